Background: an optimization exercise with open tools, aiming at small area, a short achievable clock period and few clock cycles. Do not read the settings as production practice.
RTL that was checked went through simulation tests only; none was proved equivalent to the original.
Order is by start time. A run may have started before the one above it ended, and the first run may already hold edits.
Some runs may be left out. An edit can pass the tests and still lose a function that they never use.
For runs 1 to 7, 14, 22 and 23, only the layout was checked, not whether the RTL still works.
No driver is modelled on the clock port, so clocking that relies on it looks cheaper here than on a real chip.

`flow/run.sh`:
```
#!/bin/bash
# synth_recipe.tcl (not shown) runs the flow's synth.tcl, then flattens the netlist and writes it again
# the make line also repeats each setting of config.mk as NAME=value (left out here)
make -C /OpenROAD-flow-scripts/flow DESIGN_CONFIG=/design/flow/config.mk WORK_HOME=/design/flow/orfs CLKGATE_MAP_FILE= SYNTH_SCRIPT=/design/flow/synth_recipe.tcl finish
```
`flow/config.mk`:
```
export PLATFORM = sky130hd
export DESIGN_NAME = somagic_video_core
export DESIGN_NICKNAME = somagic_video_core
export VERILOG_FILES = /design/flow/design.v
export SDC_FILE = /design/flow/constraint.sdc
export NUM_CORES = 4
export LEC_CHECK = 0
export CAP_MARGIN = 20
export CORE_MARGIN = 2
export CORE_UTILIZATION = 40
export SLEW_MARGIN = 20
```
`flow/constraint.sdc`:
```
create_clock -name core_clock -period 10.5 [get_ports {clk}]
set_input_delay 2.1000 -clock core_clock [delete_from_list [all_inputs] [get_ports {clk}]]
set_output_delay 2.1000 -clock core_clock [all_outputs]
set_load 0.01 [all_outputs]
```
`flow/design.v`:
```
module somagic_video_core (
    input  wire        clk,
    input  wire        rst,           
    input  wire [11:0] cfg_bpl,       
    input  wire [9:0]  cfg_lpf,       
    input  wire        in_valid,
    input  wire [7:0]  in_data,
    output wire        in_ready,
    input  wire        ret_valid,
    input  wire [1:0]  ret_buf,
    output reg         wr_valid,
    output reg  [1:0]  wr_buf,
    output reg  [22:0] wr_off,
    output reg  [7:0]  wr_data,
    output reg         done_valid,
    output reg  [1:0]  done_buf,
    output reg  [31:0] done_seq,
    output reg  [22:0] done_bytes,
    output reg         done_err,
    output reg  [2:0]  done_reason
);
    localparam [1:0] S_HUNT = 2'd0, S_SYNC1 = 2'd1, S_SYNC2 = 2'd2, S_TRC = 2'd3;
    localparam [2:0] R_OK = 3'd0, R_OVERFLOW = 3'd4, R_SHORT = 3'd5;
    reg  [9:0]  blk_pos;       
    reg  [23:0] tag_sr;        
    reg         blk_video;     
    reg  [1:0]  pend_cnt;
    reg  [7:0]  pend0, pend1;
    assign in_ready = (pend_cnt == 2'd0);
    wire take      = in_valid && in_ready;
    wire is_hdr    = (blk_pos < 10'd4);
    wire tag_video = ({tag_sr, in_data} == 32'hAAAA0000);
    wire vsm_step  = take && !is_hdr && blk_video;
    reg  [1:0]  sync_state;
    reg  [1:0]  sync_next;
    reg         vsm_pix;        
    reg  [7:0]  vsm_pix_val;
    reg         vsm_trc;        
    reg  [1:0]  vsm_push;       
    reg  [7:0]  vsm_push0, vsm_push1;
    always @(*) begin
        sync_next   = sync_state;
        vsm_pix     = 1'b0;
        vsm_pix_val = in_data;
        vsm_trc     = 1'b0;
        vsm_push    = 2'd0;
        vsm_push0   = in_data;
        vsm_push1   = in_data;
        if (vsm_step) begin
            case (sync_state)
                S_HUNT: begin
                    if (in_data == 8'hFF) sync_next = S_SYNC1;
                    else vsm_pix = 1'b1;
                end
                S_SYNC1: begin
                    if (in_data == 8'h00) sync_next = S_SYNC2;
                    else begin
                        sync_next   = S_HUNT;
                        vsm_pix     = 1'b1;
                        vsm_pix_val = 8'hFF;
                        vsm_push    = 2'd1;
                        vsm_push0   = in_data;
                    end
                end
                S_SYNC2: begin
                    if (in_data == 8'h00) sync_next = S_TRC;
                    else begin
                        sync_next   = S_HUNT;
                        vsm_pix     = 1'b1;
                        vsm_pix_val = 8'hFF;
                        vsm_push    = 2'd2;
                        vsm_push0   = 8'h00;
                        vsm_push1   = in_data;
                    end
                end
                default: begin
                    sync_next = S_HUNT;
                    if (in_data != 8'h00) vsm_trc = 1'b1;
                end
            endcase
        end
    end
    wire       ev_pix     = (pend_cnt != 2'd0) ? 1'b1 : vsm_pix;
    wire [7:0] ev_pix_val = (pend_cnt != 2'd0) ? pend0 : vsm_pix_val;
    wire       ev_trc     = (pend_cnt == 2'd0) && vsm_trc;
    wire [7:0] ev_code    = in_data;
    reg         in_blank;
    reg         cur_valid;
    reg  [1:0]  cur_buf;
    reg         on_second;
    reg  [11:0] col;            
    reg  [9:0]  line;           
    reg  [10:0] alc;            
    reg  [22:0] bytes_written;
    reg  [31:0] seq;
    reg  [1:0]  avail_q [0:3];
    reg  [1:0]  av_rd, av_wr;
    reg  [2:0]  av_cnt;
    wire        av_empty = (av_cnt == 3'd0);
    wire [10:0] frame_line = {line, on_second};
    wire [23:0] pix_off    = frame_line * cfg_bpl + {12'd0, col};
    wire [23:0] cap        = {cfg_lpf, 1'b0} * cfg_bpl;
    wire        overflow   = (pix_off >= cap);
    wire pix_live = ev_pix && !in_blank && cur_valid;
    wire sav   = ev_trc && !ev_code[4];
    wire eav   = ev_trc &&  ev_code[4];
    wire sav_f = ev_code[6];
    wire sav_v = ev_code[5];
    wire short_field = sav && cur_valid && sav_f && !on_second && (alc < {1'b0, cfg_lpf});
    wire field_two   = sav && cur_valid && sav_f && !on_second && !(alc < {1'b0, cfg_lpf});
    wire frame_done  = sav && cur_valid && !sav_f && on_second;
    wire pix_ovf     = pix_live && overflow;
    wire pix_write   = pix_live && !overflow;
    wire finalize    = short_field || frame_done || pix_ovf;
    wire cur_after   = cur_valid && !finalize;
    wire acquire     = sav && !cur_after && !sav_f && !sav_v && !av_empty;
    wire ret_push    = ret_valid;
    always @(posedge clk) begin
        if (rst) begin
            blk_pos    <= 10'd0;
            tag_sr     <= 24'd0;
            blk_video  <= 1'b0;
            pend_cnt   <= 2'd0;
            pend0      <= 8'd0;
            pend1      <= 8'd0;
            sync_state <= S_HUNT;
            in_blank   <= 1'b1;
            cur_valid  <= 1'b0;
            cur_buf    <= 2'd0;
            on_second  <= 1'b0;
            col        <= 12'd0;
            line       <= 10'd0;
            alc        <= 11'd0;
            bytes_written <= 23'd0;
            seq        <= 32'd0;
            avail_q[0] <= 2'd0;
            avail_q[1] <= 2'd1;
            avail_q[2] <= 2'd2;
            avail_q[3] <= 2'd3;
            av_rd      <= 2'd0;
            av_wr      <= 2'd0;
            av_cnt     <= 3'd4;
            wr_valid   <= 1'b0;
            wr_buf     <= 2'd0;
            wr_off     <= 23'd0;
            wr_data    <= 8'd0;
            done_valid <= 1'b0;
            done_buf   <= 2'd0;
            done_seq   <= 32'd0;
            done_bytes <= 23'd0;
            done_err   <= 1'b0;
            done_reason <= R_OK;
        end else begin
            if (take) begin
                blk_pos <= blk_pos + 10'd1;
                if (is_hdr) begin
                    tag_sr <= {tag_sr[15:0], in_data};
                    if (blk_pos == 10'd3) blk_video <= tag_video;
                end
            end
            sync_state <= sync_next;
            if (pend_cnt != 2'd0) begin
                pend_cnt <= pend_cnt - 2'd1;
                pend0    <= pend1;
            end else if (vsm_push != 2'd0) begin
                pend_cnt <= vsm_push;
                pend0    <= vsm_push0;
                pend1    <= vsm_push1;
            end
            wr_valid   <= pix_write;
            done_valid <= finalize;
            if (pix_write) begin
                wr_buf  <= cur_buf;
                wr_off  <= pix_off[22:0];
                wr_data <= ev_pix_val;
                bytes_written <= bytes_written + 23'd1;
                if (col == cfg_bpl - 12'd1) begin
                    col  <= 12'd0;
                    line <= line + 10'd1;
                end else begin
                    col <= col + 12'd1;
                end
            end
            if (finalize) begin
                done_buf    <= cur_buf;
                done_seq    <= seq;
                done_bytes  <= bytes_written;
                done_err    <= !frame_done;
                done_reason <= frame_done ? R_OK : (pix_ovf ? R_OVERFLOW : R_SHORT);
                seq         <= seq + 32'd1;
                cur_valid   <= 1'b0;
            end
            if (eav) begin
                if (cur_valid && !in_blank && alc != 11'h7FF) alc <= alc + 11'd1;
                in_blank <= 1'b1;
            end
            if (sav) in_blank <= sav_v;
            if (field_two) begin
                on_second <= 1'b1;
                col       <= 12'd0;
                line      <= 10'd0;
                alc       <= 11'd0;
            end
            if (acquire) begin
                cur_valid     <= 1'b1;
                cur_buf       <= avail_q[av_rd];
                on_second     <= 1'b0;
                col           <= 12'd0;
                line          <= 10'd0;
                alc           <= 11'd0;
                bytes_written <= 23'd0;
            end
            if (ret_push) begin
                avail_q[av_wr] <= ret_buf;
                av_wr <= av_wr + 2'd1;
            end
            if (acquire) av_rd <= av_rd + 2'd1;
            av_cnt <= av_cnt + {2'd0, ret_push} - {2'd0, acquire};
        end
    end
endmodule
```
==> results of run 1 <==
## flip-flops by register name (all words and copies together) (netlist names), 3 cells and up
signal / count
done_seq: 32
seq: 32
tag_sr: 24
bytes_written: 23
done_bytes: 23
wr_off: 23
col: 12
alc: 11
blk_pos: 10
line: 10
avail_q: 8
pend0: 8
pend1: 8
wr_data: 8
av_cnt: 3
## per-layer routing
metal  up-vias  wire length, microns
met5         -                     0
met4         0                  1500
met3        83                  2990
met2       431                 27300
met1      8663                 25600
li1       8702                     -
## synthesized netlist by cell type, drive strengths merged (11+ instances only)
| cell type | number |
|---|---|
| clkbuf | 117 |
| nand3 | 105 |
| inv | 263 |
| mux2 | 30 |
| o31ai | 21 |
| o21ai | 104 |
| a21o | 15 |
| nor4b | 12 |
| nand4 | 41 |
| or4 | 27 |
| xor2 | 27 |
| and3 | 20 |
| ha | 165 |
| buf | 38 |
| dfxtp | 249 |
| o21a | 12 |
| nor2 | 151 |
| nor3 | 25 |
| and2 | 116 |
| mux2i | 15 |
| nand2 | 292 |
| fa | 181 |
| a211oi | 18 |
| xnor2 | 41 |
| nand2b | 11 |
| nor2b | 39 |
| or3 | 33 |
| a21oi | 212 |
## timing repair
item / in CTS / in global routing
gates cloned: 0 / 0
setup buffers: 0 / 0
pin swaps: 0 / 3
endpoints found under the hold margin: 0 / 0
resized for setup: 1 / 39
endpoints found under the setup margin: 1 / 2
## worst min-delay path, delay by kind of cell, from the launching register on
kind | cells | cell delay, ns
AND/OR/NAND/NOR | 1 | 0.05
AO/OA/AOI/OAI | 1 | 0.05
flip-flops | 1 | 0.31
## cell families after synthesis
logic type	after synthesis
AO/OA/AOI/OAI	454
XOR/XNOR	68
adder cells (fa/ha/maj)	346
buffers and inverters	420
flip-flops	257
multiplexers	47
other	1
AND/OR/NAND/NOR	906
## how the worst max path moves through the flow
stage               cells after the start         to  startpoint  slack (ns)
floorplan                              40  av_cnt[2]  cfg_bpl[7]        0.02
global placement                       36  av_cnt[2]  cfg_bpl[5]       -0.49
detailed placement                     36  av_cnt[2]  cfg_bpl[5]       -0.55
CTS                                    36  av_cnt[2]  cfg_bpl[5]       0.002
global route                           34  av_cnt[2]  cfg_lpf[6]       -0.04
finish                                 34  av_cnt[2]  cfg_lpf[6]        0.36
## area by class of cell
cell class	count	area, sq um	area share [%]
Clock buffer	31	743	2.98
Clock inverter	23	179	0.718
Inverter	265	995	3.99
Multi-Input combinational cell	1822	14300	57.4
Sequential cell	257	5230	21.0
Tap cell	680	851	3.41
Timing Repair Buffer	291	2620	10.5
## metrics by stage
| stage | hold WS [ns] | util [%] | setup TNS, ns |
|---|---|---|---|
| 6_report | 0.454 | 48.3 | 0 |
| 5_1_grt | 0.477 | 48.3 | -0.0357 |
| 4_1_cts | 0.457 | 48.0 | 0 |
| 3_5_place_dp | 0.448 | 46.2 | -0.989 |
| 3_3_place_gp | 0.439 | 46.2 | -0.733 |
| 2_1_floorplan | 0.431 | - | 0 |
==> flow_summary_export.csv, run 1 <==
group,metric,value,unit
floorplan,die_w,233,microns
logic_synthesis,ys_seq_area_share,24.9,%
detailed_routing,dr.pass1.iters,8,
sta,tightest_slew,1.03,ns
logic_synthesis,synth_top_area_share,23.7,%
logic_synthesis,syn_area,21000,sq um
global_route,gr-usage-met3,3.48,%
floorplan,io_pins,133,
setup_path,timing.rr.start,"line[9]",
setup_path,reg2regPathDepth,36,
setup_path,crit_arrival,10.57,ns
detailed_routing,drt_iter0_drc,1255,
final_layout,area_growth,18.6,%
global_route,grt_pass1_vias,18300,
logic_synthesis,ys.flop_type,"dfxtp_1",
clock_tree,clockBufferDepth,3,
logic_synthesis,synth_area_leaders,"dfxtp_1 24%, fa_1 17%, ha_1 9.8%",
setup_path,worst_path_largest_cell_delay,0.60,ns
sta,finalCritPeriodShare,96.6,%
logic_synthesis,synth-simple-area-share,21.7,%
setup_path,startpoint_type,"input port",
logic_synthesis,synth_xor_area_share,2.83,%
sta,slew_headroom,30.5,%
run_status,status,"finished clean",
setup_path,worst-setup-path-type,"input port to register",
setup_path,crit_buf_inv,6,
hold_path,hold_class,"register to register",
setup_path,crit_top_cell,"fa_1",
global_route,grt_max_degree,100,
logic_synthesis,synth_edf_count,8,
setup_path,path_delay_family,"adder cells",
placed_design,dp_slack,-0.554,ns
setup_path,required,10.93,ns
global_route,grt_pass1_wl,95100,microns
detailed_routing,wl_per_cell,17.1,microns
hold_path,hold_end,"wr_off[0]",
logic_synthesis,synth_compound_area_share,13.2,%
setup_path,endpoint_kind,"register",
global_route,track_usage,21.5,%
logic_synthesis,synth.largest_area_cell,"dfxtp_1",
final_layout,fillerInstances,4921,
final_layout,drive_gt1_share,11.0,%
sta,report.final.slew_viol_count,0,
floorplan,chipHeight,233,microns
clock_tree,cts_tree,"done",
sta,max_clock_freq,98.6,MHz
detailed_routing,via_per_inst,5.31,
logic_synthesis,synthDistinctLibCells,85,
sta,finalSetupViolCount,0,
clock_tree,cts_made_buffers,29,
logic_synthesis,ys_seq_elements,257,
hold_path,whs_path_depth,2,
placed_design,hpwl,43700,microns
final_layout,nets,3048,
hold_path,hp-start,"wr_off[0]",
floorplan,die-area,54400,sq um
clock_tree,cts.clk_slew.worst_paths,0.06,ns
placed_design,gp_congestion,0.872,
sta,setup_ws,0.357,ns
floorplan,start_util,40.7,%
detailed_routing,dr_total_vias,17900,
setup_path,critPathSlowestCell,"fa_1",
setup_path,reg2reg_setup_slack,1.67,ns
global_route,grt_util_met2,35.8,%
logic_synthesis,synth_fa_ha_area_share,27.1,%
clock_tree,holdBufCountCts,0,
sta,hold_viol,0,
setup_path,path_max_fanout,9,
placed_design,place.port_buffers,131,
final_layout,final_cell_mix,"289 x nand2_1, 263 x inv_1, 249 x dfxtp_1",
logic_synthesis,yosysWarningCount,1,
logic_synthesis,async_reset_ff_share,0,%
detailed_routing,drcViolationCount,0,
clock_tree,cts_root_buffer,"clkbuf_16",
setup_path,reg2reg_to,"av_cnt[2]",
sta,period_minus_slack,10.14,ns
final_layout,diodes,0,
final_layout,final_common_cell,"nand2_1",
final_layout,instances_no_fill,3369,
logic_synthesis,synth_comb_area_leader,"adder cells",
final_layout,final_cell_area,24900,sq um
logic_synthesis,synthMuxAreaShare,2.54,%
detailed_routing,wl,57400,microns
placed_design,placed_area,23800,sq um
floorplan,fp-row-count,83,
logic_synthesis,syn_nets,2881,
logic_synthesis,avgSynthCellArea,8.41,sq um
flow_run,maxCapViolations,0,
placed_design,dp.cells,3315,
clock_tree,clk_latency,0.59,ns
global_route,grtUsageMet1,28.7,%
detailed_routing,ant_nets,0,
global_route,antenna_found_initial,0,
logic_synthesis,synth_cells,2499,
floorplan,core-area,51600,sq um
clock_tree,cts_max_level,1,
clock_tree,clock-sinks,257,
global_route,busiest_layer,"met2",
global_route,overflow,0,
sta,skew,0.0385,ns
Power of run 1 is not shown: the default activity estimate is doubtful for this run.
==> run 2, diff against run 1 <==
==> flow/design.v (replaced) <==
module somagic_video_core (
    input  wire        clk,
    input  wire        rst,           
    input  wire [11:0] cfg_bpl,       
    input  wire [9:0]  cfg_lpf,       
    input  wire        in_valid,
    input  wire [7:0]  in_data,
    output wire        in_ready,
    input  wire        ret_valid,
    input  wire [1:0]  ret_buf,
    output reg         wr_valid,
    output wire [1:0]  wr_buf,
    output reg  [22:0] wr_off,
    output reg  [7:0]  wr_data,
    output reg         done_valid,
    output wire [1:0]  done_buf,
    output reg  [31:0] done_seq,
    output wire [22:0] done_bytes,
    output reg         done_err,
    output wire [2:0]  done_reason
);
    localparam [1:0] S_HUNT = 2'd0, S_SYNC1 = 2'd1, S_SYNC2 = 2'd2, S_TRC = 2'd3;
    reg  [9:0]  blk_pos;
    reg         blk_video;      
    wire is_hdr = (blk_pos[9:2] == 8'd0);
    wire d_ff   = (in_data == 8'hFF);
    wire d_00   = (in_data == 8'h00);
    wire d_aa   = (in_data == 8'hAA);
    wire take   = in_valid && in_ready;
    wire vb     = take && !is_hdr && blk_video;
    reg  [1:0]  sync_state;
    reg         bk1, bk2;       
    reg  [7:0]  bk_d;
    reg         ev_pix, ev_trc;
    reg  [7:0]  ev_d;
    assign in_ready = !bk2;
    wire h_pix  = vb && sync_state == S_HUNT  && !d_ff;           
    wire s1_f   = vb && sync_state == S_SYNC1 && !d_00;           
    wire s2_f   = vb && sync_state == S_SYNC2 && !d_00;           
    wire trc    = vb && sync_state == S_TRC   && !d_00;
    wire fail   = s1_f || s2_f;
    always @(posedge clk) begin
        if (rst) begin
            blk_pos    <= 10'd0;
            sync_state <= S_HUNT;
            bk1        <= 1'b0;
            bk2        <= 1'b0;
            ev_pix     <= 1'b0;
            ev_trc     <= 1'b0;
        end else begin
            if (take) blk_pos <= blk_pos + 10'd1;
            if (vb) begin
                case (sync_state)
                    S_HUNT:  if (d_ff) sync_state <= S_SYNC1;
                    S_SYNC1: sync_state <= d_00 ? S_SYNC2 : S_HUNT;
                    S_SYNC2: sync_state <= d_00 ? S_TRC : S_HUNT;
                    default: sync_state <= S_HUNT;
                endcase
            end
            ev_pix <= bk1 || bk2 || h_pix || fail;
            ev_trc <= trc;
            bk2    <= s2_f;
            bk1    <= bk2 || (bk1 ? h_pix : s1_f);
        end
        if (take && blk_pos[9:2] == 8'd0)
            blk_video <= (blk_pos[1] ? d_00 : d_aa) && (blk_pos[1:0] == 2'd0 || blk_video);
        ev_d <= bk2 ? 8'h00 : (bk1 ? bk_d : (fail ? 8'hFF : in_data));
        if (!bk2) bk_d <= in_data;
    end
    reg         in_blank;
    reg         cur_valid;
    reg  [1:0]  cur_buf;
    reg         on_second;
    reg  [11:0] col_left;       
    reg  [9:0]  lines_left;     
    reg  [9:0]  alc_left;       
    reg         jump;           
    reg  [22:0] bytes_written;
    reg         done_short;
    reg  [11:0] bpl;            
    reg         acq_d;          
    reg  [1:0]  avail_q [0:3];
    reg  [2:0]  av_rd, av_wr;
    wire        av_empty = (av_rd == av_wr);
    wire sav   = ev_trc && !ev_d[4];
    wire eav   = ev_trc &&  ev_d[4];
    wire sav_f = ev_d[6];
    wire sav_v = ev_d[5];
    wire live        = ev_pix && !in_blank && cur_valid;
    wire full        = (lines_left == 10'd0);
    wire eol         = (col_left == 12'd1);
    wire pix_write   = live && !full;
    wire pix_ovf     = live && full;
    wire alc_short   = (alc_left != 10'd0);
    wire f2_sav      = sav && cur_valid && sav_f && !on_second;
    wire short_field = f2_sav && alc_short;
    wire field_two   = f2_sav && !alc_short;
    wire frame_done  = sav && cur_valid && !sav_f && on_second;
    wire finalize    = short_field || frame_done || pix_ovf;
    wire acquire     = sav && !sav_f && !sav_v && (!cur_valid || frame_done) && !av_empty;
    wire fstart      = acquire || field_two;
    assign wr_buf      = cur_buf;
    assign done_buf    = cur_buf;
    assign done_bytes  = bytes_written;
    assign done_reason = {done_err, 1'b0, done_short};
    wire [22:0] off_step = jump ? {11'd0, bpl} : 23'd0;
    always @(posedge clk) begin
        if (rst) begin
            in_blank   <= 1'b1;
            cur_valid  <= 1'b0;
            wr_valid   <= 1'b0;
            done_valid <= 1'b0;
            done_seq   <= 32'd0;
            avail_q[0] <= 2'd0;
            avail_q[1] <= 2'd1;
            avail_q[2] <= 2'd2;
            avail_q[3] <= 2'd3;
            av_rd      <= 3'd0;
            av_wr      <= 3'd4;
        end else begin
            wr_valid   <= pix_write;
            done_valid <= finalize;
            done_seq   <= done_seq + {31'd0, done_valid};
            if (eav) in_blank <= 1'b1;
            if (sav) in_blank <= sav_v;
            if (finalize) cur_valid <= 1'b0;
            if (acquire) cur_valid <= 1'b1;
            if (acq_d) av_rd <= av_rd + 3'd1;
            if (ret_valid) begin
                avail_q[av_wr[1:0]] <= ret_buf;
                av_wr <= av_wr + 3'd1;
            end
        end
        wr_data    <= ev_d;
        bpl        <= cfg_bpl;
        acq_d      <= acquire;
        done_err   <= short_field || pix_ovf;
        done_short <= short_field;
        if (acq_d) cur_buf <= avail_q[av_rd[1:0]];
        if (acquire) on_second <= 1'b0;
        else if (field_two) on_second <= 1'b1;
        if (pix_write)
            bytes_written <= (done_valid || !cur_valid) ? 23'd1 : bytes_written + 23'd1;
        else if (done_valid || !cur_valid)
            bytes_written <= 23'd0;
        if (fstart) begin
            col_left   <= bpl;
            lines_left <= cfg_lpf;
            alc_left   <= cfg_lpf;
            jump       <= field_two;
            wr_off     <= 23'h7FFFFF;
        end else begin
            if (pix_write) begin
                wr_off <= wr_off + off_step + 23'd1;
                jump   <= eol;
                if (eol) begin
                    col_left   <= bpl;
                    lines_left <= lines_left - 10'd1;
                end else begin
                    col_left <= col_left - 12'd1;
                end
            end
            if (eav && cur_valid && !in_blank && alc_short)
                alc_left <= alc_left - 10'd1;
        end
    end
endmodule
==> flow/flow/run.sh (new file) <==
#!/bin/bash
export BUFFER_PORTS_ARGS="-buffer_cell sky130_fd_sc_hd__buf_1"
cp standard.sh standard.sh.txt
bash standard.sh > standard.log 2>&1
==> flow/standard.sh (new file) <==
#!/bin/bash
# synth_recipe.tcl (not shown) runs the flow's synth.tcl, then flattens the netlist and writes it again
# the make line also repeats each setting of config.mk as NAME=value (left out here)
make -C /OpenROAD-flow-scripts/flow DESIGN_CONFIG=/design/flow/config.mk WORK_HOME=/design/flow/orfs CLKGATE_MAP_FILE= SYNTH_SCRIPT=/design/flow/synth_recipe.tcl "${@:-finish}"
removed: flow/run.sh
==> run 2 against run 1 <==
  * Non-clock buffer count is 156 lower
  * Die area shrank 57%
  * Clock skew is 0.027 ns lower
  * Fmax grew to 2.6 times the previous value
  * Via count is 62% lower
  * Synthesized cell count down 64%
  * First-iteration DRC count decreased by 73%
  * Critical path depth is 27 lower
  * Flip-flop and latch count down 69
  * Final cell count shrank 61%
  * Largest cell class is now flip-flops and latches
==> flow_summary_export.csv, run 2 <==
group,metric,value,unit
run_status,status,"finished clean",
detailed_routing,wl_per_cell,14.2,microns
global_route,grt_pass1_wl,31200,microns
placed_design,hpwl,13500,microns
logic_synthesis,synth.largest_area_cell,"dfxtp_1",
clock_tree,clk_latency,0.43,ns
clock_tree,ctsResizeCount,0,
final_layout,final_cell_mix,"130 x buf_1, 122 x nor2_1, 113 x dfxtp_1",
sta,report.final.slew_viol_count,0,
logic_synthesis,yosysWarningCount,1,
clock_tree,post_cts_buffers,0,
clock_tree,cts_max_level,4,
clock_tree,holdBufCountCts,0,
setup_path,worst-setup-path-type,"register to register",
global_route,grt_max_degree,57,
logic_synthesis,ys_seq_area_share,51.0,%
clock_tree,cts_root_buffer,"clkbuf_16",
final_layout,top_register,"done_seq",
setup_path,crit_arrival,3.88,ns
final_layout,largest_reg_flops,32,
final_layout,instances_no_fill,1320,
logic_synthesis,async_reset_ff_share,0,%
logic_synthesis,ys.flop_type,"dfxtp_1",
floorplan,io_pins,133,
setup_path,startpoint_type,"register",
final_layout,drive_gt1_share,4.52,%
logic_synthesis,synth_top_area_share,25.6,%
detailed_routing,drt_iter0_drc,337,
floorplan,fp-row-count,54,
final_layout,final_common_cell,"buf_1",
final_layout,area_growth,14.7,%
sta,finalCritPeriodShare,36.5,%
sta,rsz0062_at_grt,"false",
sta,setup_ws,6.67,ns
clock_tree,cts_made_buffers,17,
floorplan,chipHeight,153,microns
logic_synthesis,synth_commonest_cells,"122 x nor2_1, 113 x dfxtp_1, 75 x edfxtp_1",
logic_synthesis,synth.most_common_cell,"nor2_1",
setup_path,endpoint_kind,"register",
global_route,track_usage,16.3,%
clock_tree,clockBufferDepth,2,
logic_synthesis,synthDistinctLibCells,65,
detailed_routing,dr_total_vias,6705,
flow_run,maxCapViolations,0,
sta,fin_setup_tns,0,ns
logic_synthesis,avgSynthCellArea,9.73,sq um
clock_tree,cts_tree,"done",
logic_synthesis,syn_nets,969,
sta,hold_viol,0,
sta,finalSetupViolCount,0,
final_layout,largestRegisters,"done_seq: 32 flops, bytes_written: 23 flops, wr_off: 23 flops",
sta,period_minus_slack,3.83,ns
detailed_routing,drcViolationCount,0,
floorplan,start_util,40.7,%
global_route,overflow,0,
placed_design,dp_slack,6.57,ns
placed_design,place.port_buffers,131,
logic_synthesis,ys_seq_elements,188,
clock_tree,cts.clk_slew.worst_paths,0.07,ns
global_route,grt_pass1_vias,6373,
sta,skew,0.0114,ns
detailed_routing,via_per_inst,5.08,
logic_synthesis,synth_cells,909,
placed_design,gp_congestion,0.777,
sta,max_clock_freq,261,MHz
floorplan,core-area,21800,sq um
sta,tightest_slew,0.967,ns
clock_tree,clock-sinks,188,
sta,slew_headroom,35.4,%
detailed_routing,ant_nets,0,
setup_path,path_max_fanout,25,
final_layout,diodes,0,
final_layout,nets,1087,
global_route,antenna_found_initial,0,
hold_path,hold_class,"register to register",
logic_synthesis,synth_edf_count,75,
placed_design,dp.cells,1288,
final_layout,fillerInstances,2120,
logic_synthesis,synth_area_leaders,"dfxtp_1 26%, edfxtp_1 25%, nor2_1 5.2%",
floorplan,die_w,153,microns
floorplan,die-area,23300,sq um
logic_synthesis,syn_area,8850,sq um
detailed_routing,dr.pass1.iters,6,
detailed_routing,wl,18700,microns
setup_path,required,10.55,ns
## run 2: changes by cell type in the layout (fill, tap and decap cells not counted), sizes merged, moves of 100 or more
cell and delta:
and2 -100, clkdlybuf4s50 -120, inv -220, nand2 -222, fa -180, ha -142, dfxtp -136, a21oi -154
## run 2: path summary, 6_finish.rpt
path	from	to	slack [ns]	cells past startpoint
setup reg to reg	alc_left[0]	lines_left[5]	6.67	7
setup / recovery	alc_left[0]	lines_left[5]	6.67	7
hold reg to reg	ev_d[2]	wr_data[2]	0.33	0
hold / removal	ev_d[2]	wr_data[2]	0.33	0
## run 2: area by class of cell
cell class	instances	area (sq um)	share of cell area, %
clock inverter	12	150	1.48
clock buffer	20	437	4.30
inverter	40	150	1.48
timing repair buffer	135	523	5.15
multi-input combinational	645	4020	39.6
tap	280	350	3.45
sequential	188	4510	44.5
## run 2: cells by family after synthesis
family | count (synthesis) | synth area share, %
and+or+nand+nor | 380 | 21.4
buffers and inverters | 76 | 3.76
muxes | 9 | 1.32
other | 1 | 0.0424
adders and majority gates | 24 | 3.48
AOI/OAI and AO/OA | 143 | 10.3
xor gates and xnor gates | 88 | 8.71
DFF | 188 | 51.0
## run 2: per-stage QoR
step / area (sq um) / hold WS (ns) / utilization, %
3_3_place_gp: 9560 / 0.310 / 43.9
4_1_cts: 10100 / 0.328 / 46.6
2_1_floorplan: 8850 / 0.310 / -
3_5_place_dp: 9560 / 0.312 / 43.9
5_1_grt: 10100 / 0.336 / 46.6
6_report: 10100 / 0.328 / 46.6
## run 2: critical path: stages (launching register included)
cell	delay, ns
edfxtp_1	0.41
inv_1	0.08
ha_1	0.17
or3b_1	0.42
or4_4	0.54
o22ai_4	0.54
a41oi_2	0.34
a21oi_1	0.94
## run 2: routing by layer
metal	vias to the layer above	global-route usage (%)	share of wire (%)
met2	132	27.1	47
met5	-	0	0
met3	18	3.58	4.6
li1	3449	-	-
met1	3106	21.1	47
met4	0	5.16	1.3
Power of run 2 is not shown: the default activity estimate is doubtful for this run.
==> run 3, diff against run 2 <==
==> flow/run.sh (new file) <==
#!/bin/bash
# synth_recipe.tcl (not shown) runs the flow's synth.tcl, then flattens the netlist and writes it again
# the make line also repeats each setting of config.mk as NAME=value (left out here)
make -C /OpenROAD-flow-scripts/flow DESIGN_CONFIG=/design/flow/config.mk WORK_HOME=/design/flow/orfs CLKGATE_MAP_FILE= SYNTH_SCRIPT=/design/flow/synth_recipe.tcl finish
removed: flow/flow/run.sh
removed: flow/standard.sh
==> run 3 against run 2 <==
  * Clock skew is 0.00068 ns lower
  * Final cell count is essentially flat
  * First-iteration DRC count shrank 13%
  * Still clean
  * Routed wire length grew 3.4%
  * Global-route usage increased by 0.38 points
  * Sequential share of layout area decreased by 3.2 points
  * Design area up 7.8%
  * Flip-flop and latch count unchanged
  * Count of clock-buffer cells in the layout decreased by 2
  * Core utilization grew 3.7 points
  * Synthesized area stayed put
  * Worst setup slack got worse by 0.15 ns
==> flow_summary_export.csv, run 3 <==
group,metric,value,unit
final_layout,register_area,4510,sq um
global_route,track_usage,16.6,%
logic_synthesis,yosysWarningCount,1,
setup_path,path_cells,"inv_1 -> clkdlybuf4s50_1",
setup_path,path_max_fanout,12,
logic_synthesis,synth_xor_area_share,8.71,%
detailed_routing,wl_per_cell,14.7,microns
clock_tree,post_cts_buffers,0,
logic_synthesis,syn_area,8850,sq um
final_layout,multi_input_area,4020,sq um
placed_design,place.port_buffers,131,
setup_path,crit_buf_inv,2,
detailed_routing,via_per_inst,5.12,
detailed_routing,dr_total_vias,6764,
detailed_routing,drt_iter0_drc,294,
clock_tree,clk_latency,0.43,ns
global_route,overflow,0,
sta,rsz0062_at_grt,"false",
logic_synthesis,synthDistinctLibCells,65,
placed_design,hpwl,13700,microns
sta,period_minus_slack,3.98,ns
logic_synthesis,synth-simple-area-share,21.4,%
final_layout,drive_gt1_share,4.71,%
setup_path,required,8.40,ns
logic_synthesis,synthMuxAreaShare,1.32,%
sta,max_clock_freq,251,MHz
placed_design,gp_congestion,0.795,
sta,report.final.slew_viol_count,0,
sta,worst_hold_slack,0.327,ns
logic_synthesis,ys_seq_area_share,51.0,%
final_layout,largestRegisters,"done_seq: 32 flops, bytes_written: 23 flops, wr_off: 23 flops",
global_route,grt_max_degree,69,
detailed_routing,top_layer,"met4",
logic_synthesis,async_reset_ff_share,0,%
sta,finalCritPeriodShare,37.9,%
setup_path,worst_path_largest_cell_delay,0.60,ns
floorplan,die_w,153,microns
detailed_routing,dr_wl_met2,9000,microns
setup_path,critPathSlowestCell,"dfxtp_1",
clock_tree,cts_tree,"done",
logic_synthesis,synth_cells,909,
clock_tree,clockBufferDepth,2,
final_layout,top_register,"done_seq",
logic_synthesis,avgSynthCellArea,9.73,sq um
logic_synthesis,synth_fa_ha_area_share,3.48,%
sta,slew_headroom,31.4,%
final_layout,post-route-util,50.3,%
logic_synthesis,synth_edf_count,75,
logic_synthesis,synth.most_common_cell,"nor2_1",
hold_path,hold_class,"register to register",
global_route,antenna_found_initial,0,
logic_synthesis,synth_area_leaders,"dfxtp_1 26%, edfxtp_1 25%, nor2_1 5.2%",
clock_tree,clock-sinks,188,
setup_path,startpoint_type,"register",
logic_synthesis,synth.largest_area_cell,"dfxtp_1",
clock_tree,cts_root_buffer,"clkbuf_16",
clock_tree,ctsResizeCount,0,
floorplan,chipHeight,153,microns
logic_synthesis,syn_nets,969,
setup_path,path_delay_family,"buffers and inverters",
final_layout,diodes,0,
detailed_routing,m1WireLength,9400,microns
detailed_routing,dr.pass1.iters,4,
logic_synthesis,ys_seq_elements,188,
logic_synthesis,synth_top_area_share,25.6,%
floorplan,core-area,21800,sq um
final_layout,final_cell_mix,"130 x clkdlybuf4s50_1, 122 x nor2_1, 113 x dfxtp_1",
detailed_routing,wl,19400,microns
flow_run,maxCapViolations,0,
setup_path,crit_arrival,1.88,ns
floorplan,start_util,40.7,%
detailed_routing,drcViolationCount,0,
sta,hold_viol,0,
setup_path,worst-setup-path-type,"register to output pin",
final_layout,nets,1088,
logic_synthesis,ys.flop_type,"dfxtp_1",
logic_synthesis,synth_compound_area_share,10.3,%
clock_tree,cts_max_level,4,
final_layout,fillerInstances,2090,
logic_synthesis,synth_comb_area_leader,"simple AND/OR/NAND/NOR gates",
clock_tree,cts.clk_slew.worst_paths,0.07,ns
final_layout,final_common_cell,"clkdlybuf4s50_1",
setup_path,endpoint_kind,"output pin",
sta,fin_setup_tns,0,ns
sta,skew,0.0107,ns
sta,finalSetupViolCount,0,
clock_tree,holdBufCountCts,0,
logic_synthesis,synth_commonest_cells,"122 x nor2_1, 113 x dfxtp_1, 75 x edfxtp_1",
global_route,grt_pass1_vias,6552,
global_route,grt_pass1_wl,32100,microns
detailed_routing,route.met3.wl,840,microns
floorplan,fp-row-count,54,
floorplan,die-area,23300,sq um
final_layout,largest_reg_flops,32,
final_layout,area_growth,23.7,%
run_status,status,"finished clean",
placed_design,dp.cells,1289,
detailed_routing,ant_nets,0,
final_layout,instances_no_fill,1321,
setup_path,reg2reg_setup_slack,6.55,ns
clock_tree,cts_made_buffers,17,
floorplan,io_pins,133,
sta,tightest_slew,1.03,ns
## run 3: changes by cell type in the layout (fill, tap and decap cells not counted), sizes merged
cell / before / now
inv: 47 / 48
clkdlybuf4s50: 0 / 130
bufinv: 2 / 0
buf: 134 / 6
clkbuf: 21 / 18
clkinvlp: 2 / 0
clkinv: 1 / 6
## run 3: cell families (layout without fill, tap and decap cells)
logic type      count (synthesis)  in the layout
other cells                     1              1
compound gates                143            143
mux                             9              9
flops                         188            188
buf+inv                        76            208
simple gates                  380            380
fa+ha+maj                      24             24
xor+xnor                       88             88
## run 3: routing by layer
layer	global-route usage [%]	vias to the layer above
li1	-	3450
met1	21.9	3186
met2	27.5	118
met3	4.44	10
met4	3.84	0
met5	0	-
## run 3: final timing paths
kind                   end   startpoint  cells past startpoint
min reg2reg     wr_data[0]      ev_d[0]                      0
max               in_ready          bk2                      2
min             wr_data[0]      ev_d[0]                      0
max reg2reg  lines_left[2]  alc_left[0]                      7
## run 3: worst reg2reg max path: stages (launching register included)
cell and delay (ns):
edfxtp_1 0.40, inv_1 0.07, ha_1 0.17, or3b_1 0.41, or4_4 0.54, o22ai_4 0.59, a41oi_2 0.38, a21oi_1 1.01
## run 3: final cells by class
cell class                      count  area share, %
Inverter                           40           1.37
Tap cell                          280           3.20
Clock inverter                     14           1.12
Clock buffer                       18           4.01
Sequential cell                   188           41.3
Timing Repair Buffer              136           12.3
Multi-Input combinational cell    645           36.8
## run 3: per-stage QoR
step,setup WS (ns),instance area [sq um]
6_report,6.52,10900
4_1_cts,6.51,10900
3_5_place_dp,6.25,10400
5_1_grt,6.25,10900
3_3_place_gp,6.23,10400
2_1_floorplan,7.15,8850
Power of run 3 is not shown: the default activity estimate is doubtful for this run.
==> run 4, diff against run 3 <==
==> flow/flow/run.sh (new file) <==
#!/bin/bash
export BUFFER_PORTS_ARGS="-buffer_cell sky130_fd_sc_hd__buf_1"
export SETUP_SLACK_MARGIN=7.5
bash standard.sh > standard.log 2>&1
==> flow/standard.sh (new file) <==
#!/bin/bash
# synth_recipe.tcl (not shown) runs the flow's synth.tcl, then flattens the netlist and writes it again
# the make line also repeats each setting of config.mk as NAME=value (left out here)
make -C /OpenROAD-flow-scripts/flow DESIGN_CONFIG=/design/flow/config.mk WORK_HOME=/design/flow/orfs CLKGATE_MAP_FILE= SYNTH_SCRIPT=/design/flow/synth_recipe.tcl "${@:-finish}"
removed: flow/run.sh
==> run 4 against run 3 <==
  * Still clean on timing, DRC and antenna
  * Final cell count increased by 7.0%
  * Synthesized area unchanged
  * Core utilization up 3.3 points
  * Register-to-register slack improved by 1.2 ns
  * Synthesized cell count did not move
  * Worst hold slack about the same
  * Routed wire length rose by 5.5%
  * First-iteration DRC count up 18%
  * Highest routed layer unchanged
==> flow_summary_export.csv, run 4 <==
group,metric,value,unit
setup_path,worst_path_largest_cell_delay,0.45,ns
logic_synthesis,ys.flop_type,"dfxtp_1",
detailed_routing,via_per_inst,5.09,
floorplan,die-area,23300,sq um
run_status,status,"finished clean",
setup_path,endpoint_kind,"output pin",
final_layout,drive_gt1_share,27.5,%
setup_path,crit_arrival,1.03,ns
clock_tree,cts_root_buffer,"clkbuf_16",
detailed_routing,drt_iter0_drc,346,
floorplan,io_pins,133,
logic_synthesis,async_reset_ff_share,0,%
floorplan,start_util,40.7,%
final_layout,largestRegisters,"done_seq: 32 flops, bytes_written: 23 flops, wr_off: 23 flops",
global_route,antenna_found_initial,0,
setup_path,timing.rr.start,"alc_left[0]",
logic_synthesis,ys_seq_elements,188,
sta,hold_viol,0,
logic_synthesis,synth.largest_area_cell,"dfxtp_1",
global_route,grt_max_degree,69,
placed_design,hpwl,13300,microns
floorplan,core-area,21800,sq um
clock_tree,clk_latency,0.44,ns
logic_synthesis,synth_area_leaders,"dfxtp_1 26%, edfxtp_1 25%, nor2_1 5.2%",
sta,rsz0062_at_grt,"true",
sta,tightest_slew,0.940,ns
hold_path,hp-start,"ev_d[2]",
final_layout,diodes,0,
sta,skew,0.0144,ns
final_layout,final_common_cell,"nor2_1",
clock_tree,clockBufferDepth,2,
sta,max_clock_freq,319,MHz
setup_path,required,8.40,ns
final_layout,final_cell_mix,"121 x nor2_1, 95 x buf_4, 75 x edfxtp_1",
floorplan,die_w,153,microns
floorplan,chipHeight,153,microns
clock_tree,cts_tree,"done",
logic_synthesis,synth_edf_count,75,
detailed_routing,wl,20500,microns
setup_path,crit_start,"cur_buf[0]",
clock_tree,cts_made_buffers,17,
clock_tree,clock-sinks,188,
floorplan,fp-row-count,54,
logic_synthesis,synth_top_area_share,25.6,%
clock_tree,holdBufCountCts,0,
setup_path,path_max_fanout,2,
setup_path,startpoint_type,"register",
setup_path,path_delay_family,"flip-flops",
hold_path,hold_class,"register to register",
placed_design,gp_congestion,0.829,
logic_synthesis,avgSynthCellArea,9.73,sq um
placed_design,dp_slack,6.69,ns
logic_synthesis,syn_area,8850,sq um
sta,report.final.slew_viol_count,0,
logic_synthesis,ys_seq_area_share,51.0,%
sta,period_minus_slack,3.13,ns
final_layout,top_register,"done_seq",
clock_tree,cts_max_level,4,
sta,finalSetupViolCount,0,
logic_synthesis,synth.most_common_cell,"nor2_1",
setup_path,critPathSlowestCell,"edfxtp_1",
flow_run,maxCapViolations,0,
logic_synthesis,syn_nets,969,
sta,fin_setup_tns,0,ns
global_route,grt_pass1_vias,6825,
setup_path,worst-setup-path-type,"register to output pin",
placed_design,place.port_buffers,131,
logic_synthesis,synthDistinctLibCells,65,
setup_path,crit_buf_inv,1,
detailed_routing,dr.pass1.iters,5,
setup_path,reg2reg_setup_slack,7.71,ns
setup_path,path_cells,"clkbuf_2",
logic_synthesis,synth_commonest_cells,"122 x nor2_1, 113 x dfxtp_1, 75 x edfxtp_1",
sta,finalCritPeriodShare,29.8,%
global_route,overflow,0,
final_layout,largest_reg_flops,32,
detailed_routing,dr_total_vias,7191,
sta,slew_headroom,37.2,%
logic_synthesis,synth_cells,909,
clock_tree,cts.clk_slew.worst_paths,0.07,ns
logic_synthesis,yosysWarningCount,1,
final_layout,area_growth,31.8,%
detailed_routing,ant_nets,0,
final_layout,post-route-util,53.6,%
detailed_routing,wl_per_cell,14.5,microns
sta,setup_ws,7.37,ns
detailed_routing,drcViolationCount,0,
global_route,grt_pass1_wl,33200,microns
global_route,track_usage,17.4,%
final_layout,nets,1181,
==> run 4: cells by family after synthesis <==
kind of cell | synth area share, %
XOR/XNOR | 8.71
buffers and inverters | 3.76
multiplexers | 1.32
AND/OR/NAND/NOR | 21.4
adder cells (fa/ha/maj) | 3.48
flip-flops | 51.0
AO/OA/AOI/OAI | 10.3
other | 0.0424
==> run 4: cell type report <==
type,count,area (sq um)
fillers,1981,10100
flip-flops and latches,188,4640
multi-input cells,647,4180
repair buffers,227,1730
clock buffers,21,503
well taps,280,350
inverters,40,154
clock inverters,11,111
==> run 4: path summary, 6_finish.rpt <==
check | to | depth (start not counted)
setup / recovery | done_buf[0] | 1
hold / removal | wr_data[2] | 0
hold reg to reg | wr_data[2] | 0
setup reg to reg | lines_left[4] | 8
==> run 4: through the flow <==
stage | instances | instance area (sq um) | hold WS, ns
floorplan | 909 | 8930 | 0.310
global placement | 1288 | 9630 | 0.311
detailed placement | 1288 | 9630 | 0.314
CTS | 1400 | 11400 | 0.332
global route | 1414 | 11700 | 0.334
finish | 1414 | 11700 | 0.327
==> run 4: metal layers <==
layer / part of all wire, % / GRT usage (%) / wire [microns] / up-vias
met4: 1.6 / 5.29 / 331 / 0
met3: 5.5 / 4.04 / 1120 / 25
met5: 0 / 0 / 0 / -
met1: 46 / 23.1 / 9360 / 3349
met2: 47 / 28.2 / 9640 / 169
li1: - / - / - / 3648
==> run 4: what timing repair did <==
item                       4_1_cts  5_1_grt
setup buffers                   79       13
gates resized for setup        206       39
cloned                           1        1
setup endpoints to repair      143      141
pin swaps                        1        2
Power of run 4 is not shown: the default activity estimate is doubtful for this run.
==> run 5, diff against run 4 <==
==> flow/flow/run.sh (replaced) <==
#!/bin/bash
export BUFFER_PORTS_ARGS="-buffer_cell sky130_fd_sc_hd__buf_1"
export SETUP_SLACK_MARGIN=6.5
bash standard.sh > standard.log 2>&1
==> run 5 against run 4 <==
  * Core utilization fell by 7.0 points
  * Clock skew is 0.0032 ns lower
  * Final cell count down 6.6%
  * Non-clock buffer count fell by 92
  * Critical endpoint is now in_ready
  * Highest routed layer unchanged
==> flow_summary_export.csv, run 5 <==
group,metric,value,unit
detailed_routing,ant_nets,0,
global_route,track_usage,16.3,%
floorplan,die_w,153,microns
sta,finalSetupViolCount,0,
clock_tree,clk_latency,0.43,ns
clock_tree,clockBufferDepth,2,
placed_design,placed_area,9560,sq um
global_route,grt_pass1_wl,31200,microns
detailed_routing,dr_total_vias,6708,
logic_synthesis,avgSynthCellArea,9.73,sq um
sta,report.final.slew_viol_count,0,
placed_design,hpwl,13500,microns
sta,period_minus_slack,3.62,ns
floorplan,die-area,23300,sq um
logic_synthesis,syn_area,8850,sq um
hold_path,hold_class,"register to register",
clock_tree,cts_made_buffers,17,
setup_path,worst-setup-path-type,"register to output pin",
sta,setup_ws,6.88,ns
final_layout,largestRegisters,"done_seq: 32 flops, bytes_written: 23 flops, wr_off: 23 flops",
logic_synthesis,synth_comb_area_leader,"simple AND/OR/NAND/NOR gates",
detailed_routing,drcViolationCount,0,
logic_synthesis,synth_cells,909,
sta,fin_setup_tns,0,ns
logic_synthesis,ys_seq_elements,188,
floorplan,io_pins,133,
logic_synthesis,synth_fa_ha_area_share,3.48,%
logic_synthesis,synth_top_area_share,25.6,%
clock_tree,cts_tree,"done",
logic_synthesis,synth_edf_count,75,
final_layout,area_growth,14.7,%
floorplan,chipHeight,153,microns
global_route,grt_max_degree,57,
clock_tree,post_cts_buffers,0,
final_layout,final_common_cell,"buf_1",
logic_synthesis,syn_nets,969,
detailed_routing,wl,18800,microns
detailed_routing,via_per_inst,5.08,
clock_tree,clock-sinks,188,
logic_synthesis,ys_seq_area_share,51.0,%
logic_synthesis,yosysWarningCount,1,
sta,skew,0.0111,ns
logic_synthesis,synth_compound_area_share,10.3,%
placed_design,dp_slack,6.57,ns
clock_tree,cts.clk_slew.worst_paths,0.06,ns
sta,slew_headroom,35.4,%
logic_synthesis,synth_area_leaders,"dfxtp_1 26%, edfxtp_1 25%, nor2_1 5.2%",
final_layout,final_cell_area,10100,sq um
clock_tree,cts_root_buffer,"clkbuf_16",
sta,tightest_slew,0.966,ns
clock_tree,holdBufCountCts,0,
setup_path,path_max_fanout,12,
detailed_routing,drt_iter0_drc,319,
final_layout,nets,1087,
global_route,grt_pass1_vias,6373,
sta,hold_viol,0,
final_layout,fillerInstances,2122,
global_route,overflow,0,
final_layout,diodes,0,
logic_synthesis,synth_xor_area_share,8.71,%
logic_synthesis,ys.flop_type,"dfxtp_1",
sta,finalCritPeriodShare,34.5,%
floorplan,fp-row-count,54,
detailed_routing,wl_per_cell,14.2,microns
setup_path,endpoint_kind,"output pin",
final_layout,largest_reg_flops,32,
floorplan,core-area,21800,sq um
sta,worst_hold_slack,0.328,ns
detailed_routing,dr.pass1.iters,5,
sta,rsz0062_at_grt,"false",
sta,max_clock_freq,276,MHz
final_layout,drive_gt1_share,4.62,%
global_route,antenna_found_initial,0,
flow_run,maxCapViolations,0,
logic_synthesis,synth.largest_area_cell,"dfxtp_1",
logic_synthesis,synth_commonest_cells,"122 x nor2_1, 113 x dfxtp_1, 75 x edfxtp_1",
final_layout,final_cell_mix,"130 x buf_1, 122 x nor2_1, 113 x dfxtp_1",
floorplan,start_util,40.7,%
setup_path,startpoint_type,"register",
logic_synthesis,synth.most_common_cell,"nor2_1",
logic_synthesis,async_reset_ff_share,0,%
logic_synthesis,synth-simple-area-share,21.4,%
run_status,status,"finished clean",
final_layout,top_register,"done_seq",
clock_tree,cts_max_level,4,
placed_design,gp_congestion,0.777,
setup_path,crit_arrival,1.52,ns
logic_synthesis,synthDistinctLibCells,65,
placed_design,place.port_buffers,131,
setup_path,required,8.40,ns
logic_synthesis,synthMuxAreaShare,1.32,%
==> run 5: final timing paths <==
path / startpoint / endpoint / slack, ns / depth (start not counted)
min: ev_d[2] / wr_data[2] / 0.33 / 0
min reg2reg: ev_d[2] / wr_data[2] / 0.33 / 0
max: bk2 / in_ready / 6.88 / 2
max reg2reg: alc_left[0] / lines_left[5] / 6.97 / 7
==> run 5: kinds of logic after synthesis <==
family          Yosys count
buf+inv                  76
compound gates          143
xor+xnor                 88
mux                       9
simple gates            380
fa+ha+maj                24
flops                   188
other cells               1
==> run 5: final cells by class <==
type,instances,area (sq um),area share (%)
Sequential cell,188,4510,44.5
Clock buffer,20,437,4.30
Tap cell,280,350,3.45
Inverter,40,150,1.48
Clock inverter,12,150,1.48
Timing Repair Buffer,135,523,5.15
Multi-Input combinational cell,645,4030,39.7
==> run 5: timing repair <==
action                                  CTS  global route
hold endpoints to repair                  0             0
gates resized for setup                   0             1
endpoints found under the setup margin    0            10
==> run 5: metrics by stage <==
step	cells	util (%)
after floorplan	909	-
after global placement	1288	43.9
after detailed placement	1288	43.9
after CTS	1320	46.6
after global routing	1320	46.7
final	1320	46.7
==> run 5: worst max-delay path, stage by stage (launching register included) <==
cell and delay, ns:
dfxtp_1 0.60, inv_1 0.31, buf_1 0.20
==> run 5: metal layers <==
| layer | wire length, microns | vias to the layer above | track usage, % |
|---|---|---|---|
| met2 | 8710 | 149 | 27.1 |
| li1 | - | 3449 | - |
| met5 | 0 | - | 0 |
| met1 | 8890 | 3092 | 21.1 |
| met3 | 918 | 18 | 3.58 |
| met4 | 245 | 0 | 5.16 |
Power of run 5 is not shown: the default activity estimate is doubtful for this run.
==> run 6, diff against run 5 <==
--- a/flow/design.v
+++ b/flow/design.v
@@ -75,6 +75,9 @@
     reg  [9:0]  lines_left;     
     reg  [9:0]  alc_left;       
     reg         jump;           
+    reg         full;           
+    reg         eol;            
+    reg         alc_short;      
     reg  [22:0] bytes_written;
     reg         done_short;
     reg  [11:0] bpl;            
@@ -87,11 +90,8 @@
     wire sav_f = ev_d[6];
     wire sav_v = ev_d[5];
     wire live        = ev_pix && !in_blank && cur_valid;
-    wire full        = (lines_left == 10'd0);
-    wire eol         = (col_left == 12'd1);
     wire pix_write   = live && !full;
     wire pix_ovf     = live && full;
-    wire alc_short   = (alc_left != 10'd0);
     wire f2_sav      = sav && cur_valid && sav_f && !on_second;
     wire short_field = f2_sav && alc_short;
     wire field_two   = f2_sav && !alc_short;
@@ -149,6 +149,9 @@
             alc_left   <= cfg_lpf;
             jump       <= field_two;
             wr_off     <= 23'h7FFFFF;
+            full       <= 1'b0;       
+            eol        <= 1'b0;       
+            alc_short  <= 1'b1;
         end else begin
             if (pix_write) begin
                 wr_off <= wr_off + off_step + 23'd1;
@@ -156,12 +159,17 @@
                 if (eol) begin
                     col_left   <= bpl;
                     lines_left <= lines_left - 10'd1;
+                    full       <= (lines_left == 10'd1);
+                    eol        <= 1'b0;
                 end else begin
                     col_left <= col_left - 12'd1;
+                    eol      <= (col_left == 12'd2);
                 end
             end
-            if (eav && cur_valid && !in_blank && alc_short)
-                alc_left <= alc_left - 10'd1;
+            if (eav && cur_valid && !in_blank && alc_short) begin
+                alc_left  <= alc_left - 10'd1;
+                alc_short <= (alc_left != 10'd1);
+            end
         end
     end
 endmodule
==> flow/flow/run.sh (replaced) <==
#!/bin/bash
export BUFFER_PORTS_ARGS="-buffer_cell sky130_fd_sc_hd__buf_1"
export SETUP_SLACK_MARGIN=7.0
bash standard.sh > standard.log 2>&1
==> run 6 against run 5 <==
  * Design area is 0.27% higher
  * Critical endpoint unchanged
  * Non-clock buffer count stayed put
  * Count of clock-buffer cells in the layout is 1 lower
  * Global-route usage is 0.33 points lower
  * Sequential share of layout area is 0.48 points higher
  * Still clean
  * Fmax is 5.6% higher
==> flow_summary_export.csv, run 6 <==
group,metric,value,unit
final_layout,nets,1082,
clock_tree,ctsResizeCount,1,
floorplan,io_pins,133,
logic_synthesis,ys.flop_type,"dfxtp_1",
logic_synthesis,synth.most_common_cell,"dfxtp_1",
final_layout,final_common_cell,"buf_1",
clock_tree,clock-sinks,191,
logic_synthesis,ys_seq_area_share,51.9,%
global_route,track_usage,15.9,%
sta,skew,0.0127,ns
run_status,status,"finished clean",
clock_tree,cts.clk_slew.worst_paths,0.07,ns
final_layout,largest_reg_flops,32,
detailed_routing,dr_total_vias,6634,
floorplan,core-area,21800,sq um
sta,period_minus_slack,3.43,ns
detailed_routing,route.met3.wl,806,microns
sta,report.final.slew_viol_count,0,
global_route,grt_pass1_vias,6303,
global_route,grt_max_degree,69,
logic_synthesis,yosysWarningCount,1,
logic_synthesis,ys_seq_elements,191,
final_layout,fillerInstances,2132,
clock_tree,cts_max_level,4,
setup_path,crit_arrival,1.33,ns
final_layout,multi_input_area,3920,sq um
logic_synthesis,avgSynthCellArea,9.80,sq um
clock_tree,clockBufferDepth,2,
detailed_routing,drcViolationCount,0,
global_route,grt_pass1_wl,30900,microns
final_layout,diodes,0,
logic_synthesis,synth_edf_count,75,
setup_path,path_max_fanout,12,
floorplan,die_w,152,microns
final_layout,drive_gt1_share,4.94,%
setup_path,worst-setup-path-type,"register to output pin",
sta,max_clock_freq,292,MHz
sta,fin_setup_tns,0,ns
sta,tightest_slew,0.992,ns
placed_design,place.port_buffers,131,
placed_design,hpwl,13000,microns
floorplan,start_util,40.5,%
clock_tree,holdBufCountCts,0,
logic_synthesis,synth_area_leaders,"dfxtp_1 26%, edfxtp_1 26%, xnor2_1 5.1%",
logic_synthesis,syn_nets,961,
final_layout,area_growth,15.5,%
logic_synthesis,synthDistinctLibCells,65,
detailed_routing,via_per_inst,5.05,
detailed_routing,wl_per_cell,13.9,microns
logic_synthesis,synth_top_area_share,26.4,%
global_route,antenna_found_initial,0,
clock_tree,post_cts_buffers,0,
detailed_routing,dr.pass1.iters,5,
sta,worst_hold_slack,0.329,ns
logic_synthesis,async_reset_ff_share,0,%
floorplan,die-area,23200,sq um
logic_synthesis,synth_commonest_cells,"116 x dfxtp_1, 97 x nor2_1, 85 x nand2_1",
logic_synthesis,syn_area,8810,sq um
sta,finalCritPeriodShare,32.7,%
detailed_routing,m1WireLength,8880,microns
detailed_routing,drt_iter0_drc,322,
sta,slew_headroom,33.7,%
setup_path,required,8.40,ns
final_layout,register_area,4580,sq um
final_layout,final_cell_area,10200,sq um
flow_run,maxCapViolations,0,
floorplan,fp-row-count,54,
placed_design,gp_congestion,0.789,
clock_tree,cts_root_buffer,"clkbuf_16",
detailed_routing,wl,18300,microns
sta,finalSetupViolCount,0,
setup_path,endpoint_kind,"output pin",
placed_design,placed_area,9510,sq um
clock_tree,clk_latency,0.43,ns
sta,rsz0062_at_grt,"false",
logic_synthesis,synth.largest_area_cell,"dfxtp_1",
hold_path,hold_class,"register to register",
floorplan,chipHeight,152,microns
detailed_routing,top_layer,"met4",
global_route,overflow,0,
detailed_routing,ant_nets,0,
setup_path,startpoint_type,"register",
final_layout,top_register,"done_seq",
clock_tree,cts_tree,"done",
detailed_routing,dr_wl_met2,8420,microns
logic_synthesis,synth_cells,899,
clock_tree,cts_made_buffers,17,
final_layout,final_cell_mix,"130 x buf_1, 115 x dfxtp_1, 96 x nor2_1",
final_layout,largestRegisters,"done_seq: 32 flops, bytes_written: 23 flops, wr_off: 23 flops",
sta,hold_viol,0,
run 6: cells by family after synthesis:
group                      after synthesis  share of synthesized area [%]
buffers and inverters                   74                           3.69
DFF                                    191                           51.9
muxes                                    6                          0.965
xor gates and xnor gates                91                           9.04
and+or+nand+nor                        361                           20.5
other                                    1                         0.0426
adders and majority gates               26                           3.78
AOI/OAI and AO/OA                      149                           10.0
run 6: path summary, 6_finish.rpt:
path | start | to | slack, ns | cells past startpoint
hold reg to reg | ev_d[2] | wr_data[2] | 0.33 | 0
hold / removal | ev_d[2] | wr_data[2] | 0.33 | 0
setup / recovery | bk2 | in_ready | 7.07 | 2
setup reg to reg | jump | wr_off[20] | 7.56 | 10
run 6: area by class of cell:
type / instances / share of cell area [%]
Clock inverter: 13 / 1.92
Clock buffer: 19 / 4.56
Sequential cell: 191 / 45.0
Multi-Input combinational cell: 634 / 38.5
Inverter: 41 / 1.51
Tap cell: 280 / 3.44
Timing Repair Buffer: 135 / 5.14
run 6: critical path, stage by stage, from the launching register on:
cell and delay, ns:
dfxtp_2 0.39, inv_1 0.31, buf_1 0.19
run 6: routing by layer:
metal / global-route usage, % / vias up
met1: 21.4 / 3104
met4: 4.89 / 0
met3: 3.75 / 15
li1: - / 3380
met2: 25.6 / 135
met5: 0 / -
run 6: stage by stage:
step                worst slack, ns  utilization [%]  std cells
floorplan                      7.16                -        899
global placement               6.72             43.7       1281
detailed placement             6.67             43.7       1281
CTS                            7.05             46.8       1313
global route                   7.00             46.8       1313
finish                         7.07             46.8       1313
Power of run 6 is not shown: the default activity estimate is doubtful for this run.
==> run 7, diff against run 6 <==
==> flow/flow/run.sh (replaced) <==
#!/bin/bash
export BUFFER_PORTS_ARGS="-buffer_cell sky130_fd_sc_hd__buf_1"
export SETUP_SLACK_MARGIN=7.5
bash standard.sh > standard.log 2>&1
==> run 7 against run 6 <==
  * Synthesized cell count is the same
  * Routed wire length up 12%
  * Worst hold slack got worse by 0.00056 ns
  * Still clean
  * Flip-flop and latch count stayed put
  * Fmax up 9.7%
  * Register-to-register slack improved by 0.17 ns
  * Via count up 6.8%
==> flow_summary_export.csv, run 7 <==
group,metric,value,unit
setup_path,crit_arrival,1.03,ns
sta,tightest_slew,0.963,ns
logic_synthesis,synthDistinctLibCells,65,
flow_run,maxCapViolations,0,
sta,report.final.slew_viol_count,0,
logic_synthesis,syn_nets,961,
sta,setup_ws,7.37,ns
setup_path,endpoint_kind,"output pin",
clock_tree,cts_tree,"done",
final_layout,post-route-util,53.0,%
detailed_routing,dr_total_vias,7086,
sta,hold_viol,0,
floorplan,start_util,40.5,%
placed_design,hpwl,13000,microns
sta,slew_headroom,35.6,%
final_layout,nets,1180,
floorplan,die_w,152,microns
final_layout,final_common_cell,"buf_4",
floorplan,io_pins,133,
clock_tree,cts_made_buffers,17,
sta,worst_hold_slack,0.329,ns
setup_path,path_delay_family,"flip-flops",
setup_path,path_cells,"clkbuf_2",
logic_synthesis,async_reset_ff_share,0,%
global_route,grt_max_degree,69,
sta,period_minus_slack,3.13,ns
setup_path,worst-setup-path-type,"register to output pin",
detailed_routing,ant_nets,0,
detailed_routing,wl_per_cell,14.5,microns
logic_synthesis,ys_seq_area_share,51.9,%
hold_path,hp-start,"ev_d[1]",
logic_synthesis,syn_area,8810,sq um
placed_design,gp_congestion,0.796,
sta,max_clock_freq,320,MHz
setup_path,path_depth,1,
clock_tree,cts_max_level,4,
placed_design,dp_slack,6.99,ns
logic_synthesis,ys_seq_elements,191,
logic_synthesis,synth_comb_area_leader,"simple AND/OR/NAND/NOR gates",
final_layout,top_register,"done_seq",
setup_path,cp-endpoint,"done_bytes[2]",
global_route,grt_pass1_wl,33200,microns
sta,fin_setup_tns,0,ns
final_layout,drive_gt1_share,27.8,%
logic_synthesis,yosysWarningCount,1,
clock_tree,clk_latency,0.44,ns
logic_synthesis,synth_fa_ha_area_share,3.78,%
final_layout,largest_reg_flops,32,
logic_synthesis,synth_edf_count,75,
detailed_routing,dr.pass1.iters,4,
setup_path,critPathSlowestCell,"edfxtp_1",
clock_tree,clock-sinks,191,
detailed_routing,wl,20400,microns
detailed_routing,drt_iter0_drc,227,
floorplan,core-area,21800,sq um
setup_path,crit_buf_inv,1,
logic_synthesis,synth.most_common_cell,"dfxtp_1",
global_route,track_usage,17.4,%
logic_synthesis,synth_compound_area_share,10.0,%
logic_synthesis,synth.largest_area_cell,"dfxtp_1",
sta,finalCritPeriodShare,29.8,%
setup_path,reg2regPathDepth,10,
global_route,grt_pass1_vias,6865,
logic_synthesis,synth_top_area_share,26.4,%
floorplan,chipHeight,152,microns
floorplan,fp-row-count,54,
logic_synthesis,ys.flop_type,"dfxtp_1",
global_route,overflow,0,
run_status,status,"finished clean",
detailed_routing,via_per_inst,5.02,
global_route,antenna_found_initial,0,
setup_path,timing.rr.start,"jump",
logic_synthesis,synthMuxAreaShare,0.965,%
logic_synthesis,synth-simple-area-share,20.5,%
clock_tree,cts.clk_slew.worst_paths,0.08,ns
logic_synthesis,synth_area_leaders,"dfxtp_1 26%, edfxtp_1 26%, xnor2_1 5.1%",
sta,rsz0062_at_grt,"true",
setup_path,startpoint_type,"register",
final_layout,largestRegisters,"done_seq: 32 flops, bytes_written: 23 flops, wr_off: 23 flops",
logic_synthesis,synth_cells,899,
detailed_routing,drcViolationCount,0,
setup_path,worst_path_largest_cell_delay,0.43,ns
final_layout,diodes,0,
sta,finalSetupViolCount,0,
sta,skew,0.0126,ns
clock_tree,clockBufferDepth,2,
clock_tree,cts_root_buffer,"clkbuf_16",
floorplan,die-area,23200,sq um
setup_path,reg2reg_to,"wr_off[20]",
final_layout,final_cell_mix,"102 x buf_4, 96 x nor2_1, 83 x nand2_1",
logic_synthesis,avgSynthCellArea,9.80,sq um
final_layout,area_growth,30.8,%
setup_path,crit_start,"bytes_written[2]",
hold_path,hold_class,"register to register",
setup_path,reg2reg_setup_slack,7.73,ns
logic_synthesis,synth_xor_area_share,9.04,%
logic_synthesis,synth_commonest_cells,"116 x dfxtp_1, 97 x nor2_1, 85 x nand2_1",
setup_path,required,8.40,ns
setup_path,path_max_fanout,2,
clock_tree,holdBufCountCts,0,
placed_design,place.port_buffers,131,
-- run 7: cell counts after synthesis --
No cell type changed its count.
-- run 7: per-stage QoR --
stage	area, sq um	cells
floorplan	8860	899
global route	11500	1411
finish	11500	1411
global placement	9550	1281
detailed placement	9550	1281
CTS	11200	1389
-- run 7: layer usage --
layer	share of wire, %	GRT usage, %	wire length (microns)	up-vias
met5	0	0	0	-
li1	-	-	-	3586
met2	47	28.3	9600	163
met4	1.8	6.22	371	0
met3	5.4	4.04	1100	24
met1	46	22.9	9380	3313
-- run 7: layout make-up --
| cell class | count | area [sq um] |
|---|---|---|
| inverter | 41 | 158 |
| fill | 1930 | 10200 |
| multi-input combinational | 634 | 3980 |
| clock buffer | 17 | 425 |
| sequential | 191 | 4700 |
| clock inverter | 15 | 129 |
| timing repair buffer | 233 | 1790 |
| tap | 280 | 350 |
-- run 7: worst min path at each step --
stage	end	cells past startpoint
floorplan	wr_data[0]	0
global placement	wr_data[0]	0
detailed placement	wr_data[1]	0
CTS	wr_data[1]	0
global route	wr_data[1]	0
finish	wr_data[1]	0
-- run 7: timing repair --
| item | in CTS | in global routing |
|---|---|---|
| gates cloned | 0 | 0 |
| endpoints found under the setup margin | 103 | 119 |
| gates resized for setup | 206 | 45 |
| pin swaps | 1 | 0 |
| setup buffers | 76 | 22 |
-- run 7: cells by family after synthesis --
| family | Yosys count |
|---|---|
| simple gates | 361 |
| flops | 191 |
| compound gates | 149 |
| xor+xnor | 91 |
| buf+inv | 74 |
| fa+ha+maj | 26 |
| mux | 6 |
| other cells | 1 |
Power of run 7 is not shown: the default activity estimate is doubtful for this run.
==> run 8, diff against run 7 <==
--- a/flow/design.v
+++ b/flow/design.v
@@ -26,14 +26,16 @@
     wire d_ff   = (in_data == 8'hFF);
     wire d_00   = (in_data == 8'h00);
     wire d_aa   = (in_data == 8'hAA);
-    wire take   = in_valid && in_ready;
+    wire take   = in_valid && !bk2;
+    wire [9:0] blk_pos_inc = blk_pos + 10'd1;
     wire vb     = take && !is_hdr && blk_video;
     reg  [1:0]  sync_state;
     reg         bk1, bk2;       
     reg  [7:0]  bk_d;
+    reg         rdy;            
     reg         ev_pix, ev_trc;
     reg  [7:0]  ev_d;
-    assign in_ready = !bk2;
+    assign in_ready = rdy;
     wire h_pix  = vb && sync_state == S_HUNT  && !d_ff;           
     wire s1_f   = vb && sync_state == S_SYNC1 && !d_00;           
     wire s2_f   = vb && sync_state == S_SYNC2 && !d_00;           
@@ -45,10 +47,11 @@
             sync_state <= S_HUNT;
             bk1        <= 1'b0;
             bk2        <= 1'b0;
+            rdy        <= 1'b1;
             ev_pix     <= 1'b0;
             ev_trc     <= 1'b0;
         end else begin
-            if (take) blk_pos <= blk_pos + 10'd1;
+            if (take) blk_pos <= blk_pos_inc;
             if (vb) begin
                 case (sync_state)
                     S_HUNT:  if (d_ff) sync_state <= S_SYNC1;
@@ -60,11 +63,12 @@
             ev_pix <= bk1 || bk2 || h_pix || fail;
             ev_trc <= trc;
             bk2    <= s2_f;
+            rdy    <= !s2_f;
             bk1    <= bk2 || (bk1 ? h_pix : s1_f);
         end
         if (take && blk_pos[9:2] == 8'd0)
             blk_video <= (blk_pos[1] ? d_00 : d_aa) && (blk_pos[1:0] == 2'd0 || blk_video);
-        ev_d <= bk2 ? 8'h00 : (bk1 ? bk_d : (fail ? 8'hFF : in_data));
+        ev_d <= bk2 ? 8'h00 : (bk1 ? bk_d : (sync_state[0] ^ sync_state[1] ? 8'hFF : in_data));
         if (!bk2) bk_d <= in_data;
     end
     reg         in_blank;
==> flow/flow/run.sh (replaced) <==
#!/bin/bash
export BUFFER_PORTS_ARGS="-buffer_cell sky130_fd_sc_hd__buf_1"
export SETUP_SLACK_MARGIN=7.0
bash standard.sh > standard.log 2>&1
--- a/flow/config.mk
+++ b/flow/config.mk
@@ -5,6 +5,7 @@
 export SDC_FILE = /design/flow/constraint.sdc
 export NUM_CORES = 4
 export LEC_CHECK = 0
+export ABC_CLOCK_PERIOD_IN_PS = 2500
 export CAP_MARGIN = 20
 export CORE_MARGIN = 2
 export CORE_UTILIZATION = 40
==> run 8 against run 7 <==
  * Largest cell class unchanged
  * Design area is 11% lower
  * Worst setup slack worse by 0.16 ns
  * Count of clock-buffer cells in the layout is 1 higher
  * Critical path depth is 4 higher
  * Fmax is 4.7% lower
  * Final cell count is 6.6% lower
  * Synthesized area is 1.3% higher
  * Via count is 5.5% lower
  * Highest routed layer unchanged
  * Still clean
  * Global-route usage is 1.2 points lower
==> flow_summary_export.csv, run 8 <==
group,metric,value,unit
run_status,status,"finished clean",
final_layout,nets,1092,
final_layout,area_growth,14.9,%
final_layout,final_common_cell,"nor2_1",
detailed_routing,via_per_inst,5.08,
global_route,overflow,0,
setup_path,timing.rr.start,"jump",
setup_path,reg2regPathDepth,10,
setup_path,crit_buf_inv,1,
hold_path,whs_path_depth,0,
clock_tree,cts_tree,"done",
clock_tree,post_cts_buffers,0,
global_route,busiest_layer,"met2",
placed_design,dp_slack,6.63,ns
setup_path,worst_path_largest_cell_delay,0.55,ns
floorplan,start_util,40.8,%
global_route,grt_max_degree,68,
final_layout,drive_gt1_share,5.68,%
floorplan,die_w,153,microns
final_layout,diodes,0,
logic_synthesis,synth.most_common_cell,"nor2_1",
sta,finalSetupViolCount,0,
setup_path,reg2reg_to,"wr_off[10]",
setup_path,worst-setup-path-type,"input port to register",
sta,max_clock_freq,305,MHz
placed_design,gp_congestion,0.813,
logic_synthesis,synthDistinctLibCells,63,
logic_synthesis,synth_commonest_cells,"138 x nor2_1, 117 x dfxtp_1, 81 x nand2_1",
setup_path,path_cells,"buf_1 -> or4_4 -> or2_0 -> or4_1 -> a21oi_1",
logic_synthesis,synth_top_area_share,26.2,%
detailed_routing,dr.pass1.iters,4,
logic_synthesis,synth_cells,903,
clock_tree,cts_root_buffer,"clkbuf_16",
logic_synthesis,yosysWarningCount,1,
floorplan,core-area,21900,sq um
logic_synthesis,ys_seq_area_share,51.5,%
global_route,grt_pass1_vias,6394,
detailed_routing,wl_per_cell,14.3,microns
hold_path,hold_end,"wr_data[2]",
detailed_routing,wl,18800,microns
logic_synthesis,synth_edf_count,75,
setup_path,path_delay_family,"simple AND/OR/NAND/NOR gates",
logic_synthesis,ys.flop_type,"dfxtp_1",
sta,period_minus_slack,3.28,ns
final_layout,top_register,"done_seq",
global_route,track_usage,16.2,%
final_layout,largest_reg_flops,32,
final_layout,instances_no_fill,1318,
sta,setup_ws,7.22,ns
placed_design,hpwl,13400,microns
final_layout,fillerInstances,2142,
logic_synthesis,synth.largest_area_cell,"dfxtp_1",
setup_path,path_max_fanout,4,
clock_tree,clockBufferDepth,2,
setup_path,crit_arrival,3.64,ns
sta,hold_viol,0,
detailed_routing,drcViolationCount,0,
logic_synthesis,avgSynthCellArea,9.89,sq um
clock_tree,clock-sinks,192,
sta,report.final.slew_viol_count,0,
logic_synthesis,ys_seq_elements,192,
flow_run,maxCapViolations,0,
sta,finalCritPeriodShare,31.2,%
global_route,grt_pass1_wl,31100,microns
sta,tightest_slew,0.975,ns
floorplan,chipHeight,153,microns
logic_synthesis,syn_area,8930,sq um
placed_design,placed_area,9660,sq um
global_route,antenna_found_initial,0,
floorplan,fp-row-count,54,
logic_synthesis,synth_area_leaders,"dfxtp_1 26%, edfxtp_1 25%, nor2_1 5.8%",
detailed_routing,drt_iter0_drc,335,
hold_path,hp-start,"ev_d[2]",
clock_tree,cts_made_buffers,17,
final_layout,largestRegisters,"done_seq: 32 flops, bytes_written: 23 flops, wr_off: 23 flops",
global_route,gr-usage-met3,4.17,%
placed_design,dp.cells,1286,
sta,skew,0.00915,ns
hold_path,hold_class,"register to register",
clock_tree,cts.clk_slew.worst_paths,0.08,ns
setup_path,reg2reg_setup_slack,7.79,ns
placed_design,place.port_buffers,131,
final_layout,final_cell_area,10300,sq um
global_route,grt_util_met2,26.8,%
sta,slew_headroom,34.8,%
sta,fin_setup_tns,0,ns
sta,rsz0062_at_grt,"false",
global_route,grtUsageMet1,21.1,%
setup_path,required,10.86,ns
setup_path,startpoint_type,"input port",
logic_synthesis,syn_nets,970,
setup_path,endpoint_kind,"register",
floorplan,die-area,23500,sq um
final_layout,final_cell_mix,"138 x nor2_1, 130 x buf_1, 117 x dfxtp_1",
floorplan,io_pins,133,
detailed_routing,dr_total_vias,6693,
logic_synthesis,async_reset_ff_share,0,%
clock_tree,holdBufCountCts,0,
detailed_routing,ant_nets,0,
clock_tree,clk_latency,0.43,ns
setup_path,critPathSlowestCell,"or4_4",
clock_tree,cts_max_level,4,
==> run 8: worst max-delay path by stage <==
stage               slack, ns       endpoint  startpoint  cells past startpoint
floorplan                7.01  sync_state[1]  in_data[0]                      4
global placement         6.68  sync_state[1]    in_valid                      6
detailed placement       6.63  sync_state[1]    in_valid                      6
CTS                      7.09  sync_state[1]    in_valid                      6
global route             7.15  sync_state[1]  in_data[0]                      5
finish                   7.22  sync_state[1]  in_data[0]                      5
==> run 8: final cells by class <==
type                            instances  area, sq um  share of cell area (%)
Clock buffer                           18          450                    4.39
Clock inverter                         14          136                    1.33
Inverter                               23         86.3                   0.842
Multi-Input combinational cell        656         4120                    40.1
Sequential cell                       192         4590                    44.8
Tap cell                              280          350                    3.42
Timing Repair Buffer                  135          523                    5.10
==> run 8: cell families after synthesis <==
kind of cell             Yosys count  synth area share, %
AO/OA/AOI/OAI                    125                 8.87
XOR/XNOR                         100                 9.81
adder cells (fa/ha/maj)           31                 4.43
buffers and inverters             55                 2.56
flip-flops                       192                 51.5
multiplexers                       6                0.995
other                              1               0.0420
AND/OR/NAND/NOR                  393                 21.8
==> run 8: what timing repair did <==
action,CTS,global route
hold endpoints to repair,0,0
endpoints found under the setup margin,0,3
gates resized for setup,0,1
==> run 8: metal layers <==
metal	up-vias	part of all wire [%]
li1	3402	-
met1	3147	46
met2	125	48
met3	19	4.7
met4	0	1.3
met5	-	0
==> run 8: through the flow <==
| stage | utilization (%) | hold slack [ns] |
|---|---|---|
| 2_1_floorplan | - | 0.310 |
| 3_3_place_gp | 44.1 | 0.310 |
| 3_5_place_dp | 44.1 | 0.314 |
| 4_1_cts | 46.8 | 0.334 |
| 5_1_grt | 46.9 | 0.341 |
| 6_report | 46.9 | 0.327 |
Testbench counts for the RTL of run 8, summed over its fixed seeds: cycles 1,179,648.
Power of run 8 is not shown: the default activity estimate is doubtful for this run.
==> run 9, diff against run 8 <==
--- a/flow/config.mk
+++ b/flow/config.mk
@@ -5,7 +5,6 @@
 export SDC_FILE = /design/flow/constraint.sdc
 export NUM_CORES = 4
 export LEC_CHECK = 0
-export ABC_CLOCK_PERIOD_IN_PS = 2500
 export CAP_MARGIN = 20
 export CORE_MARGIN = 2
 export CORE_UTILIZATION = 40
==> run 9 against run 8 <==
  * Non-clock buffer count is the same
  * Critical path depth is the same
  * Clock skew is the same
  * Count of clock-buffer cells in the layout is the same
  * Design area is the same
  * Still clean on timing, DRC and antenna
  * Register-to-register slack is essentially flat
  * Synthesized area is the same
  * Final cell count is the same
  * Sequential share of layout area is the same
  * Flip-flop and latch count is the same
==> flow_summary_export.csv, run 9 <==
group,metric,value,unit
run_status,status,"finished clean",
setup_path,endpoint_kind,"register",
detailed_routing,via_per_inst,5.08,
detailed_routing,ant_nets,0,
final_layout,drive_gt1_share,5.68,%
setup_path,reg2reg_setup_slack,7.79,ns
sta,fin_setup_tns,0,ns
clock_tree,cts_tree,"done",
logic_synthesis,synth.most_common_cell,"nor2_1",
sta,finalSetupViolCount,0,
logic_synthesis,synth_edf_count,75,
sta,rsz0062_at_grt,"false",
placed_design,dp_slack,6.63,ns
setup_path,reg2regPathDepth,10,
detailed_routing,wl_per_cell,14.3,microns
sta,finalCritPeriodShare,31.2,%
logic_synthesis,ys_seq_area_share,51.5,%
clock_tree,cts.clk_slew.worst_paths,0.08,ns
placed_design,gp_congestion,0.813,
detailed_routing,drcViolationCount,0,
logic_synthesis,synth_area_leaders,"dfxtp_1 26%, edfxtp_1 25%, nor2_1 5.8%",
clock_tree,ctsResizeCount,0,
global_route,overflow,0,
sta,hold_viol,0,
placed_design,place.port_buffers,131,
floorplan,die_w,153,microns
final_layout,final_cell_area,10300,sq um
sta,period_minus_slack,3.28,ns
setup_path,crit_start,"in_data[0]",
logic_synthesis,synth_top_area_share,26.2,%
setup_path,timing.rr.start,"jump",
sta,skew,0.00915,ns
setup_path,path_cells,"buf_1 -> or4_4 -> or2_0 -> or4_1 -> a21oi_1",
final_layout,diodes,0,
logic_synthesis,ys_seq_elements,192,
placed_design,placed_area,9660,sq um
clock_tree,holdBufCountCts,0,
hold_path,hold_class,"register to register",
final_layout,top_register,"done_seq",
sta,report.final.slew_viol_count,0,
final_layout,largest_reg_flops,32,
setup_path,path_max_fanout,4,
logic_synthesis,synth_commonest_cells,"138 x nor2_1, 117 x dfxtp_1, 81 x nand2_1",
clock_tree,post_cts_buffers,0,
clock_tree,cts_made_buffers,17,
setup_path,critPathSlowestCell,"or4_4",
logic_synthesis,synthDistinctLibCells,63,
setup_path,startpoint_type,"input port",
final_layout,largestRegisters,"done_seq: 32 flops, bytes_written: 23 flops, wr_off: 23 flops",
logic_synthesis,synth.largest_area_cell,"dfxtp_1",
logic_synthesis,yosysWarningCount,1,
sta,max_clock_freq,305,MHz
setup_path,required,10.86,ns
detailed_routing,dr_total_vias,6693,
setup_path,crit_arrival,3.64,ns
global_route,grt_max_degree,68,
global_route,track_usage,16.2,%
final_layout,nets,1092,
logic_synthesis,syn_nets,970,
sta,setup_ws,7.22,ns
detailed_routing,route.met3.wl,880,microns
logic_synthesis,async_reset_ff_share,0,%
floorplan,start_util,40.8,%
sta,slew_headroom,34.8,%
clock_tree,clock-sinks,192,
detailed_routing,top_layer,"met4",
sta,tightest_slew,0.975,ns
floorplan,fp-row-count,54,
logic_synthesis,synth_cells,903,
floorplan,die-area,23500,sq um
detailed_routing,dr_wl_met2,9010,microns
floorplan,io_pins,133,
final_layout,final_cell_mix,"138 x nor2_1, 130 x buf_1, 117 x dfxtp_1",
detailed_routing,dr.pass1.iters,4,
logic_synthesis,avgSynthCellArea,9.89,sq um
detailed_routing,wl,18800,microns
clock_tree,cts_max_level,4,
logic_synthesis,syn_area,8930,sq um
flow_run,maxCapViolations,0,
global_route,grt_pass1_vias,6394,
floorplan,chipHeight,153,microns
setup_path,worst_path_largest_cell_delay,0.55,ns
global_route,antenna_found_initial,0,
logic_synthesis,ys.flop_type,"dfxtp_1",
final_layout,final_common_cell,"nor2_1",
placed_design,hpwl,13400,microns
setup_path,worst-setup-path-type,"input port to register",
detailed_routing,m1WireLength,8670,microns
clock_tree,clockBufferDepth,2,
hold_path,whs_path_depth,0,
setup_path,cp-endpoint,"sync_state[1]",
final_layout,area_growth,14.9,%
clock_tree,clk_latency,0.43,ns
global_route,grt_pass1_wl,31100,microns
hold_path,hp-start,"ev_d[2]",
detailed_routing,drt_iter0_drc,335,
clock_tree,cts_root_buffer,"clkbuf_16",
setup_path,reg2reg_to,"wr_off[10]",
floorplan,core-area,21900,sq um
==> run 9: worst min-delay path by stage <==
stage	endpoint
final	wr_data[2]
after global placement	wr_data[3]
after global routing	wr_data[3]
after detailed placement	wr_data[2]
after floorplan	wr_data[0]
after CTS	wr_data[2]
==> run 9: layout make-up <==
class	count	area, sq um
clock buffers	18	450
clock inverters	14	136
fillers	2142	11600
inverters	23	86.3
multi-input cells	656	4120
flip-flops and latches	192	4590
well taps	280	350
repair buffers	135	523
==> run 9: metal layers <==
layer	global-route usage, %	vias to the layer above
met5	0	-
met4	4.54	0
met3	4.17	19
met2	26.8	125
met1	21.1	3147
li1	-	3402
==> run 9: worst max-delay path: cells and delay by family <==
family                 cells  cell delay (ns)
AO/OA/AOI/OAI              1             0.14
buffers and inverters      1             0.11
AND/OR/NAND/NOR            3             1.27
==> run 9: metrics by stage <==
step / instances / hold slack (ns) / utilization, %
after floorplan: 903 / 0.310 / -
after global placement: 1286 / 0.310 / 44.1
after detailed placement: 1286 / 0.314 / 44.1
after CTS: 1318 / 0.334 / 46.8
after global routing: 1318 / 0.341 / 46.9
final: 1318 / 0.327 / 46.9
==> run 9: cells by family (layout without fill, tap and decap cells) <==
family / after synthesis / in the layout / synth area share [%]
and+or+nand+nor: 393 / 393 / 21.8
DFF: 192 / 192 / 51.5
AOI/OAI and AO/OA: 125 / 125 / 8.87
xor gates and xnor gates: 100 / 100 / 9.81
buffers and inverters: 55 / 190 / 2.56
adders and majority gates: 31 / 31 / 4.43
muxes: 6 / 6 / 0.995
other: 1 / 1 / 0.0420
Power of run 9 is not shown: the default activity estimate is doubtful for this run.
==> run 10, diff against run 9 <==
==> flow/flow/run.sh (replaced) <==
#!/bin/bash
export BUFFER_PORTS_ARGS="-buffer_cell sky130_fd_sc_hd__buf_1"
export SETUP_SLACK_MARGIN=7.2
bash standard.sh > standard.log 2>&1
==> run 10 against run 9 <==
  * Register-to-register slack got worse by 0.14 ns
  * Worst setup slack improved by 0.010 ns
  * Clock skew increased by 0.0047 ns
  * Core utilization about the same
  * Global-route usage increased by 0.081 points
  * Flip-flop and latch count unchanged
  * Design area about the same
  * Die area unchanged
  * Non-clock buffer count decreased by 1
  * First-iteration DRC count decreased by 21%
  * Worst hold slack improved by 0.0060 ns
  * Critical path type unchanged
  * Critical endpoint unchanged
  * Largest cell class unchanged
  * Highest routed layer unchanged
==> flow_summary_export.csv, run 10 <==
group,metric,value,unit
final_layout,drive_gt1_share,5.79,%
clock_tree,cts_made_buffers,17,
logic_synthesis,synth_comb_area_leader,"simple AND/OR/NAND/NOR gates",
sta,fin_setup_tns,0,ns
sta,report.final.slew_viol_count,0,
setup_path,crit_arrival,3.63,ns
logic_synthesis,synth_xor_area_share,9.81,%
detailed_routing,dr.pass1.iters,4,
floorplan,chipHeight,153,microns
setup_path,endpoint_kind,"register",
floorplan,core-area,21900,sq um
final_layout,final_common_cell,"nor2_1",
logic_synthesis,async_reset_ff_share,0,%
final_layout,diodes,0,
floorplan,io_pins,133,
global_route,grt_pass1_vias,6159,
logic_synthesis,ys_seq_area_share,51.5,%
setup_path,required,10.86,ns
final_layout,final_cell_mix,"138 x nor2_1, 130 x buf_1, 117 x dfxtp_1",
sta,setup_ws,7.23,ns
global_route,grt_pass1_wl,31300,microns
clock_tree,cts_root_buffer,"clkbuf_16",
sta,finalCritPeriodShare,31.1,%
hold_path,hold_class,"register to register",
floorplan,die_w,153,microns
logic_synthesis,synth_area_leaders,"dfxtp_1 26%, edfxtp_1 25%, nor2_1 5.8%",
placed_design,place.port_buffers,131,
logic_synthesis,yosysWarningCount,1,
sta,hold_viol,0,
global_route,grt_max_degree,68,
clock_tree,clk_latency,0.43,ns
detailed_routing,drt_iter0_drc,264,
floorplan,start_util,40.8,%
detailed_routing,via_per_inst,4.99,
detailed_routing,dr_total_vias,6574,
floorplan,fp-row-count,54,
final_layout,largestRegisters,"done_seq: 32 flops, bytes_written: 23 flops, wr_off: 23 flops",
flow_run,maxCapViolations,0,
placed_design,hpwl,13600,microns
logic_synthesis,ys.flop_type,"dfxtp_1",
clock_tree,clock-sinks,192,
logic_synthesis,synthDistinctLibCells,63,
final_layout,largest_reg_flops,32,
clock_tree,cts.clk_slew.worst_paths,0.08,ns
clock_tree,clockBufferDepth,2,
sta,period_minus_slack,3.27,ns
placed_design,placed_area,9660,sq um
detailed_routing,wl,19100,microns
detailed_routing,wl_per_cell,14.5,microns
clock_tree,cts_tree,"done",
logic_synthesis,synth_fa_ha_area_share,4.43,%
sta,max_clock_freq,306,MHz
placed_design,dp_slack,6.65,ns
global_route,overflow,0,
setup_path,startpoint_type,"input port",
final_layout,area_growth,14.9,%
logic_synthesis,synth-simple-area-share,21.8,%
setup_path,path_max_fanout,4,
run_status,status,"finished clean",
detailed_routing,drcViolationCount,0,
sta,finalSetupViolCount,0,
final_layout,nets,1091,
final_layout,final_cell_area,10300,sq um
logic_synthesis,synth.largest_area_cell,"dfxtp_1",
sta,tightest_slew,1.02,ns
global_route,antenna_found_initial,0,
logic_synthesis,avgSynthCellArea,9.89,sq um
logic_synthesis,synth_edf_count,75,
clock_tree,post_cts_buffers,0,
clock_tree,cts_max_level,4,
floorplan,die-area,23500,sq um
detailed_routing,ant_nets,0,
sta,worst_hold_slack,0.334,ns
logic_synthesis,synth.most_common_cell,"nor2_1",
final_layout,top_register,"done_seq",
logic_synthesis,synth_commonest_cells,"138 x nor2_1, 117 x dfxtp_1, 81 x nand2_1",
logic_synthesis,ys_seq_elements,192,
clock_tree,holdBufCountCts,0,
global_route,track_usage,16.3,%
sta,rsz0062_at_grt,"false",
logic_synthesis,syn_nets,970,
logic_synthesis,synth_top_area_share,26.2,%
logic_synthesis,syn_area,8930,sq um
logic_synthesis,synthMuxAreaShare,0.995,%
sta,slew_headroom,31.9,%
logic_synthesis,synth_cells,903,
placed_design,gp_congestion,0.807,
logic_synthesis,synth_compound_area_share,8.87,%
setup_path,worst-setup-path-type,"input port to register",
sta,skew,0.0138,ns
## run 10: worst paths after layout
check / from / slack [ns] / depth (start not counted) / endpoint
max reg2reg: av_wr[1] / 7.65 / 6 / lines_left[0]
max: in_data[0] / 7.23 / 5 / sync_state[1]
min reg2reg: ev_d[3] / 0.33 / 0 / wr_data[3]
min: ev_d[3] / 0.33 / 0 / wr_data[3]
## run 10: repair_timing
item	4_1_cts	5_1_grt
gates resized for setup	1	1
setup endpoints to repair	1	1
hold endpoints to repair	0	0
## run 10: per-layer routing
layer / track usage, % / wire length [microns] / vias up
met5: 0 / 0 / -
met4: 3.89 / 173 / 0
met3: 4.51 / 921 / 15
met2: 25.9 / 8780 / 116
met1: 22.1 / 9250 / 3042
li1: - / - / 3401
## run 10: through the flow
| step | util (%) | cells |
|---|---|---|
| after floorplan | - | 903 |
| after global placement | 44.1 | 1285 |
| after global routing | 46.9 | 1317 |
| final | 46.9 | 1317 |
| after detailed placement | 44.1 | 1285 |
| after CTS | 46.8 | 1317 |
## run 10: area by class of cell
| cell class | instances | area [sq um] |
|---|---|---|
| fillers | 2090 | 11600 |
| flip-flops and latches | 192 | 4590 |
| multi-input cells | 656 | 4130 |
| repair buffers | 134 | 515 |
| clock buffers | 17 | 425 |
| well taps | 280 | 350 |
| clock inverters | 15 | 160 |
| inverters | 23 | 86.3 |
## run 10: cells by family (layout without fill, tap and decap cells)
| group | count (synthesis) | after routing |
|---|---|---|
| xor gates and xnor gates | 100 | 100 |
| AOI/OAI and AO/OA | 125 | 125 |
| muxes | 6 | 6 |
| other | 1 | 1 |
| adders and majority gates | 31 | 31 |
| and+or+nand+nor | 393 | 393 |
| buffers and inverters | 55 | 189 |
| DFF | 192 | 192 |
## run 10: worst max-delay path, cell delays in order
cell	delay, ns
buf_1	0.11
or4_4	0.55
or2_1	0.26
or4_1	0.47
a21oi_1	0.13
Power of run 10 is not shown: the default activity estimate is doubtful for this run.
==> run 11, diff against run 10 <==
==> flow/flow/run.sh (replaced) <==
#!/bin/bash
export BUFFER_PORTS_ARGS="-buffer_cell sky130_fd_sc_hd__buf_1"
export SETUP_SLACK_MARGIN=7.3
bash standard.sh > standard.log 2>&1
==> run 11 against run 10 <==
  * Worst hold slack worse by 0.0047 ns
  * Fmax is 0.44% lower
  * Routed wire length is 0.59% higher
  * Die area stayed put
  * Critical path type unchanged
  * Critical endpoint unchanged
==> flow_summary_export.csv, run 11 <==
group,metric,value,unit
run_status,status,"finished clean",
placed_design,place.port_buffers,131,
floorplan,fp-row-count,54,
floorplan,die-area,23500,sq um
setup_path,path_delay_family,"simple AND/OR/NAND/NOR gates",
logic_synthesis,synth_area_leaders,"dfxtp_1 26%, edfxtp_1 25%, nor2_1 5.8%",
clock_tree,cts_root_buffer,"clkbuf_16",
sta,hold_viol,0,
logic_synthesis,synthDistinctLibCells,63,
final_layout,diodes,0,
floorplan,chipHeight,153,microns
setup_path,required,10.85,ns
sta,fin_setup_tns,0,ns
sta,period_minus_slack,3.29,ns
clock_tree,cts_max_level,4,
setup_path,crit_top_cell,"or4_4",
global_route,busiest_layer,"met2",
global_route,grt_pass1_wl,31400,microns
global_route,track_usage,16.3,%
logic_synthesis,syn_area,8930,sq um
sta,max_clock_freq,304,MHz
placed_design,hpwl,13500,microns
logic_synthesis,ys_seq_area_share,51.5,%
detailed_routing,via_per_inst,5.02,
final_layout,top_register,"done_seq",
final_layout,nets,1112,
logic_synthesis,syn_nets,970,
detailed_routing,ant_nets,0,
logic_synthesis,avgSynthCellArea,9.89,sq um
global_route,overflow,0,
sta,finalCritPeriodShare,31.3,%
final_layout,largestRegisters,"done_seq: 32 flops, bytes_written: 23 flops, wr_off: 23 flops",
sta,report.final.slew_viol_count,0,
logic_synthesis,ys.flop_type,"dfxtp_1",
final_layout,final_common_cell,"nor2_1",
sta,finalSetupViolCount,0,
clock_tree,clockBufferDepth,2,
logic_synthesis,synth.largest_area_cell,"dfxtp_1",
detailed_routing,drcViolationCount,0,
logic_synthesis,synth_cells,903,
global_route,grt_util_met2,26.6,%
global_route,antenna_found_initial,0,
final_layout,drive_gt1_share,8.60,%
global_route,grtUsageMet1,21.4,%
clock_tree,cts.clk_slew.worst_paths,0.07,ns
global_route,gr-usage-met3,4.65,%
logic_synthesis,ys_seq_elements,192,
logic_synthesis,synth_top_area_share,26.2,%
flow_run,maxCapViolations,0,
logic_synthesis,synth_edf_count,75,
placed_design,dp_slack,6.63,ns
logic_synthesis,synth_commonest_cells,"138 x nor2_1, 117 x dfxtp_1, 81 x nand2_1",
detailed_routing,wl_per_cell,14.4,microns
floorplan,io_pins,133,
clock_tree,clock-sinks,192,
sta,skew,0.0169,ns
clock_tree,cts_tree,"done",
detailed_routing,dr.pass1.iters,5,
setup_path,worst_path_largest_cell_delay,0.54,ns
sta,worst_hold_slack,0.329,ns
floorplan,core-area,21900,sq um
hold_path,hold_class,"register to register",
final_layout,final_cell_mix,"137 x nor2_1, 127 x buf_1, 111 x dfxtp_1",
detailed_routing,drt_iter0_drc,297,
final_layout,fillerInstances,2094,
sta,rsz0062_at_grt,"true",
global_route,grt_max_degree,68,
setup_path,startpoint_type,"input port",
setup_path,endpoint_kind,"register",
detailed_routing,wl,19200,microns
logic_synthesis,async_reset_ff_share,0,%
global_route,grt_pass1_vias,6336,
detailed_routing,dr_total_vias,6715,
setup_path,crit_arrival,3.64,ns
setup_path,critPathSlowestCell,"or4_4",
floorplan,start_util,40.8,%
final_layout,post-route-util,47.7,%
clock_tree,holdBufCountCts,0,
clock_tree,cts_made_buffers,17,
sta,tightest_slew,0.983,ns
floorplan,die_w,153,microns
sta,slew_headroom,34.3,%
setup_path,worst-setup-path-type,"input port to register",
setup_path,path_cells,"clkbuf_2 -> or4_4 -> or2_1 -> or4_4 -> a21oi_2",
setup_path,crit_buf_inv,1,
final_layout,largest_reg_flops,32,
setup_path,path_max_fanout,4,
logic_synthesis,yosysWarningCount,1,
final_layout,area_growth,17.0,%
placed_design,gp_congestion,0.779,
sta,setup_ws,7.21,ns
logic_synthesis,synth.most_common_cell,"nor2_1",
clock_tree,clk_latency,0.43,ns
[run 11: through the flow]
| step | instances | cell area, sq um |
|---|---|---|
| final | 1338 | 10400 |
| after global routing | 1338 | 10400 |
| after CTS | 1322 | 10300 |
| after detailed placement | 1286 | 9670 |
| after global placement | 1286 | 9670 |
| after floorplan | 903 | 8940 |
[run 11: metal layers]
metal	part of all wire, %	up-vias	wire length [microns]
met5	0	-	0
met4	0.69	0	133
met3	4.5	11	874
met2	47	126	9110
met1	47	3134	9120
li1	-	3444	-
[run 11: final cells by class]
| cell class | count | area (sq um) | area share (%) |
|---|---|---|---|
| multi-input cells | 656 | 4140 | 39.6 |
| well taps | 280 | 350 | 3.36 |
| clock buffers | 18 | 439 | 4.21 |
| flip-flops and latches | 192 | 4600 | 44.1 |
| repair buffers | 155 | 677 | 6.48 |
| inverters | 23 | 86.3 | 0.827 |
| clock inverters | 14 | 148 | 1.41 |
[run 11: path summary, 6_finish.rpt]
path	slack (ns)	to	startpoint	cells past startpoint
worst min register to register	0.33	wr_data[3]	ev_d[3]	0
worst min-delay path	0.33	wr_data[3]	ev_d[3]	0
worst max register to register	7.67	lines_left[9]	av_wr[1]	6
worst max-delay path	7.21	sync_state[1]	in_data[6]	5
[run 11: cells by family (layout without fill, tap and decap cells)]
group,count (synthesis),after routing,synth area share (%)
fa+ha+maj,31,31,4.43
flops,192,192,51.5
simple gates,393,393,21.8
buf+inv,55,210,2.56
xor+xnor,100,100,9.81
mux,6,6,0.995
compound gates,125,125,8.87
other cells,1,1,0.0420
[run 11: what timing repair did]
| action | 4_1_cts | 5_1_grt |
|---|---|---|
| pin swaps | 2 | 2 |
| endpoints found under the setup margin | 7 | 18 |
| setup buffers | 4 | 16 |
| resized for setup | 3 | 13 |
Power of run 11 is not shown: the default activity estimate is doubtful for this run.
==> run 12, diff against run 11 <==
==> flow/flow/run.sh (replaced) <==
#!/bin/bash
export BUFFER_PORTS_ARGS="-buffer_cell sky130_fd_sc_hd__buf_1"
export SETUP_SLACK_MARGIN=7.2
bash standard.sh > standard.log 2>&1
--- a/flow/config.mk
+++ b/flow/config.mk
@@ -8,4 +8,7 @@
 export CAP_MARGIN = 20
 export CORE_MARGIN = 2
 export CORE_UTILIZATION = 40
+export CTS_BUF_LIST = sky130_fd_sc_hd__clkbuf_8
+export CTS_CLUSTER_DIAMETER = 150
+export CTS_CLUSTER_SIZE = 50
 export SLEW_MARGIN = 20
==> run 12 against run 11 <==
  * Design area fell by 3.4%
  * Clock skew up 0.0052 ns
  * Largest cell class unchanged
  * Still clean
  * First-iteration DRC count decreased by 22%
==> flow_summary_export.csv, run 12 <==
group,metric,value,unit
run_status,status,"finished clean",
clock_tree,clk_latency,0.48,ns
logic_synthesis,synth_cells,903,
clock_tree,cts_tree,"done",
logic_synthesis,synth.most_common_cell,"nor2_1",
logic_synthesis,syn_nets,970,
detailed_routing,wl,19100,microns
setup_path,required,8.40,ns
final_layout,largest_reg_flops,32,
logic_synthesis,ys.flop_type,"dfxtp_1",
final_layout,diodes,0,
setup_path,reg2regPathDepth,6,
logic_synthesis,synth_edf_count,75,
global_route,track_usage,16.4,%
logic_synthesis,synthDistinctLibCells,63,
final_layout,final_cell_mix,"138 x nor2_1, 130 x buf_1, 117 x dfxtp_1",
floorplan,die-area,23500,sq um
clock_tree,cts_max_level,4,
logic_synthesis,synth_top_area_share,26.2,%
detailed_routing,drt_iter0_drc,232,
final_layout,nets,1094,
setup_path,crit_buf_inv,1,
final_layout,final_common_cell,"nor2_1",
logic_synthesis,async_reset_ff_share,0,%
sta,slew_headroom,32.2,%
setup_path,path_delay_family,"flip-flops",
sta,tightest_slew,1.01,ns
final_layout,top_register,"done_seq",
detailed_routing,via_per_inst,5.00,
setup_path,path_depth,1,
sta,finalSetupViolCount,0,
detailed_routing,drcViolationCount,0,
global_route,antenna_found_initial,0,
sta,skew,0.0221,ns
detailed_routing,wl_per_cell,14.5,microns
placed_design,place.port_buffers,131,
setup_path,path_max_fanout,6,
sta,finalCritPeriodShare,30.9,%
detailed_routing,ant_nets,0,
logic_synthesis,synth.largest_area_cell,"dfxtp_1",
clock_tree,clockBufferDepth,2,
logic_synthesis,synth_commonest_cells,"138 x nor2_1, 117 x dfxtp_1, 81 x nand2_1",
hold_path,hold_class,"register to register",
setup_path,worst_path_largest_cell_delay,0.51,ns
global_route,overflow,0,
floorplan,io_pins,133,
sta,hold_viol,0,
logic_synthesis,avgSynthCellArea,9.89,sq um
clock_tree,cts_made_buffers,17,
detailed_routing,dr.pass1.iters,4,
setup_path,startpoint_type,"register",
sta,fin_setup_tns,0,ns
setup_path,path_cells,"buf_1",
detailed_routing,dr_total_vias,6596,
final_layout,largestRegisters,"done_seq: 32 flops, bytes_written: 23 flops, wr_off: 23 flops",
sta,rsz0062_at_grt,"false",
sta,report.final.slew_viol_count,0,
logic_synthesis,ys_seq_area_share,51.5,%
logic_synthesis,synth_area_leaders,"dfxtp_1 26%, edfxtp_1 25%, nor2_1 5.8%",
placed_design,gp_congestion,0.807,
floorplan,fp-row-count,54,
setup_path,endpoint_kind,"output pin",
setup_path,reg2reg_to,"lines_left[0]",
flow_run,maxCapViolations,0,
placed_design,hpwl,13600,microns
logic_synthesis,yosysWarningCount,1,
floorplan,die_w,153,microns
clock_tree,cts_root_buffer,"clkbuf_8",
global_route,grt_pass1_vias,6199,
floorplan,chipHeight,153,microns
logic_synthesis,ys_seq_elements,192,
sta,period_minus_slack,3.24,ns
setup_path,critPathSlowestCell,"edfxtp_1",
final_layout,drive_gt1_share,6.06,%
setup_path,reg2reg_setup_slack,7.64,ns
final_layout,area_growth,13.0,%
global_route,grt_max_degree,68,
final_layout,post-route-util,46.1,%
setup_path,timing.rr.start,"av_wr[1]",
setup_path,worst-setup-path-type,"register to output pin",
global_route,grt_pass1_wl,31300,microns
setup_path,cp-endpoint,"done_bytes[0]",
floorplan,start_util,40.8,%
setup_path,crit_arrival,1.14,ns
setup_path,crit_start,"bytes_written[0]",
clock_tree,clock-sinks,192,
floorplan,core-area,21900,sq um
sta,max_clock_freq,308,MHz
clock_tree,cts.clk_slew.worst_paths,0.11,ns
logic_synthesis,syn_area,8930,sq um
[run 12: cell count changes in the layout (fill, tap and decap cells not counted), sizes merged]
cell    before  now
bufinv       1    0
clkbuf      22   18
inv         28   35
clkinv       7    2
buf        151  136
[run 12: area by class of cell]
type / instances / area, sq um
Fill cell: 2113 / 11800
Sequential cell: 192 / 4590
Tap cell: 280 / 350
Clock buffer: 17 / 234
Inverter: 23 / 86.3
Timing Repair Buffer: 137 / 538
Clock inverter: 15 / 160
Multi-Input combinational cell: 656 / 4130
[run 12: how the worst min path moves through the flow]
stage | depth (start not counted) | slack [ns] | end | startpoint
CTS | 0 | 0.35 | wr_data[0] | ev_d[0]
finish | 0 | 0.34 | wr_data[0] | ev_d[0]
global route | 0 | 0.35 | wr_data[7] | ev_d[7]
detailed placement | 0 | 0.31 | wr_data[3] | ev_d[3]
floorplan | 0 | 0.31 | wr_data[0] | ev_d[0]
global placement | 0 | 0.31 | wr_data[0] | ev_d[0]
[run 12: what timing repair did]
item / in CTS / in global routing
pin swaps: 0 / 0
setup endpoints to repair: 2 / 2
hold buffers: 0 / 0
gates resized for setup: 1 / 0
setup buffers: 1 / 2
[run 12: logic make-up (layout without fill, tap and decap cells)]
family	count (synthesis)	count (layout)	share of synthesized area (%)
xor+xnor	100	100	9.81
fa+ha+maj	31	31	4.43
simple gates	393	393	21.8
mux	6	6	0.995
flops	192	192	51.5
compound gates	125	125	8.87
other cells	1	1	0.0420
buf+inv	55	192	2.56
[run 12: per-stage QoR]
step                area [sq um]  setup WS, ns  hold slack, ns  instances
floorplan                   8940          7.01           0.310        903
global placement            9660          6.67           0.311       1285
detailed placement          9660          6.65           0.313       1285
CTS                        10100          7.20           0.348       1318
global route               10100          7.20           0.350       1320
finish                     10100          7.26           0.342       1320
[run 12: routing by layer]
layer	routed length, microns	vias to the layer above	track usage [%]
li1	-	3403	-
met1	9290	3057	22.2
met2	8690	118	25.7
met3	906	18	4.28
met4	262	0	5.20
met5	0	-	0
Power of run 12 is not shown: the default activity estimate is doubtful for this run.
==> run 13, diff against run 12 <==
--- a/flow/config.mk
+++ b/flow/config.mk
@@ -9,6 +9,4 @@
 export CORE_MARGIN = 2
 export CORE_UTILIZATION = 40
 export CTS_BUF_LIST = sky130_fd_sc_hd__clkbuf_8
-export CTS_CLUSTER_DIAMETER = 150
-export CTS_CLUSTER_SIZE = 50
 export SLEW_MARGIN = 20
==> run 13 against run 12 <==
  * Worst hold slack stayed put
  * Routed wire length stayed put
  * Non-clock buffer count stayed put
  * Design area stayed put
  * Sequential share of layout area stayed put
  * Critical path type unchanged
  * Critical endpoint unchanged
  * Highest routed layer unchanged
==> flow_summary_export.csv, run 13 <==
group,metric,value,unit
clock_tree,clock-sinks,192,
global_route,antenna_found_initial,0,
setup_path,critPathSlowestCell,"edfxtp_1",
logic_synthesis,synth_cells,903,
setup_path,crit_arrival,1.14,ns
logic_synthesis,synth_area_leaders,"dfxtp_1 26%, edfxtp_1 25%, nor2_1 5.8%",
clock_tree,cts_max_level,4,
logic_synthesis,ys.flop_type,"dfxtp_1",
final_layout,largestRegisters,"done_seq: 32 flops, bytes_written: 23 flops, wr_off: 23 flops",
detailed_routing,via_per_inst,5.00,
logic_synthesis,synth.largest_area_cell,"dfxtp_1",
final_layout,final_cell_area,10100,sq um
logic_synthesis,ys_seq_area_share,51.5,%
final_layout,instances_no_fill,1320,
detailed_routing,wl_per_cell,14.5,microns
detailed_routing,drcViolationCount,0,
placed_design,place.port_buffers,131,
sta,max_clock_freq,308,MHz
setup_path,endpoint_kind,"output pin",
logic_synthesis,async_reset_ff_share,0,%
sta,hold_viol,0,
detailed_routing,wl,19100,microns
final_layout,largest_reg_flops,32,
logic_synthesis,synth_edf_count,75,
global_route,grt_pass1_wl,31300,microns
global_route,grt_max_degree,68,
clock_tree,cts_made_buffers,17,
global_route,overflow,0,
global_route,grt_util_met2,25.7,%
logic_synthesis,synthDistinctLibCells,63,
floorplan,die-area,23500,sq um
global_route,gr-usage-met3,4.28,%
detailed_routing,dr.pass1.iters,4,
floorplan,io_pins,133,
flow_run,maxCapViolations,0,
final_layout,drive_gt1_share,6.06,%
clock_tree,cts_tree,"done",
placed_design,dp.cells,1285,
global_route,track_usage,16.4,%
global_route,busiest_layer,"met2",
logic_synthesis,ys_seq_elements,192,
final_layout,final_common_cell,"nor2_1",
final_layout,top_register,"done_seq",
global_route,grtUsageMet1,22.2,%
sta,finalSetupViolCount,0,
detailed_routing,ant_nets,0,
sta,skew,0.0221,ns
floorplan,chipHeight,153,microns
run_status,status,"finished clean",
sta,tightest_slew,1.01,ns
placed_design,placed_area,9660,sq um
sta,report.final.slew_viol_count,0,
logic_synthesis,syn_nets,970,
setup_path,crit_buf_inv,1,
logic_synthesis,syn_area,8930,sq um
placed_design,hpwl,13600,microns
sta,fin_setup_tns,0,ns
detailed_routing,drt_iter0_drc,232,
final_layout,area_growth,13.0,%
clock_tree,holdBufCountCts,0,
setup_path,path_max_fanout,6,
sta,slew_headroom,32.2,%
floorplan,fp-row-count,54,
clock_tree,cts_root_buffer,"clkbuf_8",
logic_synthesis,synth_commonest_cells,"138 x nor2_1, 117 x dfxtp_1, 81 x nand2_1",
detailed_routing,dr_total_vias,6596,
setup_path,startpoint_type,"register",
floorplan,core-area,21900,sq um
setup_path,worst_path_largest_cell_delay,0.51,ns
global_route,grt_pass1_vias,6199,
placed_design,gp_congestion,0.807,
logic_synthesis,yosysWarningCount,1,
floorplan,die_w,153,microns
clock_tree,clk_latency,0.48,ns
setup_path,required,8.40,ns
sta,rsz0062_at_grt,"false",
floorplan,start_util,40.8,%
final_layout,nets,1094,
final_layout,final_cell_mix,"138 x nor2_1, 130 x buf_1, 117 x dfxtp_1",
logic_synthesis,avgSynthCellArea,9.89,sq um
clock_tree,cts.clk_slew.worst_paths,0.11,ns
logic_synthesis,synth.most_common_cell,"nor2_1",
logic_synthesis,synth_top_area_share,26.2,%
setup_path,worst-setup-path-type,"register to output pin",
clock_tree,clockBufferDepth,2,
hold_path,hold_class,"register to register",
final_layout,diodes,0,
sta,finalCritPeriodShare,30.9,%
setup_path,path_delay_family,"flip-flops",
setup_path,path_cells,"buf_1",
sta,period_minus_slack,3.24,ns
[run 13: through the flow]
| stage | hold WS [ns] | utilization, % | setup slack [ns] |
|---|---|---|---|
| 3_3_place_gp | 0.311 | 44.1 | 6.67 |
| 6_report | 0.342 | 46.1 | 7.26 |
| 4_1_cts | 0.348 | 46.0 | 7.20 |
| 2_1_floorplan | 0.310 | - | 7.01 |
| 3_5_place_dp | 0.313 | 44.1 | 6.65 |
| 5_1_grt | 0.350 | 46.1 | 7.20 |
[run 13: repair_timing]
item,CTS,global route
resized for setup,1,0
endpoints found under the setup margin,2,2
cloned,0,0
setup buffers,1,2
endpoints found under the hold margin,0,0
pin swaps,0,0
[run 13: per-layer routing]
layer	share of wire [%]	routed length, microns	up-vias
met5	0	0	-
met3	4.7	906	18
met4	1.4	262	0
met2	45	8690	118
met1	49	9290	3057
li1	-	-	3403
[run 13: final cells by class]
class | instances | area, sq um
Fill cell | 2113 | 11800
Sequential cell | 192 | 4590
Multi-Input combinational cell | 656 | 4130
Timing Repair Buffer | 137 | 538
Tap cell | 280 | 350
Clock buffer | 17 | 234
Clock inverter | 15 | 160
Inverter | 23 | 86.3
[run 13: final timing paths]
check	cells after the start	startpoint	end	slack, ns
min reg2reg	0	ev_d[0]	wr_data[0]	0.34
min	0	ev_d[0]	wr_data[0]	0.34
max	1	bytes_written[0]	done_bytes[0]	7.26
max reg2reg	6	av_wr[1]	lines_left[0]	7.64
[run 13: cell families after synthesis]
family / count (synthesis) / synth area share (%)
buf+inv: 55 / 2.56
compound gates: 125 / 8.87
xor+xnor: 100 / 9.81
other cells: 1 / 0.0420
fa+ha+maj: 31 / 4.43
simple gates: 393 / 21.8
mux: 6 / 0.995
flops: 192 / 51.5
Power of run 13 is not shown: the default activity estimate is doubtful for this run.
==> run 14, diff against run 13 <==
--- a/flow/design.v
+++ b/flow/design.v
@@ -84,7 +84,6 @@
     reg         alc_short;      
     reg  [22:0] bytes_written;
     reg         done_short;
-    reg  [11:0] bpl;            
     reg         acq_d;          
     reg  [1:0]  avail_q [0:3];
     reg  [2:0]  av_rd, av_wr;
@@ -107,7 +106,9 @@
     assign done_buf    = cur_buf;
     assign done_bytes  = bytes_written;
     assign done_reason = {done_err, 1'b0, done_short};
-    wire [22:0] off_step = jump ? {11'd0, bpl} : 23'd0;
+    wire [12:0] off_lo   = {1'b0, wr_off[11:0]} + (jump ? {1'b0, cfg_bpl} : 13'd0) + 13'd1;
+    wire [10:0] off_hi1  = wr_off[22:12] + 11'd1;
+    wire [22:0] off_next = {off_lo[12] ? off_hi1 : wr_off[22:12], off_lo[11:0]};
     always @(posedge clk) begin
         if (rst) begin
             in_blank   <= 1'b1;
@@ -136,7 +137,6 @@
             end
         end
         wr_data    <= ev_d;
-        bpl        <= cfg_bpl;
         acq_d      <= acquire;
         done_err   <= short_field || pix_ovf;
         done_short <= short_field;
@@ -148,7 +148,7 @@
         else if (done_valid || !cur_valid)
             bytes_written <= 23'd0;
         if (fstart) begin
-            col_left   <= bpl;
+            col_left   <= cfg_bpl;
             lines_left <= cfg_lpf;
             alc_left   <= cfg_lpf;
             jump       <= field_two;
@@ -158,10 +158,10 @@
             alc_short  <= 1'b1;
         end else begin
             if (pix_write) begin
-                wr_off <= wr_off + off_step + 23'd1;
+                wr_off <= off_next;
                 jump   <= eol;
                 if (eol) begin
-                    col_left   <= bpl;
+                    col_left   <= cfg_bpl;
                     lines_left <= lines_left - 10'd1;
                     full       <= (lines_left == 10'd1);
                     eol        <= 1'b0;
==> run 14 against run 13 <==
  * First-iteration DRC count up 16%
  * Clock skew up 0.00071 ns
  * Synthesized cell count down 0.33%
  * Non-clock buffer count up 10
  * Worst hold slack worse by 0.0041 ns
  * Register-to-register slack better by 0.20 ns
  * Design area up 0.24%
  * Die area down 2.6%
  * Critical path depth up 10
  * Routed wire length down 2.7%
  * Critical path type is now input port to register
  * Largest cell class unchanged
==> flow_summary_export.csv, run 14 <==
group,metric,value,unit
run_status,status,"finished clean",
placed_design,gp_congestion,0.786,
setup_path,timing.rr.start,"cur_valid",
clock_tree,cts.clk_slew.worst_paths,0.10,ns
detailed_routing,via_per_inst,5.05,
sta,hold_viol,0,
sta,finalSetupViolCount,0,
final_layout,register_area,4360,sq um
sta,report.final.slew_viol_count,0,
sta,slew_headroom,29.5,%
logic_synthesis,async_reset_ff_share,0,%
hold_path,hold_end,"wr_data[1]",
sta,worst_hold_slack,0.338,ns
logic_synthesis,synth_edf_count,75,
logic_synthesis,syn_area,8690,sq um
logic_synthesis,synthDistinctLibCells,63,
global_route,grt_pass1_wl,30400,microns
flow_run,maxCapViolations,0,
floorplan,fp-row-count,53,
detailed_routing,dr.pass1.iters,4,
global_route,grt_pass1_vias,6219,
detailed_routing,ant_nets,0,
global_route,grt_max_degree,69,
final_layout,multi_input_area,4280,sq um
setup_path,worst-setup-path-type,"input port to register",
detailed_routing,wl_per_cell,14.1,microns
setup_path,worst_path_largest_cell_delay,0.40,ns
floorplan,die-area,22900,sq um
final_layout,diodes,0,
logic_synthesis,synth_top_area_share,25.9,%
setup_path,startpoint_type,"input port",
setup_path,reg2reg_setup_slack,7.84,ns
logic_synthesis,synth.most_common_cell,"nor2_1",
clock_tree,cts_tree,"done",
setup_path,crit_top_cell,"buf_4",
sta,tightest_slew,1.05,ns
detailed_routing,dr_total_vias,6657,
final_layout,nets,1098,
hold_path,hp-start,"ev_d[1]",
setup_path,crit_arrival,3.88,ns
global_route,overflow,0,
clock_tree,clockBufferDepth,2,
clock_tree,clock-sinks,180,
setup_path,required,10.83,ns
final_layout,largestRegisters,"done_seq: 32 flops, bytes_written: 23 flops, wr_off: 23 flops",
detailed_routing,drcViolationCount,0,
setup_path,reg2regPathDepth,4,
logic_synthesis,syn_nets,968,
clock_tree,cts_max_level,4,
detailed_routing,wl,18600,microns
floorplan,chipHeight,151,microns
sta,max_clock_freq,282,MHz
final_layout,area_growth,16.4,%
placed_design,hpwl,12900,microns
logic_synthesis,yosysWarningCount,1,
logic_synthesis,synth_area_leaders,"edfxtp_1 26%, dfxtp_1 24%, nor2_1 5.5%",
logic_synthesis,ys.flop_type,"dfxtp_1",
global_route,antenna_found_initial,0,
floorplan,io_pins,133,
logic_synthesis,ys_seq_area_share,50.1,%
setup_path,reg2reg_to,"bytes_written[10]",
floorplan,core-area,21200,sq um
logic_synthesis,synth.largest_area_cell,"edfxtp_1",
final_layout,drive_gt1_share,9.97,%
final_layout,largest_reg_flops,32,
final_layout,top_register,"done_seq",
sta,fin_setup_tns,0,ns
floorplan,start_util,41.1,%
global_route,track_usage,16.5,%
logic_synthesis,avgSynthCellArea,9.65,sq um
sta,skew,0.0228,ns
floorplan,die_w,151,microns
final_layout,final_common_cell,"buf_1",
logic_synthesis,synth_cells,900,
hold_path,hold_class,"register to register",
hold_path,whs_path_depth,0,
setup_path,critPathSlowestCell,"ha_1",
logic_synthesis,synth_commonest_cells,"128 x nor2_1, 105 x dfxtp_1, 81 x nand2_1",
placed_design,place.port_buffers,131,
clock_tree,clk_latency,0.46,ns
setup_path,path_max_fanout,6,
final_layout,fillerInstances,2042,
setup_path,crit_buf_inv,3,
setup_path,path_cells,"buf_1 -> and2_1 -> ha_1 -> a211oi_2 -> o211ai_1 -> buf_4 -> buf_4 -> nand3_4 -> a21oi_1 -> xnor2_1 -> nand2_1",
sta,period_minus_slack,3.55,ns
sta,rsz0062_at_grt,"true",
final_layout,final_cell_mix,"129 x buf_1, 127 x nor2_1, 102 x dfxtp_1",
setup_path,endpoint_kind,"register",
setup_path,path_delay_family,"compound AO/OA/AOI/OAI gates",
logic_synthesis,ys_seq_elements,180,
detailed_routing,drt_iter0_drc,269,
sta,finalCritPeriodShare,33.8,%
clock_tree,cts_made_buffers,17,
clock_tree,cts_root_buffer,"clkbuf_8",
## run 14: cell types whose count changed in the layout (fill, tap and decap cells not counted), moves of 6 or more
cell | before | now
buf_4 | 6 | 16
dfxtp_1 | 117 | 102
nand4_1 | 17 | 23
and2_1 | 19 | 13
nand2b_1 | 9 | 3
nor2_1 | 138 | 127
a21o_1 | 9 | 3
a21oi_1 | 56 | 66
o21ai_0 | 15 | 27
or3_1 | 10 | 17
xnor2_1 | 50 | 44
## run 14: cells by family (layout without fill, tap and decap cells)
family                   Yosys count  count (layout)  synth area share [%]
buffers and inverters             60             203                  3.26
multiplexers                       6               6                  1.08
flip-flops                       180             180                  50.1
other                              1               1                0.0432
AND/OR/NAND/NOR                  390             390                  22.5
adder cells (fa/ha/maj)           32              32                  4.70
AO/OA/AOI/OAI                    140             140                  9.13
XOR/XNOR                          91              91                  9.18
## run 14: area by class of cell
cell class / instances / area share (%)
Timing Repair Buffer: 147 / 6.17
Clock buffer: 17 / 2.31
Clock inverter: 15 / 1.79
Inverter: 24 / 0.891
Multi-Input combinational cell: 660 / 42.3
Sequential cell: 180 / 43.1
Tap cell: 275 / 3.40
## run 14: repair_timing
item	in CTS	in global routing
resized for setup	11	18
hold buffers	0	0
endpoints found under the hold margin	0	0
pin swaps	12	20
gates cloned	0	0
setup endpoints to repair	18	23
setup buffers	3	9
## run 14: worst max path at each step
stage                from          to  slack, ns  depth (start not counted)
2_1_floorplan  cfg_bpl[0]  wr_off[19]       6.81                         10
3_3_place_gp   cfg_bpl[0]  wr_off[15]       6.33                         11
3_5_place_dp   cfg_bpl[0]  wr_off[15]       6.31                         11
4_1_cts        cfg_bpl[0]  wr_off[20]       6.96                         12
5_1_grt        cfg_bpl[6]  wr_off[20]       6.87                          9
6_report       cfg_bpl[2]  wr_off[17]       6.95                         11
## run 14: stage by stage
| stage | instances | cell area, sq um | util [%] | worst slack [ns] |
|---|---|---|---|---|
| final | 1318 | 10100 | 47.8 | 6.95 |
| after global routing | 1318 | 10100 | 47.8 | 6.87 |
| after CTS | 1309 | 9960 | 47.1 | 6.96 |
| after detailed placement | 1274 | 9480 | 44.8 | 6.31 |
| after global placement | 1274 | 9480 | 44.8 | 6.33 |
| after floorplan | 900 | 8810 | - | 6.81 |
## run 14: worst reg2reg max path, cell delays in order (launching register included)
cell and delay [ns]:
dfxtp_1 0.42, nand3b_1 0.16, nor2_1 0.82, nand2_1 0.76, a21oi_1 0.34
## run 14: layer usage
layer | share of wire, % | up-vias | track usage, %
li1 | - | 3432 | -
met5 | 0 | - | 0
met3 | 3.7 | 16 | 3.37
met4 | 1.3 | 0 | 4.53
met1 | 48 | 3088 | 21.9
met2 | 47 | 121 | 27.4
Power of run 14 is not shown: the default activity estimate is doubtful for this run.
==> run 15, diff against run 14 <==
--- a/flow/design.v
+++ b/flow/design.v
@@ -84,6 +84,7 @@
     reg         alc_short;      
     reg  [22:0] bytes_written;
     reg         done_short;
+    reg  [11:0] bpl;            
     reg         acq_d;          
     reg  [1:0]  avail_q [0:3];
     reg  [2:0]  av_rd, av_wr;
@@ -106,9 +107,7 @@
     assign done_buf    = cur_buf;
     assign done_bytes  = bytes_written;
     assign done_reason = {done_err, 1'b0, done_short};
-    wire [12:0] off_lo   = {1'b0, wr_off[11:0]} + (jump ? {1'b0, cfg_bpl} : 13'd0) + 13'd1;
-    wire [10:0] off_hi1  = wr_off[22:12] + 11'd1;
-    wire [22:0] off_next = {off_lo[12] ? off_hi1 : wr_off[22:12], off_lo[11:0]};
+    wire [22:0] off_step = jump ? {11'd0, bpl} : 23'd0;
     always @(posedge clk) begin
         if (rst) begin
             in_blank   <= 1'b1;
@@ -137,6 +136,7 @@
             end
         end
         wr_data    <= ev_d;
+        bpl        <= cfg_bpl;
         acq_d      <= acquire;
         done_err   <= short_field || pix_ovf;
         done_short <= short_field;
@@ -148,7 +148,7 @@
         else if (done_valid || !cur_valid)
             bytes_written <= 23'd0;
         if (fstart) begin
-            col_left   <= cfg_bpl;
+            col_left   <= bpl;
             lines_left <= cfg_lpf;
             alc_left   <= cfg_lpf;
             jump       <= field_two;
@@ -158,10 +158,10 @@
             alc_short  <= 1'b1;
         end else begin
             if (pix_write) begin
-                wr_off <= off_next;
+                wr_off <= wr_off + off_step + 23'd1;
                 jump   <= eol;
                 if (eol) begin
-                    col_left   <= cfg_bpl;
+                    col_left   <= bpl;
                     lines_left <= lines_left - 10'd1;
                     full       <= (lines_left == 10'd1);
                     eol        <= 1'b0;
--- a/flow/config.mk
+++ b/flow/config.mk
@@ -8,5 +8,5 @@
 export CAP_MARGIN = 20
 export CORE_MARGIN = 2
 export CORE_UTILIZATION = 40
-export CTS_BUF_LIST = sky130_fd_sc_hd__clkbuf_8
+export CTS_BUF_LIST = sky130_fd_sc_hd__clkbuf_4 sky130_fd_sc_hd__clkbuf_16
 export SLEW_MARGIN = 20
==> run 15 against run 14 <==
  * Worst setup slack better by 0.28 ns
  * Design area up 1.4%
  * Register-to-register slack worse by 0.19 ns
==> flow_summary_export.csv, run 15 <==
group,metric,value,unit
logic_synthesis,ys.flop_type,"dfxtp_1",
placed_design,gp_congestion,0.807,
floorplan,start_util,40.8,%
detailed_routing,dr.pass1.iters,4,
detailed_routing,drcViolationCount,0,
logic_synthesis,synth.largest_area_cell,"dfxtp_1",
clock_tree,cts.clk_slew.worst_paths,0.08,ns
final_layout,largestRegisters,"done_seq: 32 flops, bytes_written: 23 flops, wr_off: 23 flops",
sta,period_minus_slack,3.27,ns
logic_synthesis,yosysWarningCount,1,
floorplan,core-area,21900,sq um
final_layout,area_growth,14.9,%
floorplan,chipHeight,153,microns
logic_synthesis,syn_area,8930,sq um
logic_synthesis,syn_nets,970,
logic_synthesis,async_reset_ff_share,0,%
logic_synthesis,synth_cells,903,
sta,skew,0.0138,ns
final_layout,largest_reg_flops,32,
detailed_routing,via_per_inst,4.99,
sta,fin_setup_tns,0,ns
clock_tree,cts_max_level,4,
sta,finalCritPeriodShare,31.1,%
logic_synthesis,synth_commonest_cells,"138 x nor2_1, 117 x dfxtp_1, 81 x nand2_1",
final_layout,final_common_cell,"nor2_1",
global_route,grt_pass1_vias,6159,
clock_tree,cts_root_buffer,"clkbuf_16",
sta,hold_viol,0,
setup_path,crit_arrival,3.63,ns
clock_tree,clock-sinks,192,
hold_path,hold_class,"register to register",
clock_tree,cts_tree,"done",
setup_path,reg2regPathDepth,6,
setup_path,endpoint_kind,"register",
detailed_routing,ant_nets,0,
setup_path,cp-endpoint,"sync_state[1]",
final_layout,nets,1091,
setup_path,worst-setup-path-type,"input port to register",
final_layout,drive_gt1_share,5.79,%
sta,slew_headroom,31.9,%
final_layout,diodes,0,
setup_path,crit_start,"in_data[0]",
detailed_routing,dr_total_vias,6574,
logic_synthesis,synthDistinctLibCells,63,
global_route,grt_pass1_wl,31300,microns
floorplan,fp-row-count,54,
detailed_routing,wl_per_cell,14.5,microns
clock_tree,cts_made_buffers,17,
logic_synthesis,synth_edf_count,75,
logic_synthesis,synth.most_common_cell,"nor2_1",
flow_run,maxCapViolations,0,
global_route,antenna_found_initial,0,
final_layout,fillerInstances,2090,
clock_tree,holdBufCountCts,0,
placed_design,hpwl,13600,microns
final_layout,final_cell_mix,"138 x nor2_1, 130 x buf_1, 117 x dfxtp_1",
floorplan,io_pins,133,
setup_path,startpoint_type,"input port",
logic_synthesis,ys_seq_area_share,51.5,%
final_layout,top_register,"done_seq",
clock_tree,clk_latency,0.43,ns
global_route,overflow,0,
detailed_routing,wl,19100,microns
setup_path,required,10.86,ns
sta,finalSetupViolCount,0,
sta,report.final.slew_viol_count,0,
setup_path,timing.rr.start,"av_wr[1]",
placed_design,place.port_buffers,131,
global_route,track_usage,16.3,%
setup_path,path_max_fanout,4,
sta,rsz0062_at_grt,"false",
global_route,grt_max_degree,68,
logic_synthesis,avgSynthCellArea,9.89,sq um
run_status,status,"finished clean",
sta,tightest_slew,1.02,ns
floorplan,die_w,153,microns
sta,max_clock_freq,306,MHz
detailed_routing,drt_iter0_drc,264,
logic_synthesis,ys_seq_elements,192,
logic_synthesis,synth_top_area_share,26.2,%
setup_path,reg2reg_to,"lines_left[0]",
floorplan,die-area,23500,sq um
clock_tree,clockBufferDepth,2,
setup_path,reg2reg_setup_slack,7.65,ns
logic_synthesis,synth_area_leaders,"dfxtp_1 26%, edfxtp_1 25%, nor2_1 5.8%",
==> run 15: cell types whose count changed after synthesis, moves of 5 or more <==
cell      change
a21oi_1      -15
o21ai_0      -15
dfxtp_1      +12
nor2_1       +10
or3_1         -7
a21o_1        +6
nand2b_1      +6
nand3_1       -6
nand4_1       -6
xnor2_1       +6
and4_1        +5
o211ai_1      +5
o21a_1        -5
==> run 15: logic make-up (layout without fill, tap and decap cells) <==
group | Yosys count | after routing | synth area share (%)
compound gates | 125 | 125 | 8.87
buf+inv | 55 | 189 | 2.56
xor+xnor | 100 | 100 | 9.81
flops | 192 | 192 | 51.5
mux | 6 | 6 | 0.995
other cells | 1 | 1 | 0.0420
simple gates | 393 | 393 | 21.8
fa+ha+maj | 31 | 31 | 4.43
==> run 15: cell type report <==
cell class	instances	area [sq um]	area share (%)
Clock buffer	17	425	4.15
Timing Repair Buffer	134	515	5.03
Sequential cell	192	4590	44.8
Clock inverter	15	160	1.56
Inverter	23	86.3	0.842
Multi-Input combinational cell	656	4130	40.2
Tap cell	280	350	3.42
==> run 15: how the worst min path moves through the flow <==
stage,from,endpoint,slack (ns),cells past startpoint
CTS,ev_d[3],wr_data[3],0.34,0
detailed placement,ev_d[3],wr_data[3],0.31,0
floorplan,ev_d[0],wr_data[0],0.31,0
finish,ev_d[3],wr_data[3],0.33,0
global route,ev_d[7],wr_data[7],0.34,0
global placement,ev_d[0],wr_data[0],0.31,0
==> run 15: metal layers <==
metal	global-route usage, %	part of all wire [%]
met1	22.1	48
met2	25.9	46
met3	4.51	4.8
met4	3.89	0.90
met5	0	0
==> run 15: timing repair <==
| action | 4_1_cts | 5_1_grt |
|---|---|---|
| resized for setup | 1 | 1 |
| setup endpoints to repair | 1 | 1 |
| pin swaps | 0 | 0 |
| setup buffers | 0 | 0 |
==> run 15: through the flow <==
stage	utilization, %	instance area, sq um	std cells	setup slack, ns	hold slack, ns
after floorplan	-	8940	903	7.01	0.310
after global placement	44.1	9660	1285	6.67	0.311
after detailed placement	44.1	9660	1285	6.65	0.313
after CTS	46.8	10200	1317	7.27	0.338
after global routing	46.9	10300	1317	7.21	0.342
final	46.9	10300	1317	7.23	0.334
==> run 15: worst max-delay path: stages <==
cell	delay, ns
buf_1	0.11
or4_4	0.55
or2_1	0.26
or4_1	0.47
a21oi_1	0.13
Testbench counts for the RTL of run 15, summed over its fixed seeds: cycles 1,179,648.
Power of run 15 is not shown: the default activity estimate is doubtful for this run.
==> run 16, diff against run 15 <==
--- a/flow/design.v
+++ b/flow/design.v
@@ -79,12 +79,8 @@
     reg  [9:0]  lines_left;     
     reg  [9:0]  alc_left;       
     reg         jump;           
-    reg         full;           
-    reg         eol;            
-    reg         alc_short;      
     reg  [22:0] bytes_written;
     reg         done_short;
-    reg  [11:0] bpl;            
     reg         acq_d;          
     reg  [1:0]  avail_q [0:3];
     reg  [2:0]  av_rd, av_wr;
@@ -93,6 +89,9 @@
     wire eav   = ev_trc &&  ev_d[4];
     wire sav_f = ev_d[6];
     wire sav_v = ev_d[5];
+    wire full        = (lines_left == 10'd0);
+    wire eol         = (col_left == 12'd1);
+    wire alc_short   = (alc_left != 10'd0);
     wire live        = ev_pix && !in_blank && cur_valid;
     wire pix_write   = live && !full;
     wire pix_ovf     = live && full;
@@ -107,7 +106,7 @@
     assign done_buf    = cur_buf;
     assign done_bytes  = bytes_written;
     assign done_reason = {done_err, 1'b0, done_short};
-    wire [22:0] off_step = jump ? {11'd0, bpl} : 23'd0;
+    wire [22:0] off_next = wr_off + (jump ? {11'd0, col_left} : 23'd0) + 23'd1;
     always @(posedge clk) begin
         if (rst) begin
             in_blank   <= 1'b1;
@@ -136,7 +135,6 @@
             end
         end
         wr_data    <= ev_d;
-        bpl        <= cfg_bpl;
         acq_d      <= acquire;
         done_err   <= short_field || pix_ovf;
         done_short <= short_field;
@@ -148,31 +146,24 @@
         else if (done_valid || !cur_valid)
             bytes_written <= 23'd0;
         if (fstart) begin
-            col_left   <= bpl;
+            col_left   <= cfg_bpl;
             lines_left <= cfg_lpf;
             alc_left   <= cfg_lpf;
             jump       <= field_two;
             wr_off     <= 23'h7FFFFF;
-            full       <= 1'b0;       
-            eol        <= 1'b0;       
-            alc_short  <= 1'b1;
         end else begin
             if (pix_write) begin
-                wr_off <= wr_off + off_step + 23'd1;
+                wr_off <= off_next;
                 jump   <= eol;
                 if (eol) begin
-                    col_left   <= bpl;
+                    col_left   <= cfg_bpl;
                     lines_left <= lines_left - 10'd1;
-                    full       <= (lines_left == 10'd1);
-                    eol        <= 1'b0;
                 end else begin
                     col_left <= col_left - 12'd1;
-                    eol      <= (col_left == 12'd2);
                 end
             end
             if (eav && cur_valid && !in_blank && alc_short) begin
                 alc_left  <= alc_left - 10'd1;
-                alc_short <= (alc_left != 10'd1);
             end
         end
     end
--- a/flow/config.mk
+++ b/flow/config.mk
@@ -8,5 +8,5 @@
 export CAP_MARGIN = 20
 export CORE_MARGIN = 2
 export CORE_UTILIZATION = 40
-export CTS_BUF_LIST = sky130_fd_sc_hd__clkbuf_4 sky130_fd_sc_hd__clkbuf_16
+export CTS_BUF_LIST = sky130_fd_sc_hd__clkbuf_8
 export SLEW_MARGIN = 20
==> run 16 against run 15 <==
  * Routed wire length down 7.7%
  * Synthesized area decreased by 3.6%
  * Core utilization shrank 0.65 points
  * Die area down 3.5%
  * Critical endpoint is now done_bytes[3]
  * Final cell count is 3.2% lower
  * Worst setup slack better by 0.067 ns
  * First-iteration DRC count increased by 23%
==> flow_summary_export.csv, run 16 <==
group,metric,value,unit
global_route,antenna_found_initial,0,
logic_synthesis,synthDistinctLibCells,66,
setup_path,startpoint_type,"register",
logic_synthesis,async_reset_ff_share,0,%
global_route,grt_max_degree,69,
detailed_routing,ant_nets,0,
sta,slew_headroom,33.9,%
setup_path,worst_path_largest_cell_delay,0.49,ns
clock_tree,clockBufferDepth,2,
final_layout,top_register,"done_seq",
logic_synthesis,ys_seq_area_share,49.9,%
clock_tree,cts_root_buffer,"clkbuf_8",
sta,fin_setup_tns,0,ns
placed_design,gp_congestion,0.773,
final_layout,drive_gt1_share,7.10,%
logic_synthesis,synth-simple-area-share,22.1,%
run_status,status,"finished clean",
final_layout,largestRegisters,"done_seq: 32 flops, bytes_written: 23 flops, wr_off: 23 flops",
sta,rsz0062_at_grt,"false",
floorplan,start_util,40.8,%
floorplan,die-area,22700,sq um
clock_tree,cts_made_buffers,17,
logic_synthesis,synth_area_leaders,"edfxtp_1 26%, dfxtp_1 24%, xor2_1 6.7%",
logic_synthesis,synth.most_common_cell,"nor2_1",
detailed_routing,via_per_inst,4.96,
sta,tightest_slew,0.989,ns
clock_tree,cts_max_level,4,
sta,skew,0.0172,ns
setup_path,path_delay_family,"flip-flops",
final_layout,instances_no_fill,1275,
logic_synthesis,synth_commonest_cells,"126 x nor2_1, 102 x dfxtp_1, 75 x edfxtp_1",
flow_run,maxCapViolations,0,
sta,finalCritPeriodShare,30.5,%
placed_design,hpwl,12700,microns
placed_design,place.port_buffers,131,
floorplan,io_pins,133,
logic_synthesis,synthMuxAreaShare,2.70,%
setup_path,required,8.40,ns
final_layout,fillerInstances,2103,
setup_path,worst-setup-path-type,"register to output pin",
logic_synthesis,avgSynthCellArea,9.94,sq um
logic_synthesis,synth_comb_area_leader,"simple AND/OR/NAND/NOR gates",
global_route,overflow,0,
logic_synthesis,syn_nets,931,
setup_path,crit_buf_inv,1,
final_layout,final_common_cell,"buf_1",
setup_path,critPathSlowestCell,"edfxtp_1",
logic_synthesis,ys_seq_elements,177,
final_layout,final_cell_mix,"130 x buf_1, 126 x nor2_1, 101 x dfxtp_1",
placed_design,dp.cells,1241,
clock_tree,clock-sinks,177,
setup_path,crit_arrival,1.10,ns
final_layout,area_growth,13.2,%
detailed_routing,drt_iter0_drc,324,
global_route,grt_pass1_wl,29200,microns
clock_tree,holdBufCountCts,0,
sta,finalSetupViolCount,0,
floorplan,chipHeight,151,microns
logic_synthesis,yosysWarningCount,1,
logic_synthesis,synth_xor_area_share,9.87,%
clock_tree,clk_latency,0.45,ns
logic_synthesis,syn_area,8610,sq um
setup_path,path_cells,"buf_1",
sta,report.final.slew_viol_count,0,
final_layout,nets,1052,
hold_path,hold_class,"register to register",
logic_synthesis,synth_fa_ha_area_share,4.30,%
final_layout,diodes,0,
clock_tree,cts_tree,"done",
global_route,track_usage,16.1,%
floorplan,core-area,21100,sq um
sta,hold_viol,0,
detailed_routing,dr.pass1.iters,4,
logic_synthesis,synth_edf_count,75,
logic_synthesis,ys.flop_type,"dfxtp_1",
floorplan,die_w,151,microns
setup_path,endpoint_kind,"output pin",
global_route,grt_pass1_vias,5985,
logic_synthesis,synth_cells,866,
floorplan,fp-row-count,53,
logic_synthesis,synth_compound_area_share,8.04,%
setup_path,path_max_fanout,6,
sta,period_minus_slack,3.20,ns
detailed_routing,wl,17700,microns
detailed_routing,wl_per_cell,13.9,microns
logic_synthesis,synth_top_area_share,26.2,%
logic_synthesis,synth.largest_area_cell,"edfxtp_1",
detailed_routing,dr_total_vias,6324,
sta,max_clock_freq,312,MHz
final_layout,largest_reg_flops,32,
clock_tree,cts.clk_slew.worst_paths,0.09,ns
detailed_routing,drcViolationCount,0,
## run 16: cell count changes after synthesis, moves of 6 or more
cell      before  now
xor2_1        50   66
nand3_1       27   35
nor2_1       138  126
xnor2_1       50   31
a21oi_1       56   43
clkbuf_1      23   16
buf_2          3    9
dfxtp_1      117  102
o21ai_0       15   26
mux2_4         0    9
nand2_1       81   69
## run 16: path summary, 6_finish.rpt
path | from | endpoint | slack (ns) | cells after the start
max | bytes_written[3] | done_bytes[3] | 7.30 | 1
min | ev_d[0] | wr_data[0] | 0.34 | 0
max reg2reg | lines_left[0] | bytes_written[11] | 7.47 | 6
min reg2reg | ev_d[0] | wr_data[0] | 0.34 | 0
## run 16: final cells by class
type / count / area, sq um / area share (%)
flip-flops and latches: 177 / 4300 / 44.1
multi-input cells: 634 / 4080 / 41.9
repair buffers: 137 / 538 / 5.52
well taps: 275 / 344 / 3.53
clock buffers: 19 / 262 / 2.68
clock inverters: 13 / 148 / 1.52
inverters: 20 / 75.1 / 0.771
## run 16: per-layer routing
layer	vias up	global-route usage (%)	part of all wire, %
li1	3290	-	-
met1	2918	21.4	48
met2	109	26.5	48
met3	7	3.73	4.2
met4	0	4.11	0.55
met5	-	0	0
## run 16: what timing repair did
action,in CTS,in global routing
setup endpoints to repair,10,20
setup buffers,0,2
pin swaps,0,0
endpoints found under the hold margin,0,0
gates resized for setup,1,3
cloned,0,0
## run 16: kinds of logic (layout without fill, tap and decap cells)
| kind of cell | count (synthesis) | count (layout) |
|---|---|---|
| XOR/XNOR | 97 | 97 |
| AND/OR/NAND/NOR | 380 | 380 |
| AO/OA/AOI/OAI | 111 | 111 |
| flip-flops | 177 | 177 |
| other | 1 | 1 |
| adder cells (fa/ha/maj) | 29 | 29 |
| multiplexers | 16 | 16 |
| buffers and inverters | 55 | 189 |
## run 16: per-stage QoR
step           hold WS (ns)  utilization (%)  instance area [sq um]  worst slack (ns)
2_1_floorplan         0.310                -                   8610              7.25
3_3_place_gp          0.311             44.1                   9310              6.75
3_5_place_dp          0.312             44.1                   9310              6.73
4_1_cts               0.337             46.1                   9720              7.21
5_1_grt               0.349             46.2                   9740              7.21
6_report              0.335             46.2                   9740              7.30
Testbench counts for the RTL of run 16, summed over its fixed seeds: cycles 1,179,648.
Power of run 16 is not shown: the default activity estimate is doubtful for this run.
==> run 17, diff against run 16 <==
==> flow/flow/run.sh (replaced) <==
#!/bin/bash
export BUFFER_PORTS_ARGS="-buffer_cell sky130_fd_sc_hd__buf_1"
export SETUP_SLACK_MARGIN=7.3
bash standard.sh > standard.log 2>&1
==> run 17 against run 16 <==
  * Still clean
  * Register-to-register slack better by 0.07 ns
  * Non-clock buffer count increased by 14
  * Worst setup slack gained 0.049 ns
  * Sequential share of layout area fell by 0.42 points
  * Via count rose by 0.74%
  * Worst hold slack about the same
  * Flip-flop and latch count stayed put
  * Critical path type unchanged
  * Highest routed layer unchanged
==> flow_summary_export.csv, run 17 <==
group,metric,value,unit
run_status,status,"finished clean",
logic_synthesis,synth_area_leaders,"edfxtp_1 26%, dfxtp_1 24%, xor2_1 6.7%",
logic_synthesis,synth.most_common_cell,"nor2_1",
clock_tree,cts_root_buffer,"clkbuf_8",
setup_path,path_max_fanout,4,
sta,report.final.slew_viol_count,0,
final_layout,area_growth,14.9,%
final_layout,drive_gt1_share,10.8,%
sta,tightest_slew,0.802,ns
sta,period_minus_slack,3.15,ns
floorplan,die-area,22700,sq um
logic_synthesis,yosysWarningCount,1,
logic_synthesis,synth_edf_count,75,
logic_synthesis,synthDistinctLibCells,66,
final_layout,final_cell_area,9890,sq um
sta,max_clock_freq,317,MHz
setup_path,critPathSlowestCell,"edfxtp_1",
placed_design,placed_area,9310,sq um
placed_design,place.port_buffers,131,
logic_synthesis,synth_top_area_share,26.2,%
floorplan,fp-row-count,53,
sta,skew,0.0186,ns
logic_synthesis,ys_seq_area_share,49.9,%
detailed_routing,wl_per_cell,13.8,microns
clock_tree,clock-sinks,177,
clock_tree,clockBufferDepth,2,
sta,finalCritPeriodShare,30.0,%
placed_design,gp_congestion,0.793,
final_layout,largestRegisters,"done_seq: 32 flops, bytes_written: 23 flops, wr_off: 23 flops",
final_layout,top_register,"done_seq",
floorplan,core-area,21100,sq um
setup_path,path_delay_family,"flip-flops",
setup_path,endpoint_kind,"output pin",
detailed_routing,drt_iter0_drc,236,
final_layout,diodes,0,
detailed_routing,dr.pass1.iters,4,
setup_path,crit_arrival,1.05,ns
setup_path,worst-setup-path-type,"register to output pin",
flow_run,maxCapViolations,0,
sta,rsz0062_at_grt,"true",
final_layout,nets,1066,
detailed_routing,via_per_inst,4.94,
placed_design,hpwl,12700,microns
global_route,overflow,0,
setup_path,worst_path_largest_cell_delay,0.46,ns
logic_synthesis,synth.largest_area_cell,"edfxtp_1",
sta,fin_setup_tns,0,ns
sta,hold_viol,0,
setup_path,startpoint_type,"register",
detailed_routing,ant_nets,0,
clock_tree,cts.clk_slew.worst_paths,0.09,ns
global_route,antenna_found_initial,0,
floorplan,die_w,151,microns
floorplan,chipHeight,151,microns
clock_tree,clk_latency,0.45,ns
logic_synthesis,syn_area,8610,sq um
clock_tree,cts_made_buffers,17,
clock_tree,cts_max_level,4,
clock_tree,cts_tree,"done",
final_layout,instances_no_fill,1289,
final_layout,largest_reg_flops,32,
logic_synthesis,synth_cells,866,
logic_synthesis,synth_commonest_cells,"126 x nor2_1, 102 x dfxtp_1, 75 x edfxtp_1",
global_route,grt_pass1_vias,5912,
logic_synthesis,ys.flop_type,"dfxtp_1",
global_route,grt_pass1_wl,28600,microns
final_layout,final_cell_mix,"126 x nor2_1, 126 x buf_1, 83 x dfxtp_1",
logic_synthesis,async_reset_ff_share,0,%
hold_path,hold_class,"register to register",
setup_path,crit_buf_inv,1,
global_route,grt_max_degree,69,
logic_synthesis,avgSynthCellArea,9.94,sq um
setup_path,required,8.40,ns
logic_synthesis,syn_nets,931,
floorplan,io_pins,133,
floorplan,start_util,40.8,%
detailed_routing,drcViolationCount,0,
sta,finalSetupViolCount,0,
setup_path,path_cells,"buf_1",
sta,slew_headroom,46.0,%
detailed_routing,dr_total_vias,6371,
global_route,track_usage,15.7,%
logic_synthesis,ys_seq_elements,177,
detailed_routing,wl,17800,microns
placed_design,dp.cells,1240,
[run 17: cell count changes in the layout (fill, tap and decap cells not counted), sizes merged]
cell      previous run  this run
bufinv               2         1
clkbuf              20        22
inv                 27        32
clkinv               3         2
buf                136       146
clkinvlp             1         0
[run 17: logic make-up after synthesis]
logic type / after synthesis / share of synthesized area [%]
buffers and inverters: 55 / 3.01
other: 1 / 0.0436
AOI/OAI and AO/OA: 111 / 8.04
DFF: 177 / 49.9
adders and majority gates: 29 / 4.30
and+or+nand+nor: 380 / 22.1
muxes: 16 / 2.70
xor gates and xnor gates: 97 / 9.87
[run 17: layout make-up]
cell class              count  area [sq um]
well taps                 275           344
fillers                  2052         11200
repair buffers            151           661
clock inverters            15           145
multi-input cells         634          4110
clock buffers              17           234
inverters                  20          75.1
flip-flops and latches    177          4320
[run 17: final timing paths]
path,end,slack [ns],from,cells past startpoint
worst max-delay path,done_bytes[0],7.35,bytes_written[0],1
worst min-delay path,wr_data[0],0.33,ev_d[0],0
worst max register to register,lines_left[6],7.54,alc_left[0],9
worst min register to register,wr_data[0],0.33,ev_d[0],0
[run 17: through the flow]
stage / worst slack [ns] / utilization, % / hold WS (ns)
after global routing: 7.28 / 46.9 / 0.344
after floorplan: 7.30 / - / 0.310
after global placement: 6.74 / 44.2 / 0.311
final: 7.35 / 46.9 / 0.335
after CTS: 7.30 / 46.3 / 0.336
after detailed placement: 6.74 / 44.2 / 0.312
[run 17: metal layers]
metal  vias up  part of all wire [%]  track usage, %
met1      2939                    48            21.3
li1       3306                     -               -
met3        12                   4.1            3.27
met5         -                     0               0
met4         0                  0.85            3.64
met2       114                    47            25.9
[run 17: repair_timing]
item,CTS,global route
hold buffers,0,0
setup endpoints to repair,23,69
hold endpoints to repair,0,0
resized for setup,6,25
setup buffers,8,9
Power of run 17 is not shown: the default activity estimate is doubtful for this run.
==> run 18, diff against run 17 <==
==> flow/flow/run.sh (replaced) <==
#!/bin/bash
export BUFFER_PORTS_ARGS="-buffer_cell sky130_fd_sc_hd__buf_1"
export SETUP_SLACK_MARGIN=7.2
bash standard.sh > standard.log 2>&1
--- a/flow/config.mk
+++ b/flow/config.mk
@@ -7,6 +7,6 @@
 export LEC_CHECK = 0
 export CAP_MARGIN = 20
 export CORE_MARGIN = 2
-export CORE_UTILIZATION = 40
+export CORE_UTILIZATION = 60
 export CTS_BUF_LIST = sky130_fd_sc_hd__clkbuf_8
 export SLEW_MARGIN = 20
==> run 18 against run 17 <==
  * Routed wire length up 2.1%
  * Non-clock buffer count down 17
  * Design area fell by 3.1%
  * Synthesized cell count unchanged
  * Critical endpoint is now done_bytes[7]
  * Still clean on timing, DRC and antenna
  * Clock skew down 0.0085 ns
  * Global-route usage increased by 8.6 points
==> flow_summary_export.csv, run 18 <==
group,metric,value,unit
global_route,antenna_found_initial,0,
sta,max_clock_freq,311,MHz
global_route,grtUsageMet1,31.6,%
logic_synthesis,ys_seq_elements,177,
final_layout,instances_no_fill,1177,
global_route,grt_util_met2,39.7,%
final_layout,nets,1049,
logic_synthesis,yosysWarningCount,1,
floorplan,core-area,13900,sq um
logic_synthesis,avgSynthCellArea,9.94,sq um
hold_path,hold_class,"register to register",
final_layout,largestRegisters,"done_seq: 32 flops, bytes_written: 23 flops, wr_off: 23 flops",
final_layout,drive_gt1_share,6.42,%
clock_tree,cts_made_buffers,17,
clock_tree,cts.clk_slew.worst_paths,0.09,ns
sta,report.final.slew_viol_count,0,
placed_design,gp_congestion,0.882,
floorplan,fp-row-count,43,
run_status,status,"finished clean",
floorplan,die-area,15300,sq um
detailed_routing,dr.pass1.iters,5,
clock_tree,cts_max_level,4,
final_layout,multi_input_area,4090,sq um
setup_path,path_delay_family,"flip-flops",
global_route,grt_pass1_vias,6231,
placed_design,placed_area,9180,sq um
clock_tree,cts_tree,"done",
logic_synthesis,synth.largest_area_cell,"edfxtp_1",
detailed_routing,wl,18200,microns
setup_path,startpoint_type,"register",
sta,hold_viol,0,
logic_synthesis,syn_area,8610,sq um
clock_tree,clockBufferDepth,2,
detailed_routing,wl_per_cell,15.5,microns
sta,skew,0.0101,ns
final_layout,area_growth,11.4,%
logic_synthesis,ys_seq_area_share,49.9,%
setup_path,path_cells,"buf_1",
sta,period_minus_slack,3.22,ns
sta,slew_headroom,37.4,%
floorplan,io_pins,133,
sta,rsz0062_at_grt,"false",
sta,finalCritPeriodShare,30.7,%
sta,finalSetupViolCount,0,
final_layout,fillerInstances,1108,
sta,tightest_slew,0.937,ns
setup_path,critPathSlowestCell,"edfxtp_1",
global_route,gr-usage-met3,6.04,%
clock_tree,clk_latency,0.46,ns
placed_design,hpwl,13100,microns
clock_tree,post_cts_buffers,0,
final_layout,top_register,"done_seq",
logic_synthesis,synthDistinctLibCells,66,
setup_path,endpoint_kind,"output pin",
final_layout,final_cell_mix,"130 x buf_1, 126 x nor2_1, 102 x dfxtp_1",
final_layout,diodes,0,
logic_synthesis,ys.flop_type,"dfxtp_1",
final_layout,register_area,4290,sq um
final_layout,final_cell_area,9590,sq um
detailed_routing,via_per_inst,5.68,
logic_synthesis,syn_nets,931,
sta,fin_setup_tns,0,ns
floorplan,die_w,124,microns
global_route,grt_pass1_wl,29400,microns
logic_synthesis,synth_edf_count,75,
flow_run,maxCapViolations,0,
logic_synthesis,synth_area_leaders,"edfxtp_1 26%, dfxtp_1 24%, xor2_1 6.7%",
global_route,busiest_layer,"met2",
clock_tree,clock-sinks,177,
global_route,grt_max_degree,69,
setup_path,crit_arrival,1.12,ns
detailed_routing,ant_nets,0,
final_layout,final_common_cell,"buf_1",
detailed_routing,drcViolationCount,0,
setup_path,path_max_fanout,7,
setup_path,worst_path_largest_cell_delay,0.49,ns
logic_synthesis,synth_commonest_cells,"126 x nor2_1, 102 x dfxtp_1, 75 x edfxtp_1",
floorplan,start_util,61.8,%
clock_tree,holdBufCountCts,0,
detailed_routing,drt_iter0_drc,389,
placed_design,place.port_buffers,131,
clock_tree,ctsResizeCount,2,
floorplan,chipHeight,124,microns
logic_synthesis,async_reset_ff_share,0,%
final_layout,post-route-util,68.8,%
logic_synthesis,synth.most_common_cell,"nor2_1",
setup_path,required,8.40,ns
global_route,overflow,0,
logic_synthesis,synth_top_area_share,26.2,%
setup_path,crit_buf_inv,1,
placed_design,dp.cells,1145,
detailed_routing,dr_total_vias,6688,
clock_tree,cts_root_buffer,"clkbuf_8",
final_layout,largest_reg_flops,32,
setup_path,worst-setup-path-type,"register to output pin",
global_route,track_usage,24.3,%
logic_synthesis,synth_cells,866,
==> run 18: cell types whose count changed in the layout (fill, tap and decap cells not counted), moves of 2 or more <==
cell / delta
nand2_1: +2
inv_8: -3
dfxtp_2: -18
clkinv_2: +4
dfxtp_1: +19
nor4_2: -2
bufinv_16: +2
nor4_1: +2
buf_1: +4
buf_4: -16
clkbuf_2: -4
nand2_2: -2
inv_6: -7
==> run 18: kinds of logic after synthesis <==
| logic type | Yosys count | synth area share (%) |
|---|---|---|
| xor+xnor | 97 | 9.87 |
| compound gates | 111 | 8.04 |
| fa+ha+maj | 29 | 4.30 |
| simple gates | 380 | 22.1 |
| buf+inv | 55 | 3.01 |
| mux | 16 | 2.70 |
| flops | 177 | 49.9 |
| other cells | 1 | 0.0436 |
==> run 18: per-layer routing <==
layer / share of wire, % / vias to the layer above
met5: 0 / -
met4: 2.0 / 0
met3: 5.7 / 35
met2: 47 / 188
met1: 45 / 3188
li1: - / 3277
==> run 18: path summary, 6_finish.rpt <==
kind	startpoint	endpoint	slack (ns)	cells past startpoint
setup / recovery	bytes_written[7]	done_bytes[7]	7.28	1
hold / removal	ev_d[3]	wr_data[3]	0.33	0
setup reg to reg	alc_left[0]	col_left[6]	7.37	8
hold reg to reg	ev_d[3]	wr_data[3]	0.33	0
==> run 18: cell type report <==
cell class	count	area share, %
clock inverters	14	1.53
clock buffers	18	2.58
inverters	20	0.783
well taps	180	2.35
flip-flops and latches	177	44.8
repair buffers	134	5.38
multi-input cells	634	42.6
==> run 18: through the flow <==
stage	hold WS, ns	worst slack (ns)
detailed placement	0.312	6.63
finish	0.327	7.28
CTS	0.332	7.25
global placement	0.311	6.77
floorplan	0.310	7.25
global route	0.333	7.20
Power of run 18 is not shown: the default activity estimate is doubtful for this run.
==> run 19, diff against run 18 <==
--- a/flow/design.v
+++ b/flow/design.v
@@ -26,27 +26,29 @@
     wire d_ff   = (in_data == 8'hFF);
     wire d_00   = (in_data == 8'h00);
     wire d_aa   = (in_data == 8'hAA);
-    wire take   = in_valid && !bk2;
+    wire take   = in_valid && rdy;
     wire [9:0] blk_pos_inc = blk_pos + 10'd1;
     wire vb     = take && !is_hdr && blk_video;
     reg  [1:0]  sync_state;
-    reg         bk1, bk2;       
-    reg  [7:0]  bk_d;
+    reg         inj_ff;         
+    reg         inj_00;         
     reg         rdy;            
     reg         ev_pix, ev_trc;
     reg  [7:0]  ev_d;
     assign in_ready = rdy;
-    wire h_pix  = vb && sync_state == S_HUNT  && !d_ff;           
-    wire s1_f   = vb && sync_state == S_SYNC1 && !d_00;           
-    wire s2_f   = vb && sync_state == S_SYNC2 && !d_00;           
+    wire hold   = inj_ff || inj_00;
+    wire h_pix  = vb && sync_state == S_HUNT  && !d_ff;
+    wire s1_f   = vb && sync_state == S_SYNC1 && !d_00;
+    wire s2_f   = vb && sync_state == S_SYNC2 && !d_00;
     wire trc    = vb && sync_state == S_TRC   && !d_00;
     wire fail   = s1_f || s2_f;
+    wire inj_00_n = s2_f || (inj_00 && inj_ff);
     always @(posedge clk) begin
         if (rst) begin
             blk_pos    <= 10'd0;
             sync_state <= S_HUNT;
-            bk1        <= 1'b0;
-            bk2        <= 1'b0;
+            inj_ff     <= 1'b0;
+            inj_00     <= 1'b0;
             rdy        <= 1'b1;
             ev_pix     <= 1'b0;
             ev_trc     <= 1'b0;
@@ -60,16 +62,15 @@
                     default: sync_state <= S_HUNT;
                 endcase
             end
-            ev_pix <= bk1 || bk2 || h_pix || fail;
+            if (!hold) ev_pix <= h_pix || fail;
             ev_trc <= trc;
-            bk2    <= s2_f;
-            rdy    <= !s2_f;
-            bk1    <= bk2 || (bk1 ? h_pix : s1_f);
+            inj_ff <= fail;
+            inj_00 <= inj_00_n;
+            rdy    <= !(fail || inj_00_n);
         end
         if (take && blk_pos[9:2] == 8'd0)
             blk_video <= (blk_pos[1] ? d_00 : d_aa) && (blk_pos[1:0] == 2'd0 || blk_video);
-        ev_d <= bk2 ? 8'h00 : (bk1 ? bk_d : (sync_state[0] ^ sync_state[1] ? 8'hFF : in_data));
-        if (!bk2) bk_d <= in_data;
+        if (!hold) ev_d <= in_data;
     end
     reg         in_blank;
     reg         cur_valid;
@@ -85,14 +86,15 @@
     reg  [1:0]  avail_q [0:3];
     reg  [2:0]  av_rd, av_wr;
     wire        av_empty = (av_rd == av_wr);
-    wire sav   = ev_trc && !ev_d[4];
+    wire sav   = ev_trc && !ev_d[4];      
     wire eav   = ev_trc &&  ev_d[4];
     wire sav_f = ev_d[6];
     wire sav_v = ev_d[5];
     wire full        = (lines_left == 10'd0);
     wire eol         = (col_left == 12'd1);
     wire alc_short   = (alc_left != 10'd0);
-    wire live        = ev_pix && !in_blank && cur_valid;
+    wire a_pix       = ev_pix || hold;      
+    wire live        = a_pix && !in_blank && cur_valid;
     wire pix_write   = live && !full;
     wire pix_ovf     = live && full;
     wire f2_sav      = sav && cur_valid && sav_f && !on_second;
@@ -134,7 +136,7 @@
                 av_wr <= av_wr + 3'd1;
             end
         end
-        wr_data    <= ev_d;
+        wr_data    <= inj_ff ? 8'hFF : (inj_00 ? 8'h00 : ev_d);
         acq_d      <= acquire;
         done_err   <= short_field || pix_ovf;
         done_short <= short_field;
--- a/flow/config.mk
+++ b/flow/config.mk
@@ -7,6 +7,6 @@
 export LEC_CHECK = 0
 export CAP_MARGIN = 20
 export CORE_MARGIN = 2
-export CORE_UTILIZATION = 60
+export CORE_UTILIZATION = 40
 export CTS_BUF_LIST = sky130_fd_sc_hd__clkbuf_8
 export SLEW_MARGIN = 20
==> run 19 against run 18 <==
  * Critical path depth stayed put
  * Design area shrank 0.39%
  * Synthesized area shrank 2.2%
  * First-iteration DRC count fell by 40%
  * Clock skew is 0.0089 ns higher
  * Synthesized cell count fell by 2.9%
  * Worst hold slack better by 0.13 ns
  * Final cell count grew 6.4%
  * Count of clock-buffer cells in the layout shrank 1
  * Highest routed layer is now met5
  * Flip-flop and latch count is 8 lower
  * Via count shrank 5.3%
==> flow_summary_export.csv, run 19 <==
group,metric,value,unit
run_status,status,"finished clean",
setup_path,path_cells,"buf_1",
setup_path,critPathSlowestCell,"edfxtp_1",
logic_synthesis,synth_edf_count,75,
detailed_routing,drcViolationCount,0,
sta,finalSetupViolCount,0,
global_route,antenna_found_initial,3,
logic_synthesis,synth-simple-area-share,22.2,%
setup_path,crit_start,"bytes_written[2]",
sta,tightest_slew,0.995,ns
setup_path,crit_arrival,1.12,ns
global_route,overflow,0,
setup_path,cp-endpoint,"done_bytes[2]",
floorplan,die-area,22200,sq um
detailed_routing,wl,17800,microns
global_route,grt_max_degree,70,
clock_tree,clockBufferDepth,2,
setup_path,worst-setup-path-type,"register to output pin",
logic_synthesis,syn_area,8410,sq um
placed_design,dp_slack,6.86,ns
detailed_routing,via_per_inst,5.06,
logic_synthesis,syn_nets,901,
logic_synthesis,synth_fa_ha_area_share,3.66,%
floorplan,io_pins,133,
flow_run,maxCapViolations,0,
logic_synthesis,ys.flop_type,"dfxtp_1",
hold_path,hold_class,"register to register",
placed_design,place.port_buffers,131,
setup_path,reg2reg_setup_slack,7.44,ns
floorplan,die_w,149,microns
logic_synthesis,synth_top_area_share,26.8,%
placed_design,placed_area,9080,sq um
final_layout,largestRegisters,"done_seq: 32 flops, bytes_written: 23 flops, wr_off: 23 flops",
detailed_routing,wl_per_cell,14.2,microns
logic_synthesis,synthMuxAreaShare,2.77,%
logic_synthesis,ys_seq_area_share,49.1,%
setup_path,required,8.40,ns
floorplan,start_util,40.4,%
logic_synthesis,async_reset_ff_share,0,%
detailed_routing,ant_nets,0,
sta,period_minus_slack,3.22,ns
logic_synthesis,synth_area_leaders,"edfxtp_1 27%, dfxtp_1 22%, xor2_1 5.9%",
final_layout,largest_reg_flops,32,
final_layout,area_growth,13.5,%
logic_synthesis,yosysWarningCount,1,
detailed_routing,dr.pass1.iters,6,
global_route,grt_pass1_vias,5898,
logic_synthesis,synth_xor_area_share,9.58,%
final_layout,final_common_cell,"buf_1",
sta,report.final.slew_viol_count,0,
floorplan,core-area,20800,sq um
sta,max_clock_freq,310,MHz
clock_tree,cts_made_buffers,17,
logic_synthesis,synth_cells,841,
setup_path,endpoint_kind,"output pin",
setup_path,path_delay_family,"flip-flops",
final_layout,nets,1023,
final_layout,post-route-util,45.9,%
setup_path,reg2reg_to,"lines_left[8]",
floorplan,chipHeight,149,microns
clock_tree,cts_tree,"done",
sta,setup_ws,7.28,ns
final_layout,final_cell_area,9550,sq um
detailed_routing,drt_iter0_drc,232,
logic_synthesis,ys_seq_elements,169,
sta,finalCritPeriodShare,30.7,%
setup_path,startpoint_type,"register",
clock_tree,cts_root_buffer,"clkbuf_8",
placed_design,hpwl,12800,microns
final_layout,top_register,"done_seq",
setup_path,reg2regPathDepth,9,
setup_path,worst_path_largest_cell_delay,0.49,ns
final_layout,drive_gt1_share,7.48,%
sta,hold_viol,0,
clock_tree,clk_latency,0.46,ns
setup_path,crit_buf_inv,1,
floorplan,fp-row-count,53,
logic_synthesis,synth_comb_area_leader,"simple AND/OR/NAND/NOR gates",
logic_synthesis,synth_commonest_cells,"94 x dfxtp_1, 90 x nor2_1, 75 x edfxtp_1, 75 x nand2_1, 57 x xor2_1",
sta,rsz0062_at_grt,"false",
final_layout,final_cell_mix,"130 x buf_1, 93 x dfxtp_1, 90 x nor2_1",
logic_synthesis,synth.largest_area_cell,"edfxtp_1",
clock_tree,cts_max_level,4,
clock_tree,cts.clk_slew.worst_paths,0.10,ns
clock_tree,clock-sinks,169,
logic_synthesis,avgSynthCellArea,10.0,sq um
detailed_routing,dr_total_vias,6335,
setup_path,path_max_fanout,6,
logic_synthesis,synth_compound_area_share,9.28,%
setup_path,timing.rr.start,"alc_left[0]",
global_route,track_usage,16.0,%
placed_design,gp_congestion,0.801,
sta,fin_setup_tns,0,ns
global_route,grt_pass1_wl,28500,microns
logic_synthesis,synthDistinctLibCells,63,
sta,skew,0.0190,ns
setup_path,path_depth,1,
logic_synthesis,synth.most_common_cell,"dfxtp_1",
sta,slew_headroom,33.5,%
run 19: changes by cell type after synthesis, moves of 6 or more:
cell     previous run  this run
nor2_4              0         8
nor4_1              6        12
nand2_1            69        75
dfxtp_1           102        94
and3_1             19        26
buf_2               9         3
nand4_1            20        12
o21ai_0            26        35
xor2_1             66        57
a21oi_1            43        50
nor2_1            126        90
run 19: layout make-up:
type | instances | area [sq um]
clock buffer | 17 | 234
antenna | 1 | 2.50
fill | 2061 | 11300
multi-input combinational | 618 | 4030
sequential | 169 | 4140
inverter | 22 | 82.6
timing repair buffer | 135 | 536
tap | 275 | 344
clock inverter | 15 | 194
run 19: timing repair:
action | in CTS | in global routing
setup endpoints to repair | 11 | 32
setup buffers | 0 | 1
hold endpoints to repair | 0 | 0
cloned | 0 | 0
gates resized for setup | 3 | 4
hold buffers | 0 | 0
run 19: kinds of logic (layout without fill, tap and decap cells):
logic type	after synthesis	count (layout)
compound gates	131	131
xor+xnor	92	92
fa+ha+maj	24	24
buf+inv	54	189
flops	169	169
mux	16	16
other cells	1	2
simple gates	354	354
run 19: how the worst min path moves through the flow:
stage            start          to  slack [ns]  depth (start not counted)
6_report       ev_d[7]  wr_data[7]        0.46                          1
3_3_place_gp   ev_d[0]  wr_data[0]        0.44                          1
3_5_place_dp   ev_d[2]  wr_data[2]        0.43                          1
5_1_grt        ev_d[0]  wr_data[0]        0.48                          1
2_1_floorplan  ev_d[0]  wr_data[0]        0.42                          1
4_1_cts        ev_d[7]  wr_data[7]        0.46                          1
run 19: metal layers:
layer | vias to the layer above | track usage [%] | part of all wire (%) | routed length [microns]
met2 | 109 | 26.4 | 47 | 8350
met3 | 21 | 4.22 | 4.8 | 862
li1 | 3221 | - | - | -
met1 | 2980 | 20.5 | 46 | 8260
met4 | 4 | 5.43 | 1.7 | 295
met5 | - | 0 | 0.15 | 27
run 19: per-stage QoR:
stage	std cells	hold slack (ns)
6_report	1252	0.457
5_1_grt	1251	0.481
4_1_cts	1250	0.461
2_1_floorplan	841	0.424
3_5_place_dp	1218	0.435
3_3_place_gp	1218	0.436
Testbench counts for the RTL of run 19, summed over its fixed seeds: cycles 1,179,870.
Power of run 19 is not shown: the default activity estimate is doubtful for this run.
==> run 20, diff against run 19 <==
==> flow/flow/run.sh (replaced) <==
#!/bin/bash
export BUFFER_PORTS_ARGS="-buffer_cell sky130_fd_sc_hd__buf_1"
export SETUP_SLACK_MARGIN=7.3
bash standard.sh > standard.log 2>&1
==> run 20 against run 19 <==
  * Critical path type unchanged
  * Flip-flop and latch count did not move
  * Worst setup slack better by 0.047 ns
  * Worst hold slack about the same
  * Core utilization increased by 0.88 points
  * Clock skew hardly changed
  * Critical endpoint is now done_bytes[20]
  * Die area stayed put
  * Fmax up 1.5%
  * Via count is 1.3% higher
  * Synthesized cell count unchanged
  * Design area is 1.9% higher
  * Register-to-register slack better by 0.02 ns
==> flow_summary_export.csv, run 20 <==
group,metric,value,unit
final_layout,largestRegisters,"done_seq: 32 flops, bytes_written: 23 flops, wr_off: 23 flops",
floorplan,die-area,22200,sq um
sta,fin_setup_tns,0,ns
hold_path,hold_class,"register to register",
clock_tree,clk_latency,0.47,ns
floorplan,core-area,20800,sq um
sta,hold_viol,0,
clock_tree,clockBufferDepth,2,
final_layout,nets,1042,
setup_path,required,8.40,ns
setup_path,startpoint_type,"register",
sta,rsz0062_at_grt,"true",
detailed_routing,ant_nets,0,
detailed_routing,drcViolationCount,0,
logic_synthesis,syn_area,8410,sq um
sta,tightest_slew,0.993,ns
setup_path,path_max_fanout,4,
setup_path,critPathSlowestCell,"edfxtp_1",
clock_tree,cts_root_buffer,"clkbuf_8",
floorplan,die_w,149,microns
final_layout,largest_reg_flops,32,
detailed_routing,dr.pass1.iters,6,
logic_synthesis,synth.largest_area_cell,"edfxtp_1",
floorplan,start_util,40.4,%
logic_synthesis,syn_nets,901,
clock_tree,cts_made_buffers,17,
detailed_routing,wl,18000,microns
setup_path,worst_path_largest_cell_delay,0.46,ns
logic_synthesis,yosysWarningCount,1,
detailed_routing,via_per_inst,5.05,
sta,max_clock_freq,315,MHz
sta,period_minus_slack,3.18,ns
final_layout,drive_gt1_share,12.0,%
clock_tree,cts_tree,"done",
detailed_routing,wl_per_cell,14.2,microns
clock_tree,cts.clk_slew.worst_paths,0.10,ns
global_route,antenna_found_initial,3,
final_layout,fillerInstances,2042,
sta,worst_hold_slack,0.457,ns
logic_synthesis,synth_area_leaders,"edfxtp_1 27%, dfxtp_1 22%, xor2_1 5.9%",
setup_path,path_delay_family,"flip-flops",
logic_synthesis,avgSynthCellArea,10.0,sq um
logic_synthesis,synth_cells,841,
clock_tree,cts_max_level,4,
sta,slew_headroom,33.6,%
run_status,status,"finished clean",
logic_synthesis,ys_seq_area_share,49.1,%
global_route,overflow,0,
sta,report.final.slew_viol_count,0,
final_layout,area_growth,15.7,%
setup_path,crit_arrival,1.08,ns
logic_synthesis,synth.most_common_cell,"dfxtp_1",
floorplan,fp-row-count,53,
global_route,track_usage,16.2,%
final_layout,final_common_cell,"buf_1",
placed_design,hpwl,12800,microns
setup_path,path_cells,"buf_1",
detailed_routing,drt_iter0_drc,251,
setup_path,crit_buf_inv,1,
floorplan,chipHeight,149,microns
sta,finalCritPeriodShare,30.3,%
logic_synthesis,synth_commonest_cells,"94 x dfxtp_1, 90 x nor2_1, 75 x edfxtp_1, 75 x nand2_1, 57 x xor2_1",
sta,finalSetupViolCount,0,
global_route,grt_pass1_wl,28700,microns
flow_run,maxCapViolations,0,
clock_tree,holdBufCountCts,0,
final_layout,final_cell_mix,"123 x buf_1, 90 x nor2_1, 75 x edfxtp_1",
detailed_routing,dr_total_vias,6419,
placed_design,gp_congestion,0.801,
logic_synthesis,async_reset_ff_share,0,%
placed_design,place.port_buffers,131,
global_route,grt_max_degree,70,
sta,skew,0.0191,ns
logic_synthesis,synthDistinctLibCells,63,
logic_synthesis,ys.flop_type,"dfxtp_1",
clock_tree,clock-sinks,169,
final_layout,top_register,"done_seq",
global_route,grt_pass1_vias,5985,
logic_synthesis,synth_top_area_share,26.8,%
logic_synthesis,ys_seq_elements,169,
logic_synthesis,synth_edf_count,75,
setup_path,endpoint_kind,"output pin",
floorplan,io_pins,133,
setup_path,worst-setup-path-type,"register to output pin",
==> run 20: what timing repair did <==
item                                    4_1_cts  5_1_grt
pin swaps                                     0        1
endpoints found under the setup margin       57       54
setup buffers                                15        5
gates resized for setup                      16       20
==> run 20: final cells by class <==
class | instances | area [sq um] | share of cell area, %
antenna | 1 | 2.50 | 0.0257
clock buffer | 17 | 234 | 2.40
clock inverter | 15 | 194 | 1.99
inverter | 22 | 82.6 | 0.848
multi-input combinational | 618 | 4030 | 41.4
sequential | 169 | 4160 | 42.8
tap | 275 | 344 | 3.53
timing repair buffer | 154 | 687 | 7.05
==> run 20: cells by family after synthesis <==
logic type / synth area share (%)
adder cells (fa/ha/maj): 3.66
AND/OR/NAND/NOR: 22.2
flip-flops: 49.1
buffers and inverters: 3.30
multiplexers: 2.77
XOR/XNOR: 9.58
other: 0.0446
AO/OA/AOI/OAI: 9.28
==> run 20: through the flow <==
stage / setup WS, ns / utilization (%) / instance area (sq um) / std cells
detailed placement: 6.86 / 43.6 / 9080 / 1218
global placement: 6.89 / 43.6 / 9080 / 1218
CTS: 7.29 / 46.4 / 9650 / 1265
finish: 7.32 / 46.8 / 9740 / 1271
global route: 7.27 / 46.7 / 9730 / 1270
floorplan: 7.30 / - / 8410 / 841
==> run 20: per-layer routing <==
layer	routed length (microns)	up-vias	share of wire, %	GRT usage [%]
met5	27	-	0.15	0
met4	295	4	1.6	5.43
met3	827	21	4.6	4.22
met2	8500	113	47	26.8
met1	8390	3013	47	20.5
li1	-	3268	-	-
==> run 20: final timing paths <==
path / startpoint / to / slack [ns] / cells after the start
min reg2reg: ev_d[7] / wr_data[7] / 0.46 / 1
max reg2reg: alc_left[0] / alc_left[0] / 7.46 / 8
max: bytes_written[20] / done_bytes[20] / 7.32 / 1
min: ev_d[7] / wr_data[7] / 0.46 / 1
Power of run 20 is not shown: the default activity estimate is doubtful for this run.
==> run 21, diff against run 20 <==
--- a/flow/design.v
+++ b/flow/design.v
@@ -74,7 +74,6 @@
     end
     reg         in_blank;
     reg         cur_valid;
-    reg  [1:0]  cur_buf;
     reg         on_second;
     reg  [11:0] col_left;       
     reg  [9:0]  lines_left;     
@@ -82,10 +81,9 @@
     reg         jump;           
     reg  [22:0] bytes_written;
     reg         done_short;
-    reg         acq_d;          
-    reg  [1:0]  avail_q [0:3];
-    reg  [2:0]  av_rd, av_wr;
-    wire        av_empty = (av_rd == av_wr);
+    reg  [1:0]  q0, q1, q2, q3;
+    reg  [2:0]  av_cnt;         
+    wire        av_ok = cur_valid ? (av_cnt[2] || av_cnt[1]) : (av_cnt != 3'd0);
     wire sav   = ev_trc && !ev_d[4];      
     wire eav   = ev_trc &&  ev_d[4];
     wire sav_f = ev_d[6];
@@ -102,10 +100,10 @@
     wire field_two   = f2_sav && !alc_short;
     wire frame_done  = sav && cur_valid && !sav_f && on_second;
     wire finalize    = short_field || frame_done || pix_ovf;
-    wire acquire     = sav && !sav_f && !sav_v && (!cur_valid || frame_done) && !av_empty;
+    wire acquire     = sav && !sav_f && !sav_v && (!cur_valid || frame_done) && av_ok;
     wire fstart      = acquire || field_two;
-    assign wr_buf      = cur_buf;
-    assign done_buf    = cur_buf;
+    assign wr_buf      = q0;
+    assign done_buf    = q0;
     assign done_bytes  = bytes_written;
     assign done_reason = {done_err, 1'b0, done_short};
     wire [22:0] off_next = wr_off + (jump ? {11'd0, col_left} : 23'd0) + 23'd1;
@@ -116,12 +114,11 @@
             wr_valid   <= 1'b0;
             done_valid <= 1'b0;
             done_seq   <= 32'd0;
-            avail_q[0] <= 2'd0;
-            avail_q[1] <= 2'd1;
-            avail_q[2] <= 2'd2;
-            avail_q[3] <= 2'd3;
-            av_rd      <= 3'd0;
-            av_wr      <= 3'd4;
+            q0         <= 2'd0;
+            q1         <= 2'd1;
+            q2         <= 2'd2;
+            q3         <= 2'd3;
+            av_cnt     <= 3'd4;
         end else begin
             wr_valid   <= pix_write;
             done_valid <= finalize;
@@ -130,17 +127,24 @@
             if (sav) in_blank <= sav_v;
             if (finalize) cur_valid <= 1'b0;
             if (acquire) cur_valid <= 1'b1;
-            if (acq_d) av_rd <= av_rd + 3'd1;
+            if (done_valid) begin
+                q0 <= q1;
+                q1 <= q2;
+                q2 <= q3;
+            end
             if (ret_valid) begin
-                avail_q[av_wr[1:0]] <= ret_buf;
-                av_wr <= av_wr + 3'd1;
+                case (av_cnt[1:0] - {1'b0, done_valid})
+                    2'd0: q0 <= ret_buf;
+                    2'd1: q1 <= ret_buf;
+                    2'd2: q2 <= ret_buf;
+                    default: q3 <= ret_buf;
+                endcase
             end
+            av_cnt <= av_cnt + {2'd0, ret_valid} - {2'd0, done_valid};
         end
         wr_data    <= inj_ff ? 8'hFF : (inj_00 ? 8'h00 : ev_d);
-        acq_d      <= acquire;
         done_err   <= short_field || pix_ovf;
         done_short <= short_field;
-        if (acq_d) cur_buf <= avail_q[av_rd[1:0]];
         if (acquire) on_second <= 1'b0;
         else if (field_two) on_second <= 1'b1;
         if (pix_write)
==> flow/flow/run.sh (replaced) <==
#!/bin/bash
export BUFFER_PORTS_ARGS="-buffer_cell sky130_fd_sc_hd__buf_1"
export SETUP_SLACK_MARGIN=7.2
bash standard.sh > standard.log 2>&1
==> run 21 against run 20 <==
  * Count of clock-buffer cells in the layout is the same
  * First-iteration DRC count fell by 14%
  * Synthesized cell count decreased by 0.12%
  * Critical path type unchanged
  * Largest cell class unchanged
==> flow_summary_export.csv, run 21 <==
group,metric,value,unit
flow_run,maxCapViolations,0,
logic_synthesis,synth_area_leaders,"dfxtp_1 25%, edfxtp_1 24%, xnor2_1 5.8%",
detailed_routing,dr_total_vias,6078,
clock_tree,cts_tree,"done",
setup_path,path_max_fanout,6,
clock_tree,clk_latency,0.45,ns
clock_tree,ctsResizeCount,2,
setup_path,worst_path_largest_cell_delay,0.49,ns
sta,report.final.slew_viol_count,0,
clock_tree,holdBufCountCts,0,
sta,finalSetupViolCount,0,
hold_path,hold_class,"register to register",
placed_design,place.port_buffers,131,
final_layout,area_growth,14.1,%
final_layout,drive_gt1_share,5.62,%
clock_tree,post_cts_buffers,0,
floorplan,die_w,145,microns
floorplan,fp-row-count,51,
final_layout,largestRegisters,"done_seq: 32 flops, bytes_written: 23 flops, wr_off: 23 flops",
final_layout,largest_reg_flops,32,
floorplan,die-area,21200,sq um
logic_synthesis,yosysWarningCount,1,
clock_tree,cts_max_level,4,
detailed_routing,drt_iter0_drc,215,
setup_path,reg2regPathDepth,4,
logic_synthesis,synth.largest_area_cell,"dfxtp_1",
global_route,grt_pass1_wl,28200,microns
sta,rsz0062_at_grt,"false",
detailed_routing,wl_per_cell,13.7,microns
sta,slew_headroom,42.6,%
logic_synthesis,avgSynthCellArea,9.53,sq um
clock_tree,clockBufferDepth,2,
logic_synthesis,synth_commonest_cells,"106 x nor2_1, 98 x dfxtp_1, 87 x nand2_1",
setup_path,crit_arrival,1.11,ns
setup_path,path_depth,1,
clock_tree,cts.clk_slew.worst_paths,0.10,ns
setup_path,critPathSlowestCell,"edfxtp_1",
placed_design,gp_congestion,0.795,
clock_tree,cts_root_buffer,"clkbuf_8",
clock_tree,clock-sinks,163,
sta,period_minus_slack,3.21,ns
final_layout,fillerInstances,1916,
setup_path,path_delay_family,"flip-flops",
logic_synthesis,synth_compound_area_share,9.62,%
logic_synthesis,async_reset_ff_share,0,%
final_layout,diodes,0,
logic_synthesis,ys_seq_area_share,48.9,%
final_layout,top_register,"done_seq",
run_status,status,"finished clean",
sta,fin_setup_tns,0,ns
placed_design,hpwl,12200,microns
logic_synthesis,synth_fa_ha_area_share,4.41,%
sta,max_clock_freq,311,MHz
logic_synthesis,synth.most_common_cell,"nor2_1",
sta,skew,0.0222,ns
final_layout,final_cell_mix,"129 x buf_1, 106 x nor2_1, 97 x dfxtp_1",
logic_synthesis,synth_edf_count,65,
clock_tree,cts_made_buffers,17,
global_route,antenna_found_initial,0,
hold_path,whs_path_depth,1,
detailed_routing,drcViolationCount,0,
setup_path,crit_buf_inv,1,
logic_synthesis,synthMuxAreaShare,1.02,%
detailed_routing,ant_nets,0,
setup_path,worst-setup-path-type,"register to output pin",
logic_synthesis,synth_top_area_share,24.5,%
sta,hold_viol,0,
logic_synthesis,synth-simple-area-share,22.0,%
setup_path,startpoint_type,"register",
global_route,grt_max_degree,65,
global_route,track_usage,16.2,%
sta,tightest_slew,0.858,ns
logic_synthesis,synthDistinctLibCells,58,
logic_synthesis,ys_seq_elements,163,
floorplan,io_pins,133,
floorplan,core-area,19500,sq um
logic_synthesis,syn_area,8000,sq um
detailed_routing,via_per_inst,4.89,
floorplan,chipHeight,145,microns
setup_path,required,8.40,ns
logic_synthesis,ys.flop_type,"dfxtp_1",
logic_synthesis,synth_xor_area_share,10.6,%
logic_synthesis,synth_cells,840,
floorplan,start_util,41.0,%
setup_path,endpoint_kind,"output pin",
global_route,overflow,0,
setup_path,path_cells,"buf_1",
logic_synthesis,synth_comb_area_leader,"simple AND/OR/NAND/NOR gates",
final_layout,nets,1028,
logic_synthesis,syn_nets,903,
detailed_routing,wl,17000,microns
detailed_routing,dr.pass1.iters,4,
global_route,grt_pass1_vias,5839,
sta,finalCritPeriodShare,30.6,%
final_layout,final_common_cell,"buf_1",
## run 21: changes by cell type after synthesis, sizes merged, moves of 7 or more
cell / change
nand2: +11
edfxtp: -10
nor2: +7
a21oi: -8
xor2: -13
and3: -10
and4: -11
inv: +10
mux2: -10
xnor2: +18
## run 21: final timing paths
kind | from | to | slack, ns
worst max register to register | lines_left[4] | col_left[1] | 7.43
worst max-delay path | bytes_written[6] | done_bytes[6] | 7.29
worst min register to register | ev_d[7] | wr_data[7] | 0.45
worst min-delay path | ev_d[7] | wr_data[7] | 0.45
## run 21: cell families (layout without fill, tap and decap cells)
group           Yosys count  count (layout)
compound gates          126             126
xor+xnor                 97              97
fa+ha+maj                27              27
buf+inv                  61             199
flops                   163             163
mux                       8               8
other cells               1               1
simple gates            357             357
## run 21: cell type report
type,count,area (sq um),area share (%)
multi-input cells,616,3830,42.0
clock buffers,17,234,2.56
well taps,265,332,3.63
inverters,32,120,1.32
clock inverters,15,170,1.86
repair buffers,135,524,5.74
flip-flops and latches,163,3920,42.9
## run 21: per-stage QoR
step	util [%]	std cells	area [sq um]	hold slack (ns)	setup slack [ns]
after floorplan	-	840	8010	0.424	7.10
after global placement	44.6	1211	8710	0.431	6.95
after detailed placement	44.6	1211	8710	0.434	6.91
after CTS	46.7	1243	9120	0.451	7.16
after global routing	46.7	1243	9130	0.469	7.22
final	46.7	1243	9130	0.451	7.29
## run 21: routing by layer
| metal | GRT usage (%) | vias to the layer above | wire, microns |
|---|---|---|---|
| met5 | 0 | - | 0 |
| met4 | 3.68 | 0 | 114 |
| met3 | 4.80 | 6 | 940 |
| met2 | 25.9 | 118 | 7740 |
| met1 | 21.9 | 2774 | 8170 |
| li1 | - | 3180 | - |
Testbench counts for the RTL of run 21, summed over its fixed seeds: cycles 1,179,870.
Power of run 21 is not shown: the default activity estimate is doubtful for this run.
==> run 22, diff against run 21 <==
--- a/flow/design.v
+++ b/flow/design.v
@@ -147,10 +147,7 @@
         done_short <= short_field;
         if (acquire) on_second <= 1'b0;
         else if (field_two) on_second <= 1'b1;
-        if (pix_write)
-            bytes_written <= (done_valid || !cur_valid) ? 23'd1 : bytes_written + 23'd1;
-        else if (done_valid || !cur_valid)
-            bytes_written <= 23'd0;
+        bytes_written <= ((done_valid || !cur_valid) ? 23'd0 : bytes_written) + {22'd0, pix_write};
         if (fstart) begin
             col_left   <= cfg_bpl;
             lines_left <= cfg_lpf;
@@ -161,16 +158,11 @@
             if (pix_write) begin
                 wr_off <= off_next;
                 jump   <= eol;
-                if (eol) begin
-                    col_left   <= cfg_bpl;
-                    lines_left <= lines_left - 10'd1;
-                end else begin
-                    col_left <= col_left - 12'd1;
-                end
             end
-            if (eav && cur_valid && !in_blank && alc_short) begin
-                alc_left  <= alc_left - 10'd1;
-            end
+            if (pix_write && eol) col_left <= cfg_bpl;
+            else col_left <= col_left - {11'd0, pix_write};
+            lines_left <= lines_left - {9'd0, pix_write && eol};
+            alc_left   <= alc_left - {9'd0, eav && cur_valid && !in_blank && alc_short};
         end
     end
 endmodule
==> run 22 against run 21 <==
  * Highest routed layer unchanged
  * Core utilization down 0.28 points
  * Synthesized cell count grew 1.9%
  * Critical path depth unchanged
  * Fmax shrank 0.14%
  * Largest cell class is now multi-input combinational cells
  * Global-route usage rose by 0.73 points
  * Routed wire length grew 2.7%
  * Critical path type unchanged
  * Flip-flop and latch count did not move
  * Still clean on timing, DRC and antenna
  * Worst setup slack got worse by 0.0044 ns
  * Via count up 2.8%
  * Sequential share of layout area down 5.3 points
  * Critical endpoint is now done_valid
  * Count of clock-buffer cells in the layout increased by 1
  * Clock skew down 0.0097 ns
==> flow_summary_export.csv, run 22 <==
group,metric,value,unit
global_route,gr-usage-met3,4.03,%
logic_synthesis,synthDistinctLibCells,69,
run_status,status,"finished clean",
logic_synthesis,synth_top_area_share,39.3,%
logic_synthesis,yosysWarningCount,1,
clock_tree,cts_max_level,4,
setup_path,endpoint_kind,"output pin",
logic_synthesis,synth_edf_count,10,
setup_path,reg2reg_setup_slack,7.49,ns
setup_path,path_max_fanout,14,
global_route,track_usage,17.0,%
global_route,grt_pass1_vias,5735,
clock_tree,clock-sinks,163,
logic_synthesis,synth.most_common_cell,"dfxtp_1",
logic_synthesis,synth_commonest_cells,"153 x dfxtp_1, 101 x nor2_1, 62 x nand2_1",
final_layout,largestRegisters,"done_seq: 32 flops, bytes_written: 23 flops, wr_off: 23 flops",
logic_synthesis,ys_seq_area_share,43.1,%
detailed_routing,drcViolationCount,0,
setup_path,critPathSlowestCell,"dfxtp_4",
global_route,grtUsageMet1,23.6,%
global_route,antenna_found_initial,0,
sta,rsz0062_at_grt,"false",
logic_synthesis,ys_seq_elements,163,
setup_path,startpoint_type,"register",
logic_synthesis,syn_area,7790,sq um
floorplan,io_pins,133,
final_layout,final_cell_mix,"150 x dfxtp_1, 130 x buf_1, 101 x nor2_1",
logic_synthesis,synth_cells,856,
placed_design,gp_congestion,0.798,
final_layout,multi_input_area,4210,sq um
sta,period_minus_slack,3.22,ns
final_layout,top_register,"done_seq",
final_layout,nets,1044,
detailed_routing,wl,17400,microns
hold_path,whs_path_depth,1,
final_layout,register_area,3370,sq um
floorplan,die_w,144,microns
sta,skew,0.0124,ns
global_route,busiest_layer,"met2",
sta,fin_setup_tns,0,ns
sta,worst_hold_slack,0.469,ns
floorplan,fp-row-count,51,
global_route,grt_max_degree,65,
final_layout,diodes,0,
setup_path,crit_buf_inv,1,
logic_synthesis,avgSynthCellArea,9.11,sq um
sta,tightest_slew,0.859,ns
logic_synthesis,synth_area_leaders,"dfxtp_1 39%, xnor2_1 5.8%, nor2_1 4.9%",
detailed_routing,via_per_inst,4.97,
placed_design,hpwl,12500,microns
final_layout,final_common_cell,"dfxtp_1",
logic_synthesis,synth.largest_area_cell,"dfxtp_1",
setup_path,worst-setup-path-type,"register to output pin",
sta,max_clock_freq,311,MHz
clock_tree,clockBufferDepth,2,
logic_synthesis,async_reset_ff_share,0,%
detailed_routing,dr_total_vias,6246,
detailed_routing,dr.pass1.iters,4,
clock_tree,cts_root_buffer,"clkbuf_8",
final_layout,largest_reg_flops,32,
sta,finalSetupViolCount,0,
setup_path,path_cells,"buf_1",
global_route,grt_util_met2,26.2,%
floorplan,die-area,20600,sq um
hold_path,hold_class,"register to register",
setup_path,path_depth,1,
logic_synthesis,syn_nets,922,
flow_run,maxCapViolations,0,
global_route,grt_pass1_wl,28000,microns
final_layout,area_growth,14.9,%
floorplan,core-area,19300,sq um
global_route,overflow,0,
sta,hold_viol,0,
final_layout,drive_gt1_share,6.86,%
clock_tree,clk_latency,0.46,ns
sta,report.final.slew_viol_count,0,
clock_tree,cts_tree,"done",
sta,slew_headroom,42.7,%
detailed_routing,ant_nets,0,
setup_path,required,8.40,ns
placed_design,place.port_buffers,131,
detailed_routing,wl_per_cell,13.9,microns
detailed_routing,drt_iter0_drc,231,
logic_synthesis,ys.flop_type,"dfxtp_1",
floorplan,chipHeight,144,microns
setup_path,reg2regPathDepth,11,
clock_tree,cts_made_buffers,17,
sta,finalCritPeriodShare,30.7,%
setup_path,worst_path_largest_cell_delay,0.47,ns
clock_tree,cts.clk_slew.worst_paths,0.10,ns
setup_path,path_delay_family,"flip-flops",
floorplan,start_util,40.4,%
setup_path,crit_arrival,1.12,ns
final_layout,fillerInstances,1932,
==> run 22: cell types whose count changed in the layout (fill, tap and decap cells not counted), sizes merged, moves of 11 or more <==
cell,change
edfxtp,-55
o21ai,-13
nand2,-25
a21oi,-13
nor4,+11
dfxtp,+55
==> run 22: what timing repair did <==
item / CTS / global route
pin swaps: 0 / 1
hold buffers: 0 / 0
setup buffers: 0 / 2
gates resized for setup: 3 / 4
endpoints found under the hold margin: 0 / 0
endpoints found under the setup margin: 3 / 5
==> run 22: area by class of cell <==
type                            instances  area share, %
Multi-Input combinational cell        628           47.0
Clock buffer                           18           2.77
Sequential cell                       163           37.6
Inverter                               32           1.34
Tap cell                              265           3.70
Timing Repair Buffer                  136           5.93
Clock inverter                         14           1.63
==> run 22: cell families after synthesis <==
| family | after synthesis | share of synthesized area [%] |
|---|---|---|
| AOI/OAI and AO/OA | 122 | 10.4 |
| xor gates and xnor gates | 88 | 9.89 |
| adders and majority gates | 30 | 5.01 |
| buffers and inverters | 65 | 3.66 |
| DFF | 163 | 43.1 |
| muxes | 24 | 3.64 |
| other | 1 | 0.0481 |
| and+or+nand+nor | 363 | 24.2 |
==> run 22: through the flow <==
stage	utilization, %	instances	setup slack, ns	area, sq um
floorplan	-	856	7.22	7840
global placement	44.2	1222	6.94	8520
detailed placement	44.2	1222	6.91	8520
CTS	46.3	1254	7.23	8920
global route	46.5	1256	7.20	8950
finish	46.5	1256	7.28	8950
==> run 22: final timing paths <==
check	from	end
worst max-delay path	done_valid	done_valid
worst min-delay path	ev_d[7]	wr_data[7]
worst max register to register	lines_left[7]	bytes_written[13]
worst min register to register	ev_d[7]	wr_data[7]
==> run 22: layer usage <==
| layer | vias to the layer above | share of wire (%) |
|---|---|---|
| li1 | 3258 | - |
| met1 | 2882 | 51 |
| met2 | 91 | 44 |
| met3 | 15 | 3.9 |
| met4 | 0 | 1.0 |
| met5 | - | 0 |
Power of run 22 is not shown: the default activity estimate is doubtful for this run.
==> run 23, diff against run 22 <==
--- a/flow/design.v
+++ b/flow/design.v
@@ -155,10 +155,8 @@
             jump       <= field_two;
             wr_off     <= 23'h7FFFFF;
         end else begin
-            if (pix_write) begin
-                wr_off <= off_next;
-                jump   <= eol;
-            end
+            wr_off <= wr_off + {11'd0, col_left & {12{jump && pix_write}}} + {22'd0, pix_write};
+            if (pix_write) jump <= eol;
             if (pix_write && eol) col_left <= cfg_bpl;
             else col_left <= col_left - {11'd0, pix_write};
             lines_left <= lines_left - {9'd0, pix_write && eol};
==> run 23 against run 22 <==
  * Fmax rose by 0.55%
  * Highest routed layer is now met5
  * Synthesized cell count is 1.1% lower
  * Sequential share of layout area up 0.32 points
  * Core utilization is 0.86 points higher
  * Worst setup slack better by 0.018 ns
  * Via count down 1.1%
  * Critical path type unchanged
==> flow_summary_export.csv, run 23 <==
group,metric,value,unit
sta,slew_headroom,47.0,%
floorplan,start_util,41.0,%
detailed_routing,dr_total_vias,6177,
sta,skew,0.0164,ns
setup_path,timing.rr.start,"lines_left[3]",
detailed_routing,wl_per_cell,13.7,microns
final_layout,fillerInstances,1903,
setup_path,endpoint_kind,"output pin",
setup_path,cp-endpoint,"done_seq[25]",
setup_path,crit_arrival,1.10,ns
logic_synthesis,synth_top_area_share,39.8,%
clock_tree,cts_max_level,4,
logic_synthesis,synthDistinctLibCells,59,
clock_tree,clk_latency,0.45,ns
floorplan,die-area,20400,sq um
final_layout,final_cell_area,8880,sq um
final_layout,diodes,0,
detailed_routing,dr.pass1.iters,4,
final_layout,final_cell_mix,"149 x dfxtp_1, 130 x buf_1, 105 x nor2_1",
setup_path,path_max_fanout,7,
setup_path,reg2regPathDepth,12,
final_layout,largestRegisters,"done_seq: 32 flops, bytes_written: 23 flops, wr_off: 23 flops",
sta,rsz0062_at_grt,"true",
logic_synthesis,synth_cells,847,
sta,fin_setup_tns,0,ns
detailed_routing,ant_nets,0,
clock_tree,cts_root_buffer,"clkbuf_8",
logic_synthesis,async_reset_ff_share,0,%
logic_synthesis,syn_area,7690,sq um
placed_design,hpwl,12000,microns
floorplan,core-area,18800,sq um
global_route,track_usage,16.7,%
sta,max_clock_freq,312,MHz
setup_path,reg2reg_setup_slack,7.38,ns
sta,hold_viol,0,
final_layout,register_area,3370,sq um
final_layout,drive_gt1_share,9.06,%
clock_tree,cts_tree,"done",
clock_tree,cts.clk_slew.worst_paths,0.09,ns
logic_synthesis,synth_edf_count,10,
clock_tree,clock-sinks,163,
final_layout,area_growth,15.4,%
clock_tree,clockBufferDepth,2,
setup_path,critPathSlowestCell,"dfxtp_1",
setup_path,path_cells,"buf_1",
setup_path,crit_start,"done_seq[25]",
placed_design,gp_congestion,0.797,
hold_path,hold_class,"register to register",
setup_path,reg2reg_to,"wr_off[19]",
final_layout,nets,1035,
logic_synthesis,syn_nets,913,
global_route,overflow,0,
setup_path,required,8.40,ns
logic_synthesis,ys.flop_type,"dfxtp_1",
final_layout,multi_input_area,4200,sq um
global_route,grt_pass1_vias,5849,
final_layout,final_common_cell,"dfxtp_1",
flow_run,maxCapViolations,0,
sta,finalSetupViolCount,0,
logic_synthesis,avgSynthCellArea,9.08,sq um
logic_synthesis,synth.largest_area_cell,"dfxtp_1",
floorplan,fp-row-count,50,
logic_synthesis,ys_seq_area_share,43.7,%
setup_path,worst-setup-path-type,"register to output pin",
placed_design,place.port_buffers,131,
global_route,grt_max_degree,66,
setup_path,path_delay_family,"flip-flops",
run_status,status,"finished clean",
floorplan,die_w,143,microns
global_route,antenna_found_initial,1,
logic_synthesis,synth.most_common_cell,"dfxtp_1",
final_layout,largest_reg_flops,32,
clock_tree,cts_made_buffers,17,
logic_synthesis,ys_seq_elements,163,
sta,finalCritPeriodShare,30.5,%
sta,period_minus_slack,3.20,ns
setup_path,startpoint_type,"register",
logic_synthesis,synth_commonest_cells,"153 x dfxtp_1, 108 x nor2_1, 54 x nand2_1",
floorplan,io_pins,133,
floorplan,chipHeight,143,microns
logic_synthesis,yosysWarningCount,1,
detailed_routing,via_per_inst,5.08,
placed_design,placed_area,8360,sq um
sta,tightest_slew,0.796,ns
setup_path,worst_path_largest_cell_delay,0.47,ns
setup_path,crit_buf_inv,1,
detailed_routing,drcViolationCount,0,
setup_path,path_depth,1,
detailed_routing,drt_iter0_drc,224,
detailed_routing,wl,16700,microns
sta,report.final.slew_viol_count,0,
global_route,grt_pass1_wl,27700,microns
final_layout,top_register,"done_seq",
logic_synthesis,synth_area_leaders,"dfxtp_1 40%, nor2_1 5.3%, xnor2_1 5.2%",
## run 23: cell types whose count changed in the layout (fill, tap and decap cells not counted), moves of 7 or more
cell     change
nor4_1       +7
and3_1       -8
nor4_2       -7
nand2_1      -8
nand4_1      -9
mux2i_1      +7
a21oi_1      +9
## run 23: timing repair
action | CTS | global route
gates resized for setup | 10 | 23
hold buffers | 0 | 0
setup buffers | 2 | 0
pin swaps | 1 | 2
endpoints found under the setup margin | 34 | 28
## run 23: per-layer routing
layer  share of wire [%]  GRT usage (%)  vias to the layer above  routed length [microns]
met5               0.078              0                        -                       13
met4                 1.2           4.48                        2                      193
met3                 3.7           4.36                       14                      623
met2                  48           27.9                       91                     8020
met1                  47           21.5                     2898                     7860
li1                    -              -                     3172                        -
## run 23: per-stage QoR
| stage | std cells | worst slack, ns | hold WS (ns) | utilization (%) |
|---|---|---|---|---|
| finish | 1216 | 7.30 | 0.472 | 47.3 |
| global route | 1216 | 7.18 | 0.498 | 47.3 |
| CTS | 1216 | 7.21 | 0.468 | 46.9 |
| detailed placement | 1182 | 6.81 | 0.448 | 44.6 |
| global placement | 1182 | 6.89 | 0.460 | 44.6 |
| floorplan | 847 | 7.17 | 0.424 | - |
## run 23: cells by family after synthesis
family / after synthesis / share of synthesized area [%]
simple gates: 358 / 23.9
flops: 163 / 43.7
compound gates: 114 / 9.14
xor+xnor: 86 / 9.79
buf+inv: 64 / 3.64
mux: 31 / 4.60
fa+ha+maj: 30 / 5.17
other cells: 1 / 0.0487
## run 23: worst min path at each step
stage	start	end	slack, ns	depth (start not counted)
finish	ev_d[1]	wr_data[1]	0.47	1
detailed placement	ev_d[1]	wr_data[1]	0.45	1
global placement	ev_d[1]	wr_data[1]	0.46	1
CTS	ev_d[1]	wr_data[1]	0.47	1
floorplan	ev_d[0]	wr_data[0]	0.42	1
global route	ev_d[3]	wr_data[3]	0.50	1
## run 23: layout make-up
class	instances	area share, %
Tap cell	234	3.30
Multi-Input combinational cell	620	47.3
Sequential cell	163	38.0
Clock inverter	13	1.31
Inverter	32	1.35
Clock buffer	19	2.94
Timing Repair Buffer	135	5.89
Power of run 23 is not shown: the default activity estimate is doubtful for this run.
==> run 24, diff against run 23 <==
--- a/flow/design.v
+++ b/flow/design.v
@@ -53,7 +53,7 @@
             ev_pix     <= 1'b0;
             ev_trc     <= 1'b0;
         end else begin
-            if (take) blk_pos <= blk_pos_inc;
+            blk_pos <= blk_pos + {9'd0, take};
             if (vb) begin
                 case (sync_state)
                     S_HUNT:  if (d_ff) sync_state <= S_SYNC1;
==> run 24 against run 23 <==
  * Die area fell by 3.1%
  * Worst setup slack improved by 0.0018 ns
  * Highest routed layer is now met4
  * Sequential share of layout area rose by 1.1 points
  * Clock skew fell by 0.0014 ns
  * Count of clock-buffer cells in the layout fell by 1
  * Design area fell by 2.9%
  * Final cell count fell by 2.1%
  * Global-route usage fell by 0.34 points
  * Critical path type unchanged
==> flow_summary_export.csv, run 24 <==
group,metric,value,unit
global_route,grt_max_degree,65,
setup_path,startpoint_type,"register",
clock_tree,clock-sinks,163,
detailed_routing,drcViolationCount,0,
clock_tree,cts_root_buffer,"clkbuf_8",
setup_path,endpoint_kind,"output pin",
detailed_routing,wl_per_cell,13.5,microns
setup_path,critPathSlowestCell,"dfxtp_1",
logic_synthesis,ys_seq_area_share,45.2,%
clock_tree,clockBufferDepth,2,
clock_tree,cts_made_buffers,17,
sta,skew,0.0150,ns
logic_synthesis,synth_edf_count,10,
detailed_routing,drt_iter0_drc,224,
final_layout,drive_gt1_share,8.22,%
logic_synthesis,synth.largest_area_cell,"dfxtp_1",
detailed_routing,dr.pass1.iters,5,
placed_design,placed_area,8110,sq um
clock_tree,cts_max_level,4,
sta,fin_setup_tns,0,ns
floorplan,fp-row-count,49,
setup_path,crit_arrival,1.10,ns
detailed_routing,ant_nets,0,
final_layout,final_common_cell,"dfxtp_1",
floorplan,die-area,19700,sq um
detailed_routing,dr_total_vias,5855,
logic_synthesis,syn_nets,882,
floorplan,start_util,41.0,%
sta,finalCritPeriodShare,30.5,%
final_layout,area_growth,15.8,%
floorplan,core-area,18100,sq um
logic_synthesis,synth_cells,816,
final_layout,diodes,0,
final_layout,nets,1014,
logic_synthesis,syn_area,7450,sq um
setup_path,required,8.40,ns
final_layout,largest_reg_flops,32,
sta,period_minus_slack,3.20,ns
logic_synthesis,synthDistinctLibCells,54,
logic_synthesis,synth.most_common_cell,"dfxtp_1",
clock_tree,cts.clk_slew.worst_paths,0.10,ns
sta,slew_headroom,49.8,%
global_route,antenna_found_initial,0,
global_route,grt_pass1_wl,26300,microns
logic_synthesis,avgSynthCellArea,9.13,sq um
clock_tree,holdBufCountCts,0,
final_layout,final_cell_area,8630,sq um
detailed_routing,via_per_inst,4.92,
placed_design,hpwl,11500,microns
logic_synthesis,synth_commonest_cells,"153 x dfxtp_1, 99 x nor2_1, 62 x nand2_1",
clock_tree,cts_tree,"done",
sta,finalSetupViolCount,0,
final_layout,post-route-util,47.5,%
flow_run,maxCapViolations,0,
logic_synthesis,synth_top_area_share,41.1,%
logic_synthesis,yosysWarningCount,1,
setup_path,path_delay_family,"flip-flops",
logic_synthesis,ys.flop_type,"dfxtp_1",
sta,hold_viol,0,
placed_design,gp_congestion,0.777,
final_layout,largestRegisters,"done_seq: 32 flops, bytes_written: 23 flops, wr_off: 23 flops",
logic_synthesis,async_reset_ff_share,0,%
setup_path,worst-setup-path-type,"register to output pin",
setup_path,path_cells,"buf_1",
logic_synthesis,synth_area_leaders,"dfxtp_1 41%, xnor2_1 5.6%, xor2_1 5.1%",
sta,report.final.slew_viol_count,0,
final_layout,final_cell_mix,"148 x dfxtp_1, 130 x buf_1, 97 x nor2_1",
global_route,grt_pass1_vias,5297,
floorplan,chipHeight,140,microns
global_route,track_usage,16.4,%
final_layout,top_register,"done_seq",
sta,rsz0062_at_grt,"true",
floorplan,die_w,140,microns
sta,max_clock_freq,313,MHz
sta,tightest_slew,0.749,ns
logic_synthesis,ys_seq_elements,163,
placed_design,place.port_buffers,131,
floorplan,io_pins,133,
setup_path,path_max_fanout,6,
sta,worst_hold_slack,0.477,ns
hold_path,hold_class,"register to register",
run_status,status,"finished clean",
setup_path,worst_path_largest_cell_delay,0.43,ns
global_route,overflow,0,
clock_tree,clk_latency,0.46,ns
detailed_routing,wl,16100,microns
setup_path,crit_buf_inv,1,
==> run 24: cell types whose count changed after synthesis, moves of 7 or more <==
cell and delta:
and2_1 -7, and3_1 +9, clkbuf_1 -9, mux2_1 +8
mux2_4 -8, mux2i_1 -10, nand2_1 +8, nor2_1 -9
nor4_1 -13
==> run 24: final cells by class <==
class / count / area (sq um)
Fill cell: 1764 / 9520
Multi-Input combinational cell: 595 / 3920
Sequential cell: 163 / 3370
Timing Repair Buffer: 141 / 568
Tap cell: 229 / 287
Clock buffer: 18 / 248
Clock inverter: 14 / 118
Inverter: 30 / 113
==> run 24: repair_timing <==
item	4_1_cts	5_1_grt
gates cloned	0	0
endpoints found under the setup margin	21	18
resized for setup	10	17
setup buffers	4	4
pin swaps	2	3
==> run 24: worst reg2reg max path, stage by stage, from the launching register on <==
cell	delay [ns]
dfxtp_2	0.34
or3_4	0.40
nor3_4	0.15
nand3_2	0.13
nand2b_4	0.13
buf_4	0.14
fa_2	0.21
inv_1	0.05
fa_2	0.34
a21o_1	0.20
a221o_1	0.33
a21o_1	0.20
a21oi_2	0.14
xor2_1	0.16
nand2_1	0.07
==> run 24: cell families after synthesis <==
group           share of synthesized area, %
flops                                   45.2
other cells                           0.0503
mux                                     3.01
buf+inv                                 3.54
simple gates                            23.7
xor+xnor                                10.7
compound gates                          8.53
fa+ha+maj                               5.34
==> run 24: final timing paths <==
path	start	end	slack, ns	depth (start not counted)
setup reg to reg	lines_left[6]	wr_off[8]	7.39	14
hold reg to reg	ev_d[7]	wr_data[7]	0.48	1
hold / removal	ev_d[7]	wr_data[7]	0.48	1
setup / recovery	done_seq[2]	done_seq[2]	7.30	1
==> run 24: stage by stage <==
stage          std cells  setup WS [ns]
2_1_floorplan        816           7.10
3_3_place_gp        1150           6.88
3_5_place_dp        1150           6.69
4_1_cts             1186           7.17
5_1_grt             1190           7.20
6_report            1190           7.30
==> run 24: metal layers <==
layer | vias up | wire length, microns | track usage (%)
met5 | - | 0 | 0
met4 | 0 | 165 | 4.58
met3 | 13 | 675 | 4.44
met2 | 108 | 7090 | 24.7
met1 | 2666 | 8130 | 23.1
li1 | 3068 | - | -
Testbench counts for the RTL of run 24, summed over its fixed seeds: cycles 1,179,870.
Power of run 24 is not shown: the default activity estimate is doubtful for this run.
==> run 25, diff against run 24 <==
==> flow/flow/run.sh (replaced) <==
#!/bin/bash
export BUFFER_PORTS_ARGS="-buffer_cell sky130_fd_sc_hd__buf_1"
export SETUP_SLACK_MARGIN=7.0
bash standard.sh > standard.log 2>&1
==> run 25 against run 24 <==
  * Worst setup slack got worse by 0.062 ns
  * Via count increased by 0.36%
  * Still clean
  * First-iteration DRC count rose by 13%
  * Synthesized cell count unchanged
  * Flip-flop and latch count stayed put
==> flow_summary_export.csv, run 25 <==
group,metric,value,unit
clock_tree,cts_max_level,4,
clock_tree,cts_made_buffers,17,
logic_synthesis,ys.flop_type,"dfxtp_1",
clock_tree,clk_latency,0.45,ns
detailed_routing,drt_iter0_drc,254,
setup_path,startpoint_type,"register",
logic_synthesis,synthDistinctLibCells,54,
hold_path,hp-start,"ev_d[7]",
global_route,grt_pass1_wl,25500,microns
floorplan,chipHeight,140,microns
logic_synthesis,async_reset_ff_share,0,%
hold_path,whs_path_depth,1,
sta,hold_viol,0,
global_route,overflow,0,
logic_synthesis,synth_cells,816,
logic_synthesis,synth.most_common_cell,"dfxtp_1",
sta,rsz0062_at_grt,"false",
sta,tightest_slew,0.757,ns
floorplan,core-area,18100,sq um
logic_synthesis,synth_edf_count,10,
global_route,track_usage,15.9,%
detailed_routing,dr_total_vias,5876,
sta,skew,0.0148,ns
final_layout,final_common_cell,"dfxtp_1",
final_layout,instances_no_fill,1184,
sta,report.final.slew_viol_count,0,
floorplan,io_pins,133,
flow_run,maxCapViolations,0,
sta,max_clock_freq,307,MHz
floorplan,die-area,19700,sq um
setup_path,reg2reg_setup_slack,7.24,ns
setup_path,worst_path_largest_cell_delay,0.52,ns
setup_path,path_max_fanout,12,
setup_path,reg2regPathDepth,15,
final_layout,nets,1008,
placed_design,gp_congestion,0.788,
floorplan,fp-row-count,49,
sta,fin_setup_tns,0,ns
run_status,status,"finished clean",
detailed_routing,via_per_inst,4.96,
floorplan,die_w,140,microns
global_route,antenna_found_initial,0,
final_layout,top_register,"done_seq",
logic_synthesis,syn_area,7450,sq um
placed_design,place.port_buffers,131,
global_route,grt_pass1_vias,5134,
placed_design,hpwl,11300,microns
final_layout,diodes,0,
sta,finalSetupViolCount,0,
hold_path,hold_class,"register to register",
setup_path,path_cells,"buf_1",
clock_tree,cts.clk_slew.worst_paths,0.10,ns
hold_path,hold_end,"wr_data[7]",
clock_tree,clock-sinks,163,
detailed_routing,wl,15700,microns
clock_tree,cts_root_buffer,"clkbuf_8",
final_layout,largestRegisters,"done_seq: 32 flops, bytes_written: 23 flops, wr_off: 23 flops",
final_layout,largest_reg_flops,32,
logic_synthesis,syn_nets,882,
setup_path,required,8.40,ns
setup_path,path_delay_family,"flip-flops",
setup_path,reg2reg_to,"wr_off[22]",
logic_synthesis,ys_seq_area_share,45.2,%
sta,period_minus_slack,3.26,ns
setup_path,crit_arrival,1.16,ns
detailed_routing,dr.pass1.iters,5,
logic_synthesis,synth_commonest_cells,"153 x dfxtp_1, 99 x nor2_1, 62 x nand2_1",
logic_synthesis,ys_seq_elements,163,
logic_synthesis,synth_top_area_share,41.1,%
detailed_routing,drcViolationCount,0,
setup_path,worst-setup-path-type,"register to output pin",
setup_path,timing.rr.start,"lines_left[6]",
logic_synthesis,synth.largest_area_cell,"dfxtp_1",
setup_path,crit_buf_inv,1,
clock_tree,cts_tree,"done",
setup_path,critPathSlowestCell,"dfxtp_2",
placed_design,dp.cells,1150,
global_route,grt_max_degree,65,
logic_synthesis,avgSynthCellArea,9.13,sq um
setup_path,endpoint_kind,"output pin",
sta,slew_headroom,49.2,%
final_layout,drive_gt1_share,6.39,%
logic_synthesis,synth_area_leaders,"dfxtp_1 41%, xnor2_1 5.6%, xor2_1 5.1%",
clock_tree,clockBufferDepth,2,
sta,finalCritPeriodShare,31.1,%
logic_synthesis,yosysWarningCount,1,
detailed_routing,ant_nets,0,
final_layout,area_growth,14.8,%
floorplan,start_util,41.0,%
detailed_routing,wl_per_cell,13.3,microns
final_layout,final_cell_mix,"151 x dfxtp_1, 130 x buf_1, 98 x nor2_1",
==> run 25: cell type report <==
class | instances | area [sq um]
fillers | 1809 | 9600
multi-input cells | 595 | 3870
flip-flops and latches | 163 | 3370
repair buffers | 135 | 523
well taps | 229 | 287
clock buffers | 18 | 248
clock inverters | 14 | 141
inverters | 30 | 113
==> run 25: cell families after synthesis <==
logic type      Yosys count  share of synthesized area [%]
other cells               1                         0.0503
simple gates            346                           23.7
flops                   163                           45.2
mux                      21                           3.01
fa+ha+maj                30                           5.34
buf+inv                  58                           3.54
compound gates          106                           8.53
xor+xnor                 91                           10.7
==> run 25: timing repair <==
action                     CTS  global route
setup buffers                0             2
pin swaps                    0             2
hold buffers                 0             0
resized for setup            4             9
setup endpoints to repair   14            18
==> run 25: per-layer routing <==
metal,share of wire (%),track usage [%]
met1,51,22.8
met2,43,23.5
met3,4.6,4.07
met4,1.1,4.89
met5,0,0
==> run 25: worst max-delay path by stage <==
stage,startpoint,end,depth (start not counted)
after floorplan,in_data[0],sync_state[1],4
after global placement,in_data[0],sync_state[1],5
after detailed placement,lines_left[6],wr_off[20],15
after CTS,lines_left[6],wr_off[20],15
after global routing,cur_valid,wr_off[22],13
final,done_valid,done_valid,1
==> run 25: per-stage QoR <==
step	hold WS, ns	setup WS (ns)	utilization (%)	instance area, sq um
floorplan	0.424	7.03	-	7450
global placement	0.470	6.87	44.6	8100
detailed placement	0.460	6.76	44.6	8100
CTS	0.472	7.00	46.8	8500
global route	0.502	7.00	47.1	8550
finish	0.471	7.24	47.1	8550
Power of run 25 is not shown: the default activity estimate is doubtful for this run.
==> run 26, diff against run 25 <==
==> flow/flow/run.sh (replaced) <==
#!/bin/bash
export BUFFER_PORTS_ARGS="-buffer_cell sky130_fd_sc_hd__buf_1"
export SETUP_SLACK_MARGIN=7.2
bash standard.sh > standard.log 2>&1
--- a/flow/config.mk
+++ b/flow/config.mk
@@ -8,5 +8,4 @@
 export CAP_MARGIN = 20
 export CORE_MARGIN = 2
 export CORE_UTILIZATION = 40
-export CTS_BUF_LIST = sky130_fd_sc_hd__clkbuf_8
 export SLEW_MARGIN = 20
==> run 26 against run 25 <==
  * Routed wire length up 2.8%
  * Worst hold slack improved by 0.0036 ns
  * Synthesized area stayed put
  * Count of clock-buffer cells in the layout stayed put
  * Design area increased by 3.0%
  * Global-route usage increased by 0.57 points
  * Non-clock buffer count up 5
  * Critical path depth stayed put
  * Fmax rose by 3.0%
  * Critical endpoint is now done_seq[2]
==> flow_summary_export.csv, run 26 <==
group,metric,value,unit
run_status,status,"finished clean",
detailed_routing,dr_wl_met2,7210,microns
sta,tightest_slew,0.748,ns
final_layout,final_common_cell,"dfxtp_1",
detailed_routing,ant_nets,0,
flow_run,maxCapViolations,0,
sta,period_minus_slack,3.17,ns
setup_path,crit_buf_inv,1,
logic_synthesis,synth_cells,816,
sta,skew,0.00895,ns
hold_path,whs_path_depth,1,
sta,slew_headroom,49.8,%
logic_synthesis,synth_top_area_share,41.1,%
sta,fin_setup_tns,0,ns
logic_synthesis,synth_edf_count,10,
clock_tree,cts_max_level,4,
clock_tree,clock-sinks,163,
final_layout,area_growth,18.2,%
clock_tree,cts_root_buffer,"clkbuf_16",
floorplan,io_pins,133,
setup_path,worst-setup-path-type,"register to output pin",
setup_path,endpoint_kind,"output pin",
global_route,grt_pass1_vias,5300,
detailed_routing,drcViolationCount,0,
setup_path,crit_arrival,1.07,ns
logic_synthesis,synth_commonest_cells,"153 x dfxtp_1, 99 x nor2_1, 62 x nand2_1",
sta,report.final.slew_viol_count,0,
floorplan,die-area,19700,sq um
detailed_routing,wl_per_cell,13.6,microns
floorplan,die_w,140,microns
hold_path,hp-start,"ev_d[2]",
global_route,overflow,0,
detailed_routing,via_per_inst,4.91,
global_route,grt_pass1_wl,26400,microns
floorplan,core-area,18100,sq um
detailed_routing,top_layer,"met4",
logic_synthesis,ys_seq_area_share,45.2,%
sta,finalSetupViolCount,0,
logic_synthesis,synth.largest_area_cell,"dfxtp_1",
global_route,grt_max_degree,65,
clock_tree,clockBufferDepth,2,
setup_path,timing.rr.start,"lines_left[6]",
setup_path,path_cells,"buf_1",
logic_synthesis,synth_area_leaders,"dfxtp_1 41%, xnor2_1 5.6%, xor2_1 5.1%",
clock_tree,clk_latency,0.43,ns
placed_design,place.port_buffers,131,
sta,hold_viol,0,
setup_path,required,8.40,ns
logic_synthesis,ys_seq_elements,163,
floorplan,start_util,41.0,%
global_route,track_usage,16.5,%
setup_path,startpoint_type,"register",
hold_path,hold_class,"register to register",
logic_synthesis,ys.flop_type,"dfxtp_1",
logic_synthesis,async_reset_ff_share,0,%
setup_path,reg2reg_to,"wr_off[8]",
logic_synthesis,syn_nets,882,
detailed_routing,drt_iter0_drc,200,
logic_synthesis,syn_area,7450,sq um
final_layout,top_register,"done_seq",
sta,max_clock_freq,316,MHz
placed_design,gp_congestion,0.777,
detailed_routing,route.met3.wl,679,microns
final_layout,drive_gt1_share,7.81,%
detailed_routing,dr_total_vias,5835,
final_layout,largest_reg_flops,32,
logic_synthesis,synthDistinctLibCells,54,
logic_synthesis,yosysWarningCount,1,
final_layout,diodes,0,
setup_path,path_max_fanout,6,
logic_synthesis,avgSynthCellArea,9.13,sq um
global_route,antenna_found_initial,0,
logic_synthesis,synth.most_common_cell,"dfxtp_1",
detailed_routing,wl,16200,microns
clock_tree,cts_tree,"done",
sta,finalCritPeriodShare,30.2,%
detailed_routing,m1WireLength,8150,microns
clock_tree,cts_made_buffers,17,
setup_path,reg2reg_setup_slack,7.34,ns
placed_design,hpwl,11500,microns
clock_tree,cts.clk_slew.worst_paths,0.07,ns
setup_path,critPathSlowestCell,"dfxtp_1",
setup_path,worst_path_largest_cell_delay,0.42,ns
floorplan,fp-row-count,49,
setup_path,reg2regPathDepth,14,
floorplan,chipHeight,140,microns
setup_path,path_delay_family,"flip-flops",
final_layout,largestRegisters,"done_seq: 32 flops, bytes_written: 23 flops, wr_off: 23 flops",
hold_path,hold_end,"wr_data[2]",
final_layout,final_cell_mix,"150 x dfxtp_1, 130 x buf_1, 97 x nor2_1",
sta,rsz0062_at_grt,"false",
clock_tree,holdBufCountCts,0,
detailed_routing,dr.pass1.iters,5,
final_layout,nets,1013,
-- run 26: kinds of logic (layout without fill, tap and decap cells) --
family | count (synthesis) | after routing | share of synthesized area, %
buf+inv | 58 | 202 | 3.54
fa+ha+maj | 30 | 30 | 5.34
xor+xnor | 91 | 91 | 10.7
compound gates | 106 | 106 | 8.53
simple gates | 346 | 346 | 23.7
mux | 21 | 21 | 3.01
flops | 163 | 163 | 45.2
other cells | 1 | 1 | 0.0503
-- run 26: how the worst max path moves through the flow --
| stage | from | endpoint | slack [ns] | cells past startpoint |
|---|---|---|---|---|
| 2_1_floorplan | in_data[0] | sync_state[1] | 7.10 | 4 |
| 3_3_place_gp | inj_ff | wr_off[20] | 6.88 | 13 |
| 3_5_place_dp | lines_left[6] | wr_off[20] | 6.69 | 15 |
| 4_1_cts | cur_valid | wr_off[22] | 7.21 | 13 |
| 5_1_grt | lines_left[6] | wr_off[8] | 7.19 | 15 |
| 6_report | done_seq[2] | done_seq[2] | 7.33 | 1 |
-- run 26: cell type report --
class                   instances  area [sq um]
clock inverters                14           118
inverters                      30           113
clock buffers                  18           439
fillers                      1740          9340
multi-input cells             595          3920
flip-flops and latches        163          3370
repair buffers                140           561
well taps                     229           287
-- run 26: metrics by stage --
| step | utilization [%] | area [sq um] | cells | setup slack, ns | hold slack [ns] |
|---|---|---|---|---|---|
| after floorplan | - | 7460 | 816 | 7.10 | 0.424 |
| after global placement | 44.7 | 8110 | 1150 | 6.88 | 0.469 |
| after detailed placement | 44.7 | 8110 | 1150 | 6.69 | 0.465 |
| after CTS | 48.1 | 8730 | 1185 | 7.21 | 0.478 |
| after global routing | 48.5 | 8800 | 1189 | 7.19 | 0.502 |
| final | 48.5 | 8800 | 1189 | 7.33 | 0.475 |
-- run 26: routing by layer --
layer | vias up | track usage [%]
met5 | - | 0
met2 | 98 | 24.8
li1 | 3068 | -
met3 | 12 | 4.75
met1 | 2657 | 23.2
met4 | 0 | 4.42
-- run 26: timing repair --
item / CTS / global route
pin swaps: 2 / 2
cloned: 0 / 0
gates resized for setup: 10 / 14
setup buffers: 3 / 4
setup endpoints to repair: 21 / 18
Power of run 26 is not shown: the default activity estimate is doubtful for this run.
==> run 27, diff against run 26 <==
--- a/flow/design.v
+++ b/flow/design.v
@@ -27,7 +27,6 @@
     wire d_00   = (in_data == 8'h00);
     wire d_aa   = (in_data == 8'hAA);
     wire take   = in_valid && rdy;
-    wire [9:0] blk_pos_inc = blk_pos + 10'd1;
     wire vb     = take && !is_hdr && blk_video;
     reg  [1:0]  sync_state;
     reg         inj_ff;         
@@ -106,7 +105,6 @@
     assign done_buf    = q0;
     assign done_bytes  = bytes_written;
     assign done_reason = {done_err, 1'b0, done_short};
-    wire [22:0] off_next = wr_off + (jump ? {11'd0, col_left} : 23'd0) + 23'd1;
     always @(posedge clk) begin
         if (rst) begin
             in_blank   <= 1'b1;
--- a/flow/config.mk
+++ b/flow/config.mk
@@ -8,4 +8,5 @@
 export CAP_MARGIN = 20
 export CORE_MARGIN = 2
 export CORE_UTILIZATION = 40
+export CTS_BUF_LIST = sky130_fd_sc_hd__clkbuf_8
 export SLEW_MARGIN = 20
==> run 27 against run 26 <==
  * Largest cell class unchanged
  * Critical path type unchanged
  * Still clean
  * Design area decreased by 2.5%
  * Critical endpoint is now done_seq[6]
  * Clock skew increased by 0.0058 ns
  * Via count decreased by 0.79%
  * Worst hold slack got worse by 0.012 ns
  * Die area about the same
  * Flip-flop and latch count unchanged
  * Worst setup slack got worse by 0.022 ns
  * Synthesized cell count decreased by 0.12%
  * Critical path depth unchanged
==> flow_summary_export.csv, run 27 <==
group,metric,value,unit
placed_design,gp_congestion,0.764,
global_route,grt_pass1_wl,25900,microns
floorplan,io_pins,133,
logic_synthesis,synth_compound_area_share,7.43,%
setup_path,path_depth,1,
global_route,overflow,0,
setup_path,endpoint_kind,"output pin",
setup_path,reg2regPathDepth,15,
floorplan,core-area,18100,sq um
clock_tree,clock-sinks,163,
global_route,antenna_found_initial,0,
setup_path,worst_path_largest_cell_delay,0.45,ns
detailed_routing,drt_iter0_drc,151,
global_route,grt_pass1_vias,5389,
flow_run,maxCapViolations,0,
placed_design,dp.cells,1145,
final_layout,diodes,0,
clock_tree,cts_root_buffer,"clkbuf_8",
logic_synthesis,synthDistinctLibCells,52,
setup_path,crit_arrival,1.09,ns
detailed_routing,wl_per_cell,13.3,microns
run_status,status,"finished clean",
logic_synthesis,ys_seq_area_share,45.2,%
setup_path,critPathSlowestCell,"dfxtp_1",
hold_path,hold_class,"register to register",
setup_path,path_cells,"buf_1",
clock_tree,clockBufferDepth,2,
sta,max_clock_freq,314,MHz
logic_synthesis,synthMuxAreaShare,3.68,%
sta,finalCritPeriodShare,30.4,%
final_layout,fillerInstances,1823,
final_layout,final_cell_mix,"150 x dfxtp_1, 130 x buf_1, 96 x nor2_1",
clock_tree,clk_latency,0.46,ns
logic_synthesis,async_reset_ff_share,0,%
clock_tree,cts.clk_slew.worst_paths,0.10,ns
sta,tightest_slew,0.846,ns
logic_synthesis,syn_nets,881,
floorplan,die_w,140,microns
logic_synthesis,syn_area,7440,sq um
sta,report.final.slew_viol_count,0,
placed_design,hpwl,11100,microns
final_layout,largestRegisters,"done_seq: 32 flops, bytes_written: 23 flops, wr_off: 23 flops",
final_layout,multi_input_area,3890,sq um
detailed_routing,ant_nets,0,
sta,fin_setup_tns,0,ns
detailed_routing,wl,15700,microns
sta,period_minus_slack,3.19,ns
clock_tree,cts_tree,"done",
final_layout,final_common_cell,"dfxtp_1",
logic_synthesis,synth_top_area_share,41.2,%
clock_tree,cts_max_level,4,
sta,skew,0.0147,ns
sta,finalSetupViolCount,0,
floorplan,fp-row-count,49,
detailed_routing,dr_total_vias,5789,
logic_synthesis,yosysWarningCount,1,
detailed_routing,drcViolationCount,0,
setup_path,path_max_fanout,6,
global_route,track_usage,16.1,%
setup_path,path_delay_family,"flip-flops",
final_layout,register_area,3370,sq um
logic_synthesis,ys.flop_type,"dfxtp_1",
logic_synthesis,synth_cells,815,
final_layout,instances_no_fill,1183,
floorplan,chipHeight,140,microns
logic_synthesis,synth.most_common_cell,"dfxtp_1",
sta,slew_headroom,43.6,%
logic_synthesis,synth_commonest_cells,"153 x dfxtp_1, 98 x nor2_1, 69 x nand2_1",
clock_tree,cts_made_buffers,17,
sta,hold_viol,0,
global_route,grt_max_degree,65,
detailed_routing,dr.pass1.iters,4,
floorplan,start_util,41.1,%
logic_synthesis,synth.largest_area_cell,"dfxtp_1",
setup_path,worst-setup-path-type,"register to output pin",
final_layout,post-route-util,47.5,%
setup_path,crit_buf_inv,1,
logic_synthesis,ys_seq_elements,163,
final_layout,nets,1007,
hold_path,whs_path_depth,1,
clock_tree,holdBufCountCts,0,
setup_path,startpoint_type,"register",
logic_synthesis,synth_fa_ha_area_share,5.35,%
logic_synthesis,synth_area_leaders,"dfxtp_1 41%, xor2_1 6.5%, nor2_1 4.9%",
final_layout,top_register,"done_seq",
final_layout,largest_reg_flops,32,
logic_synthesis,synth_comb_area_leader,"simple AND/OR/NAND/NOR gates",
final_layout,drive_gt1_share,8.07,%
logic_synthesis,synth_xor_area_share,11.2,%
logic_synthesis,synth-simple-area-share,23.7,%
placed_design,place.port_buffers,131,
sta,rsz0062_at_grt,"false",
logic_synthesis,avgSynthCellArea,9.13,sq um
setup_path,required,8.40,ns
floorplan,die-area,19700,sq um
final_layout,area_growth,15.3,%
detailed_routing,via_per_inst,4.89,
logic_synthesis,synth_edf_count,10,
-- run 27: changes by cell type after synthesis, moves of 5 or more --
cell | before | now
xor2_1 | 43 | 55
mux2_1 | 8 | 0
mux2_4 | 0 | 8
xnor2_1 | 48 | 40
nand2_1 | 62 | 69
nand3b_1 | 2 | 8
a21oi_1 | 43 | 38
-- run 27: through the flow --
stage / hold slack (ns) / setup slack [ns] / instance area (sq um)
2_1_floorplan: 0.424 / 7.21 / 7450
3_3_place_gp: 0.469 / 6.82 / 8090
3_5_place_dp: 0.450 / 6.78 / 8090
4_1_cts: 0.470 / 7.20 / 8520
5_1_grt: 0.473 / 7.15 / 8580
6_report: 0.463 / 7.31 / 8580
-- run 27: cells by family (layout without fill, tap and decap cells) --
group / Yosys count / after routing
adders and majority gates: 30 / 30
muxes: 23 / 23
DFF: 163 / 163
AOI/OAI and AO/OA: 94 / 94
and+or+nand+nor: 350 / 350
xor gates and xnor gates: 95 / 95
other: 1 / 1
buffers and inverters: 59 / 198
-- run 27: area by class of cell --
class	count	area share, %
clock inverters	15	1.56
flip-flops and latches	163	39.3
clock buffers	17	2.73
well taps	229	3.34
inverters	27	1.18
multi-input cells	593	45.4
repair buffers	139	6.59
-- run 27: routing by layer --
| layer | vias up | GRT usage (%) | share of wire, % | wire (microns) |
|---|---|---|---|---|
| met2 | 106 | 25.4 | 46 | 7220 |
| met4 | 0 | 4.47 | 1.1 | 180 |
| met1 | 2652 | 21.5 | 49 | 7630 |
| met3 | 14 | 4.99 | 4.3 | 669 |
| li1 | 3017 | - | - | - |
| met5 | - | 0 | 0 | 0 |
-- run 27: path summary, 6_finish.rpt --
check                    from          end  slack (ns)
setup / recovery  done_seq[6]  done_seq[6]        7.31
hold / removal        ev_d[7]   wr_data[7]        0.46
setup reg to reg    cur_valid   wr_off[16]        7.36
hold reg to reg       ev_d[7]   wr_data[7]        0.46
-- run 27: repair_timing --
| action | CTS | global route |
|---|---|---|
| gates resized for setup | 9 | 11 |
| setup buffers | 3 | 3 |
| pin swaps | 2 | 4 |
| endpoints found under the setup margin | 16 | 16 |
| endpoints found under the hold margin | 0 | 0 |
Testbench counts for the RTL of run 27, summed over its fixed seeds: cycles 1,179,870.
Power of run 27 is not shown: the default activity estimate is doubtful for this run.
==> run 28, diff against run 27 <==
--- a/flow/config.mk
+++ b/flow/config.mk
@@ -7,6 +7,6 @@
 export LEC_CHECK = 0
 export CAP_MARGIN = 20
 export CORE_MARGIN = 2
-export CORE_UTILIZATION = 40
+export CORE_UTILIZATION = 60
 export CTS_BUF_LIST = sky130_fd_sc_hd__clkbuf_8
 export SLEW_MARGIN = 20
==> run 28 against run 27 <==
  * Register-to-register slack better by 0.03 ns
  * Synthesized area unchanged
  * Count of clock-buffer cells in the layout stayed put
  * Synthesized cell count did not move
  * Clock skew down 0.0060 ns
  * Worst hold slack got worse by 0.0086 ns
  * First-iteration DRC count is 81% higher
  * Largest cell class unchanged
  * Still clean on timing, DRC and antenna
  * Final cell count down 5.3%
  * Global-route usage grew 7.3 points
  * Flip-flop and latch count unchanged
  * Die area decreased by 32%
==> flow_summary_export.csv, run 28 <==
group,metric,value,unit
setup_path,path_delay_family,"flip-flops",
sta,setup_ws,7.30,ns
floorplan,chipHeight,115,microns
logic_synthesis,ys_seq_area_share,45.2,%
logic_synthesis,syn_nets,881,
detailed_routing,drt_iter0_drc,273,
logic_synthesis,ys_seq_elements,163,
clock_tree,holdBufCountCts,0,
setup_path,crit_buf_inv,1,
global_route,grt_max_degree,65,
logic_synthesis,synth_xor_area_share,11.2,%
setup_path,crit_start,"done_valid",
clock_tree,clk_latency,0.46,ns
run_status,status,"finished clean",
final_layout,area_growth,14.0,%
hold_path,whs_path_depth,1,
placed_design,placed_area,8010,sq um
floorplan,fp-row-count,40,
clock_tree,cts_tree,"done",
logic_synthesis,synth_cells,815,
logic_synthesis,synth-simple-area-share,23.7,%
sta,max_clock_freq,312,MHz
setup_path,worst-setup-path-type,"register to output pin",
setup_path,endpoint_kind,"output pin",
logic_synthesis,synthDistinctLibCells,52,
detailed_routing,dr.pass1.iters,4,
clock_tree,cts.clk_slew.worst_paths,0.08,ns
setup_path,required,8.40,ns
final_layout,final_cell_area,8480,sq um
flow_run,maxCapViolations,0,
sta,report.final.slew_viol_count,0,
clock_tree,cts_max_level,4,
detailed_routing,dr_total_vias,5947,
setup_path,timing.rr.start,"cur_valid",
detailed_routing,wl,15100,microns
detailed_routing,ant_nets,0,
logic_synthesis,synth.largest_area_cell,"dfxtp_1",
setup_path,worst_path_largest_cell_delay,0.47,ns
floorplan,die-area,13300,sq um
final_layout,top_register,"done_seq",
detailed_routing,drcViolationCount,0,
clock_tree,clockBufferDepth,2,
setup_path,crit_arrival,1.10,ns
logic_synthesis,ys.flop_type,"dfxtp_1",
placed_design,dp_slack,6.74,ns
global_route,grt_pass1_wl,25000,microns
global_route,grt_pass1_vias,5501,
final_layout,drive_gt1_share,7.35,%
logic_synthesis,synth_commonest_cells,"153 x dfxtp_1, 98 x nor2_1, 69 x nand2_1",
logic_synthesis,synth_compound_area_share,7.43,%
global_route,overflow,0,
sta,period_minus_slack,3.20,ns
floorplan,core-area,12100,sq um
sta,finalCritPeriodShare,30.5,%
global_route,track_usage,23.5,%
setup_path,critPathSlowestCell,"dfxtp_4",
sta,finalSetupViolCount,0,
setup_path,path_cells,"buf_1",
sta,fin_setup_tns,0,ns
hold_path,hold_class,"register to register",
placed_design,hpwl,10900,microns
final_layout,largest_reg_flops,32,
logic_synthesis,synth_top_area_share,41.2,%
logic_synthesis,synth_fa_ha_area_share,5.35,%
sta,skew,0.00869,ns
logic_synthesis,synth_area_leaders,"dfxtp_1 41%, xor2_1 6.5%, nor2_1 4.9%",
setup_path,startpoint_type,"register",
clock_tree,cts_root_buffer,"clkbuf_8",
setup_path,reg2regPathDepth,15,
detailed_routing,via_per_inst,5.31,
sta,slew_headroom,44.3,%
logic_synthesis,synth_edf_count,10,
placed_design,gp_congestion,0.849,
final_layout,nets,1005,
floorplan,die_w,115,microns
final_layout,largestRegisters,"done_seq: 32 flops, bytes_written: 23 flops, wr_off: 23 flops",
logic_synthesis,synthMuxAreaShare,3.68,%
placed_design,place.port_buffers,131,
sta,tightest_slew,0.835,ns
sta,rsz0062_at_grt,"false",
global_route,antenna_found_initial,0,
logic_synthesis,avgSynthCellArea,9.13,sq um
final_layout,diodes,0,
setup_path,reg2reg_setup_slack,7.39,ns
setup_path,path_max_fanout,13,
logic_synthesis,synth.most_common_cell,"dfxtp_1",
sta,hold_viol,0,
detailed_routing,wl_per_cell,13.5,microns
hold_path,hp-start,"ev_d[2]",
floorplan,start_util,61.7,%
floorplan,io_pins,133,
logic_synthesis,synth_comb_area_leader,"simple AND/OR/NAND/NOR gates",
logic_synthesis,yosysWarningCount,1,
logic_synthesis,async_reset_ff_share,0,%
setup_path,path_depth,1,
final_layout,final_common_cell,"dfxtp_1",
clock_tree,cts_made_buffers,17,
final_layout,final_cell_mix,"150 x dfxtp_1, 130 x buf_1, 96 x nor2_1",
clock_tree,clock-sinks,163,
logic_synthesis,syn_area,7440,sq um
## run 28: cell types whose count changed in the layout (fill, tap and decap cells not counted), sizes merged
cell    previous run  this run
inv               38        29
clkinv             1         8
buf              138       136
bufinv             0         2
## run 28: worst paths after layout
kind                                    to
worst max register to register  wr_off[16]
worst min-delay path            wr_data[2]
worst min register to register  wr_data[2]
worst max-delay path            done_valid
## run 28: what timing repair did
item / in CTS / in global routing
setup endpoints to repair: 16 / 15
pin swaps: 2 / 5
resized for setup: 11 / 8
gates cloned: 0 / 0
setup buffers: 1 / 3
## run 28: metal layers
layer	vias to the layer above	routed length, microns	share of wire, %	track usage, %
met3	15	592	3.9	6.06
met2	109	7540	50	39.8
met1	2803	6810	45	29.7
li1	3020	-	-	-
met4	0	155	1.0	6.27
met5	-	0	0	0
## run 28: area by class of cell
cell class | count | area (sq um)
clock buffers | 17 | 234
clock inverters | 15 | 141
fillers | 1024 | 3580
inverters | 27 | 101
multi-input cells | 593 | 3870
flip-flops and latches | 163 | 3370
well taps | 168 | 210
repair buffers | 137 | 551
## run 28: metrics by stage
stage / cells / utilization, % / hold slack, ns
6_report: 1120 / 70.3 / 0.454
4_1_cts: 1117 / 69.9 / 0.456
2_1_floorplan: 815 / - / 0.424
3_3_place_gp: 1084 / 66.4 / 0.442
3_5_place_dp: 1084 / 66.4 / 0.430
5_1_grt: 1120 / 70.3 / 0.484
## run 28: kinds of logic (layout without fill, tap and decap cells)
group,Yosys count,after routing
adder cells (fa/ha/maj),30,30
AO/OA/AOI/OAI,94,94
XOR/XNOR,95,95
multiplexers,23,23
flip-flops,163,163
AND/OR/NAND/NOR,350,350
other,1,1
buffers and inverters,59,196
Power of run 28 is not shown: the default activity estimate is doubtful for this run.
==> run 29, diff against run 28 <==
==> flow/flow/run.sh (replaced) <==
#!/bin/bash
export BUFFER_PORTS_ARGS="-buffer_cell sky130_fd_sc_hd__buf_1"
export SETUP_SLACK_MARGIN=7.2
export CTS_ARGS="-sink_clustering_enable -repair_clock_nets -buf_list sky130_fd_sc_hd__clkbuf_8 -root_buf sky130_fd_sc_hd__clkbuf_16"
bash standard.sh > standard.log 2>&1
--- a/flow/config.mk
+++ b/flow/config.mk
@@ -7,6 +7,6 @@
 export LEC_CHECK = 0
 export CAP_MARGIN = 20
 export CORE_MARGIN = 2
-export CORE_UTILIZATION = 60
+export CORE_UTILIZATION = 40
 export CTS_BUF_LIST = sky130_fd_sc_hd__clkbuf_8
 export SLEW_MARGIN = 20
==> run 29 against run 28 <==
  * Count of clock-buffer cells in the layout is the same
  * Critical path depth unchanged
  * Synthesized area did not move
  * Non-clock buffer count increased by 1
  * Core utilization is 23 points lower
  * Flip-flop and latch count unchanged
  * Highest routed layer unchanged
==> flow_summary_export.csv, run 29 <==
group,metric,value,unit
run_status,status,"finished clean",
sta,slew_headroom,43.7,%
placed_design,hpwl,11100,microns
logic_synthesis,syn_area,7440,sq um
sta,rsz0062_at_grt,"false",
logic_synthesis,synth.largest_area_cell,"dfxtp_1",
global_route,antenna_found_initial,0,
logic_synthesis,synth_edf_count,10,
setup_path,path_cells,"buf_1",
final_layout,final_cell_mix,"150 x dfxtp_1, 130 x buf_1, 96 x nor2_1",
flow_run,maxCapViolations,0,
clock_tree,holdBufCountCts,0,
setup_path,crit_arrival,1.04,ns
placed_design,gp_congestion,0.764,
sta,finalSetupViolCount,0,
detailed_routing,dr.pass1.iters,4,
logic_synthesis,synth_area_leaders,"dfxtp_1 41%, xor2_1 6.5%, nor2_1 4.9%",
setup_path,required,8.40,ns
detailed_routing,dr_total_vias,5782,
setup_path,path_delay_family,"flip-flops",
logic_synthesis,synth_commonest_cells,"153 x dfxtp_1, 98 x nor2_1, 69 x nand2_1",
global_route,grt_max_degree,65,
clock_tree,cts_tree,"done",
logic_synthesis,synthDistinctLibCells,52,
sta,period_minus_slack,3.14,ns
sta,tightest_slew,0.844,ns
floorplan,io_pins,133,
sta,skew,0.0140,ns
logic_synthesis,ys_seq_elements,163,
sta,hold_viol,0,
logic_synthesis,async_reset_ff_share,0,%
global_route,grt_util_met2,25.3,%
setup_path,startpoint_type,"register",
detailed_routing,ant_nets,0,
final_layout,area_growth,15.3,%
final_layout,nets,1006,
logic_synthesis,synth_top_area_share,41.2,%
detailed_routing,drcViolationCount,0,
logic_synthesis,yosysWarningCount,1,
floorplan,die_w,140,microns
sta,fin_setup_tns,0,ns
logic_synthesis,syn_nets,881,
clock_tree,clock-sinks,163,
final_layout,top_register,"done_seq",
floorplan,die-area,19700,sq um
setup_path,worst_path_largest_cell_delay,0.47,ns
logic_synthesis,synth_cells,815,
final_layout,final_common_cell,"dfxtp_1",
sta,report.final.slew_viol_count,0,
final_layout,register_area,3370,sq um
global_route,track_usage,16.0,%
logic_synthesis,avgSynthCellArea,9.13,sq um
detailed_routing,via_per_inst,4.89,
logic_synthesis,ys_seq_area_share,45.2,%
final_layout,drive_gt1_share,7.97,%
setup_path,endpoint_kind,"output pin",
placed_design,place.port_buffers,131,
setup_path,path_max_fanout,13,
detailed_routing,wl,15600,microns
detailed_routing,drt_iter0_drc,155,
final_layout,multi_input_area,3890,sq um
final_layout,largestRegisters,"done_seq: 32 flops, bytes_written: 23 flops, wr_off: 23 flops",
global_route,overflow,0,
floorplan,start_util,41.1,%
setup_path,worst-setup-path-type,"register to output pin",
global_route,grt_pass1_wl,25800,microns
sta,max_clock_freq,319,MHz
global_route,gr-usage-met3,4.79,%
floorplan,chipHeight,140,microns
logic_synthesis,synth.most_common_cell,"dfxtp_1",
setup_path,critPathSlowestCell,"dfxtp_4",
logic_synthesis,ys.flop_type,"dfxtp_1",
final_layout,diodes,0,
clock_tree,cts_max_level,4,
final_layout,fillerInstances,1826,
floorplan,fp-row-count,49,
clock_tree,cts_made_buffers,17,
clock_tree,cts.clk_slew.worst_paths,0.09,ns
final_layout,largest_reg_flops,32,
global_route,busiest_layer,"met2",
clock_tree,cts_root_buffer,"clkbuf_16",
global_route,grt_pass1_vias,5369,
clock_tree,clk_latency,0.39,ns
clock_tree,clockBufferDepth,2,
hold_path,hold_class,"register to register",
detailed_routing,wl_per_cell,13.2,microns
floorplan,core-area,18100,sq um
setup_path,crit_buf_inv,1,
sta,finalCritPeriodShare,29.9,%
global_route,grtUsageMet1,21.4,%
==> run 29: cell types whose count changed in the layout (fill, tap and decap cells not counted), moves of 2 or more <==
cell / before / now
inv_6: 1 / 7
inv_8: 0 / 4
clkinv_2: 5 / 1
bufinv_16: 2 / 0
buf_4: 5 / 7
clkinv_4: 2 / 0
==> run 29: logic make-up (layout without fill, tap and decap cells) <==
| logic type | after synthesis | in the layout | synth area share, % |
|---|---|---|---|
| adders and majority gates | 30 | 30 | 5.35 |
| muxes | 23 | 23 | 3.68 |
| and+or+nand+nor | 350 | 350 | 23.7 |
| DFF | 163 | 163 | 45.2 |
| xor gates and xnor gates | 95 | 95 | 11.2 |
| other | 1 | 1 | 0.0504 |
| AOI/OAI and AO/OA | 94 | 94 | 7.43 |
| buffers and inverters | 59 | 197 | 3.46 |
==> run 29: cell type report <==
| type | instances | share of cell area (%) |
|---|---|---|
| clock inverters | 15 | 1.56 |
| clock buffers | 17 | 2.86 |
| multi-input cells | 593 | 45.4 |
| repair buffers | 138 | 6.36 |
| flip-flops and latches | 163 | 39.3 |
| well taps | 229 | 3.34 |
| inverters | 27 | 1.18 |
==> run 29: final timing paths <==
kind | slack, ns | to | start | cells past startpoint
worst max register to register | 7.37 | wr_off[16] | lines_left[2] | 16
worst max-delay path | 7.36 | done_valid | done_valid | 1
worst min register to register | 0.46 | wr_data[7] | ev_d[7] | 1
worst min-delay path | 0.46 | wr_data[7] | ev_d[7] | 1
==> run 29: per-layer routing <==
| layer | vias up | wire (microns) | part of all wire [%] |
|---|---|---|---|
| met5 | - | 0 | 0 |
| met2 | 112 | 7210 | 46 |
| met4 | 0 | 174 | 1.1 |
| li1 | 3016 | - | - |
| met3 | 15 | 685 | 4.4 |
| met1 | 2639 | 7550 | 48 |
==> run 29: worst reg2reg max path: cells and delay by family, from the launching register on <==
kind	cells	cell delay, ns
compound gates	4	0.73
fa+ha+maj	2	0.59
buf+inv	2	0.25
flops	1	0.39
simple gates	8	1.11
==> run 29: through the flow <==
step           setup slack (ns)  hold WS (ns)  cells  cell area (sq um)  util, %
5_1_grt                    7.18         0.472   1182               8580     47.4
3_5_place_dp               6.78         0.450   1145               8090     44.7
6_report                   7.36         0.464   1182               8580     47.4
4_1_cts                    7.12         0.469   1178               8500     47.0
2_1_floorplan              7.21         0.424    815               7450        -
3_3_place_gp               6.82         0.469   1145               8090     44.7
==> run 29: repair_timing <==
item,in CTS,in global routing
gates cloned,0,0
endpoints found under the setup margin,16,17
setup buffers,1,4
gates resized for setup,9,13
pin swaps,1,3
Power of run 29 is not shown: the default activity estimate is doubtful for this run.
==> run 30, diff against run 29 <==
==> flow/flow/run.sh (replaced) <==
#!/bin/bash
export BUFFER_PORTS_ARGS="-buffer_cell sky130_fd_sc_hd__buf_1"
export SETUP_SLACK_MARGIN=7.2
export POST_CTS_TCL="$(pwd)/flow/downsize.tcl"
bash standard.sh > standard.log 2>&1
==> flow/flow/downsize.tcl (new file) <==
# Run after clock tree synthesis and its timing repair (POST_CTS_TCL hook).
# Greedy area recovery: move each logic cell to the smallest drive strength
# of its own function that keeps the worst setup slack at or above the
# target (the repair's own target, or the slack it reached if less). Port
# buffers and clock tree cells are left alone.
proc my_downsize {target} {
  set n 0
  set lib_names {}
  foreach lc [get_lib_cells */sky130_fd_sc_hd__*] { dict set lib_names [get_name $lc] 1 }
  foreach dbinst [[ord::get_db_block] getInsts] {
    set iname [$dbinst getName]
    if {[string match "input*" $iname] || [string match "output*" $iname] || [string match "clkbuf_*" $iname]} continue
    set cname [[$dbinst getMaster] getName]
    if {![dict exists $lib_names $cname]} continue
    if {[string match "*clkbuf*" $cname] || [string match "*clkinv*" $cname] || [string match "*conb*" $cname]} continue
    if {![regexp {^(.*)_([0-9]+)$} $cname -> base drive]} continue
    set inst [get_cells $iname]
    foreach d {0 1 2 4} {
      if {$d >= $drive} break
      set cand ${base}_$d
      if {![dict exists $lib_names $cand]} continue
      replace_cell $inst $cand
      if {[sta::worst_slack_cmd max] >= $target} {
        incr n
        break
      }
      replace_cell $inst $cname
    }
  }
  puts "my_downsize: $n cells made smaller"
}

estimate_parasitics -placement
set ws0 [sta::worst_slack_cmd max]
set target [expr {min($ws0, $::env(SETUP_SLACK_MARGIN) * 1e-9)}]
puts "my_downsize: worst slack [format %.3f [expr {$ws0 * 1e9}]] ns, target [format %.3f [expr {$target * 1e9}]] ns"
my_downsize $target
report_worst_slack -max
detailed_placement
check_placement -verbose
==> run 30 against run 29 <==
  * Worst setup slack got worse by 0.054 ns
  * Sequential share of layout area rose by 0.66 points
  * Register-to-register slack hardly changed
  * Worst hold slack worse by 0.021 ns
  * Design area shrank 1.7%
  * Core utilization fell by 0.79 points
  * Critical path depth is the same
  * First-iteration DRC count fell by 9.0%
  * Routed wire length is 0.23% higher
  * Critical endpoint unchanged
==> flow_summary_export.csv, run 30 <==
group,metric,value,unit
global_route,track_usage,16.1,%
setup_path,crit_arrival,1.09,ns
detailed_routing,via_per_inst,4.91,
placed_design,hpwl,11100,microns
final_layout,largest_reg_flops,32,
detailed_routing,ant_nets,0,
setup_path,worst_path_largest_cell_delay,0.47,ns
global_route,grt_pass1_vias,5398,
detailed_routing,drt_iter0_drc,141,
global_route,grt_pass1_wl,25900,microns
logic_synthesis,synthDistinctLibCells,52,
logic_synthesis,ys_seq_area_share,45.2,%
placed_design,dp.cells,1145,
sta,report.final.slew_viol_count,0,
logic_synthesis,ys_seq_elements,163,
sta,finalSetupViolCount,0,
global_route,overflow,0,
sta,period_minus_slack,3.19,ns
sta,skew,0.0283,ns
logic_synthesis,synth_edf_count,10,
floorplan,die-area,19700,sq um
sta,finalCritPeriodShare,30.4,%
clock_tree,clk_latency,0.46,ns
setup_path,path_max_fanout,13,
sta,fin_setup_tns,0,ns
logic_synthesis,synth_commonest_cells,"153 x dfxtp_1, 98 x nor2_1, 69 x nand2_1",
floorplan,fp-row-count,49,
final_layout,final_common_cell,"dfxtp_1",
floorplan,io_pins,133,
flow_run,maxCapViolations,0,
sta,hold_viol,0,
detailed_routing,wl,15700,microns
logic_synthesis,yosysWarningCount,1,
sta,max_clock_freq,313,MHz
final_layout,area_growth,13.4,%
floorplan,core-area,18100,sq um
setup_path,path_cells,"buf_1",
logic_synthesis,synth.most_common_cell,"dfxtp_1",
logic_synthesis,syn_nets,881,
detailed_routing,drcViolationCount,0,
logic_synthesis,async_reset_ff_share,0,%
final_layout,drive_gt1_share,4.51,%
placed_design,place.port_buffers,131,
hold_path,hold_class,"register to register",
global_route,grt_max_degree,65,
placed_design,gp_congestion,0.764,
final_layout,largestRegisters,"done_seq: 32 flops, bytes_written: 23 flops, wr_off: 23 flops",
logic_synthesis,synth_area_leaders,"dfxtp_1 41%, xor2_1 6.5%, nor2_1 4.9%",
final_layout,final_cell_mix,"150 x dfxtp_1, 131 x buf_1, 96 x nor2_1",
setup_path,startpoint_type,"register",
final_layout,nets,1006,
setup_path,endpoint_kind,"output pin",
final_layout,top_register,"done_seq",
logic_synthesis,avgSynthCellArea,9.13,sq um
setup_path,path_delay_family,"flip-flops",
floorplan,die_w,140,microns
detailed_routing,wl_per_cell,13.2,microns
setup_path,critPathSlowestCell,"dfxtp_4",
final_layout,instances_no_fill,1182,
setup_path,crit_buf_inv,1,
clock_tree,cts_tree,"done",
logic_synthesis,synth_cells,815,
run_status,status,"finished clean",
logic_synthesis,syn_area,7440,sq um
detailed_routing,dr.pass1.iters,4,
setup_path,worst-setup-path-type,"register to output pin",
sta,slew_headroom,51.0,%
sta,worst_hold_slack,0.443,ns
floorplan,chipHeight,140,microns
logic_synthesis,synth.largest_area_cell,"dfxtp_1",
detailed_routing,dr_total_vias,5806,
sta,rsz0062_at_grt,"false",
setup_path,required,8.40,ns
clock_tree,clock-sinks,163,
global_route,antenna_found_initial,0,
sta,tightest_slew,0.728,ns
logic_synthesis,ys.flop_type,"dfxtp_1",
final_layout,diodes,0,
logic_synthesis,synth_top_area_share,41.2,%
clock_tree,cts.clk_slew.worst_paths,0.09,ns
floorplan,start_util,41.1,%
run 30: cell type report:
cell class | count | area, sq um
repair buffers | 138 | 557
flip-flops and latches | 163 | 3370
fillers | 1844 | 9650
inverters | 27 | 101
clock inverters | 15 | 68.8
well taps | 229 | 287
multi-input cells | 593 | 3810
clock buffers | 17 | 234
run 30: final timing paths:
check | from | endpoint | slack, ns | cells past startpoint
worst max-delay path | done_valid | done_valid | 7.31 | 1
worst min-delay path | ev_d[7] | wr_data[7] | 0.44 | 1
worst max register to register | lines_left[2] | wr_off[16] | 7.37 | 16
worst min register to register | ev_d[7] | wr_data[7] | 0.44 | 1
run 30: kinds of logic (layout without fill, tap and decap cells):
family	Yosys count	count (layout)	synth area share (%)
fa+ha+maj	30	30	5.35
mux	23	23	3.68
compound gates	94	94	7.43
xor+xnor	95	95	11.2
flops	163	163	45.2
simple gates	350	350	23.7
buf+inv	59	197	3.46
other cells	1	1	0.0504
run 30: routing by layer:
metal | global-route usage (%) | vias up | share of wire [%]
met5 | 0 | - | 0
met4 | 4.31 | 0 | 0.94
met3 | 4.99 | 10 | 4.6
met2 | 25.4 | 113 | 46
met1 | 21.5 | 2669 | 48
li1 | - | 3014 | -
run 30: through the flow:
stage	util, %	setup WS, ns	cell area, sq um
floorplan	-	7.21	7450
detailed placement	44.7	6.78	8090
global route	46.6	7.20	8440
finish	46.6	7.31	8440
global placement	44.7	6.82	8090
Power of run 30 is not shown: the default activity estimate is doubtful for this run.
==> run 31, diff against run 30 <==
==> flow/flow/run.sh (replaced) <==
#!/bin/bash
export BUFFER_PORTS_ARGS="-buffer_cell sky130_fd_sc_hd__buf_1"
export SETUP_SLACK_MARGIN=7.2
export CTS_ARGS="-sink_clustering_enable -repair_clock_nets -buf_list sky130_fd_sc_hd__clkbuf_8 -root_buf sky130_fd_sc_hd__clkbuf_16"
export POST_CTS_TCL="$(pwd)/flow/downsize.tcl"
bash standard.sh > standard.log 2>&1
==> run 31 against run 30 <==
  * Still clean
  * Clock skew is 0.0021 ns lower
  * Final cell count hardly changed
  * First-iteration DRC count is 19% higher
  * Flip-flop and latch count stayed put
  * Count of clock-buffer cells in the layout stayed put
  * Worst setup slack worse by 0.020 ns
  * Routed wire length is 0.43% lower
  * Core utilization hardly changed
  * Design area hardly changed
  * Die area stayed put
  * Synthesized area stayed put
==> flow_summary_export.csv, run 31 <==
group,metric,value,unit
sta,skew,0.0262,ns
global_route,grt_pass1_vias,5377,
setup_path,worst-setup-path-type,"register to output pin",
setup_path,path_cells,"buf_1",
setup_path,timing.rr.start,"lines_left[2]",
logic_synthesis,synth.largest_area_cell,"dfxtp_1",
logic_synthesis,syn_area,7440,sq um
sta,finalSetupViolCount,0,
floorplan,io_pins,133,
setup_path,reg2reg_setup_slack,7.41,ns
final_layout,diodes,0,
sta,tightest_slew,0.732,ns
setup_path,endpoint_kind,"output pin",
setup_path,reg2reg_to,"wr_off[16]",
final_layout,final_common_cell,"dfxtp_1",
clock_tree,clk_latency,0.39,ns
floorplan,start_util,41.1,%
sta,period_minus_slack,3.21,ns
logic_synthesis,synth_edf_count,10,
logic_synthesis,synthDistinctLibCells,52,
hold_path,hold_class,"register to register",
detailed_routing,dr.pass1.iters,5,
run_status,status,"finished clean",
flow_run,maxCapViolations,0,
final_layout,area_growth,13.5,%
setup_path,crit_arrival,1.11,ns
global_route,grt_max_degree,65,
sta,rsz0062_at_grt,"false",
hold_path,whs_path_depth,1,
clock_tree,cts_tree,"done",
final_layout,drive_gt1_share,4.61,%
setup_path,path_max_fanout,13,
setup_path,worst_path_largest_cell_delay,0.54,ns
floorplan,fp-row-count,49,
logic_synthesis,synth_commonest_cells,"153 x dfxtp_1, 98 x nor2_1, 69 x nand2_1",
logic_synthesis,synth_area_leaders,"dfxtp_1 41%, xor2_1 6.5%, nor2_1 4.9%",
logic_synthesis,synth_cells,815,
setup_path,crit_start,"done_valid",
final_layout,fillerInstances,1849,
logic_synthesis,synth.most_common_cell,"dfxtp_1",
logic_synthesis,synth_top_area_share,41.2,%
global_route,grt_pass1_wl,25800,microns
floorplan,core-area,18100,sq um
placed_design,place.port_buffers,131,
detailed_routing,ant_nets,0,
logic_synthesis,ys.flop_type,"dfxtp_1",
sta,report.final.slew_viol_count,0,
setup_path,reg2regPathDepth,16,
logic_synthesis,ys_seq_area_share,45.2,%
final_layout,largestRegisters,"done_seq: 32 flops, bytes_written: 23 flops, wr_off: 23 flops",
final_layout,top_register,"done_seq",
final_layout,largest_reg_flops,32,
setup_path,required,8.40,ns
setup_path,critPathSlowestCell,"dfxtp_2",
logic_synthesis,ys_seq_elements,163,
logic_synthesis,avgSynthCellArea,9.13,sq um
global_route,track_usage,16.0,%
clock_tree,cts.clk_slew.worst_paths,0.09,ns
setup_path,cp-endpoint,"done_valid",
setup_path,path_delay_family,"flip-flops",
global_route,overflow,0,
floorplan,die_w,140,microns
logic_synthesis,syn_nets,881,
detailed_routing,drt_iter0_drc,168,
detailed_routing,wl,15600,microns
setup_path,startpoint_type,"register",
placed_design,hpwl,11100,microns
sta,finalCritPeriodShare,30.6,%
sta,max_clock_freq,311,MHz
detailed_routing,wl_per_cell,13.2,microns
floorplan,chipHeight,140,microns
sta,fin_setup_tns,0,ns
final_layout,final_cell_mix,"150 x dfxtp_1, 130 x buf_1, 96 x nor2_1",
clock_tree,clock-sinks,163,
detailed_routing,dr_total_vias,5807,
final_layout,nets,1007,
placed_design,gp_congestion,0.764,
sta,hold_viol,0,
logic_synthesis,yosysWarningCount,1,
sta,slew_headroom,50.7,%
detailed_routing,drcViolationCount,0,
logic_synthesis,async_reset_ff_share,0,%
detailed_routing,via_per_inst,4.91,
setup_path,path_depth,1,
setup_path,crit_buf_inv,1,
floorplan,die-area,19700,sq um
global_route,antenna_found_initial,0,
## run 31: cell type report
type / instances / area [sq um] / area share, %
Multi-Input combinational cell: 593 / 3810 / 45.1
Sequential cell: 163 / 3370 / 39.9
Timing Repair Buffer: 139 / 563 / 6.67
Tap cell: 229 / 287 / 3.39
Clock buffer: 17 / 245 / 2.90
Inverter: 27 / 101 / 1.20
Clock inverter: 15 / 68.8 / 0.815
## run 31: how the worst min path moves through the flow
| stage | slack, ns | to | start |
|---|---|---|---|
| detailed placement | 0.45 | wr_data[7] | ev_d[7] |
| global route | 0.45 | wr_data[7] | ev_d[7] |
| global placement | 0.47 | q3[0] | q3[0] |
| floorplan | 0.42 | wr_data[0] | ev_d[0] |
| finish | 0.44 | wr_data[7] | ev_d[7] |
## run 31: cells by family after synthesis
logic type | count (synthesis) | share of synthesized area, %
fa+ha+maj | 30 | 5.35
simple gates | 350 | 23.7
flops | 163 | 45.2
buf+inv | 59 | 3.46
other cells | 1 | 0.0504
mux | 23 | 3.68
compound gates | 94 | 7.43
xor+xnor | 95 | 11.2
## run 31: per-layer routing
layer,global-route usage (%),vias to the layer above,wire (microns)
met5,0,-,0
met4,4.15,0,142
met3,4.79,10,800
met2,25.3,121,7190
met1,21.4,2663,7450
li1,-,3013,-
## run 31: metrics by stage
stage | std cells | area [sq um] | setup WS [ns] | hold slack (ns) | util, %
2_1_floorplan | 815 | 7450 | 7.21 | 0.424 | -
3_3_place_gp | 1145 | 8090 | 6.82 | 0.469 | 44.7
6_report | 1183 | 8440 | 7.29 | 0.444 | 46.7
5_1_grt | 1183 | 8440 | 7.20 | 0.451 | 46.7
3_5_place_dp | 1145 | 8090 | 6.78 | 0.450 | 44.7
Power of run 31 is not shown: the default activity estimate is doubtful for this run.
==> run 32, diff against run 31 <==
==> flow/run.sh (new file) <==
#!/bin/bash
# synth_recipe.tcl (not shown) runs the flow's synth.tcl, then flattens the netlist and writes it again
# the make line also repeats each setting of config.mk as NAME=value (left out here)
make -C /OpenROAD-flow-scripts/flow DESIGN_CONFIG=/design/flow/config.mk WORK_HOME=/design/flow/orfs CLKGATE_MAP_FILE= SYNTH_SCRIPT=/design/flow/synth_recipe.tcl finish
removed: flow/flow/run.sh
removed: flow/flow/downsize.tcl
removed: flow/standard.sh
==> run 32 against run 31 <==
  * Critical endpoint unchanged
  * Sequential share of layout area fell by 3.6 points
  * Routed wire length rose by 2.4%
  * Synthesized cell count did not move
  * Still clean on timing, DRC and antenna
  * First-iteration DRC count rose by 30%
  * Worst hold slack improved by 0.019 ns
  * Critical path type unchanged
  * Register-to-register slack got worse by 0.77 ns
  * Final cell count fell by 0.51%
==> flow_summary_export.csv, run 32 <==
group,metric,value,unit
run_status,status,"finished clean",
detailed_routing,wl_per_cell,13.6,microns
setup_path,worst-setup-path-type,"register to output pin",
logic_synthesis,ys_seq_elements,163,
logic_synthesis,synthDistinctLibCells,52,
setup_path,crit_buf_inv,1,
logic_synthesis,synth_area_leaders,"dfxtp_1 41%, xor2_1 6.5%, nor2_1 4.9%",
detailed_routing,wl,16000,microns
logic_synthesis,synth_top_area_share,41.2,%
logic_synthesis,synth.most_common_cell,"dfxtp_1",
setup_path,critPathSlowestCell,"dfxtp_1",
sta,finalSetupViolCount,0,
sta,skew,0.0149,ns
clock_tree,ctsResizeCount,0,
floorplan,chipHeight,140,microns
detailed_routing,dr_total_vias,5710,
final_layout,largestRegisters,"done_seq: 32 flops, bytes_written: 23 flops, wr_off: 23 flops",
detailed_routing,drt_iter0_drc,219,
setup_path,path_max_fanout,13,
global_route,overflow,0,
placed_design,place.port_buffers,131,
setup_path,path_cells,"clkdlybuf4s50_1",
logic_synthesis,synth.largest_area_cell,"dfxtp_1",
logic_synthesis,yosysWarningCount,1,
setup_path,endpoint_kind,"output pin",
logic_synthesis,syn_area,7440,sq um
placed_design,hpwl,11500,microns
setup_path,crit_arrival,1.81,ns
sta,tightest_slew,0.894,ns
clock_tree,cts_made_buffers,17,
floorplan,core-area,18100,sq um
flow_run,maxCapViolations,0,
sta,period_minus_slack,3.91,ns
floorplan,start_util,41.1,%
setup_path,worst_path_largest_cell_delay,0.69,ns
global_route,antenna_found_initial,0,
logic_synthesis,synth_cells,815,
final_layout,largest_reg_flops,32,
final_layout,drive_gt1_share,5.80,%
sta,finalCritPeriodShare,37.2,%
clock_tree,clk_latency,0.45,ns
final_layout,final_common_cell,"dfxtp_1",
logic_synthesis,ys.flop_type,"dfxtp_1",
clock_tree,cts_max_level,4,
sta,hold_viol,0,
sta,rsz0062_at_grt,"false",
floorplan,fp-row-count,49,
sta,fin_setup_tns,0,ns
final_layout,diodes,0,
clock_tree,post_cts_buffers,0,
floorplan,die_w,140,microns
detailed_routing,dr.pass1.iters,4,
floorplan,die-area,19700,sq um
final_layout,top_register,"done_seq",
global_route,grt_max_degree,65,
detailed_routing,drcViolationCount,0,
placed_design,gp_congestion,0.770,
global_route,grt_pass1_vias,5417,
clock_tree,clock-sinks,163,
detailed_routing,ant_nets,0,
clock_tree,cts_tree,"done",
logic_synthesis,synth_commonest_cells,"153 x dfxtp_1, 98 x nor2_1, 69 x nand2_1",
sta,slew_headroom,40.4,%
clock_tree,holdBufCountCts,0,
sta,max_clock_freq,256,MHz
logic_synthesis,syn_nets,881,
setup_path,startpoint_type,"register",
clock_tree,cts.clk_slew.worst_paths,0.09,ns
global_route,track_usage,16.7,%
global_route,grt_pass1_wl,26900,microns
final_layout,area_growth,24.4,%
final_layout,final_cell_mix,"153 x dfxtp_1, 130 x clkdlybuf4s50_1, 98 x nor2_1",
sta,report.final.slew_viol_count,0,
clock_tree,clockBufferDepth,2,
sta,worst_hold_slack,0.463,ns
detailed_routing,via_per_inst,4.85,
floorplan,io_pins,133,
logic_synthesis,async_reset_ff_share,0,%
final_layout,nets,1001,
setup_path,required,8.40,ns
setup_path,path_delay_family,"flip-flops",
logic_synthesis,ys_seq_area_share,45.2,%
clock_tree,cts_root_buffer,"clkbuf_8",
logic_synthesis,synth_edf_count,10,
hold_path,hold_class,"register to register",
logic_synthesis,avgSynthCellArea,9.13,sq um
==> run 32: cell counts after synthesis <==
Identical to the previous run, type by type.
==> run 32: path summary, 6_finish.rpt <==
kind,cells after the start,to,start,slack (ns)
worst max-delay path,1,done_valid,done_valid,6.59
worst min-delay path,1,wr_data[7],ev_d[7],0.46
worst max register to register,14,wr_off[14],lines_left[6],6.64
worst min register to register,1,wr_data[7],ev_d[7],0.46
==> run 32: cells by family (layout without fill, tap and decap cells) <==
logic type,Yosys count,after routing,synth area share [%]
simple gates,350,350,23.7
flops,163,163,45.2
xor+xnor,95,95,11.2
compound gates,94,94,7.43
buf+inv,59,192,3.46
fa+ha+maj,30,30,5.35
mux,23,23,3.68
other cells,1,1,0.0504
==> run 32: layer usage <==
| metal | share of wire (%) | track usage (%) | up-vias | routed length (microns) |
|---|---|---|---|---|
| met2 | 45 | 25.7 | 100 | 7120 |
| met5 | 0 | 0 | - | 0 |
| met3 | 4.3 | 4.55 | 9 | 690 |
| met1 | 50 | 23.2 | 2600 | 8020 |
| li1 | - | - | 3001 | - |
| met4 | 0.86 | 4.63 | 0 | 138 |
==> run 32: cell type report <==
class                      instances  area, sq um
timing repair buffer             133         1320
tap                              229          287
clock buffer                      19          262
fill                            1713         8830
clock inverter                    13          100
sequential                       163         3360
multi-input combinational        593         3820
inverter                          27          101
==> run 32: through the flow <==
stage,area [sq um],worst slack [ns],std cells,utilization [%]
global route,9260,6.26,1177,51.2
detailed placement,8890,6.53,1145,49.2
global placement,8890,6.57,1145,49.2
CTS,9260,6.52,1177,51.2
finish,9260,6.59,1177,51.2
floorplan,7440,7.12,815,-
Power of run 32 is not shown: the default activity estimate is doubtful for this run.
==> run 33, diff against run 32 <==
==> flow/flow/run.sh (new file) <==
#!/bin/bash
export BUFFER_PORTS_ARGS="-buffer_cell sky130_fd_sc_hd__buf_1"
export SETUP_SLACK_MARGIN=7.3
export POST_CTS_TCL="$(pwd)/flow/downsize.tcl"
bash standard.sh > standard.log 2>&1
==> flow/flow/downsize.tcl (new file) <==
# Run after clock tree synthesis and its timing repair (POST_CTS_TCL hook).
# Greedy area recovery: move each logic cell to the smallest drive strength
# of its own function that keeps the worst setup slack at or above the
# target (the repair's own target, or the slack it reached if less). Port
# buffers and clock tree cells are left alone.
proc my_downsize {target} {
  set n 0
  set lib_names {}
  foreach lc [get_lib_cells */sky130_fd_sc_hd__*] { dict set lib_names [get_name $lc] 1 }
  foreach dbinst [[ord::get_db_block] getInsts] {
    set iname [$dbinst getName]
    if {[string match "input*" $iname] || [string match "output*" $iname] || [string match "clkbuf_*" $iname]} continue
    set cname [[$dbinst getMaster] getName]
    if {![dict exists $lib_names $cname]} continue
    if {[string match "*clkbuf*" $cname] || [string match "*clkinv*" $cname] || [string match "*conb*" $cname]} continue
    if {![regexp {^(.*)_([0-9]+)$} $cname -> base drive]} continue
    set inst [get_cells $iname]
    foreach d {0 1 2 4} {
      if {$d >= $drive} break
      set cand ${base}_$d
      if {![dict exists $lib_names $cand]} continue
      replace_cell $inst $cand
      if {[sta::worst_slack_cmd max] >= $target} {
        incr n
        break
      }
      replace_cell $inst $cname
    }
  }
  puts "my_downsize: $n cells made smaller"
}

estimate_parasitics -placement
set ws0 [sta::worst_slack_cmd max]
set target [expr {min($ws0, $::env(SETUP_SLACK_MARGIN) * 1e-9)}]
puts "my_downsize: worst slack [format %.3f [expr {$ws0 * 1e9}]] ns, target [format %.3f [expr {$target * 1e9}]] ns"
my_downsize $target
report_worst_slack -max
detailed_placement
check_placement -verbose
==> flow/standard.sh (new file) <==
#!/bin/bash
# synth_recipe.tcl (not shown) runs the flow's synth.tcl, then flattens the netlist and writes it again
# the make line also repeats each setting of config.mk as NAME=value (left out here)
make -C /OpenROAD-flow-scripts/flow DESIGN_CONFIG=/design/flow/config.mk WORK_HOME=/design/flow/orfs CLKGATE_MAP_FILE= SYNTH_SCRIPT=/design/flow/synth_recipe.tcl "${@:-finish}"
removed: flow/run.sh
==> run 33 against run 32 <==
  * Count of clock-buffer cells in the layout down 1
  * Register-to-register slack better by 0.83 ns
  * Critical endpoint is now done_bytes[11]
  * Fmax up 25%
  * Die area unchanged
  * Non-clock buffer count up 6
  * Routed wire length down 0.36%
  * Clock skew up 0.017 ns
  * Largest cell class unchanged
  * Global-route usage down 0.16 points
  * Via count up 1.4%
  * Synthesized area unchanged
  * Still clean
  * Highest routed layer unchanged
  * Synthesized cell count unchanged
==> flow_summary_export.csv, run 33 <==
group,metric,value,unit
sta,fin_setup_tns,0,ns
logic_synthesis,synth_area_leaders,"dfxtp_1 41%, xor2_1 6.5%, nor2_1 4.9%",
detailed_routing,wl_per_cell,13.4,microns
detailed_routing,via_per_inst,4.89,
global_route,grt_util_met2,25.6,%
global_route,gr-usage-met3,4.14,%
logic_synthesis,synth.most_common_cell,"dfxtp_1",
clock_tree,cts.clk_slew.worst_paths,0.10,ns
logic_synthesis,syn_area,7440,sq um
placed_design,hpwl,11200,microns
final_layout,area_growth,15.0,%
final_layout,largest_reg_flops,32,
global_route,overflow,0,
logic_synthesis,yosysWarningCount,1,
setup_path,crit_buf_inv,1,
logic_synthesis,synth_top_area_share,41.2,%
floorplan,start_util,41.1,%
floorplan,core-area,18100,sq um
setup_path,path_cells,"buf_1",
setup_path,critPathSlowestCell,"dfxtp_1",
logic_synthesis,synth_cells,815,
run_status,status,"finished clean",
setup_path,path_delay_family,"flip-flops",
clock_tree,clk_latency,0.46,ns
detailed_routing,wl,15900,microns
sta,finalCritPeriodShare,29.8,%
placed_design,dp_slack,6.83,ns
clock_tree,cts_tree,"done",
setup_path,crit_arrival,1.03,ns
detailed_routing,dr.pass1.iters,4,
global_route,grt_max_degree,65,
final_layout,register_area,3420,sq um
global_route,grt_pass1_wl,26500,microns
setup_path,worst_path_largest_cell_delay,0.40,ns
placed_design,dp.cells,1145,
logic_synthesis,syn_nets,881,
setup_path,worst-setup-path-type,"register to output pin",
sta,tightest_slew,0.752,ns
logic_synthesis,async_reset_ff_share,0,%
detailed_routing,drt_iter0_drc,238,
floorplan,io_pins,133,
placed_design,place.port_buffers,131,
final_layout,final_cell_mix,"128 x buf_1, 119 x dfxtp_1, 96 x nor2_1",
global_route,busiest_layer,"met2",
setup_path,path_max_fanout,3,
global_route,grt_pass1_vias,5477,
floorplan,die-area,19700,sq um
setup_path,endpoint_kind,"output pin",
logic_synthesis,synthDistinctLibCells,52,
global_route,grtUsageMet1,22.8,%
logic_synthesis,ys_seq_area_share,45.2,%
sta,setup_ws,7.37,ns
sta,report.final.slew_viol_count,0,
flow_run,maxCapViolations,0,
final_layout,final_common_cell,"buf_1",
sta,period_minus_slack,3.13,ns
global_route,antenna_found_initial,0,
clock_tree,clock-sinks,163,
floorplan,die_w,140,microns
setup_path,required,8.40,ns
logic_synthesis,ys.flop_type,"dfxtp_1",
final_layout,post-route-util,47.3,%
detailed_routing,ant_nets,0,
final_layout,drive_gt1_share,9.01,%
global_route,track_usage,16.6,%
sta,skew,0.0322,ns
floorplan,fp-row-count,49,
logic_synthesis,synth.largest_area_cell,"dfxtp_1",
logic_synthesis,synth_edf_count,10,
placed_design,gp_congestion,0.771,
sta,hold_viol,0,
logic_synthesis,ys_seq_elements,163,
sta,slew_headroom,49.4,%
detailed_routing,drcViolationCount,0,
final_layout,nets,1008,
hold_path,hold_class,"register to register",
final_layout,instances_no_fill,1184,
setup_path,startpoint_type,"register",
final_layout,multi_input_area,3830,sq um
final_layout,diodes,0,
final_layout,fillerInstances,1780,
final_layout,largestRegisters,"done_seq: 32 flops, bytes_written: 23 flops, wr_off: 23 flops",
sta,rsz0062_at_grt,"true",
logic_synthesis,avgSynthCellArea,9.13,sq um
detailed_routing,dr_total_vias,5789,
final_layout,top_register,"done_seq",
floorplan,chipHeight,140,microns
logic_synthesis,synth_commonest_cells,"153 x dfxtp_1, 98 x nor2_1, 69 x nand2_1",
sta,finalSetupViolCount,0,
sta,max_clock_freq,320,MHz
-- run 33: cell counts after synthesis --
Identical to the previous run, type by type.
-- run 33: through the flow --
| stage | area (sq um) | hold WS (ns) |
|---|---|---|
| detailed placement | 8100 | 0.463 |
| finish | 8560 | 0.472 |
| floorplan | 7470 | 0.424 |
| global placement | 8100 | 0.459 |
| global route | 8560 | 0.494 |
-- run 33: cell type report --
| cell class | instances | area share (%) |
|---|---|---|
| Clock buffer | 18 | 2.90 |
| Clock inverter | 14 | 1.45 |
| Inverter | 27 | 1.18 |
| Multi-Input combinational cell | 594 | 44.7 |
| Sequential cell | 163 | 39.9 |
| Tap cell | 229 | 3.35 |
| Timing Repair Buffer | 139 | 6.48 |
-- run 33: cell families after synthesis --
| logic type | synth area share [%] |
|---|---|
| simple gates | 23.7 |
| flops | 45.2 |
| xor+xnor | 11.2 |
| compound gates | 7.43 |
| buf+inv | 3.46 |
| fa+ha+maj | 5.35 |
| mux | 3.68 |
| other cells | 0.0504 |
-- run 33: per-layer routing --
metal | share of wire [%] | routed length, microns
met5 | 0 | 0
met4 | 1.1 | 168
met3 | 4.1 | 653
met2 | 46 | 7250
met1 | 49 | 7840
-- run 33: path summary, 6_finish.rpt --
path	slack, ns	startpoint	depth (start not counted)	to
hold reg to reg	0.47	ev_d[7]	1	wr_data[7]
setup / recovery	7.37	bytes_written[11]	1	done_bytes[11]
hold / removal	0.47	ev_d[7]	1	wr_data[7]
setup reg to reg	7.47	cur_valid	15	wr_off[16]
Power of run 33 is not shown: the default activity estimate is doubtful for this run.
==> run 34, diff against run 33 <==
==> flow/flow/run.sh (replaced) <==
#!/bin/bash
export BUFFER_PORTS_ARGS="-buffer_cell sky130_fd_sc_hd__buf_1"
export SETUP_SLACK_MARGIN=7.4
export POST_CTS_TCL="$(pwd)/flow/downsize.tcl"
bash standard.sh > standard.log 2>&1
==> run 34 against run 33 <==
  * Critical endpoint is now wr_off[18]
  * Routed wire length increased by 6.3%
  * Still clean
  * Core utilization increased by 3.7 points
  * Sequential share of layout area decreased by 2.4 points
==> flow_summary_export.csv, run 34 <==
group,metric,value,unit
sta,finalCritPeriodShare,29.4,%
logic_synthesis,yosysWarningCount,1,
final_layout,drive_gt1_share,24.1,%
logic_synthesis,synth_area_leaders,"dfxtp_1 41%, xor2_1 6.5%, nor2_1 4.9%",
floorplan,die_w,140,microns
flow_run,maxCapViolations,0,
logic_synthesis,synth.largest_area_cell,"dfxtp_1",
setup_path,path_cells,"or3_4 -> nor4_4 -> nand2b_4 -> nor2_4 -> nand2_2 -> fa_2 -> inv_2 -> fa_2 -> a21oi_2 -> o21ai_1 -> a21oi_2 -> o31a_1 -> buf_6 -> nor3_2 -> nand3b_1",
setup_path,timing.rr.start,"lines_left[5]",
floorplan,die-area,19700,sq um
logic_synthesis,syn_nets,881,
final_layout,final_cell_mix,"94 x nor2_1, 89 x dfxtp_1, 77 x buf_1",
final_layout,nets,1064,
clock_tree,cts.clk_slew.worst_paths,0.10,ns
placed_design,placed_area,8110,sq um
logic_synthesis,ys_seq_elements,163,
final_layout,top_register,"done_seq",
detailed_routing,dr_total_vias,6104,
clock_tree,cts_tree,"done",
placed_design,dp.cells,1145,
final_layout,final_common_cell,"nor2_1",
global_route,grt_max_degree,65,
setup_path,worst_path_largest_cell_delay,0.40,ns
setup_path,crit_arrival,3.43,ns
logic_synthesis,synth-simple-area-share,23.7,%
placed_design,hpwl,11300,microns
logic_synthesis,ys_seq_area_share,45.2,%
setup_path,crit_start,"lines_left[5]",
floorplan,start_util,41.1,%
floorplan,core-area,18100,sq um
final_layout,area_growth,24.1,%
detailed_routing,drcViolationCount,0,
logic_synthesis,synthDistinctLibCells,52,
logic_synthesis,ys.flop_type,"dfxtp_1",
logic_synthesis,synth_edf_count,10,
setup_path,path_max_fanout,6,
clock_tree,clock-sinks,163,
logic_synthesis,syn_area,7440,sq um
setup_path,required,10.84,ns
sta,tightest_slew,0.744,ns
placed_design,gp_congestion,0.770,
setup_path,reg2reg_setup_slack,7.41,ns
logic_synthesis,synth_cells,815,
sta,skew,0.0318,ns
final_layout,final_cell_area,9230,sq um
global_route,antenna_found_initial,0,
sta,report.final.slew_viol_count,0,
detailed_routing,wl,16900,microns
final_layout,instances_no_fill,1240,
setup_path,endpoint_kind,"register",
logic_synthesis,synth_fa_ha_area_share,5.35,%
logic_synthesis,synth_comb_area_leader,"simple AND/OR/NAND/NOR gates",
global_route,overflow,0,
setup_path,cp-endpoint,"wr_off[18]",
sta,finalSetupViolCount,0,
logic_synthesis,synth_top_area_share,41.2,%
logic_synthesis,synth_xor_area_share,11.2,%
sta,period_minus_slack,3.09,ns
sta,max_clock_freq,324,MHz
global_route,grt_pass1_wl,27300,microns
logic_synthesis,synthMuxAreaShare,3.68,%
clock_tree,clk_latency,0.46,ns
logic_synthesis,async_reset_ff_share,0,%
floorplan,fp-row-count,49,
setup_path,worst-setup-path-type,"register to register",
logic_synthesis,synth_compound_area_share,7.43,%
logic_synthesis,avgSynthCellArea,9.13,sq um
setup_path,critPathSlowestCell,"or3_4",
global_route,track_usage,17.0,%
detailed_routing,dr.pass1.iters,5,
final_layout,largest_reg_flops,32,
logic_synthesis,synth_commonest_cells,"153 x dfxtp_1, 98 x nor2_1, 69 x nand2_1",
detailed_routing,via_per_inst,4.92,
floorplan,io_pins,133,
final_layout,diodes,0,
run_status,status,"finished clean",
detailed_routing,wl_per_cell,13.6,microns
setup_path,reg2reg_to,"wr_off[18]",
final_layout,post-route-util,51.0,%
sta,rsz0062_at_grt,"true",
setup_path,reg2regPathDepth,15,
hold_path,hold_class,"register to register",
sta,fin_setup_tns,0,ns
global_route,grt_pass1_vias,5725,
sta,hold_viol,0,
placed_design,place.port_buffers,131,
sta,slew_headroom,50.4,%
detailed_routing,drt_iter0_drc,219,
floorplan,chipHeight,140,microns
final_layout,largestRegisters,"done_seq: 32 flops, bytes_written: 23 flops, wr_off: 23 flops",
logic_synthesis,synth.most_common_cell,"dfxtp_1",
setup_path,startpoint_type,"register",
detailed_routing,ant_nets,0,
hold_path,whs_path_depth,1,
-- run 34: cell count changes in the layout (fill, tap and decap cells not counted), sizes merged --
cell / delta
bufinv: -2
buf: +53
clkinv: -1
inv: +3
clkbuf: +2
clkinvlp: +1
-- run 34: through the flow --
stage               setup slack, ns  hold slack [ns]
floorplan                      7.25            0.424
global placement               7.03            0.470
detailed placement             6.95            0.458
global route                   7.25            0.461
finish                         7.41            0.443
-- run 34: layout make-up --
class | instances | area [sq um]
fill | 1761 | 8850
multi-input combinational | 594 | 3990
sequential | 163 | 3460
timing repair buffer | 195 | 1090
tap | 229 | 287
clock buffer | 17 | 234
inverter | 27 | 101
clock inverter | 15 | 73.8
-- run 34: metal layers --
metal / track usage, % / wire length (microns)
met1: 22.2 / 8060
met2: 27.7 / 7990
met3: 4.55 / 700
met4: 4.63 / 164
met5: 0 / 0
-- run 34: kinds of logic after synthesis --
kind of cell,count (synthesis)
AOI/OAI and AO/OA,94
xor gates and xnor gates,95
adders and majority gates,30
buffers and inverters,59
DFF,163
muxes,23
other,1
and+or+nand+nor,350
-- run 34: worst max-delay path, delay by kind of cell (launching register included) --
kind,cells,cell delay (ns)
flip-flops,1,0.34
AO/OA/AOI/OAI,4,0.68
buffers and inverters,2,0.19
adder cells (fa/ha/maj),2,0.60
AND/OR/NAND/NOR,7,1.16
-- run 34: worst min-delay path by stage --
stage | from | end
after floorplan | ev_d[0] | wr_data[0]
final | ev_d[1] | wr_data[1]
after global placement | q3[0] | q3[0]
after detailed placement | ev_d[0] | wr_data[0]
after global routing | ev_d[1] | wr_data[1]
Power of run 34 is not shown: the default activity estimate is doubtful for this run.
==> run 35, diff against run 34 <==
==> flow/flow/run.sh (replaced) <==
#!/bin/bash
export BUFFER_PORTS_ARGS="-buffer_cell sky130_fd_sc_hd__buf_1"
export SETUP_SLACK_MARGIN=7.3
export POST_CTS_TCL="$(pwd)/flow/downsize.tcl"
bash standard.sh > standard.log 2>&1
--- a/flow/config.mk
+++ b/flow/config.mk
@@ -7,6 +7,6 @@
 export LEC_CHECK = 0
 export CAP_MARGIN = 20
 export CORE_MARGIN = 2
-export CORE_UTILIZATION = 40
+export CORE_UTILIZATION = 60
 export CTS_BUF_LIST = sky130_fd_sc_hd__clkbuf_8
 export SLEW_MARGIN = 20
==> run 35 against run 34 <==
  * Still clean on timing, DRC and antenna
  * Routed wire length is 8.4% lower
  * First-iteration DRC count grew 53%
  * Clock skew fell by 0.023 ns
  * Fmax decreased by 1.3%
  * Global-route usage up 6.7 points
  * Count of clock-buffer cells in the layout increased by 1
  * Worst hold slack improved by 0.022 ns
  * Worst setup slack got worse by 0.042 ns
  * Critical endpoint is now done_seq[3]
  * Highest routed layer unchanged
==> flow_summary_export.csv, run 35 <==
group,metric,value,unit
sta,report.final.slew_viol_count,0,
sta,slew_headroom,40.7,%
logic_synthesis,yosysWarningCount,1,
global_route,grt_max_degree,65,
sta,rsz0062_at_grt,"true",
floorplan,chipHeight,115,microns
floorplan,io_pins,133,
sta,period_minus_slack,3.13,ns
final_layout,drive_gt1_share,7.55,%
setup_path,worst_path_largest_cell_delay,0.39,ns
logic_synthesis,async_reset_ff_share,0,%
detailed_routing,wl,15500,microns
setup_path,startpoint_type,"register",
final_layout,top_register,"done_seq",
setup_path,critPathSlowestCell,"dfxtp_1",
logic_synthesis,synth_top_area_share,41.2,%
logic_synthesis,synth.most_common_cell,"dfxtp_1",
sta,hold_viol,0,
placed_design,gp_congestion,0.819,
sta,tightest_slew,0.882,ns
global_route,track_usage,23.7,%
final_layout,diodes,0,
detailed_routing,dr.pass1.iters,5,
placed_design,place.port_buffers,131,
logic_synthesis,ys.flop_type,"dfxtp_1",
sta,skew,0.00902,ns
floorplan,fp-row-count,40,
logic_synthesis,ys_seq_elements,163,
clock_tree,cts_tree,"done",
sta,worst_hold_slack,0.465,ns
final_layout,largestRegisters,"done_seq: 32 flops, bytes_written: 23 flops, wr_off: 23 flops",
logic_synthesis,syn_area,7440,sq um
final_layout,final_cell_mix,"134 x dfxtp_1, 130 x buf_1, 95 x nor2_1",
floorplan,die-area,13300,sq um
flow_run,maxCapViolations,0,
setup_path,path_max_fanout,4,
setup_path,required,8.40,ns
setup_path,reg2regPathDepth,13,
setup_path,path_cells,"buf_1",
detailed_routing,drcViolationCount,0,
setup_path,reg2reg_setup_slack,7.49,ns
final_layout,fillerInstances,972,
logic_synthesis,synth_edf_count,10,
global_route,grt_pass1_wl,25300,microns
run_status,status,"finished clean",
floorplan,core-area,12100,sq um
final_layout,largest_reg_flops,32,
global_route,overflow,0,
final_layout,final_common_cell,"dfxtp_1",
sta,fin_setup_tns,0,ns
setup_path,endpoint_kind,"output pin",
logic_synthesis,synthDistinctLibCells,52,
setup_path,path_delay_family,"flip-flops",
setup_path,reg2reg_to,"wr_off[10]",
hold_path,hold_end,"wr_data[0]",
global_route,antenna_found_initial,0,
sta,finalSetupViolCount,0,
clock_tree,clock-sinks,163,
clock_tree,clk_latency,0.45,ns
logic_synthesis,syn_nets,881,
hold_path,hp-start,"ev_d[0]",
setup_path,worst-setup-path-type,"register to output pin",
clock_tree,cts.clk_slew.worst_paths,0.08,ns
detailed_routing,drt_iter0_drc,334,
floorplan,start_util,61.7,%
global_route,grt_pass1_vias,5593,
logic_synthesis,ys_seq_area_share,45.2,%
final_layout,area_growth,14.9,%
sta,finalCritPeriodShare,29.8,%
placed_design,hpwl,11300,microns
hold_path,whs_path_depth,1,
setup_path,crit_buf_inv,1,
floorplan,die_w,115,microns
logic_synthesis,avgSynthCellArea,9.13,sq um
detailed_routing,via_per_inst,5.26,
logic_synthesis,synth_commonest_cells,"153 x dfxtp_1, 98 x nor2_1, 69 x nand2_1",
hold_path,hold_class,"register to register",
setup_path,crit_arrival,1.03,ns
detailed_routing,wl_per_cell,13.8,microns
sta,setup_ws,7.37,ns
logic_synthesis,synth_cells,815,
detailed_routing,dr_total_vias,5907,
placed_design,dp_slack,6.84,ns
logic_synthesis,synth.largest_area_cell,"dfxtp_1",
detailed_routing,ant_nets,0,
sta,max_clock_freq,319,MHz
setup_path,timing.rr.start,"lines_left[6]",
final_layout,nets,1007,
logic_synthesis,synth_area_leaders,"dfxtp_1 41%, xor2_1 6.5%, nor2_1 4.9%",
run 35: cell type report:
class	count	area [sq um]	share of cell area, %
Inverter	27	101	1.19
Tap cell	168	210	2.46
Clock buffer	18	248	2.90
Sequential cell	163	3390	39.7
Clock inverter	14	218	2.55
Timing Repair Buffer	138	557	6.51
Multi-Input combinational cell	594	3820	44.7
run 35: worst max-delay path by stage:
stage,start,end,slack (ns),cells past startpoint
2_1_floorplan,in_data[6],ev_pix,7.25,6
3_3_place_gp,lines_left[6],wr_off[14],6.93,14
3_5_place_dp,lines_left[6],wr_off[22],6.84,14
5_1_grt,lines_left[6],wr_off[10],7.26,13
6_report,done_seq[3],done_seq[3],7.37,1
run 35: kinds of logic after synthesis:
kind of cell / count (synthesis) / share of synthesized area (%)
AOI/OAI and AO/OA: 94 / 7.43
xor gates and xnor gates: 95 / 11.2
adders and majority gates: 30 / 5.35
buffers and inverters: 59 / 3.46
DFF: 163 / 45.2
muxes: 23 / 3.68
other: 1 / 0.0504
and+or+nand+nor: 350 / 23.7
run 35: routing by layer:
metal | track usage, % | part of all wire, % | routed length [microns]
met3 | 6.80 | 4.3 | 666
met4 | 7.15 | 1.3 | 198
met1 | 30.1 | 47 | 7320
met5 | 0 | 0 | 0
met2 | 39.2 | 47 | 7310
run 35: through the flow:
step	std cells	utilization [%]	cell area, sq um
floorplan	815	-	7470
global placement	1083	66.5	8020
detailed placement	1083	66.5	8020
global route	1122	70.9	8550
finish	1122	70.9	8550
Power of run 35 is not shown: the default activity estimate is doubtful for this run.
==> run 36, diff against run 35 <==
--- a/flow/config.mk
+++ b/flow/config.mk
@@ -7,6 +7,7 @@
 export LEC_CHECK = 0
 export CAP_MARGIN = 20
 export CORE_MARGIN = 2
-export CORE_UTILIZATION = 60
+export CORE_UTILIZATION = 40
 export CTS_BUF_LIST = sky130_fd_sc_hd__clkbuf_8
+export PLACE_DENSITY = 0.8
 export SLEW_MARGIN = 20
==> run 36 against run 35 <==
  * Count of clock-buffer cells in the layout is 1 lower
  * Register-to-register slack got worse by 0.12 ns
  * Critical path depth stayed put
  * First-iteration DRC count shrank 14%
  * Non-clock buffer count increased by 4
  * Via count increased by 1.3%
  * Routed wire length grew 6.3%
  * Die area increased by 48%
  * Clock skew increased by 0.024 ns
  * Worst hold slack improved by 0.017 ns
  * Highest routed layer unchanged
==> flow_summary_export.csv, run 36 <==
group,metric,value,unit
run_status,status,"finished clean",
final_layout,final_cell_mix,"131 x buf_1, 126 x dfxtp_1, 95 x nor2_1",
floorplan,core-area,18100,sq um
setup_path,worst_path_largest_cell_delay,0.40,ns
clock_tree,cts.clk_slew.worst_paths,0.10,ns
sta,rsz0062_at_grt,"true",
clock_tree,clk_latency,0.45,ns
global_route,busiest_layer,"met2",
setup_path,path_delay_family,"flip-flops",
logic_synthesis,synth_edf_count,10,
logic_synthesis,synth.most_common_cell,"dfxtp_1",
floorplan,die-area,19700,sq um
detailed_routing,dr.pass1.iters,4,
sta,tightest_slew,0.829,ns
placed_design,placed_area,8100,sq um
final_layout,nets,1010,
setup_path,path_max_fanout,4,
detailed_routing,dr_total_vias,5983,
floorplan,die_w,140,microns
logic_synthesis,ys_seq_area_share,45.2,%
setup_path,crit_arrival,1.03,ns
logic_synthesis,synth_comb_area_leader,"simple AND/OR/NAND/NOR gates",
logic_synthesis,synth_commonest_cells,"153 x dfxtp_1, 98 x nor2_1, 69 x nand2_1",
final_layout,top_register,"done_seq",
global_route,grt_max_degree,65,
sta,period_minus_slack,3.13,ns
logic_synthesis,synth_fa_ha_area_share,5.35,%
detailed_routing,wl_per_cell,13.9,microns
final_layout,largest_reg_flops,32,
placed_design,hpwl,11600,microns
logic_synthesis,synthMuxAreaShare,3.68,%
setup_path,required,8.40,ns
clock_tree,clock-sinks,163,
sta,finalSetupViolCount,0,
global_route,grtUsageMet1,20.9,%
setup_path,critPathSlowestCell,"dfxtp_1",
final_layout,diodes,0,
final_layout,drive_gt1_share,8.99,%
placed_design,place.port_buffers,131,
sta,slew_headroom,44.8,%
placed_design,gp_congestion,0.798,
final_layout,area_growth,15.9,%
logic_synthesis,synth.largest_area_cell,"dfxtp_1",
final_layout,register_area,3400,sq um
flow_run,maxCapViolations,0,
floorplan,io_pins,133,
logic_synthesis,syn_area,7440,sq um
logic_synthesis,ys_seq_elements,163,
logic_synthesis,avgSynthCellArea,9.13,sq um
sta,skew,0.0328,ns
setup_path,startpoint_type,"register",
logic_synthesis,synth_compound_area_share,7.43,%
logic_synthesis,synth_area_leaders,"dfxtp_1 41%, xor2_1 6.5%, nor2_1 4.9%",
final_layout,fillerInstances,1673,
floorplan,start_util,41.1,%
detailed_routing,wl,16500,microns
hold_path,hold_class,"register to register",
global_route,overflow,0,
global_route,grt_util_met2,27.5,%
detailed_routing,drcViolationCount,0,
floorplan,chipHeight,140,microns
sta,finalCritPeriodShare,29.8,%
final_layout,largestRegisters,"done_seq: 32 flops, bytes_written: 23 flops, wr_off: 23 flops",
global_route,track_usage,16.6,%
final_layout,final_common_cell,"buf_1",
final_layout,final_cell_area,8620,sq um
logic_synthesis,syn_nets,881,
clock_tree,cts_tree,"done",
global_route,grt_pass1_vias,5713,
setup_path,crit_buf_inv,1,
logic_synthesis,synth_xor_area_share,11.2,%
logic_synthesis,async_reset_ff_share,0,%
logic_synthesis,synth-simple-area-share,23.7,%
global_route,gr-usage-met3,4.41,%
sta,report.final.slew_viol_count,0,
detailed_routing,ant_nets,0,
global_route,grt_pass1_wl,26700,microns
logic_synthesis,synth_top_area_share,41.2,%
setup_path,path_cells,"buf_1",
sta,hold_viol,0,
setup_path,worst-setup-path-type,"register to output pin",
logic_synthesis,synthDistinctLibCells,52,
sta,max_clock_freq,320,MHz
detailed_routing,drt_iter0_drc,286,
detailed_routing,via_per_inst,5.04,
final_layout,multi_input_area,3890,sq um
sta,fin_setup_tns,0,ns
global_route,antenna_found_initial,0,
floorplan,fp-row-count,49,
logic_synthesis,yosysWarningCount,1,
logic_synthesis,synth_cells,815,
logic_synthesis,ys.flop_type,"dfxtp_1",
setup_path,endpoint_kind,"output pin",
==> run 36: cell count changes in the layout (fill, tap and decap cells not counted), moves of 4 or more <==
| cell | before | now |
|---|---|---|
| bufinv_16 | 6 | 2 |
| clkinv_2 | 6 | 2 |
| dfxtp_1 | 134 | 126 |
| dfxtp_2 | 18 | 27 |
| ha_1 | 27 | 20 |
| ha_4 | 0 | 4 |
| inv_1 | 29 | 35 |
==> run 36: cell type report <==
class,instances,area share [%]
Inverter,27,1.18
Timing Repair Buffer,142,6.78
Tap cell,229,3.32
Multi-Input combinational cell,593,45.2
Clock inverter,15,1.45
Clock buffer,17,2.71
Sequential cell,163,39.4
==> run 36: kinds of logic (layout without fill, tap and decap cells) <==
group                      count (synthesis)  count (layout)
other                                      1               1
DFF                                      163             163
xor gates and xnor gates                  95              95
buffers and inverters                     59             201
AOI/OAI and AO/OA                         94              94
and+or+nand+nor                          350             350
muxes                                     23              23
adders and majority gates                 30              30
==> run 36: per-layer routing <==
| layer | part of all wire (%) | wire length [microns] |
|---|---|---|
| met5 | 0 | 0 |
| met4 | 2.0 | 322 |
| met3 | 4.9 | 814 |
| met2 | 48 | 7900 |
| met1 | 45 | 7440 |
==> run 36: final timing paths <==
| path | cells past startpoint | end | slack (ns) | from |
|---|---|---|---|---|
| hold / removal | 1 | wr_data[1] | 0.48 | ev_d[1] |
| setup / recovery | 1 | wr_off[18] | 7.37 | wr_off[18] |
| setup reg to reg | 12 | wr_off[16] | 7.37 | lines_left[4] |
| hold reg to reg | 1 | wr_data[1] | 0.48 | ev_d[1] |
==> run 36: through the flow <==
stage	hold slack [ns]	utilization [%]	std cells	setup slack [ns]
2_1_floorplan	0.424	-	815	7.25
3_3_place_gp	0.461	44.8	1145	6.95
3_5_place_dp	0.467	44.8	1145	6.83
5_1_grt	0.498	47.7	1186	7.20
6_report	0.482	47.7	1186	7.37
Power of run 36 is not shown: the default activity estimate is doubtful for this run.
==> run 37, diff against run 36 <==
==> flow/flow/run.sh (replaced) <==
#!/bin/bash
export BUFFER_PORTS_ARGS="-buffer_cell sky130_fd_sc_hd__buf_1"
export SETUP_SLACK_MARGIN=7.3
export POST_CTS_TCL="$(pwd)/flow/downsize.tcl"
export POST_GLOBAL_ROUTE_TCL="$(pwd)/flow/downsize_grt.tcl"
bash standard.sh > standard.log 2>&1
==> flow/flow/downsize.tcl (replaced) <==
# Run after clock tree synthesis and its timing repair (POST_CTS_TCL hook).
source [file join [file dirname [info script]] downsize_proc.tcl]

estimate_parasitics -placement
set ws0 [sta::worst_slack_cmd max]
set target [expr {min($ws0, $::env(SETUP_SLACK_MARGIN) * 1e-9)}]
puts "my_downsize: worst slack [format %.3f [expr {$ws0 * 1e9}]] ns, target [format %.3f [expr {$target * 1e9}]] ns"
my_downsize $target
report_worst_slack -max
detailed_placement
check_placement -verbose
==> flow/flow/downsize_grt.tcl (new file) <==
# Run after global routing and its timing repair (POST_GLOBAL_ROUTE_TCL
# hook): the same area recovery on global-route parasitics, then the changed
# nets are routed again and the route guides written again.
source [file join [file dirname [info script]] downsize_proc.tcl]

estimate_parasitics -global_routing
set ws0 [sta::worst_slack_cmd max]
set target [expr {min($ws0, $::env(SETUP_SLACK_MARGIN) * 1e-9)}]
puts "my_downsize: worst slack [format %.3f [expr {$ws0 * 1e9}]] ns, target [format %.3f [expr {$target * 1e9}]] ns"
global_route -start_incremental
my_downsize $target
detailed_placement
global_route -end_incremental
estimate_parasitics -global_routing
report_worst_slack -max
check_placement -verbose
write_guides $::env(RESULTS_DIR)/route.guide
==> flow/flow/downsize_proc.tcl (new file) <==
# Area recovery used by downsize.tcl and downsize_grt.tcl.
# Greedy area recovery: move each logic cell to the smallest drive strength
# of its own function that keeps the worst setup slack at or above the
# target (the repair's own target, or the slack it reached if less). Port
# buffers and clock tree cells are left alone.
proc my_downsize {target} {
  set n 0
  set lib_names {}
  foreach lc [get_lib_cells */sky130_fd_sc_hd__*] { dict set lib_names [get_name $lc] 1 }
  foreach dbinst [[ord::get_db_block] getInsts] {
    set iname [$dbinst getName]
    if {[string match "input*" $iname] || [string match "output*" $iname] || [string match "clkbuf_*" $iname]} continue
    set cname [[$dbinst getMaster] getName]
    if {![dict exists $lib_names $cname]} continue
    if {[string match "*clkbuf*" $cname] || [string match "*clkinv*" $cname] || [string match "*conb*" $cname]} continue
    if {![regexp {^(.*)_([0-9]+)$} $cname -> base drive]} continue
    set inst [get_cells $iname]
    foreach d {0 1 2 4} {
      if {$d >= $drive} break
      set cand ${base}_$d
      if {![dict exists $lib_names $cand]} continue
      replace_cell $inst $cand
      if {[sta::worst_slack_cmd max] >= $target} {
        incr n
        break
      }
      replace_cell $inst $cname
    }
  }
  puts "my_downsize: $n cells made smaller"
}

--- a/flow/config.mk
+++ b/flow/config.mk
@@ -9,5 +9,4 @@
 export CORE_MARGIN = 2
 export CORE_UTILIZATION = 40
 export CTS_BUF_LIST = sky130_fd_sc_hd__clkbuf_8
-export PLACE_DENSITY = 0.8
 export SLEW_MARGIN = 20
==> run 37 against run 36 <==
  * Global-route usage is essentially flat
  * Design area decreased by 2.0%
  * Synthesized cell count stayed put
  * Fmax is 4.9% lower
  * Worst hold slack worse by 0.011 ns
  * Critical path depth is 14 higher
  * Non-clock buffer count fell by 3
  * Die area unchanged
  * Worst setup slack worse by 0.16 ns
  * Critical path type is now register to register
  * Critical endpoint is now wr_off[16]
  * Largest cell class unchanged
  * Highest routed layer unchanged
==> flow_summary_export.csv, run 37 <==
group,metric,value,unit
detailed_routing,drt_iter0_drc,217,
setup_path,reg2regPathDepth,15,
logic_synthesis,async_reset_ff_share,0,%
sta,period_minus_slack,3.29,ns
logic_synthesis,ys.flop_type,"dfxtp_1",
setup_path,reg2reg_to,"wr_off[16]",
setup_path,critPathSlowestCell,"dfxtp_1",
hold_path,hold_end,"wr_data[7]",
logic_synthesis,synth.largest_area_cell,"dfxtp_1",
global_route,overflow,0,
sta,fin_setup_tns,0,ns
clock_tree,clock-sinks,163,
setup_path,endpoint_kind,"register",
logic_synthesis,yosysWarningCount,1,
global_route,track_usage,16.6,%
logic_synthesis,synth-simple-area-share,23.7,%
detailed_routing,ant_nets,0,
logic_synthesis,syn_nets,881,
final_layout,nets,1008,
setup_path,crit_arrival,3.68,ns
placed_design,gp_congestion,0.771,
final_layout,top_register,"done_seq",
final_layout,area_growth,13.6,%
run_status,status,"finished clean",
detailed_routing,wl_per_cell,13.4,microns
setup_path,startpoint_type,"register",
logic_synthesis,synthDistinctLibCells,52,
clock_tree,cts.clk_slew.worst_paths,0.09,ns
logic_synthesis,synth_cells,815,
detailed_routing,dr_total_vias,5788,
floorplan,core-area,18100,sq um
sta,max_clock_freq,304,MHz
hold_path,hp-start,"ev_d[7]",
global_route,antenna_found_initial,0,
setup_path,path_cells,"nor3_1 -> nor2_1 -> nand2b_4 -> nor2_2 -> nand2_1 -> fa_1 -> inv_1 -> fa_1 -> a21oi_1 -> o21ai_0 -> a21oi_1 -> o31a_1 -> buf_4 -> or3_1 -> nand3_1",
flow_run,maxCapViolations,0,
logic_synthesis,avgSynthCellArea,9.13,sq um
floorplan,die-area,19700,sq um
floorplan,start_util,41.1,%
placed_design,place.port_buffers,131,
global_route,grt_pass1_wl,26500,microns
placed_design,hpwl,11200,microns
floorplan,die_w,140,microns
final_layout,post-route-util,46.7,%
sta,skew,0.0327,ns
final_layout,diodes,0,
setup_path,worst_path_largest_cell_delay,0.53,ns
sta,finalSetupViolCount,0,
global_route,grt_max_degree,65,
setup_path,required,10.89,ns
hold_path,hold_class,"register to register",
logic_synthesis,syn_area,7440,sq um
logic_synthesis,synth_fa_ha_area_share,5.35,%
final_layout,final_common_cell,"dfxtp_1",
hold_path,whs_path_depth,1,
sta,hold_viol,0,
floorplan,io_pins,133,
logic_synthesis,synth.most_common_cell,"dfxtp_1",
final_layout,fillerInstances,1807,
sta,slew_headroom,20.9,%
setup_path,reg2reg_setup_slack,7.21,ns
logic_synthesis,synth_commonest_cells,"153 x dfxtp_1, 98 x nor2_1, 69 x nand2_1",
setup_path,timing.rr.start,"inj_ff",
logic_synthesis,synth_comb_area_leader,"simple AND/OR/NAND/NOR gates",
floorplan,chipHeight,140,microns
sta,report.final.slew_viol_count,0,
sta,worst_hold_slack,0.472,ns
clock_tree,cts_tree,"done",
detailed_routing,via_per_inst,4.89,
logic_synthesis,synth_compound_area_share,7.43,%
final_layout,largest_reg_flops,32,
logic_synthesis,ys_seq_elements,163,
final_layout,largestRegisters,"done_seq: 32 flops, bytes_written: 23 flops, wr_off: 23 flops",
logic_synthesis,synth_area_leaders,"dfxtp_1 41%, xor2_1 6.5%, nor2_1 4.9%",
logic_synthesis,synthMuxAreaShare,3.68,%
global_route,grt_pass1_vias,5477,
floorplan,fp-row-count,49,
sta,tightest_slew,1.18,ns
detailed_routing,wl,15900,microns
detailed_routing,dr.pass1.iters,4,
setup_path,path_max_fanout,12,
detailed_routing,drcViolationCount,0,
logic_synthesis,ys_seq_area_share,45.2,%
sta,finalCritPeriodShare,31.3,%
final_layout,drive_gt1_share,4.29,%
logic_synthesis,synth_edf_count,10,
clock_tree,clk_latency,0.46,ns
logic_synthesis,synth_xor_area_share,11.2,%
logic_synthesis,synth_top_area_share,41.2,%
setup_path,worst-setup-path-type,"register to register",
final_layout,final_cell_mix,"152 x dfxtp_1, 130 x buf_1, 98 x nor2_1",
-- run 37: cell counts after synthesis --
No cell type changed its count.
-- run 37: cell families (layout without fill, tap and decap cells) --
| family | after synthesis | in the layout |
|---|---|---|
| AOI/OAI and AO/OA | 94 | 94 |
| xor gates and xnor gates | 95 | 95 |
| adders and majority gates | 30 | 30 |
| buffers and inverters | 59 | 198 |
| DFF | 163 | 163 |
| muxes | 23 | 23 |
| other | 1 | 1 |
| and+or+nand+nor | 350 | 351 |
-- run 37: layout make-up --
type / instances / area [sq um] / share of cell area [%]
clock buffer: 18 / 248 / 2.93
sequential: 163 / 3360 / 39.8
multi-input combinational: 594 / 3790 / 44.9
timing repair buffer: 139 / 536 / 6.34
clock inverter: 14 / 124 / 1.47
tap: 229 / 287 / 3.39
inverter: 27 / 101 / 1.20
-- run 37: layer usage --
layer / share of wire, % / track usage, % / up-vias
met5: 0 / 0 / -
li1: - / - / 3018
met2: 46 / 25.6 / 95
met1: 49 / 22.8 / 2665
met3: 4.1 / 4.14 / 10
met4: 1.1 / 5.37 / 0
-- run 37: stage by stage --
stage | cells | worst slack [ns] | cell area (sq um)
detailed placement | 1145 | 6.83 | 8100
finish | 1184 | 7.21 | 8450
floorplan | 815 | 7.25 | 7470
global placement | 1145 | 6.90 | 8100
-- run 37: how the worst max path moves through the flow --
| stage | depth (start not counted) | slack (ns) | start | endpoint |
|---|---|---|---|---|
| 2_1_floorplan | 6 | 7.25 | in_data[6] | ev_pix |
| 3_3_place_gp | 14 | 6.90 | lines_left[6] | wr_off[16] |
| 3_5_place_dp | 14 | 6.83 | lines_left[6] | wr_off[20] |
| 6_report | 15 | 7.21 | inj_ff | wr_off[16] |
-- run 37: worst max-delay path: cells and delay by family (launching register included) --
family | cells | cell delay [ns]
AND/OR/NAND/NOR | 7 | 1.19
flip-flops | 1 | 0.53
AO/OA/AOI/OAI | 4 | 0.66
adder cells (fa/ha/maj) | 2 | 0.58
buffers and inverters | 2 | 0.25
Power of run 37 is not shown: the default activity estimate is doubtful for this run.
==> run 38, diff against run 37 <==
==> flow/flow/run.sh (replaced) <==
#!/bin/bash
export BUFFER_PORTS_ARGS="-buffer_cell sky130_fd_sc_hd__buf_1"
export SETUP_SLACK_MARGIN=7.35
export POST_CTS_TCL="$(pwd)/flow/downsize.tcl"
bash standard.sh > standard.log 2>&1
--- a/flow/flow/downsize.tcl
+++ b/flow/flow/downsize.tcl
@@ -1,5 +1,34 @@
 # Run after clock tree synthesis and its timing repair (POST_CTS_TCL hook).
-source [file join [file dirname [info script]] downsize_proc.tcl]
+# Greedy area recovery: move each logic cell to the smallest drive strength
+# of its own function that keeps the worst setup slack at or above the
+# target (the repair's own target, or the slack it reached if less). Port
+# buffers and clock tree cells are left alone.
+proc my_downsize {target} {
+  set n 0
+  set lib_names {}
+  foreach lc [get_lib_cells */sky130_fd_sc_hd__*] { dict set lib_names [get_name $lc] 1 }
+  foreach dbinst [[ord::get_db_block] getInsts] {
+    set iname [$dbinst getName]
+    if {[string match "input*" $iname] || [string match "output*" $iname] || [string match "clkbuf_*" $iname]} continue
+    set cname [[$dbinst getMaster] getName]
+    if {![dict exists $lib_names $cname]} continue
+    if {[string match "*clkbuf*" $cname] || [string match "*clkinv*" $cname] || [string match "*conb*" $cname]} continue
+    if {![regexp {^(.*)_([0-9]+)$} $cname -> base drive]} continue
+    set inst [get_cells $iname]
+    foreach d {0 1 2 4} {
+      if {$d >= $drive} break
+      set cand ${base}_$d
+      if {![dict exists $lib_names $cand]} continue
+      replace_cell $inst $cand
+      if {[sta::worst_slack_cmd max] >= $target} {
+        incr n
+        break
+      }
+      replace_cell $inst $cname
+    }
+  }
+  puts "my_downsize: $n cells made smaller"
+}
 
 estimate_parasitics -placement
 set ws0 [sta::worst_slack_cmd max]
removed: flow/flow/downsize_grt.tcl
removed: flow/flow/downsize_proc.tcl
==> run 38 against run 37 <==
  * First-iteration DRC count rose by 14%
  * Register-to-register slack better by 0.21 ns
  * Clock skew shrank 0.0034 ns
==> flow_summary_export.csv, run 38 <==
group,metric,value,unit
logic_synthesis,synth_top_area_share,41.2,%
setup_path,path_cells,"buf_1",
floorplan,chipHeight,140,microns
setup_path,startpoint_type,"register",
logic_synthesis,ys.flop_type,"dfxtp_1",
sta,report.final.slew_viol_count,0,
final_layout,instances_no_fill,1187,
setup_path,path_max_fanout,4,
floorplan,start_util,41.1,%
detailed_routing,wl_per_cell,13.8,microns
sta,hold_viol,0,
logic_synthesis,synth_commonest_cells,"153 x dfxtp_1, 98 x nor2_1, 69 x nand2_1",
hold_path,hp-start,"q3[0]",
logic_synthesis,syn_nets,881,
detailed_routing,dr_total_vias,5904,
global_route,antenna_found_initial,0,
floorplan,die_w,140,microns
detailed_routing,dr.pass1.iters,4,
placed_design,place.port_buffers,131,
setup_path,timing.rr.start,"lines_left[4]",
placed_design,dp.cells,1145,
final_layout,diodes,0,
clock_tree,cts_tree,"done",
logic_synthesis,synth.most_common_cell,"dfxtp_1",
setup_path,required,8.40,ns
sta,rsz0062_at_grt,"true",
sta,tightest_slew,0.716,ns
logic_synthesis,syn_area,7440,sq um
detailed_routing,drcViolationCount,0,
final_layout,nets,1011,
logic_synthesis,async_reset_ff_share,0,%
placed_design,gp_congestion,0.758,
sta,finalSetupViolCount,0,
final_layout,top_register,"done_seq",
detailed_routing,wl,16400,microns
sta,skew,0.0293,ns
final_layout,final_cell_mix,"101 x dfxtp_1, 95 x nor2_1, 91 x buf_1",
global_route,grt_pass1_wl,26500,microns
setup_path,crit_start,"done_seq[28]",
setup_path,crit_buf_inv,1,
logic_synthesis,ys_seq_area_share,45.2,%
sta,period_minus_slack,3.09,ns
clock_tree,cts.clk_slew.worst_paths,0.09,ns
floorplan,core-area,18100,sq um
logic_synthesis,synthDistinctLibCells,52,
detailed_routing,via_per_inst,4.97,
sta,worst_hold_slack,0.490,ns
global_route,track_usage,16.5,%
sta,setup_ws,7.41,ns
logic_synthesis,synth.largest_area_cell,"dfxtp_1",
placed_design,dp_slack,6.90,ns
logic_synthesis,yosysWarningCount,1,
final_layout,drive_gt1_share,17.2,%
logic_synthesis,synth_area_leaders,"dfxtp_1 41%, xor2_1 6.5%, nor2_1 4.9%",
global_route,overflow,0,
hold_path,hold_class,"register to register",
global_route,grt_pass1_vias,5413,
final_layout,multi_input_area,3940,sq um
floorplan,io_pins,133,
final_layout,fillerInstances,1771,
setup_path,worst_path_largest_cell_delay,0.38,ns
logic_synthesis,synth_cells,815,
placed_design,hpwl,11300,microns
sta,finalCritPeriodShare,29.5,%
setup_path,crit_arrival,0.99,ns
clock_tree,clock-sinks,163,
final_layout,area_growth,18.3,%
final_layout,register_area,3460,sq um
floorplan,fp-row-count,49,
clock_tree,clk_latency,0.45,ns
setup_path,path_delay_family,"flip-flops",
sta,max_clock_freq,323,MHz
floorplan,die-area,19700,sq um
setup_path,endpoint_kind,"output pin",
setup_path,critPathSlowestCell,"dfxtp_1",
sta,slew_headroom,52.2,%
setup_path,worst-setup-path-type,"register to output pin",
final_layout,largest_reg_flops,32,
run_status,status,"finished clean",
logic_synthesis,synth_edf_count,10,
sta,fin_setup_tns,0,ns
flow_run,maxCapViolations,0,
logic_synthesis,avgSynthCellArea,9.13,sq um
final_layout,final_common_cell,"dfxtp_1",
global_route,grt_max_degree,65,
detailed_routing,ant_nets,0,
logic_synthesis,ys_seq_elements,163,
final_layout,largestRegisters,"done_seq: 32 flops, bytes_written: 23 flops, wr_off: 23 flops",
detailed_routing,drt_iter0_drc,248,
-- run 38: cell families after synthesis --
family	Yosys count	share of synthesized area [%]
buf+inv	59	3.46
compound gates	94	7.43
flops	163	45.2
mux	23	3.68
xor+xnor	95	11.2
fa+ha+maj	30	5.35
simple gates	350	23.7
other cells	1	0.0504
-- run 38: path summary, 6_finish.rpt --
path | end | slack, ns | depth (start not counted)
hold / removal | q3[0] | 0.49 | 2
hold reg to reg | q3[0] | 0.49 | 2
setup reg to reg | wr_off[10] | 7.42 | 15
setup / recovery | done_seq[28] | 7.41 | 1
-- run 38: cell type report --
type                            count  area share, %
Multi-Input combinational cell    594           44.7
Sequential cell                   163           39.3
Timing Repair Buffer              142           7.09
Tap cell                          229           3.25
Clock buffer                       18           2.81
Clock inverter                     14           1.72
Inverter                           27           1.15
-- run 38: routing by layer --
metal / vias up / part of all wire (%) / routed length, microns / global-route usage (%)
met2: 103 / 47 / 7650 / 26.5
met3: 14 / 4.4 / 721 / 3.97
met1: 2762 / 48 / 7860 / 22.2
met4: 0 / 1.2 / 201 / 4.78
met5: - / 0 / 0 / 0
li1: 3025 / - / - / -
-- run 38: per-stage QoR --
stage / cell area (sq um) / utilization, %
final: 8810 / 48.7
after global routing: 8810 / 48.7
after detailed placement: 8110 / 44.8
after global placement: 8110 / 44.8
after floorplan: 7480 / -
Power of run 38 is not shown: the default activity estimate is doubtful for this run.
==> run 39, diff against run 38 <==
==> flow/flow/run.sh (replaced) <==
#!/bin/bash
export BUFFER_PORTS_ARGS="-buffer_cell sky130_fd_sc_hd__buf_1"
export SETUP_SLACK_MARGIN=7.3
export POST_CTS_TCL="$(pwd)/flow/downsize.tcl"
bash standard.sh > standard.log 2>&1
--- a/flow/config.mk
+++ b/flow/config.mk
@@ -9,4 +9,5 @@
 export CORE_MARGIN = 2
 export CORE_UTILIZATION = 40
 export CTS_BUF_LIST = sky130_fd_sc_hd__clkbuf_8
+export GPL_TIMING_DRIVEN = 0
 export SLEW_MARGIN = 20
==> run 39 against run 38 <==
  * Still clean on timing, DRC and antenna
  * Critical path depth is 19 higher
  * Fmax decreased by 5.8%
  * Die area stayed put
  * Final cell count increased by 3.4%
  * Clock skew is 0.0043 ns higher
  * Core utilization grew 0.62 points
  * First-iteration DRC count down 36%
  * Global-route usage grew 0.24 points
  * Design area grew 1.3%
  * Routed wire length up 0.27%
==> flow_summary_export.csv, run 39 <==
group,metric,value,unit
run_status,status,"finished clean",
placed_design,place.port_buffers,130,
clock_tree,clock-sinks,163,
logic_synthesis,synth_cells,815,
placed_design,hpwl,11700,microns
logic_synthesis,synth_comb_area_leader,"simple AND/OR/NAND/NOR gates",
logic_synthesis,synth-simple-area-share,23.7,%
sta,hold_viol,0,
final_layout,final_common_cell,"buf_1",
logic_synthesis,synth_compound_area_share,7.43,%
sta,max_clock_freq,304,MHz
flow_run,maxCapViolations,0,
clock_tree,cts_tree,"done",
setup_path,critPathSlowestCell,"or3_4",
logic_synthesis,synth_area_leaders,"dfxtp_1 41%, xor2_1 6.5%, nor2_1 4.9%",
setup_path,path_delay_family,"simple AND/OR/NAND/NOR gates",
logic_synthesis,synth.largest_area_cell,"dfxtp_1",
logic_synthesis,avgSynthCellArea,9.13,sq um
setup_path,crit_top_cell,"buf_1",
detailed_routing,wl_per_cell,13.4,microns
sta,skew,0.0336,ns
detailed_routing,dr_total_vias,5925,
sta,finalCritPeriodShare,31.3,%
floorplan,chipHeight,140,microns
logic_synthesis,synth_xor_area_share,11.2,%
sta,rsz0062_at_grt,"true",
logic_synthesis,syn_nets,881,
hold_path,hold_class,"register to register",
final_layout,drive_gt1_share,12.1,%
setup_path,path_max_fanout,5,
floorplan,core-area,18100,sq um
global_route,overflow,0,
logic_synthesis,synthDistinctLibCells,52,
setup_path,path_cells,"or3_4 -> nor4_4 -> nand2b_4 -> buf_6 -> nor2_4 -> buf_8 -> nand2_4 -> fa_2 -> inv_2 -> fa_2 -> a21oi_2 -> buf_1 -> buf_1 -> buf_1 -> buf_1 -> buf_1 -> buf_1 -> o21bai_1 -> xnor2_1 -> nand2_1",
detailed_routing,drt_iter0_drc,159,
setup_path,worst-setup-path-type,"register to register",
global_route,grt_max_degree,18,
final_layout,largest_reg_flops,32,
floorplan,fp-row-count,49,
setup_path,required,10.80,ns
global_route,grt_pass1_wl,26800,microns
logic_synthesis,synth_top_area_share,41.2,%
final_layout,diodes,0,
setup_path,crit_buf_inv,9,
logic_synthesis,yosysWarningCount,1,
logic_synthesis,synth_fa_ha_area_share,5.35,%
final_layout,top_register,"done_seq",
logic_synthesis,synth_edf_count,10,
logic_synthesis,ys_seq_area_share,45.2,%
setup_path,crit_arrival,3.59,ns
global_route,antenna_found_initial,0,
sta,tightest_slew,0.657,ns
floorplan,start_util,41.1,%
setup_path,worst_path_largest_cell_delay,0.40,ns
logic_synthesis,async_reset_ff_share,0,%
sta,finalSetupViolCount,0,
final_layout,largestRegisters,"done_seq: 32 flops, bytes_written: 23 flops, wr_off: 23 flops",
detailed_routing,drcViolationCount,0,
sta,report.final.slew_viol_count,0,
logic_synthesis,syn_area,7440,sq um
setup_path,startpoint_type,"register",
global_route,track_usage,16.7,%
detailed_routing,ant_nets,0,
sta,fin_setup_tns,0,ns
logic_synthesis,synthMuxAreaShare,3.68,%
clock_tree,clk_latency,0.46,ns
logic_synthesis,synth_commonest_cells,"153 x dfxtp_1, 98 x nor2_1, 69 x nand2_1",
logic_synthesis,synth.most_common_cell,"dfxtp_1",
final_layout,nets,1051,
detailed_routing,dr.pass1.iters,5,
logic_synthesis,ys.flop_type,"dfxtp_1",
global_route,grt_pass1_vias,5540,
clock_tree,cts.clk_slew.worst_paths,0.09,ns
floorplan,die-area,19700,sq um
sta,period_minus_slack,3.29,ns
final_layout,final_cell_mix,"147 x buf_1, 126 x dfxtp_1, 94 x nor2_1",
sta,slew_headroom,56.0,%
floorplan,die_w,140,microns
floorplan,io_pins,133,
placed_design,gp_congestion,0.761,
setup_path,endpoint_kind,"register",
detailed_routing,wl,16500,microns
logic_synthesis,ys_seq_elements,163,
detailed_routing,via_per_inst,4.83,
final_layout,area_growth,19.8,%
[run 39: per-stage QoR]
stage	setup WS, ns	hold WS (ns)	area [sq um]	cells	util, %
finish	7.21	0.432	8920	1227	49.3
global route	6.97	0.453	8920	1227	49.3
detailed placement	6.78	0.443	8240	1174	45.6
global placement	6.78	0.464	8240	1174	45.6
floorplan	7.25	0.424	7470	815	-
[run 39: logic make-up after synthesis]
kind of cell | after synthesis
simple gates | 350
flops | 163
xor+xnor | 95
compound gates | 94
buf+inv | 59
fa+ha+maj | 30
mux | 23
other cells | 1
[run 39: path summary, 6_finish.rpt]
check / from / end / slack (ns) / cells after the start
max: lines_left[4] / wr_off[4] / 7.21 / 20
max reg2reg: lines_left[4] / wr_off[4] / 7.21 / 20
min reg2reg: ev_d[7] / wr_data[7] / 0.43 / 1
min: ev_d[7] / wr_data[7] / 0.43 / 1
[run 39: layer usage]
layer | up-vias | share of wire [%] | track usage [%]
met1 | 2710 | 48 | 22.3
met3 | 9 | 4.3 | 4.41
li1 | 3106 | - | -
met4 | 0 | 0.83 | 4.31
met2 | 100 | 47 | 27.1
met5 | - | 0 | 0
[run 39: final cells by class]
| cell class | instances | area, sq um |
|---|---|---|
| clock buffer | 17 | 234 |
| timing repair buffer | 151 | 624 |
| multi-input combinational | 593 | 4030 |
| sequential | 163 | 3400 |
| buffer | 32 | 161 |
| fill | 1814 | 9170 |
| inverter | 27 | 101 |
| tap | 229 | 287 |
| clock inverter | 15 | 87.6 |
Power of run 39 is not shown: the default activity estimate is doubtful for this run.
==> run 40, diff against run 39 <==
--- a/flow/config.mk
+++ b/flow/config.mk
@@ -9,5 +9,5 @@
 export CORE_MARGIN = 2
 export CORE_UTILIZATION = 40
 export CTS_BUF_LIST = sky130_fd_sc_hd__clkbuf_8
-export GPL_TIMING_DRIVEN = 0
+export GPL_ROUTABILITY_DRIVEN = 0
 export SLEW_MARGIN = 20
==> run 40 against run 39 <==
  * First-iteration DRC count grew 50%
  * Routed wire length shrank 3.4%
  * Core utilization fell by 2.0 points
  * Die area unchanged
==> flow_summary_export.csv, run 40 <==
group,metric,value,unit
global_route,antenna_found_initial,0,
final_layout,largest_reg_flops,32,
logic_synthesis,async_reset_ff_share,0,%
logic_synthesis,ys.flop_type,"dfxtp_1",
clock_tree,clock-sinks,163,
logic_synthesis,synth.most_common_cell,"dfxtp_1",
global_route,overflow,0,
sta,period_minus_slack,3.13,ns
setup_path,worst-setup-path-type,"register to output pin",
logic_synthesis,synth_xor_area_share,11.2,%
logic_synthesis,synthMuxAreaShare,3.68,%
setup_path,required,8.40,ns
floorplan,io_pins,133,
global_route,grt_pass1_wl,26500,microns
detailed_routing,wl_per_cell,13.4,microns
logic_synthesis,synthDistinctLibCells,52,
sta,slew_headroom,49.4,%
global_route,gr-usage-met3,4.14,%
logic_synthesis,synth_fa_ha_area_share,5.35,%
sta,skew,0.0322,ns
placed_design,place.port_buffers,131,
logic_synthesis,synth_edf_count,10,
sta,fin_setup_tns,0,ns
detailed_routing,ant_nets,0,
final_layout,drive_gt1_share,9.01,%
logic_synthesis,ys_seq_elements,163,
final_layout,final_cell_mix,"128 x buf_1, 119 x dfxtp_1, 96 x nor2_1",
logic_synthesis,synth_commonest_cells,"153 x dfxtp_1, 98 x nor2_1, 69 x nand2_1",
final_layout,final_common_cell,"buf_1",
setup_path,path_cells,"buf_1",
setup_path,path_delay_family,"flip-flops",
global_route,busiest_layer,"met2",
logic_synthesis,synth_compound_area_share,7.43,%
logic_synthesis,synth_comb_area_leader,"simple AND/OR/NAND/NOR gates",
floorplan,start_util,41.1,%
final_layout,diodes,0,
global_route,grtUsageMet1,22.8,%
hold_path,hold_class,"register to register",
setup_path,path_max_fanout,3,
final_layout,area_growth,15.0,%
logic_synthesis,synth.largest_area_cell,"dfxtp_1",
sta,max_clock_freq,320,MHz
setup_path,startpoint_type,"register",
setup_path,worst_path_largest_cell_delay,0.40,ns
floorplan,chipHeight,140,microns
floorplan,fp-row-count,49,
detailed_routing,wl,15900,microns
logic_synthesis,synth_area_leaders,"dfxtp_1 41%, xor2_1 6.5%, nor2_1 4.9%",
setup_path,crit_arrival,1.03,ns
logic_synthesis,syn_nets,881,
placed_design,hpwl,11200,microns
logic_synthesis,synth-simple-area-share,23.7,%
sta,rsz0062_at_grt,"true",
global_route,grt_pass1_vias,5477,
final_layout,largestRegisters,"done_seq: 32 flops, bytes_written: 23 flops, wr_off: 23 flops",
detailed_routing,dr_total_vias,5789,
logic_synthesis,avgSynthCellArea,9.13,sq um
clock_tree,clk_latency,0.46,ns
final_layout,nets,1008,
setup_path,endpoint_kind,"output pin",
logic_synthesis,ys_seq_area_share,45.2,%
sta,tightest_slew,0.752,ns
setup_path,critPathSlowestCell,"dfxtp_1",
global_route,track_usage,16.6,%
global_route,grt_util_met2,25.6,%
logic_synthesis,syn_area,7440,sq um
sta,finalCritPeriodShare,29.8,%
run_status,status,"finished clean",
detailed_routing,drcViolationCount,0,
final_layout,top_register,"done_seq",
sta,hold_viol,0,
detailed_routing,drt_iter0_drc,238,
detailed_routing,dr.pass1.iters,4,
detailed_routing,via_per_inst,4.89,
clock_tree,cts_tree,"done",
logic_synthesis,synth_top_area_share,41.2,%
sta,finalSetupViolCount,0,
logic_synthesis,yosysWarningCount,1,
floorplan,die-area,19700,sq um
clock_tree,cts.clk_slew.worst_paths,0.10,ns
flow_run,maxCapViolations,0,
sta,report.final.slew_viol_count,0,
floorplan,die_w,140,microns
setup_path,crit_buf_inv,1,
floorplan,core-area,18100,sq um
logic_synthesis,synth_cells,815,
global_route,grt_max_degree,65,
## run 40: cell counts after synthesis
No cell type changed its count.
## run 40: routing by layer
metal | wire (microns) | up-vias
met1 | 7840 | 2659
met4 | 168 | 0
li1 | - | 3022
met3 | 653 | 10
met5 | 0 | -
met2 | 7250 | 98
## run 40: kinds of logic after synthesis
logic type,count (synthesis)
flops,163
compound gates,94
mux,23
simple gates,350
fa+ha+maj,30
other cells,1
xor+xnor,95
buf+inv,59
## run 40: worst register-to-register path, cell delays in order (launching register included)
cell,delay [ns]
dfxtp_2,0.43
nand2b_1,0.11
nor2_2,0.18
nand2b_4,0.10
nor2_4,0.17
nand2_1,0.09
fa_1,0.37
inv_1,0.08
fa_2,0.22
a21oi_2,0.07
o21ai_0,0.23
a21oi_2,0.12
o31a_1,0.26
buf_6,0.14
or3_1,0.34
nand3_1,0.08
## run 40: worst paths after layout
| path | slack (ns) | startpoint | cells past startpoint | endpoint |
|---|---|---|---|---|
| max | 7.37 | bytes_written[11] | 1 | done_bytes[11] |
| min | 0.47 | ev_d[7] | 1 | wr_data[7] |
| max reg2reg | 7.47 | cur_valid | 15 | wr_off[16] |
| min reg2reg | 0.47 | ev_d[7] | 1 | wr_data[7] |
## run 40: final cells by class
cell class | instances | area [sq um]
fillers | 1780 | 9530
multi-input cells | 594 | 3830
inverters | 27 | 101
flip-flops and latches | 163 | 3420
repair buffers | 139 | 554
clock inverters | 14 | 124
clock buffers | 18 | 248
well taps | 229 | 287
## run 40: metrics by stage
step / utilization (%) / hold slack (ns) / setup slack, ns / std cells / instance area, sq um
floorplan: - / 0.424 / 7.25 / 815 / 7470
global placement: 44.8 / 0.459 / 6.90 / 1145 / 8100
detailed placement: 44.8 / 0.463 / 6.83 / 1145 / 8100
global route: 47.3 / 0.494 / 7.27 / 1184 / 8560
finish: 47.3 / 0.472 / 7.37 / 1184 / 8560
Power of run 40 is not shown: the default activity estimate is doubtful for this run.

separate check: timing with driven ports:
How much do the figures lean on ideal ports? The routed layouts below were timed once more, with nothing changed but the port constraints.
Step 1 sets driving cells, clkbuf_16 on the clock port and buf_2 on the other inputs (assumed; they add their load-dependent delay and slew).
Step 2 also shifts input and output timing later by t, the mid clock arrival at the registers, as if the neighbouring blocks saw the same clock.
Slacks: ideal / step 1 / step 2; pairs: ideal / step 1.
run | t (ns) | slack for setup (ns) | slew at the worst register clock pin (ns)
run 1 | 0.625 | 0.357 / 0.388 / -0.236 | 0.07 / 0.07
run 2 | 0.467 | 6.671 / 6.671 / 6.594 | 0.07 / 0.07
run 3 | 0.470 | 6.519 / 6.474 / 6.251 | 0.07 / 0.07
run 4 | 0.477 | 7.369 / 7.322 / 7.138 | 0.08 / 0.08
run 5 | 0.466 | 6.879 / 6.835 / 6.597 | 0.07 / 0.07
run 6 | 0.464 | 7.071 / 7.028 / 6.770 | 0.07 / 0.07
run 7 | 0.479 | 7.374 / 7.329 / 7.126 | 0.08 / 0.08
run 8 | 0.468 | 7.219 / 7.236 / 6.768 | 0.08 / 0.08
run 9 | 0.468 | 7.219 / 7.236 / 6.768 | 0.08 / 0.08
run 10 | 0.473 | 7.229 / 7.234 / 6.780 | 0.08 / 0.08
run 11 | 0.466 | 7.215 / 7.229 / 6.763 | 0.08 / 0.08
run 12 | 0.510 | 7.258 / 7.217 / 6.778 | 0.12 / 0.12
run 13 | 0.510 | 7.258 / 7.217 / 6.778 | 0.12 / 0.12
run 14 | 0.487 | 6.951 / 6.963 / 6.476 | 0.11 / 0.11
run 15 | 0.473 | 7.229 / 7.234 / 6.780 | 0.08 / 0.08
run 16 | 0.480 | 7.296 / 7.257 / 6.936 | 0.10 / 0.10
run 17 | 0.478 | 7.345 / 7.303 / 6.953 | 0.11 / 0.11
run 18 | 0.488 | 7.281 / 7.245 / 6.838 | 0.09 / 0.09
run 19 | 0.495 | 7.276 / 7.235 / 7.116 | 0.10 / 0.10
run 20 | 0.496 | 7.323 / 7.283 / 7.111 | 0.10 / 0.10
run 21 | 0.480 | 7.286 / 7.249 / 6.914 | 0.11 / 0.11
run 22 | 0.492 | 7.282 / 7.243 / 6.911 | 0.10 / 0.10
run 23 | 0.475 | 7.299 / 7.263 / 6.965 | 0.10 / 0.10
run 24 | 0.489 | 7.301 / 7.262 / 6.903 | 0.10 / 0.10
run 25 | 0.481 | 7.239 / 7.203 / 6.829 | 0.10 / 0.10
run 26 | 0.472 | 7.333 / 7.287 / 6.911 | 0.07 / 0.07
run 27 | 0.494 | 7.311 / 7.270 / 7.002 | 0.10 / 0.10
run 28 | 0.489 | 7.297 / 7.259 / 6.978 | 0.09 / 0.09
run 29 | 0.423 | 7.362 / 7.319 / 7.001 | 0.10 / 0.10
run 30 | 0.486 | 7.308 / 7.267 / 6.900 | 0.10 / 0.10
run 31 | 0.415 | 7.288 / 7.244 / 6.969 | 0.10 / 0.10
run 32 | 0.478 | 6.591 / 6.550 / 6.506 | 0.10 / 0.10
run 33 | 0.480 | 7.370 / 7.332 / 6.946 | 0.10 / 0.10
run 34 | 0.484 | 7.412 / 7.386 / 7.020 | 0.10 / 0.10
run 35 | 0.483 | 7.370 / 7.332 / 6.969 | 0.08 / 0.08
run 36 | 0.475 | 7.372 / 7.335 / 6.944 | 0.10 / 0.10
run 37 | 0.482 | 7.210 / 7.210 / 6.922 | 0.10 / 0.10
run 38 | 0.479 | 7.406 / 7.365 / 7.014 | 0.10 / 0.10
run 39 | 0.481 | 7.215 / 7.215 / 6.945 | 0.10 / 0.10
run 40 | 0.480 | 7.370 / 7.332 / 6.946 | 0.10 / 0.10
With both steps, setup timing fails in run 1, where it was met with ideal ports. For run 1, which loses most, drivers alone change the setup slack by +0.031 ns; drivers and shift together by -0.593 ns.
